This is an optimization exercise on Yosys and OpenROAD, whose aim is small area, a short achievable clock period and few clock cycles, not a production implementation. At most, simulation tests tie the RTL to the original design; equivalence was not proved. The runs stand in the order in which they began. Some may have run side by side, so a run need not build on the results above it, and the first need not be the original design. Some runs may be left out. An edit can pass the tests and still lose a function that they never use. Function not checked in runs 2 to 11, 13, 14, 17 to 19, 21, 23, 25, 31, 34 and 35: the RTL went through the layout flow alone. Power figures rest on the tool's default switching activity, not on a simulated workload.

==> run.sh <==
#!/bin/bash
# synth_recipe.tcl (not shown) runs the flow's synth.tcl, then flattens the netlist and writes it again
# the make line also repeats each setting of config.mk as NAME=value (left out here)
make -C /OpenROAD-flow-scripts/flow DESIGN_CONFIG=/design/flow/config.mk WORK_HOME=/design/flow/orfs CLKGATE_MAP_FILE= SYNTH_SCRIPT=/design/flow/synth_recipe.tcl finish
==> design.v <==
module crcarc (
    input  wire        clk,
    input  wire        rst,         
    input  wire        cmd_valid,
    output wire        cmd_ready,
    input  wire [11:0] cmd,
    output reg         rsp_valid,
    output reg  [31:0] rsp
);
    localparam [3:0] OP_NOP       = 4'h0;
    localparam [3:0] OP_CRC_CLR   = 4'h1;
    localparam [3:0] OP_CRC_BYTE  = 4'h2;
    localparam [3:0] OP_DEC_START = 4'h3;
    localparam [3:0] OP_DEC_CHAR  = 4'h4;
    localparam [3:0] OP_HEX_START = 4'h5;
    localparam [3:0] OP_HEX_CHAR  = 4'h6;
    localparam [3:0] OP_HEX_CHECK = 4'h7;
    localparam [3:0] OP_RD        = 4'h8;
    localparam [1:0] ST_IDLE = 2'd0;
    localparam [1:0] ST_RUN  = 2'd1;
    localparam [1:0] ST_DONE = 2'd2;
    localparam [1:0] ST_ERR  = 2'd3;
    localparam [3:0] E_NONE  = 4'd0;
    localparam [3:0] E_DIGIT = 4'd1;
    localparam [3:0] E_POINT = 4'd2;
    localparam [3:0] E_HEX   = 4'd3;
    localparam [3:0] E_LEN   = 4'd4;
    localparam [3:0] E_CFG   = 4'd5;
    localparam [3:0] E_SEQ   = 4'd6;
    reg [15:0] crc;
    reg [31:0] acc;
    reg [3:0]  digits;
    reg [3:0]  decimals;
    reg [3:0]  dpos;
    reg [1:0]  dstate;
    reg [3:0]  derrc;
    reg [15:0] hexv;
    reg [2:0]  hcnt;
    reg [1:0]  hstate;
    reg [3:0]  herrc;
    reg [15:0] calc;
    reg        match;
    reg        ill;
    assign cmd_ready = 1'b1;
    wire       fire = cmd_valid & cmd_ready;
    wire [3:0] op   = cmd[11:8];
    wire [7:0] arg  = cmd[7:0];
    reg [15:0] crc_next_byte;
    integer    i;
    always @(*) begin
        crc_next_byte = crc ^ {8'h00, arg};
        for (i = 0; i < 8; i = i + 1) begin
            if (crc_next_byte[0])
                crc_next_byte = (crc_next_byte >> 1) ^ 16'hA001;
            else
                crc_next_byte = crc_next_byte >> 1;
        end
    end
    wire       arg_is_digit = (arg >= 8'h30) && (arg <= 8'h39);
    wire       arg_is_point = (arg == 8'h2E);
    wire [4:0] cfg_sum      = {1'b0, arg[7:4]} + {1'b0, arg[3:0]};
    wire       cfg_legal    = (arg[7:4] != 4'd0) && (cfg_sum <= 5'd9);
    wire [4:0] dec_len      = (decimals == 4'd0) ? {1'b0, digits}
                                                 : {1'b0, digits} + {1'b0, decimals} + 5'd1;
    wire       at_point     = (decimals != 4'd0) && (dpos == digits);
    wire       dec_last     = ({1'b0, dpos} + 5'd1) == dec_len;
    wire [31:0] acc_next    = acc * 32'd10 + {28'd0, arg[3:0]};
    wire       arg_is_upper = (arg >= 8'h41) && (arg <= 8'h46);
    wire       arg_is_lower = (arg >= 8'h61) && (arg <= 8'h66);
    wire       arg_is_hex   = arg_is_digit || arg_is_upper || arg_is_lower;
    wire [3:0] hex_val      = arg_is_digit ? arg[3:0] : (arg[3:0] + 4'd9);
    wire [31:0] status = {decimals, digits, 1'b0, hcnt, dpos, herrc, derrc,
                          2'b00, ill, match, hstate, dstate};
    reg  [31:0] rd_value;
    always @(*) begin
        case (arg)
            8'h00:   rd_value = {16'd0, crc};
            8'h01:   rd_value = acc;
            8'h02:   rd_value = {16'd0, hexv};
            8'h03:   rd_value = {16'd0, calc};
            8'h04:   rd_value = status;
            default: rd_value = 32'd0;
        endcase
    end
    always @(posedge clk) begin
        if (rst) begin
            crc       <= 16'd0;
            acc       <= 32'd0;
            digits    <= 4'd0;
            decimals  <= 4'd0;
            dpos      <= 4'd0;
            dstate    <= ST_IDLE;
            derrc     <= E_NONE;
            hexv      <= 16'd0;
            hcnt      <= 3'd0;
            hstate    <= ST_IDLE;
            herrc     <= E_NONE;
            calc      <= 16'd0;
            match     <= 1'b0;
            ill       <= 1'b0;
            rsp_valid <= 1'b0;
            rsp       <= 32'd0;
        end else begin
            rsp_valid <= 1'b0;
            if (fire) begin
                case (op)
                    OP_NOP: ;
                    OP_CRC_CLR:  crc <= 16'd0;
                    OP_CRC_BYTE: crc <= crc_next_byte;
                    OP_DEC_START: begin
                        digits   <= arg[7:4];
                        decimals <= arg[3:0];
                        acc      <= 32'd0;
                        dpos     <= 4'd0;
                        if (cfg_legal) begin
                            dstate <= ST_RUN;
                            derrc  <= E_NONE;
                        end else begin
                            dstate <= ST_ERR;
                            derrc  <= E_CFG;
                        end
                    end
                    OP_DEC_CHAR: begin
                        if (dstate == ST_RUN) begin
                            if (at_point) begin
                                if (arg_is_point)
                                    dpos <= dpos + 4'd1;
                                else begin
                                    dstate <= ST_ERR;
                                    derrc  <= E_POINT;
                                end
                            end else if (arg_is_digit) begin
                                acc  <= acc_next;
                                dpos <= dpos + 4'd1;
                                if (dec_last)
                                    dstate <= ST_DONE;
                            end else begin
                                dstate <= ST_ERR;
                                derrc  <= E_DIGIT;
                            end
                        end else if (dstate != ST_ERR) begin
                            dstate <= ST_ERR;
                            derrc  <= E_SEQ;
                        end
                    end
                    OP_HEX_START: begin
                        hexv   <= 16'd0;
                        hcnt   <= 3'd0;
                        calc   <= 16'd0;
                        match  <= 1'b0;
                        hstate <= ST_RUN;
                        herrc  <= E_NONE;
                    end
                    OP_HEX_CHAR: begin
                        if (hstate == ST_RUN) begin
                            if (!arg_is_hex) begin
                                hstate <= ST_ERR;
                                herrc  <= E_HEX;
                            end else if (hcnt == 3'd4) begin
                                hstate <= ST_ERR;
                                herrc  <= E_LEN;
                            end else begin
                                hexv <= {hexv[11:0], hex_val};
                                hcnt <= hcnt + 3'd1;
                            end
                        end else if (hstate != ST_ERR) begin
                            hstate <= ST_ERR;
                            herrc  <= E_SEQ;
                        end
                    end
                    OP_HEX_CHECK: begin
                        if (hstate == ST_RUN) begin
                            if (hcnt == 3'd4) begin
                                calc   <= crc;
                                match  <= (hexv == crc);
                                hstate <= ST_DONE;
                            end else begin
                                hstate <= ST_ERR;
                                herrc  <= E_LEN;
                            end
                        end else if (hstate != ST_ERR) begin
                            hstate <= ST_ERR;
                            herrc  <= E_SEQ;
                        end
                    end
                    OP_RD: begin
                        rsp_valid <= 1'b1;
                        rsp       <= rd_value;
                        if (arg > 8'h04)
                            ill <= 1'b1;
                    end
                    default: ill <= 1'b1;    
                endcase
            end
        end
    end
endmodule
==> constraint.sdc <==
create_clock -name core_clock -period 5.0 [get_ports {clk}]
set_input_delay 1.0000 -clock core_clock [delete_from_list [all_inputs] [get_ports {clk}]]
set_output_delay 1.0000 -clock core_clock [all_outputs]
set_load 0.01 [all_outputs]
==> config.mk <==
export PLATFORM = sky130hd
export DESIGN_NAME = crcarc
export DESIGN_NICKNAME = crcarc
export VERILOG_FILES = /design/flow/design.v
export SDC_FILE = /design/flow/constraint.sdc
export NUM_CORES = 4
export LEC_CHECK = 0
export CAP_MARGIN = 20
export CORE_MARGIN = 2
export CORE_UTILIZATION = 40
export SLEW_MARGIN = 20
==> results.toml, run 1 <==
[floorplan]
rows = 55
die-area_um2 = 24400
ios = 49
start_util_pct = 40.8
fp.coreArea_um2 = 22700
die_x_um = 156
die_y_um = 156

[timing]
maxSlewViolCount = 0
worst_slew_pin_slew_ns = 0.773
finalCritPeriodShare_pct = 87.6
layout_min_cycle_time_ns = 4.38
hold_viol_final = 0
relSlewSlack_pct = 48.5
fmax_ghz = 0.228
grt_setup_unrepaired = "no"
setup_viol = 0
fin_setup_tns_ns = 0
fin_skew_ns = 0.0103

[pwr]
switching_share_pct = 24.7
power_frac_clock_pct = 47.6
p_per_area_nw_per_um2 = 240
p_leak_nw = 4.03
irDropWorstVdd_v = 0.000225
cell_internal_pwr_w = 0.00191
p_switching_w = 0.000625
p_seq_share_pct = 45.4
pwr-share-comb_pct = 7.1

[routing]
num_vias = 8464
wl_per_cell_um = 17.8
drt_iter0_drc = 739
viasPerCell = 5.81
drc = 0
dr.pass1.iters = 8
antenna_left = 0
routed_wl_um = 25900

[finish]
mostFrequentLayoutCells = "141 x dfxtp_1, 129 x nor2_1, 107 x nand2_1"
fin_cells = 1457
layout_commonest_cell = "dfxtp_1"
nets = 1252
num_antenna_cells = 0
post-route-util_pct = 46.4
n_fill_cell = 2244
drive_gt1_share_pct = 6.06
synthToLayoutAreaGrowth_pct = 13.8

[yosys]
synth-seq-cells = 141
async_flop_share_pct = 0
synthDistinctLibCells = 71
syn-instance-count = 1145
netlist_area_um2 = 9260
synth-warning-count = 1
synth-main-ff-cell = "dfxtp_1"
synth_edf_count = 0
syn_nets = 1238
synth_seq_area_share_pct = 30.5
syn_avg_cell_area_um2 = 8.08

[setup_path]
critical_path_required_ns = 5.32
cp.arrival_ns = 4.70
end_kind = "register"
cp_max_fo = 5
r2r_slack_ns = 0.62
worstSetupStartpointType = "register"
r2r_cells = 13
worstSetupPathType = "reg -> reg"

[clocking]
numCtsBuffers = 17
cts_buffer_depth = 2
clock_sinks = 141
post_cts_resize_count = 0
cts_setup_buffers = 0
cts_tree = "done"
root_buffer = "clkbuf_16"
clkLatencyLatePin_ns = 0.43
cts_hold_buf = 0
cts_max_level = 4
clkTransAtPathRegs_ns = 0.06

[place]
place.gp.congestion = 0.852
dp_hpwl_um = 19500
io_buffers = 47
dp_cells = 1425

[global_routing]
grt_start_max_net_pins = 67
antenna_found_initial = 0
grt_pass1_wl_um = 42200
first_global_vias = 7814
grt_util_all_layers_pct = 21.7
grt_overflow_total = 0

[outcome]
outcome = "timing/DRC/antenna clean"

[min_path]
worstHoldPathType = "reg -> reg"
holdPathStages = 2

[run]
drv_cap = 0
-- power by group through the flow --
stage | Sequential [W] | Combinational (W) | Clock, W
3_3_place_gp | 0.00117 | 0.000177 | 0
4_1_cts | 0.00115 | 0.000178 | 0.00122
3_5_place_dp | 0.00117 | 0.000177 | 0
6_report | 0.00115 | 0.000178 | 0.00120
2_1_floorplan | 0.00117 | 0.000115 | 0
5_1_grt | 0.00115 | 0.000195 | 0.00128
-- synthesized netlist by cell type (13+ instances only) --
cell / number / area, µm²
a22oi_1: 23 / 173
dfxtp_1: 141 / 2820
xnor2_1: 72 / 631
a211oi_1: 23 / 173
nor2_1: 130 / 488
xor2_1: 34 / 298
a21oi_1: 103 / 515
a221oi_1: 29 / 254
o21ai_0: 27 / 135
nand3_1: 52 / 260
mux2i_1: 14 / 140
ha_1: 74 / 926
clkbuf_1: 71 / 267
a222oi_1: 13 / 130
nand2_1: 107 / 402
inv_1: 19 / 71.3
nor3_1: 40 / 200
-- sequential cells by signal, summed over array words and instances (netlist names) --
register	cells
rsp_valid	1
crc	16
dpos	4
derrc	3
hexv	16
match	1
dstate	2
calc	16
hcnt	3
decimals	4
herrc	4
acc	32
rsp	32
digits	4
hstate	2
ill	1
-- area by class of cell --
cell class / instances / area (µm²) / area share [%]
clock buffer: 20 / 447 / 4.24
clock inverter: 12 / 114 / 1.08
inverter: 19 / 71.3 / 0.677
multi-input combinational: 912 / 6100 / 57.9
sequential: 141 / 2820 / 26.8
tap: 285 / 357 / 3.38
timing repair buffer: 68 / 626 / 5.94
-- critical path: stages, from the launching register on --
cell and delay, ns:
dfxtp_1 0.44, ha_1 0.27, ha_1 0.26, fa_1 0.43, nand3_1 0.16, nand2_1 0.08
xor2_1 0.34, nand3_2 0.17, or4b_4 0.60, or4b_4 0.60, or4_4 0.44, nor4_2 0.19
xnor2_1 0.10, a22o_1 0.19
-- metal layers --
layer  wire (µm)  vias to the layer above  global-route usage (%)  part of all wire (%)
met3        1300                       52                    3.25                   5.0
met5           0                        -                       0                     0
met1       12100                     3971                    29.5                    47
li1            -                     4201                       -                     -
met4         848                        0                    7.82                   3.3
met2       11700                      240                    35.1                    45
-- worst paths after layout --
check                              start  endpoint
worst max-delay path              acc[1]   acc[31]
worst min-delay path            calc[14]  calc[14]
worst max register to register    acc[1]   acc[31]
worst min register to register  calc[14]  calc[14]
-- logic make-up after synthesis --
kind of cell | Yosys count | share of synthesized area, %
AOI/OAI and AO/OA | 295 | 21.6
xor gates and xnor gates | 107 | 10.2
adders and majority gates | 78 | 10.9
buffers and inverters | 92 | 3.77
DFF | 141 | 30.5
muxes | 15 | 1.64
other | 1 | 0.0405
and+or+nand+nor | 416 | 21.4
-- per-stage QoR --
stage | instance area (µm²) | setup WS [ns] | total power (W) | hold slack, ns
after floorplan | 9260 | 0.969 | 0.00128 | 0.432
after global placement | 9970 | 0.539 | 0.00135 | 0.439
after detailed placement | 9980 | 0.477 | 0.00135 | 0.445
after CTS | 10500 | 0.616 | 0.00255 | 0.452
after global routing | 10500 | 0.387 | 0.00262 | 0.472
final | 10500 | 0.621 | 0.00253 | 0.451
Testbench counts, summed over its fixed seeds: cycles 16,186.
==> run 2: changes to the inputs <==
==> design.v (replaced) <==
module crcarc (
    input  wire        clk,
    input  wire        rst,         
    input  wire        cmd_valid,
    output wire        cmd_ready,
    input  wire [11:0] cmd,
    output reg         rsp_valid,
    output wire [31:0] rsp
);
    localparam [3:0] OP_NOP       = 4'h0;
    localparam [3:0] OP_CRC_CLR   = 4'h1;
    localparam [3:0] OP_CRC_BYTE  = 4'h2;
    localparam [3:0] OP_DEC_START = 4'h3;
    localparam [3:0] OP_DEC_CHAR  = 4'h4;
    localparam [3:0] OP_HEX_START = 4'h5;
    localparam [3:0] OP_HEX_CHAR  = 4'h6;
    localparam [3:0] OP_HEX_CHECK = 4'h7;
    localparam [3:0] OP_RD        = 4'h8;
    localparam [2:0] D_IDLE  = 3'd0;
    localparam [2:0] D_RUN   = 3'd3;
    localparam [2:0] D_DONE  = 3'd4;
    localparam [2:0] D_DIGIT = 3'd1;
    localparam [2:0] D_POINT = 3'd2;
    localparam [2:0] D_CFG   = 3'd5;
    localparam [2:0] D_SEQ   = 3'd6;
    localparam [2:0] H_IDLE  = 3'd0;
    localparam [2:0] H_RUN   = 3'd1;
    localparam [2:0] H_DONE  = 3'd2;
    localparam [2:0] H_HEX   = 3'd3;
    localparam [2:0] H_LEN   = 3'd4;
    localparam [2:0] H_SEQ   = 3'd6;
    reg [15:0] crc;
    reg [29:0] acc;         
    reg [3:0]  digits;
    reg [3:0]  decimals;
    reg [3:0]  dpos;
    reg [2:0]  dcode;
    reg [15:0] hexv;
    reg [2:0]  hcnt;
    reg [2:0]  hcode;
    reg [15:0] calc;
    reg        match;
    reg        ill;
    reg        cv;
    reg [11:0] cq;
    reg [4:0]  rsel;
    assign cmd_ready = 1'b1;
    wire [3:0] op  = cq[11:8];
    wire [7:0] arg = cq[7:0];
    reg [15:0] crc_next_byte;
    integer    i;
    always @(*) begin
        crc_next_byte = crc ^ {8'h00, arg};
        for (i = 0; i < 8; i = i + 1) begin
            if (crc_next_byte[0])
                crc_next_byte = (crc_next_byte >> 1) ^ 16'hA001;
            else
                crc_next_byte = crc_next_byte >> 1;
        end
    end
    wire       arg_is_digit = (arg >= 8'h30) && (arg <= 8'h39);
    wire       arg_is_point = (arg == 8'h2E);
    wire [4:0] cfg_sum      = {1'b0, arg[7:4]} + {1'b0, arg[3:0]};
    wire       cfg_legal    = (arg[7:4] != 4'd0) && (cfg_sum <= 5'd9);
    wire [4:0] dec_len      = (decimals == 4'd0) ? {1'b0, digits}
                                                 : {1'b0, digits} + {1'b0, decimals} + 5'd1;
    wire       at_point     = (decimals != 4'd0) && (dpos == digits);
    wire       dec_last     = ({1'b0, dpos} + 5'd1) == dec_len;
    wire [28:0] acc5        = acc[28:0] + {acc[26:0], 2'b00} + {26'd0, arg[3:1]};
    wire [29:0] acc_next    = {acc5, arg[0]};
    wire [1:0] dstate = (dcode == D_IDLE) ? 2'd0 :
                        (dcode == D_RUN)  ? 2'd1 :
                        (dcode == D_DONE) ? 2'd2 : 2'd3;
    wire [3:0] derrc  = (dstate == 2'd3) ? {1'b0, dcode} : 4'd0;
    wire       d_run  = (dcode == D_RUN);
    wire       d_err  = (dstate == 2'd3);
    wire       arg_is_upper = (arg >= 8'h41) && (arg <= 8'h46);
    wire       arg_is_lower = (arg >= 8'h61) && (arg <= 8'h66);
    wire       arg_is_hex   = arg_is_digit || arg_is_upper || arg_is_lower;
    wire [3:0] hex_val      = arg_is_digit ? arg[3:0] : (arg[3:0] + 4'd9);
    wire       h_err  = hcode[2] | (hcode[1] & hcode[0]);
    wire [1:0] hstate = h_err ? 2'd3 : hcode[1:0];
    wire [3:0] herrc  = h_err ? {1'b0, hcode} : 4'd0;
    wire       h_run  = (hcode == H_RUN);
    wire [31:0] status = {decimals, digits, 1'b0, hcnt, dpos, herrc, derrc,
                          2'b00, ill, match, hstate, dstate};
    assign rsp = ({32{rsel[0]}} & {16'd0, crc})
               | ({32{rsel[1]}} & {2'd0, acc})
               | ({32{rsel[2]}} & {16'd0, hexv})
               | ({32{rsel[3]}} & {16'd0, calc})
               | ({32{rsel[4]}} & status);
    always @(posedge clk) begin
        cq   <= cmd;
        rsel <= 5'd0;
        if (cv && op == OP_RD && arg[7:3] == 5'd0) begin
            rsel[0] <= (arg[2:0] == 3'd0);
            rsel[1] <= (arg[2:0] == 3'd1);
            rsel[2] <= (arg[2:0] == 3'd2);
            rsel[3] <= (arg[2:0] == 3'd3);
            rsel[4] <= (arg[2:0] == 3'd4);
        end
        if (rst) begin
            cv        <= 1'b0;
            crc       <= 16'd0;
            acc       <= 30'd0;
            digits    <= 4'd0;
            decimals  <= 4'd0;
            dpos      <= 4'd0;
            dcode     <= D_IDLE;
            hexv      <= 16'd0;
            hcnt      <= 3'd0;
            hcode     <= H_IDLE;
            calc      <= 16'd0;
            match     <= 1'b0;
            ill       <= 1'b0;
            rsp_valid <= 1'b0;
        end else begin
            cv        <= cmd_valid;
            rsp_valid <= 1'b0;
            if (cv) begin
                case (op)
                    OP_NOP: ;
                    OP_CRC_CLR:  crc <= 16'd0;
                    OP_CRC_BYTE: crc <= crc_next_byte;
                    OP_DEC_START: begin
                        digits   <= arg[7:4];
                        decimals <= arg[3:0];
                        acc      <= 30'd0;
                        dpos     <= 4'd0;
                        dcode    <= cfg_legal ? D_RUN : D_CFG;
                    end
                    OP_DEC_CHAR: begin
                        if (d_run) begin
                            if (at_point) begin
                                if (arg_is_point)
                                    dpos <= dpos + 4'd1;
                                else
                                    dcode <= D_POINT;
                            end else if (arg_is_digit) begin
                                acc  <= acc_next;
                                dpos <= dpos + 4'd1;
                                if (dec_last)
                                    dcode <= D_DONE;
                            end else
                                dcode <= D_DIGIT;
                        end else if (!d_err)
                            dcode <= D_SEQ;
                    end
                    OP_HEX_START: begin
                        hexv  <= 16'd0;
                        hcnt  <= 3'd0;
                        calc  <= 16'd0;
                        match <= 1'b0;
                        hcode <= H_RUN;
                    end
                    OP_HEX_CHAR: begin
                        if (h_run) begin
                            if (!arg_is_hex)
                                hcode <= H_HEX;
                            else if (hcnt == 3'd4)
                                hcode <= H_LEN;
                            else begin
                                hexv <= {hexv[11:0], hex_val};
                                hcnt <= hcnt + 3'd1;
                            end
                        end else if (!h_err)
                            hcode <= H_SEQ;
                    end
                    OP_HEX_CHECK: begin
                        if (h_run) begin
                            if (hcnt == 3'd4) begin
                                calc  <= crc;
                                match <= (hexv == crc);
                                hcode <= H_DONE;
                            end else
                                hcode <= H_LEN;
                        end else if (!h_err)
                            hcode <= H_SEQ;
                    end
                    OP_RD: begin
                        rsp_valid <= 1'b1;
                        if (arg > 8'h04)
                            ill <= 1'b1;
                    end
                    default: ill <= 1'b1;    
                endcase
            end
        end
    end
endmodule
==> run 2 against run 1 <==
  * Still clean on timing, DRC and antenna
  * Cell count is 16% lower
  * Routed wire length shrank 16%
  * Sequential share of layout area down 0.098 points
  * Critical endpoint is now acc[28]
  * Largest power group unchanged
==> results.toml, run 2 <==
[outcome]
outcome = "timing/DRC/antenna clean"

[yosys]
async_flop_share_pct = 0
synth_seq_area_share_pct = 30.8
syn_nets = 1018
syn_avg_cell_area_um2 = 8.40
synthDistinctLibCells = 65
synth-warning-count = 1
syn-instance-count = 928
yosys.cell_count.top_type = "dfxtp_1"
synthSimpleGateAreaFrac_pct = 18.1
netlist_top_cells_count = "120 x dfxtp_1, 90 x nor2_1, 72 x a21oi_1, 72 x nand2_1, 71 x ha_1"
synthTopCellsByArea = "dfxtp_1 31%, ha_1 11%, xnor2_1 5.5%"
synth-seq-cells = 120
synthAdderAreaFrac_pct = 12.4
netlist_area_um2 = 7790
yosysTopAreaCellShare_pct = 30.8
yosysTopAreaCell = "dfxtp_1"
synth-main-ff-cell = "dfxtp_1"
synth_compound_area_share_pct = 21.6
synth_comb_area_leader = "compound AO/OA/AOI/OAI gates"
synthXorXnorAreaFrac_pct = 8.54
muxShareOfSynthArea_pct = 4.16
synth_edf_count = 0

[floorplan]
rows = 51
die_x_um = 144
start_util_pct = 40.4
fp.coreArea_um2 = 19300
ios = 49
die-area_um2 = 20600
die_y_um = 144

[global_routing]
grt_util_all_layers_pct = 21.7
grt_overflow_total = 0
first_global_vias = 6286
antenna_found_initial = 0
grt_pass1_wl_um = 34800
grt_start_max_net_pins = 64

[clocking]
cts_hold_buf = 0
post_cts_resize_count = 0
cts_setup_buffers = 0
clkLatencyLatePin_ns = 0.43
clock_sinks = 120
numCtsBuffers = 17
cts_buffer_depth = 2
cts_tree = "done"
root_buffer = "clkbuf_16"
clkTransAtPathRegs_ns = 0.06
cts_max_level = 4

[place]
place.gp.congestion = 0.848
io_buffers = 47
dp_slack_ns = 1.34
dp_hpwl_um = 15700

[setup_path]
reg2reg_from = "cq[3]"
cp_max_fo = 11
r2r_slack_ns = 1.32
r2r_cells = 11
reg2reg_to = "acc[28]"
worstSetupStartpointType = "register"
end_kind = "register"
worstSetupPathType = "reg -> reg"
critical_path_required_ns = 5.33
cp.arrival_ns = 4.01

[pwr]
irDropWorstVdd_v = 0.000205
pwr-share-comb_pct = 5.3
finalPower_w = 0.00232
switching_share_pct = 24.4
p_switching_w = 0.000566
cell_internal_pwr_w = 0.00175
power_frac_clock_pct = 52.0
p_seq_share_pct = 42.6
p_per_area_nw_per_um2 = 258
p_leak_nw = 3.52

[timing]
fmax_ghz = 0.272
fin_setup_tns_ns = 0
layout_min_cycle_time_ns = 3.68
finalCritPeriodShare_pct = 73.7
maxSlewViolCount = 0
hold_viol_final = 0
relSlewSlack_pct = 34.8
grt_setup_unrepaired = "no"
worst_slew_pin_slew_ns = 0.977
setup_viol = 0
worst_slack_ns = 1.32
fin_skew_ns = 0.0179

[finish]
drive_gt1_share_pct = 6.23
mostFrequentLayoutCells = "120 x dfxtp_1, 90 x nor2_1, 72 x nand2_1"
synthToLayoutAreaGrowth_pct = 15.5
layout_commonest_cell = "dfxtp_1"
nets = 1040
regMostFlops = "acc"
post-route-util_pct = 46.7
num_antenna_cells = 0
largest_register_ffs = 30

[routing]
drc = 0
dr.pass1.iters = 5
num_vias = 6843
wl_per_cell_um = 17.8
routed_wl_um = 21900
antenna_left = 0
drt_iter0_drc = 587
viasPerCell = 5.57

[min_path]
min_to = "calc[2]"
holdPathStages = 2
worstHoldPathType = "reg -> reg"
worstHoldStart = "calc[2]"

[run]
drv_cap = 0
-- run 2: cell types whose count changed in the layout (fill, tap and decap cells not counted), moves of 16 or more --
cell	previous run	this run
a22oi_1	23	41
a211oi_1	23	7
nand2_1	107	72
buf_4	22	4
a221oi_1	29	5
xnor2_1	72	49
dfxtp_1	141	120
nor2_1	129	90
a21oi_1	103	71
nor3_1	38	13
-- run 2: how the worst max path moves through the flow --
stage,end,cells past startpoint,slack [ns],from
5_1_grt,acc[28],11,1.07,cq[3]
3_5_place_dp,acc[28],11,1.34,cq[3]
2_1_floorplan,acc[28],12,1.90,cq[3]
4_1_cts,acc[28],11,1.32,cq[3]
6_report,acc[28],11,1.32,cq[3]
3_3_place_gp,acc[28],11,1.48,cq[3]
-- run 2: per-stage QoR --
step | std cells | hold WS, ns | area [µm²]
after global routing | 1228 | 0.465 | 9000
after floorplan | 928 | 0.425 | 7790
after detailed placement | 1196 | 0.445 | 8420
final | 1228 | 0.452 | 9000
after CTS | 1228 | 0.451 | 9000
after global placement | 1196 | 0.437 | 8420
-- run 2: layout make-up --
| cell class | count | area [µm²] |
|---|---|---|
| multi-input combinational | 728 | 5070 |
| inverter | 32 | 120 |
| tap | 265 | 332 |
| sequential | 120 | 2400 |
| timing repair buffer | 51 | 495 |
| fill | 1905 | 10300 |
| clock buffer | 18 | 429 |
| clock inverter | 14 | 149 |
-- run 2: power groups by stage --
stage | logic, W | clock network, W | registers, W
after floorplan | 0.0000949 | 0 | 0.000996
after global placement | 0.000122 | 0 | 0.00101
after detailed placement | 0.000122 | 0 | 0.00101
after CTS | 0.000124 | 0.00123 | 0.000988
after global routing | 0.000137 | 0.00128 | 0.000990
final | 0.000124 | 0.00121 | 0.000989
-- run 2: per-layer routing --
layer,vias to the layer above,wire length (µm),global-route usage [%]
li1,3389,-,-
met1,3222,10400,31.0
met2,211,9890,33.2
met3,21,1210,4.30
met4,0,395,5.99
met5,-,0,0
-- run 2: cell families (layout without fill, tap and decap cells) --
kind of cell             count (synthesis)  after routing
buffers and inverters                   80            115
AO/OA/AOI/OAI                          250            250
XOR/XNOR                                76             76
other                                    1              1
AND/OR/NAND/NOR                        294            294
multiplexers                            32             32
flip-flops                             120            120
adder cells (fa/ha/maj)                 75             75
-- run 2: worst max-delay path, cell delays in order (launching register included) --
cell and delay (ns):
dfxtp_1 0.65, inv_1 0.18, fa_1 0.51, fa_1 0.44, nor2b_1 0.19, o21a_1 0.17, o21ai_0 0.12, a211oi_1 0.35
o211ai_1 0.24, a21oi_1 0.21, mux2_2 0.35, o31ai_1 0.18
==> run 3: changes to the inputs <==
--- a/config.mk
+++ b/config.mk
@@ -8,4 +8,5 @@
 export CAP_MARGIN = 20
 export CORE_MARGIN = 2
 export CORE_UTILIZATION = 40
+export SETUP_SLACK_MARGIN = 2.0
 export SLEW_MARGIN = 20
==> run 3 against run 2 <==
  * Still clean on timing, DRC and antenna
  * Register-to-register slack better by 0.77 ns
  * Die area stayed put
  * Cell count is 1.1% higher
  * Largest power group unchanged
==> results.toml, run 3 <==
[outcome]
outcome = "timing/DRC/antenna clean"

[yosys]
yosysTopAreaCell = "dfxtp_1"
syn-instance-count = 928
synth_edf_count = 0
yosys.cell_count.top_type = "dfxtp_1"
synth-seq-cells = 120
synthDistinctLibCells = 65
syn_nets = 1018
syn_avg_cell_area_um2 = 8.40
synth_seq_area_share_pct = 30.8
synth-warning-count = 1
async_flop_share_pct = 0
netlist_top_cells_count = "120 x dfxtp_1, 90 x nor2_1, 72 x a21oi_1, 72 x nand2_1, 71 x ha_1"
yosysTopAreaCellShare_pct = 30.8
synth-main-ff-cell = "dfxtp_1"
synthTopCellsByArea = "dfxtp_1 31%, ha_1 11%, xnor2_1 5.5%"
netlist_area_um2 = 7790

[finish]
layout_commonest_cell = "dfxtp_1"
mostFrequentLayoutCells = "104 x dfxtp_1, 89 x nor2_1, 72 x nand2_1"
multi_input_area_um2 = 5220
synthToLayoutAreaGrowth_pct = 20.0
n_fill_cell = 1891
num_antenna_cells = 0
regMostFlops = "acc"
largest_register_ffs = 30
drive_gt1_share_pct = 11.9
nets = 1053
register_area_um2 = 2440

[setup_path]
cp.arrival_ns = 1.97
r2r_cells = 11
reg2reg_to = "acc[28]"
cp_max_fo = 22
r2r_slack_ns = 2.09
end_kind = "primary output"
worstSetupStartpointType = "register"
worstSetupPathType = "reg -> out"
critical_path_required_ns = 4.00
reg2reg_from = "acc[2]"

[pwr]
pwr-share-comb_pct = 5.5
p_seq_share_pct = 40.0
cell_internal_pwr_w = 0.00186
switching_share_pct = 24.2
irDropWorstVdd_v = 0.000274
finalPower_w = 0.00246
p_leak_nw = 3.71
power_frac_clock_pct = 54.5
p_switching_w = 0.000595
p_per_area_nw_per_um2 = 263

[floorplan]
die_y_um = 144
fp.coreArea_um2 = 19300
start_util_pct = 40.4
rows = 51
ios = 49
die_x_um = 144
die-area_um2 = 20600

[clocking]
clock_sinks = 120
clkTransAtPathRegs_ns = 0.06
cts_max_level = 4
root_buffer = "clkbuf_16"
numCtsBuffers = 17
cts_hold_buf = 0
clkLatencyLatePin_ns = 0.42
cts_tree = "done"
cts_buffer_depth = 2

[place]
place.gp.congestion = 0.846
dp_slack_ns = 1.48
io_buffers = 47
dp_hpwl_um = 15900

[timing]
maxSlewViolCount = 0
finalCritPeriodShare_pct = 59.3
worst_slew_pin_slew_ns = 0.833
hold_viol_final = 0
grt_setup_unrepaired = "yes"
fin_setup_tns_ns = 0
setup_viol = 0
relSlewSlack_pct = 44.5
fin_skew_ns = 0.00985
worst_slack_ns = 2.03
fmax_ghz = 0.337
layout_min_cycle_time_ns = 2.97

[routing]
routed_wl_um = 22500
drc = 0
dr.pass1.iters = 5
num_vias = 6931
antenna_left = 0
drt_iter0_drc = 587
wl_per_cell_um = 18.1
viasPerCell = 5.59

[global_routing]
grt_overflow_total = 0
grt_pass1_wl_um = 35300
first_global_vias = 6493
grt_start_max_net_pins = 45
antenna_found_initial = 0
grt_util_all_layers_pct = 22.0

[min_path]
holdPathStages = 2
min_to = "calc[10]"
worstHoldStart = "calc[10]"
worstHoldPathType = "reg -> reg"

[run]
drv_cap = 0
## run 3: logic make-up (layout without fill, tap and decap cells)
family	Yosys count	count (layout)	synth area share, %
buffers and inverters	80	128	4.29
AO/OA/AOI/OAI	250	250	21.6
flip-flops	120	120	30.8
XOR/XNOR	76	76	8.54
other	1	1	0.0481
multiplexers	32	32	4.16
adder cells (fa/ha/maj)	75	75	12.4
AND/OR/NAND/NOR	294	294	18.1
## run 3: worst max path at each step
stage                       start      end  slack [ns]  cells past startpoint
after CTS                 rsel[1]  rsp[10]        1.96                      4
after floorplan             cq[3]  acc[28]        2.04                     12
after global routing        cq[1]  acc[28]        1.93                     12
after global placement      cq[3]  acc[28]        1.53                     11
final                     rsel[4]   rsp[2]        2.03                      3
after detailed placement    cq[3]  acc[28]        1.48                     11
## run 3: critical path, cell delays in order, from the launching register on
cell	delay, ns
dfxtp_4	0.54
o21ai_0	0.22
nand3_1	0.21
clkdlybuf4s50_1	0.57
## run 3: stage by stage
step / utilization, % / hold WS (ns) / cells / instance area [µm²]
after detailed placement: 43.7 / 0.444 / 1196 / 8420
after global routing: 48.5 / 0.471 / 1241 / 9350
after CTS: 47.5 / 0.451 / 1232 / 9150
after floorplan: - / 0.425 / 928 / 7810
final: 48.5 / 0.451 / 1241 / 9350
after global placement: 43.7 / 0.438 / 1196 / 8420
## run 3: final cells by class
type,count,share of cell area [%]
Clock inverter,15,2.27
Tap cell,265,3.55
Clock buffer,17,4.55
Timing Repair Buffer,64,6.38
Sequential cell,120,26.1
Inverter,32,1.34
Multi-Input combinational cell,728,55.8
## run 3: power groups by stage
stage	Clock, W	Combinational [W]	Sequential [W]
final	0.00134	0.000135	0.000983
after CTS	0.00136	0.000127	0.000984
after global placement	0	0.000121	0.00101
after detailed placement	0	0.000121	0.00101
after floorplan	0	0.0000954	0.000997
after global routing	0.00140	0.000147	0.000984
## run 3: routing by layer
metal  up-vias  wire length (µm)  share of wire (%)  GRT usage, %
met5         -                 0                  0             0
met4         0               287                1.3          6.09
met3        23              1060                4.7          4.03
met2       199             10200                 46          34.8
met1      3292             10900                 48          30.8
li1       3417                 -                  -             -
## run 3: timing repair
item                       CTS  global route
gates resized for setup     35            37
setup buffers                4             9
pin swaps                    7            10
setup endpoints to repair   59            32
==> run 4: changes to the inputs <==
--- a/config.mk
+++ b/config.mk
@@ -5,8 +5,9 @@
 export SDC_FILE = /design/flow/constraint.sdc
 export NUM_CORES = 4
 export LEC_CHECK = 0
+export ABC_CLOCK_PERIOD_IN_PS = 2500
 export CAP_MARGIN = 20
 export CORE_MARGIN = 2
 export CORE_UTILIZATION = 40
-export SETUP_SLACK_MARGIN = 2.0
+export SETUP_SLACK_MARGIN = 2.5
 export SLEW_MARGIN = 20
==> run 4 against run 3 <==
  * Setup slack improved by 0.044 ns
  * Maximum frequency increased by 1.5%
  * Non-clock buffer count rose by 53
  * Clock-buffer cell count increased by 1
  * Worst hold slack improved by 0.00073 ns
  * Sequential cell count unchanged
  * Utilization is 4.7 points higher
  * Sequential share of layout area down 2.1 points
  * Critical path depth up 11
  * Combinational power is about 10% higher
  * Critical endpoint is now acc[25]
  * Largest cell class unchanged
==> results.toml, run 4 <==
[finish]
mostFrequentLayoutCells = "93 x dfxtp_1, 86 x nor2_1, 69 x nand2_1"
fin_cells = 1297
regMostFlops = "acc"
num_antenna_cells = 0
layout_commonest_cell = "dfxtp_1"
nets = 1109
synthToLayoutAreaGrowth_pct = 31.7
drive_gt1_share_pct = 27.1
largest_register_ffs = 30

[yosys]
yosysTopAreaCellShare_pct = 30.8
syn_avg_cell_area_um2 = 8.40
syn_nets = 1018
synth-warning-count = 1
synthTopCellsByArea = "dfxtp_1 31%, ha_1 11%, xnor2_1 5.5%"
synth-main-ff-cell = "dfxtp_1"
synth_seq_area_share_pct = 30.8
synth-seq-cells = 120
synth_edf_count = 0
synthDistinctLibCells = 65
netlist_area_um2 = 7790
yosysTopAreaCell = "dfxtp_1"
yosys.cell_count.top_type = "dfxtp_1"
async_flop_share_pct = 0
syn-instance-count = 928
netlist_top_cells_count = "120 x dfxtp_1, 90 x nor2_1, 72 x a21oi_1, 72 x nand2_1, 71 x ha_1"

[setup_path]
r2r_cells = 14
crit_path_top_delay_cell = "fa_2"
end_kind = "register"
worstSetupStartpointType = "register"
worstPathCellList = "inv_2 > fa_2 > buf_4 > inv_2 > ha_4 > a21o_1 > nand4_1 > a21oi_4 > buf_6 > o21bai_4 > a31oi_4 > a21oi_2 > xor2_1 > o21ai_1"
reg2reg_from = "acc[0]"
cp_max_fo = 4
reg2reg_to = "acc[25]"
cp.arrival_ns = 3.23
cpMostUsedCell = "inv_2"
path_buf_inv = 4
r2r_slack_ns = 2.08
cpPeakStageDelay_ns = 0.58
crit_family = "compound AO/OA/AOI/OAI gates"
worstSetupPathType = "reg -> reg"
critical_path_required_ns = 5.31
crit_path_start = "acc[0]"

[min_path]
holdPathStages = 2
worstHoldPathType = "reg -> reg"
min_to = "calc[11]"
worstHoldStart = "calc[11]"

[timing]
fin_setup_tns_ns = 0
fin_skew_ns = 0.00829
fmax_ghz = 0.342
whs_ns = 0.451
setup_viol = 0
layout_min_cycle_time_ns = 2.92
relSlewSlack_pct = 40.8
hold_viol_final = 0
grt_setup_unrepaired = "yes"
maxSlewViolCount = 0
worst_slew_pin_slew_ns = 0.888
worst_slack_ns = 2.08
finalCritPeriodShare_pct = 58.4

[routing]
drc = 0
wl_per_cell_um = 19.5
routed_wl_um = 25400
drt_iter0_drc = 511
dr.pass1.iters = 5
viasPerCell = 5.75
antenna_left = 0
num_vias = 7463

[place]
io_buffers = 47
dp_hpwl_um = 15900
dp_slack_ns = 1.76
place.gp.congestion = 0.916
dp_cells = 1194

[pwr]
cell_internal_pwr_w = 0.00182
power_frac_clock_pct = 53.1
pwr-share-comb_pct = 6.2
irDropWorstVdd_v = 0.000189
p_leak_nw = 4.10
p_seq_share_pct = 40.7
switching_share_pct = 24.3
p_switching_w = 0.000586
p_per_area_nw_per_um2 = 235

[clocking]
clkTransAtPathRegs_ns = 0.06
clock_sinks = 120
cts_hold_buf = 0
clkLatencyLatePin_ns = 0.42
root_buffer = "clkbuf_16"
cts_tree = "done"
numCtsBuffers = 17
cts_max_level = 4
cts_buffer_depth = 2

[global_routing]
grt_util_all_layers_pct = 24.1
grt_pass1_wl_um = 38300
grt_start_max_net_pins = 44
antenna_found_initial = 0
first_global_vias = 6889
grt_overflow_total = 0

[floorplan]
ios = 49
die-area_um2 = 20600
die_x_um = 144
fp.coreArea_um2 = 19300
rows = 51
die_y_um = 144
start_util_pct = 40.4

[outcome]
outcome = "timing/DRC/antenna clean"

[run]
drv_cap = 0
## run 4: cell counts after synthesis
No cell type changed its count.
## run 4: layer usage
layer,global-route usage [%],share of wire (%),up-vias
li1,-,-,3542
met1,33.3,45,3606
met2,36.7,46,261
met3,5.73,6.6,54
met4,8.57,2.6,0
met5,0,0,-
## run 4: cell families after synthesis
logic type	share of synthesized area [%]
flip-flops	30.8
buffers and inverters	4.29
AND/OR/NAND/NOR	18.1
XOR/XNOR	8.54
multiplexers	4.16
other	0.0481
AO/OA/AOI/OAI	21.6
adder cells (fa/ha/maj)	12.4
## run 4: through the flow
step	total power, W	util, %	instance area [µm²]
floorplan	0.00109	-	7850
global placement	0.00113	43.9	8450
detailed placement	0.00113	43.9	8450
CTS	0.00240	50.3	9690
global route	0.00247	53.3	10300
finish	0.00241	53.3	10300
## run 4: layout make-up
class                   count  area, µm²
repair buffers            117       1080
clock inverters            14        171
flip-flops and latches    120       2460
well taps                 265        332
fillers                  1785       9000
clock buffers              18        439
inverters                  32        130
multi-input cells         731       5650
## run 4: worst max-delay path by stage
stage | depth (start not counted) | endpoint | slack [ns]
after floorplan | 12 | acc[28] | 2.20
after detailed placement | 9 | hcnt[2] | 1.76
after global routing | 11 | acc[26] | 1.93
after CTS | 11 | acc[28] | 2.11
final | 14 | acc[25] | 2.08
after global placement | 9 | hcnt[2] | 1.76
## run 4: power by group through the flow
stage               clock, W  combinational (W)  sequential (W)
floorplan                  0          0.0000961        0.000997
CTS                  0.00128           0.000139        0.000979
detailed placement         0           0.000122         0.00101
finish               0.00128           0.000149        0.000981
global route         0.00133           0.000161        0.000982
global placement           0           0.000122         0.00101
## run 4: worst reg2reg max path, cell delays in order, from the launching register on
cell	delay, ns
dfxtp_2	0.34
inv_2	0.04
fa_2	0.58
buf_4	0.11
inv_2	0.04
ha_4	0.24
a21o_1	0.14
nand4_1	0.22
a21oi_4	0.32
buf_6	0.15
o21bai_4	0.08
a31oi_4	0.22
a21oi_2	0.09
xor2_1	0.15
o21ai_1	0.08
## run 4: what timing repair did
action,in CTS,in global routing
setup buffers,42,22
cloned,5,2
resized for setup,226,84
setup endpoints to repair,87,91
pin swaps,40,64
==> run 5: changes to the inputs <==
--- a/design.v
+++ b/design.v
@@ -30,7 +30,10 @@
     localparam [2:0] H_LEN   = 3'd4;
     localparam [2:0] H_SEQ   = 3'd6;
     reg [15:0] crc;
-    reg [29:0] acc;         
+    reg [14:0] acc_lo;
+    reg [14:0] acc_hi;
+    reg [3:0]  acc_c;       
+    reg        acc_p;       
     reg [3:0]  digits;
     reg [3:0]  decimals;
     reg [3:0]  dpos;
@@ -58,26 +61,43 @@
                 crc_next_byte = crc_next_byte >> 1;
         end
     end
-    wire       arg_is_digit = (arg >= 8'h30) && (arg <= 8'h39);
+    wire       arg_is_digit = (arg[7:4] == 4'h3) && !(arg[3] && (arg[2] || arg[1]));
     wire       arg_is_point = (arg == 8'h2E);
-    wire [4:0] cfg_sum      = {1'b0, arg[7:4]} + {1'b0, arg[3:0]};
-    wire       cfg_legal    = (arg[7:4] != 4'd0) && (cfg_sum <= 5'd9);
-    wire [4:0] dec_len      = (decimals == 4'd0) ? {1'b0, digits}
-                                                 : {1'b0, digits} + {1'b0, decimals} + 5'd1;
+    reg        cfg_legal;
+    always @(*) begin
+        case (arg[7:4])
+            4'd1:    cfg_legal = (arg[3:0] <= 4'd8);
+            4'd2:    cfg_legal = (arg[3:0] <= 4'd7);
+            4'd3:    cfg_legal = (arg[3:0] <= 4'd6);
+            4'd4:    cfg_legal = (arg[3:0] <= 4'd5);
+            4'd5:    cfg_legal = (arg[3:0] <= 4'd4);
+            4'd6:    cfg_legal = (arg[3:0] <= 4'd3);
+            4'd7:    cfg_legal = (arg[3:0] <= 4'd2);
+            4'd8:    cfg_legal = (arg[3:0] <= 4'd1);
+            4'd9:    cfg_legal = (arg[3:0] == 4'd0);
+            default: cfg_legal = 1'b0;
+        endcase
+    end
     wire       at_point     = (decimals != 4'd0) && (dpos == digits);
-    wire       dec_last     = ({1'b0, dpos} + 5'd1) == dec_len;
-    wire [28:0] acc5        = acc[28:0] + {acc[26:0], 2'b00} + {26'd0, arg[3:1]};
-    wire [29:0] acc_next    = {acc5, arg[0]};
+    wire       dec_last     = (decimals == 4'd0) ? (dpos + 4'd1 == digits)
+                                                 : ({1'b0, dpos} == {1'b0, digits} + {1'b0, decimals});
+    wire [17:0] lo5         = {3'd0, acc_lo} + {1'b0, acc_lo, 2'b00} + {15'd0, arg[3:1]};
+    wire [18:0] lo_next     = {lo5, arg[0]};
+    wire [13:0] hi5         = acc_hi[13:0] + {acc_hi[11:0], 2'b00} + {11'd0, acc_c[3:1]};
+    wire [14:0] hi_next     = {hi5, acc_c[0]};
+    wire [29:0] acc         = {acc_hi, acc_lo};
     wire [1:0] dstate = (dcode == D_IDLE) ? 2'd0 :
                         (dcode == D_RUN)  ? 2'd1 :
                         (dcode == D_DONE) ? 2'd2 : 2'd3;
     wire [3:0] derrc  = (dstate == 2'd3) ? {1'b0, dcode} : 4'd0;
     wire       d_run  = (dcode == D_RUN);
     wire       d_err  = (dstate == 2'd3);
-    wire       arg_is_upper = (arg >= 8'h41) && (arg <= 8'h46);
-    wire       arg_is_lower = (arg >= 8'h61) && (arg <= 8'h66);
-    wire       arg_is_hex   = arg_is_digit || arg_is_upper || arg_is_lower;
-    wire [3:0] hex_val      = arg_is_digit ? arg[3:0] : (arg[3:0] + 4'd9);
+    wire       arg_is_alpha = (arg[7:6] == 2'b01) && (arg[4:3] == 2'b00)
+                              && (arg[2:0] != 3'd0) && (arg[2:0] != 3'd7);
+    wire       arg_is_hex   = arg_is_digit || arg_is_alpha;
+    wire [3:0] hex_val      = arg[6] ? {1'b1, (arg[2:0] == 3'd1 || arg[2:0] == 3'd2) ? 1'b0 : 1'b1,
+                                        (arg[2:0] == 3'd3 || arg[2:0] == 3'd4) ? 1'b0 : 1'b1, ~arg[0]}
+                                     : arg[3:0];
     wire       h_err  = hcode[2] | (hcode[1] & hcode[0]);
     wire [1:0] hstate = h_err ? 2'd3 : hcode[1:0];
     wire [3:0] herrc  = h_err ? {1'b0, hcode} : 4'd0;
@@ -102,7 +122,10 @@
         if (rst) begin
             cv        <= 1'b0;
             crc       <= 16'd0;
-            acc       <= 30'd0;
+            acc_lo    <= 15'd0;
+            acc_hi    <= 15'd0;
+            acc_c     <= 4'd0;
+            acc_p     <= 1'b0;
             digits    <= 4'd0;
             decimals  <= 4'd0;
             dpos      <= 4'd0;
@@ -117,6 +140,9 @@
         end else begin
             cv        <= cmd_valid;
             rsp_valid <= 1'b0;
+            acc_p     <= 1'b0;
+            if (acc_p)
+                acc_hi <= hi_next;
             if (cv) begin
                 case (op)
                     OP_NOP: ;
@@ -125,7 +151,9 @@
                     OP_DEC_START: begin
                         digits   <= arg[7:4];
                         decimals <= arg[3:0];
-                        acc      <= 30'd0;
+                        acc_lo   <= 15'd0;
+                        acc_hi   <= 15'd0;
+                        acc_p    <= 1'b0;
                         dpos     <= 4'd0;
                         dcode    <= cfg_legal ? D_RUN : D_CFG;
                     end
@@ -137,7 +165,9 @@
                                 else
                                     dcode <= D_POINT;
                             end else if (arg_is_digit) begin
-                                acc  <= acc_next;
+                                acc_lo <= lo_next[14:0];
+                                acc_c  <= lo_next[18:15];
+                                acc_p  <= 1'b1;
                                 dpos <= dpos + 4'd1;
                                 if (dec_last)
                                     dcode <= D_DONE;
--- a/config.mk
+++ b/config.mk
@@ -5,7 +5,6 @@
 export SDC_FILE = /design/flow/constraint.sdc
 export NUM_CORES = 4
 export LEC_CHECK = 0
-export ABC_CLOCK_PERIOD_IN_PS = 2500
 export CAP_MARGIN = 20
 export CORE_MARGIN = 2
 export CORE_UTILIZATION = 40
==> run 5 against run 4 <==
  * Still clean on timing, DRC and antenna
  * Via count down 4.9%
  * First-iteration DRC count up 19%
  * Power up 6.0%
  * Cell count down 3.3%
  * Synthesized cell count down 0.54%
  * Highest routed layer is now met5
==> results.toml, run 5 <==
[floorplan]
ios = 49
die-area_um2 = 20600
start_util_pct = 41.1
rows = 50
die_x_um = 143
die_y_um = 143
fp.coreArea_um2 = 18900

[place]
io_buffers = 47
dp_hpwl_um = 15600
placed_area_um2 = 8350
place.gp.congestion = 0.865
dp_cells = 1177

[timing]
maxSlewViolCount = 0
hold_viol_final = 0
grt_setup_unrepaired = "yes"
setup_viol = 0
fin_skew_ns = 0.00900
finalCritPeriodShare_pct = 54.5
fmax_ghz = 0.367
layout_min_cycle_time_ns = 2.73
relSlewSlack_pct = 47.7
fin_setup_tns_ns = 0
worst_slew_pin_slew_ns = 0.779

[clocking]
cts_max_level = 4
numCtsBuffers = 17
clock_sinks = 125
root_buffer = "clkbuf_16"
cts_hold_buf = 0
clkTransAtPathRegs_ns = 0.06
clkLatencyLatePin_ns = 0.43
cts_buffer_depth = 2
cts_tree = "done"

[finish]
reg_top3 = "calc (16), crc (16), hexv (16)"
num_antenna_cells = 0
synthToLayoutAreaGrowth_pct = 25.3
n_fill_cell = 1797
layout_commonest_cell = "dfxtp_1"
mostFrequentLayoutCells = "92 x dfxtp_1, 84 x nor2_1, 72 x nand2_1"
design_area_um2 = 9730
register_area_um2 = 2580
fin_cells = 1254
nets = 1061
multi_input_area_um2 = 5300
drive_gt1_share_pct = 22.7

[routing]
routed_wl_um = 23400
drt_iter0_drc = 607
wl_per_cell_um = 18.7
drc = 0
num_vias = 7099
antenna_left = 0
viasPerCell = 5.66
dr.pass1.iters = 5

[setup_path]
crit_end = "acc_c[1]"
critical_path_required_ns = 5.31
crit_path_start = "acc_lo[0]"
worstSetupPathType = "reg -> reg"
worstSetupStartpointType = "register"
r2r_cells = 10
reg2reg_to = "acc_c[1]"
reg2reg_from = "acc_lo[0]"
cp.arrival_ns = 3.04
r2r_slack_ns = 2.27
end_kind = "register"
cp_max_fo = 4

[pwr]
switching_share_pct = 23.5
finalPower_w = 0.00255
p_switching_w = 0.000600
p_seq_share_pct = 40.0
irDropWorstVdd_v = 0.000248
power_frac_clock_pct = 54.9
pwr-share-comb_pct = 5.1
cell_internal_pwr_w = 0.00195
p_leak_nw = 3.92
p_per_area_nw_per_um2 = 262

[global_routing]
first_global_vias = 6692
grt_pass1_wl_um = 36300
grt_util_all_layers_pct = 22.9
grt_overflow_total = 0
grt_start_max_net_pins = 54
antenna_found_initial = 1

[outcome]
outcome = "timing/DRC/antenna clean"

[yosys]
synth-main-ff-cell = "dfxtp_1"
async_flop_share_pct = 0
yosys.cell_count.top_type = "dfxtp_1"
syn-instance-count = 923
synth_seq_area_share_pct = 32.2
syn_nets = 1003
synthTopCellsByArea = "dfxtp_1 32%, ha_1 9.7%, xnor2_1 6.7%"
yosysTopAreaCell = "dfxtp_1"
synth-seq-cells = 125
synthDistinctLibCells = 79
synth-warning-count = 1
netlist_area_um2 = 7770
syn_avg_cell_area_um2 = 8.42
synth_edf_count = 0
yosysTopAreaCellShare_pct = 32.2
netlist_top_cells_count = "125 x dfxtp_1, 86 x nor2_1, 74 x a21oi_1"

[min_path]
worstHoldStart = "calc[7]"
worstHoldPathType = "reg -> reg"

[run]
drv_cap = 0
==> run 5: cell count changes in the layout (fill, tap and decap cells not counted), moves of 8 or more <==
cell / previous run / this run
a21oi_1: 59 / 69
a22oi_1: 31 / 17
buf_2: 24 / 12
buf_6: 25 / 14
clkbuf_2: 1 / 12
nand3_1: 38 / 46
nor3_1: 11 / 25
xnor2_1: 47 / 59
xor2_1: 27 / 18
==> run 5: worst min-delay path by stage <==
| stage | to | depth (start not counted) | slack, ns |
|---|---|---|---|
| after detailed placement | calc[10] | 2 | 0.45 |
| after global routing | calc[14] | 2 | 0.47 |
| after global placement | calc[8] | 2 | 0.44 |
| final | calc[7] | 2 | 0.45 |
| after floorplan | calc[14] | 2 | 0.43 |
| after CTS | calc[7] | 2 | 0.46 |
==> run 5: routing by layer <==
layer / part of all wire (%) / GRT usage, % / vias to the layer above / routed length [µm]
li1: - / - / 3450 / -
met1: 47 / 31.8 / 3373 / 11000
met5: 0.034 / 0 / - / 8
met4: 2.3 / 8.98 / 2 / 543
met3: 6.0 / 4.53 / 39 / 1410
met2: 45 / 34.8 / 235 / 10400
==> run 5: cell type report <==
| cell class | count | area share (%) |
|---|---|---|
| tap | 260 | 3.34 |
| multi-input combinational | 715 | 54.4 |
| inverter | 27 | 1.08 |
| clock buffer | 19 | 4.55 |
| clock inverter | 13 | 2.19 |
| sequential | 125 | 26.5 |
| timing repair buffer | 95 | 7.92 |
==> run 5: what timing repair did <==
item,4_1_cts,5_1_grt
setup buffers,30,14
endpoints found under the setup margin,76,63
pin swaps,38,33
hold endpoints to repair,0,0
cloned,0,1
gates resized for setup,174,79
==> run 5: cell families (layout without fill, tap and decap cells) <==
group,after synthesis,after routing,share of synthesized area [%]
muxes,28,28,3.61
xor gates and xnor gates,78,78,8.89
and+or+nand+nor,312,312,19.9
buffers and inverters,84,154,4.59
adders and majority gates,65,65,11.0
DFF,125,125,32.2
other,1,1,0.0483
AOI/OAI and AO/OA,230,231,19.8
==> run 5: critical path, cell delays in order, from the launching register on <==
cell	delay [ns]
dfxtp_2	0.35
fa_1	0.58
inv_2	0.04
fa_2	0.34
nand2b_4	0.16
a21oi_4	0.16
o41a_1	0.22
o2111ai_2	0.13
a31oi_2	0.23
mux2i_1	0.12
a311o_1	0.28
==> run 5: power by group through the flow <==
stage,clock network [W],logic [W],registers (W)
floorplan,0,0.0000967,0.00103
global route,0.00146,0.000141,0.00102
finish,0.00140,0.000129,0.00102
global placement,0,0.000114,0.00105
CTS,0.00142,0.000122,0.00102
detailed placement,0,0.000114,0.00105
==> run 5: per-stage QoR <==
stage | setup slack [ns] | util, % | hold WS [ns]
after CTS | 2.29 | 50.0 | 0.457
after floorplan | 2.46 | - | 0.431
after global placement | 1.84 | 44.2 | 0.441
after global routing | 2.19 | 51.5 | 0.471
after detailed placement | 1.81 | 44.2 | 0.447
final | 2.27 | 51.5 | 0.452
==> run 6: changes to the inputs <==
--- a/config.mk
+++ b/config.mk
@@ -8,5 +8,5 @@
 export CAP_MARGIN = 20
 export CORE_MARGIN = 2
 export CORE_UTILIZATION = 40
-export SETUP_SLACK_MARGIN = 2.5
+export SETUP_SLACK_MARGIN = 3.0
 export SLEW_MARGIN = 20
==> run 6 against run 5 <==
  * Sequential power barely moved
  * Combinational power rose by 22%
  * Synthesized cell count did not move
  * Still clean on timing, DRC and antenna
  * Cell count rose by 4.5%
  * Global-route usage rose by 1.1 points
  * Utilization rose by 5.1 points
==> results.toml, run 6 <==
[yosys]
synth-main-ff-cell = "dfxtp_1"
yosysTopAreaCell = "dfxtp_1"
synth_seq_area_share_pct = 32.2
syn_avg_cell_area_um2 = 8.42
synthTopCellsByArea = "dfxtp_1 32%, ha_1 9.7%, xnor2_1 6.7%"
netlist_area_um2 = 7770
syn_nets = 1003
synthDistinctLibCells = 79
yosys.cell_count.top_type = "dfxtp_1"
netlist_top_cells_count = "125 x dfxtp_1, 86 x nor2_1, 74 x a21oi_1"
yosysTopAreaCellShare_pct = 32.2
synth_edf_count = 0
synth-warning-count = 1
async_flop_share_pct = 0
synth-seq-cells = 125
syn-instance-count = 923

[floorplan]
start_util_pct = 41.1
die_x_um = 143
die-area_um2 = 20600
ios = 49
rows = 50
die_y_um = 143
fp.coreArea_um2 = 18900

[pwr]
p_per_area_nw_per_um2 = 228
power_frac_clock_pct = 51.6
p_leak_nw = 4.29
p_seq_share_pct = 41.9
cell_internal_pwr_w = 0.00181
p_switching_w = 0.000629
switching_share_pct = 25.8
irDropWorstVdd_v = 0.000245
pwr-share-comb_pct = 6.5

[global_routing]
grt_util_all_layers_pct = 24.0
grt_pass1_wl_um = 38100
antenna_found_initial = 0
grt_overflow_total = 0
first_global_vias = 6929
grt_start_max_net_pins = 58

[finish]
synthToLayoutAreaGrowth_pct = 37.6
reg_top3 = "calc (16), crc (16), hexv (16)"
n_fill_cell = 1667
drive_gt1_share_pct = 34.3
design_area_um2 = 10700
nets = 1117
multi_input_area_um2 = 5720
post-route-util_pct = 56.6
mostFrequentLayoutCells = "82 x nor2_1, 79 x dfxtp_1, 70 x nand2_1"
num_antenna_cells = 0
register_area_um2 = 2610
layout_commonest_cell = "nor2_1"

[clocking]
cts_tree = "done"
clkLatencyLatePin_ns = 0.43
numCtsBuffers = 17
clock_sinks = 125
clkTransAtPathRegs_ns = 0.06
cts_buffer_depth = 2
root_buffer = "clkbuf_16"
cts_max_level = 4

[routing]
drc = 0
wl_per_cell_um = 19.3
routed_wl_um = 25300
routed-wl-met2_um = 11500
dr.pass1.iters = 6
wl_met1_um = 11600
num_vias = 7491
drt_iter0_drc = 745
wl_met3_um = 1700
antenna_left = 0
viasPerCell = 5.72
routed.top_layer = "met4"

[setup_path]
r2r_slack_ns = 2.28
cp.arrival_ns = 3.04
reg2reg_to = "acc_c[1]"
critical_path_required_ns = 5.32
cp_max_fo = 3
r2r_cells = 10
end_kind = "register"
reg2reg_from = "cq[3]"
worstSetupStartpointType = "register"
worstSetupPathType = "reg -> reg"

[timing]
fmax_ghz = 0.368
fin_setup_tns_ns = 0
layout_min_cycle_time_ns = 2.72
relSlewSlack_pct = 51.5
grt_setup_unrepaired = "yes"
fin_skew_ns = 0.00797
setup_viol = 0
worst_slew_pin_slew_ns = 0.722
hold_viol_final = 0
finalCritPeriodShare_pct = 54.3
maxSlewViolCount = 0

[place]
io_buffers = 47
placed_area_um2 = 8450
dp_hpwl_um = 15600
place.gp.congestion = 0.885

[min_path]
min_to = "calc[5]"
holdPathStages = 2
worstHoldPathType = "reg -> reg"
worstHoldStart = "calc[5]"

[outcome]
outcome = "timing/DRC/antenna clean"

[run]
drv_cap = 0
run 6: layout make-up:
type,count,share of cell area [%]
Multi-Input combinational cell,718,53.5
Sequential cell,125,24.4
Tap cell,260,3.04
Timing Repair Buffer,148,12.6
Clock buffer,17,3.98
Clock inverter,15,1.51
Inverter,27,0.960
run 6: worst max-delay path by stage:
stage	to	startpoint	slack, ns
after floorplan	acc_c[1]	acc_lo[2]	2.46
after global placement	rsp[12]	rsel[4]	1.80
after detailed placement	rsp[12]	rsel[4]	1.82
after CTS	acc_c[1]	acc_lo[0]	2.32
after global routing	acc_c[1]	cq[3]	2.17
final	acc_c[1]	cq[3]	2.28
run 6: per-layer routing:
metal / GRT usage (%) / vias to the layer above
li1: - / 3557
met1: 33.9 / 3617
met2: 37.6 / 275
met3: 4.43 / 42
met4: 6.30 / 0
met5: 0 / -
run 6: per-stage QoR:
stage                     hold slack, ns  total power (W)  worst slack, ns  instances
after floorplan                    0.431          0.00113             2.46        923
after global placement             0.439          0.00117             1.80       1176
after detailed placement           0.445          0.00117             1.82       1176
after CTS                          0.456          0.00243             2.32       1282
after global routing               0.482          0.00251             2.17       1310
final                              0.455          0.00244             2.28       1310
run 6: logic make-up (layout without fill, tap and decap cells):
group	after synthesis	in the layout	share of synthesized area, %
compound gates	230	234	19.8
buf+inv	84	207	4.59
fa+ha+maj	65	65	11.0
simple gates	312	312	19.9
flops	125	125	32.2
mux	28	28	3.61
xor+xnor	78	78	8.89
other cells	1	1	0.0483
run 6: worst max-delay path, cell delays in order, from the launching register on:
cell and delay, ns:
dfxtp_4 0.35, fa_1 0.56, inv_1 0.06, fa_2 0.34, nand2b_4 0.17, a21oi_4 0.16
o41a_1 0.24, o2111ai_2 0.15, a31oi_2 0.22, mux2i_1 0.09, a311o_1 0.26
run 6: repair_timing:
action                     CTS  global route
setup endpoints to repair   98           109
gates resized for setup    274           113
setup buffers               71            25
hold buffers                 0             0
cloned                       3             3
pin swaps                   74            77
run 6: power by group through the flow:
stage / clock (W) / sequential [W] / combinational, W
after floorplan: 0 / 0.00103 / 0.0000976
after global placement: 0 / 0.00105 / 0.000115
after detailed placement: 0 / 0.00105 / 0.000115
after CTS: 0.00127 / 0.00102 / 0.000142
after global routing: 0.00132 / 0.00102 / 0.000170
final: 0.00126 / 0.00102 / 0.000158
==> run 7: changes to the inputs <==
--- a/design.v
+++ b/design.v
@@ -44,7 +44,6 @@
     reg [15:0] calc;
     reg        match;
     reg        ill;
-    reg        cv;
     reg [11:0] cq;
     reg [4:0]  rsel;
     assign cmd_ready = 1'b1;
@@ -81,10 +80,13 @@
     wire       at_point     = (decimals != 4'd0) && (dpos == digits);
     wire       dec_last     = (decimals == 4'd0) ? (dpos + 4'd1 == digits)
                                                  : ({1'b0, dpos} == {1'b0, digits} + {1'b0, decimals});
-    wire [17:0] lo5         = {3'd0, acc_lo} + {1'b0, acc_lo, 2'b00} + {15'd0, arg[3:1]};
-    wire [18:0] lo_next     = {lo5, arg[0]};
-    wire [13:0] hi5         = acc_hi[13:0] + {acc_hi[11:0], 2'b00} + {11'd0, acc_c[3:1]};
-    wire [14:0] hi_next     = {hi5, acc_c[0]};
+    wire [3:0]  dig         = arg[3:0];
+    wire [18:0] lo_next     = {1'b0, acc_lo, (dig[3] ? 3'd7 : dig[2:0])}
+                            + {3'b000, acc_lo, dig[3]}
+                            + {18'd0, dig[3] & dig[0]};
+    wire [14:0] hi_next     = {acc_hi[11:0], (acc_c[3] ? 3'd7 : acc_c[2:0])}
+                            + {acc_hi[13:0], acc_c[3]}
+                            + {14'd0, acc_c[3] & acc_c[0]};
     wire [29:0] acc         = {acc_hi, acc_lo};
     wire [1:0] dstate = (dcode == D_IDLE) ? 2'd0 :
                         (dcode == D_RUN)  ? 2'd1 :
@@ -110,9 +112,9 @@
                | ({32{rsel[3]}} & {16'd0, calc})
                | ({32{rsel[4]}} & status);
     always @(posedge clk) begin
-        cq   <= cmd;
-        rsel <= 5'd0;
-        if (cv && op == OP_RD && arg[7:3] == 5'd0) begin
+        cq[7:0] <= cmd[7:0];
+        rsel    <= 5'd0;
+        if (op == OP_RD && arg[7:3] == 5'd0) begin
             rsel[0] <= (arg[2:0] == 3'd0);
             rsel[1] <= (arg[2:0] == 3'd1);
             rsel[2] <= (arg[2:0] == 3'd2);
@@ -120,7 +122,7 @@
             rsel[4] <= (arg[2:0] == 3'd4);
         end
         if (rst) begin
-            cv        <= 1'b0;
+            cq[11:8]  <= OP_NOP;
             crc       <= 16'd0;
             acc_lo    <= 15'd0;
             acc_hi    <= 15'd0;
@@ -138,12 +140,12 @@
             ill       <= 1'b0;
             rsp_valid <= 1'b0;
         end else begin
-            cv        <= cmd_valid;
+            cq[11:8]  <= cmd_valid ? cmd[11:8] : OP_NOP;
             rsp_valid <= 1'b0;
             acc_p     <= 1'b0;
             if (acc_p)
                 acc_hi <= hi_next;
-            if (cv) begin
+            begin
                 case (op)
                     OP_NOP: ;
                     OP_CRC_CLR:  crc <= 16'd0;
--- a/config.mk
+++ b/config.mk
@@ -7,6 +7,8 @@
 export LEC_CHECK = 0
 export CAP_MARGIN = 20
 export CORE_MARGIN = 2
-export CORE_UTILIZATION = 40
-export SETUP_SLACK_MARGIN = 3.0
+export CORE_UTILIZATION = 60
+export CTS_BUF_LIST = sky130_fd_sc_hd__clkbuf_8
+export CTS_CLUSTER_SIZE = 30
+export SETUP_SLACK_MARGIN = 2.7
 export SLEW_MARGIN = 20
==> run 7 against run 6 <==
  * Sequential cell count shrank 1
  * Combinational power rose by 13%
  * Clock power down 25%
  * Synthesized cell count shrank 3.8%
  * Worst hold slack better by 0.045 ns
  * Cell count down 14%
  * Routed wire length fell by 1.6%
  * Maximum frequency is 5.0% higher
  * Highest routed layer unchanged
==> results.toml, run 7 <==
[pwr]
pwr-share-comb_pct = 8.3
p_per_area_nw_per_um2 = 225
switching_share_pct = 26.1
p_leak_nw = 3.83
cell_internal_pwr_w = 0.00158
p_switching_w = 0.000558
power_frac_clock_pct = 44.0
irDropWorstVdd_v = 0.000299
p_seq_share_pct = 47.7

[routing]
num_vias = 7580
dr.pass1.iters = 6
wl_per_cell_um = 22.2
drc = 0
antenna_left = 0
viasPerCell = 6.75
routed_wl_um = 24900
drt_iter0_drc = 862

[yosys]
synth-main-ff-cell = "dfxtp_1"
yosys.cell_count.top_type = "dfxtp_1"
netlist_top_cells_count = "124 x dfxtp_1, 81 x nor2_1, 79 x nand2_1"
syn-instance-count = 888
syn_nets = 943
synth_seq_area_share_pct = 33.6
synth-warning-count = 1
synthDistinctLibCells = 73
yosysTopAreaCell = "dfxtp_1"
synth-seq-cells = 124
synthTopCellsByArea = "dfxtp_1 34%, ha_1 6.3%, a22oi_1 5.6%"
yosysTopAreaCellShare_pct = 33.6
synth_edf_count = 0
netlist_area_um2 = 7390
syn_avg_cell_area_um2 = 8.32
async_flop_share_pct = 0

[timing]
fin_setup_tns_ns = 0
fmax_ghz = 0.386
relSlewSlack_pct = 50.6
fin_skew_ns = 0.0118
worst_slew_pin_slew_ns = 0.741
grt_setup_unrepaired = "yes"
layout_min_cycle_time_ns = 2.59
finalCritPeriodShare_pct = 51.8
hold_viol_final = 0
setup_viol = 0
maxSlewViolCount = 0

[finish]
reg_top3 = "calc (16), crc (16), hexv (16)"
design_area_um2 = 9510
nets = 1018
synthToLayoutAreaGrowth_pct = 28.7
layout_commonest_cell = "dfxtp_1"
fin_cells = 1123
drive_gt1_share_pct = 30.0
mostFrequentLayoutCells = "85 x dfxtp_1, 77 x nor2_1, 75 x nand2_1"
num_antenna_cells = 0

[setup_path]
cp_max_fo = 5
worstSetupPathType = "reg -> out"
end_kind = "primary output"
worstSetupStartpointType = "register"
critical_path_required_ns = 4.00
cp.arrival_ns = 1.59
path_buf_inv = 2
cpPeakStageDelay_ns = 0.39
crit_family = "compound AO/OA/AOI/OAI gates"
crit_path_top_delay_cell = "dfxtp_4"
worstPathCellList = "buf_12 > a22o_1 > a221oi_2 > o21ai_1 > buf_2"

[clocking]
cts_tree = "done"
clock_sinks = 124
cts_buffer_depth = 2
numCtsBuffers = 17
cts_max_level = 4
clkTransAtPathRegs_ns = 0.08
root_buffer = "clkbuf_8"
clkLatencyLatePin_ns = 0.46

[floorplan]
start_util_pct = 61.5
die_y_um = 115
ios = 49
rows = 40
die-area_um2 = 13200
fp.coreArea_um2 = 12000
die_x_um = 115

[place]
place.gp.congestion = 0.942
dp_hpwl_um = 14800
io_buffers = 47
dp_cells = 1026
placed_area_um2 = 7830

[outcome]
outcome = "timing/DRC/antenna clean"

[min_path]
worstHoldPathType = "reg -> reg"

[global_routing]
grt_start_max_net_pins = 93
grt_pass1_wl_um = 36700
first_global_vias = 6895
grt_util_all_layers_pct = 36.0
grt_overflow_total = 0
antenna_found_initial = 0

[run]
drv_cap = 0
==> run 7: changes by cell type in the layout (fill, tap and decap cells not counted), sizes merged, moves of 6 or more <==
cell,delta
nor3,-6
inv,-18
nor2,-6
buf,-33
xor2,+20
nand3b,+6
nand2,+7
ha,-23
mux2i,-19
a21oi,-9
a22oi,+23
xnor2,-24
o21ai,-7
==> run 7: cell type report <==
type	instances	area [µm²]
clock buffers	18	248
clock inverters	14	171
fillers	805	2500
inverters	12	48.8
multi-input cells	694	5270
flip-flops and latches	124	2580
well taps	147	184
repair buffers	114	1010
==> run 7: power by group through the flow <==
stage / logic (W) / clock network (W) / registers (W)
4_1_cts: 0.000148 / 0.000948 / 0.00102
3_5_place_dp: 0.000132 / 0 / 0.00105
3_3_place_gp: 0.000130 / 0 / 0.00105
2_1_floorplan: 0.000116 / 0 / 0.00103
5_1_grt: 0.000188 / 0.000992 / 0.00102
6_report: 0.000178 / 0.000940 / 0.00102
==> run 7: cells by family (layout without fill, tap and decap cells) <==
logic type,after synthesis,in the layout,synth area share [%]
and+or+nand+nor,318,318,21.4
other,1,1,0.0507
buffers and inverters,72,158,4.44
AOI/OAI and AO/OA,248,250,23.0
xor gates and xnor gates,75,75,9.09
adders and majority gates,40,40,7.08
DFF,124,124,33.6
muxes,10,10,1.37
==> run 7: metrics by stage <==
step	hold WS [ns]	worst slack, ns	util (%)	total power [W]
3_3_place_gp	0.458	1.88	65.2	0.00118
5_1_grt	0.519	2.31	79.2	0.00220
6_report	0.500	2.41	79.2	0.00214
4_1_cts	0.493	2.41	74.6	0.00212
3_5_place_dp	0.476	1.81	65.2	0.00118
2_1_floorplan	0.436	2.38	-	0.00115
==> run 7: routing by layer <==
| metal | vias to the layer above | part of all wire [%] | global-route usage [%] |
|---|---|---|---|
| li1 | 3381 | - | - |
| met1 | 3680 | 40 | 46.5 |
| met2 | 442 | 46 | 56.2 |
| met3 | 77 | 8.5 | 6.96 |
| met4 | 0 | 5.5 | 20.9 |
| met5 | - | 0 | 0 |
==> run 7: worst paths after layout <==
check	start	slack [ns]	to	cells after the start
hold / removal	hexv[15]	0.50	hexv[15]	2
hold reg to reg	hexv[15]	0.50	hexv[15]	2
setup reg to reg	cq[3]	2.44	acc_c[1]	11
setup / recovery	rsel[1]	2.41	rsp[13]	5
==> run 7: worst reg2reg max path, stage by stage (launching register included) <==
cell and delay (ns):
dfxtp_4 0.38, and2_4 0.15, ha_4 0.15, or2_4 0.23, fa_2 0.36, a211oi_2 0.25
o21ba_4 0.21, o21ai_4 0.10, a211oi_2 0.25, nor3_2 0.09, xnor2_1 0.17, a211oi_2 0.08
==> run 7: repair_timing <==
| action | CTS | global route |
|---|---|---|
| setup buffers | 34 | 26 |
| hold buffers | 0 | 0 |
| pin swaps | 45 | 40 |
| cloned | 4 | 1 |
| endpoints found under the setup margin | 89 | 84 |
| gates resized for setup | 249 | 93 |
==> run 8: changes to the inputs <==
--- a/design.v
+++ b/design.v
@@ -80,13 +80,33 @@
     wire       at_point     = (decimals != 4'd0) && (dpos == digits);
     wire       dec_last     = (decimals == 4'd0) ? (dpos + 4'd1 == digits)
                                                  : ({1'b0, dpos} == {1'b0, digits} + {1'b0, decimals});
+    function automatic [18:0] add19(input [18:0] a, input [18:0] b, input ci);
+        reg [18:0] p, g, pp, gg;
+        integer l, k, j;
+        begin
+            p = a ^ b;
+            g = a & b;
+            g[0] = g[0] | (p[0] & ci);
+            pp = p;
+            gg = g;
+            for (l = 0; l < 5; l = l + 1)
+                for (k = 0; k < 19; k = k + 1)
+                    if ((k >> l) & 1) begin
+                        j = ((k >> l) << l) - 1;
+                        gg[k] = gg[k] | (pp[k] & gg[j]);
+                        pp[k] = pp[k] & pp[j];
+                    end
+            add19 = p ^ {gg[17:0], ci};
+        end
+    endfunction
     wire [3:0]  dig         = arg[3:0];
-    wire [18:0] lo_next     = {1'b0, acc_lo, (dig[3] ? 3'd7 : dig[2:0])}
-                            + {3'b000, acc_lo, dig[3]}
-                            + {18'd0, dig[3] & dig[0]};
-    wire [14:0] hi_next     = {acc_hi[11:0], (acc_c[3] ? 3'd7 : acc_c[2:0])}
-                            + {acc_hi[13:0], acc_c[3]}
-                            + {14'd0, acc_c[3] & acc_c[0]};
+    wire [18:0] lo_next     = add19({1'b0, acc_lo, (dig[3] ? 3'd7 : dig[2:0])},
+                                    {3'b000, acc_lo, dig[3]},
+                                    dig[3] & dig[0]);
+    wire [18:0] hi_sum      = add19({4'd0, acc_hi[11:0], (acc_c[3] ? 3'd7 : acc_c[2:0])},
+                                    {4'd0, acc_hi[13:0], acc_c[3]},
+                                    acc_c[3] & acc_c[0]);
+    wire [14:0] hi_next     = hi_sum[14:0];
     wire [29:0] acc         = {acc_hi, acc_lo};
     wire [1:0] dstate = (dcode == D_IDLE) ? 2'd0 :
                         (dcode == D_RUN)  ? 2'd1 :
==> run 8 against run 7 <==
  * Still clean on timing, DRC and antenna
  * Utilization fell by 0.39 points
  * Worst hold slack got worse by 0.046 ns
  * Clock skew fell by 0.0030 ns
  * Critical path type is now reg -> reg
  * Largest cell class unchanged
  * Global-route usage fell by 2.9 points
  * First-iteration DRC count rose by 5.5%
  * Sequential power barely moved
  * Critical path depth rose by 8
  * Clock-buffer cell count did not move
==> results.toml, run 8 <==
[routing]
wl_met1_um = 8750
routed_wl_um = 22300
drt_iter0_drc = 909
wl_per_cell_um = 20.8
drc = 0
antenna_left = 0
num_vias = 7001
dr.pass1.iters = 5
wl_met3_um = 2210
viasPerCell = 6.51
routed-wl-met2_um = 10800
routed.top_layer = "met4"

[place]
placed_area_um2 = 7570
place.gp.congestion = 0.888
io_buffers = 47
dp_hpwl_um = 13500

[finish]
drive_gt1_share_pct = 28.9
reg_top3 = "calc (16), crc (16), hexv (16)"
design_area_um2 = 9040
layout_commonest_cell = "dfxtp_1"
num_antenna_cells = 0
synthToLayoutAreaGrowth_pct = 27.7
nets = 980
mostFrequentLayoutCells = "90 x dfxtp_1, 75 x nand2_1, 69 x nor2_1"
post-route-util_pct = 78.8

[min_path]
worstHoldPathType = "reg -> reg"

[yosys]
yosysTopAreaCell = "dfxtp_1"
synth-main-ff-cell = "dfxtp_1"
synth_comb_area_leader = "compound AO/OA/AOI/OAI gates"
synthTopCellsByArea = "dfxtp_1 35%, ha_1 6.5%, xnor2_1 6.2%"
netlist_top_cells_count = "124 x dfxtp_1, 76 x nand2_1, 74 x nor2_1"
synthXorXnorAreaFrac_pct = 9.65
syn_avg_cell_area_um2 = 8.42
synthAdderAreaFrac_pct = 8.80
syn_nets = 900
synth-seq-cells = 124
synthSimpleGateAreaFrac_pct = 19.8
synth-warning-count = 1
synth_seq_area_share_pct = 35.1
muxShareOfSynthArea_pct = 1.13
yosys.cell_count.top_type = "dfxtp_1"
netlist_area_um2 = 7080
synth_edf_count = 0
syn-instance-count = 840
synth_compound_area_share_pct = 21.0
synthDistinctLibCells = 68
yosysTopAreaCellShare_pct = 35.1
async_flop_share_pct = 0

[setup_path]
r2r_slack_ns = 2.03
worstSetupPathType = "reg -> reg"
cp.arrival_ns = 3.35
worstPathCellList = "and2_4 > ha_4 > or2_4 > fa_2 > a21oi_2 > nand4b_1 > a311oi_2 > a31oi_2 > a21oi_2 > or2_4 > ha_4 > xnor2_2 > a211oi_2"
path_buf_inv = 0
worstSetupStartpointType = "register"
crit_path_top_delay_cell = "fa_2"
cp_max_fo = 3
cpPeakStageDelay_ns = 0.38
end_kind = "register"
critical_path_required_ns = 5.37
crit_family = "simple AND/OR/NAND/NOR gates"

[global_routing]
grt_util_all_layers_pct = 33.1
grt_start_max_net_pins = 51
first_global_vias = 6479
antenna_found_initial = 0
grt_overflow_total = 0
grt_pass1_wl_um = 33100

[clocking]
clkTransAtPathRegs_ns = 0.08
clkLatencyLatePin_ns = 0.45
cts_buffer_depth = 2
cts_tree = "done"
clock_sinks = 124
numCtsBuffers = 17
cts_max_level = 4
root_buffer = "clkbuf_8"

[run]
drv_cap = 0

[timing]
worst_slew_pin_slew_ns = 0.832
relSlewSlack_pct = 44.5
fin_setup_tns_ns = 0
fmax_ghz = 0.336
finalCritPeriodShare_pct = 59.5
grt_setup_unrepaired = "yes"
fin_skew_ns = 0.00882
layout_min_cycle_time_ns = 2.97
hold_viol_final = 0
maxSlewViolCount = 0
setup_viol = 0

[outcome]
outcome = "timing/DRC/antenna clean"

[pwr]
p_per_area_nw_per_um2 = 229
irDropWorstVdd_v = 0.000284
p_leak_nw = 3.55

[floorplan]
die-area_um2 = 12700
start_util_pct = 61.7
ios = 49
die_y_um = 113
rows = 39
die_x_um = 113
fp.coreArea_um2 = 11500
-- run 8: changes by cell type after synthesis, moves of 5 or more --
cell and change:
a21o_1 -9, fa_1 +5, nor4_1 -6, nor3_1 -5, inv_1 +10, xor2_1 -10
nor2_1 -7, xnor2_1 +14, nand3b_1 -5
-- run 8: cells by family after synthesis --
family                   after synthesis
XOR/XNOR                              78
adder cells (fa/ha/maj)               45
AND/OR/NAND/NOR                      284
buffers and inverters                 78
other                                  1
flip-flops                           124
AO/OA/AOI/OAI                        222
multiplexers                           8
-- run 8: tightest hold or removal path, delay by kind of cell (launching register included) --
kind            cells  cell delay, ns
simple gates        1            0.05
compound gates      1            0.05
flops               1            0.31
-- run 8: repair_timing --
| action | CTS | global route |
|---|---|---|
| pin swaps | 38 | 52 |
| gates resized for setup | 204 | 104 |
| setup buffers | 38 | 24 |
| setup endpoints to repair | 93 | 92 |
| hold buffers | 0 | 0 |
| hold endpoints to repair | 0 | 0 |
| cloned | 2 | 1 |
-- run 8: layout make-up --
type,count,area (µm²)
multi-input cells,639,4780
flip-flops and latches,124,2550
fillers,756,2430
repair buffers,115,1050
clock buffers,18,248
well taps,143,179
clock inverters,13,144
inverters,23,87.6
-- run 8: through the flow --
step / instances / hold slack [ns] / setup WS [ns] / power, W
4_1_cts: 1050 / 0.455 / 2.14 / 0.00205
3_3_place_gp: 979 / 0.437 / 1.82 / 0.00117
6_report: 1075 / 0.454 / 2.03 / 0.00207
2_1_floorplan: 840 / 0.431 / 2.01 / 0.00114
3_5_place_dp: 979 / 0.445 / 1.70 / 0.00117
5_1_grt: 1075 / 0.482 / 1.93 / 0.00213
-- run 8: final timing paths --
path	startpoint	endpoint	depth (start not counted)
max	cq[0]	acc_c[2]	13
min	calc[15]	calc[15]	2
max reg2reg	cq[0]	acc_c[2]	13
min reg2reg	calc[15]	calc[15]	2
-- run 8: layer usage --
| layer | global-route usage, % | up-vias |
|---|---|---|
| met2 | 52.1 | 430 |
| met3 | 7.72 | 72 |
| met1 | 44.5 | 3343 |
| met5 | 0 | - |
| li1 | - | 3156 |
| met4 | 11.8 | 0 |
-- run 8: power by group --
part / internal [W] / total [W] / leakage, nW / switching, W
registers: 0.000994 / 0.00102 / 1.02 / 0.0000298
logic: 0.0000717 / 0.000155 / 2.34 / 0.0000832
clock network: 0.000455 / 0.000886 / 0.188 / 0.000431
==> run 9: changes to the inputs <==
--- a/design.v
+++ b/design.v
@@ -80,33 +80,13 @@
     wire       at_point     = (decimals != 4'd0) && (dpos == digits);
     wire       dec_last     = (decimals == 4'd0) ? (dpos + 4'd1 == digits)
                                                  : ({1'b0, dpos} == {1'b0, digits} + {1'b0, decimals});
-    function automatic [18:0] add19(input [18:0] a, input [18:0] b, input ci);
-        reg [18:0] p, g, pp, gg;
-        integer l, k, j;
-        begin
-            p = a ^ b;
-            g = a & b;
-            g[0] = g[0] | (p[0] & ci);
-            pp = p;
-            gg = g;
-            for (l = 0; l < 5; l = l + 1)
-                for (k = 0; k < 19; k = k + 1)
-                    if ((k >> l) & 1) begin
-                        j = ((k >> l) << l) - 1;
-                        gg[k] = gg[k] | (pp[k] & gg[j]);
-                        pp[k] = pp[k] & pp[j];
-                    end
-            add19 = p ^ {gg[17:0], ci};
-        end
-    endfunction
     wire [3:0]  dig         = arg[3:0];
-    wire [18:0] lo_next     = add19({1'b0, acc_lo, (dig[3] ? 3'd7 : dig[2:0])},
-                                    {3'b000, acc_lo, dig[3]},
-                                    dig[3] & dig[0]);
-    wire [18:0] hi_sum      = add19({4'd0, acc_hi[11:0], (acc_c[3] ? 3'd7 : acc_c[2:0])},
-                                    {4'd0, acc_hi[13:0], acc_c[3]},
-                                    acc_c[3] & acc_c[0]);
-    wire [14:0] hi_next     = hi_sum[14:0];
+    wire [18:0] lo_next     = {1'b0, acc_lo, (dig[3] ? 3'd7 : dig[2:0])}
+                            + {3'b000, acc_lo, dig[3]}
+                            + {18'd0, dig[3] & dig[0]};
+    wire [14:0] hi_next     = {acc_hi[11:0], (acc_c[3] ? 3'd7 : acc_c[2:0])}
+                            + {acc_hi[13:0], acc_c[3]}
+                            + {14'd0, acc_c[3] & acc_c[0]};
     wire [29:0] acc         = {acc_hi, acc_lo};
     wire [1:0] dstate = (dcode == D_IDLE) ? 2'd0 :
                         (dcode == D_RUN)  ? 2'd1 :
--- a/config.mk
+++ b/config.mk
@@ -10,5 +10,5 @@
 export CORE_UTILIZATION = 60
 export CTS_BUF_LIST = sky130_fd_sc_hd__clkbuf_8
 export CTS_CLUSTER_SIZE = 30
-export SETUP_SLACK_MARGIN = 2.7
+export SETUP_SLACK_MARGIN = 2.5
 export SLEW_MARGIN = 20
==> run 9 against run 8 <==
  * Clock-buffer cell count rose by 2
  * Non-clock buffer count fell by 23
  * Cell area fell by 1.6%
  * Maximum frequency is 13% higher
  * Largest cell class unchanged
  * Critical endpoint is now rsp[21]
  * Critical path depth fell by 8
  * Combinational power fell by 4%
  * Clock power is 0.6% higher
  * First-iteration DRC count decreased by 3.2%
  * Worst hold slack improved by 0.034 ns
  * Register-to-register slack better by 0.39 ns
  * Die area rose by 4.3%
  * Cell count is 2.4% higher
==> results.toml, run 9 <==
[global_routing]
grt_start_max_net_pins = 93
grt_util_all_layers_pct = 35.6
grt_overflow_total = 0
grt_pass1_wl_um = 36300
antenna_found_initial = 0
first_global_vias = 6939

[routing]
num_vias = 7239
drc = 0
wl_per_cell_um = 21.1
dr.pass1.iters = 8
antenna_left = 0
routed_wl_um = 23200
viasPerCell = 6.57
drt_iter0_drc = 880

[yosys]
synth-main-ff-cell = "dfxtp_1"
synth-seq-cells = 124
syn_nets = 943
netlist_top_cells_count = "124 x dfxtp_1, 81 x nor2_1, 79 x nand2_1"
yosysTopAreaCell = "dfxtp_1"
async_flop_share_pct = 0
synth-warning-count = 1
synthTopCellsByArea = "dfxtp_1 34%, ha_1 6.3%, a22oi_1 5.6%"
synth_edf_count = 0
syn-instance-count = 888
synth_seq_area_share_pct = 33.6
syn_avg_cell_area_um2 = 8.32
yosysTopAreaCellShare_pct = 33.6
yosys.cell_count.top_type = "dfxtp_1"
synthDistinctLibCells = 73
netlist_area_um2 = 7390

[place]
placed_area_um2 = 7830
io_buffers = 47
dp_hpwl_um = 14900
place.gp.congestion = 0.934

[floorplan]
ios = 49
die_x_um = 115
die-area_um2 = 13200
start_util_pct = 61.5
die_y_um = 115
rows = 40
fp.coreArea_um2 = 12000

[clocking]
clkLatencyLatePin_ns = 0.46
cts_max_level = 4
clkTransAtPathRegs_ns = 0.08
cts_tree = "done"
root_buffer = "clkbuf_8"
numCtsBuffers = 17
clock_sinks = 124
cts_buffer_depth = 2

[pwr]
p_leak_nw = 3.64
irDropWorstVdd_v = 0.000250
p_per_area_nw_per_um2 = 232

[timing]
grt_setup_unrepaired = "yes"
hold_viol_final = 0
relSlewSlack_pct = 33.4
maxSlewViolCount = 0
fin_skew_ns = 0.0140
worst_slew_pin_slew_ns = 0.999
setup_viol = 0
fmax_ghz = 0.380
layout_min_cycle_time_ns = 2.63
fin_setup_tns_ns = 0
finalCritPeriodShare_pct = 52.7

[setup_path]
worstSetupPathType = "reg -> out"
critical_path_required_ns = 4.00
cp.arrival_ns = 1.63
reg2reg_from = "cq[0]"
reg2reg_to = "acc_c[1]"
cp_max_fo = 10
r2r_cells = 11
end_kind = "primary output"
r2r_slack_ns = 2.42
worstSetupStartpointType = "register"

[finish]
layout_commonest_cell = "dfxtp_1"
reg_top3 = "calc (16), crc (16), hexv (16)"
num_antenna_cells = 0
n_fill_cell = 905
synthToLayoutAreaGrowth_pct = 20.3
design_area_um2 = 8890
drive_gt1_share_pct = 21.8
mostFrequentLayoutCells = "100 x dfxtp_1, 78 x nor2_1, 77 x nand2_1"
nets = 996

[outcome]
outcome = "timing/DRC/antenna clean"

[min_path]
worstHoldPathType = "reg -> reg"
min_to = "ill"
worstHoldStart = "ill"
holdPathStages = 2

[run]
drv_cap = 0
==> run 9: worst max-delay path, cell delays in order (launching register included) <==
cell,delay (ns)
dfxtp_4,0.39
buf_4,0.15
buf_12,0.13
buf_4,0.14
a22o_1,0.22
buf_2,0.14
==> run 9: area by class of cell <==
type | instances | area, µm² | share of cell area [%]
repair buffers | 92 | 773 | 8.70
clock buffers | 20 | 275 | 3.10
flip-flops and latches | 124 | 2530 | 28.5
inverters | 12 | 45.0 | 0.507
well taps | 147 | 184 | 2.07
multi-input cells | 694 | 4960 | 55.8
clock inverters | 12 | 121 | 1.36
==> run 9: per-stage QoR <==
stage          std cells  hold WS [ns]  total power, W  util, %  worst slack, ns
6_report            1101         0.488         0.00207     74.0             2.37
5_1_grt             1101         0.508         0.00212     74.0             2.31
4_1_cts             1090         0.485         0.00206     71.4             2.31
3_5_place_dp        1026         0.468         0.00118     65.2             1.81
3_3_place_gp        1026         0.463         0.00118     65.2             1.91
2_1_floorplan        888         0.436         0.00115        -             2.38
==> run 9: logic make-up after synthesis <==
kind of cell / synth area share (%)
AO/OA/AOI/OAI: 23.0
XOR/XNOR: 9.09
adder cells (fa/ha/maj): 7.08
buffers and inverters: 4.44
flip-flops: 33.6
multiplexers: 1.37
other: 0.0507
AND/OR/NAND/NOR: 21.4
==> run 9: worst max path at each step <==
stage,startpoint,to,slack [ns],cells after the start
final,rsel[1],rsp[21],2.37,5
after global routing,rsel[1],rsp[13],2.31,5
after CTS,rsel[1],rsp[10],2.31,4
after detailed placement,rsel[1],rsp[10],1.81,4
after global placement,rsel[1],rsp[10],1.91,4
after floorplan,cq[0],acc_lo[12],2.38,13
==> run 9: power breakdown <==
group | total, W | internal [W] | switching (W)
combinational | 0.000149 | 0.0000651 | 0.0000841
sequential | 0.00102 | 0.000996 | 0.0000286
clock | 0.000891 | 0.000478 | 0.000414
==> run 9: metal layers <==
metal  routed length [µm]  up-vias  global-route usage (%)
li1                     -     3343                       -
met1                 9310     3435                    44.2
met2                10900      381                    57.5
met3                 1830       80                    7.54
met4                 1140        0                    20.2
met5                    0        -                       0
==> run 9: what timing repair did <==
item | CTS | global route
setup buffers | 31 | 10
hold buffers | 0 | 0
pin swaps | 14 | 26
gates resized for setup | 170 | 53
setup endpoints to repair | 78 | 64
gates cloned | 1 | 1
==> run 10: changes to the inputs <==
--- a/config.mk
+++ b/config.mk
@@ -7,8 +7,6 @@
 export LEC_CHECK = 0
 export CAP_MARGIN = 20
 export CORE_MARGIN = 2
-export CORE_UTILIZATION = 60
-export CTS_BUF_LIST = sky130_fd_sc_hd__clkbuf_8
-export CTS_CLUSTER_SIZE = 30
+export CORE_UTILIZATION = 40
 export SETUP_SLACK_MARGIN = 2.5
 export SLEW_MARGIN = 20
==> run 10 against run 9 <==
  * Cell area is 3.7% higher
  * Via count shrank 3.6%
  * Still clean
  * Critical path type unchanged
  * Clock skew is 0.0072 ns lower
  * Setup slack worse by 0.045 ns
  * Largest cell class unchanged
==> results.toml, run 10 <==
[outcome]
outcome = "timing/DRC/antenna clean"

[finish]
mostFrequentLayoutCells = "95 x dfxtp_1, 79 x nor2_1, 77 x nand2_1"
reg_top3 = "calc (16), crc (16), hexv (16)"
num_antenna_cells = 0
nets = 998
drive_gt1_share_pct = 22.4
layout_commonest_cell = "dfxtp_1"
post-route-util_pct = 51.2
n_fill_cell = 1716
synthToLayoutAreaGrowth_pct = 24.8

[routing]
antenna_left = 0
viasPerCell = 5.89
wl_met3_um = 1220
routed.top_layer = "met4"
drt_iter0_drc = 496
routed_wl_um = 23100
num_vias = 6980
wl_met1_um = 10200
routed-wl-met2_um = 10800
wl_per_cell_um = 19.5
dr.pass1.iters = 6
drc = 0

[yosys]
synthDistinctLibCells = 73
synth-warning-count = 1
yosysTopAreaCell = "dfxtp_1"
yosysTopAreaCellShare_pct = 33.6
synthTopCellsByArea = "dfxtp_1 34%, ha_1 6.3%, a22oi_1 5.6%"
async_flop_share_pct = 0
syn-instance-count = 888
syn_nets = 943
syn_avg_cell_area_um2 = 8.32
synth_seq_area_share_pct = 33.6
yosys.cell_count.top_type = "dfxtp_1"
netlist_top_cells_count = "124 x dfxtp_1, 81 x nor2_1, 79 x nand2_1"
synth-seq-cells = 124
synth_edf_count = 0
synth-main-ff-cell = "dfxtp_1"
netlist_area_um2 = 7390

[clocking]
cts_hold_buf = 0
cts_max_level = 4
clkTransAtPathRegs_ns = 0.06
root_buffer = "clkbuf_16"
clock_sinks = 124
cts_tree = "done"
numCtsBuffers = 17
cts_buffer_depth = 2
clkLatencyLatePin_ns = 0.43

[timing]
fmax_ghz = 0.373
hold_viol_final = 0
layout_min_cycle_time_ns = 2.68
fin_skew_ns = 0.00675
finalCritPeriodShare_pct = 53.6
maxSlewViolCount = 0
worst_slew_pin_slew_ns = 0.958
setup_viol = 0
relSlewSlack_pct = 36.1
worst_slack_ns = 2.32
fin_setup_tns_ns = 0
grt_setup_unrepaired = "yes"

[setup_path]
worstSetupPathType = "reg -> out"
critical_path_required_ns = 4.00
r2r_cells = 12
cp.arrival_ns = 1.68
cp_max_fo = 4
worstSetupStartpointType = "register"
end_kind = "primary output"

[min_path]
worstHoldPathType = "reg -> reg"
holdPathStages = 2

[global_routing]
grt_start_max_net_pins = 80
grt_overflow_total = 0
grt_util_all_layers_pct = 23.4
antenna_found_initial = 0
first_global_vias = 6528
grt_pass1_wl_um = 36000

[place]
dp_slack_ns = 1.94
dp_hpwl_um = 15000
place.gp.congestion = 0.885
io_buffers = 47

[floorplan]
ios = 49
die_x_um = 140
fp.coreArea_um2 = 18000
die-area_um2 = 19600
start_util_pct = 41.0
rows = 49
die_y_um = 140

[pwr]
finalPower_w = 0.00232
irDropWorstVdd_v = 0.000238
p_per_area_nw_per_um2 = 251
p_leak_nw = 3.75

[run]
drv_cap = 0
-- run 10: final cells by class --
cell class                 count  area (µm²)  area share (%)
tap                          229         287            3.11
timing repair buffer          95         843            9.14
clock inverter                15         115            1.25
inverter                      12        45.0           0.488
sequential                   124        2540            27.5
multi-input combinational    693        4970            53.9
clock buffer                  17         425            4.61
-- run 10: path summary, 6_finish.rpt --
kind	start	endpoint	slack, ns
setup / recovery	rsel[4]	rsp[5]	2.32
hold / removal	ill	ill	0.48
setup reg to reg	cq[0]	acc_c[1]	2.37
hold reg to reg	ill	ill	0.48
-- run 10: metal layers --
layer	vias to the layer above	global-route usage (%)
met1	3343	30.4
met2	244	37.9
met3	45	4.41
met4	0	10.3
li1	3348	-
met5	-	0
-- run 10: logic make-up (layout without fill, tap and decap cells) --
kind of cell / Yosys count / in the layout / synth area share, %
AOI/OAI and AO/OA: 248 / 249 / 23.0
adders and majority gates: 40 / 40 / 7.08
xor gates and xnor gates: 75 / 75 / 9.09
and+or+nand+nor: 318 / 318 / 21.4
other: 1 / 1 / 0.0507
muxes: 10 / 10 / 1.37
DFF: 124 / 124 / 33.6
buffers and inverters: 72 / 139 / 4.44
-- run 10: through the flow --
step / area (µm²) / hold slack, ns / cells
finish: 9230 / 0.478 / 1185
global route: 9230 / 0.510 / 1185
floorplan: 7460 / 0.436 / 888
detailed placement: 7950 / 0.463 / 1110
CTS: 8900 / 0.476 / 1170
global placement: 7950 / 0.458 / 1110
-- run 10: power breakdown --
part	switching (W)	internal, W
registers	0.0000274	0.000997
logic	0.0000845	0.0000669
clock network	0.000500	0.000640
-- run 10: repair_timing --
action / 4_1_cts / 5_1_grt
pin swaps: 25 / 28
endpoints found under the setup margin: 78 / 63
setup buffers: 27 / 14
resized for setup: 159 / 62
gates cloned: 1 / 1
hold endpoints to repair: 0 / 0
-- run 10: critical path, stage by stage (launching register included) --
cell and delay (ns):
dfxtp_4 0.36, buf_8 0.13, a222oi_1 0.43, nand2_1 0.16, buf_2 0.17
==> run 11: changes to the inputs <==
--- a/design.v
+++ b/design.v
@@ -5,7 +5,7 @@
     output wire        cmd_ready,
     input  wire [11:0] cmd,
     output reg         rsp_valid,
-    output wire [31:0] rsp
+    output reg  [31:0] rsp
 );
     localparam [3:0] OP_NOP       = 4'h0;
     localparam [3:0] OP_CRC_CLR   = 4'h1;
@@ -45,7 +45,6 @@
     reg        match;
     reg        ill;
     reg [11:0] cq;
-    reg [4:0]  rsel;
     assign cmd_ready = 1'b1;
     wire [3:0] op  = cq[11:8];
     wire [7:0] arg = cq[7:0];
@@ -106,21 +105,20 @@
     wire       h_run  = (hcode == H_RUN);
     wire [31:0] status = {decimals, digits, 1'b0, hcnt, dpos, herrc, derrc,
                           2'b00, ill, match, hstate, dstate};
-    assign rsp = ({32{rsel[0]}} & {16'd0, crc})
-               | ({32{rsel[1]}} & {2'd0, acc})
-               | ({32{rsel[2]}} & {16'd0, hexv})
-               | ({32{rsel[3]}} & {16'd0, calc})
-               | ({32{rsel[4]}} & status);
+    reg  [31:0] rd_value;
+    always @(*) begin
+        case (arg)
+            8'h00:   rd_value = {16'd0, crc};
+            8'h01:   rd_value = {2'd0, acc_p ? hi_next : acc_hi, acc_lo};
+            8'h02:   rd_value = {16'd0, hexv};
+            8'h03:   rd_value = {16'd0, calc};
+            8'h04:   rd_value = status;
+            default: rd_value = 32'd0;
+        endcase
+    end
     always @(posedge clk) begin
         cq[7:0] <= cmd[7:0];
-        rsel    <= 5'd0;
-        if (op == OP_RD && arg[7:3] == 5'd0) begin
-            rsel[0] <= (arg[2:0] == 3'd0);
-            rsel[1] <= (arg[2:0] == 3'd1);
-            rsel[2] <= (arg[2:0] == 3'd2);
-            rsel[3] <= (arg[2:0] == 3'd3);
-            rsel[4] <= (arg[2:0] == 3'd4);
-        end
+        rsp     <= rd_value;      
         if (rst) begin
             cq[11:8]  <= OP_NOP;
             crc       <= 16'd0;
==> run 11 against run 10 <==
  * Combinational power up 9%
  * Maximum frequency up 4.9%
  * Worst hold slack worse by 0.027 ns
  * Utilization down 2.6 points
  * Clock skew up 0.0081 ns
  * Clock-buffer cell count up 3
  * Power up 16%
  * Register-to-register slack better by 0.08 ns
  * Cell area up 5.8%
  * Critical path type is now reg -> reg
  * Via count up 2.1%
  * Highest routed layer unchanged
  * Setup slack better by 0.13 ns
  * Still clean
  * Global-route usage down 1.6 points
==> results.toml, run 11 <==
[floorplan]
die_x_um = 147
fp.coreArea_um2 = 20100
start_util_pct = 40.5
rows = 52
die_y_um = 147
die-area_um2 = 21500
ios = 49

[routing]
num_vias = 7126
wl_per_cell_um = 18.6
viasPerCell = 5.65
drc = 0
drt_iter0_drc = 577
dr.pass1.iters = 7
antenna_left = 0
routed_wl_um = 23500

[setup_path]
crit_path_start = "cq[3]"
critical_path_required_ns = 5.32
r2r_cells = 10
worstSetupPathType = "reg -> reg"
reg2reg_from = "cq[3]"
crit_end = "acc_lo[11]"
cp_max_fo = 5
cp.arrival_ns = 2.88
r2r_slack_ns = 2.45
worstSetupStartpointType = "register"
reg2reg_to = "acc_lo[11]"
end_kind = "register"

[yosys]
synthDistinctLibCells = 81
syn-instance-count = 937
synth-main-ff-cell = "dfxtp_1"
syn_avg_cell_area_um2 = 8.69
synth_seq_area_share_pct = 37.1
synth_edf_count = 0
netlist_area_um2 = 8140
netlist_top_cells_count = "151 x dfxtp_1, 103 x nand2_1, 87 x a21oi_1"
synthTopCellsByArea = "dfxtp_1 37%, ha_1 5.7%, a21oi_1 5.3%"
syn_nets = 991
async_flop_share_pct = 0
yosysTopAreaCell = "dfxtp_1"
yosysTopAreaCellShare_pct = 37.1
yosys.cell_count.top_type = "dfxtp_1"
synth-seq-cells = 151
synth-warning-count = 1

[clocking]
numCtsBuffers = 17
cts_tree = "done"
clock_sinks = 151
cts_max_level = 4
cts_hold_buf = 0
cts_buffer_depth = 2
clkLatencyLatePin_ns = 0.44
clkTransAtPathRegs_ns = 0.06
root_buffer = "clkbuf_16"

[finish]
multi_input_area_um2 = 5020
synthToLayoutAreaGrowth_pct = 19.9
num_antenna_cells = 0
regMostFlops = "rsp"
mostFrequentLayoutCells = "142 x dfxtp_1, 103 x nand2_1, 86 x a21oi_1"
fin_cells = 1261
register_area_um2 = 3040
n_fill_cell = 1902
nets = 1032
layout_commonest_cell = "dfxtp_1"
drive_gt1_share_pct = 13.8
largest_register_ffs = 32

[timing]
fin_skew_ns = 0.0149
worst_slew_pin_slew_ns = 0.822
worst_slack_ns = 2.45
layout_min_cycle_time_ns = 2.55
fin_setup_tns_ns = 0
grt_setup_unrepaired = "yes"
setup_viol = 0
maxSlewViolCount = 0
relSlewSlack_pct = 45.2
whs_ns = 0.451
finalCritPeriodShare_pct = 51.1
hold_viol_final = 0
fmax_ghz = 0.392

[global_routing]
grt_util_all_layers_pct = 21.8
grt_pass1_wl_um = 36500
grt_overflow_total = 0
antenna_found_initial = 0
first_global_vias = 6468
grt_start_max_net_pins = 45

[place]
dp_cells = 1209
place.gp.congestion = 0.863
io_buffers = 47
dp_hpwl_um = 16200
dp_slack_ns = 1.93

[pwr]
p_per_area_nw_per_um2 = 275
irDropWorstVdd_v = 0.000223
finalPower_w = 0.00268
p_leak_nw = 3.66

[outcome]
outcome = "timing/DRC/antenna clean"

[run]
drv_cap = 0

[min_path]
worstHoldPathType = "reg -> reg"
-- run 11: cell count changes after synthesis, sizes merged, moves of 11 or more --
cell	change
a22oi	-38
nand2	+24
xnor2	+11
nor2	-13
dfxtp	+27
mux4	+13
clkbuf	-11
a21oi	+20
-- run 11: per-stage QoR --
| stage | util (%) | instance area, µm² |
|---|---|---|
| after CTS | 47.4 | 9540 |
| after detailed placement | 43.9 | 8830 |
| after floorplan | - | 8230 |
| after global routing | 48.6 | 9760 |
| final | 48.6 | 9760 |
| after global placement | 43.9 | 8830 |
-- run 11: layout make-up --
| type | instances | share of cell area [%] |
|---|---|---|
| inverter | 16 | 0.615 |
| timing repair buffer | 76 | 7.40 |
| sequential | 151 | 31.2 |
| clock inverter | 12 | 1.29 |
| multi-input combinational | 716 | 51.5 |
| clock buffer | 20 | 4.58 |
| tap | 270 | 3.46 |
-- run 11: cell families after synthesis --
| family | count (synthesis) | share of synthesized area [%] |
|---|---|---|
| XOR/XNOR | 77 | 8.37 |
| AO/OA/AOI/OAI | 240 | 19.4 |
| flip-flops | 151 | 37.1 |
| adder cells (fa/ha/maj) | 39 | 6.18 |
| AND/OR/NAND/NOR | 339 | 20.7 |
| other | 1 | 0.0460 |
| multiplexers | 20 | 4.46 |
| buffers and inverters | 70 | 3.75 |
-- run 11: where the power goes --
group          internal, W  leakage, nW  switching (W)
sequential         0.00121         1.22      0.0000294
combinational    0.0000747         2.16      0.0000907
clock             0.000747        0.280       0.000530
-- run 11: critical path: stages (launching register included) --
cell	delay (ns)
dfxtp_4	0.37
buf_4	0.18
or2_2	0.30
ha_2	0.31
a21oi_1	0.15
nand2_1	0.10
a21o_1	0.23
a31oi_4	0.29
o21ai_1	0.12
xor2_1	0.17
a32o_1	0.22
-- run 11: worst min path at each step --
stage / cells past startpoint / from / end
final: 2 / calc[15] / calc[15]
after global routing: 2 / calc[13] / calc[13]
after CTS: 2 / calc[10] / calc[10]
after detailed placement: 2 / calc[10] / calc[10]
after global placement: 2 / calc[13] / calc[13]
after floorplan: 2 / acc_c[1] / acc_c[1]
-- run 11: layer usage --
metal	routed length (µm)	vias up	share of wire [%]	track usage, %
met5	0	-	0	0
met2	11000	224	47	34.6
met4	644	0	2.7	8.30
li1	-	3446	-	-
met3	1220	38	5.2	5.03
met1	10600	3418	45	29.0
-- run 11: timing repair --
item	4_1_cts	5_1_grt
setup buffers	8	12
resized for setup	16	34
setup endpoints to repair	54	59
pin swaps	6	14
==> run 12: changes to the inputs <==
--- a/design.v
+++ b/design.v
@@ -5,7 +5,7 @@
     output wire        cmd_ready,
     input  wire [11:0] cmd,
     output reg         rsp_valid,
-    output reg  [31:0] rsp
+    output wire [31:0] rsp
 );
     localparam [3:0] OP_NOP       = 4'h0;
     localparam [3:0] OP_CRC_CLR   = 4'h1;
@@ -44,7 +44,9 @@
     reg [15:0] calc;
     reg        match;
     reg        ill;
+    reg        cv;
     reg [11:0] cq;
+    reg [4:0]  rsel;
     assign cmd_ready = 1'b1;
     wire [3:0] op  = cq[11:8];
     wire [7:0] arg = cq[7:0];
@@ -105,22 +107,23 @@
     wire       h_run  = (hcode == H_RUN);
     wire [31:0] status = {decimals, digits, 1'b0, hcnt, dpos, herrc, derrc,
                           2'b00, ill, match, hstate, dstate};
-    reg  [31:0] rd_value;
-    always @(*) begin
-        case (arg)
-            8'h00:   rd_value = {16'd0, crc};
-            8'h01:   rd_value = {2'd0, acc_p ? hi_next : acc_hi, acc_lo};
-            8'h02:   rd_value = {16'd0, hexv};
-            8'h03:   rd_value = {16'd0, calc};
-            8'h04:   rd_value = status;
-            default: rd_value = 32'd0;
-        endcase
-    end
+    assign rsp = ({32{rsel[0]}} & {16'd0, crc})
+               | ({32{rsel[1]}} & {2'd0, acc})
+               | ({32{rsel[2]}} & {16'd0, hexv})
+               | ({32{rsel[3]}} & {16'd0, calc})
+               | ({32{rsel[4]}} & status);
     always @(posedge clk) begin
-        cq[7:0] <= cmd[7:0];
-        rsp     <= rd_value;      
+        cq   <= cmd;
+        rsel <= 5'd0;
+        if (cv && op == OP_RD && arg[7:3] == 5'd0) begin
+            rsel[0] <= (arg[2:0] == 3'd0);
+            rsel[1] <= (arg[2:0] == 3'd1);
+            rsel[2] <= (arg[2:0] == 3'd2);
+            rsel[3] <= (arg[2:0] == 3'd3);
+            rsel[4] <= (arg[2:0] == 3'd4);
+        end
         if (rst) begin
-            cq[11:8]  <= OP_NOP;
+            cv        <= 1'b0;
             crc       <= 16'd0;
             acc_lo    <= 15'd0;
             acc_hi    <= 15'd0;
@@ -138,12 +141,12 @@
             ill       <= 1'b0;
             rsp_valid <= 1'b0;
         end else begin
-            cq[11:8]  <= cmd_valid ? cmd[11:8] : OP_NOP;
+            cv        <= cmd_valid;
             rsp_valid <= 1'b0;
             acc_p     <= 1'b0;
             if (acc_p)
                 acc_hi <= hi_next;
-            begin
+            if (cv) begin
                 case (op)
                     OP_NOP: ;
                     OP_CRC_CLR:  crc <= 16'd0;
==> run 12 against run 11 <==
  * Global-route usage is 1.3 points higher
  * Clock skew fell by 0.0036 ns
  * First-iteration DRC count decreased by 7.8%
  * Register-to-register slack lost 0.07 ns
  * Still clean
  * Cell area down 6.9%
  * Utilization is 1.9 points higher
  * Highest routed layer unchanged
  * Clock-buffer cell count decreased by 2
  * Sequential cell count shrank 26
  * Cell count down 6.0%
  * Setup slack lost 0.072 ns
  * Non-clock buffer count is 11 higher
  * Sequential power shrank 18%
==> results.toml, run 12 <==
[outcome]
outcome = "timing/DRC/antenna clean"

[finish]
drive_gt1_share_pct = 17.9
mostFrequentLayoutCells = "107 x dfxtp_1, 85 x nor2_1, 75 x nand2_1"
synthToLayoutAreaGrowth_pct = 22.9
reg_top3 = "calc (16), crc (16), hexv (16)"
num_antenna_cells = 0
nets = 997
layout_commonest_cell = "dfxtp_1"

[timing]
whs_ns = 0.450
setup_viol = 0
fin_skew_ns = 0.0113
hold_viol_final = 0
relSlewSlack_pct = 36.1
maxSlewViolCount = 0
fmax_ghz = 0.381
finalCritPeriodShare_pct = 52.5
worst_slew_pin_slew_ns = 0.959
grt_setup_unrepaired = "yes"
fin_setup_tns_ns = 0
layout_min_cycle_time_ns = 2.62
worst_slack_ns = 2.38

[setup_path]
reg2reg_from = "cq[0]"
crit_path_top_delay_cell = "fa_2"
crit_family = "compound AO/OA/AOI/OAI gates"
r2r_slack_ns = 2.38
end_kind = "register"
worstSetupPathType = "reg -> reg"
cp.arrival_ns = 2.90
cp_max_fo = 4
worstSetupStartpointType = "register"
cpPeakStageDelay_ns = 0.35
worstPathCellList = "and2_4 > ha_4 > or2_4 > fa_2 > a211oi_2 > nor2_2 > buf_4 > o21a_1 > o41a_1 > xor2_1 > nand3_1 > a21oi_1"
critical_path_required_ns = 5.27
r2r_cells = 12
reg2reg_to = "acc_lo[8]"
path_buf_inv = 1

[clocking]
numCtsBuffers = 17
cts_tree = "done"
clkLatencyLatePin_ns = 0.43
cts_hold_buf = 0
root_buffer = "clkbuf_16"
clock_sinks = 125
clkTransAtPathRegs_ns = 0.06
cts_buffer_depth = 2
cts_max_level = 4

[pwr]
p_switching_w = 0.000607
pwr-share-comb_pct = 5.6
irDropWorstVdd_v = 0.000253
p_per_area_nw_per_um2 = 265
p_leak_nw = 3.76
power_frac_clock_pct = 51.9
switching_share_pct = 25.2
p_seq_share_pct = 42.6
finalPower_w = 0.00241
cell_internal_pwr_w = 0.00180

[place]
dp_slack_ns = 1.89
place.gp.congestion = 0.876
dp_hpwl_um = 15300
io_buffers = 47

[routing]
drt_iter0_drc = 532
drc = 0
antenna_left = 0
num_vias = 6933
wl_per_cell_um = 19.5
viasPerCell = 5.85
dr.pass1.iters = 5
routed_wl_um = 23200

[yosys]
synth-seq-cells = 125
synth-main-ff-cell = "dfxtp_1"
yosysTopAreaCellShare_pct = 33.8
async_flop_share_pct = 0
syn-instance-count = 891
synth_seq_area_share_pct = 33.8
synth_edf_count = 0
syn_avg_cell_area_um2 = 8.30
syn_nets = 945
yosys.cell_count.top_type = "dfxtp_1"
yosysTopAreaCell = "dfxtp_1"
synthTopCellsByArea = "dfxtp_1 34%, ha_1 6.3%, xnor2_1 6.2%"
netlist_top_cells_count = "125 x dfxtp_1, 86 x nor2_1, 75 x a21oi_1, 75 x nand2_1, 52 x xnor2_1"
netlist_area_um2 = 7400
synth-warning-count = 1
synthDistinctLibCells = 70

[floorplan]
start_util_pct = 41.0
rows = 49
die-area_um2 = 19600
fp.coreArea_um2 = 18000
die_y_um = 140
ios = 49
die_x_um = 140

[global_routing]
antenna_found_initial = 0
grt_util_all_layers_pct = 23.1
first_global_vias = 6475
grt_overflow_total = 0
grt_pass1_wl_um = 35700
grt_start_max_net_pins = 76

[min_path]
worstHoldPathType = "reg -> reg"
worstHoldStart = "calc[6]"
min_to = "calc[6]"
holdPathStages = 2

[run]
drv_cap = 0
==> run 12: cell count changes after synthesis, sizes merged, moves of 6 or more <==
cell | previous run | this run
buf | 22 | 7
xor2 | 30 | 24
nor2 | 68 | 87
a22oi | 17 | 38
mux4 | 13 | 0
clkbuf | 32 | 48
nand2 | 103 | 75
and2 | 16 | 9
o21ai | 39 | 33
mux2i | 7 | 28
dfxtp | 151 | 125
a21oi | 88 | 75
nand3 | 55 | 48
==> run 12: power groups by stage <==
stage	logic [W]	registers, W	clock network (W)
floorplan	0.0000991	0.00103	0
global placement	0.000122	0.00105	0
detailed placement	0.000122	0.00105	0
CTS	0.000130	0.00102	0.00126
global route	0.000144	0.00102	0.00131
finish	0.000134	0.00102	0.00125
==> run 12: worst max-delay path by stage <==
| stage | startpoint | end | depth (start not counted) |
|---|---|---|---|
| 2_1_floorplan | cq[0] | acc_lo[12] | 13 |
| 3_5_place_dp | rsel[4] | rsp[10] | 3 |
| 4_1_cts | rsel[1] | rsp[10] | 5 |
| 5_1_grt | cq[0] | acc_lo[12] | 11 |
| 6_report | cq[0] | acc_lo[8] | 12 |
| 3_3_place_gp | rsel[4] | rsp[10] | 3 |
==> run 12: what timing repair did <==
item                       4_1_cts  5_1_grt
resized for setup              100       66
pin swaps                       22       22
gates cloned                     0        2
setup endpoints to repair       81       48
setup buffers                   21       13
==> run 12: layout make-up <==
cell class | instances | area [µm²]
Clock buffer | 18 | 429
Clock inverter | 14 | 158
Fill cell | 1761 | 8940
Inverter | 11 | 41.3
Multi-Input combinational cell | 701 | 4890
Sequential cell | 125 | 2550
Tap cell | 229 | 287
Timing Repair Buffer | 87 | 738
==> run 12: cell families after synthesis <==
logic type,Yosys count,synth area share (%)
xor+xnor,76,9.00
buf+inv,66,3.59
flops,125,33.8
other cells,1,0.0507
compound gates,240,21.9
fa+ha+maj,39,6.80
simple gates,316,21.0
mux,28,3.79
==> run 12: worst min-delay path, cell delays in order (launching register included) <==
cell	delay (ns)
dfxtp_1	0.31
nand2_1	0.05
a21oi_1	0.05
==> run 12: layer usage <==
layer  up-vias  share of wire [%]  GRT usage, %
li1       3337                  -             -
met1      3318                 46          31.4
met2       249                 45          36.3
met3        29                6.3          4.48
met4         0                2.4          9.05
met5         -                  0             0
==> run 12: stage by stage <==
| step | area (µm²) | utilization, % | instances |
|---|---|---|---|
| global placement | 8030 | 44.5 | 1117 |
| floorplan | 7480 | - | 891 |
| CTS | 8840 | 49.1 | 1170 |
| global route | 9090 | 50.4 | 1185 |
| finish | 9090 | 50.4 | 1185 |
| detailed placement | 8030 | 44.6 | 1117 |
Testbench counts for the RTL of run 12, summed over its fixed seeds: cycles 16,194.
==> run 13: changes to the inputs <==
--- a/design.v
+++ b/design.v
@@ -44,7 +44,6 @@
     reg [15:0] calc;
     reg        match;
     reg        ill;
-    reg        cv;
     reg [11:0] cq;
     reg [4:0]  rsel;
     assign cmd_ready = 1'b1;
@@ -113,9 +112,9 @@
                | ({32{rsel[3]}} & {16'd0, calc})
                | ({32{rsel[4]}} & status);
     always @(posedge clk) begin
-        cq   <= cmd;
-        rsel <= 5'd0;
-        if (cv && op == OP_RD && arg[7:3] == 5'd0) begin
+        cq[7:0] <= cmd[7:0];
+        rsel    <= 5'd0;
+        if (op == OP_RD && arg[7:3] == 5'd0) begin
             rsel[0] <= (arg[2:0] == 3'd0);
             rsel[1] <= (arg[2:0] == 3'd1);
             rsel[2] <= (arg[2:0] == 3'd2);
@@ -123,7 +122,7 @@
             rsel[4] <= (arg[2:0] == 3'd4);
         end
         if (rst) begin
-            cv        <= 1'b0;
+            cq[11:8]  <= OP_NOP;
             crc       <= 16'd0;
             acc_lo    <= 15'd0;
             acc_hi    <= 15'd0;
@@ -141,12 +140,12 @@
             ill       <= 1'b0;
             rsp_valid <= 1'b0;
         end else begin
-            cv        <= cmd_valid;
+            cq[11:8]  <= cmd_valid ? cmd[11:8] : OP_NOP;
             rsp_valid <= 1'b0;
             acc_p     <= 1'b0;
             if (acc_p)
                 acc_hi <= hi_next;
-            if (cv) begin
+            begin
                 case (op)
                     OP_NOP: ;
                     OP_CRC_CLR:  crc <= 16'd0;
--- a/config.mk
+++ b/config.mk
@@ -7,6 +7,9 @@
 export LEC_CHECK = 0
 export CAP_MARGIN = 20
 export CORE_MARGIN = 2
-export CORE_UTILIZATION = 40
+export CORE_UTILIZATION = 70
+export CTS_BUF_LIST = sky130_fd_sc_hd__clkbuf_4 sky130_fd_sc_hd__clkbuf_8
+export CTS_CLUSTER_DIAMETER = 200
+export CTS_CLUSTER_SIZE = 40
 export SETUP_SLACK_MARGIN = 2.5
 export SLEW_MARGIN = 20
==> run 13 against run 12 <==
  * Still clean
  * Sequential cell count is 1 lower
  * Clock-buffer cell count is 1 lower
  * First-iteration DRC count is 110% higher
==> results.toml, run 13 <==
[outcome]
outcome = "timing/DRC/antenna clean"

[yosys]
synthDistinctLibCells = 73
netlist_top_cells_count = "124 x dfxtp_1, 81 x nor2_1, 79 x nand2_1"
synthTopCellsByArea = "dfxtp_1 34%, ha_1 6.3%, a22oi_1 5.6%"
yosysTopAreaCellShare_pct = 33.6
synth-warning-count = 1
async_flop_share_pct = 0
synth_compound_area_share_pct = 23.0
syn_nets = 943
synth_seq_area_share_pct = 33.6
synth_comb_area_leader = "compound AO/OA/AOI/OAI gates"
synthSimpleGateAreaFrac_pct = 21.4
synth_edf_count = 0
muxShareOfSynthArea_pct = 1.37
synth-seq-cells = 124
syn_avg_cell_area_um2 = 8.32
synth-main-ff-cell = "dfxtp_1"
synthAdderAreaFrac_pct = 7.08
synthXorXnorAreaFrac_pct = 9.09
netlist_area_um2 = 7390
syn-instance-count = 888
yosys.cell_count.top_type = "dfxtp_1"
yosysTopAreaCell = "dfxtp_1"

[routing]
num_vias = 7656
routed_wl_um = 25000
dr.pass1.iters = 6
drt_iter0_drc = 1111
wl_per_cell_um = 22.8
drc = 0
antenna_left = 0
viasPerCell = 6.99

[run]
drv_cap = 0

[global_routing]
grt_pass1_wl_um = 37200
first_global_vias = 7221
grt_overflow_total = 0
gr-usage-met1_pct = 50.9
busiest_layer = "met2"
grtUsageMet2_pct = 67.4
antenna_found_initial = 0
grt_util_all_layers_pct = 42.1
grt_start_max_net_pins = 93
grtUsageMet3_pct = 11.4

[floorplan]
die_x_um = 107
die-area_um2 = 11400
ios = 49
fp.coreArea_um2 = 10300
start_util_pct = 71.9
rows = 37
die_y_um = 107

[finish]
nets = 1001
drive_gt1_share_pct = 23.9
num_antenna_cells = 0
mostFrequentLayoutCells = "96 x dfxtp_1, 78 x nor2_1, 77 x nand2_1"
fin_cells = 1095
layout_commonest_cell = "dfxtp_1"
synthToLayoutAreaGrowth_pct = 20.8
reg_top3 = "calc (16), crc (16), hexv (16)"

[clocking]
cts_buffer_depth = 2
numCtsBuffers = 17
cts_max_level = 4
clkTransAtPathRegs_ns = 0.07
root_buffer = "clkbuf_8"
clock_sinks = 124
clkLatencyLatePin_ns = 0.49
cts_tree = "done"

[setup_path]
worstSetupStartpointType = "register"
end_kind = "primary output"
cp_max_fo = 6
worstSetupPathType = "reg -> out"
cp.arrival_ns = 1.68
critical_path_required_ns = 4.00

[timing]
worst_slew_pin_slew_ns = 1.03
fin_setup_tns_ns = 0
fin_skew_ns = 0.0177
finalCritPeriodShare_pct = 53.7
layout_min_cycle_time_ns = 2.68
relSlewSlack_pct = 31.6
maxSlewViolCount = 0
grt_setup_unrepaired = "yes"
fmax_ghz = 0.373
setup_viol = 0
hold_viol_final = 0

[place]
dp_hpwl_um = 14600
place.gp.congestion = 0.949
dp_cells = 1014
io_buffers = 47

[pwr]
power_frac_clock_pct = 42.8
cell_internal_pwr_w = 0.00150
switching_share_pct = 27.3
p_seq_share_pct = 49.6
p_switching_w = 0.000566
p_leak_nw = 3.67
irDropWorstVdd_v = 0.000395
pwr-share-comb_pct = 7.7
p_per_area_nw_per_um2 = 232

[min_path]
worstHoldPathType = "reg -> reg"
-- run 13: changes by cell type in the layout (fill, tap and decap cells not counted), moves of 14 or more --
cell       previous run  this run
a22oi_1              27        43
buf_2                 9        30
clkbuf_16            18         0
clkbuf_8              0        17
mux2i_1              28         9
xnor2_1              51        36
xor2_1               24        38
-- run 13: kinds of logic (layout without fill, tap and decap cells) --
kind of cell / count (synthesis) / in the layout
other: 1 / 1
XOR/XNOR: 75 / 75
flip-flops: 124 / 124
AO/OA/AOI/OAI: 248 / 249
multiplexers: 10 / 10
AND/OR/NAND/NOR: 318 / 318
adder cells (fa/ha/maj): 40 / 40
buffers and inverters: 72 / 142
-- run 13: metrics by stage --
| step | hold WS, ns | util [%] | setup slack (ns) | instance area, µm² | total power, W |
|---|---|---|---|---|---|
| after floorplan | 0.436 | - | 2.38 | 7460 | 0.00115 |
| final | 0.496 | 86.9 | 2.32 | 8930 | 0.00207 |
| after CTS | 0.494 | 83.0 | 2.31 | 8530 | 0.00204 |
| after global placement | 0.460 | 76.0 | 1.89 | 7810 | 0.00118 |
| after detailed placement | 0.473 | 76.0 | 1.87 | 7820 | 0.00118 |
| after global routing | 0.514 | 86.9 | 2.28 | 8930 | 0.00211 |
-- run 13: area by class of cell --
cell class                      count  area [µm²]
Multi-Input combinational cell    693        5000
Timing Repair Buffer               98         791
Inverter                           12        45.0
Fill cell                         555        1350
Sequential cell                   124        2540
Clock inverter                     15         150
Clock buffer                       17         234
Tap cell                          136         170
-- run 13: worst max-delay path, cell delays in order, from the launching register on --
cell and delay [ns]:
dfxtp_4 0.36, buf_6 0.14, a22o_1 0.21, a221oi_2 0.19, o21ai_1 0.15, buf_2 0.17
-- run 13: repair_timing --
item	4_1_cts	5_1_grt
hold buffers	0	0
pin swaps	20	28
setup buffers	35	13
resized for setup	188	61
gates cloned	1	0
endpoints found under the setup margin	77	58
-- run 13: worst paths after layout --
path,depth (start not counted),slack [ns],startpoint,to
max,5,2.32,rsel[1],rsp[10]
min,2,0.50,digits[0],digits[0]
max reg2reg,11,2.35,cq[3],acc_lo[8]
min reg2reg,2,0.50,digits[0],digits[0]
-- run 13: layer usage --
| metal | share of wire (%) | vias up |
|---|---|---|
| li1 | - | 3365 |
| met2 | 46 | 568 |
| met4 | 5.9 | 0 |
| met3 | 11 | 133 |
| met1 | 37 | 3590 |
| met5 | 0 | - |
-- run 13: power groups by stage --
stage                     Clock [W]  Sequential [W]  Combinational (W)
after global placement            0         0.00105           0.000127
after detailed placement          0         0.00105           0.000130
after global routing       0.000915         0.00103           0.000167
final                      0.000885         0.00102           0.000158
after floorplan                   0         0.00103           0.000116
after CTS                  0.000876         0.00102           0.000141
==> run 14: changes to the inputs <==
==> config.mk (replaced) <==
export PLATFORM = sky130hd
export DESIGN_NAME = crcarc
export DESIGN_NICKNAME = crcarc
export VERILOG_FILES = /design/flow/design.v
export SDC_FILE = /design/flow/constraint.sdc
export NUM_CORES = 4
export LEC_CHECK = 0
export CAP_MARGIN = 20
export CORE_MARGIN = 2
export CORE_UTILIZATION = 60
export CTS_BUF_LIST = sky130_fd_sc_hd__clkbuf_8
export CTS_CLUSTER_SIZE = 30
export SETUP_SLACK_MARGIN = 2.2
export SLEW_MARGIN = 20
==> run 14 against run 13 <==
  * Still clean
  * Routed wire length down 13%
  * Cell count is 2.1% lower
  * Combinational power is 8% lower
  * Clock-buffer cell count increased by 1
  * Power rose by 3.0%
  * Utilization down 16 points
  * Maximum frequency decreased by 2.6%
  * First-iteration DRC count down 28%
  * Cell area down 5.0%
  * Clock power up 8.7%
  * Critical endpoint is now rsp[29]
==> results.toml, run 14 <==
[yosys]
muxShareOfSynthArea_pct = 1.37
synth-warning-count = 1
syn_nets = 943
synthDistinctLibCells = 73
synth-seq-cells = 124
async_flop_share_pct = 0
synth-main-ff-cell = "dfxtp_1"
syn-instance-count = 888
netlist_top_cells_count = "124 x dfxtp_1, 81 x nor2_1, 79 x nand2_1"
yosysTopAreaCell = "dfxtp_1"
synthSimpleGateAreaFrac_pct = 21.4
synth_comb_area_leader = "compound AO/OA/AOI/OAI gates"
yosys.cell_count.top_type = "dfxtp_1"
yosysTopAreaCellShare_pct = 33.6
synthAdderAreaFrac_pct = 7.08
synth_edf_count = 0
syn_avg_cell_area_um2 = 8.32
synthXorXnorAreaFrac_pct = 9.09
netlist_area_um2 = 7390
synth_seq_area_share_pct = 33.6
synthTopCellsByArea = "dfxtp_1 34%, ha_1 6.3%, a22oi_1 5.6%"
synth_compound_area_share_pct = 23.0

[global_routing]
first_global_vias = 6655
antenna_found_initial = 0
grt_pass1_wl_um = 35300
grt_util_all_layers_pct = 34.0
grt_start_max_net_pins = 93
grt_overflow_total = 0

[place]
place.gp.congestion = 0.907
dp_hpwl_um = 14900
dp_cells = 1027
placed_area_um2 = 7810
io_buffers = 47

[routing]
routed_wl_um = 21800
wl_per_cell_um = 20.3
dr.pass1.iters = 8
num_vias = 7019
viasPerCell = 6.55
antenna_left = 0
drt_iter0_drc = 798
drc = 0

[timing]
worst_slew_pin_slew_ns = 0.967
fmax_ghz = 0.363
maxSlewViolCount = 0
fin_skew_ns = 0.00901
fin_setup_tns_ns = 0
relSlewSlack_pct = 35.6
hold_viol_final = 0
layout_min_cycle_time_ns = 2.75
grt_setup_unrepaired = "yes"
setup_viol = 0
finalCritPeriodShare_pct = 55.1

[clocking]
clkLatencyLatePin_ns = 0.45
cts_buffer_depth = 2
numCtsBuffers = 17
clock_sinks = 124
cts_hold_buf = 0
cts_max_level = 4
root_buffer = "clkbuf_8"
cts_tree = "done"
clkTransAtPathRegs_ns = 0.07

[floorplan]
die_x_um = 115
die_y_um = 115
ios = 49
rows = 40
start_util_pct = 61.5
die-area_um2 = 13200
fp.coreArea_um2 = 12000

[setup_path]
worstSetupPathType = "reg -> out"
worstSetupStartpointType = "register"
r2r_slack_ns = 2.30
critical_path_required_ns = 4.00
crit_path_top_delay_cell = "clkdlybuf4s50_1"
worstPathCellList = "buf_8 > a22o_1 > clkdlybuf4s50_1"
end_kind = "primary output"
cp_max_fo = 15
cpPeakStageDelay_ns = 0.55
cp.arrival_ns = 1.75

[finish]
layout_commonest_cell = "dfxtp_1"
mostFrequentLayoutCells = "110 x dfxtp_1, 81 x nor2_1, 79 x nand2_1"
design_area_um2 = 8480
num_antenna_cells = 0
reg_top3 = "calc (16), crc (16), hexv (16)"
synthToLayoutAreaGrowth_pct = 14.8
drive_gt1_share_pct = 10.9
n_fill_cell = 975
nets = 969
fin_cells = 1072
register_area_um2 = 2520
multi_input_area_um2 = 4670

[outcome]
outcome = "timing/DRC/antenna clean"

[pwr]
p_per_area_nw_per_um2 = 251
p_leak_nw = 3.59
finalPower_w = 0.00213
irDropWorstVdd_v = 0.000232

[min_path]
worstHoldPathType = "reg -> reg"

[run]
drv_cap = 0
## run 14: cell counts after synthesis
Identical to the previous run, type by type.
## run 14: logic make-up after synthesis
| group | after synthesis |
|---|---|
| muxes | 10 |
| other | 1 |
| DFF | 124 |
| AOI/OAI and AO/OA | 248 |
| buffers and inverters | 72 |
| and+or+nand+nor | 318 |
| adders and majority gates | 40 |
| xor gates and xnor gates | 75 |
## run 14: cell type report
type / instances / area share, %
clock inverter: 12 / 2.05
sequential: 124 / 29.7
multi-input combinational: 692 / 55.0
timing repair buffer: 67 / 7.63
inverter: 12 / 0.531
clock buffer: 18 / 2.92
tap: 147 / 2.17
## run 14: per-stage QoR
| step | utilization, % | worst slack, ns | hold WS [ns] |
|---|---|---|---|
| 6_report | 70.6 | 2.25 | 0.484 |
| 5_1_grt | 70.6 | 2.15 | 0.524 |
| 4_1_cts | 69.7 | 2.06 | 0.486 |
| 3_5_place_dp | 65.0 | 1.86 | 0.467 |
| 3_3_place_gp | 65.0 | 1.85 | 0.463 |
| 2_1_floorplan | - | 2.25 | 0.436 |
## run 14: power breakdown
| part | internal (W) | total (W) | switching (W) | leakage, nW |
|---|---|---|---|---|
| Clock | 0.000548 | 0.000962 | 0.000414 | 0.208 |
| Combinational | 0.0000617 | 0.000146 | 0.0000843 | 2.37 |
| Sequential | 0.000996 | 0.00102 | 0.0000258 | 1.01 |
| Total | 0.00161 | 0.00213 | 0.000524 | 3.59 |
## run 14: timing repair
action                                  in CTS  in global routing
endpoints found under the setup margin      54                 46
pin swaps                                    4                  6
endpoints found under the hold margin        0                  0
setup buffers                               12                  3
gates resized for setup                     27                 31
## run 14: per-layer routing
metal | GRT usage [%] | vias to the layer above | share of wire, %
met4 | 18.5 | 0 | 4.0
li1 | - | 3286 | -
met2 | 54.2 | 365 | 47
met3 | 5.90 | 52 | 7.7
met5 | 0 | - | 0
met1 | 44.1 | 3316 | 41
## run 14: worst paths after layout
| check | start | endpoint | cells past startpoint |
|---|---|---|---|
| min | ill | ill | 2 |
| min reg2reg | ill | ill | 2 |
| max reg2reg | cq[3] | acc_c[1] | 11 |
| max | rsel[1] | rsp[29] | 3 |
## run 14: critical path, delay by kind of cell, from the launching register on
family	cells	cell delay, ns
flip-flops	1	0.41
buffers and inverters	2	0.73
AO/OA/AOI/OAI	1	0.17
==> run 15: changes to the inputs <==
--- a/design.v
+++ b/design.v
@@ -5,7 +5,7 @@
     output wire        cmd_ready,
     input  wire [11:0] cmd,
     output reg         rsp_valid,
-    output wire [31:0] rsp
+    output reg  [31:0] rsp
 );
     localparam [3:0] OP_NOP       = 4'h0;
     localparam [3:0] OP_CRC_CLR   = 4'h1;
@@ -41,10 +41,14 @@
     reg [15:0] hexv;
     reg [2:0]  hcnt;
     reg [2:0]  hcode;
-    reg [15:0] calc;
+    reg [15:0] calc;        
+    reg        calc_v;
     reg        match;
     reg        ill;
     reg [11:0] cq;
+    reg [2:0]  dq_lo;
+    reg        dq_ci;
+    reg        rsp_due;
     reg [4:0]  rsel;
     assign cmd_ready = 1'b1;
     wire [3:0] op  = cq[11:8];
@@ -81,9 +85,9 @@
     wire       dec_last     = (decimals == 4'd0) ? (dpos + 4'd1 == digits)
                                                  : ({1'b0, dpos} == {1'b0, digits} + {1'b0, decimals});
     wire [3:0]  dig         = arg[3:0];
-    wire [18:0] lo_next     = {1'b0, acc_lo, (dig[3] ? 3'd7 : dig[2:0])}
+    wire [18:0] lo_next     = {1'b0, acc_lo, dq_lo}
                             + {3'b000, acc_lo, dig[3]}
-                            + {18'd0, dig[3] & dig[0]};
+                            + {18'd0, dq_ci};
     wire [14:0] hi_next     = {acc_hi[11:0], (acc_c[3] ? 3'd7 : acc_c[2:0])}
                             + {acc_hi[13:0], acc_c[3]}
                             + {14'd0, acc_c[3] & acc_c[0]};
@@ -106,19 +110,22 @@
     wire       h_run  = (hcode == H_RUN);
     wire [31:0] status = {decimals, digits, 1'b0, hcnt, dpos, herrc, derrc,
                           2'b00, ill, match, hstate, dstate};
-    assign rsp = ({32{rsel[0]}} & {16'd0, crc})
+    wire [31:0] rsp_word = ({32{rsel[0]}} & {16'd0, crc})
                | ({32{rsel[1]}} & {2'd0, acc})
                | ({32{rsel[2]}} & {16'd0, hexv})
                | ({32{rsel[3]}} & {16'd0, calc})
                | ({32{rsel[4]}} & status);
     always @(posedge clk) begin
         cq[7:0] <= cmd[7:0];
+        dq_lo   <= cmd[3] ? 3'd7 : cmd[2:0];
+        dq_ci   <= cmd[3] & cmd[0];
+        rsp     <= rsp_word;      
         rsel    <= 5'd0;
         if (op == OP_RD && arg[7:3] == 5'd0) begin
             rsel[0] <= (arg[2:0] == 3'd0);
             rsel[1] <= (arg[2:0] == 3'd1);
             rsel[2] <= (arg[2:0] == 3'd2);
-            rsel[3] <= (arg[2:0] == 3'd3);
+            rsel[3] <= (arg[2:0] == 3'd3) && calc_v;
             rsel[4] <= (arg[2:0] == 3'd4);
         end
         if (rst) begin
@@ -135,13 +142,15 @@
             hexv      <= 16'd0;
             hcnt      <= 3'd0;
             hcode     <= H_IDLE;
-            calc      <= 16'd0;
+            calc_v    <= 1'b0;
             match     <= 1'b0;
             ill       <= 1'b0;
             rsp_valid <= 1'b0;
+            rsp_due   <= 1'b0;
         end else begin
             cq[11:8]  <= cmd_valid ? cmd[11:8] : OP_NOP;
-            rsp_valid <= 1'b0;
+            rsp_due   <= 1'b0;
+            rsp_valid <= rsp_due;
             acc_p     <= 1'b0;
             if (acc_p)
                 acc_hi <= hi_next;
@@ -181,7 +190,7 @@
                     OP_HEX_START: begin
                         hexv  <= 16'd0;
                         hcnt  <= 3'd0;
-                        calc  <= 16'd0;
+                        calc_v <= 1'b0;
                         match <= 1'b0;
                         hcode <= H_RUN;
                     end
@@ -202,6 +211,7 @@
                         if (h_run) begin
                             if (hcnt == 3'd4) begin
                                 calc  <= crc;
+                                calc_v <= 1'b1;
                                 match <= (hexv == crc);
                                 hcode <= H_DONE;
                             end else
@@ -210,7 +220,7 @@
                             hcode <= H_SEQ;
                     end
                     OP_RD: begin
-                        rsp_valid <= 1'b1;
+                        rsp_due <= 1'b1;
                         if (arg > 8'h04)
                             ill <= 1'b1;
                     end
--- a/config.mk
+++ b/config.mk
@@ -10,5 +10,5 @@
 export CORE_UTILIZATION = 60
 export CTS_BUF_LIST = sky130_fd_sc_hd__clkbuf_8
 export CTS_CLUSTER_SIZE = 30
-export SETUP_SLACK_MARGIN = 2.2
+export SETUP_SLACK_MARGIN = 2.9
 export SLEW_MARGIN = 20
==> run 15 against run 14 <==
  * Clock-buffer cell count unchanged
  * Area after synthesis up 11%
  * Cell count grew 9.1%
  * Synthesized cell count up 2.1%
  * Sequential share of layout area up 4.1 points
  * Die area is 10% higher
  * Routed wire length increased by 11%
  * Critical path depth increased by 3
  * Non-clock buffer count increased by 39
  * Critical endpoint is now acc_c[1]
==> results.toml, run 15 <==
[setup_path]
r2r_cells = 6
worstSetupPathType = "reg -> reg"
worstSetupStartpointType = "register"
cp_max_fo = 6
cp.arrival_ns = 2.72
r2r_slack_ns = 2.70
end_kind = "register"
critical_path_required_ns = 5.42
reg2reg_to = "acc_c[1]"
reg2reg_from = "decimals[0]"

[timing]
fmax_ghz = 0.435
grt_setup_unrepaired = "yes"
maxSlewViolCount = 0
layout_min_cycle_time_ns = 2.30
fin_setup_tns_ns = 0
setup_viol = 0
relSlewSlack_pct = 42.3
hold_viol_final = 0
fin_skew_ns = 0.0264
finalCritPeriodShare_pct = 46.0
worst_slew_pin_slew_ns = 0.864

[run]
drv_cap = 0

[min_path]
min_to = "rsp_valid"
holdPathStages = 1
worstHoldPathType = "reg -> reg"
worstHoldStart = "rsp_due"

[clocking]
numCtsBuffers = 17
clock_sinks = 162
root_buffer = "clkbuf_8"
clkLatencyLatePin_ns = 0.48
cts_buffer_depth = 2
cts_max_level = 4
clkTransAtPathRegs_ns = 0.09
cts_hold_buf = 0
cts_tree = "done"

[global_routing]
first_global_vias = 7103
grt_overflow_total = 0
grt_start_max_net_pins = 75
grt_pass1_wl_um = 36700
antenna_found_initial = 0
grt_util_all_layers_pct = 32.6

[routing]
dr.pass1.iters = 7
wl_per_cell_um = 20.8
viasPerCell = 6.45
drt_iter0_drc = 908
num_vias = 7551
antenna_left = 0
drc = 0
routed_wl_um = 24300

[floorplan]
die_x_um = 121
die_y_um = 121
fp.coreArea_um2 = 13300
ios = 49
die-area_um2 = 14600
rows = 42
start_util_pct = 61.5

[yosys]
synthSimpleGateAreaFrac_pct = 18.3
synth_comb_area_leader = "compound AO/OA/AOI/OAI gates"
synth-warning-count = 1
async_flop_share_pct = 0
syn-instance-count = 907
synthXorXnorAreaFrac_pct = 8.01
synthDistinctLibCells = 73
syn_nets = 961
yosysTopAreaCell = "dfxtp_1"
yosysTopAreaCellShare_pct = 35.8
synth-seq-cells = 162
netlist_top_cells_count = "146 x dfxtp_1, 83 x nand2_1, 73 x a21oi_1"
muxShareOfSynthArea_pct = 1.71
yosys.cell_count.top_type = "dfxtp_1"
synth_seq_area_share_pct = 41.6
synth-main-ff-cell = "dfxtp_1"
synth_compound_area_share_pct = 20.5
synthTopCellsByArea = "dfxtp_1 36%, edfxtp_1 5.9%, ha_1 5.5%"
synthAdderAreaFrac_pct = 6.25
synth_edf_count = 16
syn_avg_cell_area_um2 = 9.01
netlist_area_um2 = 8170

[finish]
n_fill_cell = 901
synthToLayoutAreaGrowth_pct = 25.3
drive_gt1_share_pct = 22.3
regMostFlops = "rsp"
layout_commonest_cell = "dfxtp_1"
mostFrequentLayoutCells = "120 x dfxtp_1, 80 x nand2_1, 61 x a21oi_1"
register_area_um2 = 3460
largest_register_ffs = 32
design_area_um2 = 10200
nets = 1035
num_antenna_cells = 0
multi_input_area_um2 = 5130

[pwr]
finalPower_w = 0.00256
p_per_area_nw_per_um2 = 250
p_leak_nw = 3.99
irDropWorstVdd_v = 0.000292

[place]
io_buffers = 47
dp_hpwl_um = 15500
placed_area_um2 = 8680
place.gp.congestion = 0.931

[outcome]
outcome = "timing/DRC/antenna clean"
-- run 15: stage by stage --
stage               setup WS, ns  utilization (%)  instances  hold WS (ns)
floorplan                   2.90                -        907         0.414
global placement            2.23             65.3       1080         0.444
detailed placement          2.18             65.3       1080         0.441
CTS                         2.70             73.0       1141         0.462
global route                2.63             77.0       1170         0.481
finish                      2.70             77.0       1170         0.469
-- run 15: report_power, final --
group,leakage (nW),total [W],internal [W],switching [W]
registers,1.34,0.00135,0.00132,0.0000304
clock network,0.218,0.00103,0.000516,0.000518
logic,2.43,0.000180,0.0000887,0.0000912
-- run 15: repair_timing --
item | 4_1_cts | 5_1_grt
pin swaps | 47 | 49
endpoints found under the setup margin | 113 | 82
resized for setup | 144 | 69
setup buffers | 26 | 28
gates cloned | 3 | 1
-- run 15: cell families (layout without fill, tap and decap cells) --
family,Yosys count,in the layout
AO/OA/AOI/OAI,249,249
multiplexers,14,14
adder cells (fa/ha/maj),39,39
XOR/XNOR,73,73
other,1,1
buffers and inverters,69,154
AND/OR/NAND/NOR,300,302
flip-flops,162,162
-- run 15: cell type report --
class                      count  share of cell area, %
clock inverter                14                   1.71
tap                          176                   2.15
sequential                   162                   33.8
timing repair buffer         106                   9.23
inverter                      16                  0.586
multi-input combinational    678                   50.1
clock buffer                  18                   2.42
-- run 15: worst max path at each step --
stage | startpoint | end | slack [ns] | depth (start not counted)
after global routing | dq_lo[0] | acc_lo[6] | 2.63 | 11
after floorplan | decimals[3] | acc_c[1] | 2.90 | 6
after CTS | decimals[0] | dcode[0] | 2.70 | 9
after detailed placement | rst | acc_hi[13] | 2.18 | 6
final | decimals[0] | acc_c[1] | 2.70 | 6
after global placement | rst | acc_hi[13] | 2.23 | 6
-- run 15: critical path, cell delays in order, from the launching register on --
cell	delay, ns
dfxtp_4	0.37
or4_4	0.54
and4_4	0.21
a21bo_4	0.25
or2_4	0.29
or4_1	0.48
nand3_1	0.10
-- run 15: routing by layer --
metal	wire, µm	vias up	GRT usage, %
met4	1020	0	17.2
li1	-	3466	-
met3	1840	73	7.22
met1	9650	3621	40.3
met5	0	-	0
met2	11800	391	53.2
Testbench counts for the RTL of run 15, summed over its fixed seeds: cycles 16,202.
==> run 16: changes to the inputs <==
--- a/config.mk
+++ b/config.mk
@@ -10,5 +10,5 @@
 export CORE_UTILIZATION = 60
 export CTS_BUF_LIST = sky130_fd_sc_hd__clkbuf_8
 export CTS_CLUSTER_SIZE = 30
-export SETUP_SLACK_MARGIN = 2.9
+export SETUP_SLACK_MARGIN = 2.5
 export SLEW_MARGIN = 20
==> run 16 against run 15 <==
  * Still clean on timing, DRC and antenna
  * Worst hold slack worse by 0.013 ns
  * Die area unchanged
  * Power down 2.2%
  * Setup slack worse by 0.098 ns
  * Register-to-register slack worse by 0.098 ns
  * Sequential cell count unchanged
  * Routed wire length down 13%
  * Critical endpoint unchanged
==> results.toml, run 16 <==
[finish]
layout_commonest_cell = "dfxtp_1"
drive_gt1_share_pct = 8.40
num_antenna_cells = 0
regMostFlops = "rsp"
design_area_um2 = 9210
largest_register_ffs = 32
nets = 981
n_fill_cell = 1087
register_area_um2 = 3420
mostFrequentLayoutCells = "139 x dfxtp_1, 82 x nand2_1, 71 x a21oi_1"
synthToLayoutAreaGrowth_pct = 12.7
multi_input_area_um2 = 4570

[routing]
drt_iter0_drc = 619
routed_wl_um = 21200
wl_per_cell_um = 19.0
viasPerCell = 6.25
num_vias = 6970
dr.pass1.iters = 7
antenna_left = 0
drc = 0

[clocking]
clkLatencyLatePin_ns = 0.46
clock_sinks = 162
numCtsBuffers = 17
cts_buffer_depth = 2
cts_tree = "done"
root_buffer = "clkbuf_8"
clkTransAtPathRegs_ns = 0.08
cts_max_level = 4

[place]
placed_area_um2 = 8670
place.gp.congestion = 0.889
dp_hpwl_um = 15000
io_buffers = 47

[min_path]
min_to = "rsp_valid"
worstHoldStart = "rsp_due"
worstHoldPathType = "reg -> reg"
holdPathStages = 1

[yosys]
synth_seq_area_share_pct = 41.6
yosysTopAreaCell = "dfxtp_1"
synthDistinctLibCells = 73
synth-main-ff-cell = "dfxtp_1"
synthTopCellsByArea = "dfxtp_1 36%, edfxtp_1 5.9%, ha_1 5.5%"
synth-seq-cells = 162
async_flop_share_pct = 0
syn-instance-count = 907
synth-warning-count = 1
netlist_top_cells_count = "146 x dfxtp_1, 83 x nand2_1, 73 x a21oi_1"
netlist_area_um2 = 8170
syn_avg_cell_area_um2 = 9.01
yosysTopAreaCellShare_pct = 35.8
synth_edf_count = 16
syn_nets = 961
yosys.cell_count.top_type = "dfxtp_1"

[run]
drv_cap = 0

[pwr]
p_seq_share_pct = 53.9
p_per_area_nw_per_um2 = 272
p_switching_w = 0.000588
pwr-share-comb_pct = 5.3
switching_share_pct = 23.5
cell_internal_pwr_w = 0.00192
power_frac_clock_pct = 40.8
p_leak_nw = 3.48
irDropWorstVdd_v = 0.000283

[timing]
fin_setup_tns_ns = 0
layout_min_cycle_time_ns = 2.40
fin_skew_ns = 0.00954
grt_setup_unrepaired = "no"
worst_slew_pin_slew_ns = 0.865
setup_viol = 0
maxSlewViolCount = 0
fmax_ghz = 0.417
hold_viol_final = 0
finalCritPeriodShare_pct = 47.9
relSlewSlack_pct = 42.1

[setup_path]
reg2reg_to = "acc_c[1]"
worstSetupStartpointType = "register"
reg2reg_from = "cq[3]"
crit_path_top_delay_cell = "dfxtp_4"
worstPathCellList = "fa_1 > inv_1 > fa_1 > nor2b_1 > o21a_1 > o21ai_2 > a21oi_2 > a21oi_1 > or4_1 > nand3_1"
critical_path_required_ns = 5.40
r2r_slack_ns = 2.60
r2r_cells = 10
cp_max_fo = 9
cpPeakStageDelay_ns = 0.43
worstSetupPathType = "reg -> reg"
cpMostUsedCell = "fa_1"
cp.arrival_ns = 2.80
end_kind = "register"

[floorplan]
rows = 42
fp.coreArea_um2 = 13300
start_util_pct = 61.5
ios = 49
die_x_um = 121
die-area_um2 = 14600
die_y_um = 121

[global_routing]
antenna_found_initial = 0
grt_util_all_layers_pct = 29.9
first_global_vias = 6550
grt_start_max_net_pins = 75
grt_overflow_total = 0
grt_pass1_wl_um = 33900

[outcome]
outcome = "timing/DRC/antenna clean"
run 16: cell families after synthesis:
logic type / Yosys count / share of synthesized area [%]
flops: 162 / 41.6
other cells: 1 / 0.0459
mux: 14 / 1.71
compound gates: 249 / 20.5
xor+xnor: 73 / 8.01
fa+ha+maj: 39 / 6.25
buf+inv: 69 / 3.54
simple gates: 300 / 18.3
run 16: power by group through the flow:
stage / Combinational [W] / Clock (W) / Sequential [W]
6_report: 0.000132 / 0.00102 / 0.00135
3_5_place_dp: 0.000127 / 0 / 0.00138
5_1_grt: 0.000144 / 0.00109 / 0.00135
3_3_place_gp: 0.000126 / 0 / 0.00138
4_1_cts: 0.000130 / 0.00104 / 0.00135
2_1_floorplan: 0.000108 / 0 / 0.00136
run 16: final cells by class:
cell class / instances / share of cell area [%]
clock inverter: 12 / 1.67
multi-input combinational: 676 / 49.6
inverter: 16 / 0.652
tap: 176 / 2.39
clock buffer: 20 / 2.99
timing repair buffer: 54 / 5.66
sequential: 162 / 37.1
run 16: worst max-delay path, delay by kind of cell (launching register included):
family	cells	cell delay (ns)
simple gates	3	0.70
flops	1	0.43
buf+inv	1	0.06
compound gates	4	0.58
fa+ha+maj	2	0.57
run 16: layer usage:
layer  GRT usage (%)  vias up  part of all wire, %
met1            39.8     3325                   44
li1                -     3341                    -
met4            11.3        0                  2.3
met2            48.7      268                   48
met3            5.14       36                  6.2
met5               0        -                    0
run 16: how the worst max path moves through the flow:
| stage | from | slack, ns | depth (start not counted) | endpoint |
|---|---|---|---|---|
| final | cq[3] | 2.60 | 10 | acc_c[1] |
| after detailed placement | rst | 2.18 | 6 | acc_hi[13] |
| after CTS | cq[8] | 2.47 | 5 | acc_c[1] |
| after global routing | cq[3] | 2.49 | 10 | acc_c[1] |
| after global placement | rst | 2.23 | 6 | acc_hi[13] |
| after floorplan | rst | 2.72 | 3 | calc[0] |
run 16: through the flow:
step	cells	worst slack, ns	power (W)	utilization, %	hold slack, ns
floorplan	907	2.72	0.00147	-	0.414
global route	1116	2.49	0.00258	69.3	0.476
CTS	1114	2.47	0.00252	68.6	0.460
global placement	1082	2.23	0.00151	65.2	0.434
finish	1116	2.60	0.00251	69.3	0.456
detailed placement	1082	2.18	0.00151	65.2	0.447
run 16: repair_timing:
item / in CTS / in global routing
setup buffers: 0 / 2
hold buffers: 0 / 0
endpoints found under the setup margin: 32 / 24
gates resized for setup: 8 / 20
pin swaps: 0 / 6
==> run 17: changes to the inputs <==
--- a/design.v
+++ b/design.v
@@ -5,7 +5,7 @@
     output wire        cmd_ready,
     input  wire [11:0] cmd,
     output reg         rsp_valid,
-    output reg  [31:0] rsp
+    output wire [31:0] rsp
 );
     localparam [3:0] OP_NOP       = 4'h0;
     localparam [3:0] OP_CRC_CLR   = 4'h1;
@@ -46,9 +46,6 @@
     reg        match;
     reg        ill;
     reg [11:0] cq;
-    reg [2:0]  dq_lo;
-    reg        dq_ci;
-    reg        rsp_due;
     reg [4:0]  rsel;
     assign cmd_ready = 1'b1;
     wire [3:0] op  = cq[11:8];
@@ -85,9 +82,9 @@
     wire       dec_last     = (decimals == 4'd0) ? (dpos + 4'd1 == digits)
                                                  : ({1'b0, dpos} == {1'b0, digits} + {1'b0, decimals});
     wire [3:0]  dig         = arg[3:0];
-    wire [18:0] lo_next     = {1'b0, acc_lo, dq_lo}
+    wire [18:0] lo_next     = {1'b0, acc_lo, (dig[3] ? 3'd7 : dig[2:0])}
                             + {3'b000, acc_lo, dig[3]}
-                            + {18'd0, dq_ci};
+                            + {18'd0, dig[3] & dig[0]};
     wire [14:0] hi_next     = {acc_hi[11:0], (acc_c[3] ? 3'd7 : acc_c[2:0])}
                             + {acc_hi[13:0], acc_c[3]}
                             + {14'd0, acc_c[3] & acc_c[0]};
@@ -110,16 +107,13 @@
     wire       h_run  = (hcode == H_RUN);
     wire [31:0] status = {decimals, digits, 1'b0, hcnt, dpos, herrc, derrc,
                           2'b00, ill, match, hstate, dstate};
-    wire [31:0] rsp_word = ({32{rsel[0]}} & {16'd0, crc})
+    assign rsp = ({32{rsel[0]}} & {16'd0, crc})
                | ({32{rsel[1]}} & {2'd0, acc})
                | ({32{rsel[2]}} & {16'd0, hexv})
                | ({32{rsel[3]}} & {16'd0, calc})
                | ({32{rsel[4]}} & status);
     always @(posedge clk) begin
         cq[7:0] <= cmd[7:0];
-        dq_lo   <= cmd[3] ? 3'd7 : cmd[2:0];
-        dq_ci   <= cmd[3] & cmd[0];
-        rsp     <= rsp_word;      
         rsel    <= 5'd0;
         if (op == OP_RD && arg[7:3] == 5'd0) begin
             rsel[0] <= (arg[2:0] == 3'd0);
@@ -146,11 +140,9 @@
             match     <= 1'b0;
             ill       <= 1'b0;
             rsp_valid <= 1'b0;
-            rsp_due   <= 1'b0;
         end else begin
             cq[11:8]  <= cmd_valid ? cmd[11:8] : OP_NOP;
-            rsp_due   <= 1'b0;
-            rsp_valid <= rsp_due;
+            rsp_valid <= 1'b0;
             acc_p     <= 1'b0;
             if (acc_p)
                 acc_hi <= hi_next;
@@ -220,7 +212,7 @@
                             hcode <= H_SEQ;
                     end
                     OP_RD: begin
-                        rsp_due <= 1'b1;
+                        rsp_valid <= 1'b1;
                         if (arg > 8'h04)
                             ill <= 1'b1;
                     end
--- a/config.mk
+++ b/config.mk
@@ -10,5 +10,7 @@
 export CORE_UTILIZATION = 60
 export CTS_BUF_LIST = sky130_fd_sc_hd__clkbuf_8
 export CTS_CLUSTER_SIZE = 30
-export SETUP_SLACK_MARGIN = 2.5
+export GPL_TIMING_DRIVEN = 1
+export PLACE_DENSITY = 0.75
+export SETUP_SLACK_MARGIN = 2.4
 export SLEW_MARGIN = 20
==> run 17 against run 16 <==
  * Clock skew is 0.0013 ns higher
  * Setup slack worse by 0.37 ns
  * Die area decreased by 9.8%
  * Global-route usage increased by 3.1 points
  * Maximum frequency shrank 13%
  * First-iteration DRC count rose by 29%
  * Non-clock buffer count rose by 32
  * Area after synthesis down 10%
  * Via count shrank 0.16%
  * Utilization up 3.2 points
  * Sequential power is 22% lower
  * Clock-buffer cell count decreased by 3
  * Critical path type is now reg -> out
==> results.toml, run 17 <==
[outcome]
outcome = "timing/DRC/antenna clean"

[global_routing]
antenna_found_initial = 0
grt_pass1_wl_um = 33400
grt_util_all_layers_pct = 33.0
grt_start_max_net_pins = 54
grt_overflow_total = 0
first_global_vias = 6660

[yosys]
yosys.cell_count.top_type = "dfxtp_1"
synth_edf_count = 16
synth_seq_area_share_pct = 36.3
netlist_top_cells_count = "109 x dfxtp_1, 61 x nor2_1, 54 x nand2_1"
synth-main-ff-cell = "dfxtp_1"
async_flop_share_pct = 0
synth-seq-cells = 125
synthTopCellsByArea = "dfxtp_1 30%, edfxtp_1 6.5%, ha_1 6.3%"
syn_avg_cell_area_um2 = 8.71
netlist_area_um2 = 7340
syn_nets = 898
synthDistinctLibCells = 72
yosysTopAreaCell = "dfxtp_1"
synth-warning-count = 1
yosysTopAreaCellShare_pct = 29.7
syn-instance-count = 843

[floorplan]
ios = 49
die_x_um = 115
fp.coreArea_um2 = 12000
die_y_um = 115
start_util_pct = 61.4
rows = 40
die-area_um2 = 13100

[clocking]
clock_sinks = 125
cts_max_level = 4
root_buffer = "clkbuf_8"
cts_buffer_depth = 2
numCtsBuffers = 17
cts_tree = "done"
clkTransAtPathRegs_ns = 0.08
clkLatencyLatePin_ns = 0.46

[place]
dp_hpwl_um = 14300
place.gp.congestion = 0.970
io_buffers = 47
placed_area_um2 = 7810

[timing]
whs_ns = 0.484
hold_viol_final = 0
fmax_ghz = 0.362
setup_viol = 0
finalCritPeriodShare_pct = 55.3
worst_slew_pin_slew_ns = 1.01
maxSlewViolCount = 0
layout_min_cycle_time_ns = 2.77
fin_setup_tns_ns = 0
fin_skew_ns = 0.0109
grt_setup_unrepaired = "yes"
relSlewSlack_pct = 32.9

[routing]
viasPerCell = 6.59
drc = 0
antenna_left = 0
routed_wl_um = 21900
wl_per_cell_um = 20.7
drt_iter0_drc = 798
num_vias = 6959
dr.pass1.iters = 6

[finish]
layout_commonest_cell = "dfxtp_1"
reg_top3 = "calc (16), crc (16), hexv (16)"
design_area_um2 = 8670
mostFrequentLayoutCells = "89 x dfxtp_1, 59 x nor2_1, 54 x nand2_1"
nets = 951
drive_gt1_share_pct = 17.3
n_fill_cell = 922
num_antenna_cells = 0
synthToLayoutAreaGrowth_pct = 18.1

[run]
drv_cap = 0

[setup_path]
cpMostUsedCell = "buf_2"
cp_max_fo = 6
critical_path_required_ns = 4.00
worstSetupPathType = "reg -> out"
end_kind = "primary output"
cp.arrival_ns = 1.77
crit_path_top_delay_cell = "a222oi_1"
worstPathCellList = "buf_2 > a222oi_1 > nand2_1 > buf_2"
cpPeakStageDelay_ns = 0.41
worstSetupStartpointType = "register"

[pwr]
p_leak_nw = 3.62
irDropWorstVdd_v = 0.000246
p_per_area_nw_per_um2 = 239

[min_path]
worstHoldPathType = "reg -> reg"
run 17: cell count changes in the layout (fill, tap and decap cells not counted), moves of 8 or more:
cell / delta
a21oi_1: -23
buf_2: +8
buf_4: +27
clkdlybuf4s50_1: -32
dfxtp_1: -50
dlygate4sd2_1: +13
nand2_1: -28
nand2b_1: +13
nor3_1: -15
o21ai_0: +11
xnor2_1: -12
xor2_1: +21
run 17: layout make-up:
cell class,instances,area [µm²],share of cell area (%)
clock buffers,17,234,2.70
clock inverters,15,150,1.73
inverters,15,56.3,0.649
multi-input cells,651,4640,53.5
flip-flops and latches,125,2710,31.2
well taps,147,184,2.12
repair buffers,86,704,8.12
run 17: layer usage:
| metal | global-route usage [%] | vias up | wire length (µm) |
|---|---|---|---|
| li1 | - | 3203 | - |
| met1 | 39.7 | 3326 | 8710 |
| met2 | 54.3 | 343 | 10500 |
| met3 | 8.42 | 87 | 1590 |
| met4 | 17.2 | 0 | 1040 |
| met5 | 0 | - | 0 |
run 17: kinds of logic (layout without fill, tap and decap cells):
kind of cell               after synthesis  in the layout  share of synthesized area [%]
and+or+nand+nor                        268            268                           18.9
AOI/OAI and AO/OA                      251            251                           22.9
DFF                                    125            125                           36.3
xor gates and xnor gates                81             81                           9.66
buffers and inverters                   67            133                           3.76
adders and majority gates               40             40                           7.12
muxes                                   10             10                           1.36
other                                    1              1                         0.0511
run 17: what timing repair did:
| item | CTS | global route |
|---|---|---|
| setup endpoints to repair | 70 | 52 |
| hold buffers | 0 | 0 |
| pin swaps | 15 | 24 |
| resized for setup | 87 | 71 |
| setup buffers | 22 | 15 |
run 17: worst max-delay path, delay by kind of cell, from the launching register on:
| kind | cells | cell delay [ns] |
|---|---|---|
| AOI/OAI and AO/OA | 1 | 0.41 |
| DFF | 1 | 0.38 |
| buffers and inverters | 2 | 0.36 |
| and+or+nand+nor | 1 | 0.16 |
run 17: where the power goes:
group | leakage (nW) | internal (W) | switching, W
Clock | 0.198 | 0.000440 | 0.000442
Combinational | 2.38 | 0.0000635 | 0.0000831
Sequential | 1.04 | 0.00102 | 0.0000255
run 17: stage by stage:
step	instances	worst slack (ns)	util, %	power, W
2_1_floorplan	843	2.41	-	0.00116
3_3_place_gp	987	1.93	65.3	0.00120
3_5_place_dp	987	1.87	65.3	0.00121
4_1_cts	1041	2.23	70.3	0.00206
5_1_grt	1056	2.21	72.5	0.00213
6_report	1056	2.23	72.5	0.00208
run 17: worst paths after layout:
| kind | slack [ns] | end | depth (start not counted) | from |
|---|---|---|---|---|
| setup reg to reg | 2.41 | acc_lo[14] | 12 | cq[0] |
| setup / recovery | 2.23 | rsp[4] | 4 | rsel[0] |
| hold reg to reg | 0.48 | calc_v | 2 | calc_v |
| hold / removal | 0.48 | calc_v | 2 | calc_v |
==> run 18: changes to the inputs <==
==> design.v (replaced) <==
module crcarc (
    input  wire        clk,
    input  wire        rst,         
    input  wire        cmd_valid,
    output wire        cmd_ready,
    input  wire [11:0] cmd,
    output reg         rsp_valid,
    output reg  [31:0] rsp
);
    localparam [3:0] OP_NOP       = 4'h0;
    localparam [3:0] OP_CRC_CLR   = 4'h1;
    localparam [3:0] OP_CRC_BYTE  = 4'h2;
    localparam [3:0] OP_DEC_START = 4'h3;
    localparam [3:0] OP_DEC_CHAR  = 4'h4;
    localparam [3:0] OP_HEX_START = 4'h5;
    localparam [3:0] OP_HEX_CHAR  = 4'h6;
    localparam [3:0] OP_HEX_CHECK = 4'h7;
    localparam [3:0] OP_RD        = 4'h8;
    localparam [2:0] D_IDLE  = 3'd0;
    localparam [2:0] D_RUN   = 3'd3;
    localparam [2:0] D_DONE  = 3'd4;
    localparam [2:0] D_DIGIT = 3'd1;
    localparam [2:0] D_POINT = 3'd2;
    localparam [2:0] D_CFG   = 3'd5;
    localparam [2:0] D_SEQ   = 3'd6;
    localparam [2:0] H_IDLE  = 3'd0;
    localparam [2:0] H_RUN   = 3'd1;
    localparam [2:0] H_DONE  = 3'd2;
    localparam [2:0] H_HEX   = 3'd3;
    localparam [2:0] H_LEN   = 3'd4;
    localparam [2:0] H_SEQ   = 3'd6;
    reg [15:0] crc;
    reg [14:0] acc_lo;
    reg [14:0] acc_hi;
    reg [3:0]  acc_c;       
    reg        acc_p;       
    reg [3:0]  digits;
    reg [3:0]  decimals;
    reg [3:0]  dpos;
    reg [2:0]  dcode;
    reg        at_pt;       
    reg        at_last;     
    reg [15:0] hexv;
    reg [2:0]  hcnt;        
    reg [2:0]  hcode;
    reg [15:0] calc;        
    reg        calc_v;
    reg        match;
    reg        ill;
    reg        o_clr, o_byte, o_dstart, o_dchar, o_hstart, o_hchar, o_hchk, o_rd, o_resv;
    reg [7:0]  arg;
    reg        a_digit;     
    reg        a_point;     
    reg        a_hex;       
    reg        a_cfg;       
    reg [1:0]  a_dlo;       
    reg        rsp_due;
    reg [4:0]  rsel;
    assign cmd_ready = 1'b1;
    wire [3:0] c_op  = cmd[11:8];
    wire [7:0] c_arg = cmd[7:0];
    wire       c_is_digit = (c_arg[7:4] == 4'h3) && !(c_arg[3] && (c_arg[2] || c_arg[1]));
    wire       c_is_alpha = (c_arg[7:6] == 2'b01) && (c_arg[4:3] == 2'b00)
                            && (c_arg[2:0] != 3'd0) && (c_arg[2:0] != 3'd7);
    reg        c_cfg;
    always @(*) begin
        case (c_arg[7:4])
            4'd1:    c_cfg = (c_arg[3:0] <= 4'd8);
            4'd2:    c_cfg = (c_arg[3:0] <= 4'd7);
            4'd3:    c_cfg = (c_arg[3:0] <= 4'd6);
            4'd4:    c_cfg = (c_arg[3:0] <= 4'd5);
            4'd5:    c_cfg = (c_arg[3:0] <= 4'd4);
            4'd6:    c_cfg = (c_arg[3:0] <= 4'd3);
            4'd7:    c_cfg = (c_arg[3:0] <= 4'd2);
            4'd8:    c_cfg = (c_arg[3:0] <= 4'd1);
            4'd9:    c_cfg = (c_arg[3:0] == 4'd0);
            default: c_cfg = 1'b0;
        endcase
    end
    always @(posedge clk) begin
        arg     <= c_arg;
        a_digit <= c_is_digit;
        a_point <= (c_arg == 8'h2E);
        a_hex   <= c_is_digit || c_is_alpha;
        a_cfg   <= c_cfg;
        a_dlo   <= c_arg[3] ? 2'b11 : c_arg[2:1];
        if (rst || !cmd_valid) begin
            o_clr    <= 1'b0;
            o_byte   <= 1'b0;
            o_dstart <= 1'b0;
            o_dchar  <= 1'b0;
            o_hstart <= 1'b0;
            o_hchar  <= 1'b0;
            o_hchk   <= 1'b0;
            o_rd     <= 1'b0;
            o_resv   <= 1'b0;
        end else begin
            o_clr    <= (c_op == OP_CRC_CLR);
            o_byte   <= (c_op == OP_CRC_BYTE);
            o_dstart <= (c_op == OP_DEC_START);
            o_dchar  <= (c_op == OP_DEC_CHAR);
            o_hstart <= (c_op == OP_HEX_START);
            o_hchar  <= (c_op == OP_HEX_CHAR);
            o_hchk   <= (c_op == OP_HEX_CHECK);
            o_rd     <= (c_op == OP_RD);
            o_resv   <= c_op[3] && (c_op[2:0] != 3'd0);
        end
    end
    reg [15:0] crc_next_byte;
    integer    i;
    always @(*) begin
        crc_next_byte = crc ^ {8'h00, arg};
        for (i = 0; i < 8; i = i + 1) begin
            if (crc_next_byte[0])
                crc_next_byte = (crc_next_byte >> 1) ^ 16'hA001;
            else
                crc_next_byte = crc_next_byte >> 1;
        end
    end
    wire [17:0] lo5     = {1'b0, acc_lo, a_dlo} + {3'b000, acc_lo} + {17'd0, arg[3]};
    wire [18:0] lo_next = {lo5, arg[0]};
    wire [13:0] hi5     = {acc_hi[11:0], (acc_c[3] ? 2'b11 : acc_c[2:1])} + acc_hi[13:0]
                        + {13'd0, acc_c[3]};
    wire [14:0] hi_next = {hi5, acc_c[0]};
    wire [29:0] acc     = {acc_hi, acc_lo};
    wire [4:0] dec_len  = (decimals == 4'd0) ? {1'b0, digits}
                                             : {1'b0, digits} + {1'b0, decimals} + 5'd1;
    wire [3:0] dpos_inc = dpos + 4'd1;
    wire [1:0] dstate = (dcode == D_IDLE) ? 2'd0 :
                        (dcode == D_RUN)  ? 2'd1 :
                        (dcode == D_DONE) ? 2'd2 : 2'd3;
    wire [3:0] derrc  = (dstate == 2'd3) ? {1'b0, dcode} : 4'd0;
    wire       d_run  = (dcode == D_RUN);
    wire       d_err  = (dstate == 2'd3);
    wire [3:0] hex_val = arg[6] ? {1'b1, (arg[2:0] == 3'd1 || arg[2:0] == 3'd2) ? 1'b0 : 1'b1,
                                   (arg[2:0] == 3'd3 || arg[2:0] == 3'd4) ? 1'b0 : 1'b1, ~arg[0]}
                                : arg[3:0];
    wire       h_err  = hcode[2] | (hcode[1] & hcode[0]);
    wire [1:0] hstate = h_err ? 2'd3 : hcode[1:0];
    wire [3:0] herrc  = h_err ? {1'b0, hcode} : 4'd0;
    wire       h_run  = (hcode == H_RUN);
    wire       h_full = hcnt[2];         
    wire [31:0] status = {decimals, digits, 1'b0, hcnt, dpos, herrc, derrc,
                          2'b00, ill, match, hstate, dstate};
    wire [31:0] rsp_word = ({32{rsel[0]}} & {16'd0, crc})
                         | ({32{rsel[1]}} & {2'd0, acc})
                         | ({32{rsel[2]}} & {16'd0, hexv})
                         | ({32{rsel[3]}} & {16'd0, calc})
                         | ({32{rsel[4]}} & status);
    always @(posedge clk) begin
        rsp  <= rsp_word;        
        rsel <= 5'd0;
        if (o_rd && arg[7:3] == 5'd0) begin
            rsel[0] <= (arg[2:0] == 3'd0);
            rsel[1] <= (arg[2:0] == 3'd1);
            rsel[2] <= (arg[2:0] == 3'd2);
            rsel[3] <= (arg[2:0] == 3'd3) && calc_v;
            rsel[4] <= (arg[2:0] == 3'd4);
        end
        if (rst) begin
            crc       <= 16'd0;
            acc_lo    <= 15'd0;
            acc_hi    <= 15'd0;
            acc_c     <= 4'd0;
            acc_p     <= 1'b0;
            digits    <= 4'd0;
            decimals  <= 4'd0;
            dpos      <= 4'd0;
            dcode     <= D_IDLE;
            at_pt     <= 1'b0;
            at_last   <= 1'b0;
            hexv      <= 16'd0;
            hcnt      <= 3'd0;
            hcode     <= H_IDLE;
            calc_v    <= 1'b0;
            match     <= 1'b0;
            ill       <= 1'b0;
            rsp_valid <= 1'b0;
            rsp_due   <= 1'b0;
        end else begin
            rsp_due   <= o_rd;
            rsp_valid <= rsp_due;
            acc_p     <= 1'b0;
            if (acc_p)
                acc_hi <= hi_next;
            if (o_clr)
                crc <= 16'd0;
            if (o_byte)
                crc <= crc_next_byte;
            if (o_dstart) begin
                digits   <= arg[7:4];
                decimals <= arg[3:0];
                acc_lo   <= 15'd0;
                acc_hi   <= 15'd0;
                acc_p    <= 1'b0;
                dpos     <= 4'd0;
                dcode    <= a_cfg ? D_RUN : D_CFG;
                at_pt    <= (arg[3:0] != 4'd0) && (arg[7:4] == 4'd0);
                at_last  <= (arg[3:0] == 4'd0) && (arg[7:4] == 4'd1);
            end
            if (o_dchar) begin
                if (d_run) begin
                    if (at_pt ? a_point : a_digit) begin
                        dpos    <= dpos_inc;
                        at_pt   <= (decimals != 4'd0) && (dpos_inc == digits);
                        at_last <= ({1'b0, dpos_inc} + 5'd1) == dec_len;
                    end
                    if (at_pt) begin
                        if (!a_point)
                            dcode <= D_POINT;
                    end else if (a_digit) begin
                        acc_lo <= lo_next[14:0];
                        acc_c  <= lo_next[18:15];
                        acc_p  <= 1'b1;
                        if (at_last)
                            dcode <= D_DONE;
                    end else
                        dcode <= D_DIGIT;
                end else if (!d_err)
                    dcode <= D_SEQ;
            end
            if (o_hstart) begin
                hexv   <= 16'd0;
                hcnt   <= 3'd0;
                calc_v <= 1'b0;
                match  <= 1'b0;
                hcode  <= H_RUN;
            end
            if (o_hchar) begin
                if (h_run) begin
                    if (!a_hex)
                        hcode <= H_HEX;
                    else if (h_full)
                        hcode <= H_LEN;
                    else begin
                        hexv <= {hexv[11:0], hex_val};
                        hcnt <= hcnt + 3'd1;
                    end
                end else if (!h_err)
                    hcode <= H_SEQ;
            end
            if (o_hchk) begin
                if (h_run) begin
                    if (h_full) begin
                        calc   <= crc;
                        calc_v <= 1'b1;
                        match  <= (hexv == crc);
                        hcode  <= H_DONE;
                    end else
                        hcode <= H_LEN;
                end else if (!h_err)
                    hcode <= H_SEQ;
            end
            if (o_resv || (o_rd && arg > 8'h04))
                ill <= 1'b1;
        end
    end
endmodule
--- a/config.mk
+++ b/config.mk
@@ -10,7 +10,5 @@
 export CORE_UTILIZATION = 60
 export CTS_BUF_LIST = sky130_fd_sc_hd__clkbuf_8
 export CTS_CLUSTER_SIZE = 30
-export GPL_TIMING_DRIVEN = 1
-export PLACE_DENSITY = 0.75
-export SETUP_SLACK_MARGIN = 2.4
+export SETUP_SLACK_MARGIN = 2.7
 export SLEW_MARGIN = 20
==> run 18 against run 17 <==
  * Still clean on timing, DRC and antenna
  * Register-to-register slack better by 0.09 ns
  * Sequential share of layout area is 7.2 points higher
  * Combinational power is 27% lower
  * Utilization is 1.6 points lower
  * Critical endpoint is now acc_lo[12]
  * Largest cell class unchanged
  * Highest routed layer unchanged
==> results.toml, run 18 <==
[outcome]
outcome = "timing/DRC/antenna clean"

[routing]
viasPerCell = 6.26
routed_wl_um = 21600
drt_iter0_drc = 675
drc = 0
antenna_left = 0
dr.pass1.iters = 8
wl_per_cell_um = 19.5
num_vias = 6920

[global_routing]
grt_overflow_total = 0
grt_pass1_wl_um = 34300
grt_util_all_layers_pct = 30.3
grtUsageMet2_pct = 47.1
first_global_vias = 6672
grt_start_max_net_pins = 63
grtUsageMet3_pct = 6.32
gr-usage-met1_pct = 41.6
antenna_found_initial = 0
busiest_layer = "met2"

[floorplan]
die_x_um = 121
fp.coreArea_um2 = 13200
die-area_um2 = 14500
start_util_pct = 61.5
die_y_um = 121
rows = 42
ios = 49

[yosys]
synth_compound_area_share_pct = 19.0
synthSimpleGateAreaFrac_pct = 16.7
yosysTopAreaCellShare_pct = 38.1
synth-seq-cells = 171
syn-instance-count = 873
synthTopCellsByArea = "dfxtp_1 38%, edfxtp_1 5.9%, ha_1 5.2%"
synthXorXnorAreaFrac_pct = 8.49
yosys.cell_count.top_type = "dfxtp_1"
muxShareOfSynthArea_pct = 1.87
synth_seq_area_share_pct = 44.0
synth_edf_count = 16
synth_comb_area_leader = "compound AO/OA/AOI/OAI gates"
yosysTopAreaCell = "dfxtp_1"
netlist_area_um2 = 8150
synthAdderAreaFrac_pct = 6.45
syn_nets = 927
syn_avg_cell_area_um2 = 9.33
synth-warning-count = 1
async_flop_share_pct = 0
netlist_top_cells_count = "155 x dfxtp_1, 82 x nor2_1, 62 x a21oi_1"
synth-main-ff-cell = "dfxtp_1"
synthDistinctLibCells = 69

[finish]
fin_cells = 1106
drive_gt1_share_pct = 11.6
regMostFlops = "rsp"
mostFrequentLayoutCells = "143 x dfxtp_1, 79 x nor2_1, 57 x a21oi_1"
post-route-util_pct = 70.9
largest_register_ffs = 32
nets = 971
num_antenna_cells = 0
synthToLayoutAreaGrowth_pct = 15.3
layout_commonest_cell = "dfxtp_1"

[clocking]
clock_sinks = 171
numCtsBuffers = 17
cts_buffer_depth = 2
root_buffer = "clkbuf_8"
cts_hold_buf = 0
clkTransAtPathRegs_ns = 0.08
cts_max_level = 4
cts_tree = "done"
clkLatencyLatePin_ns = 0.45

[timing]
grt_setup_unrepaired = "yes"
fin_setup_tns_ns = 0
setup_viol = 0
whs_ns = 0.461
fin_skew_ns = 0.0110
fmax_ghz = 0.399
maxSlewViolCount = 0
worst_slew_pin_slew_ns = 0.985
hold_viol_final = 0
layout_min_cycle_time_ns = 2.50
relSlewSlack_pct = 34.3
finalCritPeriodShare_pct = 50.1
worst_slack_ns = 2.50

[place]
dp_hpwl_um = 15300
dp_slack_ns = 2.35
place.gp.congestion = 0.952
io_buffers = 47
dp_cells = 1059

[pwr]
p_leak_nw = 4.04
switching_share_pct = 22.4
irDropWorstVdd_v = 0.000257
p_seq_share_pct = 57.1
p_per_area_nw_per_um2 = 262
power_frac_clock_pct = 38.5
cell_internal_pwr_w = 0.00191
pwr-share-comb_pct = 4.4
p_switching_w = 0.000552

[run]
drv_cap = 0

[setup_path]
r2r_slack_ns = 2.50
reg2reg_from = "a_dlo[0]"
r2r_cells = 8
reg2reg_to = "acc_lo[12]"
cp_max_fo = 3
worstSetupStartpointType = "register"
worstSetupPathType = "reg -> reg"
critical_path_required_ns = 5.35
end_kind = "register"
crit_path_start = "a_dlo[0]"
cp.arrival_ns = 2.85
crit_end = "acc_lo[12]"

[min_path]
worstHoldPathType = "reg -> reg"
## run 18: cell count changes after synthesis, moves of 12 or more
cell      previous run  this run
o21ai_0             53        41
nand2b_1            21         7
nand3_1             43        24
nor3_1               8        24
xor2_1              45        33
inv_1               15        28
nor2_1              61        82
a22o_1              16        33
a22oi_1             36        22
nor3b_1              6        18
dfxtp_1            109       155
## run 18: through the flow
| step | instance area [µm²] | total power, W |
|---|---|---|
| after floorplan | 8180 | 0.00150 |
| after global placement | 8730 | 0.00154 |
| after detailed placement | 8730 | 0.00154 |
| after CTS | 9250 | 0.00246 |
| after global routing | 9390 | 0.00253 |
| final | 9390 | 0.00246 |
## run 18: cells by family after synthesis
kind of cell | Yosys count
buffers and inverters | 71
and+or+nand+nor | 273
adders and majority gates | 39
other | 1
DFF | 171
muxes | 15
AOI/OAI and AO/OA | 230
xor gates and xnor gates | 73
## run 18: final cells by class
cell class / instances / area (µm²)
clock buffer: 20 / 275
clock inverter: 12 / 110
fill: 1045 / 3850
inverter: 30 / 113
multi-input combinational: 631 / 4450
sequential: 171 / 3600
tap: 176 / 220
timing repair buffer: 66 / 619
## run 18: power groups by stage
stage	registers, W	clock network, W	logic, W
after global routing	0.00141	0.00100	0.000117
after CTS	0.00141	0.000949	0.000106
after detailed placement	0.00144	0	0.000103
after global placement	0.00144	0	0.000101
after floorplan	0.00143	0	0.0000785
final	0.00141	0.000948	0.000108
## run 18: worst max-delay path, cell delays in order (launching register included)
cell       delay (ns)
dfxtp_2          0.33
fa_2             0.41
a21o_1           0.20
a21o_1           0.19
a221o_1          0.42
a2111oi_4        0.40
nor3_2           0.08
xor2_1           0.16
a32o_1           0.22
## run 18: how the worst min path moves through the flow
stage | start | end | depth (start not counted)
3_5_place_dp | o_resv | ill | 2
6_report | o_resv | ill | 2
2_1_floorplan | rsp_due | rsp_valid | 1
5_1_grt | rsp_due | rsp_valid | 1
3_3_place_gp | o_resv | ill | 2
4_1_cts | o_resv | ill | 2
## run 18: metal layers
metal	part of all wire [%]	vias to the layer above
met5	0	-
met4	2.8	0
met3	7.6	45
met2	45	301
met1	44	3319
li1	-	3255
## run 18: repair_timing
| action | CTS | global route |
|---|---|---|
| pin swaps | 30 | 30 |
| setup buffers | 8 | 7 |
| resized for setup | 51 | 32 |
| setup endpoints to repair | 38 | 46 |
==> run 19: changes to the inputs <==
--- a/config.mk
+++ b/config.mk
@@ -10,5 +10,5 @@
 export CORE_UTILIZATION = 60
 export CTS_BUF_LIST = sky130_fd_sc_hd__clkbuf_8
 export CTS_CLUSTER_SIZE = 30
-export SETUP_SLACK_MARGIN = 2.7
+export SETUP_SLACK_MARGIN = 3.0
 export SLEW_MARGIN = 20
==> run 19 against run 18 <==
  * Largest cell class unchanged
  * Highest routed layer is now met5
  * First-iteration DRC count fell by 3.1%
  * Cell count rose by 0.90%
  * Routed wire length rose by 4.0%
  * Combinational power rose by 16%
==> results.toml, run 19 <==
[yosys]
async_flop_share_pct = 0
netlist_area_um2 = 8150
synthTopCellsByArea = "dfxtp_1 38%, edfxtp_1 5.9%, ha_1 5.2%"
synth-seq-cells = 171
yosysTopAreaCellShare_pct = 38.1
syn_nets = 927
synth-main-ff-cell = "dfxtp_1"
synth_seq_area_share_pct = 44.0
yosysTopAreaCell = "dfxtp_1"
syn_avg_cell_area_um2 = 9.33
syn-instance-count = 873
netlist_top_cells_count = "155 x dfxtp_1, 82 x nor2_1, 62 x a21oi_1"
synthDistinctLibCells = 69
synth-warning-count = 1
synth_edf_count = 16
yosys.cell_count.top_type = "dfxtp_1"

[finish]
design_area_um2 = 9510
largest_register_ffs = 32
drive_gt1_share_pct = 20.4
layout_commonest_cell = "dfxtp_1"
n_fill_cell = 1065
nets = 981
mostFrequentLayoutCells = "129 x dfxtp_1, 78 x nor2_1, 55 x nand2_1"
synthToLayoutAreaGrowth_pct = 16.7
multi_input_area_um2 = 4610
regMostFlops = "rsp"
num_antenna_cells = 0
register_area_um2 = 3630

[setup_path]
worstSetupStartpointType = "register"
cpMostUsedCell = "a21o_1"
worstPathCellList = "fa_2 > a21o_1 > a21o_1 > a221o_1 > a2111oi_4 > nor3_2 > xor2_1 > a32o_1"
crit_path_top_delay_cell = "fa_2"
crit_family = "compound AO/OA/AOI/OAI gates"
critical_path_required_ns = 5.35
cp_max_fo = 3
cp.arrival_ns = 2.83
worstSetupPathType = "reg -> reg"
end_kind = "register"
cpPeakStageDelay_ns = 0.41
path_buf_inv = 0
r2r_slack_ns = 2.52

[pwr]
p_seq_share_pct = 57.2
cell_internal_pwr_w = 0.00186
power_frac_clock_pct = 37.7
switching_share_pct = 24.0
p_switching_w = 0.000589
irDropWorstVdd_v = 0.000206
pwr-share-comb_pct = 5.1
p_leak_nw = 3.83
p_per_area_nw_per_um2 = 258

[global_routing]
grt_overflow_total = 0
first_global_vias = 6616
antenna_found_initial = 2
grt_start_max_net_pins = 63
grt_util_all_layers_pct = 31.3
grt_pass1_wl_um = 34900

[timing]
whs_ns = 0.469
hold_viol_final = 0
fin_setup_tns_ns = 0
setup_viol = 0
relSlewSlack_pct = 34.8
worst_slew_pin_slew_ns = 0.977
worst_slack_ns = 2.52
fin_skew_ns = 0.0108
finalCritPeriodShare_pct = 49.7
fmax_ghz = 0.403
grt_setup_unrepaired = "yes"
layout_min_cycle_time_ns = 2.48
maxSlewViolCount = 0

[place]
io_buffers = 47
dp_hpwl_um = 15700
placed_area_um2 = 8770
dp_slack_ns = 2.38
place.gp.congestion = 0.919

[floorplan]
die_y_um = 121
fp.coreArea_um2 = 13200
ios = 49
die_x_um = 121
rows = 42
die-area_um2 = 14500
start_util_pct = 61.5

[routing]
viasPerCell = 6.30
routed_wl_um = 22500
drc = 0
wl_per_cell_um = 20.1
dr.pass1.iters = 5
antenna_left = 0
drt_iter0_drc = 654
num_vias = 7034

[clocking]
cts_tree = "done"
numCtsBuffers = 17
cts_buffer_depth = 2
cts_hold_buf = 0
clkLatencyLatePin_ns = 0.46
clkTransAtPathRegs_ns = 0.09
cts_max_level = 4
clock_sinks = 171
root_buffer = "clkbuf_8"

[outcome]
outcome = "timing/DRC/antenna clean"

[min_path]
worstHoldPathType = "reg -> reg"

[run]
drv_cap = 0
## run 19: cell counts after synthesis
Identical to the previous run, type by type.
## run 19: cell type report
class / instances / area share [%]
Inverter: 30 / 1.26
Multi-Input combinational cell: 631 / 48.5
Tap cell: 176 / 2.32
Sequential cell: 171 / 38.2
Clock inverter: 13 / 1.25
Clock buffer: 19 / 2.75
Timing Repair Buffer: 76 / 5.72
## run 19: path summary, 6_finish.rpt
check	startpoint	endpoint	cells after the start
max	a_dlo[0]	acc_lo[12]	8
min	calc[6]	rsp[6]	2
max reg2reg	a_dlo[0]	acc_lo[12]	8
min reg2reg	calc[6]	rsp[6]	2
## run 19: kinds of logic after synthesis
family	after synthesis	share of synthesized area, %
multiplexers	15	1.87
other	1	0.0460
adder cells (fa/ha/maj)	39	6.45
AND/OR/NAND/NOR	273	16.7
flip-flops	171	44.0
buffers and inverters	71	3.41
AO/OA/AOI/OAI	230	19.0
XOR/XNOR	73	8.49
## run 19: timing repair
item,CTS,global route
endpoints found under the setup margin,79,49
pin swaps,40,41
resized for setup,176,54
setup buffers,14,11
## run 19: power by group through the flow
| stage | sequential, W | combinational (W) | clock, W |
|---|---|---|---|
| 3_5_place_dp | 0.00144 | 0.000104 | 0 |
| 5_1_grt | 0.00141 | 0.000135 | 0.000994 |
| 4_1_cts | 0.00140 | 0.000110 | 0.000936 |
| 3_3_place_gp | 0.00144 | 0.000101 | 0 |
| 6_report | 0.00140 | 0.000125 | 0.000925 |
| 2_1_floorplan | 0.00143 | 0.0000820 | 0 |
## run 19: layer usage
| metal | vias up | global-route usage [%] | wire length, µm |
|---|---|---|---|
| met3 | 54 | 5.90 | 1940 |
| li1 | 3277 | - | - |
| met2 | 351 | 46.5 | 10200 |
| met1 | 3350 | 44.0 | 9500 |
| met4 | 2 | 15.0 | 801 |
| met5 | - | 0 | 13 |
## run 19: worst reg2reg max path, delay by kind of cell (launching register included)
family / cells / cell delay, ns
adders and majority gates: 1 / 0.41
xor gates and xnor gates: 1 / 0.15
DFF: 1 / 0.33
AOI/OAI and AO/OA: 5 / 1.39
and+or+nand+nor: 1 / 0.09
## run 19: metrics by stage
step                      total power, W  util, %  cells
after floorplan                  0.00151        -    873
after global placement           0.00154     66.2   1059
after detailed placement         0.00154     66.2   1059
after CTS                        0.00245     70.0   1105
after global routing             0.00253     71.8   1116
final                            0.00245     71.8   1116
==> run 20: changes to the inputs <==
==> design.v: back to that of run 15 <==
--- a/config.mk
+++ b/config.mk
@@ -5,10 +5,11 @@
 export SDC_FILE = /design/flow/constraint.sdc
 export NUM_CORES = 4
 export LEC_CHECK = 0
+export ABC_AREA = 1
 export CAP_MARGIN = 20
 export CORE_MARGIN = 2
 export CORE_UTILIZATION = 60
 export CTS_BUF_LIST = sky130_fd_sc_hd__clkbuf_8
 export CTS_CLUSTER_SIZE = 30
-export SETUP_SLACK_MARGIN = 3.0
+export SETUP_SLACK_MARGIN = 2.7
 export SLEW_MARGIN = 20
==> run 20 against run 19 <==
  * Still clean on timing, DRC and antenna
  * Clock skew grew 0.0051 ns
  * Synthesized cell count grew 33%
  * First-iteration DRC count fell by 1.2%
  * Register-to-register slack improved by 0.31 ns
  * Combinational power increased by 23%
  * Die area is 7.0% higher
==> results.toml, run 20 <==
[clocking]
cts_max_level = 4
clkLatencyLatePin_ns = 0.49
clock_sinks = 162
cts_tree = "done"
cts_buffer_depth = 2
root_buffer = "clkbuf_8"
cts_hold_buf = 0
numCtsBuffers = 17
clkTransAtPathRegs_ns = 0.10

[setup_path]
critical_path_required_ns = 5.43
end_kind = "register"
r2r_slack_ns = 2.83
cp.arrival_ns = 2.60
reg2reg_to = "acc_hi[9]"
r2r_cells = 12
reg2reg_from = "acc_c[3]"
worstSetupPathType = "reg -> reg"
cp_max_fo = 7
worstSetupStartpointType = "register"

[yosys]
syn-instance-count = 1158
async_flop_share_pct = 0
synth_edf_count = 16
synth-seq-cells = 162
yosysTopAreaCellShare_pct = 33.5
synth-main-ff-cell = "dfxtp_1"
synthTopCellsByArea = "dfxtp_1 33%, nand2_1 11%, a21oi_1 7.2%"
synth_seq_area_share_pct = 39.0
yosysTopAreaCell = "dfxtp_1"
synth-warning-count = 1
synthDistinctLibCells = 60
netlist_area_um2 = 8730
syn_avg_cell_area_um2 = 7.54
netlist_top_cells_count = "254 x nand2_1, 146 x dfxtp_1, 126 x a21oi_1"
yosys.cell_count.top_type = "nand2_1"
syn_nets = 1212

[routing]
dr.pass1.iters = 5
routed_wl_um = 23000
viasPerCell = 5.67
wl_per_cell_um = 16.5
antenna_left = 0
num_vias = 7905
drt_iter0_drc = 646
drc = 0

[finish]
post-route-util_pct = 67.4
synthToLayoutAreaGrowth_pct = 10.9
mostFrequentLayoutCells = "253 x nand2_1, 143 x dfxtp_1, 126 x a21oi_1"
drive_gt1_share_pct = 10.8
regMostFlops = "rsp"
n_fill_cell = 1274
num_antenna_cells = 0
layout_commonest_cell = "nand2_1"
nets = 1250
largest_register_ffs = 32

[global_routing]
grt_overflow_total = 0
grt_pass1_wl_um = 36300
grt_start_max_net_pins = 38
antenna_found_initial = 0
grt_util_all_layers_pct = 29.4
first_global_vias = 7135

[floorplan]
die_x_um = 125
rows = 44
fp.coreArea_um2 = 14400
ios = 49
die-area_um2 = 15500
start_util_pct = 60.8
die_y_um = 125

[min_path]
holdPathStages = 2
worstHoldStart = "rsp_due"
min_to = "rsp_valid"
worstHoldPathType = "reg -> reg"

[timing]
relSlewSlack_pct = 53.3
worst_slack_ns = 2.83
fin_setup_tns_ns = 0
hold_viol_final = 0
worst_slew_pin_slew_ns = 0.698
whs_ns = 0.458
layout_min_cycle_time_ns = 2.17
grt_setup_unrepaired = "yes"
finalCritPeriodShare_pct = 43.4
maxSlewViolCount = 0
fin_skew_ns = 0.0159
setup_viol = 0
fmax_ghz = 0.461

[place]
place.gp.congestion = 0.941
dp_slack_ns = 2.24
io_buffers = 47
dp_hpwl_um = 17100

[pwr]
p_per_area_nw_per_um2 = 251
irDropWorstVdd_v = 0.000202
p_leak_nw = 4.20

[run]
drv_cap = 0

[outcome]
outcome = "timing/DRC/antenna clean"
## run 20: cell count changes after synthesis, moves of 17 or more
cell | before | now
a21oi_1 | 62 | 126
inv_1 | 28 | 121
nor3b_1 | 18 | 1
nand3_1 | 24 | 63
nand2_1 | 55 | 254
o21ai_0 | 41 | 59
a22oi_1 | 22 | 0
a22o_1 | 33 | 3
xnor2_1 | 34 | 17
## run 20: worst max-delay path by stage
stage,from,end,cells after the start
floorplan,rst,calc[0],3
global placement,rst,calc[7],3
detailed placement,rst,calc[0],3
CTS,cq[3],acc_c[1],14
global route,dq_lo[0],acc_c[1],14
finish,acc_c[3],acc_hi[9],12
## run 20: timing repair
action,in CTS,in global routing
pin swaps,1,2
gates cloned,0,1
endpoints found under the setup margin,56,37
gates resized for setup,36,12
setup buffers,1,3
## run 20: cell type report
| cell class | count | area, µm² | area share, % |
|---|---|---|---|
| Sequential cell | 162 | 3410 | 35.2 |
| Multi-Input combinational cell | 820 | 4660 | 48.1 |
| Inverter | 142 | 541 | 5.58 |
| Tap cell | 184 | 230 | 2.38 |
| Timing Repair Buffer | 53 | 469 | 4.84 |
| Clock inverter | 15 | 145 | 1.50 |
| Clock buffer | 17 | 234 | 2.42 |
## run 20: metrics by stage
stage,cell area [µm²],power [W],instances
finish,9680,0.00244,1393
detailed placement,9240,0.00153,1356
floorplan,8730,0.00148,1158
CTS,9590,0.00244,1389
global placement,9240,0.00152,1356
global route,9680,0.00251,1393
## run 20: kinds of logic (layout without fill, tap and decap cells)
family / count (synthesis) / in the layout / share of synthesized area [%]
xor gates and xnor gates: 35 / 35 / 3.51
and+or+nand+nor: 474 / 475 / 24.7
adders and majority gates: 39 / 39 / 5.85
AOI/OAI and AO/OA: 270 / 270 / 18.4
other: 1 / 1 / 0.0429
buffers and inverters: 177 / 227 / 8.60
DFF: 162 / 162 / 39.0
## run 20: report_power, final
part           internal (W)  total [W]  switching, W
sequential          0.00132    0.00135     0.0000240
clock              0.000366   0.000934      0.000569
combinational     0.0000539   0.000154     0.0000997
## run 20: worst max-delay path: stages, from the launching register on
cell      delay, ns
dfxtp_2        0.36
or2_2          0.32
ha_4           0.30
nand2_1        0.06
o21ai_2        0.20
nand2_1        0.09
nand2_2        0.09
nand2_1        0.08
a31oi_2        0.16
nor2_1         0.06
o21ai_1        0.20
o211ai_1       0.12
inv_1          0.07
## run 20: metal layers
metal  vias up  part of all wire [%]  track usage (%)
met1      3603                    46             42.1
met4         0                   1.4             8.39
met3        38                   7.5             5.07
met5         -                     0                0
met2       304                    45             45.9
li1       3960                     -                -
Testbench counts for the RTL of run 20, summed over its fixed seeds: cycles 16,202.
==> run 21: changes to the inputs <==
==> design.v (replaced) <==
module crcarc (
    input  wire        clk,
    input  wire        rst,         
    input  wire        cmd_valid,
    output wire        cmd_ready,
    input  wire [11:0] cmd,
    output reg         rsp_valid,
    output reg  [31:0] rsp
);
    localparam [3:0] OP_NOP       = 4'h0;
    localparam [3:0] OP_CRC_CLR   = 4'h1;
    localparam [3:0] OP_CRC_BYTE  = 4'h2;
    localparam [3:0] OP_DEC_START = 4'h3;
    localparam [3:0] OP_DEC_CHAR  = 4'h4;
    localparam [3:0] OP_HEX_START = 4'h5;
    localparam [3:0] OP_HEX_CHAR  = 4'h6;
    localparam [3:0] OP_HEX_CHECK = 4'h7;
    localparam [3:0] OP_RD        = 4'h8;
    localparam [2:0] D_IDLE  = 3'd0;
    localparam [2:0] D_RUN   = 3'd3;
    localparam [2:0] D_DONE  = 3'd4;
    localparam [2:0] D_DIGIT = 3'd1;
    localparam [2:0] D_POINT = 3'd2;
    localparam [2:0] D_CFG   = 3'd5;
    localparam [2:0] D_SEQ   = 3'd6;
    localparam [2:0] H_IDLE  = 3'd0;
    localparam [2:0] H_RUN   = 3'd1;
    localparam [2:0] H_DONE  = 3'd2;
    localparam [2:0] H_HEX   = 3'd3;
    localparam [2:0] H_LEN   = 3'd4;
    localparam [2:0] H_SEQ   = 3'd6;
    reg [15:0] crc;
    reg [14:0] acc_lo;
    reg [14:0] acc_hi;
    reg [3:0]  acc_c;       
    reg        acc_p;       
    reg [3:0]  digits;
    reg [3:0]  decimals;
    reg [3:0]  dpos;
    reg [2:0]  dcode;
    reg        at_pt;       
    reg        at_last;     
    reg [15:0] hexv;
    reg [2:0]  hcnt;        
    reg [2:0]  hcode;
    reg [15:0] calc;        
    reg        calc_v;
    reg        match;
    reg        ill;
    reg        o_clr, o_byte, o_dstart, o_dchar, o_hstart, o_hchar, o_hchk, o_rd, o_resv;
    reg [7:0]  arg;
    reg        a_digit;     
    reg        a_point;     
    reg        a_hex;       
    reg        a_cfg;       
    reg [1:0]  a_dlo;       
    reg        rsp_due;
    reg [4:0]  rsel;
    assign cmd_ready = 1'b1;
    wire [3:0] c_op  = cmd[11:8];
    wire [7:0] c_arg = cmd[7:0];
    wire       c_is_digit = (c_arg[7:4] == 4'h3) && !(c_arg[3] && (c_arg[2] || c_arg[1]));
    wire       c_is_alpha = (c_arg[7:6] == 2'b01) && (c_arg[4:3] == 2'b00)
                            && (c_arg[2:0] != 3'd0) && (c_arg[2:0] != 3'd7);
    reg        c_cfg;
    always @(*) begin
        case (c_arg[7:4])
            4'd1:    c_cfg = (c_arg[3:0] <= 4'd8);
            4'd2:    c_cfg = (c_arg[3:0] <= 4'd7);
            4'd3:    c_cfg = (c_arg[3:0] <= 4'd6);
            4'd4:    c_cfg = (c_arg[3:0] <= 4'd5);
            4'd5:    c_cfg = (c_arg[3:0] <= 4'd4);
            4'd6:    c_cfg = (c_arg[3:0] <= 4'd3);
            4'd7:    c_cfg = (c_arg[3:0] <= 4'd2);
            4'd8:    c_cfg = (c_arg[3:0] <= 4'd1);
            4'd9:    c_cfg = (c_arg[3:0] == 4'd0);
            default: c_cfg = 1'b0;
        endcase
    end
    always @(posedge clk) begin
        arg     <= c_arg;
        a_digit <= c_is_digit;
        a_point <= (c_arg == 8'h2E);
        a_hex   <= c_is_digit || c_is_alpha;
        a_cfg   <= c_cfg;
        a_dlo   <= c_arg[3] ? 2'b11 : c_arg[2:1];
        if (rst || !cmd_valid) begin
            o_clr    <= 1'b0;
            o_byte   <= 1'b0;
            o_dstart <= 1'b0;
            o_dchar  <= 1'b0;
            o_hstart <= 1'b0;
            o_hchar  <= 1'b0;
            o_hchk   <= 1'b0;
            o_rd     <= 1'b0;
            o_resv   <= 1'b0;
        end else begin
            o_clr    <= (c_op == OP_CRC_CLR);
            o_byte   <= (c_op == OP_CRC_BYTE);
            o_dstart <= (c_op == OP_DEC_START);
            o_dchar  <= (c_op == OP_DEC_CHAR);
            o_hstart <= (c_op == OP_HEX_START);
            o_hchar  <= (c_op == OP_HEX_CHAR);
            o_hchk   <= (c_op == OP_HEX_CHECK);
            o_rd     <= (c_op == OP_RD);
            o_resv   <= c_op[3] && (c_op[2:0] != 3'd0);
        end
    end
    reg [15:0] crc_next_byte;
    integer    i;
    always @(*) begin
        crc_next_byte = crc ^ {8'h00, arg};
        for (i = 0; i < 8; i = i + 1) begin
            if (crc_next_byte[0])
                crc_next_byte = (crc_next_byte >> 1) ^ 16'hA001;
            else
                crc_next_byte = crc_next_byte >> 1;
        end
    end
    wire [17:0] lo5_x   = {1'b0, acc_lo, a_dlo};
    wire [17:0] lo5_y   = {3'b000, acc_lo};
    wire [9:0]  lo5_l   = {1'b0, lo5_x[8:0]} + {1'b0, lo5_y[8:0]} + {9'd0, arg[3]};
    wire [8:0]  lo5_h0  = lo5_x[17:9] + lo5_y[17:9];
    wire [8:0]  lo5_h1  = lo5_x[17:9] + lo5_y[17:9] + 9'd1;
    wire [17:0] lo5     = {lo5_l[9] ? lo5_h1 : lo5_h0, lo5_l[8:0]};
    wire [18:0] lo_next = {lo5, arg[0]};
    wire [13:0] hi5_x   = {acc_hi[11:0], (acc_c[3] ? 2'b11 : acc_c[2:1])};
    wire [13:0] hi5_y   = acc_hi[13:0];
    wire [7:0]  hi5_l   = {1'b0, hi5_x[6:0]} + {1'b0, hi5_y[6:0]} + {7'd0, acc_c[3]};
    wire [6:0]  hi5_h0  = hi5_x[13:7] + hi5_y[13:7];
    wire [6:0]  hi5_h1  = hi5_x[13:7] + hi5_y[13:7] + 7'd1;
    wire [13:0] hi5     = {hi5_l[7] ? hi5_h1 : hi5_h0, hi5_l[6:0]};
    wire [14:0] hi_next = {hi5, acc_c[0]};
    wire [29:0] acc     = {acc_hi, acc_lo};
    wire [4:0] dec_len  = (decimals == 4'd0) ? {1'b0, digits}
                                             : {1'b0, digits} + {1'b0, decimals} + 5'd1;
    wire [3:0] dpos_inc = dpos + 4'd1;
    wire [1:0] dstate = (dcode == D_IDLE) ? 2'd0 :
                        (dcode == D_RUN)  ? 2'd1 :
                        (dcode == D_DONE) ? 2'd2 : 2'd3;
    wire [3:0] derrc  = (dstate == 2'd3) ? {1'b0, dcode} : 4'd0;
    wire       d_run  = (dcode == D_RUN);
    wire       d_err  = (dstate == 2'd3);
    wire [3:0] hex_val = arg[6] ? {1'b1, (arg[2:0] == 3'd1 || arg[2:0] == 3'd2) ? 1'b0 : 1'b1,
                                   (arg[2:0] == 3'd3 || arg[2:0] == 3'd4) ? 1'b0 : 1'b1, ~arg[0]}
                                : arg[3:0];
    wire       h_err  = hcode[2] | (hcode[1] & hcode[0]);
    wire [1:0] hstate = h_err ? 2'd3 : hcode[1:0];
    wire [3:0] herrc  = h_err ? {1'b0, hcode} : 4'd0;
    wire       h_run  = (hcode == H_RUN);
    wire       h_full = hcnt[2];         
    wire [31:0] status = {decimals, digits, 1'b0, hcnt, dpos, herrc, derrc,
                          2'b00, ill, match, hstate, dstate};
    wire [31:0] rsp_word = ({32{rsel[0]}} & {16'd0, crc})
                         | ({32{rsel[1]}} & {2'd0, acc})
                         | ({32{rsel[2]}} & {16'd0, hexv})
                         | ({32{rsel[3]}} & {16'd0, calc})
                         | ({32{rsel[4]}} & status);
    always @(posedge clk) begin
        rsp  <= rsp_word;        
        if (o_hchk && h_run && h_full)
            calc <= crc;         
        rsel <= 5'd0;
        if (o_rd && arg[7:3] == 5'd0) begin
            rsel[0] <= (arg[2:0] == 3'd0);
            rsel[1] <= (arg[2:0] == 3'd1);
            rsel[2] <= (arg[2:0] == 3'd2);
            rsel[3] <= (arg[2:0] == 3'd3) && calc_v;
            rsel[4] <= (arg[2:0] == 3'd4);
        end
        if (rst) begin
            crc       <= 16'd0;
            acc_lo    <= 15'd0;
            acc_hi    <= 15'd0;
            acc_c     <= 4'd0;
            acc_p     <= 1'b0;
            digits    <= 4'd0;
            decimals  <= 4'd0;
            dpos      <= 4'd0;
            dcode     <= D_IDLE;
            at_pt     <= 1'b0;
            at_last   <= 1'b0;
            hexv      <= 16'd0;
            hcnt      <= 3'd0;
            hcode     <= H_IDLE;
            calc_v    <= 1'b0;
            match     <= 1'b0;
            ill       <= 1'b0;
            rsp_valid <= 1'b0;
            rsp_due   <= 1'b0;
        end else begin
            rsp_due   <= o_rd;
            rsp_valid <= rsp_due;
            acc_p     <= 1'b0;
            if (acc_p)
                acc_hi <= hi_next;
            if (o_clr)
                crc <= 16'd0;
            if (o_byte)
                crc <= crc_next_byte;
            if (o_dstart) begin
                digits   <= arg[7:4];
                decimals <= arg[3:0];
                acc_lo   <= 15'd0;
                acc_hi   <= 15'd0;
                acc_p    <= 1'b0;
                dpos     <= 4'd0;
                dcode    <= a_cfg ? D_RUN : D_CFG;
                at_pt    <= (arg[3:0] != 4'd0) && (arg[7:4] == 4'd0);
                at_last  <= (arg[3:0] == 4'd0) && (arg[7:4] == 4'd1);
            end
            if (o_dchar) begin
                if (d_run) begin
                    if (at_pt ? a_point : a_digit) begin
                        dpos    <= dpos_inc;
                        at_pt   <= (decimals != 4'd0) && (dpos_inc == digits);
                        at_last <= ({1'b0, dpos_inc} + 5'd1) == dec_len;
                    end
                    if (at_pt) begin
                        if (!a_point)
                            dcode <= D_POINT;
                    end else if (a_digit) begin
                        acc_lo <= lo_next[14:0];
                        acc_c  <= lo_next[18:15];
                        acc_p  <= 1'b1;
                        if (at_last)
                            dcode <= D_DONE;
                    end else
                        dcode <= D_DIGIT;
                end else if (!d_err)
                    dcode <= D_SEQ;
            end
            if (o_hstart) begin
                hexv   <= 16'd0;
                hcnt   <= 3'd0;
                calc_v <= 1'b0;
                match  <= 1'b0;
                hcode  <= H_RUN;
            end
            if (o_hchar) begin
                if (h_run) begin
                    if (!a_hex)
                        hcode <= H_HEX;
                    else if (h_full)
                        hcode <= H_LEN;
                    else begin
                        hexv <= {hexv[11:0], hex_val};
                        hcnt <= hcnt + 3'd1;
                    end
                end else if (!h_err)
                    hcode <= H_SEQ;
            end
            if (o_hchk) begin
                if (h_run) begin
                    if (h_full) begin
                        calc_v <= 1'b1;
                        match  <= (hexv == crc);
                        hcode  <= H_DONE;
                    end else
                        hcode <= H_LEN;
                end else if (!h_err)
                    hcode <= H_SEQ;
            end
            if (o_resv || (o_rd && arg > 8'h04))
                ill <= 1'b1;
        end
    end
endmodule
--- a/config.mk
+++ b/config.mk
@@ -5,7 +5,6 @@
 export SDC_FILE = /design/flow/constraint.sdc
 export NUM_CORES = 4
 export LEC_CHECK = 0
-export ABC_AREA = 1
 export CAP_MARGIN = 20
 export CORE_MARGIN = 2
 export CORE_UTILIZATION = 60
==> run 21 against run 20 <==
  * First-iteration DRC count fell by 11%
  * Routed wire length is 4.8% lower
  * Utilization grew 3.5 points
  * Clock-buffer cell count is the same
  * Maximum frequency shrank 5.5%
  * Synthesized cell count fell by 20%
==> results.toml, run 21 <==
[clocking]
clock_sinks = 171
cts_tree = "done"
cts_hold_buf = 0
cts_max_level = 4
numCtsBuffers = 17
clkLatencyLatePin_ns = 0.47
clkTransAtPathRegs_ns = 0.09
root_buffer = "clkbuf_8"
cts_buffer_depth = 2

[finish]
n_fill_cell = 1023
regMostFlops = "rsp"
fin_cells = 1157
multi_input_area_um2 = 4870
synthToLayoutAreaGrowth_pct = 15.1
design_area_um2 = 9840
nets = 1023
num_antenna_cells = 0
largest_register_ffs = 32
layout_commonest_cell = "dfxtp_1"
drive_gt1_share_pct = 13.9
register_area_um2 = 3610
mostFrequentLayoutCells = "141 x dfxtp_1, 92 x nor2_1, 74 x a21oi_1"

[global_routing]
first_global_vias = 6689
antenna_found_initial = 0
grt_pass1_wl_um = 34000
grtUsageMet3_pct = 6.18
busiest_layer = "met2"
gr-usage-met1_pct = 38.9
grt_start_max_net_pins = 47
grtUsageMet2_pct = 45.9
grt_overflow_total = 0
grt_util_all_layers_pct = 29.0

[outcome]
outcome = "timing/DRC/antenna clean"

[routing]
drt_iter0_drc = 574
wl_per_cell_um = 19.0
dr.pass1.iters = 8
drc = 0
num_vias = 7106
antenna_left = 0
routed_wl_um = 21900
viasPerCell = 6.14

[yosys]
netlist_area_um2 = 8550
yosys.cell_count.top_type = "dfxtp_1"
synth-warning-count = 1
netlist_top_cells_count = "155 x dfxtp_1, 100 x nor2_1, 78 x a21oi_1"
synthDistinctLibCells = 72
async_flop_share_pct = 0
syn_nets = 984
synth_edf_count = 16
synth_seq_area_share_pct = 41.9
synthTopCellsByArea = "dfxtp_1 36%, edfxtp_1 5.6%, ha_1 5.4%"
yosysTopAreaCellShare_pct = 36.3
synth-seq-cells = 171
yosysTopAreaCell = "dfxtp_1"
syn_avg_cell_area_um2 = 9.23
synth-main-ff-cell = "dfxtp_1"
syn-instance-count = 926

[timing]
fmax_ghz = 0.435
layout_min_cycle_time_ns = 2.30
worst_slew_pin_slew_ns = 0.926
fin_skew_ns = 0.0154
finalCritPeriodShare_pct = 45.9
hold_viol_final = 0
fin_setup_tns_ns = 0
setup_viol = 0
whs_ns = 0.461
grt_setup_unrepaired = "yes"
relSlewSlack_pct = 38.2
maxSlewViolCount = 0

[run]
drv_cap = 0

[setup_path]
cp_max_fo = 4
crit_path_top_delay_cell = "fa_2"
worstSetupStartpointType = "register"
reg2reg_from = "acc_lo[7]"
r2r_slack_ns = 2.70
worstPathCellList = "ha_2 > fa_2 > nand3_1 > a21boi_1 > o311ai_2 > o21ai_2 > nor3b_2 > xnor2_1 > a21oi_1"
end_kind = "register"
r2r_cells = 9
critical_path_required_ns = 5.31
worstSetupPathType = "reg -> reg"
cp.arrival_ns = 2.61
reg2reg_to = "acc_c[2]"
cpPeakStageDelay_ns = 0.43

[place]
io_buffers = 47
place.gp.congestion = 0.885
dp_hpwl_um = 14900
placed_area_um2 = 9060
dp_cells = 1111

[min_path]
min_to = "rsel[3]"
worstHoldStart = "calc_v"
worstHoldPathType = "reg -> reg"
holdPathStages = 2

[floorplan]
die-area_um2 = 15200
ios = 49
die_x_um = 123
start_util_pct = 61.6
rows = 43
die_y_um = 123
fp.coreArea_um2 = 13900

[pwr]
p_leak_nw = 3.97
finalPower_w = 0.00255
p_per_area_nw_per_um2 = 259
irDropWorstVdd_v = 0.000255
## run 21: cell families after synthesis
logic type	count (synthesis)	share of synthesized area, %
buffers and inverters	82	4.17
multiplexers	16	1.87
other	1	0.0439
flip-flops	171	41.9
XOR/XNOR	86	9.78
AO/OA/AOI/OAI	238	17.9
AND/OR/NAND/NOR	289	17.5
adder cells (fa/ha/maj)	43	6.82
## run 21: report_power, final
group          internal (W)  switching (W)  total, W
logic             0.0000508      0.0000602  0.000111
clock network      0.000537       0.000497   0.00103
registers           0.00139      0.0000182   0.00140
## run 21: area by class of cell
type | count | share of cell area, %
clock buffer | 17 | 2.38
clock inverter | 14 | 1.88
inverter | 36 | 1.40
multi-input combinational | 673 | 49.5
sequential | 171 | 36.7
tap | 180 | 2.29
timing repair buffer | 66 | 5.84
## run 21: per-layer routing
metal  up-vias  share of wire [%]
li1       3384                  -
met1      3442                 44
met2       237                 47
met3        43                5.9
met4         0                2.6
met5         -                  0
## run 21: worst max path at each step
stage	from	endpoint	slack, ns	depth (start not counted)
floorplan	arg[3]	acc_lo[9]	2.76	10
global route	acc_lo[8]	acc_c[1]	2.56	8
finish	acc_lo[7]	acc_c[2]	2.70	9
detailed placement	rst	acc_hi[14]	2.31	5
CTS	acc_lo[11]	acc_c[2]	2.70	8
global placement	rst	acc_hi[14]	2.45	5
## run 21: per-stage QoR
| step | worst slack, ns | utilization (%) |
|---|---|---|
| finish | 2.70 | 70.9 |
| global route | 2.56 | 70.9 |
| CTS | 2.70 | 68.7 |
| detailed placement | 2.31 | 65.3 |
| global placement | 2.45 | 65.2 |
| floorplan | 2.76 | - |
## run 21: what timing repair did
item / CTS / global route
setup endpoints to repair: 51 / 18
setup buffers: 3 / 12
hold endpoints to repair: 0 / 0
resized for setup: 52 / 51
pin swaps: 4 / 13
## run 21: worst max-delay path: cells and delay by family, from the launching register on
family,cells,cell delay [ns]
xor+xnor,1,0.13
compound gates,4,0.69
fa+ha+maj,2,0.65
simple gates,2,0.33
flops,1,0.35
==> run 22: changes to the inputs <==
==> design.v: back to that of run 15 <==
==> run 22 against run 21 <==
  * Clock power about the same
  * Setup slack worse by 0.015 ns
  * Still clean on timing, DRC and antenna
  * Sequential share of layout area down 0.50 points
  * Routed wire length up 0.53%
  * Clock-buffer cell count up 3
==> results.toml, run 22 <==
[outcome]
outcome = "timing/DRC/antenna clean"

[setup_path]
crit_path_top_delay_cell = "or4_4"
worstSetupStartpointType = "register"
critical_path_required_ns = 5.41
worstSetupPathType = "reg -> reg"
cp_max_fo = 8
reg2reg_to = "acc_c[1]"
r2r_cells = 6
reg2reg_from = "decimals[0]"
r2r_slack_ns = 2.69
cpPeakStageDelay_ns = 0.53
end_kind = "register"
worstPathCellList = "or4_4 > and4_4 > a21bo_4 > or2_4 > or4_1 > nand3_1"
cp.arrival_ns = 2.72

[yosys]
synth-warning-count = 1
netlist_area_um2 = 8170
syn_avg_cell_area_um2 = 9.01
yosysTopAreaCell = "dfxtp_1"
yosysTopAreaCellShare_pct = 35.8
synthTopCellsByArea = "dfxtp_1 36%, edfxtp_1 5.9%, ha_1 5.5%"
muxShareOfSynthArea_pct = 1.71
synthSimpleGateAreaFrac_pct = 18.3
yosys.cell_count.top_type = "dfxtp_1"
synth_edf_count = 16
synth_seq_area_share_pct = 41.6
syn-instance-count = 907
syn_nets = 961
async_flop_share_pct = 0
synth_comb_area_leader = "compound AO/OA/AOI/OAI gates"
synthDistinctLibCells = 73
synth-main-ff-cell = "dfxtp_1"
synthAdderAreaFrac_pct = 6.25
synthXorXnorAreaFrac_pct = 8.01
synth-seq-cells = 162
synth_compound_area_share_pct = 20.5
netlist_top_cells_count = "146 x dfxtp_1, 83 x nand2_1, 73 x a21oi_1"

[timing]
maxSlewViolCount = 0
fmax_ghz = 0.433
fin_skew_ns = 0.0145
finalCritPeriodShare_pct = 46.2
layout_min_cycle_time_ns = 2.31
setup_viol = 0
fin_setup_tns_ns = 0
hold_viol_final = 0
worst_slew_pin_slew_ns = 0.864
worst_slack_ns = 2.69
grt_setup_unrepaired = "yes"
relSlewSlack_pct = 42.3

[clocking]
clkLatencyLatePin_ns = 0.47
cts_max_level = 4
numCtsBuffers = 17
clkTransAtPathRegs_ns = 0.08
cts_tree = "done"
root_buffer = "clkbuf_8"
clock_sinks = 162
cts_buffer_depth = 2
cts_hold_buf = 0

[pwr]
p_per_area_nw_per_um2 = 265
p_leak_nw = 3.73
irDropWorstVdd_v = 0.000280

[min_path]
min_to = "rsp_valid"
worstHoldPathType = "reg -> reg"
worstHoldStart = "rsp_due"
holdPathStages = 1

[place]
place.gp.congestion = 0.889
dp_hpwl_um = 15000
io_buffers = 47
dp_slack_ns = 2.18

[floorplan]
die_y_um = 121
start_util_pct = 61.5
ios = 49
rows = 42
fp.coreArea_um2 = 13300
die_x_um = 121
die-area_um2 = 14600

[finish]
synthToLayoutAreaGrowth_pct = 15.9
layout_commonest_cell = "dfxtp_1"
n_fill_cell = 1065
num_antenna_cells = 0
largest_register_ffs = 32
drive_gt1_share_pct = 12.6
regMostFlops = "rsp"
mostFrequentLayoutCells = "132 x dfxtp_1, 81 x nand2_1, 69 x a21oi_1"
multi_input_area_um2 = 4720
nets = 1000
register_area_um2 = 3430

[routing]
routed_wl_um = 22000
wl_per_cell_um = 19.4
drc = 0
num_vias = 7117
antenna_left = 0
viasPerCell = 6.27
dr.pass1.iters = 5
drt_iter0_drc = 666

[run]
drv_cap = 0

[global_routing]
grt_start_max_net_pins = 75
grt_util_all_layers_pct = 30.3
grt_overflow_total = 0
grtUsageMet2_pct = 49.5
busiest_layer = "met2"
first_global_vias = 6599
antenna_found_initial = 0
grtUsageMet3_pct = 5.33
gr-usage-met1_pct = 40.0
grt_pass1_wl_um = 34300
## run 22: cell types whose count changed after synthesis, sizes merged, moves of 8 or more
| cell | previous run | this run |
|---|---|---|
| inv | 36 | 15 |
| nor3b | 26 | 4 |
| o21a | 3 | 12 |
| dfxtp | 155 | 146 |
| nor2 | 100 | 63 |
| o21ai | 47 | 34 |
| nand2 | 39 | 83 |
| a22oi | 21 | 36 |
| nand3 | 16 | 46 |
| xnor2 | 56 | 48 |
| a211oi | 13 | 4 |
| and3 | 19 | 3 |
## run 22: cell families after synthesis
kind of cell | count (synthesis)
buf+inv | 69
simple gates | 300
flops | 162
mux | 14
xor+xnor | 73
other cells | 1
fa+ha+maj | 39
compound gates | 249
## run 22: stage by stage
stage                     area (µm²)  total power [W]  utilization [%]  std cells  hold slack [ns]
after floorplan                 8170          0.00147                -        907            0.414
after global placement          8670          0.00151             65.2       1082            0.434
after detailed placement        8670          0.00151             65.2       1082            0.447
after CTS                       9230          0.00252             69.5       1120            0.460
after global routing            9480          0.00259             71.3       1135            0.476
final                           9480          0.00251             71.3       1135            0.454
## run 22: power breakdown
part	internal [W]	switching (W)	leakage [nW]	total (W)
combinational	0.0000658	0.0000734	2.18	0.000139
sequential	0.00132	0.0000303	1.33	0.00135
clock	0.000536	0.000489	0.217	0.00102
total	0.00192	0.000592	3.73	0.00251
## run 22: metal layers
layer	vias to the layer above	share of wire (%)	wire, µm
li1	3381	-	-
met1	3447	44	9660
met2	249	48	10600
met3	40	5.6	1230
met4	0	2.4	527
met5	-	0	0
## run 22: area by class of cell
type | instances | share of cell area, %
Multi-Input combinational cell | 678 | 49.8
Inverter | 16 | 0.634
Sequential cell | 162 | 36.2
Clock buffer | 20 | 2.91
Timing Repair Buffer | 71 | 6.50
Tap cell | 176 | 2.32
Clock inverter | 12 | 1.62
## run 22: worst max-delay path: cells and delay by family (launching register included)
| kind | cells | cell delay (ns) |
|---|---|---|
| and+or+nand+nor | 5 | 1.62 |
| DFF | 1 | 0.37 |
| AOI/OAI and AO/OA | 1 | 0.26 |
## run 22: worst max path at each step
stage / from / to / slack [ns]
after global placement: rst / acc_hi[13] / 2.23
after floorplan: rst / calc[0] / 2.72
after CTS: decimals[3] / acc_c[1] / 2.60
after global routing: acc_c[3] / acc_hi[11] / 2.64
final: decimals[0] / acc_c[1] / 2.69
after detailed placement: rst / acc_hi[13] / 2.18
## run 22: what timing repair did
| item | 4_1_cts | 5_1_grt |
|---|---|---|
| gates cloned | 0 | 2 |
| pin swaps | 14 | 25 |
| gates resized for setup | 69 | 38 |
| setup buffers | 6 | 13 |
| endpoints found under the setup margin | 89 | 43 |
Testbench counts for the RTL of run 22, summed over its fixed seeds: cycles 16,202.
==> run 23: changes to the inputs <==
==> design.v (replaced) <==
module crcarc (
    input  wire        clk,
    input  wire        rst,         
    input  wire        cmd_valid,
    output wire        cmd_ready,
    input  wire [11:0] cmd,
    output reg         rsp_valid,
    output wire [31:0] rsp
);
    localparam [3:0] OP_NOP       = 4'h0;
    localparam [3:0] OP_CRC_CLR   = 4'h1;
    localparam [3:0] OP_CRC_BYTE  = 4'h2;
    localparam [3:0] OP_DEC_START = 4'h3;
    localparam [3:0] OP_DEC_CHAR  = 4'h4;
    localparam [3:0] OP_HEX_START = 4'h5;
    localparam [3:0] OP_HEX_CHAR  = 4'h6;
    localparam [3:0] OP_HEX_CHECK = 4'h7;
    localparam [3:0] OP_RD        = 4'h8;
    localparam [2:0] D_IDLE  = 3'd0;
    localparam [2:0] D_RUN   = 3'd3;
    localparam [2:0] D_DONE  = 3'd4;
    localparam [2:0] D_DIGIT = 3'd1;
    localparam [2:0] D_POINT = 3'd2;
    localparam [2:0] D_CFG   = 3'd5;
    localparam [2:0] D_SEQ   = 3'd6;
    localparam [2:0] H_IDLE  = 3'd0;
    localparam [2:0] H_RUN   = 3'd1;
    localparam [2:0] H_DONE  = 3'd2;
    localparam [2:0] H_HEX   = 3'd3;
    localparam [2:0] H_LEN   = 3'd4;
    localparam [2:0] H_SEQ   = 3'd6;
    reg [15:0] crc;
    reg [14:0] acc_lo;
    reg [14:0] acc_hi;
    reg [3:0]  acc_c;       
    reg        acc_p;       
    reg [3:0]  digits;
    reg [3:0]  decimals;
    reg [3:0]  dpos;
    reg [2:0]  dcode;
    reg        at_pt;       
    reg        at_last;     
    reg [15:0] hexv;
    reg [2:0]  hcnt;        
    reg [2:0]  hcode;
    reg [15:0] calc;        
    reg        calc_v;
    reg        match;
    reg        ill;
    reg        o_clr, o_byte, o_dstart, o_dchar, o_hstart, o_hchar, o_hchk, o_rd, o_resv;
    reg [7:0]  arg;
    reg        a_digit;     
    reg        a_point;     
    reg        a_hex;       
    reg        a_cfg;       
    reg [1:0]  a_dlo;       
    reg [4:0]  rsel;
    assign cmd_ready = 1'b1;
    wire [3:0] c_op  = cmd[11:8];
    wire [7:0] c_arg = cmd[7:0];
    wire       c_is_digit = (c_arg[7:4] == 4'h3) && !(c_arg[3] && (c_arg[2] || c_arg[1]));
    wire       c_is_alpha = (c_arg[7:6] == 2'b01) && (c_arg[4:3] == 2'b00)
                            && (c_arg[2:0] != 3'd0) && (c_arg[2:0] != 3'd7);
    reg        c_cfg;
    always @(*) begin
        case (c_arg[7:4])
            4'd1:    c_cfg = (c_arg[3:0] <= 4'd8);
            4'd2:    c_cfg = (c_arg[3:0] <= 4'd7);
            4'd3:    c_cfg = (c_arg[3:0] <= 4'd6);
            4'd4:    c_cfg = (c_arg[3:0] <= 4'd5);
            4'd5:    c_cfg = (c_arg[3:0] <= 4'd4);
            4'd6:    c_cfg = (c_arg[3:0] <= 4'd3);
            4'd7:    c_cfg = (c_arg[3:0] <= 4'd2);
            4'd8:    c_cfg = (c_arg[3:0] <= 4'd1);
            4'd9:    c_cfg = (c_arg[3:0] == 4'd0);
            default: c_cfg = 1'b0;
        endcase
    end
    always @(posedge clk) begin
        arg     <= c_arg;
        a_digit <= c_is_digit;
        a_point <= (c_arg == 8'h2E);
        a_hex   <= c_is_digit || c_is_alpha;
        a_cfg   <= c_cfg;
        a_dlo   <= c_arg[3] ? 2'b11 : c_arg[2:1];
        if (rst || !cmd_valid) begin
            o_clr    <= 1'b0;
            o_byte   <= 1'b0;
            o_dstart <= 1'b0;
            o_dchar  <= 1'b0;
            o_hstart <= 1'b0;
            o_hchar  <= 1'b0;
            o_hchk   <= 1'b0;
            o_rd     <= 1'b0;
            o_resv   <= 1'b0;
        end else begin
            o_clr    <= (c_op == OP_CRC_CLR);
            o_byte   <= (c_op == OP_CRC_BYTE);
            o_dstart <= (c_op == OP_DEC_START);
            o_dchar  <= (c_op == OP_DEC_CHAR);
            o_hstart <= (c_op == OP_HEX_START);
            o_hchar  <= (c_op == OP_HEX_CHAR);
            o_hchk   <= (c_op == OP_HEX_CHECK);
            o_rd     <= (c_op == OP_RD);
            o_resv   <= c_op[3] && (c_op[2:0] != 3'd0);
        end
    end
    reg [15:0] crc_next_byte;
    integer    i;
    always @(*) begin
        crc_next_byte = crc ^ {8'h00, arg};
        for (i = 0; i < 8; i = i + 1) begin
            if (crc_next_byte[0])
                crc_next_byte = (crc_next_byte >> 1) ^ 16'hA001;
            else
                crc_next_byte = crc_next_byte >> 1;
        end
    end
    wire [17:0] lo5_x   = {1'b0, acc_lo, a_dlo};
    wire [17:0] lo5_y   = {3'b000, acc_lo};
    wire [9:0]  lo5_l   = {1'b0, lo5_x[8:0]} + {1'b0, lo5_y[8:0]} + {9'd0, arg[3]};
    wire [8:0]  lo5_h0  = lo5_x[17:9] + lo5_y[17:9];
    wire [8:0]  lo5_h1  = lo5_x[17:9] + lo5_y[17:9] + 9'd1;
    wire [17:0] lo5     = {lo5_l[9] ? lo5_h1 : lo5_h0, lo5_l[8:0]};
    wire [18:0] lo_next = {lo5, arg[0]};
    wire [13:0] hi5_x   = {acc_hi[11:0], (acc_c[3] ? 2'b11 : acc_c[2:1])};
    wire [13:0] hi5_y   = acc_hi[13:0];
    wire [7:0]  hi5_l   = {1'b0, hi5_x[6:0]} + {1'b0, hi5_y[6:0]} + {7'd0, acc_c[3]};
    wire [6:0]  hi5_h0  = hi5_x[13:7] + hi5_y[13:7];
    wire [6:0]  hi5_h1  = hi5_x[13:7] + hi5_y[13:7] + 7'd1;
    wire [13:0] hi5     = {hi5_l[7] ? hi5_h1 : hi5_h0, hi5_l[6:0]};
    wire [14:0] hi_next = {hi5, acc_c[0]};
    wire [29:0] acc     = {acc_hi, acc_lo};
    wire [4:0] dec_len  = (decimals == 4'd0) ? {1'b0, digits}
                                             : {1'b0, digits} + {1'b0, decimals} + 5'd1;
    wire [3:0] dpos_inc = dpos + 4'd1;
    wire [1:0] dstate = (dcode == D_IDLE) ? 2'd0 :
                        (dcode == D_RUN)  ? 2'd1 :
                        (dcode == D_DONE) ? 2'd2 : 2'd3;
    wire [3:0] derrc  = (dstate == 2'd3) ? {1'b0, dcode} : 4'd0;
    wire       d_run  = (dcode == D_RUN);
    wire       d_err  = (dstate == 2'd3);
    wire [3:0] hex_val = arg[6] ? {1'b1, (arg[2:0] == 3'd1 || arg[2:0] == 3'd2) ? 1'b0 : 1'b1,
                                   (arg[2:0] == 3'd3 || arg[2:0] == 3'd4) ? 1'b0 : 1'b1, ~arg[0]}
                                : arg[3:0];
    wire       h_err  = hcode[2] | (hcode[1] & hcode[0]);
    wire [1:0] hstate = h_err ? 2'd3 : hcode[1:0];
    wire [3:0] herrc  = h_err ? {1'b0, hcode} : 4'd0;
    wire       h_run  = (hcode == H_RUN);
    wire       h_full = hcnt[2];         
    wire [31:0] status = {decimals, digits, 1'b0, hcnt, dpos, herrc, derrc,
                          2'b00, ill, match, hstate, dstate};
    assign rsp = ({32{rsel[0]}} & {16'd0, crc})
                         | ({32{rsel[1]}} & {2'd0, acc})
                         | ({32{rsel[2]}} & {16'd0, hexv})
                         | ({32{rsel[3]}} & {16'd0, calc})
                         | ({32{rsel[4]}} & status);
    always @(posedge clk) begin
        if (o_hchk && h_run && h_full)
            calc <= crc;         
        rsel <= 5'd0;
        if (o_rd && arg[7:3] == 5'd0) begin
            rsel[0] <= (arg[2:0] == 3'd0);
            rsel[1] <= (arg[2:0] == 3'd1);
            rsel[2] <= (arg[2:0] == 3'd2);
            rsel[3] <= (arg[2:0] == 3'd3) && calc_v;
            rsel[4] <= (arg[2:0] == 3'd4);
        end
        if (rst) begin
            crc       <= 16'd0;
            acc_lo    <= 15'd0;
            acc_hi    <= 15'd0;
            acc_c     <= 4'd0;
            acc_p     <= 1'b0;
            digits    <= 4'd0;
            decimals  <= 4'd0;
            dpos      <= 4'd0;
            dcode     <= D_IDLE;
            at_pt     <= 1'b0;
            at_last   <= 1'b0;
            hexv      <= 16'd0;
            hcnt      <= 3'd0;
            hcode     <= H_IDLE;
            calc_v    <= 1'b0;
            match     <= 1'b0;
            ill       <= 1'b0;
            rsp_valid <= 1'b0;
        end else begin
            rsp_valid <= o_rd;
            acc_p     <= 1'b0;
            if (acc_p)
                acc_hi <= hi_next;
            if (o_clr)
                crc <= 16'd0;
            if (o_byte)
                crc <= crc_next_byte;
            if (o_dstart) begin
                digits   <= arg[7:4];
                decimals <= arg[3:0];
                acc_lo   <= 15'd0;
                acc_hi   <= 15'd0;
                acc_p    <= 1'b0;
                dpos     <= 4'd0;
                dcode    <= a_cfg ? D_RUN : D_CFG;
                at_pt    <= (arg[3:0] != 4'd0) && (arg[7:4] == 4'd0);
                at_last  <= (arg[3:0] == 4'd0) && (arg[7:4] == 4'd1);
            end
            if (o_dchar) begin
                if (d_run) begin
                    if (at_pt ? a_point : a_digit) begin
                        dpos    <= dpos_inc;
                        at_pt   <= (decimals != 4'd0) && (dpos_inc == digits);
                        at_last <= ({1'b0, dpos_inc} + 5'd1) == dec_len;
                    end
                    if (at_pt) begin
                        if (!a_point)
                            dcode <= D_POINT;
                    end else if (a_digit) begin
                        acc_lo <= lo_next[14:0];
                        acc_c  <= lo_next[18:15];
                        acc_p  <= 1'b1;
                        if (at_last)
                            dcode <= D_DONE;
                    end else
                        dcode <= D_DIGIT;
                end else if (!d_err)
                    dcode <= D_SEQ;
            end
            if (o_hstart) begin
                hexv   <= 16'd0;
                hcnt   <= 3'd0;
                calc_v <= 1'b0;
                match  <= 1'b0;
                hcode  <= H_RUN;
            end
            if (o_hchar) begin
                if (h_run) begin
                    if (!a_hex)
                        hcode <= H_HEX;
                    else if (h_full)
                        hcode <= H_LEN;
                    else begin
                        hexv <= {hexv[11:0], hex_val};
                        hcnt <= hcnt + 3'd1;
                    end
                end else if (!h_err)
                    hcode <= H_SEQ;
            end
            if (o_hchk) begin
                if (h_run) begin
                    if (h_full) begin
                        calc_v <= 1'b1;
                        match  <= (hexv == crc);
                        hcode  <= H_DONE;
                    end else
                        hcode <= H_LEN;
                end else if (!h_err)
                    hcode <= H_SEQ;
            end
            if (o_resv || (o_rd && arg > 8'h04))
                ill <= 1'b1;
        end
    end
endmodule
--- a/config.mk
+++ b/config.mk
@@ -5,6 +5,7 @@
 export SDC_FILE = /design/flow/constraint.sdc
 export NUM_CORES = 4
 export LEC_CHECK = 0
+export ABC_AREA = 1
 export CAP_MARGIN = 20
 export CORE_MARGIN = 2
 export CORE_UTILIZATION = 60
==> run 23 against run 22 <==
  * Cell area increased by 4.0%
  * Worst hold slack improved by 0.018 ns
  * Utilization increased by 3.1 points
  * Routed wire length increased by 8.6%
  * Clock-buffer cell count decreased by 3
  * Cell count increased by 22%
  * Die area decreased by 0.26%
  * First-iteration DRC count increased by 4.4%
  * Sequential cell count decreased by 24
  * Still clean on timing, DRC and antenna
  * Via count increased by 12%
==> results.toml, run 23 <==
[outcome]
outcome = "timing/DRC/antenna clean"

[routing]
num_vias = 7941
routed_wl_um = 23900
drc = 0
viasPerCell = 5.75
wl_met1_um = 10200
routed-wl-met2_um = 11100
dr.pass1.iters = 7
wl_per_cell_um = 17.3
wl_met3_um = 1540
routed.top_layer = "met4"
drt_iter0_drc = 695
antenna_left = 0

[clocking]
clkLatencyLatePin_ns = 0.46
cts_buffer_depth = 2
cts_max_level = 4
clock_sinks = 138
clkTransAtPathRegs_ns = 0.09
cts_tree = "done"
numCtsBuffers = 17
root_buffer = "clkbuf_8"
cts_hold_buf = 0

[timing]
grt_setup_unrepaired = "yes"
fin_setup_tns_ns = 0
fmax_ghz = 0.380
worst_slew_pin_slew_ns = 1.03
layout_min_cycle_time_ns = 2.63
whs_ns = 0.472
fin_skew_ns = 0.00945
maxSlewViolCount = 0
setup_viol = 0
relSlewSlack_pct = 30.9
finalCritPeriodShare_pct = 52.6
hold_viol_final = 0

[setup_path]
crit_path_top_delay_cell = "dfxtp_4"
cp.arrival_ns = 1.63
crit_end = "rsp[7]"
critical_path_required_ns = 4.00
reg2reg_to = "acc_hi[7]"
crit_family = "buffers and inverters"
r2r_cells = 11
cpPeakStageDelay_ns = 0.38
reg2reg_from = "acc_c[3]"
worstPathCellList = "buf_12 > buf_8 > clkinv_8 > o22ai_1 > a221o_1 > buf_4"
crit_path_start = "rsel[1]"
worstSetupPathType = "reg -> out"
worstSetupStartpointType = "register"
cp_max_fo = 4
path_buf_inv = 4
end_kind = "primary output"
r2r_slack_ns = 2.82
path_depth = 6

[global_routing]
grt_overflow_total = 0
grt_pass1_wl_um = 37100
grt_start_max_net_pins = 39
grt_util_all_layers_pct = 33.2
first_global_vias = 7240
antenna_found_initial = 0

[floorplan]
die_y_um = 121
ios = 49
die_x_um = 121
die-area_um2 = 14500
start_util_pct = 61.6
rows = 42
fp.coreArea_um2 = 13200

[min_path]
worstHoldPathType = "reg -> reg"

[finish]
num_antenna_cells = 0
synthToLayoutAreaGrowth_pct = 20.9
drive_gt1_share_pct = 21.9
n_fill_cell = 1081
mostFrequentLayoutCells = "188 x nand2_1, 138 x inv_1, 127 x a21oi_1"
reg_top3 = "calc (16), crc (16), hexv (16)"
layout_commonest_cell = "nand2_1"
nets = 1250
design_area_um2 = 9850

[pwr]
p_leak_nw = 4.35
power_frac_clock_pct = 42.6
irDropWorstVdd_v = 0.000340
switching_share_pct = 26.2
p_per_area_nw_per_um2 = 222
p_switching_w = 0.000574
finalPower_w = 0.00219
cell_internal_pwr_w = 0.00161
pwr-share-comb_pct = 5.3
p_seq_share_pct = 52.1

[yosys]
synth_edf_count = 16
netlist_top_cells_count = "203 x nand2_1, 148 x inv_1, 133 x a21oi_1"
syn_nets = 1169
async_flop_share_pct = 0
synth-main-ff-cell = "dfxtp_1"
syn-instance-count = 1111
synth-warning-count = 1
syn_avg_cell_area_um2 = 7.34
synth_seq_area_share_pct = 35.9
synth-seq-cells = 138
synthTopCellsByArea = "dfxtp_1 30%, nand2_1 9.3%, a21oi_1 8.2%"
yosysTopAreaCellShare_pct = 30.0
yosys.cell_count.top_type = "nand2_1"
netlist_area_um2 = 8150
yosysTopAreaCell = "dfxtp_1"
synthDistinctLibCells = 61

[place]
dp_hpwl_um = 16900
place.gp.congestion = 0.960
placed_area_um2 = 8700
io_buffers = 47

[run]
drv_cap = 0
run 23: final cells by class:
class	instances	area [µm²]	share of cell area [%]
inverter	170	669	6.79
timing repair inverter	3	40.0	0.406
tap	176	220	2.23
clock buffer	17	234	2.37
multi-input combinational	770	4750	48.2
clock inverter	15	161	1.64
sequential	138	2970	30.1
timing repair buffer	92	807	8.19
run 23: worst min path at each step:
stage                     cells past startpoint  slack [ns]  startpoint        end
final                                         2        0.47      calc_v     calc_v
after global routing                          1        0.49      calc_v    rsel[3]
after CTS                                     2        0.47      calc_v     calc_v
after detailed placement                      2        0.46      calc_v     calc_v
after global placement                        2        0.45         ill        ill
after floorplan                               2        0.43        o_rd  rsp_valid
run 23: stage by stage:
stage               instances  utilization (%)  setup WS (ns)
floorplan                1111                -           2.86
global placement         1304             65.7           1.65
detailed placement       1304             65.7           1.59
CTS                      1369             71.6           2.38
global route             1381             74.4           2.31
finish                   1381             74.4           2.37
run 23: worst register-to-register path, delay by kind of cell, from the launching register on:
family / cells / cell delay, ns
buf+inv: 1 / 0.05
flops: 1 / 0.36
compound gates: 5 / 0.82
fa+ha+maj: 2 / 0.44
simple gates: 3 / 0.42
run 23: cell families (layout without fill, tap and decap cells):
kind of cell             Yosys count  in the layout  share of synthesized area [%]
flip-flops                       138            138                           35.9
adder cells (fa/ha/maj)           43             43                           7.15
AO/OA/AOI/OAI                    284            284                           20.0
other                              1              1                         0.0460
AND/OR/NAND/NOR                  395            395                           21.9
buffers and inverters            203            297                           9.87
XOR/XNOR                          47             47                           5.23
run 23: power groups by stage:
stage | clock [W] | combinational (W) | sequential (W)
floorplan | 0 | 0.0000793 | 0.00116
global placement | 0 | 0.000110 | 0.00117
detailed placement | 0 | 0.000111 | 0.00117
CTS | 0.000940 | 0.000113 | 0.00114
global route | 0.000978 | 0.000130 | 0.00114
finish | 0.000932 | 0.000117 | 0.00114
run 23: layer usage:
metal | up-vias | global-route usage, %
met1 | 3677 | 43.4
met4 | 0 | 14.6
met2 | 304 | 53.7
met3 | 76 | 6.13
li1 | 3884 | -
met5 | - | 0
run 23: repair_timing:
item                       4_1_cts  5_1_grt
gates cloned                     3        0
gates resized for setup        226       65
hold endpoints to repair         0        0
setup endpoints to repair       39       43
pin swaps                        7       13
setup buffers                   30       12
==> run 24: changes to the inputs <==
==> design.v: back to that of run 15 <==
--- a/config.mk
+++ b/config.mk
@@ -11,5 +11,5 @@
 export CORE_UTILIZATION = 60
 export CTS_BUF_LIST = sky130_fd_sc_hd__clkbuf_8
 export CTS_CLUSTER_SIZE = 30
-export SETUP_SLACK_MARGIN = 2.7
+export SETUP_SLACK_MARGIN = 3.0
 export SLEW_MARGIN = 20
==> run 24 against run 23 <==
  * Still clean
  * Sequential power increased by 18%
  * First-iteration DRC count increased by 18%
  * Global-route usage decreased by 2.5 points
  * Critical path type is now reg -> reg
  * Largest cell class unchanged
==> results.toml, run 24 <==
[place]
io_buffers = 47
dp_hpwl_um = 16800
place.gp.congestion = 0.888

[setup_path]
crit_end = "acc_c[1]"
r2r_cells = 9
reg2reg_from = "acc_lo[6]"
end_kind = "register"
r2r_slack_ns = 2.92
cp_max_fo = 6
reg2reg_to = "acc_c[1]"
worstSetupStartpointType = "register"
worstSetupPathType = "reg -> reg"
critical_path_required_ns = 5.37
cp.arrival_ns = 2.45
crit_path_start = "acc_lo[6]"

[yosys]
async_flop_share_pct = 0
netlist_area_um2 = 8730
syn_nets = 1212
yosysTopAreaCell = "dfxtp_1"
syn_avg_cell_area_um2 = 7.54
yosysTopAreaCellShare_pct = 33.5
synth_edf_count = 16
synth-warning-count = 1
synth-seq-cells = 162
netlist_top_cells_count = "254 x nand2_1, 146 x dfxtp_1, 126 x a21oi_1"
syn-instance-count = 1158
synth_seq_area_share_pct = 39.0
synth-main-ff-cell = "dfxtp_1"
synthDistinctLibCells = 60
yosys.cell_count.top_type = "nand2_1"
synthTopCellsByArea = "dfxtp_1 33%, nand2_1 11%, a21oi_1 7.2%"

[finish]
largest_register_ffs = 32
n_fill_cell = 1199
regMostFlops = "rsp"
multi_input_area_um2 = 4950
synthToLayoutAreaGrowth_pct = 16.2
post-route-util_pct = 70.6
mostFrequentLayoutCells = "244 x nand2_1, 121 x inv_1, 120 x dfxtp_1"
num_antenna_cells = 0
nets = 1281
drive_gt1_share_pct = 21.2
register_area_um2 = 3450
layout_commonest_cell = "nand2_1"

[clocking]
cts_buffer_depth = 2
clkLatencyLatePin_ns = 0.48
cts_max_level = 4
clock_sinks = 162
cts_tree = "done"
numCtsBuffers = 17
clkTransAtPathRegs_ns = 0.09
cts_hold_buf = 0
root_buffer = "clkbuf_8"

[routing]
drc = 0
wl_per_cell_um = 17.3
dr.pass1.iters = 5
viasPerCell = 5.78
routed_wl_um = 24600
num_vias = 8236
drt_iter0_drc = 821
antenna_left = 0

[floorplan]
rows = 44
ios = 49
start_util_pct = 60.8
fp.coreArea_um2 = 14400
die_x_um = 125
die-area_um2 = 15500
die_y_um = 125

[timing]
fmax_ghz = 0.481
finalCritPeriodShare_pct = 41.6
hold_viol_final = 0
fin_skew_ns = 0.0141
worst_slew_pin_slew_ns = 0.698
layout_min_cycle_time_ns = 2.08
setup_viol = 0
grt_setup_unrepaired = "yes"
relSlewSlack_pct = 53.4
fin_setup_tns_ns = 0
maxSlewViolCount = 0

[global_routing]
first_global_vias = 7223
grt_overflow_total = 0
busiest_layer = "met2"
grtUsageMet3_pct = 5.20
grt_start_max_net_pins = 48
grt_pass1_wl_um = 37700
antenna_found_initial = 0
grt_util_all_layers_pct = 30.7
gr-usage-met1_pct = 44.4
grtUsageMet2_pct = 46.8

[pwr]
irDropWorstVdd_v = 0.000175
finalPower_w = 0.00239
p_per_area_nw_per_um2 = 235
p_leak_nw = 4.26

[min_path]
worstHoldPathType = "reg -> reg"

[outcome]
outcome = "timing/DRC/antenna clean"

[run]
drv_cap = 0
run 24: cell types whose count changed in the layout (fill, tap and decap cells not counted), sizes merged, moves of 8 or more:
| cell | before | now |
|---|---|---|
| nand2 | 218 | 268 |
| nand3 | 46 | 69 |
| inv | 173 | 145 |
| xor2 | 31 | 18 |
| dfxtp | 122 | 146 |
| nand4 | 11 | 19 |
| buf | 78 | 69 |
run 24: layout make-up:
| class | instances | share of cell area [%] |
|---|---|---|
| Clock buffer | 17 | 2.31 |
| Timing Repair Buffer | 83 | 6.20 |
| Tap cell | 184 | 2.27 |
| Clock inverter | 15 | 1.08 |
| Inverter | 142 | 5.40 |
| Multi-Input combinational cell | 821 | 48.8 |
| Sequential cell | 162 | 34.0 |
run 24: where the power goes:
group	total [W]	switching (W)	internal, W
registers	0.00135	0.0000258	0.00132
logic	0.000165	0.000104	0.0000614
clock network	0.000873	0.000527	0.000346
run 24: cells by family after synthesis:
group                    share of synthesized area [%]
AO/OA/AOI/OAI                                     18.4
XOR/XNOR                                          3.51
adder cells (fa/ha/maj)                           5.85
buffers and inverters                             8.60
flip-flops                                        39.0
other                                           0.0429
AND/OR/NAND/NOR                                   24.7
run 24: per-layer routing:
metal,wire (µm),vias to the layer above
li1,-,4023
met5,0,-
met1,11000,3798
met2,11100,361
met4,618,0
met3,1820,54
run 24: worst min path at each step:
stage	depth (start not counted)	slack, ns	from	to
global placement	2	0.41	rsp_due	rsp_valid
detailed placement	2	0.40	rsp_due	rsp_valid
finish	2	0.42	rsp_due	rsp_valid
global route	2	0.43	rsp_due	rsp_valid
CTS	2	0.42	rsp_due	rsp_valid
floorplan	2	0.39	rsp_due	rsp_valid
run 24: what timing repair did:
item	in CTS	in global routing
resized for setup	167	72
setup endpoints to repair	82	71
cloned	1	2
setup buffers	16	17
pin swaps	20	26
run 24: per-stage QoR:
stage	worst slack, ns	area (µm²)	std cells	hold WS (ns)
after floorplan	3.01	8750	1158	0.388
after global placement	2.73	9240	1356	0.406
after detailed placement	2.69	9240	1356	0.404
after CTS	2.91	9710	1405	0.417
after global routing	2.88	10100	1424	0.427
final	2.92	10100	1424	0.416
run 24: worst max-delay path: stages, from the launching register on:
cell and delay (ns):
dfxtp_1 0.50, ha_2 0.38, a21oi_1 0.25, o21ai_0 0.17, a211oi_2 0.32, nand2_2 0.10
nand2_1 0.06, nand3_1 0.06, o211ai_1 0.08, inv_1 0.05
Testbench counts for the RTL of run 24, summed over its fixed seeds: cycles 16,202.
==> run 25: changes to the inputs <==
==> design.v: back to that of run 18 <==
--- a/config.mk
+++ b/config.mk
@@ -11,5 +11,5 @@
 export CORE_UTILIZATION = 60
 export CTS_BUF_LIST = sky130_fd_sc_hd__clkbuf_8
 export CTS_CLUSTER_SIZE = 30
-export SETUP_SLACK_MARGIN = 3.0
+export SETUP_SLACK_MARGIN = 2.7
 export SLEW_MARGIN = 20
==> run 25 against run 24 <==
  * Still clean on timing, DRC and antenna
  * Utilization shrank 0.97 points
  * Clock skew grew 0.0037 ns
  * Setup slack lost 0.099 ns
  * Sequential cell count grew 9
  * Synthesized cell count shrank 2.8%
  * Routed wire length shrank 0.99%
  * Clock power grew 19%
  * Via count shrank 3.9%
  * Cell area shrank 4.4%
  * Critical path depth grew 6
  * Maximum frequency shrank 4.6%
  * Non-clock buffer count shrank 22
  * Largest cell class unchanged
  * Highest routed layer unchanged
==> results.toml, run 25 <==
[outcome]
outcome = "timing/DRC/antenna clean"

[routing]
wl_met3_um = 2570
num_vias = 7916
routed_wl_um = 24300
dr.pass1.iters = 6
drc = 0
drt_iter0_drc = 826
antenna_left = 0
wl_per_cell_um = 17.8
routed-wl-met2_um = 10500
viasPerCell = 5.79
routed.top_layer = "met4"
wl_met1_um = 10600

[clocking]
cts_buffer_depth = 2
cts_hold_buf = 0
clock_sinks = 171
cts_tree = "done"
cts_max_level = 4
numCtsBuffers = 17
clkLatencyLatePin_ns = 0.48
root_buffer = "clkbuf_8"
clkTransAtPathRegs_ns = 0.10

[place]
dp_hpwl_um = 18100
io_buffers = 47
place.gp.congestion = 0.992
dp_slack_ns = 1.76

[timing]
maxSlewViolCount = 0
worst_slew_pin_slew_ns = 1.01
grt_setup_unrepaired = "yes"
setup_viol = 0
hold_viol_final = 0
relSlewSlack_pct = 32.4
finalCritPeriodShare_pct = 43.6
fmax_ghz = 0.459
layout_min_cycle_time_ns = 2.18
fin_skew_ns = 0.0178
fin_setup_tns_ns = 0
worst_slack_ns = 2.82

[yosys]
syn-instance-count = 1125
synth_edf_count = 16
yosys.cell_count.top_type = "nand2_1"
async_flop_share_pct = 0
yosysTopAreaCellShare_pct = 36.2
netlist_top_cells_count = "211 x nand2_1, 155 x dfxtp_1, 147 x inv_1"
syn_nets = 1179
synth-warning-count = 1
synthDistinctLibCells = 59
synth_seq_area_share_pct = 41.8
syn_avg_cell_area_um2 = 7.61
yosysTopAreaCell = "dfxtp_1"
synthTopCellsByArea = "dfxtp_1 36%, nand2_1 9.2%, a21oi_1 6.9%"
synth-main-ff-cell = "dfxtp_1"
netlist_area_um2 = 8560
synth-seq-cells = 171

[finish]
mostFrequentLayoutCells = "210 x nand2_1, 151 x dfxtp_1, 145 x inv_1"
num_antenna_cells = 0
drive_gt1_share_pct = 10.9
layout_commonest_cell = "nand2_1"
n_fill_cell = 1241
nets = 1228
synthToLayoutAreaGrowth_pct = 13.4
largest_register_ffs = 32
regMostFlops = "rsp"
post-route-util_pct = 69.7

[min_path]
worstHoldPathType = "reg -> reg"

[floorplan]
ios = 49
die_y_um = 123
start_util_pct = 61.5
rows = 43
fp.coreArea_um2 = 13900
die_x_um = 123
die-area_um2 = 15200

[global_routing]
grt_overflow_total = 0
antenna_found_initial = 0
grt_pass1_wl_um = 37900
first_global_vias = 7187
grt_util_all_layers_pct = 33.3
grt_start_max_net_pins = 27

[pwr]
p_leak_nw = 4.19
irDropWorstVdd_v = 0.000240
p_per_area_nw_per_um2 = 264
finalPower_w = 0.00256

[setup_path]
worstSetupStartpointType = "register"
cp.arrival_ns = 2.56
end_kind = "register"
cp_max_fo = 3
critical_path_required_ns = 5.38
worstSetupPathType = "reg -> reg"

[run]
drv_cap = 0
## run 25: cell count changes in the layout (fill, tap and decap cells not counted), sizes merged, moves of 12 or more
cell / delta
a21oi: -12
nand2: -41
nand3: -14
dlygate4sd2: +33
buf: -55
nor2: -14
o21ai: +28
inv: +23
## run 25: power by group
part	switching (W)	total [W]	internal, W
Combinational	0.0000765	0.000117	0.0000400
Sequential	0.0000140	0.00140	0.00139
Clock	0.000540	0.00104	0.000503
Total	0.000631	0.00256	0.00193
## run 25: kinds of logic (layout without fill, tap and decap cells)
logic type | count (synthesis) | in the layout | synth area share (%)
AND/OR/NAND/NOR | 408 | 408 | 21.6
AO/OA/AOI/OAI | 282 | 282 | 18.4
buffers and inverters | 195 | 257 | 8.84
flip-flops | 171 | 171 | 41.8
adder cells (fa/ha/maj) | 39 | 39 | 6.14
XOR/XNOR | 29 | 29 | 3.14
other | 1 | 1 | 0.0438
## run 25: metrics by stage
| stage | instance area [µm²] | instances | hold slack (ns) |
|---|---|---|---|
| 2_1_floorplan | 8570 | 1125 | 0.388 |
| 3_3_place_gp | 9120 | 1321 | 0.415 |
| 3_5_place_dp | 9120 | 1321 | 0.413 |
| 4_1_cts | 9630 | 1360 | 0.430 |
| 5_1_grt | 9710 | 1367 | 0.453 |
| 6_report | 9710 | 1367 | 0.433 |
## run 25: layout make-up
type / count / area (µm²) / area share, %
clock inverters: 15 / 188 / 1.93
clock buffers: 17 / 234 / 2.41
multi-input cells: 759 / 4320 / 44.5
inverters: 163 / 616 / 6.34
flip-flops and latches: 171 / 3590 / 37.0
well taps: 180 / 225 / 2.32
repair buffers: 61 / 529 / 5.45
repair inverters: 1 / 5.00 / 0.0516
## run 25: worst paths after layout
kind | from | endpoint | slack [ns] | depth (start not counted)
worst max-delay path | acc_c[3] | acc_hi[11] | 2.82 | 15
worst min-delay path | rsp_due | rsp_valid | 0.43 | 2
worst max register to register | acc_c[3] | acc_hi[11] | 2.82 | 15
worst min register to register | rsp_due | rsp_valid | 0.43 | 2
## run 25: critical path, stage by stage, from the launching register on
cell and delay [ns]:
dfxtp_2 0.33, or2_4 0.24, fa_2 0.35, inv_2 0.07, fa_2 0.20, inv_2 0.04
nand3_2 0.07, nand2_4 0.07, a21boi_4 0.15, o21ai_2 0.08, inv_1 0.07, nor2_2 0.05
o21ai_2 0.12, nand3_1 0.10, nand2_1 0.08, inv_1 0.04
## run 25: repair_timing
action | in CTS | in global routing
setup buffers | 6 | 7
hold endpoints to repair | 0 | 0
resized for setup | 58 | 13
pin swaps | 10 | 10
setup endpoints to repair | 102 | 39
gates cloned | 1 | 0
## run 25: per-layer routing
| metal | vias to the layer above | global-route usage (%) |
|---|---|---|
| li1 | 3873 | - |
| met3 | 49 | 10.1 |
| met5 | - | 0 |
| met2 | 392 | 49.6 |
| met1 | 3602 | 46.1 |
| met4 | 0 | 10.7 |
==> run 26: changes to the inputs <==
==> design.v: back to that of run 15 <==
==> flow/run.sh (new file) <==
#!/bin/bash
# The standard layout (standard.sh, with the standard flow's synthesis unchanged), with
# two changes to how it is made:
#  - the port buffers are sky130_fd_sc_hd__buf_1 cells (every input and
#    output port still gets its own buffer; the resizer sizes them later);
#  - clock tree synthesis inserts no dummy load cells.
# Each tool's full output stays in orfs/logs; make's own output goes to
# standard.log in this folder.
set -euo pipefail
export BUFFER_PORTS_ARGS="-buffer_cell sky130_fd_sc_hd__buf_1"
export CTS_ARGS="-sink_clustering_enable -repair_clock_nets -sink_clustering_size 30 -buf_list sky130_fd_sc_hd__clkbuf_8 -dont_use_dummy_load"
bash standard.sh > standard.log 2>&1
==> standard.sh (new file) <==
#!/bin/bash
# synth_recipe.tcl (not shown) runs the flow's synth.tcl, then flattens the netlist and writes it again
# the make line also repeats each setting of config.mk as NAME=value (left out here)
make -C /OpenROAD-flow-scripts/flow DESIGN_CONFIG=/design/flow/config.mk WORK_HOME=/design/flow/orfs CLKGATE_MAP_FILE= SYNTH_SCRIPT=/design/flow/synth_recipe.tcl "${@:-finish}"
removed: run.sh
==> run 26 against run 25 <==
  * Via count is 1.9% lower
  * Sequential cell count decreased by 9
  * Sequential power down 4%
  * Area after synthesis is 2.0% higher
  * Maximum frequency increased by 2.0%
  * Cell count rose by 0.95%
  * Critical path depth down 9
  * Worst hold slack lost 0.044 ns
  * Critical path type unchanged
  * Highest routed layer unchanged
==> results.toml, run 26 <==
[yosys]
netlist_area_um2 = 8730
netlist_top_cells_count = "254 x nand2_1, 146 x dfxtp_1, 126 x a21oi_1"
synth-warning-count = 1
synthDistinctLibCells = 60
synthXorXnorAreaFrac_pct = 3.51
synth_seq_area_share_pct = 39.0
synth-seq-cells = 162
synth-main-ff-cell = "dfxtp_1"
syn_nets = 1212
syn_avg_cell_area_um2 = 7.54
synthTopCellsByArea = "dfxtp_1 33%, nand2_1 11%, a21oi_1 7.2%"
synth_compound_area_share_pct = 18.4
synth_comb_area_leader = "simple AND/OR/NAND/NOR gates"
async_flop_share_pct = 0
muxShareOfSynthArea_pct = 0
yosysTopAreaCell = "dfxtp_1"
yosysTopAreaCellShare_pct = 33.5
yosys.cell_count.top_type = "nand2_1"
synthAdderAreaFrac_pct = 5.85
synth_edf_count = 16
synthSimpleGateAreaFrac_pct = 24.7
syn-instance-count = 1158

[clocking]
cts_max_level = 4
cts_hold_buf = 0
cts_tree = "done"
cts_buffer_depth = 2
clkLatencyLatePin_ns = 0.47
numCtsBuffers = 17
clock_sinks = 162
root_buffer = "clkbuf_8"
clkTransAtPathRegs_ns = 0.09

[pwr]
p_per_area_nw_per_um2 = 238
finalPower_w = 0.00221
irDropWorstVdd_v = 0.000182
p_leak_nw = 3.89

[timing]
whs_ns = 0.388
setup_viol = 0
maxSlewViolCount = 0
relSlewSlack_pct = 42.5
grt_setup_unrepaired = "yes"
fin_setup_tns_ns = 0
finalCritPeriodShare_pct = 42.8
worst_slack_ns = 2.86
fmax_ghz = 0.468
hold_viol_final = 0
worst_slew_pin_slew_ns = 0.861
fin_skew_ns = 0.0435
layout_min_cycle_time_ns = 2.14

[global_routing]
grt_start_max_net_pins = 47
first_global_vias = 6927
grt_overflow_total = 0
grt_pass1_wl_um = 35900
antenna_found_initial = 0
grt_util_all_layers_pct = 29.1

[floorplan]
start_util_pct = 60.8
die-area_um2 = 15500
die_x_um = 125
rows = 44
fp.coreArea_um2 = 14400
ios = 49
die_y_um = 125

[routing]
num_vias = 7768
dr.pass1.iters = 5
viasPerCell = 5.63
drc = 0
wl_per_cell_um = 16.4
routed_wl_um = 22600
drt_iter0_drc = 770
antenna_left = 0

[setup_path]
cpPeakStageDelay_ns = 0.68
crit_path_top_delay_cell = "nor2_2"
critical_path_required_ns = 5.08
worstPathCellList = "inv_1 > ha_1 > nand2_1 > nor2_1 > nand2_1 > nor2_2"
end_kind = "register"
worstSetupStartpointType = "register"
cp_max_fo = 16
worstSetupPathType = "reg -> reg"
cp.arrival_ns = 2.21
cpMostUsedCell = "nand2_1"

[run]
drv_cap = 0

[place]
place.gp.congestion = 0.930
dp_hpwl_um = 16700
io_buffers = 47
dp_slack_ns = 2.54

[finish]
regMostFlops = "rsp"
largest_register_ffs = 32
mostFrequentLayoutCells = "254 x nand2_1, 143 x dfxtp_1, 126 x a21oi_1"
num_antenna_cells = 0
synthToLayoutAreaGrowth_pct = 6.48
nets = 1252
drive_gt1_share_pct = 9.78
n_fill_cell = 1301
layout_commonest_cell = "nand2_1"

[outcome]
outcome = "timing/DRC/antenna clean"

[min_path]
worstHoldPathType = "reg -> reg"
[run 26: path summary, 6_finish.rpt]
| check | start | end | slack [ns] | depth (start not counted) |
|---|---|---|---|---|
| worst min-delay path | rsp_due | rsp_valid | 0.39 | 2 |
| worst max register to register | hcnt[0] | calc[13] | 2.86 | 6 |
| worst max-delay path | hcnt[0] | calc[13] | 2.86 | 6 |
| worst min register to register | rsp_due | rsp_valid | 0.39 | 2 |
[run 26: area by class of cell]
type / instances / area (µm²) / area share (%)
clock buffer: 17 / 234 / 2.52
tap: 184 / 230 / 2.48
timing repair buffer: 55 / 254 / 2.73
multi-input combinational: 820 / 4630 / 49.8
sequential: 162 / 3410 / 36.7
inverter: 142 / 541 / 5.81
[run 26: per-layer routing]
layer  up-vias  track usage (%)  wire, µm
li1       3948                -         -
met1      3576             43.3     11000
met2       225             44.5     10200
met3        19             4.64      1180
met4         0             6.68       234
met5         -                0         0
[run 26: per-stage QoR]
| step | instances | area, µm² | util (%) |
|---|---|---|---|
| 2_1_floorplan | 1158 | 8730 | - |
| 3_3_place_gp | 1356 | 8950 | 62.3 |
| 3_5_place_dp | 1356 | 8950 | 62.3 |
| 4_1_cts | 1373 | 9190 | 63.9 |
| 5_1_grt | 1380 | 9300 | 64.7 |
| 6_report | 1380 | 9300 | 64.7 |
[run 26: worst max-delay path: cells and delay by family, from the launching register on]
family                     cells  cell delay (ns)
buffers and inverters          1             0.12
adders and majority gates      1             0.16
DFF                            1             0.33
and+or+nand+nor                4             1.16
[run 26: logic make-up after synthesis]
kind of cell / after synthesis
fa+ha+maj: 39
compound gates: 270
flops: 162
simple gates: 474
other cells: 1
xor+xnor: 35
buf+inv: 177
[run 26: repair_timing]
item / in CTS / in global routing
cloned: 0 / 1
setup buffers: 0 / 6
resized for setup: 2 / 10
pin swaps: 0 / 6
endpoints found under the setup margin: 4 / 30
[run 26: report_power, final]
group | internal [W] | leakage (nW) | switching [W] | total, W
clock network | 0.000300 | 0.122 | 0.000417 | 0.000717
registers | 0.00132 | 1.33 | 0.0000242 | 0.00135
logic | 0.0000482 | 2.43 | 0.0000990 | 0.000147
total | 0.00167 | 3.89 | 0.000540 | 0.00221
Testbench counts for the RTL of run 26, summed over its fixed seeds: cycles 16,202.
==> run 27: changes to the inputs <==
--- a/config.mk
+++ b/config.mk
@@ -11,5 +11,5 @@
 export CORE_UTILIZATION = 60
 export CTS_BUF_LIST = sky130_fd_sc_hd__clkbuf_8
 export CTS_CLUSTER_SIZE = 30
-export SETUP_SLACK_MARGIN = 2.7
+export SETUP_SLACK_MARGIN = 2.5
 export SLEW_MARGIN = 20
==> run 27 against run 26 <==
  * Still clean
  * Sequential power is essentially flat
  * First-iteration DRC count shrank 14%
  * Sequential cell count is the same
  * Cell area shrank 1.1%
  * Synthesized cell count is the same
  * Power shrank 0.29%
  * Area after synthesis is the same
  * Routed wire length shrank 1.0%
  * Setup slack lost 0.12 ns
  * Die area is the same
  * Clock skew shrank 0.014 ns
  * Maximum frequency shrank 5.3%
==> results.toml, run 27 <==
[outcome]
outcome = "timing/DRC/antenna clean"

[pwr]
irDropWorstVdd_v = 0.000179
p_per_area_nw_per_um2 = 240
finalPower_w = 0.00221
p_leak_nw = 3.85

[yosys]
synth_edf_count = 16
synth-seq-cells = 162
synthDistinctLibCells = 60
synth_seq_area_share_pct = 39.0
netlist_area_um2 = 8730
yosys.cell_count.top_type = "nand2_1"
synth-main-ff-cell = "dfxtp_1"
yosysTopAreaCell = "dfxtp_1"
syn-instance-count = 1158
synthTopCellsByArea = "dfxtp_1 33%, nand2_1 11%, a21oi_1 7.2%"
yosysTopAreaCellShare_pct = 33.5
netlist_top_cells_count = "254 x nand2_1, 146 x dfxtp_1, 126 x a21oi_1"
syn_avg_cell_area_um2 = 7.54
async_flop_share_pct = 0
synth-warning-count = 1
syn_nets = 1212

[finish]
regMostFlops = "rsp"
num_antenna_cells = 0
largest_register_ffs = 32
synthToLayoutAreaGrowth_pct = 5.30
nets = 1246
design_area_um2 = 9200
mostFrequentLayoutCells = "254 x nand2_1, 145 x dfxtp_1, 126 x a21oi_1"
drive_gt1_share_pct = 8.91
fin_cells = 1374
layout_commonest_cell = "nand2_1"

[clocking]
numCtsBuffers = 17
clkLatencyLatePin_ns = 0.46
clkTransAtPathRegs_ns = 0.09
cts_setup_buffers = 0
root_buffer = "clkbuf_8"
cts_tree = "done"
cts_buffer_depth = 2
cts_max_level = 4
clock_sinks = 162

[place]
place.gp.congestion = 0.943
dp_hpwl_um = 16800
io_buffers = 47
dp_cells = 1357
placed_area_um2 = 8950

[setup_path]
cp_max_fo = 37
worstSetupStartpointType = "register"
r2r_slack_ns = 2.74
critical_path_required_ns = 5.30
crit_path_start = "cq[10]"
reg2reg_from = "cq[10]"
worstSetupPathType = "reg -> reg"
cp.arrival_ns = 2.56
reg2reg_to = "hexv[4]"
end_kind = "register"
r2r_cells = 10

[global_routing]
grt_pass1_wl_um = 36100
grt_util_all_layers_pct = 29.1
grt_overflow_total = 0
first_global_vias = 6946
grt_start_max_net_pins = 52
antenna_found_initial = 0

[timing]
hold_viol_final = 0
fin_setup_tns_ns = 0
grt_setup_unrepaired = "no"
relSlewSlack_pct = 39.9
fmax_ghz = 0.443
worst_slew_pin_slew_ns = 0.901
finalCritPeriodShare_pct = 45.1
fin_skew_ns = 0.0300
layout_min_cycle_time_ns = 2.26
maxSlewViolCount = 0
setup_viol = 0

[min_path]
worstHoldPathType = "reg -> reg"
holdPathStages = 2
min_to = "rsp_valid"
worstHoldStart = "rsp_due"

[routing]
routed_wl_um = 22400
drc = 0
num_vias = 7788
viasPerCell = 5.67
drt_iter0_drc = 665
dr.pass1.iters = 5
antenna_left = 0
wl_per_cell_um = 16.3

[floorplan]
rows = 44
ios = 49
die_x_um = 125
die_y_um = 125
die-area_um2 = 15500
start_util_pct = 60.8
fp.coreArea_um2 = 14400

[run]
drv_cap = 0
-- run 27: cell counts after synthesis --
Identical to the previous run, type by type.
-- run 27: repair_timing --
| action | in CTS | in global routing |
|---|---|---|
| endpoints found under the setup margin | 0 | 4 |
| hold buffers | 0 | 0 |
| resized for setup | 0 | 4 |
-- run 27: cell families after synthesis --
group | count (synthesis) | share of synthesized area, %
AOI/OAI and AO/OA | 270 | 18.4
other | 1 | 0.0429
adders and majority gates | 39 | 5.85
buffers and inverters | 177 | 8.60
and+or+nand+nor | 474 | 24.7
DFF | 162 | 39.0
xor gates and xnor gates | 35 | 3.51
-- run 27: cell type report --
cell class,count,area [µm²]
inverter,142,541
sequential,162,3410
timing repair buffer,50,200
fill,1347,5170
multi-input combinational,819,4580
clock buffer,17,234
tap,184,230
-- run 27: where the power goes --
group	internal [W]	switching [W]	leakage (nW)
clock	0.000300	0.000411	0.122
sequential	0.00132	0.0000270	1.33
combinational	0.0000473	0.0000973	2.40
-- run 27: per-stage QoR --
step | utilization (%) | setup WS [ns] | hold WS, ns
after floorplan | - | 2.54 | 0.388
after global routing | 64.0 | 2.51 | 0.432
after detailed placement | 62.3 | 2.55 | 0.399
final | 64.0 | 2.74 | 0.408
after CTS | 63.9 | 2.50 | 0.407
after global placement | 62.3 | 2.57 | 0.399
-- run 27: worst max-delay path, stage by stage (launching register included) --
cell      delay (ns)
dfxtp_1         0.36
inv_1           0.06
nor2_1          0.19
inv_2           0.11
nor3_2          0.10
buf_4           0.30
nand2_1         0.11
nand2_2         0.11
nand3_4         0.37
a21oi_1         0.31
a211oi_2        0.06
-- run 27: routing by layer --
metal | up-vias | share of wire, % | GRT usage (%)
met2 | 291 | 44 | 43.8
li1 | 3931 | - | -
met5 | - | 0 | 0
met1 | 3536 | 48 | 43.6
met3 | 30 | 6.1 | 4.85
met4 | 0 | 1.5 | 7.40
-- run 27: worst max path at each step --
| stage | end | slack (ns) |
|---|---|---|
| floorplan | calc[0] | 2.54 |
| global placement | calc[7] | 2.57 |
| detailed placement | acc_c[1] | 2.55 |
| CTS | acc_c[1] | 2.50 |
| global route | acc_hi[9] | 2.51 |
| finish | hexv[4] | 2.74 |
==> run 28: changes to the inputs <==
--- a/config.mk
+++ b/config.mk
@@ -11,5 +11,5 @@
 export CORE_UTILIZATION = 60
 export CTS_BUF_LIST = sky130_fd_sc_hd__clkbuf_8
 export CTS_CLUSTER_SIZE = 30
-export SETUP_SLACK_MARGIN = 2.5
+export SETUP_SLACK_MARGIN = 3.3
 export SLEW_MARGIN = 20
==> run 28 against run 27 <==
  * Critical path type unchanged
  * Largest cell class unchanged
  * Routed wire length increased by 24%
  * Setup slack improved by 0.23 ns
  * Die area stayed put
==> results.toml, run 28 <==
[timing]
hold_viol_final = 0
layout_min_cycle_time_ns = 2.03
grt_setup_unrepaired = "yes"
fin_skew_ns = 0.0197
fmax_ghz = 0.493
setup_viol = 0
fin_setup_tns_ns = 0
worst_slack_ns = 2.97
relSlewSlack_pct = 52.2
worst_slew_pin_slew_ns = 0.715
maxSlewViolCount = 0
finalCritPeriodShare_pct = 40.5

[floorplan]
die_x_um = 125
ios = 49
rows = 44
die_y_um = 125
die-area_um2 = 15500
start_util_pct = 60.8
fp.coreArea_um2 = 14400

[pwr]
p_leak_nw = 4.69
pwr-share-comb_pct = 9.2
p_seq_share_pct = 59.4
p_switching_w = 0.000566
irDropWorstVdd_v = 0.000188
cell_internal_pwr_w = 0.00170
switching_share_pct = 25.0
p_per_area_nw_per_um2 = 198
finalPower_w = 0.00226
power_frac_clock_pct = 31.4

[yosys]
yosysTopAreaCell = "dfxtp_1"
synthDistinctLibCells = 60
synth-warning-count = 1
synthSimpleGateAreaFrac_pct = 24.7
synth_compound_area_share_pct = 18.4
synth_comb_area_leader = "simple AND/OR/NAND/NOR gates"
synth-main-ff-cell = "dfxtp_1"
muxShareOfSynthArea_pct = 0
synthXorXnorAreaFrac_pct = 3.51
syn-instance-count = 1158
syn_nets = 1212
synth_seq_area_share_pct = 39.0
synth-seq-cells = 162
synthAdderAreaFrac_pct = 5.85
netlist_top_cells_count = "254 x nand2_1, 146 x dfxtp_1, 126 x a21oi_1"
async_flop_share_pct = 0
synth_edf_count = 16
yosys.cell_count.top_type = "nand2_1"
syn_avg_cell_area_um2 = 7.54
synthTopCellsByArea = "dfxtp_1 33%, nand2_1 11%, a21oi_1 7.2%"
netlist_area_um2 = 8730
yosysTopAreaCellShare_pct = 33.5

[clocking]
cts_tree = "done"
numCtsBuffers = 17
clkLatencyLatePin_ns = 0.46
clock_sinks = 162
clkTransAtPathRegs_ns = 0.07
root_buffer = "clkbuf_8"
cts_buffer_depth = 2
cts_max_level = 4

[finish]
mostFrequentLayoutCells = "217 x nand2_1, 115 x inv_1, 93 x a21oi_1"
layout_commonest_cell = "nand2_1"
largest_register_ffs = 32
nets = 1344
synthToLayoutAreaGrowth_pct = 30.7
fin_cells = 1472
drive_gt1_share_pct = 34.3
regMostFlops = "rsp"
n_fill_cell = 967
num_antenna_cells = 0

[setup_path]
crit_path_top_delay_cell = "fa_2"
cp_max_fo = 4
reg2reg_from = "digits[0]"
path_buf_inv = 1
end_kind = "register"
cpPeakStageDelay_ns = 0.53
cp.arrival_ns = 2.40
reg2reg_to = "dcode[0]"
critical_path_required_ns = 5.37
worstSetupStartpointType = "register"
r2r_cells = 10
r2r_slack_ns = 2.97
crit_family = "adder cells"
worstSetupPathType = "reg -> reg"
worstPathCellList = "ha_4 > fa_2 > nor2_1 > nor3_2 > nand4_1 > o21ai_2 > nand2_2 > inv_2 > nand2_1 > a21oi_1"

[place]
io_buffers = 47
dp_cells = 1356
dp_slack_ns = 2.53
place.gp.congestion = 0.906
dp_hpwl_um = 16900

[min_path]
worstHoldStart = "decimals[2]"
worstHoldPathType = "reg -> reg"
holdPathStages = 2
min_to = "rsp[30]"

[outcome]
outcome = "timing/DRC/antenna clean"

[routing]
dr.pass1.iters = 6
antenna_left = 0
drt_iter0_drc = 975
drc = 0
wl_per_cell_um = 18.9
routed_wl_um = 27800
num_vias = 8831
viasPerCell = 6.00

[global_routing]
grt_util_all_layers_pct = 33.1
grt_overflow_total = 0
first_global_vias = 7925
antenna_found_initial = 0
grt_pass1_wl_um = 41200
grt_start_max_net_pins = 51

[run]
drv_cap = 0
## run 28: cell counts after synthesis
Identical to the previous run, type by type.
## run 28: logic make-up (layout without fill, tap and decap cells)
kind of cell / after synthesis / after routing
simple gates: 474 / 478
buf+inv: 177 / 303
other cells: 1 / 1
fa+ha+maj: 39 / 39
compound gates: 270 / 270
xor+xnor: 35 / 35
flops: 162 / 162
## run 28: layout make-up
| class | count | area [µm²] | share of cell area, % |
|---|---|---|---|
| Inverter | 142 | 583 | 5.11 |
| Timing Repair Buffer | 144 | 1260 | 11.1 |
| Multi-Input combinational cell | 823 | 5590 | 49.0 |
| Tap cell | 184 | 230 | 2.02 |
| Sequential cell | 162 | 3510 | 30.8 |
| Clock buffer | 17 | 234 | 2.05 |
## run 28: routing by layer
metal | track usage (%) | share of wire (%) | up-vias
met5 | 0 | 0 | -
met4 | 12.8 | 3.6 | 0
met3 | 6.10 | 9.6 | 94
met2 | 51.3 | 46 | 503
met1 | 46.2 | 41 | 4107
li1 | - | - | 4127
## run 28: worst max path at each step
stage,startpoint,end,slack (ns),depth (start not counted)
after floorplan,rst,calc[0],3.10,3
after global routing,acc_c[2],acc_hi[9],2.87,12
final,digits[0],dcode[0],2.97,10
after global placement,rst,calc[0],2.55,3
after detailed placement,rst,calc[0],2.53,3
after CTS,cq[3],acc_c[1],2.97,13
## run 28: tightest hold or removal path: cells and delay by family (launching register included)
family / cells / cell delay [ns]
flops: 1 / 0.34
simple gates: 1 / 0.06
buf+inv: 1 / 0.04
## run 28: repair_timing
| item | CTS | global route |
|---|---|---|
| gates resized for setup | 190 | 168 |
| gates cloned | 7 | 1 |
| endpoints found under the setup margin | 123 | 117 |
| setup buffers | 62 | 29 |
| hold buffers | 0 | 0 |
| pin swaps | 50 | 71 |
## run 28: stage by stage
stage | cell area, µm² | utilization [%] | hold WS (ns)
after floorplan | 8870 | - | 0.388
after global placement | 9050 | 63.0 | 0.428
after detailed placement | 9050 | 63.0 | 0.422
after CTS | 10500 | 73.3 | 0.438
after global routing | 11400 | 79.4 | 0.489
final | 11400 | 79.4 | 0.470
## run 28: power groups by stage
stage / Clock [W] / Combinational (W) / Sequential, W
2_1_floorplan: 0 / 0.000122 / 0.00137
5_1_grt: 0.000774 / 0.000224 / 0.00135
3_5_place_dp: 0 / 0.000143 / 0.00138
4_1_cts: 0.000724 / 0.000172 / 0.00134
6_report: 0.000711 / 0.000207 / 0.00135
3_3_place_gp: 0 / 0.000142 / 0.00138
==> run 29: changes to the inputs <==
--- a/config.mk
+++ b/config.mk
@@ -11,5 +11,5 @@
 export CORE_UTILIZATION = 60
 export CTS_BUF_LIST = sky130_fd_sc_hd__clkbuf_8
 export CTS_CLUSTER_SIZE = 30
-export SETUP_SLACK_MARGIN = 3.3
+export SETUP_SLACK_MARGIN = 3.1
 export SLEW_MARGIN = 20
==> run 29 against run 28 <==
  * Still clean on timing, DRC and antenna
  * Utilization shrank 5.8 points
  * Worst hold slack lost 0.059 ns
  * Power shrank 1.4%
  * Global-route usage shrank 2.5 points
  * Sequential share of layout area grew 2.1 points
  * Die area is the same
  * Highest routed layer unchanged
==> results.toml, run 29 <==
[outcome]
outcome = "timing/DRC/antenna clean"

[global_routing]
grt_start_max_net_pins = 48
grt_pass1_wl_um = 38000
first_global_vias = 7423
grt_util_all_layers_pct = 30.6
grt_overflow_total = 0
antenna_found_initial = 0

[yosys]
yosys.cell_count.top_type = "nand2_1"
synth_edf_count = 16
async_flop_share_pct = 0
netlist_top_cells_count = "254 x nand2_1, 146 x dfxtp_1, 126 x a21oi_1"
yosysTopAreaCell = "dfxtp_1"
synth-warning-count = 1
synthXorXnorAreaFrac_pct = 3.51
synthAdderAreaFrac_pct = 5.85
syn-instance-count = 1158
syn_avg_cell_area_um2 = 7.54
yosysTopAreaCellShare_pct = 33.5
synth_seq_area_share_pct = 39.0
synth-main-ff-cell = "dfxtp_1"
synth_comb_area_leader = "simple AND/OR/NAND/NOR gates"
synth_compound_area_share_pct = 18.4
synthTopCellsByArea = "dfxtp_1 33%, nand2_1 11%, a21oi_1 7.2%"
netlist_area_um2 = 8730
muxShareOfSynthArea_pct = 0
synthDistinctLibCells = 60
syn_nets = 1212
synth-seq-cells = 162
synthSimpleGateAreaFrac_pct = 24.7

[routing]
antenna_left = 0
drc = 0
dr.pass1.iters = 5
num_vias = 8289
wl_per_cell_um = 17.7
viasPerCell = 5.82
routed_wl_um = 25200
drt_iter0_drc = 717

[floorplan]
rows = 44
die-area_um2 = 15500
start_util_pct = 60.8
fp.coreArea_um2 = 14400
die_y_um = 125
die_x_um = 125
ios = 49

[timing]
grt_setup_unrepaired = "yes"
finalCritPeriodShare_pct = 41.9
fmax_ghz = 0.478
setup_viol = 0
hold_viol_final = 0
worst_slew_pin_slew_ns = 0.680
layout_min_cycle_time_ns = 2.09
fin_setup_tns_ns = 0
relSlewSlack_pct = 54.6
maxSlewViolCount = 0
fin_skew_ns = 0.0208

[finish]
regMostFlops = "rsp"
layout_commonest_cell = "nand2_1"
drive_gt1_share_pct = 27.0
num_antenna_cells = 0
largest_register_ffs = 32
synthToLayoutAreaGrowth_pct = 21.1
mostFrequentLayoutCells = "226 x nand2_1, 117 x inv_1, 107 x a21oi_1"
design_area_um2 = 10600
nets = 1297

[clocking]
cts_max_level = 4
cts_buffer_depth = 2
root_buffer = "clkbuf_8"
clkTransAtPathRegs_ns = 0.07
clkLatencyLatePin_ns = 0.47
clock_sinks = 162
cts_hold_buf = 0
cts_tree = "done"
numCtsBuffers = 17

[setup_path]
cp.arrival_ns = 2.47
cp_max_fo = 4
critical_path_required_ns = 5.38
r2r_cells = 10
worstSetupPathType = "reg -> reg"
worstSetupStartpointType = "register"
end_kind = "register"

[min_path]
holdPathStages = 2
worstHoldPathType = "reg -> reg"

[place]
placed_area_um2 = 8990
dp_hpwl_um = 16800
io_buffers = 47
place.gp.congestion = 0.879

[pwr]
finalPower_w = 0.00223
irDropWorstVdd_v = 0.000167
p_leak_nw = 4.33
p_per_area_nw_per_um2 = 211

[run]
drv_cap = 0
[run 29: critical path, cell delays in order, from the launching register on]
cell and delay, ns:
dfxtp_4 0.36, ha_4 0.16, fa_2 0.53, nor2_1 0.05
nor3_1 0.24, nand4_1 0.16, o21ai_2 0.19, nand2_2 0.11
inv_2 0.07, nand2_1 0.04, a21oi_1 0.11
[run 29: repair_timing]
item	CTS	global route
setup endpoints to repair	102	93
setup buffers	22	25
pin swaps	31	52
hold endpoints to repair	0	0
gates resized for setup	102	147
cloned	3	2
[run 29: cells by family after synthesis]
family	Yosys count
compound gates	270
xor+xnor	35
fa+ha+maj	39
buf+inv	177
flops	162
other cells	1
simple gates	474
[run 29: cell type report]
cell class	count	area [µm²]
timing repair buffer	98	752
fill	1177	3790
sequential	162	3480
multi-input combinational	822	5320
tap	184	230
inverter	142	564
clock buffer	17	234
[run 29: routing by layer]
layer | GRT usage [%] | part of all wire, %
met3 | 4.85 | 6.2
met4 | 11.8 | 2.6
met2 | 46.6 | 46
met5 | 0 | 0
met1 | 44.0 | 45
[run 29: report_power, final]
group          total [W]  switching [W]  internal [W]
clock           0.000717       0.000418      0.000300
sequential       0.00135      0.0000258       0.00132
combinational   0.000168       0.000110     0.0000584
[run 29: path summary, 6_finish.rpt]
path | startpoint | endpoint | slack (ns)
setup / recovery | digits[0] | dcode[0] | 2.91
hold / removal | rsp_due | rsp_valid | 0.41
setup reg to reg | digits[0] | dcode[0] | 2.91
hold reg to reg | rsp_due | rsp_valid | 0.41
[run 29: stage by stage]
step | instances | setup WS (ns) | util, % | hold slack, ns
floorplan | 1158 | 3.09 | - | 0.388
global placement | 1356 | 2.52 | 62.6 | 0.404
detailed placement | 1356 | 2.50 | 62.6 | 0.400
CTS | 1398 | 2.99 | 67.9 | 0.412
global route | 1425 | 2.80 | 73.6 | 0.456
finish | 1425 | 2.91 | 73.6 | 0.410
==> run 30: changes to the inputs <==
--- a/config.mk
+++ b/config.mk
@@ -11,5 +11,5 @@
 export CORE_UTILIZATION = 60
 export CTS_BUF_LIST = sky130_fd_sc_hd__clkbuf_8
 export CTS_CLUSTER_SIZE = 30
-export SETUP_SLACK_MARGIN = 3.1
+export SETUP_SLACK_MARGIN = 2.9
 export SLEW_MARGIN = 20
==> run 30 against run 29 <==
  * Utilization down 7.1 points
  * Still clean on timing, DRC and antenna
  * Largest cell class unchanged
  * Die area unchanged
  * Combinational power down 8%
  * Global-route usage down 0.55 points
  * Largest power group unchanged
==> results.toml, run 30 <==
[routing]
routed-wl-met2_um = 10400
antenna_left = 0
dr.pass1.iters = 6
wl_met1_um = 10800
drc = 0
wl_per_cell_um = 16.7
routed_wl_um = 23300
wl_met3_um = 1670
num_vias = 7964
viasPerCell = 5.73
routed.top_layer = "met4"
drt_iter0_drc = 640

[setup_path]
worstSetupPathType = "reg -> reg"
end_kind = "register"
r2r_slack_ns = 2.95
cp.arrival_ns = 2.38
critical_path_required_ns = 5.34
reg2reg_from = "acc_lo[7]"
crit_path_start = "acc_lo[7]"
cp_max_fo = 6
worstSetupStartpointType = "register"

[floorplan]
fp.coreArea_um2 = 14400
die_x_um = 125
start_util_pct = 60.8
die-area_um2 = 15500
die_y_um = 125
rows = 44
ios = 49

[timing]
fmax_ghz = 0.488
whs_ns = 0.439
finalCritPeriodShare_pct = 41.0
hold_viol_final = 0
relSlewSlack_pct = 53.1
fin_setup_tns_ns = 0
layout_min_cycle_time_ns = 2.05
worst_slew_pin_slew_ns = 0.701
setup_viol = 0
fin_skew_ns = 0.0290
maxSlewViolCount = 0
grt_setup_unrepaired = "yes"

[yosys]
async_flop_share_pct = 0
synthDistinctLibCells = 60
synthTopCellsByArea = "dfxtp_1 33%, nand2_1 11%, a21oi_1 7.2%"
synth-main-ff-cell = "dfxtp_1"
synth_seq_area_share_pct = 39.0
yosys.cell_count.top_type = "nand2_1"
synth-warning-count = 1
synth-seq-cells = 162
syn_nets = 1212
syn_avg_cell_area_um2 = 7.54
synth_edf_count = 16
netlist_top_cells_count = "254 x nand2_1, 146 x dfxtp_1, 126 x a21oi_1"
yosysTopAreaCell = "dfxtp_1"
yosysTopAreaCellShare_pct = 33.5
netlist_area_um2 = 8730
syn-instance-count = 1158

[global_routing]
first_global_vias = 7220
grt_util_all_layers_pct = 30.1
grt_start_max_net_pins = 42
grt_pass1_wl_um = 37200
grt_overflow_total = 0
antenna_found_initial = 0

[pwr]
p_per_area_nw_per_um2 = 232
power_frac_clock_pct = 32.3
p_seq_share_pct = 60.7
switching_share_pct = 24.6
p_switching_w = 0.000545
p_leak_nw = 3.94
irDropWorstVdd_v = 0.000233
cell_internal_pwr_w = 0.00167
pwr-share-comb_pct = 6.9

[finish]
mostFrequentLayoutCells = "247 x nand2_1, 133 x dfxtp_1, 120 x inv_1, 120 x a21oi_1, 66 x nor2_1"
regMostFlops = "rsp"
register_area_um2 = 3430
drive_gt1_share_pct = 13.7
n_fill_cell = 1264
multi_input_area_um2 = 4780
layout_commonest_cell = "nand2_1"
num_antenna_cells = 0
nets = 1263
largest_register_ffs = 32
synthToLayoutAreaGrowth_pct = 9.47
fin_cells = 1391

[clocking]
clkLatencyLatePin_ns = 0.47
cts_buffer_depth = 2
cts_tree = "done"
clock_sinks = 162
clkTransAtPathRegs_ns = 0.08
numCtsBuffers = 17
cts_hold_buf = 0
cts_max_level = 4
root_buffer = "clkbuf_8"

[place]
dp_hpwl_um = 16800
place.gp.congestion = 0.897
io_buffers = 47
dp_cells = 1356

[min_path]
worstHoldStart = "rsp_due"
worstHoldPathType = "reg -> reg"

[outcome]
outcome = "timing/DRC/antenna clean"

[run]
drv_cap = 0
-- run 30: cell counts after synthesis --
No cell type changed its count.
-- run 30: path summary, 6_finish.rpt --
kind,end,cells after the start
worst min register to register,rsp_valid,2
worst max-delay path,acc_c[2],7
worst min-delay path,rsp_valid,2
worst max register to register,acc_c[2],7
-- run 30: area by class of cell --
class	count	share of cell area, %
flip-flops and latches	162	35.9
multi-input cells	820	50.0
inverters	142	5.68
repair buffers	66	3.65
clock buffers	17	2.45
well taps	184	2.41
-- run 30: layer usage --
metal	GRT usage (%)	up-vias
li1	-	3981
met1	44.1	3654
met2	46.3	295
met3	5.41	34
met4	7.14	0
met5	0	-
-- run 30: metrics by stage --
step           total power (W)  setup slack, ns  instance area [µm²]  utilization [%]
2_1_floorplan          0.00148             2.91                 8740                -
3_3_place_gp           0.00152             2.55                 8950             62.3
3_5_place_dp           0.00152             2.50                 8950             62.3
4_1_cts                0.00223             2.90                 9320             64.8
5_1_grt                0.00231             2.84                 9560             66.5
6_report               0.00222             2.95                 9560             66.5
-- run 30: cell families after synthesis --
kind of cell               after synthesis  share of synthesized area (%)
other                                    1                         0.0429
AOI/OAI and AO/OA                      270                           18.4
xor gates and xnor gates                35                           3.51
DFF                                    162                           39.0
buffers and inverters                  177                           8.60
and+or+nand+nor                        474                           24.7
adders and majority gates               39                           5.85
-- run 30: worst max-delay path, cell delays in order (launching register included) --
cell and delay (ns):
dfxtp_1 0.47, ha_1 0.35, a21oi_2 0.24, o21ai_0 0.14, a21oi_1 0.28, o311ai_2 0.21, nor3_1 0.17, nor2_1 0.06
-- run 30: what timing repair did --
action | in CTS | in global routing
cloned | 1 | 0
pin swaps | 8 | 22
endpoints found under the setup margin | 32 | 34
gates resized for setup | 19 | 38
setup buffers | 7 | 10
-- run 30: power groups by stage --
stage	sequential [W]	combinational, W	clock [W]
after floorplan	0.00137	0.000119	0
after global placement	0.00138	0.000143	0
after detailed placement	0.00138	0.000143	0
after CTS	0.00135	0.000149	0.000732
after global routing	0.00135	0.000173	0.000784
final	0.00135	0.000154	0.000718
==> run 31: changes to the inputs <==
==> design.v: back to that of run 18 <==
==> run 31 against run 30 <==
  * Die area is 1.9% lower
  * Cell area shrank 1.6%
  * Utilization is 0.99 points higher
  * Area after synthesis is 1.9% lower
  * Critical endpoint is now acc_hi[9]
  * Sequential share of layout area up 2.4 points
  * Routed wire length increased by 0.19%
  * Worst hold slack got worse by 0.032 ns
  * Critical path depth rose by 6
==> results.toml, run 31 <==
[outcome]
outcome = "timing/DRC/antenna clean"

[global_routing]
first_global_vias = 6826
grt_pass1_wl_um = 36000
grt_start_max_net_pins = 34
antenna_found_initial = 0
grt_util_all_layers_pct = 31.3
grt_overflow_total = 0

[floorplan]
die_y_um = 123
fp.coreArea_um2 = 13900
start_util_pct = 61.5
die-area_um2 = 15200
ios = 49
rows = 43
die_x_um = 123

[setup_path]
critical_path_required_ns = 5.33
cp_max_fo = 3
worstSetupPathType = "reg -> reg"
cp.arrival_ns = 2.54
worstSetupStartpointType = "register"
end_kind = "register"

[clocking]
cts_buffer_depth = 2
cts_hold_buf = 0
clkLatencyLatePin_ns = 0.45
clock_sinks = 171
root_buffer = "clkbuf_8"
cts_tree = "done"
clkTransAtPathRegs_ns = 0.07
numCtsBuffers = 17
cts_max_level = 4

[yosys]
synth_seq_area_share_pct = 41.8
synthDistinctLibCells = 59
synthAdderAreaFrac_pct = 6.14
async_flop_share_pct = 0
synth-main-ff-cell = "dfxtp_1"
synth_compound_area_share_pct = 18.4
syn-instance-count = 1125
syn_nets = 1179
synthXorXnorAreaFrac_pct = 3.14
synth-seq-cells = 171
synth-warning-count = 1
netlist_area_um2 = 8560
netlist_top_cells_count = "211 x nand2_1, 155 x dfxtp_1, 147 x inv_1"
muxShareOfSynthArea_pct = 0
synth_comb_area_leader = "simple AND/OR/NAND/NOR gates"
yosys.cell_count.top_type = "nand2_1"
synth_edf_count = 16
synthSimpleGateAreaFrac_pct = 21.6
syn_avg_cell_area_um2 = 7.61
yosysTopAreaCellShare_pct = 36.2
yosysTopAreaCell = "dfxtp_1"
synthTopCellsByArea = "dfxtp_1 36%, nand2_1 9.2%, a21oi_1 6.9%"

[timing]
layout_min_cycle_time_ns = 2.21
relSlewSlack_pct = 35.6
setup_viol = 0
maxSlewViolCount = 0
fin_skew_ns = 0.0183
fmax_ghz = 0.453
worst_slew_pin_slew_ns = 0.963
fin_setup_tns_ns = 0
hold_viol_final = 0
grt_setup_unrepaired = "yes"
finalCritPeriodShare_pct = 44.2

[routing]
dr.pass1.iters = 5
drc = 0
drt_iter0_drc = 816
num_vias = 7784
viasPerCell = 5.75
antenna_left = 0
wl_per_cell_um = 17.2
routed_wl_um = 23300

[finish]
regMostFlops = "rsp"
layout_commonest_cell = "nand2_1"
drive_gt1_share_pct = 11.7
largest_register_ffs = 32
register_area_um2 = 3600
synthToLayoutAreaGrowth_pct = 9.86
nets = 1230
num_antenna_cells = 0
mostFrequentLayoutCells = "210 x nand2_1, 146 x dfxtp_1, 141 x inv_1"
design_area_um2 = 9410
multi_input_area_um2 = 4430
n_fill_cell = 1242

[place]
placed_area_um2 = 8870
io_buffers = 47
dp_hpwl_um = 17600
place.gp.congestion = 0.978

[min_path]
worstHoldPathType = "reg -> reg"

[run]
drv_cap = 0

[pwr]
p_per_area_nw_per_um2 = 238
p_leak_nw = 3.85
irDropWorstVdd_v = 0.000237
==> run 31: cell types whose count changed after synthesis, moves of 7 or more <==
cell / before / now
nand2_1: 254 / 211
buf_6: 8 / 1
a21oi_1: 126 / 118
inv_1: 121 / 147
nor2_2: 10 / 1
nand3_1: 63 / 49
o21ai_0: 59 / 93
a211oi_2: 10 / 0
dfxtp_1: 146 / 155
xnor2_1: 17 / 10
nor4_1: 2 / 12
==> run 31: final cells by class <==
class	count	share of cell area [%]
flip-flops and latches	171	38.3
multi-input cells	759	47.0
repair buffers	64	3.25
inverters	163	6.57
well taps	180	2.39
clock buffers	17	2.49
==> run 31: final timing paths <==
check / start / slack [ns] / cells after the start / to
hold reg to reg: rsp_due / 0.41 / 2 / rsp_valid
setup reg to reg: acc_c[3] / 2.79 / 13 / acc_hi[9]
setup / recovery: acc_c[3] / 2.79 / 13 / acc_hi[9]
hold / removal: rsp_due / 0.41 / 2 / rsp_valid
==> run 31: where the power goes <==
part / switching, W / internal [W] / total (W)
Clock: 0.000426 / 0.000301 / 0.000727
Sequential: 0.0000141 / 0.00139 / 0.00140
Combinational: 0.0000766 / 0.0000330 / 0.000110
==> run 31: timing repair <==
item / 4_1_cts / 5_1_grt
resized for setup: 16 / 43
endpoints found under the setup margin: 27 / 44
pin swaps: 13 / 21
setup buffers: 7 / 8
==> run 31: routing by layer <==
| layer | routed length, µm | track usage [%] | vias up | part of all wire, % |
|---|---|---|---|---|
| li1 | - | - | 3859 | - |
| met3 | 1980 | 9.55 | 34 | 8.5 |
| met4 | 700 | 11.1 | 0 | 3.0 |
| met5 | 0 | 0 | - | 0 |
| met1 | 10600 | 43.9 | 3569 | 46 |
| met2 | 10000 | 45.7 | 322 | 43 |
==> run 31: worst max-delay path, stage by stage (launching register included) <==
cell and delay [ns]:
dfxtp_2 0.32, or2_4 0.24, fa_2 0.37, inv_2 0.09, fa_2 0.21, inv_2 0.04, nand3_2 0.07, nand2_4 0.08
a21boi_4 0.17, o21ai_2 0.07, buf_4 0.15, xor2_2 0.13, o21ai_1 0.11, inv_1 0.05
==> run 31: metrics by stage <==
| stage | cells | util, % | hold slack, ns | total power, W | setup WS [ns] |
|---|---|---|---|---|---|
| finish | 1354 | 67.5 | 0.407 | 0.00224 | 2.79 |
| global route | 1354 | 67.5 | 0.418 | 0.00231 | 2.68 |
| CTS | 1346 | 66.0 | 0.411 | 0.00224 | 2.76 |
| detailed placement | 1322 | 63.6 | 0.399 | 0.00154 | 2.37 |
| global placement | 1322 | 63.6 | 0.400 | 0.00154 | 2.44 |
| floorplan | 1125 | - | 0.388 | 0.00151 | 2.89 |
==> run 31: logic make-up (layout without fill, tap and decap cells) <==
group | Yosys count | count (layout)
XOR/XNOR | 29 | 29
adder cells (fa/ha/maj) | 39 | 39
buffers and inverters | 195 | 244
AND/OR/NAND/NOR | 408 | 408
other | 1 | 1
AO/OA/AOI/OAI | 282 | 282
flip-flops | 171 | 171
==> run 32: changes to the inputs <==
==> design.v: back to that of run 15 <==
--- a/config.mk
+++ b/config.mk
@@ -11,5 +11,5 @@
 export CORE_UTILIZATION = 60
 export CTS_BUF_LIST = sky130_fd_sc_hd__clkbuf_8
 export CTS_CLUSTER_SIZE = 30
-export SETUP_SLACK_MARGIN = 2.9
+export SETUP_SLACK_MARGIN = 3.0
 export SLEW_MARGIN = 20
==> run 32 against run 31 <==
  * Die area increased by 1.9%
  * Clock-buffer cell count unchanged
  * Synthesized cell count increased by 2.9%
  * First-iteration DRC count increased by 2.7%
  * Cell area increased by 4.9%
  * Power decreased by 0.72%
  * Combinational power increased by 45%
  * Via count increased by 4.0%
  * Clock skew increased by 0.011 ns
  * Worst hold slack improved by 0.034 ns
  * Sequential cell count decreased by 9
  * Routed wire length increased by 1.6%
  * Highest routed layer unchanged
==> results.toml, run 32 <==
[yosys]
netlist_area_um2 = 8730
synth_seq_area_share_pct = 39.0
synth_edf_count = 16
async_flop_share_pct = 0
synth-warning-count = 1
synthDistinctLibCells = 60
yosysTopAreaCellShare_pct = 33.5
syn_nets = 1212
synth-main-ff-cell = "dfxtp_1"
synth-seq-cells = 162
yosysTopAreaCell = "dfxtp_1"
syn-instance-count = 1158
synthTopCellsByArea = "dfxtp_1 33%, nand2_1 11%, a21oi_1 7.2%"
netlist_top_cells_count = "254 x nand2_1, 146 x dfxtp_1, 126 x a21oi_1"
yosys.cell_count.top_type = "nand2_1"
syn_avg_cell_area_um2 = 7.54

[timing]
worst_slack_ns = 2.97
fin_setup_tns_ns = 0
layout_min_cycle_time_ns = 2.03
finalCritPeriodShare_pct = 40.7
worst_slew_pin_slew_ns = 0.727
fin_skew_ns = 0.0294
setup_viol = 0
grt_setup_unrepaired = "yes"
hold_viol_final = 0
relSlewSlack_pct = 51.4
fmax_ghz = 0.492
maxSlewViolCount = 0

[finish]
largest_register_ffs = 32
regMostFlops = "rsp"
num_antenna_cells = 0
post-route-util_pct = 68.7
nets = 1275
fin_cells = 1403
drive_gt1_share_pct = 17.2
synthToLayoutAreaGrowth_pct = 13.0
layout_commonest_cell = "nand2_1"
mostFrequentLayoutCells = "243 x nand2_1, 124 x dfxtp_1, 120 x inv_1"

[global_routing]
grt_pass1_wl_um = 37300
grt_start_max_net_pins = 49
antenna_found_initial = 0
first_global_vias = 7308
grt_util_all_layers_pct = 29.9
grt_overflow_total = 0

[routing]
drt_iter0_drc = 838
drc = 0
antenna_left = 0
viasPerCell = 5.77
routed_wl_um = 23700
num_vias = 8096
wl_per_cell_um = 16.9
dr.pass1.iters = 5

[run]
drv_cap = 0

[floorplan]
ios = 49
fp.coreArea_um2 = 14400
die_y_um = 125
die_x_um = 125
die-area_um2 = 15500
rows = 44
start_util_pct = 60.8

[clocking]
cts_max_level = 4
clock_sinks = 162
root_buffer = "clkbuf_8"
clkLatencyLatePin_ns = 0.46
cts_tree = "done"
numCtsBuffers = 17
cts_buffer_depth = 2
clkTransAtPathRegs_ns = 0.09
cts_hold_buf = 0

[pwr]
p_per_area_nw_per_um2 = 225
p_leak_nw = 4.01
irDropWorstVdd_v = 0.000142

[place]
place.gp.congestion = 0.956
io_buffers = 47
dp_cells = 1356
dp_slack_ns = 2.53
dp_hpwl_um = 16800

[setup_path]
crit_family = "adder cells"
critical_path_required_ns = 5.33
cp_max_fo = 4
path_buf_inv = 2
cpPeakStageDelay_ns = 0.38
end_kind = "register"
worstSetupPathType = "reg -> reg"
crit_path_top_delay_cell = "fa_2"
cp.arrival_ns = 2.36
worstSetupStartpointType = "register"
worstPathCellList = "fa_2 > inv_2 > fa_2 > o21ai_4 > nand2_2 > nand2_4 > nand2_2 > nand2_4 > nand3_2 > nand3_1 > nand3_1 > o211ai_1 > inv_1"

[min_path]
worstHoldPathType = "reg -> reg"

[outcome]
outcome = "timing/DRC/antenna clean"
run 32: changes by cell type in the layout (fill, tap and decap cells not counted), moves of 6 or more:
cell,delta
nand2_1,+33
o21ai_0,-27
dfxtp_1,-22
inv_1,-21
nand3_1,+18
dfxtp_2,+12
nor2_2,+11
a211oi_2,+10
a21oi_2,+10
ha_1,-10
ha_4,+10
nor4_1,-10
buf_4,+9
xnor2_1,+6
run 32: layout make-up:
type | instances | area, µm²
clock buffer | 17 | 234
sequential | 162 | 3440
multi-input combinational | 820 | 4960
inverter | 142 | 548
timing repair buffer | 78 | 455
tap | 184 | 230
fill | 1247 | 4500
run 32: kinds of logic after synthesis:
kind of cell / Yosys count / synth area share (%)
xor+xnor: 35 / 3.51
fa+ha+maj: 39 / 5.85
other cells: 1 / 0.0429
compound gates: 270 / 18.4
buf+inv: 177 / 8.60
flops: 162 / 39.0
simple gates: 474 / 24.7
run 32: final timing paths:
check,slack (ns),cells past startpoint,start,endpoint
setup / recovery,2.97,13,cq[3],acc_c[1]
hold / removal,0.44,2,rsp_due,rsp_valid
setup reg to reg,2.97,13,cq[3],acc_c[1]
hold reg to reg,0.44,2,rsp_due,rsp_valid
run 32: metrics by stage:
stage / power, W / hold WS, ns / instance area (µm²)
after floorplan: 0.00148 / 0.388 / 8750
after global placement: 0.00152 / 0.427 / 8960
after detailed placement: 0.00152 / 0.424 / 8960
after CTS: 0.00223 / 0.434 / 9450
after global routing: 0.00230 / 0.451 / 9870
final: 0.00222 / 0.441 / 9870
run 32: worst reg2reg max path: cells and delay by family (launching register included):
family,cells,cell delay [ns]
fa+ha+maj,2,0.62
simple gates,7,0.54
flops,1,0.35
compound gates,2,0.28
buf+inv,2,0.11
run 32: power breakdown:
| group | total, W | leakage (nW) | switching, W | internal, W |
|---|---|---|---|---|
| Sequential | 0.00135 | 1.34 | 0.0000256 | 0.00132 |
| Combinational | 0.000159 | 2.54 | 0.000105 | 0.0000538 |
| Clock | 0.000715 | 0.122 | 0.000415 | 0.000300 |
| Total | 0.00222 | 4.01 | 0.000546 | 0.00168 |
run 32: repair_timing:
| item | CTS | global route |
|---|---|---|
| setup buffers | 13 | 16 |
| cloned | 1 | 0 |
| pin swaps | 20 | 38 |
| endpoints found under the setup margin | 50 | 70 |
| gates resized for setup | 37 | 65 |
run 32: layer usage:
metal / track usage [%] / vias to the layer above / part of all wire (%)
li1: - / 3990 / -
met3: 4.60 / 51 / 5.3
met2: 46.4 / 285 / 45
met1: 43.5 / 3770 / 47
met5: 0 / - / 0
met4: 8.33 / 0 / 2.3
Testbench counts for the RTL of run 32, summed over its fixed seeds: cycles 16,202.
==> run 33: changes to the inputs <==
--- a/config.mk
+++ b/config.mk
@@ -11,5 +11,5 @@
 export CORE_UTILIZATION = 60
 export CTS_BUF_LIST = sky130_fd_sc_hd__clkbuf_8
 export CTS_CLUSTER_SIZE = 30
-export SETUP_SLACK_MARGIN = 3.0
+export SETUP_SLACK_MARGIN = 2.8
 export SLEW_MARGIN = 20
==> run 33 against run 32 <==
  * Still clean on timing, DRC and antenna
  * Clock-buffer cell count unchanged
  * Routed wire length shrank 3.5%
  * Setup slack worse by 0.10 ns
  * Combinational power down 5%
  * Synthesized cell count did not move
  * Sequential share of layout area rose by 1.6 points
  * Critical path depth down 5
  * Largest power group unchanged
  * Highest routed layer unchanged
==> results.toml, run 33 <==
[outcome]
outcome = "timing/DRC/antenna clean"

[routing]
antenna_left = 0
routed_wl_um = 22900
viasPerCell = 5.72
drc = 0
dr.pass1.iters = 5
num_vias = 7898
drt_iter0_drc = 701
wl_per_cell_um = 16.6

[finish]
num_antenna_cells = 0
regMostFlops = "rsp"
fin_cells = 1381
largest_register_ffs = 32
design_area_um2 = 9360
mostFrequentLayoutCells = "249 x nand2_1, 139 x dfxtp_1, 124 x a21oi_1"
layout_commonest_cell = "nand2_1"
synthToLayoutAreaGrowth_pct = 7.21
nets = 1253
drive_gt1_share_pct = 11.3

[pwr]
pwr-share-comb_pct = 6.8
cell_internal_pwr_w = 0.00167
p_per_area_nw_per_um2 = 237
finalPower_w = 0.00222
switching_share_pct = 24.5
irDropWorstVdd_v = 0.000235
p_leak_nw = 3.89
p_switching_w = 0.000544
p_seq_share_pct = 60.8
power_frac_clock_pct = 32.4

[timing]
setup_viol = 0
layout_min_cycle_time_ns = 2.14
finalCritPeriodShare_pct = 42.7
hold_viol_final = 0
worst_slew_pin_slew_ns = 0.718
fin_setup_tns_ns = 0
maxSlewViolCount = 0
whs_ns = 0.433
grt_setup_unrepaired = "yes"
fmax_ghz = 0.468
relSlewSlack_pct = 52.0
fin_skew_ns = 0.0242

[clocking]
cts_max_level = 4
root_buffer = "clkbuf_8"
clkLatencyLatePin_ns = 0.46
clkTransAtPathRegs_ns = 0.08
cts_tree = "done"
numCtsBuffers = 17
cts_buffer_depth = 2
clock_sinks = 162

[place]
place.gp.congestion = 0.897
dp_hpwl_um = 16800
io_buffers = 47
placed_area_um2 = 8950
dp_cells = 1356

[setup_path]
crit_end = "acc_c[2]"
crit_path_start = "acc_lo[3]"
critical_path_required_ns = 5.33
cp_max_fo = 5
worstSetupStartpointType = "register"
r2r_slack_ns = 2.86
end_kind = "register"
worstSetupPathType = "reg -> reg"
r2r_cells = 8
cp.arrival_ns = 2.47
reg2reg_from = "acc_lo[3]"
reg2reg_to = "acc_c[2]"

[yosys]
synthTopCellsByArea = "dfxtp_1 33%, nand2_1 11%, a21oi_1 7.2%"
syn_nets = 1212
yosysTopAreaCell = "dfxtp_1"
yosys.cell_count.top_type = "nand2_1"
syn-instance-count = 1158
netlist_top_cells_count = "254 x nand2_1, 146 x dfxtp_1, 126 x a21oi_1"
yosysTopAreaCellShare_pct = 33.5
synth-seq-cells = 162
async_flop_share_pct = 0
synth_edf_count = 16
synthDistinctLibCells = 60
netlist_area_um2 = 8730
synth-main-ff-cell = "dfxtp_1"
synth_seq_area_share_pct = 39.0
syn_avg_cell_area_um2 = 7.54
synth-warning-count = 1

[floorplan]
die_x_um = 125
start_util_pct = 60.8
rows = 44
fp.coreArea_um2 = 14400
die_y_um = 125
ios = 49
die-area_um2 = 15500

[global_routing]
antenna_found_initial = 0
grt_start_max_net_pins = 42
grt_pass1_wl_um = 37000
grt_overflow_total = 0
grt_util_all_layers_pct = 29.9
first_global_vias = 7181

[run]
drv_cap = 0

[min_path]
worstHoldPathType = "reg -> reg"
run 33: cell count changes in the layout (fill, tap and decap cells not counted), moves of 6 or more:
cell | previous run | this run
buf_4 | 26 | 8
dfxtp_1 | 124 | 139
dfxtp_2 | 19 | 6
ha_1 | 22 | 33
a21oi_1 | 114 | 124
a21oi_2 | 16 | 7
ha_4 | 12 | 3
nand2_1 | 243 | 249
run 33: power groups by stage:
stage               Clock (W)  Sequential (W)  Combinational [W]
finish               0.000718         0.00135           0.000151
CTS                  0.000732         0.00135           0.000147
floorplan                   0         0.00137           0.000119
global placement            0         0.00138           0.000143
global route         0.000783         0.00135           0.000169
detailed placement          0         0.00138           0.000143
run 33: repair_timing:
item	in CTS	in global routing
setup buffers	3	4
pin swaps	3	5
gates resized for setup	6	23
hold buffers	0	0
hold endpoints to repair	0	0
gates cloned	1	0
setup endpoints to repair	9	40
run 33: cell families after synthesis:
logic type / count (synthesis) / share of synthesized area [%]
AO/OA/AOI/OAI: 270 / 18.4
XOR/XNOR: 35 / 3.51
adder cells (fa/ha/maj): 39 / 5.85
buffers and inverters: 177 / 8.60
flip-flops: 162 / 39.0
other: 1 / 0.0429
AND/OR/NAND/NOR: 474 / 24.7
run 33: layout make-up:
class                   count  area (µm²)
repair buffers             56         258
flip-flops and latches    162        3410
well taps                 184         230
fillers                  1289        5010
clock buffers              17         234
inverters                 142         541
multi-input cells         820        4680
run 33: worst min path at each step:
stage,startpoint,to,cells after the start,slack (ns)
after floorplan,rsp_due,rsp_valid,2,0.39
after global placement,rsp_due,rsp_valid,2,0.43
after detailed placement,rsp_due,rsp_valid,2,0.43
after CTS,rsp_due,rsp_valid,2,0.43
after global routing,rsp_due,rsp_valid,2,0.46
final,rsp_due,rsp_valid,2,0.43
run 33: per-stage QoR:
| stage | util [%] | setup slack, ns |
|---|---|---|
| floorplan | - | 2.91 |
| global route | 65.2 | 2.70 |
| finish | 65.2 | 2.86 |
| detailed placement | 62.3 | 2.50 |
| CTS | 64.3 | 2.81 |
| global placement | 62.3 | 2.55 |
run 33: metal layers:
layer | part of all wire [%] | global-route usage [%]
met3 | 7.0 | 5.80
met4 | 1.5 | 6.87
met5 | 0 | 0
met1 | 47 | 43.8
met2 | 45 | 46.0
run 33: worst max-delay path, cell delays in order (launching register included):
cell	delay, ns
dfxtp_1	0.40
ha_1	0.40
nand2_1	0.11
nor2_1	0.15
nand2_1	0.11
o311ai_1	0.54
nand3_1	0.13
o211ai_1	0.11
nor2_1	0.05
==> run 34: changes to the inputs <==
--- a/design.v
+++ b/design.v
@@ -48,8 +48,6 @@
     reg [11:0] cq;
     reg [2:0]  dq_lo;
     reg        dq_ci;
-    reg        rsp_due;
-    reg [4:0]  rsel;
     assign cmd_ready = 1'b1;
     wire [3:0] op  = cq[11:8];
     wire [7:0] arg = cq[7:0];
@@ -110,24 +108,24 @@
     wire       h_run  = (hcode == H_RUN);
     wire [31:0] status = {decimals, digits, 1'b0, hcnt, dpos, herrc, derrc,
                           2'b00, ill, match, hstate, dstate};
-    wire [31:0] rsp_word = ({32{rsel[0]}} & {16'd0, crc})
-               | ({32{rsel[1]}} & {2'd0, acc})
-               | ({32{rsel[2]}} & {16'd0, hexv})
-               | ({32{rsel[3]}} & {16'd0, calc})
-               | ({32{rsel[4]}} & status);
+    reg  [31:0] rsp_word;
+    always @(*) begin
+        case (arg)
+            8'h00:   rsp_word = {16'd0, crc};
+            8'h01:   rsp_word = {2'd0, acc_p ? hi_next : acc_hi, acc_lo};
+            8'h02:   rsp_word = {16'd0, hexv};
+            8'h03:   rsp_word = calc_v ? {16'd0, calc} : 32'd0;
+            8'h04:   rsp_word = status;
+            default: rsp_word = 32'd0;
+        endcase
+    end
     always @(posedge clk) begin
         cq[7:0] <= cmd[7:0];
         dq_lo   <= cmd[3] ? 3'd7 : cmd[2:0];
         dq_ci   <= cmd[3] & cmd[0];
         rsp     <= rsp_word;      
-        rsel    <= 5'd0;
-        if (op == OP_RD && arg[7:3] == 5'd0) begin
-            rsel[0] <= (arg[2:0] == 3'd0);
-            rsel[1] <= (arg[2:0] == 3'd1);
-            rsel[2] <= (arg[2:0] == 3'd2);
-            rsel[3] <= (arg[2:0] == 3'd3) && calc_v;
-            rsel[4] <= (arg[2:0] == 3'd4);
-        end
+        if (op == OP_HEX_CHECK && h_run && hcnt == 3'd4)
+            calc <= crc;          
         if (rst) begin
             cq[11:8]  <= OP_NOP;
             crc       <= 16'd0;
@@ -146,11 +144,9 @@
             match     <= 1'b0;
             ill       <= 1'b0;
             rsp_valid <= 1'b0;
-            rsp_due   <= 1'b0;
         end else begin
             cq[11:8]  <= cmd_valid ? cmd[11:8] : OP_NOP;
-            rsp_due   <= 1'b0;
-            rsp_valid <= rsp_due;
+            rsp_valid <= 1'b0;
             acc_p     <= 1'b0;
             if (acc_p)
                 acc_hi <= hi_next;
@@ -210,7 +206,6 @@
                     OP_HEX_CHECK: begin
                         if (h_run) begin
                             if (hcnt == 3'd4) begin
-                                calc  <= crc;
                                 calc_v <= 1'b1;
                                 match <= (hexv == crc);
                                 hcode <= H_DONE;
@@ -220,7 +215,7 @@
                             hcode <= H_SEQ;
                     end
                     OP_RD: begin
-                        rsp_due <= 1'b1;
+                        rsp_valid <= 1'b1;
                         if (arg > 8'h04)
                             ill <= 1'b1;
                     end
--- a/config.mk
+++ b/config.mk
@@ -11,5 +11,5 @@
 export CORE_UTILIZATION = 60
 export CTS_BUF_LIST = sky130_fd_sc_hd__clkbuf_8
 export CTS_CLUSTER_SIZE = 30
-export SETUP_SLACK_MARGIN = 2.8
+export SETUP_SLACK_MARGIN = 2.9
 export SLEW_MARGIN = 20
==> run 34 against run 33 <==
  * Still clean
  * Cell count decreased by 1.2%
  * Cell area grew 1.0%
  * Critical path depth is 4 higher
  * Routed wire length increased by 0.69%
  * Largest cell class unchanged
==> results.toml, run 34 <==
[outcome]
outcome = "timing/DRC/antenna clean"

[routing]
routed_wl_um = 23000
wl_per_cell_um = 16.9
num_vias = 7775
drc = 0
viasPerCell = 5.70
antenna_left = 0
dr.pass1.iters = 6
drt_iter0_drc = 545

[setup_path]
critical_path_required_ns = 5.31
r2r_cells = 12
worstSetupPathType = "reg -> reg"
crit_path_start = "digits[0]"
cp.arrival_ns = 2.44
r2r_slack_ns = 2.87
reg2reg_to = "dcode[0]"
worstSetupStartpointType = "register"
path_buf_inv = 1
reg2reg_from = "digits[0]"
crit_family = "simple AND/OR/NAND/NOR gates"
end_kind = "register"
cp_max_fo = 5
crit_path_top_delay_cell = "dfxtp_4"
worstPathCellList = "ha_4 > inv_2 > fa_2 > or2_2 > nand2_2 > xor2_1 > nor3_2 > nand3_2 > nand3_2 > nand2_4 > nand2_2 > a21oi_2"
cpPeakStageDelay_ns = 0.38

[finish]
mostFrequentLayoutCells = "239 x nand2_1, 124 x dfxtp_1, 114 x inv_1"
largest_register_ffs = 32
synthToLayoutAreaGrowth_pct = 11.1
layout_commonest_cell = "nand2_1"
n_fill_cell = 1206
drive_gt1_share_pct = 15.7
regMostFlops = "rsp"
register_area_um2 = 3320
num_antenna_cells = 0
nets = 1240
multi_input_area_um2 = 4780

[place]
io_buffers = 47
place.gp.congestion = 0.943
dp_hpwl_um = 16500

[yosys]
netlist_area_um2 = 8510
yosysTopAreaCell = "dfxtp_1"
syn_avg_cell_area_um2 = 7.57
synthTopCellsByArea = "dfxtp_1 33%, nand2_1 11%, a21oi_1 6.7%"
synthDistinctLibCells = 52
syn-instance-count = 1125
synth-main-ff-cell = "dfxtp_1"
netlist_top_cells_count = "252 x nand2_1, 140 x dfxtp_1, 120 x inv_1"
yosys.cell_count.top_type = "nand2_1"
async_flop_share_pct = 0
synth-seq-cells = 156
synth-warning-count = 1
yosysTopAreaCellShare_pct = 32.9
synth_seq_area_share_pct = 38.6
syn_nets = 1179
synth_edf_count = 16

[global_routing]
grt_overflow_total = 0
gr-usage-met1_pct = 43.6
busiest_layer = "met2"
first_global_vias = 6900
grtUsageMet2_pct = 48.8
grt_util_all_layers_pct = 31.1
grt_pass1_wl_um = 35900
antenna_found_initial = 0
grt_start_max_net_pins = 61
grtUsageMet3_pct = 4.94

[timing]
relSlewSlack_pct = 47.1
fin_setup_tns_ns = 0
layout_min_cycle_time_ns = 2.13
finalCritPeriodShare_pct = 42.6
fmax_ghz = 0.469
setup_viol = 0
maxSlewViolCount = 0
hold_viol_final = 0
worst_slew_pin_slew_ns = 0.794
fin_skew_ns = 0.0386
grt_setup_unrepaired = "yes"
whs_ns = 0.464

[pwr]
p_leak_nw = 3.83
irDropWorstVdd_v = 0.000146
p_per_area_nw_per_um2 = 229

[floorplan]
start_util_pct = 61.3
fp.coreArea_um2 = 13900
die_x_um = 123
ios = 49
die_y_um = 123
rows = 43
die-area_um2 = 15200

[min_path]
worstHoldStart = "calc[7]"
min_to = "rsp[7]"
holdPathStages = 2
worstHoldPathType = "reg -> reg"

[clocking]
cts_buffer_depth = 2
cts_max_level = 4
numCtsBuffers = 17
root_buffer = "clkbuf_8"
cts_hold_buf = 0
clkTransAtPathRegs_ns = 0.07
clock_sinks = 156
clkLatencyLatePin_ns = 0.47
cts_tree = "done"

[run]
drv_cap = 0
## run 34: changes by cell type after synthesis, moves of 6 or more
cell | before | now
a22oi_1 | 0 | 10
a21oi_1 | 126 | 114
nor2_2 | 10 | 2
nand4_1 | 19 | 12
dfxtp_1 | 146 | 140
xnor2_1 | 17 | 29
inv_2 | 16 | 10
o21ai_0 | 59 | 53
nor2_1 | 69 | 75
## run 34: logic make-up after synthesis
family | synth area share [%]
compound gates | 17.7
xor+xnor | 5.13
fa+ha+maj | 6.00
buf+inv | 8.09
flops | 38.6
mux | 0.118
other cells | 0.0441
simple gates | 24.3
## run 34: repair_timing
action / CTS / global route
endpoints found under the setup margin: 73 / 65
cloned: 1 / 0
setup buffers: 17 / 7
resized for setup: 36 / 60
pin swaps: 14 / 30
## run 34: layout make-up
cell class,instances,share of cell area (%)
tap,180,2.38
timing repair buffer,76,4.22
multi-input combinational,805,50.6
sequential,156,35.1
inverter,130,5.24
clock buffer,17,2.47
## run 34: report_power, final
part,switching [W],internal [W],total (W),leakage (nW)
Sequential,0.0000222,0.00127,0.00130,1.29
Clock,0.000409,0.000299,0.000708,0.122
Combinational,0.000108,0.0000527,0.000161,2.42
Total,0.000539,0.00163,0.00217,3.83
## run 34: per-stage QoR
stage	worst slack (ns)	util, %	area (µm²)	std cells	power [W]
final	2.87	68.1	9460	1364	0.00217
after global routing	2.71	68.1	9460	1364	0.00224
after CTS	2.77	66.6	9240	1357	0.00216
after detailed placement	2.40	63.1	8760	1322	0.00148
after global placement	2.43	63.1	8760	1322	0.00148
after floorplan	2.94	-	8520	1125	0.00144
## run 34: worst max path at each step
stage                           to  slack (ns)  cells past startpoint
final                     dcode[0]        2.87                     12
after global routing      dcode[2]        2.71                     13
after CTS                 dcode[0]        2.77                     12
after detailed placement  hexv[15]        2.40                     10
after global placement    acc_c[1]        2.43                     13
after floorplan            rsp[24]        2.94                     12
## run 34: tightest hold or removal path: stages, from the launching register on
cell and delay (ns):
edfxtp_1 0.32, nand2_1 0.05, nand3_1 0.06
## run 34: per-layer routing
| layer | share of wire, % | up-vias |
|---|---|---|
| met5 | 0 | - |
| met4 | 2.6 | 0 |
| met3 | 5.4 | 51 |
| met2 | 45 | 259 |
| met1 | 47 | 3588 |
| li1 | - | 3877 |
==> run 35: changes to the inputs <==
--- a/config.mk
+++ b/config.mk
@@ -11,5 +11,5 @@
 export CORE_UTILIZATION = 60
 export CTS_BUF_LIST = sky130_fd_sc_hd__clkbuf_8
 export CTS_CLUSTER_SIZE = 30
-export SETUP_SLACK_MARGIN = 2.9
+export SETUP_SLACK_MARGIN = 2.7
 export SLEW_MARGIN = 20
==> run 35 against run 34 <==
  * Still clean
  * Global-route usage shrank 0.84 points
  * Cell area shrank 2.1%
  * Setup slack lost 0.063 ns
  * Sequential power about the same
  * Maximum frequency shrank 2.9%
  * Power fell by 0.19%
  * Combinational power hardly changed
  * Clock power barely moved
  * Highest routed layer unchanged
==> results.toml, run 35 <==
[pwr]
finalPower_w = 0.00216
irDropWorstVdd_v = 0.000147
p_leak_nw = 3.77
p_per_area_nw_per_um2 = 234

[floorplan]
die_x_um = 123
die-area_um2 = 15200
ios = 49
die_y_um = 123
rows = 43
fp.coreArea_um2 = 13900
start_util_pct = 61.3

[clocking]
cts_max_level = 4
root_buffer = "clkbuf_8"
clkLatencyLatePin_ns = 0.48
cts_tree = "done"
clock_sinks = 156
cts_buffer_depth = 2
clkTransAtPathRegs_ns = 0.08
cts_hold_buf = 0
numCtsBuffers = 17

[routing]
drt_iter0_drc = 531
wl_per_cell_um = 16.8
num_vias = 7721
drc = 0
routed_wl_um = 22800
antenna_left = 0
viasPerCell = 5.69
dr.pass1.iters = 6

[yosys]
synth_edf_count = 16
yosysTopAreaCell = "dfxtp_1"
syn_nets = 1179
netlist_area_um2 = 8510
yosys.cell_count.top_type = "nand2_1"
async_flop_share_pct = 0
synthDistinctLibCells = 52
synthTopCellsByArea = "dfxtp_1 33%, nand2_1 11%, a21oi_1 6.7%"
netlist_top_cells_count = "252 x nand2_1, 140 x dfxtp_1, 120 x inv_1"
synth-seq-cells = 156
yosysTopAreaCellShare_pct = 32.9
syn-instance-count = 1125
synth_seq_area_share_pct = 38.6
synth-main-ff-cell = "dfxtp_1"
synth-warning-count = 1
syn_avg_cell_area_um2 = 7.57

[global_routing]
grt_overflow_total = 0
gr-usage-met1_pct = 42.6
grt_pass1_wl_um = 34900
antenna_found_initial = 0
grtUsageMet3_pct = 4.70
grt_util_all_layers_pct = 30.2
grtUsageMet2_pct = 47.2
first_global_vias = 6793
grt_start_max_net_pins = 61
busiest_layer = "met2"

[setup_path]
end_kind = "register"
critical_path_required_ns = 5.30
path_buf_inv = 3
worstPathCellList = "inv_2 > nand2_1 > nor2_1 > nand2_1 > inv_1 > nand2_4 > clkinvlp_4 > a221oi_1 > o21ai_0"
worstSetupStartpointType = "register"
crit_path_top_delay_cell = "dfxtp_1"
cpMostUsedCell = "nand2_1"
crit_family = "compound AO/OA/AOI/OAI gates"
cpPeakStageDelay_ns = 0.48
cp_max_fo = 17
worstSetupPathType = "reg -> reg"
cp.arrival_ns = 2.50

[finish]
drive_gt1_share_pct = 11.5
n_fill_cell = 1242
fin_cells = 1357
nets = 1233
largest_register_ffs = 32
regMostFlops = "rsp"
layout_commonest_cell = "nand2_1"
synthToLayoutAreaGrowth_pct = 8.73
num_antenna_cells = 0
mostFrequentLayoutCells = "247 x nand2_1, 134 x dfxtp_1, 118 x inv_1"

[timing]
fin_skew_ns = 0.0408
finalCritPeriodShare_pct = 43.9
fin_setup_tns_ns = 0
grt_setup_unrepaired = "yes"
worst_slew_pin_slew_ns = 0.797
maxSlewViolCount = 0
setup_viol = 0
hold_viol_final = 0
layout_min_cycle_time_ns = 2.19
fmax_ghz = 0.456
relSlewSlack_pct = 46.9

[place]
place.gp.congestion = 0.943
dp_cells = 1322
io_buffers = 47
dp_hpwl_um = 16500

[outcome]
outcome = "timing/DRC/antenna clean"

[min_path]
worstHoldPathType = "reg -> reg"

[run]
drv_cap = 0
run 35: cell types whose count changed in the layout (fill, tap and decap cells not counted), moves of 4 or more:
cell / change
nand3_2: -8
dfxtp_2: -7
o21ai_0: +8
inv_1: +4
nand2_2: -7
nand3_1: +8
nand2_1: +8
o21ai_1: -5
dfxtp_1: +10
inv_2: -4
buf_4: -6
run 35: metal layers:
layer  vias to the layer above  routed length [µm]
li1                       3857                   -
met1                      3549               10800
met2                       261               10100
met3                        54                1220
met4                         0                 690
met5                         -                   0
run 35: cells by family after synthesis:
kind of cell / synth area share [%]
and+or+nand+nor: 24.3
AOI/OAI and AO/OA: 17.7
buffers and inverters: 8.09
DFF: 38.6
xor gates and xnor gates: 5.13
adders and majority gates: 6.00
other: 0.0441
muxes: 0.118
run 35: final timing paths:
kind                                to  startpoint  slack [ns]  cells after the start
worst max-delay path            rsp[8]       cq[4]        2.81                      9
worst min-delay path            rsp[7]     calc[7]        0.46                      2
worst max register to register  rsp[8]       cq[4]        2.81                      9
worst min register to register  rsp[7]     calc[7]        0.46                      2
run 35: power by group:
group | total [W] | internal (W) | switching (W)
Sequential | 0.00130 | 0.00128 | 0.0000221
Clock | 0.000705 | 0.000299 | 0.000406
Combinational | 0.000158 | 0.0000514 | 0.000107
run 35: tightest hold or removal path: stages, from the launching register on:
cell and delay, ns:
edfxtp_1 0.32, nand2_1 0.05, nand3_1 0.06
run 35: layout make-up:
type,count,area [µm²],share of cell area (%)
well taps,180,225,2.43
multi-input cells,805,4660,50.3
inverters,130,495,5.35
flip-flops and latches,156,3300,35.6
clock buffers,17,234,2.53
repair buffers,69,343,3.70
run 35: metrics by stage:
stage / hold slack, ns / area, µm² / setup WS [ns] / utilization, %
after floorplan: 0.407 / 8520 / 2.94 / -
after global placement: 0.446 / 8760 / 2.43 / 63.1
after detailed placement: 0.450 / 8760 / 2.40 / 63.1
after CTS: 0.466 / 9080 / 2.54 / 65.4
after global routing: 0.502 / 9250 / 2.63 / 66.7
final: 0.464 / 9250 / 2.81 / 66.7
run 35: repair_timing:
action	4_1_cts	5_1_grt
pin swaps	3	8
gates resized for setup	9	28
setup buffers	9	8
setup endpoints to repair	44	60
cloned	0	1
==> run 36: changes to the inputs <==
==> design.v: back to that of run 15 <==
--- a/config.mk
+++ b/config.mk
@@ -8,8 +8,8 @@
 export ABC_AREA = 1
 export CAP_MARGIN = 20
 export CORE_MARGIN = 2
-export CORE_UTILIZATION = 60
+export CORE_UTILIZATION = 50
 export CTS_BUF_LIST = sky130_fd_sc_hd__clkbuf_8
 export CTS_CLUSTER_SIZE = 30
-export SETUP_SLACK_MARGIN = 2.7
+export SETUP_SLACK_MARGIN = 2.9
 export SLEW_MARGIN = 20
==> run 36 against run 35 <==
  * Still clean on timing, DRC and antenna
  * Clock-buffer cell count unchanged
  * Sequential share of layout area down 0.46 points
  * First-iteration DRC count down 17%
  * Highest routed layer unchanged
  * Critical endpoint is now acc_c[1]
  * Worst hold slack worse by 0.057 ns
  * Global-route usage down 3.4 points
  * Routed wire length up 6.9%
  * Critical path type unchanged
  * Sequential cell count up 6
==> results.toml, run 36 <==
[outcome]
outcome = "timing/DRC/antenna clean"

[timing]
hold_viol_final = 0
finalCritPeriodShare_pct = 40.5
fmax_ghz = 0.494
maxSlewViolCount = 0
whs_ns = 0.407
grt_setup_unrepaired = "yes"
fin_setup_tns_ns = 0
layout_min_cycle_time_ns = 2.02
relSlewSlack_pct = 50.9
fin_skew_ns = 0.0251
setup_viol = 0
worst_slew_pin_slew_ns = 0.735

[global_routing]
grtUsageMet3_pct = 4.62
gr-usage-met1_pct = 38.8
grtUsageMet2_pct = 40.3
grt_overflow_total = 0
grt_pass1_wl_um = 38000
grt_util_all_layers_pct = 26.8
busiest_layer = "met2"
antenna_found_initial = 0
first_global_vias = 7180
grt_start_max_net_pins = 38

[clocking]
clock_sinks = 162
cts_max_level = 4
numCtsBuffers = 17
cts_buffer_depth = 2
clkTransAtPathRegs_ns = 0.08
cts_tree = "done"
root_buffer = "clkbuf_8"
clkLatencyLatePin_ns = 0.47

[finish]
largest_register_ffs = 32
num_antenna_cells = 0
drive_gt1_share_pct = 15.1
regMostFlops = "rsp"
n_fill_cell = 1723
synthToLayoutAreaGrowth_pct = 11.7
mostFrequentLayoutCells = "246 x nand2_1, 130 x dfxtp_1, 119 x inv_1"
nets = 1268
layout_commonest_cell = "nand2_1"

[pwr]
p_seq_share_pct = 60.5
switching_share_pct = 24.8
pwr-share-comb_pct = 7.0
p_leak_nw = 3.95
p_per_area_nw_per_um2 = 228
power_frac_clock_pct = 32.5
irDropWorstVdd_v = 0.000187
p_switching_w = 0.000553
cell_internal_pwr_w = 0.00168

[yosys]
yosys.cell_count.top_type = "nand2_1"
syn_avg_cell_area_um2 = 7.54
synthDistinctLibCells = 60
synth-warning-count = 1
async_flop_share_pct = 0
netlist_area_um2 = 8730
synthTopCellsByArea = "dfxtp_1 33%, nand2_1 11%, a21oi_1 7.2%"
synth-seq-cells = 162
syn-instance-count = 1158
yosysTopAreaCellShare_pct = 33.5
syn_nets = 1212
synth_edf_count = 16
synth-main-ff-cell = "dfxtp_1"
yosysTopAreaCell = "dfxtp_1"
synth_seq_area_share_pct = 39.0
netlist_top_cells_count = "254 x nand2_1, 146 x dfxtp_1, 126 x a21oi_1"

[routing]
drc = 0
wl_per_cell_um = 16.9
dr.pass1.iters = 5
drt_iter0_drc = 442
antenna_left = 0
routed_wl_um = 24400
num_vias = 7916
viasPerCell = 5.51

[setup_path]
critical_path_required_ns = 5.37
worstPathCellList = "ha_1 > nand2_1 > o21ai_0 > a211oi_2 > nand2_4 > nand2_2 > nand3_2 > o211ai_1 > inv_1"
worstSetupPathType = "reg -> reg"
crit_path_top_delay_cell = "dfxtp_1"
cp.arrival_ns = 2.39
cpPeakStageDelay_ns = 0.50
worstSetupStartpointType = "register"
cp_max_fo = 6
r2r_cells = 9
end_kind = "register"

[floorplan]
die_y_um = 136
die-area_um2 = 18500
fp.coreArea_um2 = 17200
rows = 48
die_x_um = 136
start_util_pct = 50.8
ios = 49

[place]
place.gp.congestion = 0.936
dp_hpwl_um = 17800
io_buffers = 47

[min_path]
holdPathStages = 2
worstHoldPathType = "reg -> reg"

[run]
drv_cap = 0
run 36: logic make-up (layout without fill, tap and decap cells):
family                   after synthesis  after routing  synth area share [%]
buffers and inverters                177            230                  8.60
flip-flops                           162            162                  39.0
AO/OA/AOI/OAI                        270            270                  18.4
XOR/XNOR                              35             35                  3.51
AND/OR/NAND/NOR                      474            475                  24.7
other                                  1              1                0.0429
adder cells (fa/ha/maj)               39             39                  5.85
run 36: cell type report:
type                    count  area [µm²]  area share [%]
multi-input cells         820        4880            50.0
flip-flops and latches    162        3430            35.2
inverters                 142         552            5.66
repair buffers             71         374            3.84
well taps                 225         282            2.89
clock buffers              17         234            2.40
run 36: critical path, delay by kind of cell, from the launching register on:
kind / cells / cell delay (ns)
buffers and inverters: 1 / 0.05
DFF: 1 / 0.50
and+or+nand+nor: 4 / 0.34
AOI/OAI and AO/OA: 3 / 0.67
adders and majority gates: 1 / 0.36
run 36: timing repair:
action | CTS | global route
gates resized for setup | 15 | 63
hold endpoints to repair | 0 | 0
hold buffers | 0 | 0
setup endpoints to repair | 43 | 54
setup buffers | 4 | 18
cloned | 1 | 0
pin swaps | 5 | 28
run 36: worst paths after layout:
kind / to / slack, ns / start
min reg2reg: rsp_valid / 0.41 / rsp_due
max reg2reg: acc_c[1] / 2.98 / acc_lo[7]
max: acc_c[1] / 2.98 / acc_lo[7]
min: rsp_valid / 0.41 / rsp_due
run 36: metrics by stage:
step | total power [W] | std cells | worst slack, ns | area [µm²] | utilization (%)
CTS | 0.00223 | 1419 | 2.86 | 9340 | 54.4
global route | 0.00231 | 1437 | 2.80 | 9750 | 56.8
global placement | 0.00152 | 1397 | 2.47 | 9000 | 52.4
floorplan | 0.00148 | 1158 | 2.91 | 8740 | -
finish | 0.00223 | 1437 | 2.98 | 9750 | 56.8
detailed placement | 0.00152 | 1397 | 2.45 | 9000 | 52.4
run 36: power by group through the flow:
stage                     sequential (W)  clock [W]  combinational, W
after floorplan                  0.00137          0          0.000119
final                            0.00135   0.000723          0.000157
after global routing             0.00135   0.000782          0.000175
after CTS                        0.00135   0.000735          0.000148
after detailed placement         0.00138          0          0.000144
after global placement           0.00138          0          0.000143
run 36: routing by layer:
| layer | wire length (µm) | part of all wire, % |
|---|---|---|
| met5 | 0 | 0 |
| met4 | 530 | 2.2 |
| met3 | 946 | 3.9 |
| met2 | 10700 | 44 |
| met1 | 12100 | 50 |
Testbench counts for the RTL of run 36, summed over its fixed seeds: cycles 16,202.
==> run 37: changes to the inputs <==
--- a/config.mk
+++ b/config.mk
@@ -8,7 +8,7 @@
 export ABC_AREA = 1
 export CAP_MARGIN = 20
 export CORE_MARGIN = 2
-export CORE_UTILIZATION = 50
+export CORE_UTILIZATION = 70
 export CTS_BUF_LIST = sky130_fd_sc_hd__clkbuf_8
 export CTS_CLUSTER_SIZE = 30
 export SETUP_SLACK_MARGIN = 2.9
==> run 37 against run 36 <==
  * Still clean
  * Routed wire length shrank 3.1%
  * Power down 0.39%
  * Cell count shrank 4.3%
  * Combinational power hardly changed
  * Area after synthesis unchanged
  * Clock power down 1%
  * Sequential share of layout area rose by 0.73 points
  * Utilization grew 22 points
  * Clock skew shrank 0.0029 ns
  * Register-to-register slack lost 0.03 ns
  * Sequential cell count unchanged
  * Global-route usage rose by 8.3 points
==> results.toml, run 37 <==
[global_routing]
grt_overflow_total = 0
first_global_vias = 7449
busiest_layer = "met2"
antenna_found_initial = 0
grtUsageMet2_pct = 56.1
grt_pass1_wl_um = 36400
grt_start_max_net_pins = 43
grtUsageMet3_pct = 6.90
gr-usage-met1_pct = 48.1
grt_util_all_layers_pct = 35.1

[pwr]
p_switching_w = 0.000543
p_seq_share_pct = 60.8
p_per_area_nw_per_um2 = 233
power_frac_clock_pct = 32.1
pwr-share-comb_pct = 7.1
switching_share_pct = 24.5
cell_internal_pwr_w = 0.00168
irDropWorstVdd_v = 0.000242
p_leak_nw = 3.94
finalPower_w = 0.00222

[timing]
hold_viol_final = 0
finalCritPeriodShare_pct = 41.0
maxSlewViolCount = 0
relSlewSlack_pct = 54.9
worst_slew_pin_slew_ns = 0.674
fmax_ghz = 0.487
layout_min_cycle_time_ns = 2.05
fin_setup_tns_ns = 0
worst_slack_ns = 2.95
setup_viol = 0
fin_skew_ns = 0.0222
grt_setup_unrepaired = "yes"

[setup_path]
worstSetupStartpointType = "register"
r2r_cells = 12
worstSetupPathType = "reg -> reg"
r2r_slack_ns = 2.95
end_kind = "register"
cp_max_fo = 4
crit_path_start = "cq[3]"
crit_end = "acc_c[3]"
cp.arrival_ns = 2.41
reg2reg_to = "acc_c[3]"
critical_path_required_ns = 5.36
reg2reg_from = "cq[3]"

[routing]
dr.pass1.iters = 8
antenna_left = 0
drt_iter0_drc = 1144
viasPerCell = 6.02
num_vias = 8279
drc = 0
routed_wl_um = 23600
wl_per_cell_um = 17.2

[floorplan]
die_x_um = 116
die-area_um2 = 13400
ios = 49
die_y_um = 116
rows = 40
start_util_pct = 72.1
fp.coreArea_um2 = 12100

[finish]
mostFrequentLayoutCells = "246 x nand2_1, 133 x dfxtp_1, 121 x a21oi_1"
n_fill_cell = 904
largest_register_ffs = 32
multi_input_area_um2 = 4780
layout_commonest_cell = "nand2_1"
num_antenna_cells = 0
register_area_um2 = 3430
post-route-util_pct = 78.8
regMostFlops = "rsp"
design_area_um2 = 9540
drive_gt1_share_pct = 13.7
nets = 1263
synthToLayoutAreaGrowth_pct = 9.30

[yosys]
synthDistinctLibCells = 60
yosysTopAreaCellShare_pct = 33.5
synth-warning-count = 1
syn_nets = 1212
synthTopCellsByArea = "dfxtp_1 33%, nand2_1 11%, a21oi_1 7.2%"
syn-instance-count = 1158
netlist_top_cells_count = "254 x nand2_1, 146 x dfxtp_1, 126 x a21oi_1"
synthXorXnorAreaFrac_pct = 3.51
yosysTopAreaCell = "dfxtp_1"
netlist_area_um2 = 8730
synth-main-ff-cell = "dfxtp_1"
syn_avg_cell_area_um2 = 7.54
synth-seq-cells = 162
synth_seq_area_share_pct = 39.0
muxShareOfSynthArea_pct = 0
yosys.cell_count.top_type = "nand2_1"
synthSimpleGateAreaFrac_pct = 24.7
synth_edf_count = 16
synth_comb_area_leader = "simple AND/OR/NAND/NOR gates"
synthAdderAreaFrac_pct = 5.85
async_flop_share_pct = 0
synth_compound_area_share_pct = 18.4

[place]
dp_slack_ns = 2.49
placed_area_um2 = 8930
place.gp.congestion = 0.962
dp_hpwl_um = 16600
io_buffers = 47

[clocking]
root_buffer = "clkbuf_8"
clkTransAtPathRegs_ns = 0.08
cts_tree = "done"
cts_max_level = 4
cts_buffer_depth = 2
clkLatencyLatePin_ns = 0.46
clock_sinks = 162
numCtsBuffers = 17

[run]
drv_cap = 0

[min_path]
holdPathStages = 2
worstHoldPathType = "reg -> reg"

[outcome]
outcome = "timing/DRC/antenna clean"
-- run 37: cell counts after synthesis --
No cell type changed its count.
-- run 37: worst min-delay path by stage --
stage               slack (ns)   endpoint         from
global placement          0.43  rsp_valid      rsp_due
floorplan                 0.39  rsp_valid      rsp_due
finish                    0.47    rsp[31]  decimals[3]
CTS                       0.44  rsp_valid      rsp_due
detailed placement        0.43  rsp_valid      rsp_due
global route              0.47  rsp_valid      rsp_due
-- run 37: logic make-up (layout without fill, tap and decap cells) --
| kind of cell | Yosys count | in the layout |
|---|---|---|
| other | 1 | 1 |
| and+or+nand+nor | 474 | 475 |
| AOI/OAI and AO/OA | 270 | 270 |
| xor gates and xnor gates | 35 | 35 |
| adders and majority gates | 39 | 39 |
| buffers and inverters | 177 | 225 |
| DFF | 162 | 162 |
-- run 37: repair_timing --
action                     4_1_cts  5_1_grt
setup endpoints to repair       31       56
hold buffers                     0        0
setup buffers                    4       13
resized for setup               11       48
pin swaps                        3       19
cloned                           1        0
-- run 37: cell type report --
cell class	instances	area share, %
multi-input combinational	820	50.1
clock buffer	17	2.45
tap	168	2.20
timing repair buffer	66	3.62
sequential	162	35.9
inverter	142	5.74
-- run 37: routing by layer --
metal	up-vias	share of wire (%)
li1	3969	-
met3	69	9.1
met4	0	2.6
met2	439	46
met1	3802	42
met5	-	0
-- run 37: worst max-delay path: stages, from the launching register on --
cell and delay (ns):
dfxtp_4 0.36, fa_2 0.24, inv_4 0.05, fa_2 0.41, o21ai_2 0.18, nand2_1 0.08, nand2_2 0.10, nand2_2 0.07
nand2_2 0.09, nand3_2 0.09, nand2_2 0.07, nand4_1 0.07, a21oi_1 0.16
-- run 37: metrics by stage --
| stage | hold WS, ns | cells |
|---|---|---|
| final | 0.466 | 1375 |
| after floorplan | 0.388 | 1158 |
| after CTS | 0.435 | 1362 |
| after global routing | 0.467 | 1375 |
| after detailed placement | 0.434 | 1340 |
| after global placement | 0.426 | 1340 |
-- run 37: power groups by stage --
stage	sequential (W)	clock, W	combinational (W)
floorplan	0.00137	0	0.000119
global placement	0.00138	0	0.000138
detailed placement	0.00138	0	0.000141
CTS	0.00135	0.000713	0.000147
global route	0.00135	0.000761	0.000176
finish	0.00135	0.000713	0.000158

## afterwards: timing with drivers on the ports
The results above use ideal ports. As a check the final layouts listed here were re-extracted and re-timed, cells and wires unchanged. Step 1 assumes that a clkbuf_16 drives the clock port and a buf_2 every other input. Step 2 adds t to the input delays and takes it off the output delays; t is the mean of the earliest and latest rising clock arrival at the registers after step 1. Input paths then give back, and output paths get back, about the clock's delay inside the block. Three values: ideal, step 1, step 2; two values: the first two.
run	t (ns)	slack for setup (ns)	worst register clock-pin slew, ns	worst slew at a driven data input, ns
run 1	0.466	0.621 / 0.621 / 0.468	0.06 / 0.06	0.06
run 2	0.458	1.317 / 1.317 / 1.317	0.06 / 0.06	0.03
run 3	0.465	2.034 / 1.990 / 2.086	0.06 / 0.06	0.03
run 4	0.463	2.078 / 2.078 / 2.078	0.06 / 0.06	0.03
run 5	0.474	2.273 / 2.273 / 2.273	0.06 / 0.06	0.03
run 6	0.470	2.283 / 2.253 / 2.283	0.06 / 0.06	0.03
run 7	0.490	2.412 / 2.372 / 2.296	0.08 / 0.08	0.04
run 8	0.485	2.026 / 2.026 / 2.026	0.08 / 0.08	0.03
run 9	0.488	2.367 / 2.330 / 2.139	0.08 / 0.08	0.04
run 10	0.468	2.322 / 2.277 / 2.176	0.06 / 0.06	0.03
run 11	0.476	2.447 / 2.447 / 2.301	0.07 / 0.07	0.04
run 12	0.464	2.375 / 2.375 / 2.307	0.06 / 0.06	0.03
run 13	0.517	2.317 / 2.277 / 2.059	0.09 / 0.09	0.04
run 14	0.485	2.246 / 2.206 / 2.137	0.08 / 0.08	0.04
run 15	0.511	2.702 / 2.702 / 2.486	0.10 / 0.10	0.05
run 16	0.495	2.604 / 2.604 / 2.289	0.09 / 0.09	0.03
run 17	0.486	2.235 / 2.199 / 2.095	0.08 / 0.08	0.04
run 18	0.485	2.495 / 2.495 / 2.495	0.09 / 0.09	0.03
run 19	0.491	2.517 / 2.517 / 2.517	0.09 / 0.09	0.04
run 20	0.516	2.829 / 2.829 / 2.513	0.10 / 0.10	0.03
run 21	0.492	2.704 / 2.704 / 2.518	0.10 / 0.10	0.03
run 22	0.498	2.689 / 2.689 / 2.500	0.09 / 0.09	0.03
run 23	0.497	2.370 / 2.330 / 2.390	0.09 / 0.09	0.03
run 24	0.517	2.920 / 2.920 / 2.647	0.09 / 0.09	0.04
run 25	0.510	2.820 / 2.820 / 2.575	0.10 / 0.10	0.03
run 26	0.492	2.862 / 2.862 / 2.590	0.10 / 0.10	0.03
run 27	0.488	2.743 / 2.743 / 2.550	0.09 / 0.09	0.03
run 28	0.488	2.973 / 2.973 / 2.835	0.08 / 0.08	0.03
run 29	0.502	2.907 / 2.907 / 2.641	0.09 / 0.09	0.03
run 30	0.490	2.952 / 2.952 / 2.546	0.08 / 0.08	0.03
run 31	0.479	2.792 / 2.792 / 2.598	0.09 / 0.09	0.03
run 32	0.484	2.966 / 2.966 / 2.629	0.09 / 0.09	0.03
run 33	0.489	2.864 / 2.864 / 2.559	0.08 / 0.08	0.03
run 34	0.495	2.870 / 2.870 / 2.560	0.09 / 0.09	0.03
run 35	0.497	2.807 / 2.807 / 2.516	0.09 / 0.09	0.03
run 36	0.503	2.977 / 2.977 / 2.559	0.09 / 0.09	0.03
run 37	0.489	2.949 / 2.949 / 2.548	0.08 / 0.08	0.03
After both steps setup and hold are still met in every run listed. The setup slack of run 36, which loses most, moves by 0.000 ns with the drivers and by -0.418 ns with both steps.
